From an optimization exercise on the open Yosys and OpenROAD flow, aimed at small area, a short achievable clock period and few clock cycles per item; shortcuts taken in it are not production practice. Where RTL was checked, it was by simulation tests only, not by an equivalence proof against the original. Order is by start time. A run may have started before the one above it ended, and the first run may already hold edits. Some runs may be left out. An edit can pass the tests and still lose a function that they never use. Function not checked in runs 19, 23 and 24: the RTL went through the layout flow alone. Power is estimated from default activity; no workload was simulated.

## design/flow/config.mk

```make
export PLATFORM = sky130hd
export DESIGN_NAME = dmac_prog_builder
export DESIGN_NICKNAME = dmac_prog_builder
export VERILOG_FILES = /design/flow/design.v
export SDC_FILE = /design/flow/constraint.sdc
export NUM_CORES = 4
export LEC_CHECK = 0
export CAP_MARGIN = 20
export CORE_MARGIN = 2
export CORE_UTILIZATION = 40
export SLEW_MARGIN = 20
```

## design/flow/constraint.sdc

```tcl
create_clock -name core_clock -period 8.0 [get_ports {clk}]
set_input_delay 1.6000 -clock core_clock [delete_from_list [all_inputs] [get_ports {clk}]]
set_output_delay 1.6000 -clock core_clock [all_outputs]
set_load 0.01 [all_outputs]
```

## design/flow/design.v

```verilog
module dmac_prog_builder (
    input  wire        clk,
    input  wire        rst,
    input  wire        cmd_valid,
    output wire        cmd_ready,
    input  wire        cmd_zf,          
    input  wire [31:0] cmd_src,
    input  wire [31:0] cmd_dst,
    input  wire [31:0] cmd_size,
    input  wire [2:0]  cmd_bsz,
    input  wire [4:0]  cmd_blen,
    input  wire [2:0]  cmd_ssz,
    input  wire [5:0]  cmd_periph,
    input  wire [1:0]  cmd_kind,        
    input  wire        cmd_cache,
    input  wire        cmd_nonsecure,
    input  wire [31:0] cmd_buf_base,
    input  wire [31:0] cmd_buf_cap,
    output wire        wr_valid,
    input  wire        wr_ready,
    output wire [31:0] wr_addr,
    output wire [7:0]  wr_data,
    output reg         res_valid,
    output reg  [1:0]  res_status,      
    output reg  [3:0]  res_cause,
    output reg  [31:0] res_length,
    output reg  [31:0] res_needed,
    output reg  [3:0]  res_residual
);
    localparam MAX_BURST_EXP = 3'd4;
    localparam K_M2M = 2'd0;
    localparam K_M2P = 2'd1;
    localparam K_P2M = 2'd2;
    localparam ST_OK   = 2'd0;
    localparam ST_VERR = 2'd1;
    localparam ST_OVF  = 2'd2;
    localparam S_IDLE  = 3'd0;
    localparam S_CHECK = 3'd1;
    localparam S_DIV   = 3'd2;
    localparam S_PLAN  = 3'd3;
    localparam S_EMIT  = 3'd4;
    localparam S_RESP  = 3'd5;
    localparam I_SAR    = 4'd0;
    localparam I_DAR    = 4'd1;
    localparam I_FLUSH  = 4'd2;
    localparam I_CCRB   = 4'd3;
    localparam I_PSEL   = 4'd4;
    localparam I_LP1    = 4'd5;
    localparam I_LP0    = 4'd6;
    localparam I_BODY   = 4'd7;
    localparam I_LPEND0 = 4'd8;
    localparam I_LPEND1 = 4'd9;
    localparam I_CCRT   = 4'd10;
    localparam I_END    = 4'd11;
    localparam I_FIN    = 4'd12;
    reg [2:0]  state;
    reg        r_zf;
    reg [31:0] r_src, r_dst, r_size;
    reg [2:0]  r_bsz, r_ssz;
    reg [4:0]  r_blen;
    reg [5:0]  r_periph;
    reg [1:0]  r_kind;
    reg        r_cache, r_nonsecure;
    reg [31:0] r_base, r_cap;
    reg [31:0] ccr_burst, ccr_tail;
    reg [8:0]  unit_b;           
    reg [31:0] div_q;            
    reg [8:0]  div_r;            
    reg [5:0]  div_cnt;
    reg [15:0] full_left;        
    reg        mid_pend;         
    reg [7:0]  mid_c1;           
    reg        lo_pend;          
    reg [8:0]  lo_c0;            
    reg        tail_pend;        
    reg [7:0]  tail_c0;          
    reg [31:0] required;
    reg [3:0]  ip;
    reg [2:0]  bi;               
    reg        tail_phase;
    reg        outer;            
    reg [7:0]  c0_enc, c1_enc;   
    reg [31:0] off;
    reg [31:0] frame0, frame1;
    reg [47:0] sh;               
    reg [2:0]  cnt;              
    wire       periph_kind = (r_kind != K_M2M);
    wire [7:0] pp          = {r_periph[4:0], 3'b000};
    reg        v_err;
    reg [3:0]  v_cause;
    wire [32:0] buf_end = {1'b0, r_base} + {1'b0, r_cap};
    wire [31:0] bsz_mask = (32'd1 << r_bsz) - 32'd1;
    always @(*) begin
        v_err   = 1'b1;
        v_cause = 4'd0;
        if (r_zf) begin
            if (r_dst[3:0] != 4'd0)                       v_cause = 4'd6;
            else if (buf_end > 33'h1_0000_0000)           v_cause = 4'd8;
            else                                          v_err   = 1'b0;
        end else begin
            if (r_kind == 2'd3)                           v_cause = 4'd10;
            else if (r_bsz > MAX_BURST_EXP)               v_cause = 4'd1;
            else if (r_ssz > MAX_BURST_EXP || r_ssz > r_bsz) v_cause = 4'd2;
            else if (r_blen < 5'd1 || r_blen > 5'd16)     v_cause = 4'd3;
            else if (periph_kind && r_periph > 6'd31)     v_cause = 4'd4;
            else if ((r_src & bsz_mask) != 32'd0)         v_cause = 4'd5;
            else if ((r_dst & bsz_mask) != 32'd0)         v_cause = 4'd6;
            else if (buf_end > 33'h1_0000_0000)           v_cause = 4'd8;
            else                                          v_err   = 1'b0;
        end
    end
    function [31:0] ccr;
        input [2:0] e;
        input [4:0] l;
        input       si, di;
        input [2:0] sc, dc, p;
        reg   [3:0] lm1;
        begin
            lm1 = l[3:0] - 4'd1;
            ccr = {4'd0, dc, p, lm1, e, di, sc, p, lm1, e, si};
        end
    endfunction
    wire       c_si = r_zf ? 1'b0 : (r_kind != K_P2M);
    wire       c_di = r_zf ? 1'b1 : (r_kind != K_M2P);
    wire [2:0] c_sc = (!r_zf && r_cache && r_kind != K_P2M) ? 3'd7 : 3'd1;
    wire [2:0] c_dc = (!r_zf && r_cache && r_kind != K_M2P) ? 3'd7 : 3'd1;
    wire [2:0] c_p  = (!r_zf && r_nonsecure) ? 3'b010 : 3'b000;
    wire [2:0] e_b  = r_zf ? 3'd4  : r_bsz;
    wire [4:0] l_b  = r_zf ? 5'd16 : r_blen;
    wire [2:0] e_t  = r_zf ? 3'd0  : r_ssz;
    wire [2:0]  body_len = r_zf ? 3'd3 : (periph_kind ? 3'd7 : 3'd4);
    wire [4:0]  len_outer = 5'd8 + {2'd0, body_len};    
    wire [4:0]  len_inner = 5'd4 + {2'd0, body_len};    
    wire [4:0]  hdr_len   = r_zf ? 5'd12 : (periph_kind ? 5'd20 : 5'd18);
    wire [31:0] n_units = div_q;
    wire [8:0]  rem1    = div_r;
    wire [7:0]  t_units = rem1[7:0] >> e_t;
    wire [3:0]  resid   = rem1[3:0] & ((4'd1 << e_t) - 4'd1);
    wire [15:0] r_units = n_units[15:0];
    wire        has_mid = (r_units > 16'd256);
    wire        has_lo  = has_mid ? (r_units[7:0] != 8'd0) : (r_units != 16'd0);
    wire [8:0]  lo_cnt  = has_mid ? {1'b0, r_units[7:0]} : r_units[8:0];
    wire [31:0] req_size = {27'd0, hdr_len}
                         + n_units[31:16] * len_outer
                         + (has_mid ? {27'd0, len_outer} : 32'd0)
                         + (has_lo  ? {27'd0, len_inner} : 32'd0)
                         + ((t_units       != 8'd0) ? {27'd0, len_inner} : 32'd0)
                         + 32'd7;
    reg        n_emit;           
    reg [2:0]  n_len;
    reg [47:0] n_bytes;          
    wire       g_burst = ~tail_phase;
    wire [7:0] bjump0 = off[7:0] - frame0[7:0];
    wire [7:0] bjump1 = off[7:0] - frame1[7:0];
    always @(*) begin
        n_emit  = 1'b1;
        n_len   = 3'd1;
        n_bytes = 48'd0;
        case (ip)
            I_SAR:    begin n_len = 3'd6; n_bytes = {r_src, 8'h00, 8'hBC}; end
            I_DAR:    begin n_len = 3'd6; n_bytes = {r_dst, 8'h02, 8'hBC}; end
            I_FLUSH:  begin n_len = 3'd2; n_bytes = {32'd0, pp, 8'h35}; end
            I_CCRB:   begin n_len = 3'd6; n_bytes = {ccr_burst, 8'h01, 8'hBC}; end
            I_CCRT:   begin n_len = 3'd6; n_bytes = {ccr_tail, 8'h01, 8'hBC}; end
            I_LP1:    begin n_len = 3'd2; n_bytes = {32'd0, c1_enc, 8'h22}; end
            I_LP0:    begin n_len = 3'd2; n_bytes = {32'd0, c0_enc, 8'h20}; end
            I_LPEND0: begin n_len = 3'd2; n_bytes = {32'd0, bjump0, 8'h38}; end
            I_LPEND1: begin n_len = 3'd2; n_bytes = {32'd0, bjump1, 8'h3C}; end
            I_END:    begin n_len = 3'd1; n_bytes = 48'h00; end
            I_BODY: begin
                if (r_zf) begin
                    case (bi)
                        3'd0:    n_bytes = 48'h12;           
                        3'd1:    n_bytes = 48'h0C;           
                        default: n_bytes = 48'h13;           
                    endcase
                end else if (!periph_kind) begin
                    case (bi)
                        3'd0:    n_bytes = 48'h04;           
                        3'd1:    n_bytes = 48'h12;           
                        3'd2:    n_bytes = 48'h08;           
                        default: n_bytes = 48'h13;           
                    endcase
                end else begin
                    case (bi)
                        3'd0:    begin n_len = 3'd2; n_bytes = {32'd0, pp, 6'b001100, g_burst, 1'b0}; end  
                        3'd1:    n_bytes = 48'h04;           
                        3'd2:    n_bytes = 48'h12;           
                        3'd3:    begin n_len = 3'd2; n_bytes = {32'd0, pp, 6'b001010, g_burst, 1'b1}; end  
                        default: n_bytes = 48'h13;           
                    endcase
                end
            end
            default:  begin n_emit = 1'b0; n_len = 3'd0; end
        endcase
    end
    wire [2:0]  body_last = r_zf ? 3'd2 : (periph_kind ? 3'd4 : 3'd3);   
    wire [32:0] off_after = {1'b0, off} + {30'd0, n_len};
    wire        no_room   = off_after > {1'b0, r_cap};
    assign cmd_ready = (state == S_IDLE);
    assign wr_valid  = (state == S_EMIT) && (cnt != 3'd0);
    assign wr_addr   = r_base + off;
    assign wr_data   = sh[7:0];
    always @(posedge clk) begin
        if (rst) begin
            state     <= S_IDLE;
            res_valid <= 1'b0;
        end else begin
            res_valid <= 1'b0;
            case (state)
                S_IDLE: begin
                    if (cmd_valid) begin
                        r_zf        <= cmd_zf;
                        r_src       <= cmd_src;
                        r_dst       <= cmd_dst;
                        r_size      <= cmd_size;
                        r_bsz       <= cmd_bsz;
                        r_blen      <= cmd_blen;
                        r_ssz       <= cmd_ssz;
                        r_periph    <= cmd_periph;
                        r_kind      <= cmd_kind;
                        r_cache     <= cmd_cache;
                        r_nonsecure <= cmd_nonsecure;
                        r_base      <= cmd_buf_base;
                        r_cap       <= cmd_buf_cap;
                        state       <= S_CHECK;
                    end
                end
                S_CHECK: begin
                    if (v_err) begin
                        res_status   <= ST_VERR;
                        res_cause    <= v_cause;
                        res_length   <= 32'd0;
                        res_needed   <= 32'd0;
                        res_residual <= 4'd0;
                        state        <= S_RESP;
                    end else begin
                        ccr_burst <= ccr(e_b, l_b, c_si, c_di, c_sc, c_dc, c_p);
                        ccr_tail  <= ccr(e_t, 5'd1, c_si, c_di, c_sc, c_dc, c_p);
                        unit_b    <= {4'd0, l_b} << e_b;
                        div_q     <= r_size;
                        div_r     <= 9'd0;
                        div_cnt   <= 6'd0;
                        state     <= S_DIV;
                    end
                end
                S_DIV: begin
                    if ({div_r[7:0], div_q[31]} >= unit_b) begin
                        div_r <= {div_r[7:0], div_q[31]} - unit_b;
                        div_q <= {div_q[30:0], 1'b1};
                    end else begin
                        div_r <= {div_r[7:0], div_q[31]};
                        div_q <= {div_q[30:0], 1'b0};
                    end
                    div_cnt <= div_cnt + 6'd1;
                    if (div_cnt == 6'd31)
                        state <= S_PLAN;
                end
                S_PLAN: begin
                    full_left  <= n_units[31:16];
                    mid_pend   <= has_mid;
                    mid_c1     <= r_units[15:8];
                    lo_pend    <= has_lo;
                    lo_c0      <= lo_cnt;
                    tail_pend  <= (t_units != 8'd0);
                    tail_c0    <= t_units;
                    required   <= req_size;
                    res_residual <= resid;
                    off        <= 32'd0;
                    frame0     <= 32'd0;
                    frame1     <= 32'd0;
                    cnt        <= 3'd0;
                    tail_phase <= 1'b0;
                    ip         <= r_zf ? I_DAR : I_SAR;
                    state      <= S_EMIT;
                end
                S_EMIT: begin
                    if (cnt != 3'd0) begin
                        if (wr_ready) begin
                            sh  <= {8'd0, sh[47:8]};
                            cnt <= cnt - 3'd1;
                            off <= off + 32'd1;
                        end
                    end else if (n_emit) begin
                        if (no_room) begin
                            res_status <= ST_OVF;
                            res_length <= off;
                            res_needed <= required;
                            state      <= S_RESP;
                        end else begin
                            sh  <= n_bytes;
                            cnt <= n_len;
                            case (ip)
                                I_SAR:    ip <= I_DAR;
                                I_DAR:    ip <= (r_zf || !periph_kind) ? I_CCRB : I_FLUSH;
                                I_FLUSH:  ip <= I_CCRB;
                                I_CCRB:   ip <= I_PSEL;
                                I_CCRT:   begin ip <= I_PSEL; tail_phase <= 1'b1; end
                                I_LP1:    begin ip <= I_LP0; frame1 <= off + 32'd2; end
                                I_LP0:    begin ip <= I_BODY; bi <= 3'd0; frame0 <= off + 32'd2; end
                                I_BODY: begin
                                    if (bi == body_last) ip <= I_LPEND0;
                                    bi <= bi + 3'd1;
                                end
                                I_LPEND0: ip <= outer ? I_LPEND1 : I_PSEL;
                                I_LPEND1: ip <= I_PSEL;
                                default:  ip <= I_FIN;           
                            endcase
                        end
                    end else if (ip == I_PSEL) begin
                        if (!tail_phase) begin
                            if (full_left != 16'd0) begin
                                full_left <= full_left - 16'd1;
                                outer  <= 1'b1;
                                c1_enc <= 8'd255;
                                c0_enc <= 8'd255;
                                ip     <= I_LP1;
                            end else if (mid_pend) begin
                                mid_pend <= 1'b0;
                                outer  <= 1'b1;
                                c1_enc <= mid_c1 - 8'd1;
                                c0_enc <= 8'd255;
                                ip     <= I_LP1;
                            end else if (lo_pend) begin
                                lo_pend <= 1'b0;
                                outer  <= 1'b0;
                                c0_enc <= lo_c0[7:0] - 8'd1;
                                ip     <= I_LP0;
                            end else begin
                                ip     <= I_CCRT;
                            end
                        end else begin
                            if (tail_pend) begin
                                tail_pend <= 1'b0;
                                outer  <= 1'b0;
                                c0_enc <= tail_c0 - 8'd1;
                                ip     <= I_LP0;
                            end else begin
                                ip     <= I_END;
                            end
                        end
                    end else begin
                        res_status <= ST_OK;
                        res_length <= off;
                        res_needed <= required;
                        state      <= S_RESP;
                    end
                end
                S_RESP: begin
                    res_valid <= 1'b1;
                    state     <= S_IDLE;
                end
                default: state <= S_IDLE;
            endcase
        end
    end
endmodule
```

## design/flow/run.sh

```bash
#!/bin/bash
# synth_recipe.tcl (not shown) runs the flow's synth.tcl, then flattens the netlist and writes it again
# the make line also repeats each setting of config.mk as NAME=value (left out here)
make -C /OpenROAD-flow-scripts/flow DESIGN_CONFIG=/design/flow/config.mk WORK_HOME=/design/flow/orfs CLKGATE_MAP_FILE= SYNTH_SCRIPT=/design/flow/synth_recipe.tcl finish
```

==> results of run 1 <==
where the power goes:
| group | internal (mW) | switching (mW) | leakage (nW) |
|---|---|---|---|
| Clock | 1.45 | 1.11 | 0.872 |
| Combinational | 0.851 | 1.12 | 7.87 |
| Sequential | 3.24 | 0.165 | 4.65 |
area by class of cell:
| type | count | area, um^2 | area share [%] |
|---|---|---|---|
| clock buffers | 69 | 1490 | 4.18 |
| clock inverters | 35 | 308 | 0.862 |
| multi-input cells | 1959 | 13700 | 38.4 |
| flip-flops and latches | 509 | 15200 | 42.7 |
| diodes | 2 | 5.00 | 0.0140 |
| inverters | 151 | 567 | 1.59 |
| well taps | 969 | 1210 | 3.40 |
| repair buffers | 318 | 3160 | 8.84 |
registers in the layout, indices dropped and copies added, names as in the netlist, 9 cells and up:
register    count
res_needed     22
r_cap          32
div_q          32
required       22
unit_b          9
off            32
res_length     32
ccr_burst      12
r_base         32
r_src          32
r_dst          32
full_left      16
sh             48
r_size         32
worst max-delay path, cell delays in order (launching register included):
cell and delay [ns]:
edfxtp_1 0.40, inv_1 0.11, nor2_1 0.49, mux2i_1 0.19, or2_2 0.33, o21ai_0 0.27, nor3_1 0.10, and3b_1 0.26
nand2b_1 0.19, fa_1 0.52, inv_1 0.06, fa_1 0.49, inv_1 0.05, fa_1 0.47, inv_1 0.05, fa_1 0.49
ha_1 0.30, a21o_1 0.17, a21oi_1 0.22, o21ai_0 0.16, o41ai_1 0.52, o21ai_0 0.37, o211ai_1 0.29, nand3_1 0.12
a31o_2 0.25, a21oi_1 0.18, xnor2_1 0.09
worst max path at each step:
stage	start	endpoint	slack (ns)	cells after the start
2_1_floorplan	bi[1]	res_length[0]	0.13	23
3_3_place_gp	r_ssz[0]	required[20]	0.90	26
3_5_place_dp	r_ssz[0]	required[20]	0.73	26
4_1_cts	r_ssz[0]	required[20]	0.71	26
6_report	r_ssz[0]	required[20]	0.58	26
5_1_grt	r_ssz[0]	required[20]	0.06	26
metal layers:
metal	GRT usage (%)	vias up	routed length, um
li1	-	10600	-
met1	28.3	11000	36900
met5	0	-	0
met2	38.1	667	43400
met3	2.87	118	4560
met4	6.60	0	2390
per-stage QoR:
stage | area [um^2] | worst slack [ns] | cells | power [mW] | util (%)
4_1_cts | 35700 | 0.711 | 4010 | 8.00 | 48.0
5_1_grt | 35700 | 0.0621 | 4012 | 8.32 | 48.0
3_5_place_dp | 33900 | 0.734 | 3906 | 5.42 | 45.6
6_report | 35700 | 0.585 | 4012 | 7.94 | 48.0
3_3_place_gp | 33900 | 0.904 | 3906 | 5.39 | 45.6
2_1_floorplan | 30000 | 0.128 | 2746 | 4.66 | -
kinds of logic after synthesis:
kind of cell / Yosys count / share of synthesized area (%)
buffers and inverters: 278 / 3.76
adders and majority gates: 254 / 11.8
and+or+nand+nor: 925 / 15.2
DFF: 509 / 50.9
AOI/OAI and AO/OA: 594 / 13.0
muxes: 30 / 1.04
xor gates and xnor gates: 146 / 4.27
other: 1 / 0.0125
synthesized netlist by cell type (54+ instances only):
library cell,instances,area [um^2]
clkbuf_1,96,360
nand2_1,261,980
nor2_1,205,769
nand3_1,54,270
and3_1,77,482
edfxtp_1,505,15200
xor2_1,55,482
inv_1,147,552
o21ai_0,138,691
ha_1,203,2540
a21oi_1,155,776
nor3_1,69,345
xnor2_1,91,797
==> results by group, run 1 <==
Floorplan
  • Starting Density: between 40% and 50%
  • Ports: slightly above 300
  • Die Y: roughly 280 um
  • Num rows: 100
  • Core Footprint: 0.0743 mm^2
  • Die width: 278 um
  • DIE AREA: between 0.07 and 0.08 mm^2

Yosys
  • Synth Flop Type: edfxtp_1
  • Post-synth EDFFs: around 510
  • Synth async-reset ratio: 0%
  • Register area share after synthesis: between 50% and 60%
  • Yosys cell types: 90
  • Seq cells post-synth: 509
  • Mapped cell area: approximately 0.030 mm^2
  • Syn. warnings: 1
  • Gate Count Post-Synth: 2737
  • Synthesized area per cell: ~11 um^2

Finish
  • Most frequent cells in the layout: edfxtp_1 (505), clkdlybuf4s50_1 (292), nand2_1 (260), ha_1 (203), nor2_1 (202)
  • Fraction of layout instances using a drive strength above 1: under 10%
  • Nets@finish: about 3400
  • Filler instances: roughly 6800
  • Commonest non-fill, non-tap cell in the layout: edfxtp_1
  • Layout overhead on the synthesized area: 19.1%

Timing
  • Final slew viol count: 0
  • Final Skew: 0.0279 ns
  • Hold Fails Final Rpt: 0
  • RSZ-0062 raised after global routing: no
  • Setup TNS: 0 ns
  • Min Hold Slack: slightly below 0.5 ns
  • Minimum clock period: around 7.4 ns
  • Max-slew headroom: 24.8%
  • Crit share post-route: between 90% and 100%
  • # setup viols final: 0
  • Worst-margin pin slew: approximately 1.1 ns
  • Fmax: between 0.1 and 0.15 GHz

Critical path
  • WP data required: 8.38 ns
  • Critical Path End Type: flip-flop
  • RR Startpoint: r_ssz[0]
  • Worst EP arrival: a little under 8 ns
  • Setup slack, reg-to-reg: 0.58 ns
  • Worst R2R End: required[20]
  • Critical Path Source Type: flip-flop
  • Worst reg-to-reg path cell count: 26
  • Critical path type: flip-flop to flip-flop
  • Crit path max fanout: 7

Power and ir drop
  • Worst IR drop on VDD: 0.150 mV
  • Pwr Density: 222 mW/mm^2
  • Lkg Pwr: around 13 nW

Clocking
  • CTS hold repair buffers: 0
  • TritonCTS Buffers: 57
  • CTS tree: done
  • # clock sinks: around 510
  • H-tree levels: 2
  • Skew-Pair Late Insertion Delay: between 0.6 and 0.7 ns
  • CTS root buf: clkbuf_16
  • Clk slew on worst S/H paths: roughly 0.06 ns
  • Resized Gates After CTS: 0
  • CTS max path bufs: 3
  • Postcts setup bufs: 0

Drt
  • Post-route DRC: 0
  • Initial DRC Count: 1705
  • Total number of vias: 22500
  • Avg WL per Cell: approximately 22 um
  • Drt first pass iters: 8
  • Vias/cell: roughly 5.6
  • Final ANT Viol Nets: 0
  • Post-Route WL: ~87000 um

GRT
  • Largest net degree at the start of global routing: between 100 and 150
  • Grt total ovfl: 0
  • Number of global-route vias before repair: 22200
  • Initial antenna violation count: 2
  • First-pass GRT wire length: about 130000 um
  • Overall global routing resource usage: between 20% and 30%

Flow run
  • Maximum capacitance violations: 0

Worst hold path
  • Hold depth: 0
  • Hold WC Path Type: flip-flop to flip-flop
  • Worst hold endpoint: mid_c1[3]
  • Hold_sp: div_q[11]

Status
  • Status: timing/DRC/antenna clean

Place
  • Gpl congestion: 0.925
  • I/O Buffers: 292
  • DP Wirelength: about 66000 um
Testbench counts, summed over its fixed seeds: cycles 40,137, builds 384.
==> inputs of run 2 (changes only) <==
==> design/flow/design.v (replaced) <==
module dmac_prog_builder (
    input  wire        clk,
    input  wire        rst,
    input  wire        cmd_valid,
    output wire        cmd_ready,
    input  wire        cmd_zf,          
    input  wire [31:0] cmd_src,
    input  wire [31:0] cmd_dst,
    input  wire [31:0] cmd_size,
    input  wire [2:0]  cmd_bsz,
    input  wire [4:0]  cmd_blen,
    input  wire [2:0]  cmd_ssz,
    input  wire [5:0]  cmd_periph,
    input  wire [1:0]  cmd_kind,        
    input  wire        cmd_cache,
    input  wire        cmd_nonsecure,
    input  wire [31:0] cmd_buf_base,
    input  wire [31:0] cmd_buf_cap,
    output wire        wr_valid,
    input  wire        wr_ready,
    output wire [31:0] wr_addr,
    output wire [7:0]  wr_data,
    output reg         res_valid,
    output wire [1:0]  res_status,      
    output wire [3:0]  res_cause,
    output wire [31:0] res_length,
    output wire [31:0] res_needed,
    output wire [3:0]  res_residual
);
    localparam [3:0] I_SAR  = 4'd0;
    localparam [3:0] I_DAR  = 4'd1;
    localparam [3:0] I_FLP  = 4'd2;
    localparam [3:0] I_CCRB = 4'd3;
    localparam [3:0] I_LP1  = 4'd4;
    localparam [3:0] I_LP0  = 4'd5;
    localparam [3:0] I_BODY = 4'd6;
    localparam [3:0] I_LPE0 = 4'd7;
    localparam [3:0] I_LPE1 = 4'd8;
    localparam [3:0] I_CCRT = 4'd9;
    localparam [3:0] I_END  = 4'd10;
    localparam [3:0] I_DONE = 4'd11;
    localparam [1:0] P_FULL = 2'd0;      
    localparam [1:0] P_MID  = 2'd1;      
    localparam [1:0] P_LO   = 2'd2;      
    localparam [1:0] P_TAIL = 2'd3;      
    reg        idle;             
    reg        chk;              
    reg        run;              
    reg        verr;             
    reg        ovf;              
    reg        r_zf;
    reg [31:0] r_src, r_dst;
    reg [2:0]  r_bsz, r_ssz;
    reg [4:0]  r_blen;
    reg [5:0]  r_periph;
    reg [1:0]  r_kind;
    reg        r_cache, r_nonsecure;
    reg [31:0] room;             
    reg [31:0] q;
    reg [7:0]  rm;
    reg [4:0]  dcnt;             
    reg [3:0]  ip;
    reg [2:0]  bi;               
    reg [1:0]  ptype;
    reg        tph;              
    reg [19:0] off;              
    reg [19:0] at;               
    reg        vld;
    reg [7:0]  dat;
    reg [31:0] addr;
    assign cmd_ready = idle;
    assign wr_valid  = vld;
    assign wr_data   = dat;
    assign wr_addr   = addr;
    wire periph = !r_zf && (r_kind != 2'd0);
    wire [3:0] amask = r_zf ? 4'hF : ~(4'hF << r_bsz);
    wire [33:0] bsum = {2'b00, ~(addr ^ room)} + {1'b0, addr | room, 1'b0};
    wire bad_buf = bsum[33];
    reg  [3:0] cause;
    always @(*) begin
        if (r_zf) begin
            if (r_dst[3:0] != 4'd0)                           cause = 4'd6;
            else                                              cause = 4'd8;
        end else begin
            if (r_kind == 2'd3)                               cause = 4'd10;
            else if (r_bsz > 3'd4)                            cause = 4'd1;
            else if (r_ssz > 3'd4 || r_ssz > r_bsz)           cause = 4'd2;
            else if (r_blen == 5'd0 || r_blen > 5'd16)        cause = 4'd3;
            else if (r_kind != 2'd0 && r_periph[5])           cause = 4'd4;
            else if ((r_src[3:0] & amask) != 4'd0)            cause = 4'd5;
            else if ((r_dst[3:0] & amask) != 4'd0)            cause = 4'd6;
            else                                              cause = 4'd8;
        end
    end
    wire v_err = (cause != 4'd8) || bad_buf;
    wire       ist   = (ip == I_CCRT);
    wire       c_si  = !r_zf && (r_kind != 2'd2);
    wire       c_di  = r_zf || (r_kind != 2'd1);
    wire       c_sc7 = !r_zf && r_cache && (r_kind != 2'd2);
    wire       c_dc7 = !r_zf && r_cache && (r_kind != 2'd1);
    wire       c_p   = !r_zf && r_nonsecure;
    wire [2:0] c_e   = r_zf ? (ist ? 3'd0 : 3'd4) : (ist ? r_ssz : r_bsz);
    wire [3:0] c_l   = ist ? 4'd0 : (r_zf ? 4'd15 : r_blen[3:0] - 4'd1);
    wire [31:0] ccr  = {4'd0, c_dc7, c_dc7, 1'b1, 1'b0, c_p, 1'b0, c_l, c_e, c_di,
                        c_sc7, c_sc7, 1'b1, 1'b0, c_p, 1'b0, c_l, c_e, c_si};
    wire [2:0] e_t     = r_zf ? 3'd0 : r_ssz;
    wire [7:0] t_units = rm >> e_t;
    wire       f_nz    = (q[31:16] != 16'd0);
    wire       mid_c   = (q[15:9] != 7'd0) || (q[8] && q[7:0] != 8'd0);
    wire       lo_nz   = (q[15:0] != 16'd0);
    wire [7:0] pp      = {r_periph[4:0], 3'b000};
    wire [2:0] body_n  = r_zf ? 3'd3 : (periph ? 3'd7 : 3'd4);
    wire [4:0] plan_l  = r_zf ? 5'd11 : (periph ? 5'd15 : 5'd12);
    wire [7:0] cnt_m1  = ((ptype == P_TAIL) ? t_units :
                          (ptype == P_MID)  ? q[15:8] : q[7:0]) - 8'd1;
    wire [31:0] imm  = (ip == I_SAR) ? r_src : (ip == I_DAR) ? r_dst : ccr;
    wire [1:0]  bsel = bi[1:0] - 2'd2;
    wire [7:0]  immb = imm[{bsel, 3'b000} +: 8];
    wire        g    = !tph;
    reg [7:0] nb;        
    reg       st;        
    reg [2:0] ln;        
    reg       lastb;     
    always @(*) begin
        nb    = 8'h00;
        st    = (bi == 3'd0);
        ln    = 3'd2;
        lastb = (bi == 3'd1);
        case (ip)
            I_SAR, I_DAR, I_CCRB, I_CCRT: begin
                ln    = 3'd6;
                lastb = (bi == 3'd5);
                case (bi)
                    3'd0:    nb = 8'hBC;
                    3'd1:    nb = {6'd0, ip == I_DAR, ip == I_CCRB || ip == I_CCRT};
                    default: nb = immb;
                endcase
            end
            I_FLP:  nb = bi[0] ? pp : 8'h35;
            I_LP1:  nb = bi[0] ? ((ptype == P_FULL) ? 8'hFF : cnt_m1) : 8'h22;
            I_LP0:  nb = bi[0] ? ((ptype == P_FULL || ptype == P_MID) ? 8'hFF : cnt_m1) : 8'h20;
            I_LPE0: nb = bi[0] ? {5'd0, body_n} : 8'h38;
            I_LPE1: nb = bi[0] ? {4'd0, body_n + 4'd4} : 8'h3C;
            I_BODY: begin
                ln = 3'd1;
                st = 1'b1;
                if (r_zf) begin
                    lastb = (bi == 3'd2);
                    case (bi)
                        3'd0:    nb = 8'h12;         
                        3'd1:    nb = 8'h0C;         
                        default: nb = 8'h13;         
                    endcase
                end else if (!periph) begin
                    lastb = (bi == 3'd3);
                    case (bi)
                        3'd0:    nb = 8'h04;         
                        3'd1:    nb = 8'h12;         
                        3'd2:    nb = 8'h08;         
                        default: nb = 8'h13;         
                    endcase
                end else begin
                    lastb = (bi == 3'd6);
                    st    = (bi != 3'd1) && (bi != 3'd5);
                    ln    = (bi == 3'd0 || bi == 3'd4) ? 3'd2 : 3'd1;
                    case (bi)
                        3'd0:    nb = {6'b001100, g, 1'b0};      
                        3'd2:    nb = 8'h04;                     
                        3'd3:    nb = 8'h12;                     
                        3'd4:    nb = {6'b001010, g, 1'b1};      
                        3'd6:    nb = 8'h13;                     
                        default: nb = pp;
                    endcase
                end
            end
            default: begin       
                ln    = 3'd1;
                lastb = 1'b1;
            end
        endcase
    end
    reg [3:0] n_ip;
    reg [1:0] n_pt;
    always @(*) begin
        n_ip = I_DONE;
        n_pt = ptype;
        case (ip)
            I_SAR:  n_ip = I_DAR;
            I_DAR:  n_ip = periph ? I_FLP : I_CCRB;
            I_FLP:  n_ip = I_CCRB;
            I_LP1:  n_ip = I_LP0;
            I_LP0:  n_ip = I_BODY;
            I_BODY: n_ip = I_LPE0;
            I_CCRT: begin
                n_ip = (t_units != 8'd0) ? I_LP0 : I_END;
                n_pt = P_TAIL;
            end
            I_END:  n_ip = I_DONE;
            default: begin       
                if (ip == I_LPE0 && (ptype == P_FULL || ptype == P_MID))
                    n_ip = I_LPE1;
                else if (ptype == P_TAIL && ip != I_CCRB)
                    n_ip = I_END;
                else if ((ptype == P_FULL || ip == I_CCRB) && f_nz) begin
                    n_ip = I_LP1; n_pt = P_FULL;
                end else if ((ptype == P_FULL || ip == I_CCRB) && mid_c) begin
                    n_ip = I_LP1; n_pt = P_MID;
                end else if ((ptype == P_FULL || ip == I_CCRB) ? lo_nz :
                             (ptype == P_MID && q[7:0] != 8'd0)) begin
                    n_ip = I_LP0; n_pt = P_LO;
                end else
                    n_ip = I_CCRT;
            end
        endcase
    end
    wire       f_2   = (q[31:17] != 15'd0);
    wire [3:0] s_ip  = f_2 ? I_LP1 : mid_c ? I_LP1 : lo_nz ? I_LP0 : I_CCRT;
    wire [1:0] s_pt  = f_2 ? P_FULL : mid_c ? P_MID : P_LO;
    wire slot_free = !vld || wr_ready;
    wire stall     = (ip == I_CCRB) && (bi == 3'd5) && !dcnt[4];
    wire active    = run || (chk && !v_err);
    wire can       = active && slot_free && !stall && (ip != I_DONE);
    wire fits      = (room[31:3] != 29'd0) || (room[2:0] >= ln);
    wire ovf_now   = st && !fits && !ovf;
    wire wr_now    = !ovf && !ovf_now;
    wire skip      = ovf && (ip == I_LP1) && (bi == 3'd0) && (ptype == P_FULL);
    wire fdec      = (ip == I_LP0) && bi[0] && (ptype == P_FULL);
    wire [8:0] dvs = r_zf ? 9'd256 : ({4'd0, r_blen} << r_bsz);
    wire [8:0] t1  = {rm, q[31]};
    wire       ge1 = (t1 >= dvs);
    wire [8:0] r1  = ge1 ? t1 - dvs : t1;
    wire [8:0] t2  = {r1[7:0], q[30]};
    wire       ge2 = (t2 >= dvs);
    wire [8:0] r2  = ge2 ? t2 - dvs : t2;
    always @(posedge clk) begin
        if (rst) begin
            idle      <= 1'b1;
            chk       <= 1'b0;
            run       <= 1'b0;
            vld       <= 1'b0;
            res_valid <= 1'b0;
        end else begin
            res_valid <= 1'b0;
            if (idle) begin
                if (cmd_valid) begin
                    idle <= 1'b0;
                    chk  <= 1'b1;
                end
            end
            if (chk) begin
                chk <= 1'b0;
                if (v_err) begin
                    res_valid <= 1'b1;
                    idle      <= 1'b1;
                end else
                    run <= 1'b1;
            end
            if (run && ip == I_DONE && slot_free) begin
                run       <= 1'b0;
                res_valid <= 1'b1;
                idle      <= 1'b1;
            end
            if (can)
                vld <= wr_now && !skip;
            else if (wr_ready)
                vld <= 1'b0;
        end
    end
    always @(posedge clk) begin
        if (idle) begin
            r_zf        <= cmd_zf;
            r_src       <= cmd_src;
            r_dst       <= cmd_dst;
            r_bsz       <= cmd_bsz;
            r_blen      <= cmd_blen;
            r_ssz       <= cmd_ssz;
            r_periph    <= cmd_periph;
            r_kind      <= cmd_kind;
            r_cache     <= cmd_cache;
            r_nonsecure <= cmd_nonsecure;
            room        <= cmd_buf_cap;
            addr        <= cmd_buf_base;
            q           <= cmd_size;
            rm          <= 8'd0;
            dcnt        <= 5'd0;
            ip          <= cmd_zf ? I_DAR : I_SAR;
            bi          <= 3'd0;
            ptype       <= P_FULL;
            tph         <= 1'b0;
            off         <= 20'd0;
            ovf         <= 1'b0;
            verr        <= 1'b0;
        end else begin
            if (chk)
                verr <= v_err;
            if (vld && wr_ready)
                addr <= addr + 32'd1;
            if (!dcnt[4]) begin
                q    <= {q[29:0], ge1, ge2};
                rm   <= r2[7:0];
                dcnt <= dcnt + 5'd1;
            end
            if (can) begin
                if (skip) begin
                    off     <= off + {15'd0, plan_l};
                    q[31:16] <= q[31:16] - 16'd1;
                    ip      <= s_ip;
                    ptype   <= s_pt;
                end else begin
                    off <= off + 20'd1;
                    if (ovf_now) begin
                        ovf <= 1'b1;
                        at  <= off;
                    end
                    if (wr_now) begin
                        dat        <= nb;
                        room[19:0] <= room[19:0] - 20'd1;
                    end
                    if (fdec)
                        q[31:16] <= q[31:16] - 16'd1;
                    if (lastb) begin
                        bi    <= 3'd0;
                        ip    <= n_ip;
                        ptype <= n_pt;
                        if (n_ip == I_CCRT)
                            tph <= 1'b1;
                    end else
                        bi <= bi + 3'd1;
                end
            end
        end
    end
    assign res_status   = verr ? 2'd1 : (ovf ? 2'd2 : 2'd0);
    assign res_cause    = cause;
    assign res_length   = {12'd0, ovf ? at : off};
    assign res_needed   = {12'd0, off};
    assign res_residual = rm[3:0] & ~(4'hF << e_t);
endmodule
==> run 2 against run 1 <==
  * Cell count shrank 34%
  * Sequential share of layout area shrank 8.3 points
  * Count of clock-buffer cells in the layout shrank 28
  * Clock skew grew 0.0044 ns
  * Flip-flop and latch count shrank 249
  * Register-to-register slack gained 1.2 ns
  * Critical endpoint is now rm[4]
  * Largest cell class is now multi-input combinational cells
  * Area after synthesis shrank 44%
  * Synthesized cell count shrank 33%
==> results by group, run 2 <==
Clocking
  • CTS max path bufs: 3 (unchanged)
  • # clock sinks: 260 (was 509)
  • CTS hold repair buffers: 0 (unchanged)
  • Resized Gates After CTS: 0 (unchanged)
  • CTS root buf: clkbuf_16 (unchanged)
  • Clk slew on worst S/H paths: 0.08 ns (was 0.06 ns)
  • Postcts setup bufs: 0 (unchanged)
  • CTS tree: done (unchanged)
  • TritonCTS Buffers: 29 (was 57)
  • H-tree levels: 1 (was 2)
  • Skew-Pair Late Insertion Delay: 0.58 ns (was 0.65 ns)

Flow run
  • Maximum capacitance violations: 0 (unchanged)

Floorplan
  • Die Y: 209 um (was 278 um)
  • Ports: 303 (unchanged)
  • DIE AREA: 0.0436 mm^2 (was 0.0771 mm^2)
  • Starting Density: 40.2% (was 40.3%)
  • Core Footprint: 0.0417 mm^2 (was 0.0743 mm^2)
  • Num rows: 75 (was 100)
  • Die width: 209 um (was 278 um)

GRT
  • Grt total ovfl: 0 (unchanged)
  • Overall global routing resource usage: 22.4% (was 21.9%)
  • Largest net degree at the start of global routing: 227 (was 135)
  • First-pass GRT wire length: 78000 um (was 131000 um)
  • Number of global-route vias before repair: 13900 (was 22200)
  • Initial antenna violation count: 0 (was 2)

Drt
  • Post-route DRC: 0 (unchanged)
  • Post-Route WL: 50500 um (was 87200 um)
  • Drt first pass iters: 6 (was 8)
  • Total number of vias: 14500 (was 22500)
  • Final ANT Viol Nets: 0 (unchanged)
  • Avg WL per Cell: 19.2 um (was 21.7 um)
  • Initial DRC Count: 1113 (was 1705)
  • Vias/cell: 5.51 (was 5.60)

Critical path
  • Worst reg-to-reg path cell count: 21 (was 26)
  • WP data required: 8.41 ns (was 8.38 ns)
  • Crit path max fanout: 14 (was 7)
  • Setup slack, reg-to-reg: 1.74 ns (was 0.58 ns)
  • RR Startpoint: r_bsz[0] (was r_ssz[0])
  • Critical Path Source Type: flip-flop (unchanged)
  • CP max stage cell: a211oi_2 (was fa_1)
  • CP peak stage delay: 0.73 ns (was 0.52 ns)
  • Critical-path cell list: mux2i_1, or4_1, ha_1, nor2b_1, o21ai_0, a21boi_0, o21a_1, o22a_1, a211oi_2, mux2i_1, ha_1, nor2b_1, o21ai_0, a21boi_0, o211ai_1, nand2_1, a211oi_1, buf_4, nor2_1, a211oi_1, nor3_1
  • Worst EP arrival: 6.67 ns (was 7.80 ns)
  • Worst R2R End: rm[4] (was required[20])
  • Critical Path End Type: flip-flop (unchanged)
  • Critical path type: flip-flop to flip-flop (unchanged)

Yosys
  • Synthesized area per cell: 9.17 um^2 (was 11.0 um^2)
  • Yosys cell types: 88 (was 90)
  • Register area share after synthesis: 42.9% (was 50.9%)
  • Synth async-reset ratio: 0% (unchanged)
  • Syn. warnings: 1 (unchanged)
  • Post-synth EDFFs: 198 (was 505)
  • Seq cells post-synth: 260 (was 509)
  • Gate Count Post-Synth: 1828 (was 2737)
  • Yosys top cell area share: 35.5% (was 50.6%)
  • Post-synth top cells: edfxtp_1 (198), nand2_1 (198), inv_1 (173), o21ai_0 (138), nor2_1 (137) (was edfxtp_1 (505), nand2_1 (261), nor2_1 (205), ha_1 (203), a21oi_1 (155))
  • Synth Flop Type: edfxtp_1 (unchanged)
  • Cells taking the most area after synthesis: edfxtp_1 (35%), ha_1 (7.5%), dfxtp_1 (7.4%), nand2_1 (4.4%), o21ai_0 (4.1%) (was edfxtp_1 (51%), ha_1 (8.5%), fa_1 (3.3%), nand2_1 (3.3%), xnor2_1 (2.7%))
  • Yosys top cell by area: edfxtp_1 (unchanged)
  • Mapped cell area: 0.0168 mm^2 (was 0.0300 mm^2)

Timing
  • Final Skew: 0.0324 ns (was 0.0279 ns)
  • Final slew viol count: 0 (unchanged)
  • RSZ-0062 raised after global routing: no (unchanged)
  • Crit share post-route: 78.3% (was 92.7%)
  • Hold Fails Final Rpt: 0 (unchanged)
  • # setup viols final: 0 (unchanged)
  • Min Hold Slack: 0.495 ns (was 0.481 ns)
  • Fmax: 0.160 GHz (was 0.135 GHz)
  • Minimum clock period: 6.26 ns (was 7.42 ns)
  • Setup TNS: 0 ns (unchanged)
  • Max-slew headroom: 25.7% (was 24.8%)
  • Worst-margin pin slew: 1.11 ns (was 1.12 ns)

Power and ir drop
  • Total internal power: 3.01 mW (was 5.54 mW)
  • Switch share: 33.3% (was 30.2%)
  • Lkg Pwr: 8.05 nW (was 13.4 nW)
  • Total power draw: 4.52 mW (was 7.94 mW)
  • Pwr Density: 216 mW/mm^2 (was 222 mW/mm^2)
  • NetSw: 1.50 mW (was 2.39 mW)
  • Gate power share: 31.7% (was 24.9%)
  • Seq pwr share: 38.7% (was 42.9%)
  • Worst IR drop on VDD: 0.150 mV (about the same)
  • Clk pwr share: 29.6% (was 32.3%)

Place
  • Cell count after placement: 2575 (was 3906)
  • Gpl congestion: 0.950 (was 0.925)
  • DP Wirelength: 37500 um (was 66100 um)
  • I/O Buffers: 278 (was 292)

Worst hold path
  • Hold WC Path Type: flip-flop to flip-flop (unchanged)
  • Worst hold endpoint: tph (was mid_c1[3])
  • Hold depth: 2 (was 0)
  • Hold_sp: tph (was div_q[11])

Finish
  • Nets@finish: 2356 (was 3434)
  • Fraction of layout instances using a drive strength above 1: 5.98% (was 5.16%)
  • Commonest non-fill, non-tap cell in the layout: clkdlybuf4s50_1 (was edfxtp_1)
  • Layout overhead on the synthesized area: 24.6% (was 19.1%)
  • Most frequent cells in the layout: clkdlybuf4s50_1 (278), nand2_1 (198), edfxtp_1 (198), inv_1 (173), o21ai_0 (138) (was edfxtp_1 (505), clkdlybuf4s50_1 (292), nand2_1 (260), ha_1 (203), nor2_1 (202))
  • Final cell count without fillers: 2629 (was 4012)
  • Core Util, Final: 50.1% (was 48.0%)
  • Filler instances: 3932 (was 6762)

Status
  • Status: timing/DRC/antenna clean (unchanged)
-- run 2: cell types whose count changed after synthesis, moves of 29 or more --
cell / before / now
a21o_1: 48 / 9
ha_1: 203 / 100
mux2_2: 9 / 40
and3_1: 77 / 13
nor2b_1: 49 / 20
nor2_1: 205 / 137
edfxtp_1: 505 / 198
a21oi_1: 155 / 95
nand2_1: 261 / 198
clkbuf_1: 96 / 63
fa_1: 49 / 3
dfxtp_1: 4 / 62
xor2_1: 55 / 20
-- run 2: area by class of cell --
cell class / instances / area (um^2) / share of cell area [%]
antenna: 1 / 2.50 / 0.0120
clock buffer: 41 / 853 / 4.08
clock inverter: 12 / 92.6 / 0.443
inverter: 178 / 668 / 3.20
multi-input combinational: 1303 / 8490 / 40.6
sequential: 260 / 7190 / 34.4
tap: 539 / 674 / 3.23
timing repair buffer: 295 / 2920 / 14.0
-- run 2: per-layer routing --
layer | track usage (%) | share of wire, % | vias up
li1 | - | - | 7046
met4 | 6.33 | 2.4 | 0
met1 | 30.8 | 45 | 6821
met3 | 2.77 | 6.0 | 80
met5 | 0 | 0 | -
met2 | 37.2 | 47 | 534
-- run 2: critical path, delay by kind of cell (launching register included) --
family,cells,cell delay [ns]
compound gates,10,2.75
simple gates,6,1.07
flops,1,0.67
fa+ha+maj,2,0.66
mux,2,0.62
buf+inv,1,0.29
-- run 2: how the worst max path moves through the flow --
stage / from / to / depth (start not counted)
6_report: r_bsz[0] / rm[4] / 21
5_1_grt: r_bsz[0] / rm[4] / 21
4_1_cts: r_bsz[0] / rm[4] / 21
3_5_place_dp: r_bsz[0] / rm[4] / 21
3_3_place_gp: r_bsz[0] / rm[3] / 21
2_1_floorplan: r_zf / rm[7] / 24
-- run 2: cells by family (layout without fill, tap and decap cells) --
kind of cell    count (synthesis)  count (layout)  share of synthesized area, %
xor+xnor                       90              90                          4.70
buf+inv                       288             526                          7.10
simple gates                  612             612                          17.6
fa+ha+maj                     103             103                          7.82
other cells                     1              25                        0.0224
flops                         260             260                          42.9
compound gates                413             413                          15.8
mux                            61              61                          4.09
-- run 2: through the flow --
| step | area (um^2) | setup WS [ns] |
|---|---|---|
| 2_1_floorplan | 16900 | 1.83 |
| 3_3_place_gp | 19900 | 1.90 |
| 3_5_place_dp | 19900 | 1.81 |
| 4_1_cts | 20900 | 1.72 |
| 5_1_grt | 20900 | 1.31 |
| 6_report | 20900 | 1.74 |
-- run 2: power by group through the flow --
stage / registers [mW] / clock network (mW) / logic, mW
floorplan: 1.74 / 0 / 0.973
detailed placement: 1.78 / 0 / 1.42
global route: 1.77 / 1.42 / 1.60
finish: 1.75 / 1.34 / 1.43
global placement: 1.77 / 0 / 1.41
CTS: 1.75 / 1.37 / 1.43
Testbench counts for the RTL of run 2, summed over its fixed seeds: cycles 18,312, builds 384.
==> inputs of run 3 (changes only) <==
--- a/design/flow/design.v
+++ b/design/flow/design.v
@@ -22,10 +22,10 @@
     output wire [7:0]  wr_data,
     output reg         res_valid,
     output wire [1:0]  res_status,      
-    output wire [3:0]  res_cause,
+    output reg  [3:0]  res_cause,
     output wire [31:0] res_length,
     output wire [31:0] res_needed,
-    output wire [3:0]  res_residual
+    output reg  [3:0]  res_residual
 );
     localparam [3:0] I_SAR  = 4'd0;
     localparam [3:0] I_DAR  = 4'd1;
@@ -288,6 +288,7 @@
             ptype       <= P_FULL;
             tph         <= 1'b0;
             off         <= 20'd0;
+            at          <= 20'd0;
             ovf         <= 1'b0;
             verr        <= 1'b0;
         end else begin
@@ -308,11 +309,10 @@
                     ptype   <= s_pt;
                 end else begin
                     off <= off + 20'd1;
-                    if (ovf_now) begin
+                    if (ovf_now)
                         ovf <= 1'b1;
-                        at  <= off;
-                    end
                     if (wr_now) begin
+                        at         <= off + 20'd1;
                         dat        <= nb;
                         room[19:0] <= room[19:0] - 20'd1;
                     end
@@ -330,9 +330,11 @@
             end
         end
     end
-    assign res_status   = verr ? 2'd1 : (ovf ? 2'd2 : 2'd0);
-    assign res_cause    = cause;
-    assign res_length   = {12'd0, ovf ? at : off};
+    always @(posedge clk) begin
+        res_cause    <= cause;
+        res_residual <= rm[3:0] & ~(4'hF << e_t);
+    end
+    assign res_status   = {ovf, verr};
+    assign res_length   = {12'd0, at};
     assign res_needed   = {12'd0, off};
-    assign res_residual = rm[3:0] & ~(4'hF << e_t);
 endmodule
--- a/design/flow/config.mk
+++ b/design/flow/config.mk
@@ -5,7 +5,9 @@
 export SDC_FILE = /design/flow/constraint.sdc
 export NUM_CORES = 4
 export LEC_CHECK = 0
+export ABC_CLOCK_PERIOD_IN_PS = 2500
 export CAP_MARGIN = 20
 export CORE_MARGIN = 2
 export CORE_UTILIZATION = 40
+export SETUP_SLACK_MARGIN = 5
 export SLEW_MARGIN = 20
==> run 3 against run 2 <==
  * Wire length up 17%
  * Largest power group unchanged
  * Synthesized cell count up 4.4%
  * Maximum frequency increased by 32%
==> results by group, run 3 <==
Critical path
  • Critical Path Source Type: flip-flop (unchanged)
  • Worst reg-to-reg path cell count: 24 (was 21)
  • Setup slack, reg-to-reg: 3.27 ns (was 1.74 ns)
  • Critical path type: flip-flop to flip-flop (unchanged)
  • Crit path max fanout: 8 (was 14)
  • RR Startpoint: r_bsz[0] (unchanged)
  • Setup crit end: rm[0] (was rm[4])
  • WP data required: 8.45 ns (was 8.41 ns)
  • CP peak stage delay: 0.55 ns (was 0.73 ns)
  • Critical Path End Type: flip-flop (unchanged)
  • Top cell by count, worst path: mux2_4
  • Worst EP arrival: 5.19 ns (was 6.67 ns)
  • Critical-path cell list: buf_6, mux2_4, nor2_2, a21oi_2, nand2_1, o31a_1, or2_4, ha_4, nand4_1, nor2_2, o21ai_1, nand2_1, a211oi_4, mux2_4, inv_4, ha_4, nor2b_4, o21ai_2, a21boi_2, o211ai_1, a21oi_1, or3_4, mux2_4, a211oi_2 (was mux2i_1, or4_1, ha_1, nor2b_1, o21ai_0, a21boi_0, o21a_1, o22a_1, a211oi_2, mux2i_1, ha_1, nor2b_1, o21ai_0, a21boi_0, o211ai_1, nand2_1, a211oi_1, buf_4, nor2_1, a211oi_1, nor3_1)
  • CP max stage cell: edfxtp_1 (was a211oi_2)
  • CP startpoint: r_bsz[0] (unchanged)
  • Worst R2R End: rm[0] (was rm[4])

Power and ir drop
  • Clk pwr share: 31.6% (was 29.6%)
  • Switch share: 32.7% (was 33.3%)
  • Total internal power: 3.35 mW (was 3.01 mW)
  • Pwr Density: 207 mW/mm^2 (was 216 mW/mm^2)
  • Seq pwr share: 35.1% (was 38.7%)
  • NetSw: 1.63 mW (was 1.50 mW)
  • Lkg Pwr: 9.69 nW (was 8.05 nW)
  • Worst IR drop on VDD: 0.173 mV (was 0.150 mV)
  • Gate power share: 33.3% (was 31.7%)

Floorplan
  • Starting Density: 40.4% (was 40.2%)
  • Core Footprint: 0.0429 mm^2 (was 0.0417 mm^2)
  • DIE AREA: 0.0450 mm^2 (was 0.0436 mm^2)
  • Die width: 212 um (was 209 um)
  • Ports: 303 (unchanged)
  • Die Y: 212 um (was 209 um)
  • Num rows: 76 (was 75)

GRT
  • Met3 usage: 4.14% (was 2.77%)
  • Top Usage Layer GRT: met2 (unchanged)
  • Overall global routing resource usage: 25.5% (was 22.4%)
  • Grt total ovfl: 0 (unchanged)
  • First-pass GRT wire length: 89200 um (was 78000 um)
  • Met1 usage: 34.2% (was 30.8%)
  • Initial antenna violation count: 2 (was 0)
  • Largest net degree at the start of global routing: 91 (was 227)
  • Number of global-route vias before repair: 15700 (was 13900)
  • Met2 Usage GRT: 42.0% (was 37.2%)

Drt
  • Final ANT Viol Nets: 0 (unchanged)
  • Avg WL per Cell: 20.4 um (was 19.2 um)
  • Drt first pass iters: 8 (was 6)
  • Post-route DRC: 0 (unchanged)
  • Post-Route WL: 58900 um (was 50500 um)
  • Vias/cell: 5.60 (was 5.51)
  • Total number of vias: 16200 (was 14500)
  • Initial DRC Count: 1284 (was 1113)

Clocking
  • CTS max path bufs: 3 (unchanged)
  • CTS hold repair buffers: 0 (unchanged)
  • CTS root buf: clkbuf_16 (unchanged)
  • Clk slew on worst S/H paths: 0.06 ns (was 0.08 ns)
  • TritonCTS Buffers: 35 (was 29)
  • # clock sinks: 268 (was 260)
  • Skew-Pair Late Insertion Delay: 0.55 ns (was 0.58 ns)
  • H-tree levels: 2 (was 1)
  • CTS tree: done (unchanged)

Timing
  • Crit share post-route: 59.2% (was 78.3%)
  • Minimum clock period: 4.73 ns (was 6.26 ns)
  • Hold Fails Final Rpt: 0 (unchanged)
  • Final slew viol count: 0 (unchanged)
  • # setup viols final: 0 (unchanged)
  • Setup TNS: 0 ns (unchanged)
  • Worst-margin pin slew: 1.00 ns (was 1.11 ns)
  • Fmax: 0.211 GHz (was 0.160 GHz)
  • Max-slew headroom: 33.1% (was 25.7%)
  • RSZ-0062 raised after global routing: yes (was no)
  • Final Skew: 0.0316 ns (was 0.0324 ns)

Finish
  • Filler instances: 3850 (was 3932)
  • Design Area, Final: 0.0241 mm^2 (was 0.0209 mm^2)
  • Most frequent cells in the layout: clkdlybuf4s50_1 (187), nand2_1 (183), edfxtp_1 (178), inv_1 (154), o21ai_0 (117) (was clkdlybuf4s50_1 (278), nand2_1 (198), edfxtp_1 (198), inv_1 (173), o21ai_0 (138))
  • Commonest non-fill, non-tap cell in the layout: clkdlybuf4s50_1 (unchanged)
  • Register area: 0.00718 mm^2 (was 0.00719 mm^2)
  • Nets@finish: 2559 (was 2356)
  • Fraction of layout instances using a drive strength above 1: 19.0% (was 5.98%)
  • Layout overhead on the synthesized area: 38.9% (was 24.6%)
  • Multi-input gate area: 0.0101 mm^2 (was 0.00849 mm^2)

Yosys
  • Post-synth EDFFs: 178 (was 198)
  • Register area share after synthesis: 41.3% (was 42.9%)
  • Synth Flop Type: edfxtp_1 (unchanged)
  • Yosys top cell area share: 30.9% (was 35.5%)
  • Most frequent cell after synthesis: nand2_1
  • Mapped cell area: 0.0173 mm^2 (was 0.0168 mm^2)
  • Seq cells post-synth: 268 (was 260)
  • Yosys cell types: 97 (was 88)
  • Synth async-reset ratio: 0% (unchanged)
  • Post-synth top cells: nand2_1 (190), edfxtp_1 (178), inv_1 (173), o21ai_0 (141), nor2_1 (120) (was edfxtp_1 (198), nand2_1 (198), inv_1 (173), o21ai_0 (138), nor2_1 (137))
  • Synthesized area per cell: 9.07 um^2 (was 9.17 um^2)
  • Syn. warnings: 1 (unchanged)
  • Gate Count Post-Synth: 1909 (was 1828)
  • Yosys top cell by area: edfxtp_1 (unchanged)
  • Cells taking the most area after synthesis: edfxtp_1 (31%), dfxtp_1 (10%), ha_1 (7.2%), nand2_1 (4.1%), o21ai_0 (4.1%) (was edfxtp_1 (35%), ha_1 (7.5%), dfxtp_1 (7.4%), nand2_1 (4.4%), o21ai_0 (4.1%))

Flow run
  • Maximum capacitance violations: 0 (unchanged)

Place
  • I/O Buffers: 278 (unchanged)
  • DP Wirelength: 40600 um (was 37500 um)
  • Placement Cell Area: 0.0208 mm^2 (was 0.0199 mm^2)
  • Gpl congestion: 0.874 (was 0.950)

Worst hold path
  • Hold WC Path Type: flip-flop to flip-flop (unchanged)

Status
  • Status: timing/DRC/antenna clean (unchanged)
-- run 3: cell types whose count changed after synthesis, sizes merged, moves of 11 or more --
cell | previous run | this run
a21oi | 95 | 107
a311oi | 4 | 19
a31oi | 16 | 34
clkbuf | 63 | 82
dfxtp | 62 | 90
edfxtp | 198 | 178
nand3 | 40 | 51
nor2 | 137 | 122
nor3 | 64 | 48
-- run 3: logic make-up after synthesis --
family	count (synthesis)	share of synthesized area [%]
AOI/OAI and AO/OA	486	18.2
xor gates and xnor gates	88	4.45
muxes	58	3.74
buffers and inverters	303	7.32
adders and majority gates	104	7.63
other	1	0.0217
DFF	268	41.3
and+or+nand+nor	601	17.3
-- run 3: worst min-delay path by stage --
| stage | slack (ns) | start | endpoint | depth (start not counted) |
|---|---|---|---|---|
| 2_1_floorplan | 0.42 | tph | tph | 1 |
| 3_3_place_gp | 0.46 | at[1] | at[1] | 2 |
| 3_5_place_dp | 0.46 | at[1] | at[1] | 2 |
| 4_1_cts | 0.49 | at[1] | at[1] | 2 |
| 5_1_grt | 0.50 | verr | verr | 2 |
| 6_report | 0.49 | at[1] | at[1] | 2 |
-- run 3: what timing repair did --
item	4_1_cts	5_1_grt
pin swaps	59	21
endpoints found under the setup margin	201	123
gates resized for setup	309	73
cloned	10	1
setup buffers	95	25
-- run 3: stage by stage --
stage	power [mW]	util [%]	hold slack [ns]	worst slack, ns	instances
after floorplan	2.67	-	0.424	3.32	1932
after global placement	3.10	48.4	0.457	2.61	2687
after detailed placement	3.11	48.4	0.464	2.49	2687
after CTS	4.90	54.9	0.486	3.31	2856
after global routing	5.25	56.1	0.504	3.01	2883
final	4.98	56.1	0.488	3.27	2884
-- run 3: critical path, delay by kind of cell, from the launching register on --
family,cells,cell delay (ns)
compound gates,9,1.40
simple gates,8,1.13
mux,3,0.88
flops,1,0.55
fa+ha+maj,2,0.42
buf+inv,2,0.26
-- run 3: power groups by stage --
stage,combinational [mW],sequential [mW],clock (mW)
after floorplan,0.912,1.76,0
after global placement,1.31,1.79,0
after detailed placement,1.32,1.79,0
after CTS,1.55,1.75,1.61
after global routing,1.83,1.76,1.66
final,1.66,1.75,1.57
-- run 3: metal layers --
layer  vias up  share of wire, %
met5         -                 0
met4         0               2.8
met3       102               6.8
met2       606                47
met1      7780                44
li1       7668                 -
-- run 3: layout make-up --
class                   count  area share [%]
clock buffers              47            4.13
flip-flops and latches    268            29.9
repair buffers            425            17.5
diodes                      2          0.0208
inverters                 176            2.80
multi-input cells        1364            42.0
well taps                 585            3.04
clock inverters            17           0.645
Testbench counts for the RTL of run 3, summed over its fixed seeds: cycles 18,312, builds 384.
==> inputs of run 4 (changes only) <==
--- a/design/flow/design.v
+++ b/design/flow/design.v
@@ -52,19 +52,26 @@
     reg [31:0] r_src, r_dst;
     reg [2:0]  r_bsz, r_ssz;
     reg [4:0]  r_blen;
-    reg [5:0]  r_periph;
+    reg [4:0]  r_periph;
     reg [1:0]  r_kind;
     reg        r_cache, r_nonsecure;
     reg [31:0] room;             
     reg [31:0] q;
     reg [7:0]  rm;
     reg [4:0]  dcnt;             
+    reg        ddone;            
+    reg [6:0]  d3;               
     reg [3:0]  ip;
     reg [2:0]  bi;               
     reg [1:0]  ptype;
     reg        tph;              
     reg [19:0] off;              
     reg [19:0] at;               
+    reg        a_st;             
+    reg        a_l6;             
+    reg        a_l1;             
+    reg        a_last;           
+    reg        a_ccrbl;          
     reg        vld;
     reg [7:0]  dat;
     reg [31:0] addr;
@@ -73,22 +80,23 @@
     assign wr_data   = dat;
     assign wr_addr   = addr;
     wire periph = !r_zf && (r_kind != 2'd0);
-    wire [3:0] amask = r_zf ? 4'hF : ~(4'hF << r_bsz);
-    wire [33:0] bsum = {2'b00, ~(addr ^ room)} + {1'b0, addr | room, 1'b0};
+    wire [3:0] amask = cmd_zf ? 4'hF : ~(4'hF << cmd_bsz);
+    wire [33:0] bsum = {2'b00, ~(cmd_buf_base ^ cmd_buf_cap)}
+                     + {1'b0, cmd_buf_base | cmd_buf_cap, 1'b0};
     wire bad_buf = bsum[33];
     reg  [3:0] cause;
     always @(*) begin
-        if (r_zf) begin
-            if (r_dst[3:0] != 4'd0)                           cause = 4'd6;
+        if (cmd_zf) begin
+            if (cmd_dst[3:0] != 4'd0)                         cause = 4'd6;
             else                                              cause = 4'd8;
         end else begin
-            if (r_kind == 2'd3)                               cause = 4'd10;
-            else if (r_bsz > 3'd4)                            cause = 4'd1;
-            else if (r_ssz > 3'd4 || r_ssz > r_bsz)           cause = 4'd2;
-            else if (r_blen == 5'd0 || r_blen > 5'd16)        cause = 4'd3;
-            else if (r_kind != 2'd0 && r_periph[5])           cause = 4'd4;
-            else if ((r_src[3:0] & amask) != 4'd0)            cause = 4'd5;
-            else if ((r_dst[3:0] & amask) != 4'd0)            cause = 4'd6;
+            if (cmd_kind == 2'd3)                             cause = 4'd10;
+            else if (cmd_bsz > 3'd4)                          cause = 4'd1;
+            else if (cmd_ssz > 3'd4 || cmd_ssz > cmd_bsz)     cause = 4'd2;
+            else if (cmd_blen == 5'd0 || cmd_blen > 5'd16)    cause = 4'd3;
+            else if (cmd_kind != 2'd0 && cmd_periph[5])       cause = 4'd4;
+            else if ((cmd_src[3:0] & amask) != 4'd0)          cause = 4'd5;
+            else if ((cmd_dst[3:0] & amask) != 4'd0)          cause = 4'd6;
             else                                              cause = 4'd8;
         end
     end
@@ -108,8 +116,9 @@
     wire       f_nz    = (q[31:16] != 16'd0);
     wire       mid_c   = (q[15:9] != 7'd0) || (q[8] && q[7:0] != 8'd0);
     wire       lo_nz   = (q[15:0] != 16'd0);
-    wire [7:0] pp      = {r_periph[4:0], 3'b000};
+    wire [7:0] pp      = {r_periph, 3'b000};
     wire [2:0] body_n  = r_zf ? 3'd3 : (periph ? 3'd7 : 3'd4);
+    wire [2:0] body_l  = r_zf ? 3'd2 : (periph ? 3'd6 : 3'd3);
     wire [4:0] plan_l  = r_zf ? 5'd11 : (periph ? 5'd15 : 5'd12);
     wire [7:0] cnt_m1  = ((ptype == P_TAIL) ? t_units :
                           (ptype == P_MID)  ? q[15:8] : q[7:0]) - 8'd1;
@@ -117,19 +126,11 @@
     wire [1:0]  bsel = bi[1:0] - 2'd2;
     wire [7:0]  immb = imm[{bsel, 3'b000} +: 8];
     wire        g    = !tph;
-    reg [7:0] nb;        
-    reg       st;        
-    reg [2:0] ln;        
-    reg       lastb;     
+    reg [7:0] nb;
     always @(*) begin
-        nb    = 8'h00;
-        st    = (bi == 3'd0);
-        ln    = 3'd2;
-        lastb = (bi == 3'd1);
+        nb = 8'h00;
         case (ip)
             I_SAR, I_DAR, I_CCRB, I_CCRT: begin
-                ln    = 3'd6;
-                lastb = (bi == 3'd5);
                 case (bi)
                     3'd0:    nb = 8'hBC;
                     3'd1:    nb = {6'd0, ip == I_DAR, ip == I_CCRB || ip == I_CCRT};
@@ -142,17 +143,13 @@
             I_LPE0: nb = bi[0] ? {5'd0, body_n} : 8'h38;
             I_LPE1: nb = bi[0] ? {4'd0, body_n + 4'd4} : 8'h3C;
             I_BODY: begin
-                ln = 3'd1;
-                st = 1'b1;
                 if (r_zf) begin
-                    lastb = (bi == 3'd2);
                     case (bi)
                         3'd0:    nb = 8'h12;         
                         3'd1:    nb = 8'h0C;         
                         default: nb = 8'h13;         
                     endcase
                 end else if (!periph) begin
-                    lastb = (bi == 3'd3);
                     case (bi)
                         3'd0:    nb = 8'h04;         
                         3'd1:    nb = 8'h12;         
@@ -160,9 +157,6 @@
                         default: nb = 8'h13;         
                     endcase
                 end else begin
-                    lastb = (bi == 3'd6);
-                    st    = (bi != 3'd1) && (bi != 3'd5);
-                    ln    = (bi == 3'd0 || bi == 3'd4) ? 3'd2 : 3'd1;
                     case (bi)
                         3'd0:    nb = {6'b001100, g, 1'b0};      
                         3'd2:    nb = 8'h04;                     
@@ -173,10 +167,7 @@
                     endcase
                 end
             end
-            default: begin       
-                ln    = 3'd1;
-                lastb = 1'b1;
-            end
+            default: nb = 8'h00;     
         endcase
     end
     reg [3:0] n_ip;
@@ -216,22 +207,36 @@
     wire       f_2   = (q[31:17] != 15'd0);
     wire [3:0] s_ip  = f_2 ? I_LP1 : mid_c ? I_LP1 : lo_nz ? I_LP0 : I_CCRT;
     wire [1:0] s_pt  = f_2 ? P_FULL : mid_c ? P_MID : P_LO;
+    wire [2:0] bn    = bi + 3'd1;
+    wire       b_st  = (ip == I_BODY) && (!periph || (bn != 3'd1 && bn != 3'd5));
+    wire       b_l1  = !periph || bn == 3'd2 || bn == 3'd3 || bn == 3'd6;
+    wire       b_last = (ip == I_BODY) ? (bn == body_l) :
+                        (ip == I_SAR || ip == I_DAR || ip == I_CCRB || ip == I_CCRT) ?
+                        (bn == 3'd5) : 1'b1;
     wire slot_free = !vld || wr_ready;
-    wire stall     = (ip == I_CCRB) && (bi == 3'd5) && !dcnt[4];
-    wire active    = run || (chk && !v_err);
+    wire stall     = a_ccrbl && !ddone;
+    wire active    = run || (chk && !verr);
     wire can       = active && slot_free && !stall && (ip != I_DONE);
-    wire fits      = (room[31:3] != 29'd0) || (room[2:0] >= ln);
-    wire ovf_now   = st && !fits && !ovf;
+    wire fits      = (room[31:3] != 29'd0) ||
+                     (a_l6 ? (room[2:1] == 2'b11) : a_l1 ? (room[2:0] != 3'd0) : (room[2:1] != 2'd0));
+    wire ovf_now   = a_st && !fits && !ovf;
     wire wr_now    = !ovf && !ovf_now;
     wire skip      = ovf && (ip == I_LP1) && (bi == 3'd0) && (ptype == P_FULL);
     wire fdec      = (ip == I_LP0) && bi[0] && (ptype == P_FULL);
-    wire [8:0] dvs = r_zf ? 9'd256 : ({4'd0, r_blen} << r_bsz);
-    wire [8:0] t1  = {rm, q[31]};
-    wire       ge1 = (t1 >= dvs);
-    wire [8:0] r1  = ge1 ? t1 - dvs : t1;
-    wire [8:0] t2  = {r1[7:0], q[30]};
-    wire       ge2 = (t2 >= dvs);
-    wire [8:0] r2  = ge2 ? t2 - dvs : t2;
+    wire [5:0] d1  = r_zf ? 6'd1 : (r_bsz[0] ? {r_blen, 1'b0} : {1'b0, r_blen});
+    wire [6:0] tt  = {rm[4:0], q[31:30]};
+    wire [7:0] x1  = {1'b0, tt} - {2'b0, d1};
+    wire [7:0] x2  = {1'b0, tt} - {1'b0, d1, 1'b0};
+    wire [7:0] x3  = {1'b0, tt} - {1'b0, d3};
+    wire [1:0] qd  = !x3[7] ? 2'd3 : !x2[7] ? 2'd2 : !x1[7] ? 2'd1 : 2'd0;
+    wire [4:0] rn  = !x3[7] ? x3[4:0] : !x2[7] ? x2[4:0] : !x1[7] ? x1[4:0] : tt[4:0];
+    wire [7:0] rfix = r_zf      ? q[31:24] :
+                      r_bsz[2]  ? {rm[3:0], q[31:28]} :
+                      r_bsz[1]  ? {rm[5:0], q[31:30]} : rm;
+    wire [7:0] qtop = r_zf      ? 8'd0 :
+                      r_bsz[2]  ? {4'd0, q[27:24]} :
+                      r_bsz[1]  ? {2'd0, q[29:24]} : q[31:24];
+    wire [6:0] cd1 = cmd_bsz[0] ? {1'b0, cmd_blen, 1'b0} : {2'b0, cmd_blen};
     always @(posedge clk) begin
         if (rst) begin
             idle      <= 1'b1;
@@ -249,7 +254,7 @@
             end
             if (chk) begin
                 chk <= 1'b0;
-                if (v_err) begin
+                if (verr) begin
                     res_valid <= 1'b1;
                     idle      <= 1'b1;
                 end else
@@ -274,39 +279,50 @@
             r_bsz       <= cmd_bsz;
             r_blen      <= cmd_blen;
             r_ssz       <= cmd_ssz;
-            r_periph    <= cmd_periph;
+            r_periph    <= cmd_periph[4:0];
             r_kind      <= cmd_kind;
             r_cache     <= cmd_cache;
             r_nonsecure <= cmd_nonsecure;
             room        <= cmd_buf_cap;
             addr        <= cmd_buf_base;
+            verr        <= v_err;
+            res_cause   <= cause;
             q           <= cmd_size;
             rm          <= 8'd0;
-            dcnt        <= 5'd0;
+            dcnt        <= cmd_zf ? 5'd4 : {3'd0, cmd_bsz[2:1]};
+            ddone       <= 1'b0;
+            d3          <= cmd_zf ? 7'd3 : cd1 + {cd1[5:0], 1'b0};
             ip          <= cmd_zf ? I_DAR : I_SAR;
             bi          <= 3'd0;
+            a_st        <= 1'b1;
+            a_l6        <= 1'b1;
+            a_l1        <= 1'b0;
+            a_last      <= 1'b0;
+            a_ccrbl     <= 1'b0;
             ptype       <= P_FULL;
             tph         <= 1'b0;
             off         <= 20'd0;
             at          <= 20'd0;
             ovf         <= 1'b0;
-            verr        <= 1'b0;
         end else begin
-            if (chk)
-                verr <= v_err;
             if (vld && wr_ready)
                 addr <= addr + 32'd1;
             if (!dcnt[4]) begin
-                q    <= {q[29:0], ge1, ge2};
-                rm   <= r2[7:0];
+                q    <= {q[29:0], qd};
+                rm   <= {3'd0, rn};
                 dcnt <= dcnt + 5'd1;
+            end else if (!ddone) begin
+                q[31:24] <= qtop;
+                rm       <= rfix;
+                ddone    <= 1'b1;
             end
             if (can) begin
                 if (skip) begin
-                    off     <= off + {15'd0, plan_l};
+                    off      <= off + {15'd0, plan_l};
                     q[31:16] <= q[31:16] - 16'd1;
-                    ip      <= s_ip;
-                    ptype   <= s_pt;
+                    ip       <= s_ip;
+                    ptype    <= s_pt;
+                    a_l6     <= (s_ip == I_CCRT);
                 end else begin
                     off <= off + 20'd1;
                     if (ovf_now)
@@ -318,22 +334,31 @@
                     end
                     if (fdec)
                         q[31:16] <= q[31:16] - 16'd1;
-                    if (lastb) begin
-                        bi    <= 3'd0;
-                        ip    <= n_ip;
-                        ptype <= n_pt;
+                    if (a_last) begin
+                        bi      <= 3'd0;
+                        ip      <= n_ip;
+                        ptype   <= n_pt;
+                        a_st    <= 1'b1;
+                        a_l6    <= (n_ip == I_DAR || n_ip == I_CCRB || n_ip == I_CCRT);
+                        a_l1    <= (n_ip == I_END) || (n_ip == I_BODY && !periph);
+                        a_last  <= (n_ip == I_END);
+                        a_ccrbl <= 1'b0;
                         if (n_ip == I_CCRT)
                             tph <= 1'b1;
-                    end else
-                        bi <= bi + 3'd1;
+                    end else begin
+                        bi      <= bn;
+                        a_st    <= b_st;
+                        a_l6    <= 1'b0;
+                        a_l1    <= b_l1;
+                        a_last  <= b_last;
+                        a_ccrbl <= (ip == I_CCRB) && (bn == 3'd5);
+                    end
                 end
             end
         end
     end
-    always @(posedge clk) begin
-        res_cause    <= cause;
+    always @(posedge clk)
         res_residual <= rm[3:0] & ~(4'hF << e_t);
-    end
     assign res_status   = {ovf, verr};
     assign res_length   = {12'd0, at};
     assign res_needed   = {12'd0, off};
==> run 4 against run 3 <==
  * Still clean on timing, DRC and antenna
  * Sequential share of layout area rose by 2.1 points
  * Flip-flop and latch count is 12 higher
  * Clock skew down 0.019 ns
  * Register-to-register slack better by 1.8 ns
  * Core utilization decreased by 2.3 points
  * Cell count up 0.24%
  * Global-route usage fell by 1.5 points
  * Hold slack got worse by 0.0092 ns
  * Critical path depth shrank 13
  * Maximum frequency rose by 37%
  * Largest power group unchanged
==> results by group, run 4 <==
Timing
  • Setup TNS: 0 ns (unchanged)
  • Minimum clock period: 3.46 ns (was 4.73 ns)
  • Min Hold Slack: 0.479 ns (was 0.488 ns)
  • Worst-margin pin slew: 1.06 ns (was 1.00 ns)
  • Max-slew headroom: 29.3% (was 33.1%)
  • Crit share post-route: 43.3% (was 59.2%)
  • Slack of the critical path: 4.54 ns (was 3.27 ns)
  • Fmax: 0.289 GHz (was 0.211 GHz)
  • # setup viols final: 0 (unchanged)
  • Final slew viol count: 0 (unchanged)
  • RSZ-0062 raised after global routing: yes (unchanged)
  • Final Skew: 0.0130 ns (was 0.0316 ns)
  • Hold Fails Final Rpt: 0 (unchanged)

Finish
  • Layout overhead on the synthesized area: 33.1% (was 38.9%)
  • Filler instances: 4116 (was 3850)
  • Multi-input gate area: 0.00995 mm^2 (was 0.0101 mm^2)
  • Most frequent cells in the layout: edfxtp_1 (193), nand2_1 (165), inv_1 (157), nor2_1 (155), o21ai_0 (122) (was clkdlybuf4s50_1 (187), nand2_1 (183), edfxtp_1 (178), inv_1 (154), o21ai_0 (117))
  • Core Util, Final: 53.8% (was 56.1%)
  • Nets@finish: 2565 (was 2559)
  • Fraction of layout instances using a drive strength above 1: 17.9% (was 19.0%)
  • Commonest non-fill, non-tap cell in the layout: edfxtp_1 (was clkdlybuf4s50_1)
  • Register area: 0.00757 mm^2 (was 0.00718 mm^2)

Clocking
  • TritonCTS Buffers: 35 (unchanged)
  • CTS hold repair buffers: 0 (unchanged)
  • CTS tree: done (unchanged)
  • CTS root buf: clkbuf_16 (unchanged)
  • CTS max path bufs: 3 (unchanged)
  • Skew-Pair Late Insertion Delay: 0.55 ns (about the same)
  • H-tree levels: 2 (unchanged)
  • # clock sinks: 280 (was 268)
  • Clk slew on worst S/H paths: 0.06 ns (about the same)

Yosys
  • Synth async-reset ratio: 0% (unchanged)
  • Register area share after synthesis: 42.3% (was 41.3%)
  • Cells taking the most area after synthesis: edfxtp_1 (33%), dfxtp_1 (9.8%), ha_1 (7.6%), inv_1 (4.1%), o21ai_0 (3.8%) (was edfxtp_1 (31%), dfxtp_1 (10%), ha_1 (7.2%), nand2_1 (4.1%), o21ai_0 (4.1%))
  • Synthesized area per cell: 9.19 um^2 (was 9.07 um^2)
  • Yosys top cell by area: edfxtp_1 (unchanged)
  • Post-synth top cells: edfxtp_1 (193), inv_1 (193), nand2_1 (171), nor2_1 (161), o21ai_0 (134) (was nand2_1 (190), edfxtp_1 (178), inv_1 (173), o21ai_0 (141), nor2_1 (120))
  • Seq cells post-synth: 280 (was 268)
  • Mapped cell area: 0.0178 mm^2 (was 0.0173 mm^2)
  • Yosys top cell area share: 32.5% (was 30.9%)
  • Gate Count Post-Synth: 1940 (was 1909)
  • Syn. warnings: 1 (unchanged)
  • Post-synth EDFFs: 193 (was 178)
  • Yosys cell types: 93 (was 97)
  • Synth Flop Type: edfxtp_1 (unchanged)

Critical path
  • Critical-path cell list: clkdlybuf4s50_1, inv_1, ha_1, inv_1, ha_4, nand4_1, nor2_4, nand2_2, nor3_2, a22o_1, or4b_1 (was buf_6, mux2_4, nor2_2, a21oi_2, nand2_1, o31a_1, or2_4, ha_4, nand4_1, nor2_2, o21ai_1, nand2_1, a211oi_4, mux2_4, inv_4, ha_4, nor2b_4, o21ai_2, a21boi_2, o211ai_1, a21oi_1, or3_4, mux2_4, a211oi_2)
  • Worst EP arrival: 3.74 ns (was 5.19 ns)
  • CP peak stage delay: 0.49 ns (was 0.55 ns)
  • Crit path max fanout: 2 (was 8)
  • Top cell by count, worst path: inv_1 (was mux2_4)
  • Critical Path Source Type: input port (was flip-flop)
  • CP max stage cell: clkdlybuf4s50_1 (was edfxtp_1)
  • Critical Path End Type: flip-flop (unchanged)
  • WP data required: 8.28 ns (was 8.45 ns)
  • Critical path type: input port to flip-flop (was flip-flop to flip-flop)

Place
  • Gpl congestion: 0.909 (was 0.874)
  • Dpl ws: 3.32 ns (was 2.49 ns)
  • DP Wirelength: 40400 um (was 40600 um)
  • I/O Buffers: 278 (unchanged)

Drt
  • Initial DRC Count: 1244 (was 1284)
  • Drt first pass iters: 5 (was 8)
  • Final ANT Viol Nets: 0 (unchanged)
  • Post-Route WL: 57800 um (was 58900 um)
  • Post-route DRC: 0 (unchanged)
  • Total number of vias: 15900 (was 16200)
  • Vias/cell: 5.49 (was 5.60)
  • Avg WL per Cell: 20.0 um (was 20.4 um)

GRT
  • Grt total ovfl: 0 (unchanged)
  • First-pass GRT wire length: 87100 um (was 89200 um)
  • Initial antenna violation count: 9 (was 2)
  • Number of global-route vias before repair: 15100 (was 15700)
  • Overall global routing resource usage: 24.0% (was 25.5%)
  • Largest net degree at the start of global routing: 93 (was 91)

Power and ir drop
  • Seq pwr share: 38.4% (was 35.1%)
  • Switch share: 31.8% (was 32.7%)
  • Worst IR drop on VDD: 0.125 mV (was 0.173 mV)
  • Clk pwr share: 32.8% (was 31.6%)
  • Pwr Density: 203 mW/mm^2 (was 207 mW/mm^2)
  • Lkg Pwr: 9.64 nW (was 9.69 nW)
  • Total power draw: 4.82 mW (was 4.98 mW)
  • Gate power share: 28.8% (was 33.3%)
  • NetSw: 1.53 mW (was 1.63 mW)
  • Total internal power: 3.29 mW (was 3.35 mW)

Floorplan
  • Die Y: 215 um (was 212 um)
  • Core Footprint: 0.0441 mm^2 (was 0.0429 mm^2)
  • Num rows: 77 (was 76)
  • DIE AREA: 0.0463 mm^2 (was 0.0450 mm^2)
  • Ports: 303 (unchanged)
  • Starting Density: 40.4% (about the same)
  • Die width: 215 um (was 212 um)

Status
  • Status: timing/DRC/antenna clean (unchanged)

Flow run
  • Maximum capacitance violations: 0 (unchanged)

Worst hold path
  • Hold WC Path Type: flip-flop to flip-flop (unchanged)
==> run 4: changes by cell type after synthesis, moves of 15 or more <==
cell / before / now
edfxtp_1: 178 / 193
a31oi_1: 34 / 10
inv_1: 173 / 193
a211oi_1: 17 / 37
o21ai_1: 1 / 16
nor2_1: 120 / 161
xor2_1: 16 / 45
nand2_1: 190 / 171
==> run 4: final timing paths <==
check | slack, ns | end | cells after the start | start
worst min-delay path | 0.48 | chk | 1 | chk
worst max register to register | 5.06 | dat[5] | 10 | r_zf
worst max-delay path | 4.54 | verr | 11 | cmd_buf_base[28]
worst min register to register | 0.48 | chk | 1 | chk
==> run 4: critical path, delay by kind of cell <==
family	cells	cell delay (ns)
compound gates	1	0.20
fa+ha+maj	2	0.49
buf+inv	3	0.63
simple gates	5	0.82
==> run 4: through the flow <==
step	cells	instance area [um^2]
2_1_floorplan	1963	18100
3_3_place_gp	2730	21200
3_5_place_dp	2730	21200
4_1_cts	2847	23000
5_1_grt	2891	23700
6_report	2891	23700
==> run 4: what timing repair did <==
action	CTS	global route
gates cloned	2	5
setup buffers	53	31
pin swaps	42	62
setup endpoints to repair	216	64
resized for setup	281	184
==> run 4: cell families after synthesis <==
logic type | count (synthesis) | synth area share [%]
mux | 59 | 3.71
simple gates | 602 | 16.7
other cells | 1 | 0.0210
xor+xnor | 104 | 5.11
buf+inv | 316 | 7.27
compound gates | 465 | 16.8
flops | 280 | 42.3
fa+ha+maj | 113 | 8.14
==> run 4: cell type report <==
cell class / instances / area share, %
Clock inverter: 15 / 0.633
Inverter: 194 / 3.20
Tap cell: 592 / 3.12
Multi-Input combinational cell: 1371 / 41.9
Antenna cell: 8 / 0.0844
Clock buffer: 47 / 4.06
Sequential cell: 280 / 31.9
Timing Repair Buffer: 384 / 15.0
==> run 4: power by group through the flow <==
stage | Sequential (mW) | Combinational [mW] | Clock (mW)
6_report | 1.85 | 1.39 | 1.58
3_3_place_gp | 1.90 | 1.13 | 0
2_1_floorplan | 1.84 | 0.782 | 0
3_5_place_dp | 1.90 | 1.15 | 0
4_1_cts | 1.85 | 1.25 | 1.61
5_1_grt | 1.87 | 1.52 | 1.66
==> run 4: per-layer routing <==
metal / up-vias / wire length [um] / GRT usage (%)
met1: 7637 / 25600 / 32.3
met3: 98 / 3260 / 3.96
met2: 524 / 27200 / 38.5
li1: 7600 / - / -
met5: - / 0 / 0
met4: 0 / 1760 / 9.45
Testbench counts for the RTL of run 4, summed over its fixed seeds: cycles 18,015, builds 384.
==> inputs of run 5 (changes only) <==
--- a/design/flow/config.mk
+++ b/design/flow/config.mk
@@ -5,7 +5,6 @@
 export SDC_FILE = /design/flow/constraint.sdc
 export NUM_CORES = 4
 export LEC_CHECK = 0
-export ABC_CLOCK_PERIOD_IN_PS = 2500
 export CAP_MARGIN = 20
 export CORE_MARGIN = 2
 export CORE_UTILIZATION = 40
==> run 5 against run 4 <==
  * Critical endpoint unchanged
  * Wire length stayed put
  * Still clean on timing, DRC and antenna
  * Hold slack is the same
  * Core utilization stayed put
  * Largest power group unchanged
==> results by group, run 5 <==
Finish
  • Design Area, Final: 0.0237 mm^2 (unchanged)
  • Most frequent cells in the layout: edfxtp_1 (193), nand2_1 (165), inv_1 (157), nor2_1 (155), o21ai_0 (122) (unchanged)
  • Nets@finish: 2565 (unchanged)
  • Commonest non-fill, non-tap cell in the layout: edfxtp_1 (unchanged)
  • Layout overhead on the synthesized area: 33.1% (unchanged)
  • Fraction of layout instances using a drive strength above 1: 17.9% (unchanged)
  • Final cell count without fillers: 2891 (unchanged)

Timing
  • Min Hold Slack: 0.479 ns (unchanged)
  • Final Skew: 0.0130 ns (unchanged)
  • Crit share post-route: 43.3% (unchanged)
  • Worst-margin pin slew: 1.06 ns (unchanged)
  • Fmax: 0.289 GHz (unchanged)
  • Setup TNS: 0 ns (unchanged)
  • # setup viols final: 0 (unchanged)
  • Hold Fails Final Rpt: 0 (unchanged)
  • Minimum clock period: 3.46 ns (unchanged)
  • Max-slew headroom: 29.3% (unchanged)
  • RSZ-0062 raised after global routing: yes (unchanged)
  • Final slew viol count: 0 (unchanged)

Worst hold path
  • Hold depth: 1 (unchanged)
  • Hold_sp: chk (unchanged)
  • Worst hold endpoint: chk (unchanged)
  • Hold WC Path Type: flip-flop to flip-flop (unchanged)

Floorplan
  • Starting Density: 40.4% (unchanged)
  • Ports: 303 (unchanged)
  • Num rows: 77 (unchanged)
  • DIE AREA: 0.0463 mm^2 (unchanged)
  • Core Footprint: 0.0441 mm^2 (unchanged)
  • Die Y: 215 um (unchanged)
  • Die width: 215 um (unchanged)

Drt
  • Vias/cell: 5.49 (unchanged)
  • Total number of vias: 15900 (unchanged)
  • Post-route DRC: 0 (unchanged)
  • Drt first pass iters: 5 (unchanged)
  • Final ANT Viol Nets: 0 (unchanged)
  • Post-Route WL: 57800 um (unchanged)
  • Initial DRC Count: 1244 (unchanged)
  • Avg WL per Cell: 20.0 um (unchanged)

Critical path
  • Setup slack, reg-to-reg: 5.06 ns (about the same)
  • Worst reg-to-reg path cell count: 10 (unchanged)
  • Worst EP arrival: 3.74 ns (about the same)
  • Worst R2R End: dat[5] (unchanged)
  • Critical Path End Type: flip-flop (unchanged)
  • Crit path max fanout: 2 (unchanged)
  • Critical Path Source Type: input port (unchanged)
  • WP data required: 8.28 ns (about the same)
  • Critical path type: input port to flip-flop (unchanged)
  • RR Startpoint: r_zf (unchanged)

Flow run
  • Maximum capacitance violations: 0 (unchanged)

Yosys
  • Yosys cell types: 93 (unchanged)
  • Seq cells post-synth: 280 (unchanged)
  • Yosys top cell area share: 32.5% (unchanged)
  • Yosys top cell by area: edfxtp_1 (unchanged)
  • Post-synth top cells: edfxtp_1 (193), inv_1 (193), nand2_1 (171), nor2_1 (161), o21ai_0 (134) (unchanged)
  • Synthesized area per cell: 9.19 um^2 (unchanged)
  • Mapped cell area: 0.0178 mm^2 (unchanged)
  • Register area share after synthesis: 42.3% (unchanged)
  • Gate Count Post-Synth: 1940 (unchanged)
  • Post-synth EDFFs: 193 (unchanged)
  • Cells taking the most area after synthesis: edfxtp_1 (33%), dfxtp_1 (9.8%), ha_1 (7.6%), inv_1 (4.1%), o21ai_0 (3.8%) (unchanged)
  • Synth Flop Type: edfxtp_1 (unchanged)
  • Syn. warnings: 1 (unchanged)
  • Synth async-reset ratio: 0% (unchanged)

Clocking
  • TritonCTS Buffers: 35 (unchanged)
  • CTS tree: done (unchanged)
  • # clock sinks: 280 (unchanged)
  • Skew-Pair Late Insertion Delay: 0.55 ns (about the same)
  • H-tree levels: 2 (unchanged)
  • CTS hold repair buffers: 0 (unchanged)
  • CTS root buf: clkbuf_16 (unchanged)
  • CTS max path bufs: 3 (unchanged)
  • Clk slew on worst S/H paths: 0.06 ns (about the same)

Place
  • Placement Cell Area: 0.0212 mm^2 (unchanged)
  • I/O Buffers: 278 (unchanged)
  • Cell count after placement: 2730 (unchanged)
  • DP Wirelength: 40400 um (unchanged)
  • Gpl congestion: 0.909 (unchanged)

GRT
  • First-pass GRT wire length: 87100 um (unchanged)
  • Initial antenna violation count: 9 (unchanged)
  • Number of global-route vias before repair: 15100 (unchanged)
  • Largest net degree at the start of global routing: 93 (unchanged)
  • Grt total ovfl: 0 (unchanged)
  • Overall global routing resource usage: 24.0% (unchanged)

Power and ir drop
  • Worst IR drop on VDD: 0.125 mV (unchanged)
  • Lkg Pwr: 9.64 nW (unchanged)
  • Total power draw: 4.82 mW (unchanged)
  • Pwr Density: 203 mW/mm^2 (unchanged)

Status
  • Status: timing/DRC/antenna clean (unchanged)
run 5: what timing repair did:
| item | 4_1_cts | 5_1_grt |
|---|---|---|
| endpoints found under the setup margin | 216 | 64 |
| setup buffers | 53 | 31 |
| cloned | 2 | 5 |
| pin swaps | 42 | 62 |
| resized for setup | 281 | 184 |
run 5: final cells by class:
class                      count  area (um^2)
fill                        4116        20400
multi-input combinational   1371         9950
sequential                   280         7570
timing repair buffer         384         3560
clock buffer                  47          963
inverter                     194          758
tap                          592          741
clock inverter                15          150
antenna                        8         20.0
run 5: where the power goes:
group          leakage (nW)  switching, mW  internal (mW)
Combinational          6.40          0.750          0.639
Clock                 0.550          0.637          0.942
Sequential             2.69          0.147           1.70
run 5: worst max path at each step:
| stage | end | startpoint | slack (ns) | cells after the start |
|---|---|---|---|---|
| 3_5_place_dp | verr | cmd_buf_base[18] | 3.32 | 13 |
| 2_1_floorplan | verr | cmd_buf_base[18] | 4.14 | 12 |
| 5_1_grt | verr | cmd_buf_base[20] | 4.46 | 11 |
| 6_report | verr | cmd_buf_base[28] | 4.54 | 11 |
| 4_1_cts | verr | cmd_buf_base[18] | 4.35 | 13 |
| 3_3_place_gp | verr | cmd_buf_base[18] | 3.38 | 13 |
run 5: routing by layer:
metal	part of all wire, %	vias up	track usage, %
met5	0	-	0
met4	3.0	0	9.45
met3	5.6	98	3.96
met2	47	524	38.5
met1	44	7637	32.3
li1	-	7600	-
run 5: critical path, stage by stage:
cell and delay, ns:
clkdlybuf4s50_1 0.49, inv_1 0.05, ha_1 0.28, inv_1 0.09
ha_4 0.21, nand4_1 0.13, nor2_4 0.08, nand2_2 0.09
nor3_2 0.06, a22o_1 0.20, or4b_1 0.46
run 5: stage by stage:
step                util, %  setup slack (ns)
detailed placement     48.0              3.32
finish                 53.8              4.54
floorplan                 -              4.14
global placement       47.9              3.38
CTS                    52.0              4.35
global route           53.8              4.46
run 5: kinds of logic after synthesis:
group                      after synthesis  synth area share [%]
other                                    1                0.0210
and+or+nand+nor                        602                  16.7
muxes                                   59                  3.71
xor gates and xnor gates               104                  5.11
adders and majority gates              113                  8.14
buffers and inverters                  316                  7.27
DFF                                    280                  42.3
AOI/OAI and AO/OA                      465                  16.8
==> inputs of run 6 (changes only) <==
--- a/design/flow/design.v
+++ b/design/flow/design.v
@@ -53,6 +53,7 @@
     reg [2:0]  r_bsz, r_ssz;
     reg [4:0]  r_blen;
     reg [4:0]  r_periph;
+    reg        r_per5;
     reg [1:0]  r_kind;
     reg        r_cache, r_nonsecure;
     reg [31:0] room;             
@@ -66,7 +67,6 @@
     reg [1:0]  ptype;
     reg        tph;              
     reg [19:0] off;              
-    reg [19:0] at;               
     reg        a_st;             
     reg        a_l6;             
     reg        a_l1;             
@@ -80,27 +80,35 @@
     assign wr_data   = dat;
     assign wr_addr   = addr;
     wire periph = !r_zf && (r_kind != 2'd0);
-    wire [3:0] amask = cmd_zf ? 4'hF : ~(4'hF << cmd_bsz);
-    wire [33:0] bsum = {2'b00, ~(cmd_buf_base ^ cmd_buf_cap)}
-                     + {1'b0, cmd_buf_base | cmd_buf_cap, 1'b0};
+    wire [3:0] amask = r_zf ? 4'hF : ~(4'hF << r_bsz);
+    wire [33:0] bsum = {2'b00, ~(addr ^ room)} + {1'b0, addr | room, 1'b0};
     wire bad_buf = bsum[33];
     reg  [3:0] cause;
     always @(*) begin
-        if (cmd_zf) begin
-            if (cmd_dst[3:0] != 4'd0)                         cause = 4'd6;
+        if (r_zf) begin
+            if (r_dst[3:0] != 4'd0)                           cause = 4'd6;
             else                                              cause = 4'd8;
         end else begin
-            if (cmd_kind == 2'd3)                             cause = 4'd10;
-            else if (cmd_bsz > 3'd4)                          cause = 4'd1;
-            else if (cmd_ssz > 3'd4 || cmd_ssz > cmd_bsz)     cause = 4'd2;
-            else if (cmd_blen == 5'd0 || cmd_blen > 5'd16)    cause = 4'd3;
-            else if (cmd_kind != 2'd0 && cmd_periph[5])       cause = 4'd4;
-            else if ((cmd_src[3:0] & amask) != 4'd0)          cause = 4'd5;
-            else if ((cmd_dst[3:0] & amask) != 4'd0)          cause = 4'd6;
+            if (r_kind == 2'd3)                               cause = 4'd10;
+            else if (r_bsz > 3'd4)                            cause = 4'd1;
+            else if (r_ssz > 3'd4 || r_ssz > r_bsz)           cause = 4'd2;
+            else if (r_blen == 5'd0 || r_blen > 5'd16)        cause = 4'd3;
+            else if (r_kind != 2'd0 && r_per5)                cause = 4'd4;
+            else if ((r_src[3:0] & amask) != 4'd0)            cause = 4'd5;
+            else if ((r_dst[3:0] & amask) != 4'd0)            cause = 4'd6;
             else                                              cause = 4'd8;
         end
     end
     wire v_err = (cause != 4'd8) || bad_buf;
+    wire fits0 = (room[31:3] != 29'd0) || (room[2:1] == 2'b11);
+    wire [3:0] c_am  = cmd_zf ? 4'hF : ~(4'hF << cmd_bsz);
+    wire       c_bad = cmd_zf ? (cmd_dst[3:0] != 4'd0) :
+                       (cmd_kind == 2'd3) || (cmd_bsz > 3'd4) || (cmd_ssz > cmd_bsz) ||
+                       (cmd_blen == 5'd0) || (cmd_blen > 5'd16) ||
+                       (cmd_kind != 2'd0 && cmd_periph[5]) ||
+                       ((cmd_src[3:0] | cmd_dst[3:0]) & c_am) != 4'd0;
+    wire       c_fit = (cmd_buf_cap[30:3] != 28'd0) || (cmd_buf_cap[2:1] == 2'b11);
+    wire       quick = !c_bad && !cmd_buf_base[31] && !cmd_buf_cap[31] && c_fit;
     wire       ist   = (ip == I_CCRT);
     wire       c_si  = !r_zf && (r_kind != 2'd2);
     wire       c_di  = r_zf || (r_kind != 2'd1);
@@ -215,10 +223,10 @@
                         (bn == 3'd5) : 1'b1;
     wire slot_free = !vld || wr_ready;
     wire stall     = a_ccrbl && !ddone;
-    wire active    = run || (chk && !verr);
-    wire can       = active && slot_free && !stall && (ip != I_DONE);
+    wire can       = run && slot_free && !stall && (ip != I_DONE);
     wire fits      = (room[31:3] != 29'd0) ||
-                     (a_l6 ? (room[2:1] == 2'b11) : a_l1 ? (room[2:0] != 3'd0) : (room[2:1] != 2'd0));
+                     (a_l6 ? (room[2:0] == 3'd7) : a_l1 ? (room[2:1] != 2'd0) :
+                      (room[2] || room[1:0] == 2'b11));
     wire ovf_now   = a_st && !fits && !ovf;
     wire wr_now    = !ovf && !ovf_now;
     wire skip      = ovf && (ip == I_LP1) && (bi == 3'd0) && (ptype == P_FULL);
@@ -247,27 +255,24 @@
         end else begin
             res_valid <= 1'b0;
             if (idle) begin
-                if (cmd_valid) begin
-                    idle <= 1'b0;
-                    chk  <= 1'b1;
-                end
-            end
-            if (chk) begin
-                chk <= 1'b0;
-                if (verr) begin
-                    res_valid <= 1'b1;
-                    idle      <= 1'b1;
-                end else
-                    run <= 1'b1;
-            end
-            if (run && ip == I_DONE && slot_free) begin
+                idle      <= !cmd_valid;
+                chk       <= cmd_valid && !quick;
+                run       <= cmd_valid && quick;
+                vld       <= cmd_valid && quick;
+            end else if (chk) begin
+                chk       <= 1'b0;
+                res_valid <= v_err;
+                idle      <= v_err;
+                run       <= !v_err;
+                vld       <= !v_err && fits0;
+            end else if (run && ip == I_DONE && slot_free) begin
                 run       <= 1'b0;
                 res_valid <= 1'b1;
                 idle      <= 1'b1;
             end
             if (can)
                 vld <= wr_now && !skip;
-            else if (wr_ready)
+            else if (run && wr_ready)
                 vld <= 1'b0;
         end
     end
@@ -280,31 +285,38 @@
             r_blen      <= cmd_blen;
             r_ssz       <= cmd_ssz;
             r_periph    <= cmd_periph[4:0];
+            r_per5      <= cmd_periph[5];
             r_kind      <= cmd_kind;
             r_cache     <= cmd_cache;
             r_nonsecure <= cmd_nonsecure;
             room        <= cmd_buf_cap;
             addr        <= cmd_buf_base;
-            verr        <= v_err;
-            res_cause   <= cause;
+            verr        <= 1'b0;
             q           <= cmd_size;
             rm          <= 8'd0;
             dcnt        <= cmd_zf ? 5'd4 : {3'd0, cmd_bsz[2:1]};
             ddone       <= 1'b0;
             d3          <= cmd_zf ? 7'd3 : cd1 + {cd1[5:0], 1'b0};
             ip          <= cmd_zf ? I_DAR : I_SAR;
-            bi          <= 3'd0;
-            a_st        <= 1'b1;
-            a_l6        <= 1'b1;
+            bi          <= 3'd1;
+            dat         <= 8'hBC;
+            a_st        <= 1'b0;
+            a_l6        <= 1'b0;
             a_l1        <= 1'b0;
             a_last      <= 1'b0;
             a_ccrbl     <= 1'b0;
             ptype       <= P_FULL;
             tph         <= 1'b0;
-            off         <= 20'd0;
-            at          <= 20'd0;
+            off         <= 20'd1;
             ovf         <= 1'b0;
         end else begin
+            if (chk) begin
+                verr <= v_err;
+                if (!fits0 && !v_err) begin
+                    ovf        <= 1'b1;
+                    room[19:0] <= 20'd0;
+                end
+            end
             if (vld && wr_ready)
                 addr <= addr + 32'd1;
             if (!dcnt[4]) begin
@@ -325,10 +337,11 @@
                     a_l6     <= (s_ip == I_CCRT);
                 end else begin
                     off <= off + 20'd1;
-                    if (ovf_now)
-                        ovf <= 1'b1;
+                    if (ovf_now) begin
+                        ovf        <= 1'b1;
+                        room[19:0] <= off;
+                    end
                     if (wr_now) begin
-                        at         <= off + 20'd1;
                         dat        <= nb;
                         room[19:0] <= room[19:0] - 20'd1;
                     end
@@ -355,11 +368,15 @@
                     end
                 end
             end
+            if (ip == I_DONE && !ovf)
+                room[19:0] <= off;
         end
     end
-    always @(posedge clk)
+    always @(posedge clk) begin
+        res_cause    <= cause;
         res_residual <= rm[3:0] & ~(4'hF << e_t);
+    end
     assign res_status   = {ovf, verr};
-    assign res_length   = {12'd0, at};
+    assign res_length   = {12'd0, room[19:0]};
     assign res_needed   = {12'd0, off};
 endmodule
==> run 6 against run 5 <==
  * Area after synthesis fell by 0.70%
  * Combinational power is 9% higher
  * Worst setup slack gained 0.42 ns
  * Synthesized cell count is 4.6% higher
  * Flip-flop and latch count fell by 19
  * Maximum frequency is 14% higher
  * Via count grew 5.5%
  * Largest power group unchanged
==> results by group, run 6 <==
Drt
  • Drt first pass iters: 6 (was 5)
  • Vias/cell: 5.67 (was 5.49)
  • Post-route DRC: 0 (unchanged)
  • Total number of vias: 16700 (was 15900)
  • Post-Route WL: 61600 um (was 57800 um)
  • Final ANT Viol Nets: 0 (unchanged)
  • Avg WL per Cell: 20.9 um (was 20.0 um)
  • Initial DRC Count: 1564 (was 1244)

Critical path
  • WP data required: 8.51 ns (was 8.28 ns)
  • Critical Path Source Type: flip-flop (was input port)
  • Critical-path cell list: inv_4, ha_4, or4b_4, or4_4, or3_4, o31a_1, a311oi_4, buf_4, o2111ai_1, a311oi_1 (was clkdlybuf4s50_1, inv_1, ha_1, inv_1, ha_4, nand4_1, nor2_4, nand2_2, nor3_2, a22o_1, or4b_1)
  • CP peak stage delay: 0.54 ns (was 0.49 ns)
  • Critical Path End Type: flip-flop (unchanged)
  • Crit path max fanout: 3 (was 2)
  • CP max stage cell: or4_4 (was clkdlybuf4s50_1)
  • Critical path type: flip-flop to flip-flop (was input port to flip-flop)
  • Worst EP arrival: 3.55 ns (was 3.74 ns)

Yosys
  • Synth async-reset ratio: 0% (unchanged)
  • Xor and xnor area share after synthesis: 3.76% (was 5.11%)
  • Yosys top cell by area: edfxtp_1 (unchanged)
  • Adder-Cell Fraction of Synth Area: 8.46% (was 8.14%)
  • Synth Flop Type: edfxtp_1 (unchanged)
  • Synthesized area per cell: 8.72 um^2 (was 9.19 um^2)
  • Largest family of logic cells by synthesized area: compound AO/OA/AOI/OAI gates (unchanged)
  • Gate Count Post-Synth: 2030 (was 1940)
  • Post-synthesis mux area share: 3.87% (was 3.71%)
  • Cells taking the most area after synthesis: edfxtp_1 (27%), dfxtp_1 (11%), ha_1 (7.8%), o21ai_0 (5.0%), inv_1 (4.1%) (was edfxtp_1 (33%), dfxtp_1 (9.8%), ha_1 (7.6%), inv_1 (4.1%), o21ai_0 (3.8%))
  • Syn. warnings: 1 (unchanged)
  • Yosys cell types: 86 (was 93)
  • Seq cells post-synth: 261 (was 280)
  • Compound-gate portion of the synthesized area: 19.4% (was 16.8%)
  • Post-synth EDFFs: 161 (was 193)
  • Mapped cell area: 0.0177 mm^2 (was 0.0178 mm^2)
  • Most frequent cell after synthesis: inv_1
  • Yosys top cell area share: 27.3% (was 32.5%)
  • Simple-Gate Fraction of Synth Area: 17.6% (was 16.7%)
  • Post-synth top cells: inv_1 (192), nand2_1 (190), o21ai_0 (177), edfxtp_1 (161), nor2_1 (139) (was edfxtp_1 (193), inv_1 (193), nand2_1 (171), nor2_1 (161), o21ai_0 (134))
  • Register area share after synthesis: 38.6% (was 42.3%)

Worst hold path
  • Hold WC Path Type: flip-flop to flip-flop (unchanged)

Clocking
  • CTS hold repair buffers: 0 (unchanged)
  • CTS root buf: clkbuf_16 (unchanged)
  • # clock sinks: 261 (was 280)
  • CTS tree: done (unchanged)
  • TritonCTS Buffers: 30 (was 35)
  • CTS max path bufs: 3 (unchanged)
  • Clk slew on worst S/H paths: 0.06 ns (about the same)
  • H-tree levels: 1 (was 2)
  • Skew-Pair Late Insertion Delay: 0.61 ns (was 0.55 ns)

Finish
  • Core Util, Final: 52.9% (was 53.8%)
  • Layout overhead on the synthesized area: 31.2% (was 33.1%)
  • Commonest non-fill, non-tap cell in the layout: inv_1 (was edfxtp_1)
  • Number of inserted diodes: 0 (was 8)
  • Nets@finish: 2637 (was 2565)
  • Filler instances: 4239 (was 4116)
  • Fraction of layout instances using a drive strength above 1: 15.2% (was 17.9%)
  • Most frequent cells in the layout: inv_1 (185), nand2_1 (184), o21ai_0 (168), edfxtp_1 (161), clkdlybuf4s50_1 (159) (was edfxtp_1 (193), nand2_1 (165), inv_1 (157), nor2_1 (155), o21ai_0 (122))

Place
  • Dpl ws: 3.41 ns (was 3.32 ns)
  • I/O Buffers: 278 (unchanged)
  • Gpl congestion: 0.927 (was 0.909)
  • DP Wirelength: 43800 um (was 40400 um)

Floorplan
  • DIE AREA: 0.0459 mm^2 (was 0.0463 mm^2)
  • Core Footprint: 0.0439 mm^2 (was 0.0441 mm^2)
  • Ports: 303 (unchanged)
  • Num rows: 77 (unchanged)
  • Die width: 214 um (was 215 um)
  • Starting Density: 40.3% (was 40.4%)
  • Die Y: 214 um (was 215 um)

Timing
  • # setup viols final: 0 (unchanged)
  • RSZ-0062 raised after global routing: yes (unchanged)
  • Minimum clock period: 3.05 ns (was 3.46 ns)
  • Hold Fails Final Rpt: 0 (unchanged)
  • Max-slew headroom: 29.2% (was 29.3%)
  • Setup TNS: 0 ns (unchanged)
  • Worst-margin pin slew: 1.05 ns (was 1.06 ns)
  • Final slew viol count: 0 (unchanged)
  • Crit share post-route: 38.1% (was 43.3%)
  • Final Skew: 0.0239 ns (was 0.0130 ns)
  • Fmax: 0.328 GHz (was 0.289 GHz)
  • Slack of the critical path: 4.95 ns (was 4.54 ns)

Power and ir drop
  • Worst IR drop on VDD: 0.167 mV (was 0.125 mV)
  • Total power draw: 4.73 mW (was 4.82 mW)
  • Lkg Pwr: 9.45 nW (was 9.64 nW)
  • Pwr Density: 204 mW/mm^2 (was 203 mW/mm^2)

GRT
  • Largest net degree at the start of global routing: 107 (was 93)
  • First-pass GRT wire length: 93400 um (was 87100 um)
  • Grt total ovfl: 0 (unchanged)
  • Number of global-route vias before repair: 16500 (was 15100)
  • Overall global routing resource usage: 25.4% (was 24.0%)
  • Initial antenna violation count: 1 (was 9)

Flow run
  • Maximum capacitance violations: 0 (unchanged)

Status
  • Status: timing/DRC/antenna clean (unchanged)
run 6: cell types whose count changed after synthesis, sizes merged, moves of 11 or more:
cell,before,now
nand2,171,190
buf,42,60
or3,14,30
a211oi,37,14
a21oi,103,114
o21ai,151,178
dfxtp,87,100
xor2,45,15
nor2,163,139
nor4,24,39
edfxtp,193,161
run 6: worst max-delay path: cells and delay by family (launching register included):
kind	cells	cell delay, ns
buffers and inverters	2	0.24
and+or+nand+nor	3	1.37
AOI/OAI and AO/OA	4	0.87
DFF	1	0.35
adders and majority gates	1	0.13
run 6: cell type report:
| class | instances | area (um^2) | share of cell area (%) |
|---|---|---|---|
| well taps | 592 | 741 | 3.19 |
| clock inverters | 21 | 243 | 1.05 |
| repair buffers | 398 | 3680 | 15.9 |
| inverters | 194 | 749 | 3.23 |
| multi-input cells | 1451 | 10100 | 43.4 |
| flip-flops and latches | 261 | 6930 | 29.9 |
| clock buffers | 35 | 801 | 3.45 |
run 6: path summary, 6_finish.rpt:
check | cells past startpoint | to | from | slack, ns
hold reg to reg | 2 | dat[4] | dat[4] | 0.46
setup / recovery | 10 | a_l6 | q[16] | 4.95
hold / removal | 2 | dat[4] | dat[4] | 0.46
setup reg to reg | 10 | a_l6 | q[16] | 4.95
run 6: metal layers:
layer | global-route usage (%) | vias up | part of all wire [%]
met4 | 10.1 | 0 | 4.0
li1 | - | 7931 | -
met1 | 32.1 | 8001 | 41
met5 | 0 | - | 0
met2 | 44.1 | 686 | 48
met3 | 3.13 | 119 | 6.4
run 6: logic make-up (layout without fill, tap and decap cells):
kind of cell	after synthesis	in the layout
xor gates and xnor gates	76	76
buffers and inverters	341	648
muxes	64	64
and+or+nand+nor	635	635
adders and majority gates	117	117
other	1	24
DFF	261	261
AOI/OAI and AO/OA	535	535
run 6: power by group:
part	total, mW	leakage [nW]	switching (mW)	internal (mW)
clock network	1.48	0.504	0.602	0.875
logic	1.52	6.46	0.831	0.686
registers	1.73	2.49	0.154	1.58
run 6: timing repair:
item	CTS	global route
resized for setup	245	87
gates cloned	2	4
pin swaps	35	29
setup buffers	57	39
endpoints found under the setup margin	257	73
run 6: metrics by stage:
| step | cell area [um^2] | hold WS [ns] | std cells |
|---|---|---|---|
| 5_1_grt | 23200 | 0.488 | 2952 |
| 4_1_cts | 22600 | 0.471 | 2909 |
| 2_1_floorplan | 18000 | 0.431 | 2053 |
| 6_report | 23200 | 0.464 | 2952 |
| 3_5_place_dp | 20800 | 0.462 | 2794 |
| 3_3_place_gp | 20800 | 0.457 | 2794 |
Testbench counts for the RTL of run 6, summed over its fixed seeds: cycles 17,742, builds 384.
==> inputs of run 7 (changes only) <==
--- a/design/flow/config.mk
+++ b/design/flow/config.mk
@@ -7,6 +7,6 @@
 export LEC_CHECK = 0
 export CAP_MARGIN = 20
 export CORE_MARGIN = 2
-export CORE_UTILIZATION = 40
+export CORE_UTILIZATION = 65
 export SETUP_SLACK_MARGIN = 5
 export SLEW_MARGIN = 20
==> run 7 against run 6 <==
  * Global-route usage grew 17 points
  * Register-to-register slack got worse by 0.04 ns
  * Design area shrank 1.6%
  * Flip-flop and latch count unchanged
  * Largest cell class unchanged
  * Largest power group unchanged
==> results by group, run 7 <==
Yosys
  • Cells taking the most area after synthesis: edfxtp_1 (27%), dfxtp_1 (11%), ha_1 (7.8%), o21ai_0 (5.0%), inv_1 (4.1%) (unchanged)
  • Post-synth EDFFs: 161 (unchanged)
  • Yosys top cell by area: edfxtp_1 (unchanged)
  • Register area share after synthesis: 38.6% (unchanged)
  • Post-synth top cells: inv_1 (192), nand2_1 (190), o21ai_0 (177), edfxtp_1 (161), nor2_1 (139) (unchanged)
  • Synth Flop Type: edfxtp_1 (unchanged)
  • Gate Count Post-Synth: 2030 (unchanged)
  • Seq cells post-synth: 261 (unchanged)
  • Yosys cell types: 86 (unchanged)
  • Most frequent cell after synthesis: inv_1 (unchanged)
  • Syn. warnings: 1 (unchanged)
  • Synth async-reset ratio: 0% (unchanged)
  • Synthesized area per cell: 8.72 um^2 (unchanged)
  • Yosys top cell area share: 27.3% (unchanged)
  • Mapped cell area: 0.0177 mm^2 (unchanged)

Drt
  • Highest Signal Layer: met4 (unchanged)
  • Final ANT Viol Nets: 0 (unchanged)
  • Drt first pass iters: 6 (unchanged)
  • Total number of vias: 18300 (was 16700)
  • Vias/cell: 6.81 (was 5.67)
  • Initial DRC Count: 2241 (was 1564)
  • Avg WL per Cell: 23.7 um (was 20.9 um)
  • Met2 routed WL: 30200 um (was 29800 um)
  • Met1 WL: 22000 um (was 25400 um)
  • Post-Route WL: 63800 um (was 61600 um)
  • Post-route DRC: 0 (unchanged)
  • DR WL met3: 6930 um (was 3940 um)

Clocking
  • CTS max path bufs: 3 (unchanged)
  • CTS tree: done (unchanged)
  • # clock sinks: 261 (unchanged)
  • TritonCTS Buffers: 28 (was 30)
  • Skew-Pair Late Insertion Delay: 0.57 ns (was 0.61 ns)
  • CTS hold repair buffers: 0 (unchanged)
  • H-tree levels: 1 (unchanged)
  • CTS root buf: clkbuf_16 (unchanged)
  • Clk slew on worst S/H paths: 0.07 ns (was 0.06 ns)

Timing
  • Crit share post-route: 39.2% (was 38.1%)
  • Final slew viol count: 0 (unchanged)
  • Hold Fails Final Rpt: 0 (unchanged)
  • Fmax: 0.319 GHz (was 0.328 GHz)
  • Worst-margin pin slew: 1.11 ns (was 1.05 ns)
  • Final Skew: 0.0167 ns (was 0.0239 ns)
  • # setup viols final: 0 (unchanged)
  • Minimum clock period: 3.13 ns (was 3.05 ns)
  • Setup TNS: 0 ns (unchanged)
  • RSZ-0062 raised after global routing: yes (unchanged)
  • Slack of the critical path: 4.87 ns (was 4.95 ns)
  • Max-slew headroom: 26.2% (was 29.2%)

Floorplan
  • Ports: 303 (unchanged)
  • Starting Density: 65.8% (was 40.3%)
  • Num rows: 60 (was 77)
  • Core Footprint: 0.0269 mm^2 (was 0.0439 mm^2)
  • Die Y: 169 um (was 214 um)
  • Die width: 169 um (was 214 um)
  • DIE AREA: 0.0286 mm^2 (was 0.0459 mm^2)

Critical path
  • Setup slack, reg-to-reg: 4.91 ns (was 4.95 ns)
  • Critical path type: input port to flip-flop (was flip-flop to flip-flop)
  • Worst EP arrival: 3.64 ns (was 3.55 ns)
  • Critical-path cell list: clkdlybuf4s15_1, ha_4, a21o_1, a21oi_2, a31oi_2, nor4_4, o221a_2, a22o_1, buf_4, o21a_1 (was inv_4, ha_4, or4b_4, or4_4, or3_4, o31a_1, a311oi_4, buf_4, o2111ai_1, a311oi_1)
  • Crit path max fanout: 2 (was 3)
  • CP peak stage delay: 0.38 ns (was 0.54 ns)
  • Critical Path End Type: flip-flop (unchanged)
  • Critical Path Source Type: input port (was flip-flop)
  • CP startpoint: cmd_ssz[1] (was q[16])
  • WP data required: 8.51 ns (about the same)
  • RR Startpoint: r_bsz[0] (was q[16])
  • CP max stage cell: nor4_4 (was or4_4)

Finish
  • Most frequent cells in the layout: nand2_1 (184), inv_1 (182), o21ai_0 (169), clkdlybuf4s50_1 (164), edfxtp_1 (161) (was inv_1 (185), nand2_1 (184), o21ai_0 (168), edfxtp_1 (161), clkdlybuf4s50_1 (159))
  • Design Area, Final: 0.0228 mm^2 (was 0.0232 mm^2)
  • Fraction of layout instances using a drive strength above 1: 15.7% (was 15.2%)
  • Commonest non-fill, non-tap cell in the layout: nand2_1 (was inv_1)
  • Layout overhead on the synthesized area: 29.1% (was 31.2%)
  • Nets@finish: 2632 (was 2637)
  • Multi-input gate area: 0.0101 mm^2 (about the same)
  • Register area: 0.00691 mm^2 (was 0.00693 mm^2)
  • Filler instances: 1462 (was 4239)

Power and ir drop
  • Lkg Pwr: 9.41 nW (was 9.45 nW)
  • Pwr Density: 209 mW/mm^2 (was 204 mW/mm^2)
  • Worst IR drop on VDD: 0.249 mV (was 0.167 mV)

GRT
  • Initial antenna violation count: 0 (was 1)
  • Number of global-route vias before repair: 17900 (was 16500)
  • Largest net degree at the start of global routing: 91 (was 107)
  • Overall global routing resource usage: 42.5% (was 25.4%)
  • Grt total ovfl: 0 (unchanged)
  • First-pass GRT wire length: 95900 um (was 93400 um)

Place
  • Placement Cell Area: 0.0205 mm^2 (was 0.0208 mm^2)
  • Gpl congestion: 0.967 (was 0.927)
  • DP Wirelength: 41000 um (was 43800 um)
  • I/O Buffers: 278 (unchanged)
  • Dpl ws: 3.41 ns (about the same)

Worst hold path
  • Hold WC Path Type: flip-flop to flip-flop (unchanged)
  • Hold_sp: dat[2] (was dat[4])

Flow run
  • Maximum capacitance violations: 0 (unchanged)

Status
  • Status: timing/DRC/antenna clean (unchanged)
-- run 7: logic make-up (layout without fill, tap and decap cells) --
group           count (synthesis)  count (layout)  share of synthesized area, %
simple gates                  635             635                          17.6
compound gates                535             535                          19.4
buf+inv                       341             641                          8.22
flops                         261             261                          38.6
fa+ha+maj                     117             117                          8.46
xor+xnor                       76              76                          3.76
mux                            64              64                          3.87
other cells                     1              26                        0.0212
-- run 7: metrics by stage --
stage | cells | hold WS, ns | total power [mW] | utilization [%]
2_1_floorplan | 2053 | 0.431 | 2.66 | -
3_3_place_gp | 2543 | 0.455 | 3.08 | 76.3
3_5_place_dp | 2543 | 0.464 | 3.15 | 76.3
4_1_cts | 2662 | 0.475 | 4.57 | 83.0
5_1_grt | 2694 | 0.526 | 4.93 | 85.0
6_report | 2696 | 0.493 | 4.78 | 85.0
-- run 7: final timing paths --
check / endpoint / cells past startpoint
worst min-delay path: dat[2] / 2
worst min register to register: dat[2] / 2
worst max register to register: rm[0] / 13
worst max-delay path: run / 10
-- run 7: repair_timing --
action / in CTS / in global routing
setup endpoints to repair: 174 / 64
pin swaps: 29 / 32
setup buffers: 64 / 32
gates cloned: 3 / 0
gates resized for setup: 250 / 96
-- run 7: worst max-delay path: cells and delay by family --
| family | cells | cell delay [ns] |
|---|---|---|
| compound gates | 6 | 1.02 |
| simple gates | 1 | 0.38 |
| buf+inv | 2 | 0.36 |
| fa+ha+maj | 1 | 0.28 |
-- run 7: power breakdown --
part / internal, mW / leakage (nW) / switching, mW / total (mW)
logic: 0.737 / 6.45 / 0.937 / 1.67
registers: 1.58 / 2.49 / 0.159 / 1.74
clock network: 0.800 / 0.466 / 0.565 / 1.37
-- run 7: per-layer routing --
layer	GRT usage (%)	vias up
li1	-	7918
met1	50.1	8605
met2	72.3	1459
met3	7.97	366
met4	26.1	0
met5	0	-
-- run 7: final cells by class --
| type | instances | area share, % |
|---|---|---|
| multi-input cells | 1451 | 44.4 |
| flip-flops and latches | 261 | 30.3 |
| repair buffers | 395 | 15.9 |
| clock buffers | 43 | 3.58 |
| inverters | 194 | 3.33 |
| well taps | 341 | 1.87 |
| clock inverters | 9 | 0.592 |
| diodes | 2 | 0.0219 |
==> inputs of run 8 (changes only) <==
--- a/design/flow/design.v
+++ b/design/flow/design.v
@@ -121,9 +121,7 @@
                         c_sc7, c_sc7, 1'b1, 1'b0, c_p, 1'b0, c_l, c_e, c_si};
     wire [2:0] e_t     = r_zf ? 3'd0 : r_ssz;
     wire [7:0] t_units = rm >> e_t;
-    wire       f_nz    = (q[31:16] != 16'd0);
-    wire       mid_c   = (q[15:9] != 7'd0) || (q[8] && q[7:0] != 8'd0);
-    wire       lo_nz   = (q[15:0] != 16'd0);
+    reg        f_nz, mid_c, lo_nz, q7_nz, t_nz;
     wire [7:0] pp      = {r_periph, 3'b000};
     wire [2:0] body_n  = r_zf ? 3'd3 : (periph ? 3'd7 : 3'd4);
     wire [2:0] body_l  = r_zf ? 3'd2 : (periph ? 3'd6 : 3'd3);
@@ -191,7 +189,7 @@
             I_LP0:  n_ip = I_BODY;
             I_BODY: n_ip = I_LPE0;
             I_CCRT: begin
-                n_ip = (t_units != 8'd0) ? I_LP0 : I_END;
+                n_ip = t_nz ? I_LP0 : I_END;
                 n_pt = P_TAIL;
             end
             I_END:  n_ip = I_DONE;
@@ -205,7 +203,7 @@
                 end else if ((ptype == P_FULL || ip == I_CCRB) && mid_c) begin
                     n_ip = I_LP1; n_pt = P_MID;
                 end else if ((ptype == P_FULL || ip == I_CCRB) ? lo_nz :
-                             (ptype == P_MID && q[7:0] != 8'd0)) begin
+                             (ptype == P_MID && q7_nz)) begin
                     n_ip = I_LP0; n_pt = P_LO;
                 end else
                     n_ip = I_CCRT;
@@ -372,6 +370,16 @@
                 room[19:0] <= off;
         end
     end
+    wire        dfix  = dcnt[4] && !ddone;
+    wire [15:0] f_src = dfix ? {qtop, q[23:16]} : q[31:16];
+    wire [7:0]  t_src = (dfix ? rfix : rm) >> e_t;
+    always @(posedge clk) begin
+        f_nz  <= (f_src != 16'd0);
+        mid_c <= (q[15:9] != 7'd0) || (q[8] && q[7:0] != 8'd0);
+        lo_nz <= (q[15:0] != 16'd0);
+        q7_nz <= (q[7:0] != 8'd0);
+        t_nz  <= (t_src != 8'd0);
+    end
     always @(posedge clk) begin
         res_cause    <= cause;
         res_residual <= rm[3:0] & ~(4'hF << e_t);
--- a/design/flow/config.mk
+++ b/design/flow/config.mk
@@ -7,6 +7,6 @@
 export LEC_CHECK = 0
 export CAP_MARGIN = 20
 export CORE_MARGIN = 2
-export CORE_UTILIZATION = 65
+export CORE_UTILIZATION = 40
 export SETUP_SLACK_MARGIN = 5
 export SLEW_MARGIN = 20
==> run 8 against run 7 <==
  * Still clean
  * Global-route usage decreased by 17 points
  * Maximum frequency up 3.1%
  * Synthesized cell count is 0.74% lower
  * Flip-flop and latch count is 5 higher
  * First-iteration DRC count is 43% lower
  * Critical path depth unchanged
  * Design area rose by 2.0%
  * Register-to-register slack improved by 0.05 ns
  * Total power fell by 0.93%
  * Critical path type is now flip-flop to flip-flop
==> results by group, run 8 <==
Status
  • Status: timing/DRC/antenna clean (unchanged)

Finish
  • Most frequent cells in the layout: nand2_1 (181), inv_1 (173), clkdlybuf4s50_1 (163), edfxtp_1 (161), nor2_1 (152) (was nand2_1 (184), inv_1 (182), o21ai_0 (169), clkdlybuf4s50_1 (164), edfxtp_1 (161))
  • Layout overhead on the synthesized area: 31.3% (was 29.1%)
  • Filler instances: 4183 (was 1462)
  • Multi-input gate area: 0.0102 mm^2 (was 0.0101 mm^2)
  • Design Area, Final: 0.0233 mm^2 (was 0.0228 mm^2)
  • Commonest non-fill, non-tap cell in the layout: nand2_1 (unchanged)
  • Register area: 0.00700 mm^2 (was 0.00691 mm^2)
  • Fraction of layout instances using a drive strength above 1: 14.8% (was 15.7%)
  • Nets@finish: 2606 (was 2632)

Drt
  • Final ANT Viol Nets: 0 (unchanged)
  • Avg WL per Cell: 20.8 um (was 23.7 um)
  • Post-Route WL: 60800 um (was 63800 um)
  • Vias/cell: 5.68 (was 6.81)
  • Total number of vias: 16600 (was 18300)
  • Initial DRC Count: 1288 (was 2241)
  • Post-route DRC: 0 (unchanged)
  • Drt first pass iters: 7 (was 6)

Critical path
  • Critical Path Source Type: flip-flop (was input port)
  • Setup slack, reg-to-reg: 4.96 ns (was 4.91 ns)
  • Worst R2R End: vld (was rm[0])
  • RR Startpoint: r_zf (was r_bsz[0])
  • Critical path type: flip-flop to flip-flop (was input port to flip-flop)
  • Crit path max fanout: 6 (was 2)
  • WP data required: 8.46 ns (was 8.51 ns)
  • CP peak stage delay: 0.45 ns (was 0.38 ns)
  • CP max stage cell: edfxtp_1 (was nor4_4)
  • Critical Path End Type: flip-flop (unchanged)
  • Worst EP arrival: 3.50 ns (was 3.64 ns)
  • Critical-path cell list: buf_12, buf_4, a2111oi_1, o311ai_2, nor3b_2, a32oi_4, nor4_4, nand2b_1, and3_1, o32ai_2 (was clkdlybuf4s15_1, ha_4, a21o_1, a21oi_2, a31oi_2, nor4_4, o221a_2, a22o_1, buf_4, o21a_1)
  • Worst reg-to-reg path cell count: 10 (was 13)

Clocking
  • # clock sinks: 266 (was 261)
  • CTS max path bufs: 3 (unchanged)
  • CTS root buf: clkbuf_16 (unchanged)
  • TritonCTS Buffers: 34 (was 28)
  • Skew-Pair Late Insertion Delay: 0.55 ns (was 0.57 ns)
  • H-tree levels: 2 (was 1)
  • CTS tree: done (unchanged)
  • Clk slew on worst S/H paths: 0.06 ns (was 0.07 ns)
  • CTS hold repair buffers: 0 (unchanged)

Floorplan
  • Die Y: 215 um (was 169 um)
  • Die width: 215 um (was 169 um)
  • Num rows: 77 (was 60)
  • DIE AREA: 0.0460 mm^2 (was 0.0286 mm^2)
  • Starting Density: 40.3% (was 65.8%)
  • Ports: 303 (unchanged)
  • Core Footprint: 0.0440 mm^2 (was 0.0269 mm^2)

GRT
  • Largest net degree at the start of global routing: 168 (was 91)
  • Number of global-route vias before repair: 16300 (was 17900)
  • Initial antenna violation count: 3 (was 0)
  • First-pass GRT wire length: 93400 um (was 95900 um)
  • Overall global routing resource usage: 25.7% (was 42.5%)
  • Grt total ovfl: 0 (unchanged)

Timing
  • Setup TNS: 0 ns (unchanged)
  • # setup viols final: 0 (unchanged)
  • Fmax: 0.329 GHz (was 0.319 GHz)
  • Max-slew headroom: 34.8% (was 26.2%)
  • Worst-margin pin slew: 0.978 ns (was 1.11 ns)
  • Minimum clock period: 3.04 ns (was 3.13 ns)
  • Final slew viol count: 0 (unchanged)
  • Final Skew: 0.00954 ns (was 0.0167 ns)
  • Crit share post-route: 38.0% (was 39.2%)
  • RSZ-0062 raised after global routing: yes (unchanged)
  • Hold Fails Final Rpt: 0 (unchanged)

Power and ir drop
  • Pwr Density: 203 mW/mm^2 (was 209 mW/mm^2)
  • Lkg Pwr: 9.32 nW (was 9.41 nW)
  • Worst IR drop on VDD: 0.173 mV (was 0.249 mV)

Place
  • Gpl congestion: 0.877 (was 0.967)
  • I/O Buffers: 278 (unchanged)
  • DP Wirelength: 42900 um (was 41000 um)
  • Placement Cell Area: 0.0209 mm^2 (was 0.0205 mm^2)

Yosys
  • Mapped cell area: 0.0177 mm^2 (about the same)
  • Yosys top cell area share: 27.3% (about the same)
  • Synth Flop Type: edfxtp_1 (unchanged)
  • Register area share after synthesis: 39.1% (was 38.6%)
  • Post-synth EDFFs: 161 (unchanged)
  • Syn. warnings: 1 (unchanged)
  • Synthesized area per cell: 8.80 um^2 (was 8.72 um^2)
  • Synth async-reset ratio: 0% (unchanged)
  • Xor and xnor area share after synthesis: 3.26% (was 3.76%)
  • Gate Count Post-Synth: 2015 (was 2030)
  • Compound-gate portion of the synthesized area: 20.0% (was 19.4%)
  • Cells taking the most area after synthesis: edfxtp_1 (27%), dfxtp_1 (12%), ha_1 (7.8%), o21ai_0 (4.2%), nand2_1 (3.9%) (was edfxtp_1 (27%), dfxtp_1 (11%), ha_1 (7.8%), o21ai_0 (5.0%), inv_1 (4.1%))
  • Yosys cell types: 98 (was 86)
  • Post-synthesis mux area share: 3.67% (was 3.87%)
  • Largest family of logic cells by synthesized area: compound AO/OA/AOI/OAI gates (unchanged)
  • Most frequent cell after synthesis: nand2_1 (was inv_1)
  • Yosys top cell by area: edfxtp_1 (unchanged)
  • Simple-Gate Fraction of Synth Area: 17.6% (about the same)
  • Seq cells post-synth: 266 (was 261)
  • Adder-Cell Fraction of Synth Area: 8.32% (was 8.46%)
  • Post-synth top cells: nand2_1 (184), inv_1 (178), edfxtp_1 (161), nor2_1 (158), o21ai_0 (149) (was inv_1 (192), nand2_1 (190), o21ai_0 (177), edfxtp_1 (161), nor2_1 (139))

Worst hold path
  • Hold depth: 2 (unchanged)
  • Hold_sp: a_ccrbl (was dat[2])
  • Hold WC Path Type: flip-flop to flip-flop (unchanged)
  • Worst hold endpoint: a_ccrbl (was dat[2])

Flow run
  • Maximum capacitance violations: 0 (unchanged)
-- run 8: cell count changes after synthesis, moves of 9 or more --
cell,previous run,this run
a21oi_1,114,132
nand3_1,56,44
nor2_1,139,158
or3_1,29,11
buf_2,2,11
xnor2_1,61,44
o21ai_0,177,149
o21ai_1,1,10
inv_1,192,178
mux2i_1,38,29
-- run 8: cell type report --
type / count / share of cell area [%]
timing repair buffer: 375 / 15.3
tap: 592 / 3.18
multi-input combinational: 1444 / 43.7
clock inverter: 11 / 0.451
sequential: 266 / 30.1
clock buffer: 48 / 4.24
antenna: 2 / 0.0215
inverter: 184 / 3.08
-- run 8: repair_timing --
action                                  in CTS  in global routing
resized for setup                          268                 87
pin swaps                                   28                 33
gates cloned                                 5                  2
setup buffers                               47                 31
endpoints found under the hold margin        0                  0
endpoints found under the setup margin     179                 80
-- run 8: worst max-delay path by stage --
| stage | startpoint | endpoint | cells past startpoint |
|---|---|---|---|
| floorplan | cmd_bsz[0] | d3[6] | 10 |
| global placement | cmd_bsz[0] | vld | 8 |
| detailed placement | cmd_bsz[0] | vld | 9 |
| CTS | bi[0] | off[12] | 17 |
| global route | cmd_src[3] | vld | 9 |
| finish | r_zf | vld | 10 |
-- run 8: cells by family (layout without fill, tap and decap cells) --
family	after synthesis	after routing
mux	57	57
buf+inv	331	618
fa+ha+maj	115	115
flops	266	266
xor+xnor	66	66
simple gates	633	635
compound gates	546	547
other cells	1	26
-- run 8: metal layers --
layer  routed length, um  GRT usage, %  vias to the layer above
met1               25600          32.8                     7934
met3                4060          4.79                      147
met5                  14             0                        -
li1                    -             -                     7838
met4                2700          11.7                        2
met2               28400          42.2                      686
-- run 8: per-stage QoR --
step | util, % | instances | hold slack [ns] | power (mW) | setup WS [ns]
after floorplan | - | 2038 | 0.432 | 2.64 | 4.66
after global placement | 47.4 | 2776 | 0.457 | 3.08 | 3.68
after detailed placement | 47.4 | 2776 | 0.473 | 3.10 | 3.60
after CTS | 51.5 | 2887 | 0.484 | 4.68 | 4.86
after global routing | 52.9 | 2921 | 0.516 | 4.98 | 4.84
final | 52.9 | 2922 | 0.478 | 4.73 | 4.96
-- run 8: worst max-delay path: cells and delay by family, from the launching register on --
family | cells | cell delay (ns)
AOI/OAI and AO/OA | 4 | 1.07
buffers and inverters | 2 | 0.37
DFF | 1 | 0.45
and+or+nand+nor | 4 | 1.04
-- run 8: power by group --
part           switching (mW)  leakage (nW)  internal, mW
Clock                   0.605         0.529         0.922
Sequential              0.174          2.52          1.61
Combinational           0.779          6.27         0.649
Total                    1.56          9.32          3.18
Testbench counts for the RTL of run 8, summed over its fixed seeds: cycles 17,742, builds 384.
==> inputs of run 9 (changes only) <==
==> design/flow/flow/run.sh (new file) <==
#!/bin/bash
set -euo pipefail
sed 's/SETUP_SLACK_MARGIN=[0-9.]*/SETUP_SLACK_MARGIN=5.5/' standard.sh > standard_margin.sh
bash standard_margin.sh > standard.log 2>&1
==> design/flow/standard.sh (new file) <==
#!/bin/bash
# synth_recipe.tcl (not shown) runs the flow's synth.tcl, then flattens the netlist and writes it again
# the make line also repeats each setting of config.mk as NAME=value (left out here)
make -C /OpenROAD-flow-scripts/flow DESIGN_CONFIG=/design/flow/config.mk WORK_HOME=/design/flow/orfs CLKGATE_MAP_FILE= SYNTH_SCRIPT=/design/flow/synth_recipe.tcl "${@:-finish}"
removed: design/flow/run.sh
==> run 9 against run 8 <==
  * Global-route usage rose by 1.8 points
  * Design area rose by 18%
  * Cell count rose by 7.8%
  * Core utilization increased by 9.3 points
  * Register-to-register slack better by 0.18 ns
==> results by group, run 9 <==
Critical path
  • Worst EP arrival: 3.40 ns (was 3.50 ns)
  • CP peak stage delay: 0.54 ns (was 0.45 ns)
  • Crit path max fanout: 2 (was 6)
  • Worst R2R End: dat[2] (was vld)
  • WP data required: 8.46 ns (about the same)
  • Setup slack, reg-to-reg: 5.14 ns (was 4.96 ns)
  • CP max stage cell: clkdlybuf4s50_1 (was edfxtp_1)
  • Critical path type: input port to flip-flop (was flip-flop to flip-flop)
  • CP Buf/Inv Count: 1 (was 2)
  • Crit path max-delay family: compound AO/OA/AOI/OAI gates (unchanged)
  • Worst reg-to-reg path cell count: 14 (was 10)
  • Critical-path cell list: clkdlybuf4s50_1, nand2_1, nand4_1, nor2_2, a2111oi_4, nand2_1, a21o_1, o32ai_2 (was buf_12, buf_4, a2111oi_1, o311ai_2, nor3b_2, a32oi_4, nor4_4, nand2b_1, and3_1, o32ai_2)
  • Critical Path End Type: flip-flop (unchanged)
  • CP startpoint: cmd_buf_cap[2] (was r_zf)
  • Top cell by count, worst path: nand2_1
  • Critical Path Source Type: input port (was flip-flop)
  • Setup crit end: vld (unchanged)
  • Number of cells on the critical path: 8 (was 10)
  • RR Startpoint: r_zf (unchanged)

Clocking
  • CTS max path bufs: 3 (unchanged)
  • CTS root buf: clkbuf_16 (unchanged)
  • CTS hold repair buffers: 0 (unchanged)
  • Clk slew on worst S/H paths: 0.06 ns (about the same)
  • H-tree levels: 2 (unchanged)
  • # clock sinks: 266 (unchanged)
  • CTS tree: done (unchanged)
  • Skew-Pair Late Insertion Delay: 0.55 ns (about the same)
  • TritonCTS Buffers: 35 (was 34)

Yosys
  • Adder-Cell Fraction of Synth Area: 8.32% (unchanged)
  • Syn. warnings: 1 (unchanged)
  • Largest family of logic cells by synthesized area: compound AO/OA/AOI/OAI gates (unchanged)
  • Seq cells post-synth: 266 (unchanged)
  • Mapped cell area: 0.0177 mm^2 (unchanged)
  • Post-synth top cells: nand2_1 (184), inv_1 (178), edfxtp_1 (161), nor2_1 (158), o21ai_0 (149) (unchanged)
  • Most frequent cell after synthesis: nand2_1 (unchanged)
  • Register area share after synthesis: 39.1% (unchanged)
  • Simple-Gate Fraction of Synth Area: 17.6% (unchanged)
  • Cells taking the most area after synthesis: edfxtp_1 (27%), dfxtp_1 (12%), ha_1 (7.8%), o21ai_0 (4.2%), nand2_1 (3.9%) (unchanged)
  • Post-synthesis mux area share: 3.67% (unchanged)
  • Yosys top cell area share: 27.3% (unchanged)
  • Yosys top cell by area: edfxtp_1 (unchanged)
  • Compound-gate portion of the synthesized area: 20.0% (unchanged)
  • Synth Flop Type: edfxtp_1 (unchanged)
  • Yosys cell types: 98 (unchanged)
  • Xor and xnor area share after synthesis: 3.26% (unchanged)
  • Synth async-reset ratio: 0% (unchanged)
  • Gate Count Post-Synth: 2015 (unchanged)
  • Synthesized area per cell: 8.80 um^2 (unchanged)
  • Post-synth EDFFs: 161 (unchanged)

Floorplan
  • Die width: 215 um (unchanged)
  • Die Y: 215 um (unchanged)
  • Ports: 303 (unchanged)
  • Starting Density: 40.3% (unchanged)
  • Core Footprint: 0.0440 mm^2 (unchanged)
  • Num rows: 77 (unchanged)
  • DIE AREA: 0.0460 mm^2 (unchanged)

Timing
  • Setup TNS: 0 ns (unchanged)
  • Minimum clock period: 2.94 ns (was 3.04 ns)
  • RSZ-0062 raised after global routing: yes (unchanged)
  • # setup viols final: 0 (unchanged)
  • Fmax: 0.340 GHz (was 0.329 GHz)
  • Final Skew: 0.0154 ns (was 0.00954 ns)
  • Final slew viol count: 0 (unchanged)
  • Worst-margin pin slew: 0.947 ns (was 0.978 ns)
  • Max-slew headroom: 36.9% (was 34.8%)
  • Crit share post-route: 36.8% (was 38.0%)
  • Hold Fails Final Rpt: 0 (unchanged)

Worst hold path
  • Hold WC Path Type: flip-flop to flip-flop (unchanged)

Power and ir drop
  • Lkg Pwr: 11.0 nW (was 9.32 nW)
  • Worst IR drop on VDD: 0.127 mV (was 0.173 mV)
  • Total power draw: 5.23 mW (was 4.73 mW)
  • Pwr Density: 191 mW/mm^2 (was 203 mW/mm^2)

Place
  • Placement Cell Area: 0.0213 mm^2 (was 0.0209 mm^2)
  • I/O Buffers: 278 (unchanged)
  • DP Wirelength: 42900 um (about the same)
  • Gpl congestion: 0.905 (was 0.877)

GRT
  • Overall global routing resource usage: 27.4% (was 25.7%)
  • Number of global-route vias before repair: 17400 (was 16300)
  • Largest net degree at the start of global routing: 175 (was 168)
  • First-pass GRT wire length: 99900 um (was 93400 um)
  • Grt total ovfl: 0 (unchanged)
  • Initial antenna violation count: 1 (was 3)

Drt
  • Initial DRC Count: 1540 (was 1288)
  • Total number of vias: 18100 (was 16600)
  • Avg WL per Cell: 21.6 um (was 20.8 um)
  • Final ANT Viol Nets: 0 (unchanged)
  • Post-route DRC: 0 (unchanged)
  • Post-Route WL: 68000 um (was 60800 um)
  • Drt first pass iters: 6 (was 7)
  • Vias/cell: 5.74 (was 5.68)

Status
  • Status: timing/DRC/antenna clean (unchanged)

Finish
  • Most frequent cells in the layout: buf_4 (230), nand2_1 (171), edfxtp_1 (161), clkdlybuf4s50_1 (137), nor2_1 (135) (was nand2_1 (181), inv_1 (173), clkdlybuf4s50_1 (163), edfxtp_1 (161), nor2_1 (152))
  • Fraction of layout instances using a drive strength above 1: 37.1% (was 14.8%)
  • Layout overhead on the synthesized area: 54.5% (was 31.3%)
  • Core Util, Final: 62.2% (was 52.9%)
  • Nets@finish: 2831 (was 2606)
  • Design Area, Final: 0.0274 mm^2 (was 0.0233 mm^2)
  • Filler instances: 3564 (was 4183)
  • Commonest non-fill, non-tap cell in the layout: buf_4 (was nand2_1)

Flow run
  • Maximum capacitance violations: 0 (unchanged)
## run 9: report_power, final
| part | switching [mW] | leakage (nW) | internal [mW] |
|---|---|---|---|
| Combinational | 0.977 | 7.87 | 0.915 |
| Sequential | 0.164 | 2.54 | 1.60 |
| Clock | 0.632 | 0.557 | 0.943 |
| Total | 1.77 | 11.0 | 3.46 |
## run 9: worst min-delay path, delay by kind of cell, from the launching register on
kind,cells,cell delay [ns]
and+or+nand+nor,1,0.06
AOI/OAI and AO/OA,1,0.05
DFF,1,0.33
## run 9: worst min path at each step
stage	to	from	depth (start not counted)
2_1_floorplan	tph	tph	2
3_3_place_gp	verr	verr	1
3_5_place_dp	verr	verr	1
4_1_cts	verr	verr	1
5_1_grt	a_ccrbl	a_ccrbl	2
6_report	a_ccrbl	a_ccrbl	2
## run 9: layout make-up
type / instances / area (um^2) / area share, %
Multi-Input combinational cell: 1447 / 11900 / 43.3
Clock buffer: 53 / 1060 / 3.85
Timing Repair Buffer: 596 / 5780 / 21.1
Tap cell: 592 / 741 / 2.70
Inverter: 184 / 768 / 2.80
Antenna cell: 1 / 2.50 / 0.00913
Sequential cell: 266 / 7120 / 26.0
Clock inverter: 10 / 81.3 / 0.297
## run 9: timing repair
| item | 4_1_cts | 5_1_grt |
|---|---|---|
| resized for setup | 835 | 304 |
| endpoints found under the setup margin | 207 | 189 |
| cloned | 14 | 2 |
| pin swaps | 118 | 154 |
| setup buffers | 215 | 80 |
## run 9: cells by family after synthesis
family | count (synthesis)
fa+ha+maj | 115
simple gates | 633
xor+xnor | 66
buf+inv | 331
flops | 266
other cells | 1
compound gates | 546
mux | 57
## run 9: per-layer routing
metal  global-route usage, %  vias to the layer above  wire [um]
li1                        -                     8294          -
met1                    34.6                     8777      27500
met2                    45.8                      801      32200
met3                    5.50                      208       5030
met4                    11.7                        0       3160
met5                       0                        -          0
## run 9: through the flow
step,instances,hold slack [ns],worst slack [ns]
after global placement,2774,0.458,3.71
after global routing,3148,0.500,4.98
after detailed placement,2774,0.472,3.61
after CTS,3066,0.481,4.97
final,3149,0.492,5.06
after floorplan,2038,0.432,4.67
==> inputs of run 10 (changes only) <==
==> design/flow/run.sh (new file) <==
#!/bin/bash
# synth_recipe.tcl (not shown) runs the flow's synth.tcl, then flattens the netlist and writes it again
# the make line also repeats each setting of config.mk as NAME=value (left out here)
make -C /OpenROAD-flow-scripts/flow DESIGN_CONFIG=/design/flow/config.mk WORK_HOME=/design/flow/orfs CLKGATE_MAP_FILE= SYNTH_SCRIPT=/design/flow/synth_recipe.tcl finish
--- a/design/flow/config.mk
+++ b/design/flow/config.mk
@@ -8,5 +8,5 @@
 export CAP_MARGIN = 20
 export CORE_MARGIN = 2
 export CORE_UTILIZATION = 40
-export SETUP_SLACK_MARGIN = 5
+export SETUP_SLACK_MARGIN = 4.5
 export SLEW_MARGIN = 20
removed: design/flow/flow/run.sh
removed: design/flow/standard.sh
==> run 10 against run 9 <==
  * Highest routed layer unchanged
  * Via count shrank 11%
  * Non-clock buffer count shrank 287
  * Flip-flop and latch count is the same
  * Combinational power shrank 31%
  * Still clean
  * Clock power shrank 15%
  * First-iteration DRC count shrank 12%
  * Maximum frequency shrank 15%
  * Global-route usage shrank 3.0 points
  * Clock skew shrank 0.0020 ns
  * Design area shrank 20%
  * Synthesized cell count is the same
==> results by group, run 10 <==
Status
  • Status: timing/DRC/antenna clean (unchanged)

Critical path
  • Critical Path Source Type: flip-flop (was input port)
  • CP max stage cell: clkdlybuf4s50_1 (unchanged)
  • Critical-path cell list: clkdlybuf4s50_1 (was clkdlybuf4s50_1, nand2_1, nand4_1, nor2_2, a2111oi_4, nand2_1, a21o_1, o32ai_2)
  • CP Buf/Inv Count: 1 (unchanged)
  • Critical path type: flip-flop to output port (was input port to flip-flop)
  • Worst EP arrival: 1.86 ns (was 3.40 ns)
  • WP data required: 6.40 ns (was 8.46 ns)
  • Crit path max-delay family: buffers and inverters (was compound AO/OA/AOI/OAI gates)
  • Critical Path End Type: output port (was flip-flop)
  • Crit path max fanout: 10 (was 2)
  • CP peak stage delay: 0.68 ns (was 0.54 ns)

Timing
  • Fmax: 0.289 GHz (was 0.340 GHz)
  • Final slew viol count: 0 (unchanged)
  • Setup TNS: 0 ns (unchanged)
  • Min Hold Slack: 0.486 ns (was 0.492 ns)
  • Worst-margin pin slew: 1.08 ns (was 0.947 ns)
  • Max-slew headroom: 28.1% (was 36.9%)
  • Hold Fails Final Rpt: 0 (unchanged)
  • # setup viols final: 0 (unchanged)
  • Crit share post-route: 43.3% (was 36.8%)
  • RSZ-0062 raised after global routing: yes (unchanged)
  • Final Skew: 0.0134 ns (was 0.0154 ns)
  • Minimum clock period: 3.46 ns (was 2.94 ns)

Clocking
  • CTS max path bufs: 3 (unchanged)
  • TritonCTS Buffers: 31 (was 35)
  • CTS root buf: clkbuf_16 (unchanged)
  • H-tree levels: 1 (was 2)
  • CTS tree: done (unchanged)
  • Skew-Pair Late Insertion Delay: 0.58 ns (was 0.55 ns)
  • # clock sinks: 266 (unchanged)
  • Clk slew on worst S/H paths: 0.06 ns (about the same)
  • CTS hold repair buffers: 0 (unchanged)

Finish
  • Filler instances: 4219 (was 3564)
  • Core Util, Final: 50.0% (was 62.2%)
  • Nets@finish: 2535 (was 2831)
  • Commonest non-fill, non-tap cell in the layout: clkdlybuf4s50_1 (was buf_4)
  • Multi-input gate area: 0.00961 mm^2 (was 0.0119 mm^2)
  • Most frequent cells in the layout: clkdlybuf4s50_1 (273), nand2_1 (183), inv_1 (177), edfxtp_1 (161), nor2_1 (156) (was buf_4 (230), nand2_1 (171), edfxtp_1 (161), clkdlybuf4s50_1 (137), nor2_1 (135))
  • Design Area, Final: 0.0220 mm^2 (was 0.0274 mm^2)
  • Layout overhead on the synthesized area: 24.0% (was 54.5%)
  • Register area: 0.00695 mm^2 (was 0.00712 mm^2)
  • Fraction of layout instances using a drive strength above 1: 7.45% (was 37.1%)

Floorplan
  • Ports: 303 (unchanged)
  • Die Y: 215 um (unchanged)
  • Starting Density: 40.3% (unchanged)
  • DIE AREA: 0.0460 mm^2 (unchanged)
  • Die width: 215 um (unchanged)
  • Core Footprint: 0.0440 mm^2 (unchanged)
  • Num rows: 77 (unchanged)

Yosys
  • Yosys cell types: 98 (unchanged)
  • Post-synth EDFFs: 161 (unchanged)
  • Most frequent cell after synthesis: nand2_1 (unchanged)
  • Seq cells post-synth: 266 (unchanged)
  • Post-synth top cells: nand2_1 (184), inv_1 (178), edfxtp_1 (161), nor2_1 (158), o21ai_0 (149) (unchanged)
  • Synth Flop Type: edfxtp_1 (unchanged)
  • Cells taking the most area after synthesis: edfxtp_1 (27%), dfxtp_1 (12%), ha_1 (7.8%), o21ai_0 (4.2%), nand2_1 (3.9%) (unchanged)
  • Mapped cell area: 0.0177 mm^2 (unchanged)
  • Yosys top cell by area: edfxtp_1 (unchanged)
  • Gate Count Post-Synth: 2015 (unchanged)
  • Register area share after synthesis: 39.1% (unchanged)
  • Syn. warnings: 1 (unchanged)
  • Synthesized area per cell: 8.80 um^2 (unchanged)
  • Yosys top cell area share: 27.3% (unchanged)
  • Synth async-reset ratio: 0% (unchanged)

Power and ir drop
  • Total power draw: 4.43 mW (was 5.23 mW)
  • Pwr Density: 202 mW/mm^2 (was 191 mW/mm^2)
  • Lkg Pwr: 8.46 nW (was 11.0 nW)
  • Worst IR drop on VDD: 0.139 mV (was 0.127 mV)

Place
  • I/O Buffers: 278 (unchanged)
  • Gpl congestion: 0.903 (was 0.905)
  • DP Wirelength: 43200 um (was 42900 um)
  • Placement Cell Area: 0.0207 mm^2 (was 0.0213 mm^2)

Drt
  • Initial DRC Count: 1355 (was 1540)
  • Post-route DRC: 0 (unchanged)
  • Total number of vias: 16100 (was 18100)
  • Avg WL per Cell: 20.4 um (was 21.6 um)
  • Vias/cell: 5.65 (was 5.74)
  • Drt first pass iters: 6 (unchanged)
  • Post-Route WL: 58200 um (was 68000 um)
  • Final ANT Viol Nets: 0 (unchanged)

GRT
  • Number of global-route vias before repair: 15700 (was 17400)
  • Grt total ovfl: 0 (unchanged)
  • Overall global routing resource usage: 24.4% (was 27.4%)
  • Largest net degree at the start of global routing: 189 (was 175)
  • First-pass GRT wire length: 90100 um (was 99900 um)
  • Initial antenna violation count: 1 (unchanged)

Flow run
  • Maximum capacitance violations: 0 (unchanged)

Worst hold path
  • Hold WC Path Type: flip-flop to flip-flop (unchanged)
==> run 10: cell count changes in the layout (fill, tap and decap cells not counted), moves of 41 or more <==
cell,change
buf_6,-129
ha_1,+42
buf_4,-204
clkdlybuf4s50_1,+136
o21ai_1,-41
dfxtp_1,+64
inv_1,+43
o21ai_0,+59
==> run 10: cells by family after synthesis <==
family,Yosys count,share of synthesized area (%)
other,1,0.0211
AO/OA/AOI/OAI,546,20.0
adder cells (fa/ha/maj),115,8.32
multiplexers,57,3.67
AND/OR/NAND/NOR,633,17.6
flip-flops,266,39.1
XOR/XNOR,66,3.26
buffers and inverters,331,8.10
==> run 10: repair_timing <==
item,4_1_cts,5_1_grt
endpoints found under the setup margin,50,46
setup buffers,3,11
cloned,0,1
pin swaps,1,4
gates resized for setup,26,26
==> run 10: layout make-up <==
| cell class | count | share of cell area, % |
|---|---|---|
| Sequential cell | 266 | 31.6 |
| Timing Repair Buffer | 309 | 13.9 |
| Antenna cell | 1 | 0.0114 |
| Inverter | 184 | 3.20 |
| Clock buffer | 35 | 3.64 |
| Tap cell | 592 | 3.37 |
| Clock inverter | 20 | 0.592 |
| Multi-Input combinational cell | 1442 | 43.7 |
==> run 10: worst paths after layout <==
check                           startpoint            end  slack (ns)  cells past startpoint
worst max-delay path                   ovf  res_status[1]        4.54                      1
worst min-delay path                  verr           verr        0.49                      1
worst max register to register        r_zf         dat[2]        4.60                     12
worst min register to register        verr           verr        0.49                      1
==> run 10: metal layers <==
layer / track usage (%) / routed length (um) / share of wire, %
met5: 0 / 0 / 0
met4: 6.85 / 1710 / 2.9
met2: 41.8 / 27700 / 48
met3: 4.28 / 3720 / 6.4
met1: 31.7 / 25100 / 43
==> run 10: worst register-to-register path, delay by kind of cell (launching register included) <==
family	cells	cell delay (ns)
compound gates	6	1.51
xor+xnor	1	0.13
fa+ha+maj	1	0.15
buf+inv	2	0.32
flops	1	0.45
simple gates	2	0.75
==> run 10: metrics by stage <==
stage               setup slack (ns)  std cells
global placement                3.50       2777
CTS                             4.47       2835
finish                          4.54       2849
global route                    4.46       2848
detailed placement              3.33       2777
floorplan                       4.50       2038
==> run 10: where the power goes <==
group	leakage [nW]	switching (mW)	internal (mW)
Combinational	5.49	0.712	0.597
Sequential	2.51	0.179	1.60
Clock	0.456	0.596	0.744
==> inputs of run 11 (changes only) <==
--- a/design/flow/config.mk
+++ b/design/flow/config.mk
@@ -8,5 +8,4 @@
 export CAP_MARGIN = 20
 export CORE_MARGIN = 2
 export CORE_UTILIZATION = 40
-export SETUP_SLACK_MARGIN = 4.5
 export SLEW_MARGIN = 20
==> run 11 against run 10 <==
  * First-iteration DRC count fell by 8.0%
  * Count of clock-buffer cells in the layout rose by 5
  * Hold slack got worse by 0.012 ns
  * Maximum frequency fell by 16%
  * Non-clock buffer count fell by 14
  * Design area fell by 0.72%
  * Die area did not move
  * Clock skew rose by 0.0030 ns
  * Area after synthesis did not move
  * Sequential share of layout area rose by 0.21 points
  * Global-route usage fell by 0.46 points
  * Critical path type is now input port to flip-flop
==> results by group, run 11 <==
Yosys
  • Synthesized area per cell: 8.80 um^2 (unchanged)
  • Post-synth top cells: nand2_1 (184), inv_1 (178), edfxtp_1 (161), nor2_1 (158), o21ai_0 (149) (unchanged)
  • Post-synth EDFFs: 161 (unchanged)
  • Yosys top cell by area: edfxtp_1 (unchanged)
  • Gate Count Post-Synth: 2015 (unchanged)
  • Adder-Cell Fraction of Synth Area: 8.32% (unchanged)
  • Largest family of logic cells by synthesized area: compound AO/OA/AOI/OAI gates (unchanged)
  • Yosys cell types: 98 (unchanged)
  • Post-synthesis mux area share: 3.67% (unchanged)
  • Synth async-reset ratio: 0% (unchanged)
  • Register area share after synthesis: 39.1% (unchanged)
  • Yosys top cell area share: 27.3% (unchanged)
  • Compound-gate portion of the synthesized area: 20.0% (unchanged)
  • Seq cells post-synth: 266 (unchanged)
  • Simple-Gate Fraction of Synth Area: 17.6% (unchanged)
  • Syn. warnings: 1 (unchanged)
  • Cells taking the most area after synthesis: edfxtp_1 (27%), dfxtp_1 (12%), ha_1 (7.8%), o21ai_0 (4.2%), nand2_1 (3.9%) (unchanged)
  • Most frequent cell after synthesis: nand2_1 (unchanged)
  • Mapped cell area: 0.0177 mm^2 (unchanged)
  • Synth Flop Type: edfxtp_1 (unchanged)
  • Xor and xnor area share after synthesis: 3.26% (unchanged)

Status
  • Status: timing/DRC/antenna clean (unchanged)

Floorplan
  • DIE AREA: 0.0460 mm^2 (unchanged)
  • Num rows: 77 (unchanged)
  • Core Footprint: 0.0440 mm^2 (unchanged)
  • Die width: 215 um (unchanged)
  • Die Y: 215 um (unchanged)
  • Starting Density: 40.3% (unchanged)
  • Ports: 303 (unchanged)

GRT
  • Grt total ovfl: 0 (unchanged)
  • Overall global routing resource usage: 24.0% (was 24.4%)
  • Largest net degree at the start of global routing: 188 (was 189)
  • Initial antenna violation count: 0 (was 1)
  • First-pass GRT wire length: 88600 um (was 90100 um)
  • Number of global-route vias before repair: 15600 (was 15700)

Timing
  • Fmax: 0.241 GHz (was 0.289 GHz)
  • Min Hold Slack: 0.474 ns (was 0.486 ns)
  • Max-slew headroom: 27.3% (was 28.1%)
  • Minimum clock period: 4.14 ns (was 3.46 ns)
  • RSZ-0062 raised after global routing: no (was yes)
  • Crit share post-route: 51.8% (was 43.3%)
  • # setup viols final: 0 (unchanged)
  • Hold Fails Final Rpt: 0 (unchanged)
  • Setup TNS: 0 ns (unchanged)
  • Final Skew: 0.0165 ns (was 0.0134 ns)
  • Worst-margin pin slew: 1.09 ns (was 1.08 ns)
  • Final slew viol count: 0 (unchanged)

Power and ir drop
  • Total power draw: 4.58 mW (was 4.43 mW)
  • NetSw: 1.46 mW (was 1.49 mW)
  • Worst IR drop on VDD: 0.172 mV (was 0.139 mV)
  • Lkg Pwr: 8.43 nW (was 8.46 nW)
  • Clk pwr share: 32.9% (was 30.2%)
  • Total internal power: 3.11 mW (was 2.95 mW)
  • Seq pwr share: 39.1% (was 40.2%)
  • Gate power share: 28.0% (was 29.5%)
  • Pwr Density: 210 mW/mm^2 (was 202 mW/mm^2)
  • Switch share: 32.0% (was 33.5%)

Drt
  • Avg WL per Cell: 20.1 um (was 20.4 um)
  • Post-Route WL: 57100 um (was 58200 um)
  • Drt first pass iters: 6 (unchanged)
  • Total number of vias: 16100 (about the same)
  • Final ANT Viol Nets: 0 (unchanged)
  • Vias/cell: 5.69 (was 5.65)
  • Post-route DRC: 0 (unchanged)
  • Initial DRC Count: 1246 (was 1355)

Clocking
  • CTS root buf: clkbuf_16 (unchanged)
  • TritonCTS Buffers: 30 (was 31)
  • Skew-Pair Late Insertion Delay: 0.58 ns (about the same)
  • # clock sinks: 266 (unchanged)
  • Resized Gates After CTS: 0 (was 26)
  • CTS max path bufs: 3 (unchanged)
  • Clk slew on worst S/H paths: 0.06 ns (about the same)
  • CTS tree: done (unchanged)
  • Postcts setup bufs: 0 (was 3)
  • CTS hold repair buffers: 0 (unchanged)
  • H-tree levels: 1 (unchanged)

Place
  • Gpl congestion: 0.922 (was 0.903)
  • DP Wirelength: 42600 um (was 43200 um)
  • I/O Buffers: 278 (unchanged)
  • Cell count after placement: 2778 (was 2777)

Critical path
  • Worst reg-to-reg path cell count: 17 (was 12)
  • WP data required: 8.50 ns (was 6.40 ns)
  • Crit path max fanout: 16 (was 10)
  • Critical Path End Type: flip-flop (was output port)
  • Critical path type: input port to flip-flop (was flip-flop to output port)
  • Worst R2R End: off[12] (was dat[2])
  • Worst EP arrival: 4.64 ns (was 1.86 ns)
  • Setup slack, reg-to-reg: 3.90 ns (was 4.60 ns)
  • RR Startpoint: bi[0] (was r_zf)
  • Critical Path Source Type: input port (was flip-flop)

Worst hold path
  • Hold WC Path Type: flip-flop to flip-flop (unchanged)
  • Hold_sp: a_ccrbl (was verr)
  • Worst hold endpoint: a_ccrbl (was verr)
  • Hold depth: 2 (was 1)

Finish
  • Final cell count without fillers: 2833 (was 2849)
  • Nets@finish: 2519 (was 2535)
  • Most frequent cells in the layout: clkdlybuf4s50_1 (278), nand2_1 (183), inv_1 (178), edfxtp_1 (161), nor2_1 (158) (was clkdlybuf4s50_1 (273), nand2_1 (183), inv_1 (177), edfxtp_1 (161), nor2_1 (156))
  • Filler instances: 4193 (was 4219)
  • Layout overhead on the synthesized area: 23.1% (was 24.0%)
  • Commonest non-fill, non-tap cell in the layout: clkdlybuf4s50_1 (unchanged)
  • Number of inserted diodes: 0 (was 1)
  • Fraction of layout instances using a drive strength above 1: 5.98% (was 7.45%)

Flow run
  • Maximum capacitance violations: 0 (unchanged)
[run 11: cell count changes in the layout (fill, tap and decap cells not counted), sizes merged]
cell and change:
buf -14, clkdlybuf4s50 +5, clkinv -5, bufinv +4
clkbuf +4, clkinvlp -4, dlygate4sd2 -2, clkdlybuf4s15 -1
diode -1, dlymetal6s2s -1, or2 -1
[run 11: how the worst max path moves through the flow]
stage / from / slack, ns / to / cells after the start
4_1_cts: bi[1] / 3.97 / off[12] / 14
3_3_place_gp: wr_ready / 3.50 / dat[1] / 8
3_5_place_dp: wr_ready / 3.40 / dat[1] / 8
5_1_grt: bi[1] / 3.52 / off[12] / 14
6_report: wr_ready / 3.86 / dat[1] / 8
2_1_floorplan: idle / 3.44 / addr[0] / 4
[run 11: kinds of logic (layout without fill, tap and decap cells)]
family / after synthesis / after routing
compound gates: 546 / 546
xor+xnor: 66 / 66
fa+ha+maj: 115 / 115
buf+inv: 331 / 534
flops: 266 / 266
mux: 57 / 57
other cells: 1 / 24
simple gates: 633 / 633
[run 11: power by group through the flow]
| stage | clock network, mW | logic, mW | registers (mW) |
|---|---|---|---|
| after global placement | 0 | 1.24 | 1.81 |
| after global routing | 1.59 | 1.43 | 1.81 |
| after floorplan | 0 | 0.874 | 1.74 |
| after detailed placement | 0 | 1.27 | 1.81 |
| after CTS | 1.54 | 1.28 | 1.78 |
| final | 1.51 | 1.28 | 1.79 |
[run 11: final cells by class]
cell class / instances / area, um^2 / area share [%]
Sequential cell: 266 / 6940 / 31.8
Clock buffer: 40 / 871 / 3.99
Inverter: 184 / 691 / 3.16
Clock inverter: 15 / 208 / 0.951
Timing Repair Buffer: 295 / 2920 / 13.4
Tap cell: 592 / 741 / 3.39
Multi-Input combinational cell: 1441 / 9460 / 43.3
[run 11: critical path, cell delays in order]
cell and delay, ns:
clkdlybuf4s50_1 0.50, nand2b_1 0.16, o2111ai_1 0.13, nor2_1 0.85, nand2_2 0.47, a21oi_1 0.57
o21ai_0 0.17, a21oi_1 0.17
[run 11: stage by stage]
stage                     setup WS (ns)  util, %  cell area (um^2)
after detailed placement           3.40     47.1             20800
after CTS                          3.97     49.6             21800
after global placement             3.50     47.1             20800
after floorplan                    3.44        -             17800
final                              3.86     49.6             21800
after global routing               3.52     49.6             21800
[run 11: routing by layer]
layer	routed length, um	track usage, %
met3	3650	3.97
met2	26800	40.3
met5	0	0
met1	24600	31.5
met4	1990	7.73
==> inputs of run 12 (changes only) <==
--- a/design/flow/design.v
+++ b/design/flow/design.v
@@ -61,7 +61,6 @@
     reg [7:0]  rm;
     reg [4:0]  dcnt;             
     reg        ddone;            
-    reg [6:0]  d3;               
     reg [3:0]  ip;
     reg [2:0]  bi;               
     reg [1:0]  ptype;
@@ -230,19 +229,19 @@
     wire skip      = ovf && (ip == I_LP1) && (bi == 3'd0) && (ptype == P_FULL);
     wire fdec      = (ip == I_LP0) && bi[0] && (ptype == P_FULL);
     wire [5:0] d1  = r_zf ? 6'd1 : (r_bsz[0] ? {r_blen, 1'b0} : {1'b0, r_blen});
-    wire [6:0] tt  = {rm[4:0], q[31:30]};
-    wire [7:0] x1  = {1'b0, tt} - {2'b0, d1};
-    wire [7:0] x2  = {1'b0, tt} - {1'b0, d1, 1'b0};
-    wire [7:0] x3  = {1'b0, tt} - {1'b0, d3};
-    wire [1:0] qd  = !x3[7] ? 2'd3 : !x2[7] ? 2'd2 : !x1[7] ? 2'd1 : 2'd0;
-    wire [4:0] rn  = !x3[7] ? x3[4:0] : !x2[7] ? x2[4:0] : !x1[7] ? x1[4:0] : tt[4:0];
+    wire [5:0] t1  = {rm[4:0], q[31]};
+    wire [6:0] x1  = {1'b0, t1} - {1'b0, d1};
+    wire [4:0] r1  = x1[6] ? t1[4:0] : x1[4:0];
+    wire [5:0] t2  = {r1, q[30]};
+    wire [6:0] x2  = {1'b0, t2} - {1'b0, d1};
+    wire [4:0] rn  = x2[6] ? t2[4:0] : x2[4:0];
+    wire [1:0] qd  = {!x1[6], !x2[6]};
     wire [7:0] rfix = r_zf      ? q[31:24] :
                       r_bsz[2]  ? {rm[3:0], q[31:28]} :
                       r_bsz[1]  ? {rm[5:0], q[31:30]} : rm;
     wire [7:0] qtop = r_zf      ? 8'd0 :
                       r_bsz[2]  ? {4'd0, q[27:24]} :
                       r_bsz[1]  ? {2'd0, q[29:24]} : q[31:24];
-    wire [6:0] cd1 = cmd_bsz[0] ? {1'b0, cmd_blen, 1'b0} : {2'b0, cmd_blen};
     always @(posedge clk) begin
         if (rst) begin
             idle      <= 1'b1;
@@ -294,7 +293,6 @@
             rm          <= 8'd0;
             dcnt        <= cmd_zf ? 5'd4 : {3'd0, cmd_bsz[2:1]};
             ddone       <= 1'b0;
-            d3          <= cmd_zf ? 7'd3 : cd1 + {cd1[5:0], 1'b0};
             ip          <= cmd_zf ? I_DAR : I_SAR;
             bi          <= 3'd1;
             dat         <= 8'hBC;
--- a/design/flow/config.mk
+++ b/design/flow/config.mk
@@ -8,4 +8,5 @@
 export CAP_MARGIN = 20
 export CORE_MARGIN = 2
 export CORE_UTILIZATION = 40
+export SETUP_SLACK_MARGIN = 5
 export SLEW_MARGIN = 20
==> run 12 against run 11 <==
  * Largest cell class unchanged
  * Worst setup slack better by 0.44 ns
  * Register-to-register slack improved by 0.40 ns
  * Hold slack got worse by 0.013 ns
  * Die area fell by 3.1%
  * Critical endpoint is now rm[0]
==> results by group, run 12 <==
Finish
  • Most frequent cells in the layout: inv_1 (174), nand2_1 (172), clkdlybuf4s50_1 (172), edfxtp_1 (154), nor2_1 (153) (was clkdlybuf4s50_1 (278), nand2_1 (183), inv_1 (178), edfxtp_1 (161), nor2_1 (158))
  • Fraction of layout instances using a drive strength above 1: 15.0% (was 5.98%)
  • Nets@finish: 2556 (was 2519)
  • Filler instances: 3828 (was 4193)
  • Commonest non-fill, non-tap cell in the layout: inv_1 (was clkdlybuf4s50_1)
  • Register area: 0.00678 mm^2 (was 0.00694 mm^2)
  • Multi-input gate area: 0.00978 mm^2 (was 0.00946 mm^2)
  • Layout overhead on the synthesized area: 32.1% (was 23.1%)
  • Number of inserted diodes: 0 (unchanged)

Drt
  • Post-route DRC: 0 (unchanged)
  • Initial DRC Count: 1511 (was 1246)
  • Final ANT Viol Nets: 0 (unchanged)
  • Post-Route WL: 58500 um (was 57100 um)
  • Drt first pass iters: 6 (unchanged)
  • Avg WL per Cell: 20.7 um (was 20.1 um)
  • Vias/cell: 5.73 (was 5.69)
  • Total number of vias: 16200 (was 16100)

Floorplan
  • Core Footprint: 0.0421 mm^2 (was 0.0440 mm^2)
  • Ports: 303 (unchanged)
  • Num rows: 75 (was 77)
  • DIE AREA: 0.0446 mm^2 (was 0.0460 mm^2)
  • Starting Density: 40.8% (was 40.3%)
  • Die width: 211 um (was 215 um)
  • Die Y: 211 um (was 215 um)

Flow run
  • Maximum capacitance violations: 0 (unchanged)

Critical path
  • Worst reg-to-reg path cell count: 18 (was 17)
  • RR Startpoint: r_bsz[0] (was bi[0])
  • Setup slack, reg-to-reg: 4.30 ns (was 3.90 ns)
  • Crit path max fanout: 8 (was 16)
  • Critical Path Source Type: flip-flop (was input port)
  • Worst EP arrival: 4.17 ns (was 4.64 ns)
  • Critical path type: flip-flop to flip-flop (was input port to flip-flop)
  • WP data required: 8.47 ns (was 8.50 ns)
  • Worst R2R End: rm[0] (was off[12])
  • Critical Path End Type: flip-flop (unchanged)

Clocking
  • CTS max path bufs: 3 (unchanged)
  • Skew-Pair Late Insertion Delay: 0.55 ns (was 0.58 ns)
  • # clock sinks: 259 (was 266)
  • CTS tree: done (unchanged)
  • Clk slew on worst S/H paths: 0.06 ns (about the same)
  • H-tree levels: 2 (was 1)
  • CTS root buf: clkbuf_16 (unchanged)
  • TritonCTS Buffers: 34 (was 30)

Yosys
  • Yosys top cell by area: edfxtp_1 (unchanged)
  • Synth Flop Type: edfxtp_1 (unchanged)
  • Seq cells post-synth: 259 (was 266)
  • Syn. warnings: 1 (unchanged)
  • Yosys cell types: 82 (was 98)
  • Yosys top cell area share: 26.9% (was 27.3%)
  • Post-synth EDFFs: 154 (was 161)
  • Synth async-reset ratio: 0% (unchanged)
  • Cells taking the most area after synthesis: edfxtp_1 (27%), dfxtp_1 (12%), ha_1 (7.1%), o21ai_0 (4.5%), inv_1 (4.0%) (was edfxtp_1 (27%), dfxtp_1 (12%), ha_1 (7.8%), o21ai_0 (4.2%), nand2_1 (3.9%))
  • Most frequent cell after synthesis: inv_1 (was nand2_1)
  • Synthesized area per cell: 8.69 um^2 (was 8.80 um^2)
  • Register area share after synthesis: 39.2% (was 39.1%)
  • Mapped cell area: 0.0172 mm^2 (was 0.0177 mm^2)
  • Post-synth top cells: inv_1 (181), nand2_1 (177), nor2_1 (159), o21ai_0 (155), edfxtp_1 (154) (was nand2_1 (184), inv_1 (178), edfxtp_1 (161), nor2_1 (158), o21ai_0 (149))
  • Gate Count Post-Synth: 1978 (was 2015)

Status
  • Status: timing/DRC/antenna clean (unchanged)

Timing
  • Hold Fails Final Rpt: 0 (unchanged)
  • Final slew viol count: 0 (unchanged)
  • # setup viols final: 0 (unchanged)
  • Minimum clock period: 3.70 ns (was 4.14 ns)
  • Setup TNS: 0 ns (unchanged)
  • Max-slew headroom: 35.4% (was 27.3%)
  • Worst-margin pin slew: 0.965 ns (was 1.09 ns)
  • RSZ-0062 raised after global routing: yes (was no)
  • Final Skew: 0.0266 ns (was 0.0165 ns)
  • Crit share post-route: 46.3% (was 51.8%)
  • Fmax: 0.270 GHz (was 0.241 GHz)

Power and ir drop
  • Total power draw: 5.29 mW (was 4.58 mW)
  • Lkg Pwr: 9.18 nW (was 8.43 nW)
  • Worst IR drop on VDD: 0.157 mV (was 0.172 mV)
  • Pwr Density: 233 mW/mm^2 (was 210 mW/mm^2)

Worst hold path
  • Hold WC Path Type: flip-flop to flip-flop (unchanged)
  • Hold depth: 2 (unchanged)
  • Hold_sp: dat[7] (was a_ccrbl)
  • Worst hold endpoint: dat[7] (was a_ccrbl)

Place
  • I/O Buffers: 278 (unchanged)
  • DP Wirelength: 42000 um (was 42600 um)
  • Gpl congestion: 0.921 (was 0.922)

GRT
  • First-pass GRT wire length: 88800 um (was 88600 um)
  • Number of global-route vias before repair: 15900 (was 15600)
  • Grt total ovfl: 0 (unchanged)
  • Largest net degree at the start of global routing: 87 (was 188)
  • Initial antenna violation count: 1 (was 0)
  • Overall global routing resource usage: 25.5% (was 24.0%)
## run 12: repair_timing
action,CTS,global route
gates resized for setup,229,70
hold endpoints to repair,0,0
hold buffers,0,0
setup buffers,65,16
pin swaps,33,37
cloned,4,0
endpoints found under the setup margin,185,51
## run 12: logic make-up after synthesis
family | Yosys count | share of synthesized area, %
simple gates | 634 | 17.9
compound gates | 509 | 18.9
buf+inv | 335 | 8.44
flops | 259 | 39.2
fa+ha+maj | 103 | 7.60
mux | 70 | 4.59
xor+xnor | 67 | 3.42
other cells | 1 | 0.0218
## run 12: worst max path at each step
stage / from / slack [ns] / to / cells after the start
floorplan: r_zf / 4.00 / rm[0] / 24
global placement: cmd_zf / 3.39 / vld / 9
detailed placement: wr_ready / 3.34 / q[31] / 8
CTS: r_bsz[0] / 4.34 / rm[0] / 18
global route: r_bsz[0] / 4.15 / rm[0] / 18
finish: r_bsz[0] / 4.30 / rm[0] / 18
## run 12: per-layer routing
layer	vias to the layer above	track usage [%]	routed length [um]
li1	7671	-	-
met2	696	42.4	27600
met3	110	3.90	4160
met4	0	9.30	1740
met1	7743	33.8	25100
met5	-	0	0
## run 12: final cells by class
| cell class | instances | area share [%] |
|---|---|---|
| repair inverters | 1 | 0.0165 |
| repair buffers | 384 | 16.1 |
| well taps | 539 | 2.97 |
| flip-flops and latches | 259 | 29.9 |
| multi-input cells | 1407 | 43.1 |
| clock buffers | 49 | 4.63 |
| clock inverters | 12 | 0.276 |
| inverters | 182 | 3.09 |
## run 12: power by group
group / switching [mW] / internal, mW
Sequential: 0.179 / 1.61
Combinational: 1.08 / 0.911
Clock: 0.601 / 0.914
## run 12: critical path: stages (launching register included)
cell	delay, ns
edfxtp_1	0.49
mux2_2	0.38
nand2_2	0.12
ha_4	0.22
nor2b_2	0.15
o21ai_2	0.14
a21oi_2	0.08
o21ai_2	0.18
nand2b_4	0.10
mux2_4	0.33
fa_2	0.43
nor2b_4	0.12
o21ai_2	0.07
a21boi_2	0.18
o21ai_2	0.09
nand2b_4	0.12
nor2_1	0.06
a211o_1	0.26
a21oi_2	0.11
## run 12: per-stage QoR
step                      setup WS, ns  cells  area (um^2)  utilization (%)  hold slack [ns]
after floorplan                   4.00   2001        17500                -            0.432
after global placement            3.39   2687        20200             48.0            0.447
after detailed placement          3.34   2687        20200             48.0            0.463
after CTS                         4.34   2817        22300             52.9            0.471
after global routing              4.15   2833        22700             53.9            0.486
final                             4.30   2833        22700             53.9            0.461
Testbench counts for the RTL of run 12, summed over its fixed seeds: cycles 17,742, builds 384.
==> inputs of run 13 (changes only) <==
--- a/design/flow/config.mk
+++ b/design/flow/config.mk
@@ -5,6 +5,7 @@
 export SDC_FILE = /design/flow/constraint.sdc
 export NUM_CORES = 4
 export LEC_CHECK = 0
+export ABC_AREA = 1
 export CAP_MARGIN = 20
 export CORE_MARGIN = 2
 export CORE_UTILIZATION = 40
==> run 13 against run 12 <==
  * Still clean
  * Combinational power decreased by 22%
  * Design area grew 0.54%
  * Total power fell by 9.3%
  * Clock skew down 0.014 ns
  * Hold slack better by 0.0054 ns
  * Core utilization shrank 0.89 points
  * Via count rose by 7.6%
  * Die area up 1.7%
  * Register-to-register slack gained 0.37 ns
  * Worst setup slack gained 0.37 ns
  * Cell count is 16% higher
  * Non-clock buffer count is 14 lower
  * Highest routed layer unchanged
==> results by group, run 13 <==
Timing
  • Fmax: 0.300 GHz (was 0.270 GHz)
  • Hold Fails Final Rpt: 0 (unchanged)
  • RSZ-0062 raised after global routing: yes (unchanged)
  • Minimum clock period: 3.33 ns (was 3.70 ns)
  • Max-slew headroom: 39.3% (was 35.4%)
  • Final slew viol count: 0 (unchanged)
  • Final Skew: 0.0129 ns (was 0.0266 ns)
  • Setup TNS: 0 ns (unchanged)
  • # setup viols final: 0 (unchanged)
  • Crit share post-route: 41.6% (was 46.3%)
  • Worst-margin pin slew: 0.911 ns (was 0.965 ns)

Worst hold path
  • Hold depth: 2 (unchanged)
  • Hold WC Path Type: flip-flop to flip-flop (unchanged)
  • Worst hold endpoint: dat[2] (was dat[7])
  • Hold_sp: dat[2] (was dat[7])

Critical path
  • CP peak stage delay: 0.43 ns (was 0.49 ns)
  • Critical Path Source Type: flip-flop (unchanged)
  • Crit path max-delay family: compound AO/OA/AOI/OAI gates (unchanged)
  • Critical-path cell list: buf_12, inv_12, o21ai_4, ha_4, fa_2, inv_2, nand3_2, nand2_4, a21oi_4, o21bai_4, buf_4, nand2_1, o21ai_1, fa_2, o21ai_4, a21oi_2, inv_2, a21o_4, a21oi_2, o21ai_1, a31oi_1 (was mux2_2, nand2_2, ha_4, nor2b_2, o21ai_2, a21oi_2, o21ai_2, nand2b_4, mux2_4, fa_2, nor2b_4, o21ai_2, a21boi_2, o21ai_2, nand2b_4, nor2_1, a211o_1, a21oi_2)
  • Critical path type: flip-flop to flip-flop (unchanged)
  • WP data required: 8.50 ns (was 8.47 ns)
  • CP max stage cell: edfxtp_1 (unchanged)
  • Critical Path End Type: flip-flop (unchanged)
  • Worst R2R End: rm[1] (was rm[0])
  • Worst EP arrival: 3.83 ns (was 4.17 ns)
  • Setup slack, reg-to-reg: 4.67 ns (was 4.30 ns)
  • RR Startpoint: r_zf (was r_bsz[0])
  • CP Buf/Inv Count: 5 (was 0)
  • Worst reg-to-reg path cell count: 21 (was 18)
  • Crit path max fanout: 6 (was 8)

Place
  • I/O Buffers: 278 (unchanged)
  • Placement Cell Area: 0.0206 mm^2 (was 0.0202 mm^2)
  • Gpl congestion: 0.959 (was 0.921)
  • DP Wirelength: 46500 um (was 42000 um)

Yosys
  • Synthesized area per cell: 7.39 um^2 (was 8.69 um^2)
  • Yosys cell types: 60 (was 82)
  • Register area share after synthesis: 38.5% (was 39.2%)
  • Yosys top cell by area: edfxtp_1 (unchanged)
  • Mapped cell area: 0.0175 mm^2 (was 0.0172 mm^2)
  • Post-synth top cells: nand2_1 (626), inv_1 (324), o21ai_0 (172), edfxtp_1 (154), nor2_1 (147) (was inv_1 (181), nand2_1 (177), nor2_1 (159), o21ai_0 (155), edfxtp_1 (154))
  • Seq cells post-synth: 259 (unchanged)
  • Syn. warnings: 1 (unchanged)
  • Yosys top cell area share: 26.4% (was 26.9%)
  • Cells taking the most area after synthesis: edfxtp_1 (26%), nand2_1 (13%), dfxtp_1 (12%), ha_1 (7.0%), inv_1 (7.0%) (was edfxtp_1 (27%), dfxtp_1 (12%), ha_1 (7.1%), o21ai_0 (4.5%), inv_1 (4.0%))
  • Gate Count Post-Synth: 2367 (was 1978)
  • Synth Flop Type: edfxtp_1 (unchanged)
  • Synth async-reset ratio: 0% (unchanged)
  • Post-synth EDFFs: 154 (unchanged)
  • Most frequent cell after synthesis: nand2_1 (was inv_1)

Drt
  • Post-route DRC: 0 (unchanged)
  • Final ANT Viol Nets: 0 (unchanged)
  • Vias/cell: 5.30 (was 5.73)
  • Post-Route WL: 62500 um (was 58500 um)
  • Initial DRC Count: 1421 (was 1511)
  • Total number of vias: 17500 (was 16200)
  • Drt first pass iters: 6 (unchanged)
  • Avg WL per Cell: 19.0 um (was 20.7 um)

Floorplan
  • Ports: 303 (unchanged)
  • Num rows: 76 (was 75)
  • Core Footprint: 0.0431 mm^2 (was 0.0421 mm^2)
  • DIE AREA: 0.0454 mm^2 (was 0.0446 mm^2)
  • Die Y: 213 um (was 211 um)
  • Die width: 213 um (was 211 um)
  • Starting Density: 40.6% (was 40.8%)

Finish
  • Most frequent cells in the layout: nand2_1 (614), inv_1 (311), clkdlybuf4s50_1 (182), o21ai_0 (154), edfxtp_1 (154) (was inv_1 (174), nand2_1 (172), clkdlybuf4s50_1 (172), edfxtp_1 (154), nor2_1 (153))
  • Nets@finish: 2968 (was 2556)
  • Layout overhead on the synthesized area: 30.5% (was 32.1%)
  • Filler instances: 4158 (was 3828)
  • Design Area, Final: 0.0228 mm^2 (was 0.0227 mm^2)
  • Fraction of layout instances using a drive strength above 1: 11.8% (was 15.0%)
  • Core Util, Final: 53.0% (was 53.9%)
  • Commonest non-fill, non-tap cell in the layout: nand2_1 (was inv_1)

GRT
  • Initial antenna violation count: 2 (was 1)
  • Largest net degree at the start of global routing: 182 (was 87)
  • Number of global-route vias before repair: 16800 (was 15900)
  • First-pass GRT wire length: 94400 um (was 88800 um)
  • Grt total ovfl: 0 (unchanged)
  • Overall global routing resource usage: 26.9% (was 25.5%)

Power and ir drop
  • Lkg Pwr: 10.1 nW (was 9.18 nW)
  • Pwr Density: 210 mW/mm^2 (was 233 mW/mm^2)
  • Worst IR drop on VDD: 0.168 mV (was 0.157 mV)

Clocking
  • CTS root buf: clkbuf_16 (unchanged)
  • # clock sinks: 259 (unchanged)
  • CTS max path bufs: 3 (unchanged)
  • Skew-Pair Late Insertion Delay: 0.59 ns (was 0.55 ns)
  • TritonCTS Buffers: 30 (was 34)
  • Clk slew on worst S/H paths: 0.06 ns (about the same)
  • CTS tree: done (unchanged)
  • H-tree levels: 1 (was 2)

Flow run
  • Maximum capacitance violations: 0 (unchanged)

Status
  • Status: timing/DRC/antenna clean (unchanged)
run 13: changes by cell type in the layout (fill, tap and decap cells not counted), moves of 20 or more:
| cell | before | now |
|---|---|---|
| inv_1 | 174 | 311 |
| mux2_2 | 29 | 0 |
| mux2i_1 | 35 | 0 |
| nand2_1 | 172 | 614 |
| nand2b_1 | 20 | 0 |
| nand3_1 | 41 | 118 |
| nand4_1 | 19 | 46 |
| nor3_1 | 63 | 35 |
| or3_1 | 21 | 0 |
| xnor2_1 | 46 | 7 |
| xor2_1 | 19 | 43 |
run 13: power by group:
part	internal (mW)	switching, mW
Combinational	0.656	0.893
Sequential	1.55	0.115
Clock	0.979	0.608
Total	3.18	1.62
run 13: worst min-delay path: stages (launching register included):
cell and delay [ns]:
dfxtp_1 0.32, a21oi_1 0.06, nand2_1 0.05
run 13: how the worst max path moves through the flow:
stage | startpoint | endpoint | slack (ns) | depth (start not counted)
after detailed placement | r_zf | rm[4] | 3.75 | 19
after CTS | r_zf | rm[1] | 4.68 | 21
after global routing | r_zf | rm[3] | 4.49 | 18
after floorplan | r_zf | rm[1] | 4.50 | 25
final | r_zf | rm[1] | 4.67 | 21
after global placement | wr_ready | q[18] | 3.80 | 10
run 13: repair_timing:
action / CTS / global route
gates resized for setup: 188 / 54
pin swaps: 20 / 27
endpoints found under the setup margin: 169 / 62
hold buffers: 0 / 0
cloned: 5 / 2
setup buffers: 54 / 28
run 13: cell families (layout without fill, tap and decap cells):
kind of cell	Yosys count	count (layout)	share of synthesized area (%)
other	1	26	0.0214
adder cells (fa/ha/maj)	101	101	7.36
buffers and inverters	454	768	11.0
AND/OR/NAND/NOR	1049	1049	25.9
XOR/XNOR	51	51	2.55
AO/OA/AOI/OAI	452	453	14.7
flip-flops	259	259	38.5
run 13: layer usage:
metal / track usage, % / vias up / wire length (um) / part of all wire (%)
li1: - / 8497 / - / -
met1: 35.2 / 8182 / 26800 / 43
met2: 45.7 / 650 / 29600 / 47
met3: 2.87 / 125 / 3650 / 5.8
met4: 10.5 / 0 / 2450 / 3.9
met5: 0 / - / 0 / 0
run 13: layout make-up:
class | count | area (um^2) | area share (%)
Antenna cell | 2 | 5.00 | 0.0219
Clock buffer | 34 | 797 | 3.49
Clock inverter | 22 | 339 | 1.49
Inverter | 337 | 1340 | 5.85
Multi-Input combinational cell | 1678 | 9360 | 41.0
Sequential cell | 259 | 6790 | 29.8
Tap cell | 585 | 732 | 3.21
Timing Repair Buffer | 370 | 3430 | 15.0
Timing Repair inverter | 5 | 40.0 | 0.175
run 13: stage by stage:
stage | setup WS [ns] | power, mW | std cells | hold WS (ns)
finish | 4.67 | 4.80 | 3292 | 0.466
global route | 4.49 | 5.06 | 3291 | 0.495
CTS | 4.68 | 4.70 | 3260 | 0.469
detailed placement | 3.75 | 3.01 | 3145 | 0.458
global placement | 3.80 | 2.99 | 3144 | 0.460
floorplan | 4.50 | 2.57 | 2390 | 0.432
==> inputs of run 14 (changes only) <==
--- a/design/flow/design.v
+++ b/design/flow/design.v
@@ -61,6 +61,7 @@
     reg [7:0]  rm;
     reg [4:0]  dcnt;             
     reg        ddone;            
+    reg [6:0]  d3;               
     reg [3:0]  ip;
     reg [2:0]  bi;               
     reg [1:0]  ptype;
@@ -229,19 +230,19 @@
     wire skip      = ovf && (ip == I_LP1) && (bi == 3'd0) && (ptype == P_FULL);
     wire fdec      = (ip == I_LP0) && bi[0] && (ptype == P_FULL);
     wire [5:0] d1  = r_zf ? 6'd1 : (r_bsz[0] ? {r_blen, 1'b0} : {1'b0, r_blen});
-    wire [5:0] t1  = {rm[4:0], q[31]};
-    wire [6:0] x1  = {1'b0, t1} - {1'b0, d1};
-    wire [4:0] r1  = x1[6] ? t1[4:0] : x1[4:0];
-    wire [5:0] t2  = {r1, q[30]};
-    wire [6:0] x2  = {1'b0, t2} - {1'b0, d1};
-    wire [4:0] rn  = x2[6] ? t2[4:0] : x2[4:0];
-    wire [1:0] qd  = {!x1[6], !x2[6]};
+    wire [6:0] tt  = {rm[4:0], q[31:30]};
+    wire [7:0] x1  = {1'b0, tt} - {2'b0, d1};
+    wire [7:0] x2  = {1'b0, tt} - {1'b0, d1, 1'b0};
+    wire [7:0] x3  = {1'b0, tt} - {1'b0, d3};
+    wire [1:0] qd  = !x3[7] ? 2'd3 : !x2[7] ? 2'd2 : !x1[7] ? 2'd1 : 2'd0;
+    wire [4:0] rn  = !x3[7] ? x3[4:0] : !x2[7] ? x2[4:0] : !x1[7] ? x1[4:0] : tt[4:0];
     wire [7:0] rfix = r_zf      ? q[31:24] :
                       r_bsz[2]  ? {rm[3:0], q[31:28]} :
                       r_bsz[1]  ? {rm[5:0], q[31:30]} : rm;
     wire [7:0] qtop = r_zf      ? 8'd0 :
                       r_bsz[2]  ? {4'd0, q[27:24]} :
                       r_bsz[1]  ? {2'd0, q[29:24]} : q[31:24];
+    wire [6:0] cd1 = cmd_bsz[0] ? {1'b0, cmd_blen, 1'b0} : {2'b0, cmd_blen};
     always @(posedge clk) begin
         if (rst) begin
             idle      <= 1'b1;
@@ -293,6 +294,7 @@
             rm          <= 8'd0;
             dcnt        <= cmd_zf ? 5'd4 : {3'd0, cmd_bsz[2:1]};
             ddone       <= 1'b0;
+            d3          <= cmd_zf ? 7'd3 : cd1 + {cd1[5:0], 1'b0};
             ip          <= cmd_zf ? I_DAR : I_SAR;
             bi          <= 3'd1;
             dat         <= 8'hBC;
--- a/design/flow/config.mk
+++ b/design/flow/config.mk
@@ -5,9 +5,9 @@
 export SDC_FILE = /design/flow/constraint.sdc
 export NUM_CORES = 4
 export LEC_CHECK = 0
-export ABC_AREA = 1
 export CAP_MARGIN = 20
 export CORE_MARGIN = 2
 export CORE_UTILIZATION = 40
+export CTS_CLUSTER_SIZE = 30
 export SETUP_SLACK_MARGIN = 5
 export SLEW_MARGIN = 20
==> run 14 against run 13 <==
  * Still clean on timing, DRC and antenna
  * Register-to-register slack better by 0.29 ns
  * Sequential power up 7%
  * Clock skew down 0.0034 ns
  * Non-clock buffer count up 5
  * Largest cell class unchanged
==> results by group, run 14 <==
Drt
  • Avg WL per Cell: 20.8 um (was 19.0 um)
  • Drt first pass iters: 7 (was 6)
  • Total number of vias: 16600 (was 17500)
  • Initial DRC Count: 1288 (was 1421)
  • Vias/cell: 5.68 (was 5.30)
  • Post-Route WL: 60800 um (was 62500 um)
  • Post-route DRC: 0 (unchanged)
  • Final ANT Viol Nets: 0 (unchanged)

Clocking
  • CTS root buf: clkbuf_16 (unchanged)
  • Skew-Pair Late Insertion Delay: 0.55 ns (was 0.59 ns)
  • # clock sinks: 266 (was 259)
  • H-tree levels: 2 (was 1)
  • CTS max path bufs: 3 (unchanged)
  • CTS hold repair buffers: 0 (unchanged)
  • TritonCTS Buffers: 34 (was 30)
  • Clk slew on worst S/H paths: 0.06 ns (about the same)
  • CTS tree: done (unchanged)

Finish
  • Most frequent cells in the layout: nand2_1 (181), inv_1 (173), clkdlybuf4s50_1 (163), edfxtp_1 (161), nor2_1 (152) (was nand2_1 (614), inv_1 (311), clkdlybuf4s50_1 (182), o21ai_0 (154), edfxtp_1 (154))
  • Nets@finish: 2606 (was 2968)
  • Commonest non-fill, non-tap cell in the layout: nand2_1 (unchanged)
  • Fraction of layout instances using a drive strength above 1: 14.8% (was 11.8%)
  • Layout overhead on the synthesized area: 31.3% (was 30.5%)
  • Design Area, Final: 0.0233 mm^2 (was 0.0228 mm^2)
  • Core Util, Final: 52.9% (was 53.0%)

Critical path
  • Crit path max-delay family: compound AO/OA/AOI/OAI gates (unchanged)
  • CP peak stage delay: 0.45 ns (was 0.43 ns)
  • CP max stage cell: edfxtp_1 (unchanged)
  • Critical Path End Type: flip-flop (unchanged)
  • Critical path type: flip-flop to flip-flop (unchanged)
  • WP data required: 8.46 ns (was 8.50 ns)
  • Critical Path Source Type: flip-flop (unchanged)
  • Critical-path cell list: buf_12, buf_4, a2111oi_1, o311ai_2, nor3b_2, a32oi_4, nor4_4, nand2b_1, and3_1, o32ai_2 (was buf_12, inv_12, o21ai_4, ha_4, fa_2, inv_2, nand3_2, nand2_4, a21oi_4, o21bai_4, buf_4, nand2_1, o21ai_1, fa_2, o21ai_4, a21oi_2, inv_2, a21o_4, a21oi_2, o21ai_1, a31oi_1)
  • CP Buf/Inv Count: 2 (was 5)
  • Worst EP arrival: 3.50 ns (was 3.83 ns)
  • Crit path max fanout: 6 (unchanged)

Place
  • DP Wirelength: 42900 um (was 46500 um)
  • I/O Buffers: 278 (unchanged)
  • Gpl congestion: 0.877 (was 0.959)
  • Placement Cell Area: 0.0209 mm^2 (was 0.0206 mm^2)

GRT
  • Initial antenna violation count: 3 (was 2)
  • First-pass GRT wire length: 93400 um (was 94400 um)
  • Grt total ovfl: 0 (unchanged)
  • Number of global-route vias before repair: 16300 (was 16800)
  • Overall global routing resource usage: 25.7% (was 26.9%)
  • Largest net degree at the start of global routing: 168 (was 182)

Timing
  • Setup TNS: 0 ns (unchanged)
  • Minimum clock period: 3.04 ns (was 3.33 ns)
  • Final slew viol count: 0 (unchanged)
  • # setup viols final: 0 (unchanged)
  • Final Skew: 0.00954 ns (was 0.0129 ns)
  • RSZ-0062 raised after global routing: yes (unchanged)
  • Max-slew headroom: 34.8% (was 39.3%)
  • Fmax: 0.329 GHz (was 0.300 GHz)
  • Worst-margin pin slew: 0.978 ns (was 0.911 ns)
  • Hold Fails Final Rpt: 0 (unchanged)
  • Crit share post-route: 38.0% (was 41.6%)

Yosys
  • Register area share after synthesis: 39.1% (was 38.5%)
  • Gate Count Post-Synth: 2015 (was 2367)
  • Synth Flop Type: edfxtp_1 (unchanged)
  • Synthesized area per cell: 8.80 um^2 (was 7.39 um^2)
  • Mapped cell area: 0.0177 mm^2 (was 0.0175 mm^2)
  • Post-synth top cells: nand2_1 (184), inv_1 (178), edfxtp_1 (161), nor2_1 (158), o21ai_0 (149) (was nand2_1 (626), inv_1 (324), o21ai_0 (172), edfxtp_1 (154), nor2_1 (147))
  • Syn. warnings: 1 (unchanged)
  • Yosys top cell area share: 27.3% (was 26.4%)
  • Most frequent cell after synthesis: nand2_1 (unchanged)
  • Post-synth EDFFs: 161 (was 154)
  • Cells taking the most area after synthesis: edfxtp_1 (27%), dfxtp_1 (12%), ha_1 (7.8%), o21ai_0 (4.2%), nand2_1 (3.9%) (was edfxtp_1 (26%), nand2_1 (13%), dfxtp_1 (12%), ha_1 (7.0%), inv_1 (7.0%))
  • Seq cells post-synth: 266 (was 259)
  • Yosys cell types: 98 (was 60)
  • Yosys top cell by area: edfxtp_1 (unchanged)
  • Synth async-reset ratio: 0% (unchanged)

Floorplan
  • Ports: 303 (unchanged)
  • DIE AREA: 0.0460 mm^2 (was 0.0454 mm^2)
  • Die width: 215 um (was 213 um)
  • Starting Density: 40.3% (was 40.6%)
  • Num rows: 77 (was 76)
  • Die Y: 215 um (was 213 um)
  • Core Footprint: 0.0440 mm^2 (was 0.0431 mm^2)

Worst hold path
  • Hold WC Path Type: flip-flop to flip-flop (unchanged)

Status
  • Status: timing/DRC/antenna clean (unchanged)

Power and ir drop
  • Pwr Density: 203 mW/mm^2 (was 210 mW/mm^2)
  • Lkg Pwr: 9.32 nW (was 10.1 nW)
  • Worst IR drop on VDD: 0.173 mV (was 0.168 mV)

Flow run
  • Maximum capacitance violations: 0 (unchanged)
run 14: cell count changes after synthesis, sizes merged, moves of 21 or more:
cell,before,now
nand2b,0,21
xor2,43,22
xnor2,8,44
mux2,0,24
o21ai,184,160
clkbuf,43,80
nor2b,0,27
nand3,122,44
nand2,637,186
nand4,49,26
inv,335,179
mux2i,0,29
run 14: final cells by class:
cell class              instances  area (um^2)
clock inverters                11          105
repair buffers                375         3570
well taps                     592          741
diodes                          2         5.00
clock buffers                  48          987
fillers                      4183        20700
inverters                     184          718
flip-flops and latches        266         7000
multi-input cells            1444        10200
run 14: final timing paths:
path	end	slack (ns)	cells past startpoint	startpoint
min	a_ccrbl	0.48	2	a_ccrbl
max	vld	4.96	10	r_zf
max reg2reg	vld	4.96	10	r_zf
min reg2reg	a_ccrbl	0.48	2	a_ccrbl
run 14: report_power, final:
group / leakage (nW) / switching [mW] / internal [mW]
clock: 0.529 / 0.605 / 0.922
combinational: 6.27 / 0.779 / 0.649
sequential: 2.52 / 0.174 / 1.61
run 14: kinds of logic (layout without fill, tap and decap cells):
| kind of cell | after synthesis | count (layout) | synth area share (%) |
|---|---|---|---|
| multiplexers | 57 | 57 | 3.67 |
| flip-flops | 266 | 266 | 39.1 |
| XOR/XNOR | 66 | 66 | 3.26 |
| AND/OR/NAND/NOR | 633 | 635 | 17.6 |
| AO/OA/AOI/OAI | 546 | 547 | 20.0 |
| adder cells (fa/ha/maj) | 115 | 115 | 8.32 |
| other | 1 | 26 | 0.0211 |
| buffers and inverters | 331 | 618 | 8.10 |
run 14: per-layer routing:
| metal | GRT usage (%) | wire (um) | share of wire, % |
|---|---|---|---|
| met1 | 32.8 | 25600 | 42 |
| met2 | 42.2 | 28400 | 47 |
| met3 | 4.79 | 4060 | 6.7 |
| met4 | 11.7 | 2700 | 4.4 |
| met5 | 0 | 14 | 0.023 |
run 14: worst register-to-register path, cell delays in order, from the launching register on:
cell and delay (ns):
edfxtp_1 0.45, buf_12 0.18, buf_4 0.19, a2111oi_1 0.43
o311ai_2 0.20, nor3b_2 0.32, a32oi_4 0.21, nor4_4 0.44
nand2b_1 0.09, and3_1 0.19, o32ai_2 0.24
run 14: per-stage QoR:
| stage | hold slack (ns) | total power, mW | worst slack (ns) | std cells |
|---|---|---|---|---|
| 2_1_floorplan | 0.432 | 2.64 | 4.66 | 2038 |
| 3_3_place_gp | 0.457 | 3.08 | 3.68 | 2776 |
| 3_5_place_dp | 0.473 | 3.10 | 3.60 | 2776 |
| 4_1_cts | 0.484 | 4.68 | 4.86 | 2887 |
| 5_1_grt | 0.516 | 4.98 | 4.84 | 2921 |
| 6_report | 0.478 | 4.73 | 4.96 | 2922 |
run 14: repair_timing:
action | in CTS | in global routing
pin swaps | 28 | 33
gates resized for setup | 268 | 87
endpoints found under the hold margin | 0 | 0
endpoints found under the setup margin | 179 | 80
cloned | 5 | 2
setup buffers | 47 | 31
Testbench counts for the RTL of run 14, summed over its fixed seeds: cycles 17,742, builds 384.
==> inputs of run 15 (changes only) <==
--- a/design/flow/config.mk
+++ b/design/flow/config.mk
@@ -8,6 +8,7 @@
 export CAP_MARGIN = 20
 export CORE_MARGIN = 2
 export CORE_UTILIZATION = 40
+export CTS_BUF_LIST = sky130_fd_sc_hd__clkbuf_8
 export CTS_CLUSTER_SIZE = 30
 export SETUP_SLACK_MARGIN = 5
 export SLEW_MARGIN = 20
==> run 15 against run 14 <==
  * Still clean
  * Clock power fell by 8%
  * Design area increased by 0.14%
  * Highest routed layer unchanged
  * Die area is the same
  * Critical path type is now flip-flop to output port
  * Synthesized cell count did not move
==> results by group, run 15 <==
Timing
  • # setup viols final: 0 (unchanged)
  • Crit share post-route: 36.9% (was 38.0%)
  • Minimum clock period: 2.96 ns (was 3.04 ns)
  • Setup TNS: 0 ns (unchanged)
  • RSZ-0062 raised after global routing: yes (unchanged)
  • Hold Fails Final Rpt: 0 (unchanged)
  • Final slew viol count: 0 (unchanged)
  • Fmax: 0.338 GHz (was 0.329 GHz)
  • Worst-margin pin slew: 0.996 ns (was 0.978 ns)
  • Final Skew: 0.0144 ns (was 0.00954 ns)
  • Max-slew headroom: 33.6% (was 34.8%)

Yosys
  • Most frequent cell after synthesis: nand2_1 (unchanged)
  • Synthesized area per cell: 8.80 um^2 (unchanged)
  • Yosys top cell area share: 27.3% (unchanged)
  • Post-synthesis mux area share: 3.67% (unchanged)
  • Yosys cell types: 98 (unchanged)
  • Compound-gate portion of the synthesized area: 20.0% (unchanged)
  • Mapped cell area: 0.0177 mm^2 (unchanged)
  • Gate Count Post-Synth: 2015 (unchanged)
  • Synth Flop Type: edfxtp_1 (unchanged)
  • Register area share after synthesis: 39.1% (unchanged)
  • Yosys top cell by area: edfxtp_1 (unchanged)
  • Post-synth top cells: nand2_1 (184), inv_1 (178), edfxtp_1 (161), nor2_1 (158), o21ai_0 (149) (unchanged)
  • Seq cells post-synth: 266 (unchanged)
  • Post-synth EDFFs: 161 (unchanged)
  • Cells taking the most area after synthesis: edfxtp_1 (27%), dfxtp_1 (12%), ha_1 (7.8%), o21ai_0 (4.2%), nand2_1 (3.9%) (unchanged)
  • Adder-Cell Fraction of Synth Area: 8.32% (unchanged)
  • Xor and xnor area share after synthesis: 3.26% (unchanged)
  • Syn. warnings: 1 (unchanged)
  • Largest family of logic cells by synthesized area: compound AO/OA/AOI/OAI gates (unchanged)
  • Simple-Gate Fraction of Synth Area: 17.6% (unchanged)
  • Synth async-reset ratio: 0% (unchanged)

GRT
  • Initial antenna violation count: 3 (unchanged)
  • First-pass GRT wire length: 93500 um (was 93400 um)
  • Grt total ovfl: 0 (unchanged)
  • Number of global-route vias before repair: 16500 (was 16300)
  • Largest net degree at the start of global routing: 168 (unchanged)
  • Overall global routing resource usage: 25.6% (was 25.7%)

Critical path
  • CP startpoint: vld (was r_zf)
  • Critical Path Source Type: flip-flop (unchanged)
  • CP max stage cell: dfxtp_1 (was edfxtp_1)
  • CP Buf/Inv Count: 1 (was 2)
  • CP peak stage delay: 0.42 ns (was 0.45 ns)
  • Critical Path End Type: output port (was flip-flop)
  • Crit path max-delay family: flip-flops (was compound AO/OA/AOI/OAI gates)
  • Crit path max fanout: 4 (was 6)
  • WP data required: 6.40 ns (was 8.46 ns)
  • Worst EP arrival: 1.36 ns (was 3.50 ns)
  • RR Startpoint: ip[0] (was r_zf)
  • Critical-path cell list: clkdlybuf4s15_2 (was buf_12, buf_4, a2111oi_1, o311ai_2, nor3b_2, a32oi_4, nor4_4, nand2b_1, and3_1, o32ai_2)
  • Critical path type: flip-flop to output port (was flip-flop to flip-flop)

Place
  • I/O Buffers: 278 (unchanged)
  • DP Wirelength: 42900 um (unchanged)
  • Gpl congestion: 0.877 (unchanged)
  • Cell count after placement: 2776 (unchanged)

Power and ir drop
  • Worst IR drop on VDD: 0.170 mV (was 0.173 mV)
  • Lkg Pwr: 9.41 nW (was 9.32 nW)
  • Pwr Density: 198 mW/mm^2 (was 203 mW/mm^2)

Floorplan
  • Starting Density: 40.3% (unchanged)
  • Num rows: 77 (unchanged)
  • Die Y: 215 um (unchanged)
  • Core Footprint: 0.0440 mm^2 (unchanged)
  • Die width: 215 um (unchanged)
  • Ports: 303 (unchanged)
  • DIE AREA: 0.0460 mm^2 (unchanged)

Clocking
  • CTS root buf: clkbuf_8 (was clkbuf_16)
  • CTS max path bufs: 3 (unchanged)
  • H-tree levels: 2 (unchanged)
  • Clk slew on worst S/H paths: 0.06 ns (about the same)
  • CTS tree: done (unchanged)
  • TritonCTS Buffers: 50 (was 34)
  • # clock sinks: 266 (unchanged)
  • Skew-Pair Late Insertion Delay: 0.63 ns (was 0.55 ns)
  • CTS hold repair buffers: 0 (unchanged)

Status
  • Status: timing/DRC/antenna clean (unchanged)

Worst hold path
  • Hold WC Path Type: flip-flop to flip-flop (unchanged)
  • Hold_sp: a_ccrbl (unchanged)

Finish
  • Layout overhead on the synthesized area: 31.5% (was 31.3%)
  • Filler instances: 4125 (was 4183)
  • Nets@finish: 2628 (was 2606)
  • Most frequent cells in the layout: nand2_1 (183), inv_1 (181), clkdlybuf4s50_1 (163), edfxtp_1 (161), nor2_1 (152) (was nand2_1 (181), inv_1 (173), clkdlybuf4s50_1 (163), edfxtp_1 (161), nor2_1 (152))
  • Fraction of layout instances using a drive strength above 1: 16.2% (was 14.8%)
  • Commonest non-fill, non-tap cell in the layout: nand2_1 (unchanged)
  • Final cell count without fillers: 2958 (was 2922)

Drt
  • Total number of vias: 16600 (about the same)
  • Final ANT Viol Nets: 0 (unchanged)
  • Post-route DRC: 0 (unchanged)
  • Drt first pass iters: 5 (was 7)
  • Initial DRC Count: 1393 (was 1288)
  • Vias/cell: 5.61 (was 5.68)
  • Avg WL per Cell: 20.5 um (was 20.8 um)
  • Post-Route WL: 60700 um (was 60800 um)

Flow run
  • Maximum capacitance violations: 0 (unchanged)
==> run 15: cell counts after synthesis <==
Identical to the previous run, type by type.
==> run 15: area by class of cell <==
cell class	instances	area [um^2]	share of cell area, %
tap	592	741	3.17
antenna	2	5.00	0.0215
clock buffer	58	798	3.42
multi-input combinational	1442	10200	43.6
timing repair buffer	383	3640	15.6
sequential	266	7010	30.0
clock inverter	31	238	1.02
inverter	184	718	3.08
==> run 15: timing repair <==
item,in CTS,in global routing
cloned,5,0
resized for setup,249,113
pin swaps,23,39
setup buffers,60,26
setup endpoints to repair,177,57
==> run 15: cell families (layout without fill, tap and decap cells) <==
kind of cell,count (synthesis),after routing
compound gates,546,546
flops,266,266
buf+inv,331,656
simple gates,633,634
xor+xnor,66,66
fa+ha+maj,115,115
other cells,1,26
mux,57,57
==> run 15: report_power, final <==
group	internal (mW)	total [mW]	switching (mW)	leakage [nW]
registers	1.61	1.77	0.166	2.52
clock network	0.787	1.40	0.611	0.572
logic	0.663	1.46	0.792	6.31
==> run 15: worst register-to-register path, cell delays in order (launching register included) <==
cell	delay [ns]
edfxtp_1	0.54
buf_12	0.21
or4_1	0.83
o21ai_0	0.26
o21ai_0	0.22
nand4_1	0.16
nand4_1	0.17
a221oi_1	0.31
o21ai_0	0.13
==> run 15: worst paths after layout <==
kind / endpoint / slack (ns) / cells after the start
hold / removal: a_ccrbl / 0.48 / 2
hold reg to reg: a_ccrbl / 0.48 / 2
setup reg to reg: dat[3] / 5.06 / 8
setup / recovery: wr_valid / 5.04 / 1
==> run 15: routing by layer <==
metal	vias up	wire, um	share of wire (%)	track usage, %
met1	7879	25700	42	32.9
met2	678	28500	47	42.1
met5	-	14	0.023	0
met4	2	2410	4.0	11.1
met3	146	4170	6.9	4.67
li1	7898	-	-	-
==> run 15: stage by stage <==
stage	power, mW	area (um^2)	utilization [%]	setup WS [ns]	hold WS, ns
2_1_floorplan	2.64	18000	-	4.66	0.432
3_3_place_gp	3.08	20900	47.4	3.68	0.457
3_5_place_dp	3.10	20900	47.4	3.60	0.473
4_1_cts	4.57	22700	51.6	4.93	0.482
5_1_grt	4.88	23300	53.0	4.91	0.514
6_report	4.63	23300	53.0	5.04	0.478
==> inputs of run 16 (changes only) <==
--- a/design/flow/config.mk
+++ b/design/flow/config.mk
@@ -8,7 +8,6 @@
 export CAP_MARGIN = 20
 export CORE_MARGIN = 2
 export CORE_UTILIZATION = 40
-export CTS_BUF_LIST = sky130_fd_sc_hd__clkbuf_8
-export CTS_CLUSTER_SIZE = 30
+export CTS_BUF_LIST = sky130_fd_sc_hd__clkbuf_4
 export SETUP_SLACK_MARGIN = 5
 export SLEW_MARGIN = 20
==> run 16 against run 15 <==
  * Wire length rose by 1.1%
  * Clock skew grew 0.051 ns
  * Global-route usage up 0.15 points
  * Critical endpoint is now wr_addr[18]
  * Register-to-register slack gained 0.02 ns
  * Hold slack worse by 0.0015 ns
  * Count of clock-buffer cells in the layout rose by 61
  * Worst setup slack got worse by 0.034 ns
  * Area after synthesis is the same
==> results by group, run 16 <==
Worst hold path
  • Hold depth: 2 (unchanged)
  • Hold WC Path Type: flip-flop to flip-flop (unchanged)
  • Hold_sp: a_ccrbl (unchanged)

Critical path
  • Number of cells on the critical path: 1 (unchanged)
  • Critical-path cell list: buf_6 (was clkdlybuf4s15_2)
  • WP data required: 6.40 ns (about the same)
  • CP max stage cell: edfxtp_1 (was dfxtp_1)
  • Crit path max fanout: 2 (was 4)
  • Critical Path End Type: output port (unchanged)
  • Worst EP arrival: 1.39 ns (was 1.36 ns)
  • Critical path type: flip-flop to output port (unchanged)
  • CP Buf/Inv Count: 1 (unchanged)
  • Crit path max-delay family: flip-flops (unchanged)
  • Worst reg-to-reg path cell count: 9 (was 8)
  • CP peak stage delay: 0.44 ns (was 0.42 ns)
  • Critical Path Source Type: flip-flop (unchanged)
  • RR Startpoint: ip[1] (was ip[0])
  • CP startpoint: addr[18] (was vld)

Yosys
  • Post-synth EDFFs: 161 (unchanged)
  • Yosys top cell by area: edfxtp_1 (unchanged)
  • Post-synth top cells: nand2_1 (184), inv_1 (178), edfxtp_1 (161), nor2_1 (158), o21ai_0 (149) (unchanged)
  • Syn. warnings: 1 (unchanged)
  • Mapped cell area: 0.0177 mm^2 (unchanged)
  • Yosys cell types: 98 (unchanged)
  • Most frequent cell after synthesis: nand2_1 (unchanged)
  • Register area share after synthesis: 39.1% (unchanged)
  • Synth async-reset ratio: 0% (unchanged)
  • Seq cells post-synth: 266 (unchanged)
  • Synthesized area per cell: 8.80 um^2 (unchanged)
  • Gate Count Post-Synth: 2015 (unchanged)
  • Yosys top cell area share: 27.3% (unchanged)
  • Synth Flop Type: edfxtp_1 (unchanged)
  • Cells taking the most area after synthesis: edfxtp_1 (27%), dfxtp_1 (12%), ha_1 (7.8%), o21ai_0 (4.2%), nand2_1 (3.9%) (unchanged)

Clocking
  • TritonCTS Buffers: 77 (was 50)
  • CTS hold repair buffers: 0 (unchanged)
  • H-tree levels: 3 (was 2)
  • CTS max path bufs: 3 (unchanged)
  • Skew-Pair Late Insertion Delay: 0.80 ns (was 0.63 ns)
  • # clock sinks: 266 (unchanged)
  • Clk slew on worst S/H paths: 0.07 ns (was 0.06 ns)
  • CTS tree: done (unchanged)
  • CTS root buf: clkbuf_4 (was clkbuf_8)

Timing
  • Slack of the critical path: 5.01 ns (was 5.04 ns)
  • Fmax: 0.335 GHz (was 0.338 GHz)
  • Hold Fails Final Rpt: 0 (unchanged)
  • # setup viols final: 0 (unchanged)
  • Final slew viol count: 0 (unchanged)
  • Minimum clock period: 2.99 ns (was 2.96 ns)
  • Max-slew headroom: 33.6% (about the same)
  • Crit share post-route: 37.4% (was 36.9%)
  • RSZ-0062 raised after global routing: yes (unchanged)
  • Final Skew: 0.0658 ns (was 0.0144 ns)
  • Worst-margin pin slew: 0.997 ns (was 0.996 ns)
  • Setup TNS: 0 ns (unchanged)

Place
  • Gpl congestion: 0.877 (unchanged)
  • I/O Buffers: 278 (unchanged)
  • Dpl ws: 3.60 ns (unchanged)
  • Placement Cell Area: 0.0209 mm^2 (unchanged)
  • DP Wirelength: 42900 um (unchanged)

Finish
  • Fraction of layout instances using a drive strength above 1: 22.7% (was 16.2%)
  • Design Area, Final: 0.0232 mm^2 (was 0.0233 mm^2)
  • Most frequent cells in the layout: nand2_1 (182), inv_1 (171), clkdlybuf4s50_1 (166), edfxtp_1 (161), nor2_1 (152) (was nand2_1 (183), inv_1 (181), clkdlybuf4s50_1 (163), edfxtp_1 (161), nor2_1 (152))
  • Filler instances: 4213 (was 4125)
  • Layout overhead on the synthesized area: 30.5% (was 31.5%)
  • Register area: 0.00709 mm^2 (was 0.00701 mm^2)
  • Commonest non-fill, non-tap cell in the layout: nand2_1 (unchanged)
  • Multi-input gate area: 0.0101 mm^2 (was 0.0102 mm^2)
  • Core Util, Final: 52.6% (was 53.0%)
  • Nets@finish: 2679 (was 2628)

GRT
  • Largest net degree at the start of global routing: 168 (unchanged)
  • Initial antenna violation count: 5 (was 3)
  • First-pass GRT wire length: 93800 um (was 93500 um)
  • Grt total ovfl: 0 (unchanged)
  • Number of global-route vias before repair: 16800 (was 16500)
  • Overall global routing resource usage: 25.7% (was 25.6%)

Floorplan
  • Starting Density: 40.3% (unchanged)
  • Num rows: 77 (unchanged)
  • DIE AREA: 0.0460 mm^2 (unchanged)
  • Ports: 303 (unchanged)
  • Die width: 215 um (unchanged)
  • Die Y: 215 um (unchanged)
  • Core Footprint: 0.0440 mm^2 (unchanged)

Status
  • Status: timing/DRC/antenna clean (unchanged)

Drt
  • Post-Route WL: 61400 um (was 60700 um)
  • Final ANT Viol Nets: 0 (unchanged)
  • Vias/cell: 5.60 (was 5.61)
  • Avg WL per Cell: 20.2 um (was 20.5 um)
  • Total number of vias: 17000 (was 16600)
  • Drt first pass iters: 5 (unchanged)
  • Initial DRC Count: 1356 (was 1393)
  • Post-route DRC: 0 (unchanged)

Flow run
  • Maximum capacitance violations: 0 (unchanged)

Power and ir drop
  • Lkg Pwr: 9.39 nW (was 9.41 nW)
  • Pwr Density: 195 mW/mm^2 (was 198 mW/mm^2)
  • Worst IR drop on VDD: 0.128 mV (was 0.170 mV)
[run 16: changes by cell type in the layout (fill, tap and decap cells not counted), moves of 7 or more]
cell,delta
clkbuf_4,+118
dlygate4sd2_1,-88
buf_2,+67
clkbuf_8,-58
buf_4,+30
dfxtp_4,+24
dfxtp_1,-18
clkdlybuf4s15_2,+12
inv_1,-10
clkinv_2,-9
clkinv_1,+7
[run 16: final cells by class]
cell class / count / share of cell area, %
clock buffer: 119 / 3.86
inverter: 184 / 3.08
multi-input combinational: 1443 / 43.4
sequential: 266 / 30.6
clock inverter: 18 / 0.313
antenna: 6 / 0.0649
tap: 592 / 3.20
timing repair buffer: 406 / 15.4
[run 16: layer usage]
| metal | up-vias | wire length [um] | global-route usage [%] |
|---|---|---|---|
| met5 | - | 11 | 0 |
| met4 | 2 | 2110 | 9.84 |
| met3 | 146 | 4540 | 5.89 |
| met2 | 723 | 29000 | 42.7 |
| met1 | 8080 | 25700 | 32.6 |
| li1 | 8041 | - | - |
[run 16: through the flow]
stage          std cells  hold slack, ns  total power, mW
2_1_floorplan       2038           0.432             2.64
3_3_place_gp        2776           0.457             3.08
3_5_place_dp        2776           0.473             3.10
4_1_cts             2997           0.482             4.46
5_1_grt             3033           0.508             4.78
6_report            3034           0.476             4.50
[run 16: path summary, 6_finish.rpt]
check,slack (ns),to
setup reg to reg,5.08,dat[4]
hold reg to reg,0.48,a_ccrbl
setup / recovery,5.01,wr_addr[18]
hold / removal,0.48,a_ccrbl
[run 16: report_power, final]
| group | switching (mW) | internal (mW) |
|---|---|---|
| sequential | 0.162 | 1.60 |
| clock | 0.615 | 0.673 |
| combinational | 0.795 | 0.658 |
[run 16: repair_timing]
| item | in CTS | in global routing |
|---|---|---|
| cloned | 3 | 3 |
| gates resized for setup | 497 | 114 |
| pin swaps | 14 | 35 |
| setup buffers | 81 | 28 |
| endpoints found under the setup margin | 171 | 88 |
[run 16: cells by family (layout without fill, tap and decap cells)]
group / Yosys count / count (layout) / share of synthesized area [%]
multiplexers: 57 / 57 / 3.67
AO/OA/AOI/OAI: 546 / 547 / 20.0
other: 1 / 30 / 0.0211
flip-flops: 266 / 266 / 39.1
AND/OR/NAND/NOR: 633 / 634 / 17.6
buffers and inverters: 331 / 727 / 8.10
adder cells (fa/ha/maj): 115 / 115 / 8.32
XOR/XNOR: 66 / 66 / 3.26
==> inputs of run 17 (changes only) <==
--- a/design/flow/config.mk
+++ b/design/flow/config.mk
@@ -8,6 +8,6 @@
 export CAP_MARGIN = 20
 export CORE_MARGIN = 2
 export CORE_UTILIZATION = 40
-export CTS_BUF_LIST = sky130_fd_sc_hd__clkbuf_4
+export CTS_BUF_LIST = sky130_fd_sc_hd__clkbuf_8
 export SETUP_SLACK_MARGIN = 5
 export SLEW_MARGIN = 20
==> run 17 against run 16 <==
  * Still clean
  * Largest cell class unchanged
  * Wire length decreased by 1.1%
  * Critical endpoint is now wr_valid
  * Maximum frequency increased by 1.2%
  * Synthesized cell count unchanged
==> results by group, run 17 <==
Finish
  • Nets@finish: 2628 (was 2679)
  • Most frequent cells in the layout: nand2_1 (183), inv_1 (181), clkdlybuf4s50_1 (163), edfxtp_1 (161), nor2_1 (152) (was nand2_1 (182), inv_1 (171), clkdlybuf4s50_1 (166), edfxtp_1 (161), nor2_1 (152))
  • Layout overhead on the synthesized area: 31.5% (was 30.5%)
  • Core Util, Final: 53.0% (was 52.6%)
  • Commonest non-fill, non-tap cell in the layout: nand2_1 (unchanged)
  • Fraction of layout instances using a drive strength above 1: 16.2% (was 22.7%)

Power and ir drop
  • Worst IR drop on VDD: 0.170 mV (was 0.128 mV)
  • Pwr Density: 198 mW/mm^2 (was 195 mW/mm^2)
  • Lkg Pwr: 9.41 nW (was 9.39 nW)

Drt
  • Final ANT Viol Nets: 0 (unchanged)
  • Initial DRC Count: 1393 (was 1356)
  • Vias/cell: 5.61 (was 5.60)
  • Drt first pass iters: 5 (unchanged)
  • Post-route DRC: 0 (unchanged)
  • Total number of vias: 16600 (was 17000)
  • Post-Route WL: 60700 um (was 61400 um)
  • Avg WL per Cell: 20.5 um (was 20.2 um)

Floorplan
  • Ports: 303 (unchanged)
  • DIE AREA: 0.0460 mm^2 (unchanged)
  • Core Footprint: 0.0440 mm^2 (unchanged)
  • Starting Density: 40.3% (unchanged)
  • Num rows: 77 (unchanged)
  • Die Y: 215 um (unchanged)
  • Die width: 215 um (unchanged)

Yosys
  • Post-synth top cells: nand2_1 (184), inv_1 (178), edfxtp_1 (161), nor2_1 (158), o21ai_0 (149) (unchanged)
  • Yosys top cell by area: edfxtp_1 (unchanged)
  • Most frequent cell after synthesis: nand2_1 (unchanged)
  • Simple-Gate Fraction of Synth Area: 17.6% (unchanged)
  • Seq cells post-synth: 266 (unchanged)
  • Cells taking the most area after synthesis: edfxtp_1 (27%), dfxtp_1 (12%), ha_1 (7.8%), o21ai_0 (4.2%), nand2_1 (3.9%) (unchanged)
  • Largest family of logic cells by synthesized area: compound AO/OA/AOI/OAI gates (unchanged)
  • Adder-Cell Fraction of Synth Area: 8.32% (unchanged)
  • Syn. warnings: 1 (unchanged)
  • Synth Flop Type: edfxtp_1 (unchanged)
  • Mapped cell area: 0.0177 mm^2 (unchanged)
  • Register area share after synthesis: 39.1% (unchanged)
  • Synthesized area per cell: 8.80 um^2 (unchanged)
  • Compound-gate portion of the synthesized area: 20.0% (unchanged)
  • Gate Count Post-Synth: 2015 (unchanged)
  • Post-synth EDFFs: 161 (unchanged)
  • Xor and xnor area share after synthesis: 3.26% (unchanged)
  • Yosys top cell area share: 27.3% (unchanged)
  • Synth async-reset ratio: 0% (unchanged)
  • Yosys cell types: 98 (unchanged)
  • Post-synthesis mux area share: 3.67% (unchanged)

Critical path
  • RR Startpoint: ip[0] (was ip[1])
  • Worst reg-to-reg path cell count: 8 (was 9)
  • CP peak stage delay: 0.42 ns (was 0.44 ns)
  • CP Buf/Inv Count: 1 (unchanged)
  • Critical Path Source Type: flip-flop (unchanged)
  • WP data required: 6.40 ns (about the same)
  • Crit path max-delay family: flip-flops (unchanged)
  • Critical-path cell list: clkdlybuf4s15_2 (was buf_6)
  • Critical Path End Type: output port (unchanged)
  • Critical path type: flip-flop to output port (unchanged)
  • CP max stage cell: dfxtp_1 (was edfxtp_1)
  • Worst EP arrival: 1.36 ns (was 1.39 ns)
  • Crit path max fanout: 4 (was 2)
  • Worst R2R End: dat[3] (was dat[4])
  • Setup slack, reg-to-reg: 5.06 ns (was 5.08 ns)

Clocking
  • H-tree levels: 2 (was 3)
  • # clock sinks: 266 (unchanged)
  • Clk slew on worst S/H paths: 0.06 ns (was 0.07 ns)
  • Skew-Pair Late Insertion Delay: 0.63 ns (was 0.80 ns)
  • CTS root buf: clkbuf_8 (was clkbuf_4)
  • CTS tree: done (unchanged)
  • CTS max path bufs: 3 (unchanged)
  • TritonCTS Buffers: 50 (was 77)

Timing
  • Max-slew headroom: 33.6% (about the same)
  • Fmax: 0.338 GHz (was 0.335 GHz)
  • RSZ-0062 raised after global routing: yes (unchanged)
  • Crit share post-route: 36.9% (was 37.4%)
  • Final Skew: 0.0144 ns (was 0.0658 ns)
  • # setup viols final: 0 (unchanged)
  • Worst-margin pin slew: 0.996 ns (was 0.997 ns)
  • Final slew viol count: 0 (unchanged)
  • Hold Fails Final Rpt: 0 (unchanged)
  • Setup TNS: 0 ns (unchanged)
  • Minimum clock period: 2.96 ns (was 2.99 ns)

GRT
  • Overall global routing resource usage: 25.6% (was 25.7%)
  • Largest net degree at the start of global routing: 168 (unchanged)
  • Initial antenna violation count: 3 (was 5)
  • Number of global-route vias before repair: 16500 (was 16800)
  • Grt total ovfl: 0 (unchanged)
  • First-pass GRT wire length: 93500 um (was 93800 um)

Worst hold path
  • Hold WC Path Type: flip-flop to flip-flop (unchanged)
  • Hold depth: 2 (unchanged)
  • Hold_sp: a_ccrbl (unchanged)
  • Worst hold endpoint: a_ccrbl (unchanged)

Place
  • DP Wirelength: 42900 um (unchanged)
  • I/O Buffers: 278 (unchanged)
  • Gpl congestion: 0.877 (unchanged)

Flow run
  • Maximum capacitance violations: 0 (unchanged)

Status
  • Status: timing/DRC/antenna clean (unchanged)
==> run 17: worst max-delay path by stage <==
stage / start / endpoint / slack, ns / cells past startpoint
2_1_floorplan: cmd_bsz[0] / d3[6] / 4.66 / 10
3_3_place_gp: cmd_bsz[0] / vld / 3.68 / 8
3_5_place_dp: cmd_bsz[0] / vld / 3.60 / 9
4_1_cts: addr[18] / room[1] / 4.93 / 13
5_1_grt: r_zf / vld / 4.91 / 10
6_report: vld / wr_valid / 5.04 / 1
==> run 17: area by class of cell <==
| cell class | instances | area, um^2 |
|---|---|---|
| Fill cell | 4125 | 20700 |
| Multi-Input combinational cell | 1442 | 10200 |
| Sequential cell | 266 | 7010 |
| Timing Repair Buffer | 383 | 3640 |
| Clock buffer | 58 | 798 |
| Tap cell | 592 | 741 |
| Inverter | 184 | 718 |
| Clock inverter | 31 | 238 |
| Antenna cell | 2 | 5.00 |
==> run 17: routing by layer <==
layer | up-vias | wire, um | GRT usage [%]
met5 | - | 14 | 0
met4 | 2 | 2410 | 11.1
met3 | 146 | 4170 | 4.67
met2 | 678 | 28500 | 42.1
met1 | 7879 | 25700 | 32.9
li1 | 7898 | - | -
==> run 17: kinds of logic after synthesis <==
kind of cell / Yosys count
AND/OR/NAND/NOR: 633
AO/OA/AOI/OAI: 546
buffers and inverters: 331
flip-flops: 266
adder cells (fa/ha/maj): 115
XOR/XNOR: 66
multiplexers: 57
other: 1
==> run 17: repair_timing <==
| item | in CTS | in global routing |
|---|---|---|
| gates cloned | 5 | 0 |
| setup buffers | 60 | 26 |
| setup endpoints to repair | 177 | 57 |
| resized for setup | 249 | 113 |
| hold buffers | 0 | 0 |
| pin swaps | 23 | 39 |
==> run 17: metrics by stage <==
stage | power, mW | area (um^2) | hold slack (ns) | cells | worst slack (ns)
after floorplan | 2.64 | 18000 | 0.432 | 2038 | 4.66
after global placement | 3.08 | 20900 | 0.457 | 2776 | 3.68
after detailed placement | 3.10 | 20900 | 0.473 | 2776 | 3.60
after CTS | 4.57 | 22700 | 0.482 | 2930 | 4.93
after global routing | 4.88 | 23300 | 0.514 | 2957 | 4.91
final | 4.63 | 23300 | 0.478 | 2958 | 5.04
==> run 17: where the power goes <==
group | switching (mW) | internal [mW]
Clock | 0.611 | 0.787
Sequential | 0.166 | 1.61
Combinational | 0.792 | 0.663
==> inputs of run 18 (changes only) <==
--- a/design/flow/design.v
+++ b/design/flow/design.v
@@ -121,7 +121,9 @@
                         c_sc7, c_sc7, 1'b1, 1'b0, c_p, 1'b0, c_l, c_e, c_si};
     wire [2:0] e_t     = r_zf ? 3'd0 : r_ssz;
     wire [7:0] t_units = rm >> e_t;
-    reg        f_nz, mid_c, lo_nz, q7_nz, t_nz;
+    wire       f_nz    = (q[31:16] != 16'd0);
+    wire       mid_c   = (q[15:9] != 7'd0) || (q[8] && q[7:0] != 8'd0);
+    wire       lo_nz   = (q[15:0] != 16'd0);
     wire [7:0] pp      = {r_periph, 3'b000};
     wire [2:0] body_n  = r_zf ? 3'd3 : (periph ? 3'd7 : 3'd4);
     wire [2:0] body_l  = r_zf ? 3'd2 : (periph ? 3'd6 : 3'd3);
@@ -189,7 +191,7 @@
             I_LP0:  n_ip = I_BODY;
             I_BODY: n_ip = I_LPE0;
             I_CCRT: begin
-                n_ip = t_nz ? I_LP0 : I_END;
+                n_ip = (t_units != 8'd0) ? I_LP0 : I_END;
                 n_pt = P_TAIL;
             end
             I_END:  n_ip = I_DONE;
@@ -203,7 +205,7 @@
                 end else if ((ptype == P_FULL || ip == I_CCRB) && mid_c) begin
                     n_ip = I_LP1; n_pt = P_MID;
                 end else if ((ptype == P_FULL || ip == I_CCRB) ? lo_nz :
-                             (ptype == P_MID && q7_nz)) begin
+                             (ptype == P_MID && q[7:0] != 8'd0)) begin
                     n_ip = I_LP0; n_pt = P_LO;
                 end else
                     n_ip = I_CCRT;
@@ -370,16 +372,6 @@
                 room[19:0] <= off;
         end
     end
-    wire        dfix  = dcnt[4] && !ddone;
-    wire [15:0] f_src = dfix ? {qtop, q[23:16]} : q[31:16];
-    wire [7:0]  t_src = (dfix ? rfix : rm) >> e_t;
-    always @(posedge clk) begin
-        f_nz  <= (f_src != 16'd0);
-        mid_c <= (q[15:9] != 7'd0) || (q[8] && q[7:0] != 8'd0);
-        lo_nz <= (q[15:0] != 16'd0);
-        q7_nz <= (q[7:0] != 8'd0);
-        t_nz  <= (t_src != 8'd0);
-    end
     always @(posedge clk) begin
         res_cause    <= cause;
         res_residual <= rm[3:0] & ~(4'hF << e_t);
==> run 18 against run 17 <==
  * Sequential power decreased by 2%
  * Critical path depth increased by 10
  * Clock skew increased by 0.017 ns
==> results by group, run 18 <==
Drt
  • Post-route DRC: 0 (unchanged)
  • Final ANT Viol Nets: 0 (unchanged)
  • Total number of vias: 16700 (was 16600)
  • Initial DRC Count: 1404 (was 1393)
  • Vias/cell: 5.59 (was 5.61)
  • Avg WL per Cell: 20.4 um (was 20.5 um)
  • Drt first pass iters: 6 (was 5)
  • Post-Route WL: 60900 um (was 60700 um)

Finish
  • Filler instances: 4242 (was 4125)
  • Nets@finish: 2666 (was 2628)
  • Number of inserted diodes: 0 (was 2)
  • Layout overhead on the synthesized area: 30.8% (was 31.5%)
  • Commonest non-fill, non-tap cell in the layout: inv_1 (was nand2_1)
  • Fraction of layout instances using a drive strength above 1: 15.9% (was 16.2%)
  • Most frequent cells in the layout: inv_1 (202), nand2_1 (183), o21ai_0 (169), clkdlybuf4s50_1 (165), edfxtp_1 (161) (was nand2_1 (183), inv_1 (181), clkdlybuf4s50_1 (163), edfxtp_1 (161), nor2_1 (152))

Clocking
  • CTS hold repair buffers: 0 (unchanged)
  • # clock sinks: 261 (was 266)
  • Skew-Pair Late Insertion Delay: 0.64 ns (was 0.63 ns)
  • CTS tree: done (unchanged)
  • TritonCTS Buffers: 48 (was 50)
  • Clk slew on worst S/H paths: 0.06 ns (about the same)
  • CTS root buf: clkbuf_8 (unchanged)
  • CTS max path bufs: 3 (unchanged)
  • H-tree levels: 2 (unchanged)

Yosys
  • Compound-gate portion of the synthesized area: 19.4% (was 20.0%)
  • Synth async-reset ratio: 0% (unchanged)
  • Post-synth top cells: inv_1 (192), nand2_1 (190), o21ai_0 (177), edfxtp_1 (161), nor2_1 (139) (was nand2_1 (184), inv_1 (178), edfxtp_1 (161), nor2_1 (158), o21ai_0 (149))
  • Mapped cell area: 0.0177 mm^2 (about the same)
  • Largest family of logic cells by synthesized area: compound AO/OA/AOI/OAI gates (unchanged)
  • Cells taking the most area after synthesis: edfxtp_1 (27%), dfxtp_1 (11%), ha_1 (7.8%), o21ai_0 (5.0%), inv_1 (4.1%) (was edfxtp_1 (27%), dfxtp_1 (12%), ha_1 (7.8%), o21ai_0 (4.2%), nand2_1 (3.9%))
  • Gate Count Post-Synth: 2030 (was 2015)
  • Yosys top cell by area: edfxtp_1 (unchanged)
  • Yosys cell types: 86 (was 98)
  • Yosys top cell area share: 27.3% (about the same)
  • Synth Flop Type: edfxtp_1 (unchanged)
  • Register area share after synthesis: 38.6% (was 39.1%)
  • Seq cells post-synth: 261 (was 266)
  • Synthesized area per cell: 8.72 um^2 (was 8.80 um^2)
  • Most frequent cell after synthesis: inv_1 (was nand2_1)
  • Syn. warnings: 1 (unchanged)
  • Simple-Gate Fraction of Synth Area: 17.6% (about the same)
  • Xor and xnor area share after synthesis: 3.76% (was 3.26%)
  • Adder-Cell Fraction of Synth Area: 8.46% (was 8.32%)
  • Post-synth EDFFs: 161 (unchanged)
  • Post-synthesis mux area share: 3.87% (was 3.67%)

Critical path
  • CP startpoint: q[16] (was vld)
  • WP data required: 8.56 ns (was 6.40 ns)
  • Crit path max fanout: 5 (was 4)
  • Worst EP arrival: 3.64 ns (was 1.36 ns)
  • Worst reg-to-reg path cell count: 11 (was 8)
  • Setup slack, reg-to-reg: 4.92 ns (was 5.06 ns)
  • Critical Path Source Type: flip-flop (unchanged)
  • Worst R2R End: tph (was dat[3])
  • Critical Path End Type: flip-flop (was output port)
  • Critical path type: flip-flop to flip-flop (was flip-flop to output port)
  • Setup crit end: tph (was wr_valid)
  • RR Startpoint: q[16] (was ip[0])

Place
  • DP Wirelength: 43800 um (was 42900 um)
  • Dpl ws: 3.41 ns (was 3.60 ns)
  • I/O Buffers: 278 (unchanged)
  • Gpl congestion: 0.927 (was 0.877)

Floorplan
  • Core Footprint: 0.0439 mm^2 (was 0.0440 mm^2)
  • DIE AREA: 0.0459 mm^2 (was 0.0460 mm^2)
  • Starting Density: 40.3% (about the same)
  • Die Y: 214 um (was 215 um)
  • Die width: 214 um (was 215 um)
  • Num rows: 77 (unchanged)
  • Ports: 303 (unchanged)

GRT
  • Initial antenna violation count: 1 (was 3)
  • Grt total ovfl: 0 (unchanged)
  • Overall global routing resource usage: 25.5% (was 25.6%)
  • First-pass GRT wire length: 93200 um (was 93500 um)
  • Number of global-route vias before repair: 16600 (was 16500)
  • Largest net degree at the start of global routing: 107 (was 168)

Status
  • Status: timing/DRC/antenna clean (unchanged)

Power and ir drop
  • Total power draw: 4.48 mW (was 4.63 mW)
  • Lkg Pwr: 9.49 nW (was 9.41 nW)
  • Pwr Density: 194 mW/mm^2 (was 198 mW/mm^2)
  • Worst IR drop on VDD: 0.111 mV (was 0.170 mV)

Timing
  • RSZ-0062 raised after global routing: yes (unchanged)
  • # setup viols final: 0 (unchanged)
  • Slack of the critical path: 4.92 ns (was 5.04 ns)
  • Worst-margin pin slew: 1.07 ns (was 0.996 ns)
  • Final Skew: 0.0318 ns (was 0.0144 ns)
  • Final slew viol count: 0 (unchanged)
  • Hold Fails Final Rpt: 0 (unchanged)
  • Minimum clock period: 3.08 ns (was 2.96 ns)
  • Fmax: 0.324 GHz (was 0.338 GHz)
  • Crit share post-route: 38.5% (was 36.9%)
  • Max-slew headroom: 27.8% (was 33.6%)
  • Setup TNS: 0 ns (unchanged)

Flow run
  • Maximum capacitance violations: 0 (unchanged)

Worst hold path
  • Hold WC Path Type: flip-flop to flip-flop (unchanged)
## run 18: changes by cell type in the layout (fill, tap and decap cells not counted), moves of 17 or more
cell	delta
nor2_1	-17
xnor2_1	+17
o21ai_0	+29
inv_1	+21
or3_1	+18
buf_4	+24
a21oi_1	-17
## run 18: per-layer routing
| layer | global-route usage (%) | part of all wire [%] |
|---|---|---|
| met1 | 32.1 | 42 |
| met2 | 44.0 | 48 |
| met3 | 4.07 | 6.2 |
| met4 | 9.68 | 3.9 |
| met5 | 0 | 0 |
## run 18: logic make-up after synthesis
group | Yosys count
xor gates and xnor gates | 76
other | 1
adders and majority gates | 117
DFF | 261
muxes | 64
AOI/OAI and AO/OA | 535
and+or+nand+nor | 635
buffers and inverters | 341
## run 18: how the worst min path moves through the flow
stage,end,startpoint,slack [ns],cells after the start
after global routing,dat[2],dat[2],0.49,2
final,dat[4],dat[4],0.46,2
after global placement,verr,verr,0.46,2
after floorplan,tph,tph,0.43,2
after detailed placement,dat[4],dat[4],0.46,2
after CTS,dat[4],dat[4],0.47,2
## run 18: worst max-delay path, cell delays in order, from the launching register on
cell      delay, ns
dfxtp_4        0.35
inv_4          0.06
ha_4           0.13
or4b_4         0.47
or4_4          0.47
or3_4          0.36
o31a_1         0.29
a311oi_4       0.37
buf_4          0.18
buf_6          0.08
nand4_1        0.08
a21oi_1        0.17
## run 18: power by group
group	internal, mW	leakage, nW	total, mW	switching (mW)
sequential	1.58	2.49	1.73	0.152
combinational	0.693	6.47	1.52	0.828
clock	0.634	0.532	1.23	0.593
total	2.91	9.49	4.48	1.57
## run 18: cell type report
cell class,instances,area [um^2],area share [%]
Clock inverter,31,129,0.557
Multi-Input combinational cell,1451,10000,43.4
Timing Repair Buffer,409,3780,16.3
Sequential cell,261,6930,29.9
Inverter,194,754,3.26
Tap cell,592,741,3.20
Clock buffer,56,771,3.33
## run 18: repair_timing
| item | 4_1_cts | 5_1_grt |
|---|---|---|
| resized for setup | 245 | 82 |
| pin swaps | 27 | 27 |
| endpoints found under the setup margin | 256 | 69 |
| endpoints found under the hold margin | 0 | 0 |
| gates cloned | 2 | 2 |
| setup buffers | 66 | 43 |
## run 18: metrics by stage
step / std cells / util [%] / hold slack, ns / area (um^2)
after global routing: 2994 / 52.7 / 0.489 / 23200
after floorplan: 2053 / - / 0.431 / 18000
after detailed placement: 2794 / 47.4 / 0.462 / 20800
after global placement: 2794 / 47.4 / 0.457 / 20800
after CTS: 2949 / 51.3 / 0.472 / 22600
final: 2994 / 52.7 / 0.464 / 23200
Testbench counts for the RTL of run 18, summed over its fixed seeds: cycles 17,742, builds 384.
==> inputs of run 19 (changes only) <==
--- a/design/flow/design.v
+++ b/design/flow/design.v
@@ -121,9 +121,7 @@
                         c_sc7, c_sc7, 1'b1, 1'b0, c_p, 1'b0, c_l, c_e, c_si};
     wire [2:0] e_t     = r_zf ? 3'd0 : r_ssz;
     wire [7:0] t_units = rm >> e_t;
-    wire       f_nz    = (q[31:16] != 16'd0);
-    wire       mid_c   = (q[15:9] != 7'd0) || (q[8] && q[7:0] != 8'd0);
-    wire       lo_nz   = (q[15:0] != 16'd0);
+    reg        f_nz, mid_c, lo_nz, q7_nz, t_nz;
     wire [7:0] pp      = {r_periph, 3'b000};
     wire [2:0] body_n  = r_zf ? 3'd3 : (periph ? 3'd7 : 3'd4);
     wire [2:0] body_l  = r_zf ? 3'd2 : (periph ? 3'd6 : 3'd3);
@@ -191,7 +189,7 @@
             I_LP0:  n_ip = I_BODY;
             I_BODY: n_ip = I_LPE0;
             I_CCRT: begin
-                n_ip = (t_units != 8'd0) ? I_LP0 : I_END;
+                n_ip = t_nz ? I_LP0 : I_END;
                 n_pt = P_TAIL;
             end
             I_END:  n_ip = I_DONE;
@@ -205,7 +203,7 @@
                 end else if ((ptype == P_FULL || ip == I_CCRB) && mid_c) begin
                     n_ip = I_LP1; n_pt = P_MID;
                 end else if ((ptype == P_FULL || ip == I_CCRB) ? lo_nz :
-                             (ptype == P_MID && q[7:0] != 8'd0)) begin
+                             (ptype == P_MID && q7_nz)) begin
                     n_ip = I_LP0; n_pt = P_LO;
                 end else
                     n_ip = I_CCRT;
@@ -292,10 +290,10 @@
             room        <= cmd_buf_cap;
             addr        <= cmd_buf_base;
             verr        <= 1'b0;
-            q           <= cmd_size;
-            rm          <= 8'd0;
-            dcnt        <= cmd_zf ? 5'd4 : {3'd0, cmd_bsz[2:1]};
-            ddone       <= 1'b0;
+            q           <= cmd_zf ? {8'd0, cmd_size[31:8]} : cmd_size;
+            rm          <= cmd_zf ? cmd_size[7:0] : 8'd0;
+            dcnt        <= cmd_zf ? 5'd16 : {3'd0, cmd_bsz[2:1]};
+            ddone       <= cmd_zf;
             d3          <= cmd_zf ? 7'd3 : cd1 + {cd1[5:0], 1'b0};
             ip          <= cmd_zf ? I_DAR : I_SAR;
             bi          <= 3'd1;
@@ -372,6 +370,16 @@
                 room[19:0] <= off;
         end
     end
+    wire        dfix  = dcnt[4] && !ddone;
+    wire [15:0] f_src = dfix ? {qtop, q[23:16]} : q[31:16];
+    wire [7:0]  t_src = (dfix ? rfix : rm) >> e_t;
+    always @(posedge clk) begin
+        f_nz  <= (f_src != 16'd0);
+        mid_c <= (q[15:9] != 7'd0) || (q[8] && q[7:0] != 8'd0);
+        lo_nz <= (q[15:0] != 16'd0);
+        q7_nz <= (q[7:0] != 8'd0);
+        t_nz  <= (t_src != 8'd0);
+    end
     always @(posedge clk) begin
         res_cause    <= cause;
         res_residual <= rm[3:0] & ~(4'hF << e_t);
==> run 19 against run 18 <==
  * Global-route usage rose by 0.077 points
  * Total power rose by 12%
  * Critical path type unchanged
  * Clock skew fell by 0.010 ns
  * Non-clock buffer count fell by 10
  * Clock power rose by 6%
  * Core utilization rose by 0.35 points
  * Flip-flop and latch count rose by 5
  * Worst setup slack got worse by 0.0017 ns
==> results by group, run 19 <==
Yosys
  • Gate Count Post-Synth: 2085 (was 2030)
  • Synth Flop Type: edfxtp_1 (unchanged)
  • Post-synth EDFFs: 170 (was 161)
  • Post-synth top cells: inv_1 (186), nand2_1 (175), nor2_1 (171), edfxtp_1 (170), o21ai_0 (167) (was inv_1 (192), nand2_1 (190), o21ai_0 (177), edfxtp_1 (161), nor2_1 (139))
  • Synthesized area per cell: 8.72 um^2 (about the same)
  • Yosys cell types: 91 (was 86)
  • Seq cells post-synth: 266 (was 261)
  • Register area share after synthesis: 38.7% (was 38.6%)
  • Synth async-reset ratio: 0% (unchanged)
  • Syn. warnings: 1 (unchanged)
  • Yosys top cell area share: 28.1% (was 27.3%)
  • Yosys top cell by area: edfxtp_1 (unchanged)
  • Cells taking the most area after synthesis: edfxtp_1 (28%), dfxtp_1 (11%), ha_1 (7.6%), o21ai_0 (4.6%), a21oi_1 (4.1%) (was edfxtp_1 (27%), dfxtp_1 (11%), ha_1 (7.8%), o21ai_0 (5.0%), inv_1 (4.1%))
  • Mapped cell area: 0.0182 mm^2 (was 0.0177 mm^2)
  • Most frequent cell after synthesis: inv_1 (unchanged)

Drt
  • Post-route DRC: 0 (unchanged)
  • Final ANT Viol Nets: 0 (unchanged)
  • Initial DRC Count: 1625 (was 1404)
  • Avg WL per Cell: 20.8 um (was 20.4 um)
  • Drt first pass iters: 5 (was 6)
  • Total number of vias: 17300 (was 16700)
  • Post-Route WL: 63300 um (was 60900 um)
  • Vias/cell: 5.69 (was 5.59)

Finish
  • Nets@finish: 2709 (was 2666)
  • Filler instances: 4135 (was 4242)
  • Register area: 0.00711 mm^2 (was 0.00693 mm^2)
  • Multi-input gate area: 0.0105 mm^2 (was 0.0100 mm^2)
  • Fraction of layout instances using a drive strength above 1: 16.6% (was 15.9%)
  • Most frequent cells in the layout: inv_1 (189), clkdlybuf4s50_1 (171), edfxtp_1 (170), nand2_1 (167), nor2_1 (167) (was inv_1 (202), nand2_1 (183), o21ai_0 (169), clkdlybuf4s50_1 (165), edfxtp_1 (161))
  • Commonest non-fill, non-tap cell in the layout: inv_1 (unchanged)
  • Layout overhead on the synthesized area: 31.6% (was 30.8%)

Floorplan
  • Die width: 217 um (was 214 um)
  • Ports: 303 (unchanged)
  • Die Y: 217 um (was 214 um)
  • Num rows: 78 (was 77)
  • Core Footprint: 0.0451 mm^2 (was 0.0439 mm^2)
  • DIE AREA: 0.0472 mm^2 (was 0.0459 mm^2)
  • Starting Density: 40.3% (about the same)

GRT
  • Overall global routing resource usage: 25.6% (was 25.5%)
  • Number of global-route vias before repair: 16800 (was 16600)
  • Initial antenna violation count: 1 (unchanged)
  • Largest net degree at the start of global routing: 200 (was 107)
  • Grt total ovfl: 0 (unchanged)
  • First-pass GRT wire length: 94700 um (was 93200 um)

Place
  • Gpl congestion: 0.892 (was 0.927)
  • DP Wirelength: 44000 um (was 43800 um)
  • Dpl ws: 3.65 ns (was 3.41 ns)
  • I/O Buffers: 278 (unchanged)

Power and ir drop
  • Gate power share: 36.9% (was 33.9%)
  • Switch share: 36.9% (was 35.1%)
  • Worst IR drop on VDD: 0.138 mV (was 0.111 mV)
  • NetSw: 1.85 mW (was 1.57 mW)
  • Pwr Density: 209 mW/mm^2 (was 194 mW/mm^2)
  • Seq pwr share: 37.2% (was 38.7%)
  • Clk pwr share: 25.9% (was 27.4%)
  • Total power draw: 5.01 mW (was 4.48 mW)
  • Lkg Pwr: 9.61 nW (was 9.49 nW)
  • Total internal power: 3.16 mW (was 2.91 mW)

Critical path
  • Worst reg-to-reg path cell count: 13 (was 11)
  • Setup slack, reg-to-reg: 4.92 ns (about the same)
  • Worst EP arrival: 3.47 ns (was 3.64 ns)
  • Worst R2R End: rm[1] (was tph)
  • RR Startpoint: r_zf (was q[16])
  • Critical Path Source Type: flip-flop (unchanged)
  • CP startpoint: r_zf (was q[16])
  • Crit path max fanout: 25 (was 5)
  • WP data required: 8.39 ns (was 8.56 ns)
  • Critical Path End Type: flip-flop (unchanged)
  • Setup crit end: rm[1] (was tph)
  • Critical path type: flip-flop to flip-flop (unchanged)

Timing
  • Final Skew: 0.0217 ns (was 0.0318 ns)
  • Slack of the critical path: 4.92 ns (about the same)
  • Worst-margin pin slew: 1.01 ns (was 1.07 ns)
  • RSZ-0062 raised after global routing: yes (unchanged)
  • # setup viols final: 0 (unchanged)
  • Fmax: 0.324 GHz (about the same)
  • Final slew viol count: 0 (unchanged)
  • Setup TNS: 0 ns (unchanged)
  • Crit share post-route: 38.6% (was 38.5%)
  • Minimum clock period: 3.08 ns (about the same)
  • Hold Fails Final Rpt: 0 (unchanged)
  • Max-slew headroom: 32.7% (was 27.8%)
  • Min Hold Slack: 0.467 ns (was 0.464 ns)

Flow run
  • Maximum capacitance violations: 0 (unchanged)

Clocking
  • CTS hold repair buffers: 0 (unchanged)
  • TritonCTS Buffers: 50 (was 48)
  • H-tree levels: 2 (unchanged)
  • Skew-Pair Late Insertion Delay: 0.65 ns (was 0.64 ns)
  • Clk slew on worst S/H paths: 0.06 ns (about the same)
  • CTS tree: done (unchanged)
  • # clock sinks: 266 (was 261)
  • CTS root buf: clkbuf_8 (unchanged)
  • CTS max path bufs: 3 (unchanged)

Status
  • Status: timing/DRC/antenna clean (unchanged)

Worst hold path
  • Hold WC Path Type: flip-flop to flip-flop (unchanged)
## run 19: cell count changes in the layout (fill, tap and decap cells not counted), moves of 17 or more
cell           change
mux2i_1           +17
o21ai_0           -17
a21oi_1           +33
buf_4             -18
or3_1             -20
dlygate4sd2_1     -18
nor2_1            +32
## run 19: power by group through the flow
stage | registers (mW) | clock network, mW | logic, mW
final | 1.86 | 1.30 | 1.85
after global routing | 1.88 | 1.38 | 2.03
after CTS | 1.86 | 1.32 | 1.70
after detailed placement | 1.91 | 0 | 1.58
after global placement | 1.91 | 0 | 1.55
after floorplan | 1.83 | 0 | 1.09
## run 19: stage by stage
stage | instances | util (%) | cell area [um^2]
after floorplan | 2108 | - | 18500
after global placement | 2853 | 47.3 | 21300
after detailed placement | 2853 | 47.3 | 21300
after CTS | 3014 | 51.5 | 23200
after global routing | 3047 | 53.0 | 23900
final | 3049 | 53.1 | 23900
## run 19: cells by family (layout without fill, tap and decap cells)
logic type,Yosys count,count (layout),share of synthesized area (%)
flip-flops,266,266,38.7
AND/OR/NAND/NOR,647,647,17.6
multiplexers,69,69,3.90
AO/OA/AOI/OAI,574,574,20.1
XOR/XNOR,70,70,3.37
other,1,26,0.0206
adder cells (fa/ha/maj),116,116,8.18
buffers and inverters,342,681,8.20
## run 19: cell type report
| type | instances | share of cell area [%] |
|---|---|---|
| antenna | 2 | 0.0209 |
| clock buffer | 56 | 3.22 |
| inverter | 191 | 3.14 |
| timing repair buffer | 399 | 16.1 |
| sequential | 266 | 29.7 |
| multi-input combinational | 1500 | 43.9 |
| clock inverter | 35 | 0.743 |
| tap | 600 | 3.14 |
## run 19: how the worst min path moves through the flow
stage | to | from | cells after the start | slack, ns
floorplan | tph | tph | 2 | 0.43
global placement | verr | verr | 2 | 0.46
detailed placement | verr | verr | 2 | 0.46
CTS | verr | verr | 2 | 0.47
global route | dat[0] | dat[0] | 2 | 0.50
finish | verr | verr | 2 | 0.47
## run 19: critical path, cell delays in order (launching register included)
cell and delay (ns):
edfxtp_1 0.43, buf_12 0.20, clkinv_8 0.15, o21ai_1 0.17
ha_2 0.24, fa_2 0.22, nor2b_1 0.05, o21a_1 0.16
o21a_1 0.17, o21ai_2 0.17, nand2b_4 0.12, a211o_1 0.29
a21o_1 0.16, a221o_1 0.28
## run 19: layer usage
layer / share of wire (%) / vias up / track usage (%)
li1: - / 8189 / -
met1: 42 / 8275 / 32.6
met2: 48 / 749 / 43.4
met3: 7.6 / 132 / 5.24
met4: 3.0 / 2 / 8.06
met5: 0.013 / - / 0
## run 19: timing repair
action,4_1_cts,5_1_grt
endpoints found under the setup margin,175,66
pin swaps,44,37
gates resized for setup,261,105
gates cloned,1,5
setup buffers,69,28
==> inputs of run 20 (changes only) <==
--- a/design/flow/design.v
+++ b/design/flow/design.v
@@ -290,10 +290,10 @@
             room        <= cmd_buf_cap;
             addr        <= cmd_buf_base;
             verr        <= 1'b0;
-            q           <= cmd_zf ? {8'd0, cmd_size[31:8]} : cmd_size;
-            rm          <= cmd_zf ? cmd_size[7:0] : 8'd0;
-            dcnt        <= cmd_zf ? 5'd16 : {3'd0, cmd_bsz[2:1]};
-            ddone       <= cmd_zf;
+            q           <= cmd_size;
+            rm          <= 8'd0;
+            dcnt        <= cmd_zf ? 5'd4 : {3'd0, cmd_bsz[2:1]};
+            ddone       <= 1'b0;
             d3          <= cmd_zf ? 7'd3 : cd1 + {cd1[5:0], 1'b0};
             ip          <= cmd_zf ? I_DAR : I_SAR;
             bi          <= 3'd1;
--- a/design/flow/config.mk
+++ b/design/flow/config.mk
@@ -9,5 +9,6 @@
 export CORE_MARGIN = 2
 export CORE_UTILIZATION = 40
 export CTS_BUF_LIST = sky130_fd_sc_hd__clkbuf_8
+export PLACE_DENSITY = 0.75
 export SETUP_SLACK_MARGIN = 5
 export SLEW_MARGIN = 20
==> run 20 against run 19 <==
  * Maximum frequency rose by 1.3%
  * Wire length fell by 3.7%
  * Area after synthesis fell by 2.4%
  * Global-route usage fell by 0.19 points
  * Non-clock buffer count fell by 24
  * Sequential share of layout area rose by 0.71 points
  * Largest power group unchanged
==> results by group, run 20 <==
Status
  • Status: timing/DRC/antenna clean (unchanged)

Flow run
  • Maximum capacitance violations: 0 (unchanged)

Yosys
  • Most frequent cell after synthesis: nand2_1 (was inv_1)
  • Syn. warnings: 1 (unchanged)
  • Seq cells post-synth: 266 (unchanged)
  • Yosys cell types: 98 (was 91)
  • Yosys top cell area share: 27.3% (was 28.1%)
  • Register area share after synthesis: 39.1% (was 38.7%)
  • Yosys top cell by area: edfxtp_1 (unchanged)
  • Post-synth top cells: nand2_1 (184), inv_1 (178), edfxtp_1 (161), nor2_1 (158), o21ai_0 (149) (was inv_1 (186), nand2_1 (175), nor2_1 (171), edfxtp_1 (170), o21ai_0 (167))
  • Post-synth EDFFs: 161 (was 170)
  • Mapped cell area: 0.0177 mm^2 (was 0.0182 mm^2)
  • Synthesized area per cell: 8.80 um^2 (was 8.72 um^2)
  • Cells taking the most area after synthesis: edfxtp_1 (27%), dfxtp_1 (12%), ha_1 (7.8%), o21ai_0 (4.2%), nand2_1 (3.9%) (was edfxtp_1 (28%), dfxtp_1 (11%), ha_1 (7.6%), o21ai_0 (4.6%), a21oi_1 (4.1%))
  • Synth async-reset ratio: 0% (unchanged)
  • Synth Flop Type: edfxtp_1 (unchanged)
  • Gate Count Post-Synth: 2015 (was 2085)

Timing
  • Setup TNS: 0 ns (unchanged)
  • Max-slew headroom: 41.1% (was 32.7%)
  • # setup viols final: 0 (unchanged)
  • Final Skew: 0.0373 ns (was 0.0217 ns)
  • Minimum clock period: 3.04 ns (was 3.08 ns)
  • Worst-margin pin slew: 0.883 ns (was 1.01 ns)
  • Hold Fails Final Rpt: 0 (unchanged)
  • Crit share post-route: 38.1% (was 38.6%)
  • Final slew viol count: 0 (unchanged)
  • Slack of the critical path: 4.96 ns (was 4.92 ns)
  • RSZ-0062 raised after global routing: yes (unchanged)
  • Fmax: 0.328 GHz (was 0.324 GHz)

Power and ir drop
  • Seq pwr share: 39.7% (was 37.2%)
  • Lkg Pwr: 9.34 nW (was 9.61 nW)
  • Gate power share: 32.2% (was 36.9%)
  • Total internal power: 2.90 mW (was 3.16 mW)
  • Pwr Density: 194 mW/mm^2 (was 209 mW/mm^2)
  • Switch share: 35.0% (was 36.9%)
  • Clk pwr share: 28.1% (was 25.9%)
  • NetSw: 1.56 mW (was 1.85 mW)
  • Worst IR drop on VDD: 0.125 mV (was 0.138 mV)

GRT
  • Overall global routing resource usage: 25.4% (was 25.6%)
  • Initial antenna violation count: 3 (was 1)
  • Number of global-route vias before repair: 16700 (was 16800)
  • First-pass GRT wire length: 93000 um (was 94700 um)
  • Largest net degree at the start of global routing: 76 (was 200)
  • Grt total ovfl: 0 (unchanged)

Critical path
  • Critical Path Source Type: flip-flop (unchanged)
  • RR Startpoint: r_zf (unchanged)
  • Worst R2R End: dat[2] (was rm[1])
  • Worst reg-to-reg path cell count: 13 (unchanged)
  • Worst EP arrival: 1.44 ns (was 3.47 ns)
  • Critical Path End Type: output port (was flip-flop)
  • CP startpoint: addr[23] (was r_zf)
  • WP data required: 6.40 ns (was 8.39 ns)
  • Setup slack, reg-to-reg: 4.98 ns (was 4.92 ns)
  • Crit path max fanout: 2 (was 25)
  • Critical path type: flip-flop to output port (was flip-flop to flip-flop)

Clocking
  • CTS root buf: clkbuf_8 (unchanged)
  • CTS tree: done (unchanged)
  • CTS hold repair buffers: 0 (unchanged)
  • # clock sinks: 266 (unchanged)
  • Skew-Pair Late Insertion Delay: 0.65 ns (about the same)
  • CTS max path bufs: 3 (unchanged)
  • H-tree levels: 2 (unchanged)
  • TritonCTS Buffers: 48 (was 50)
  • Clk slew on worst S/H paths: 0.06 ns (about the same)

Worst hold path
  • Worst hold endpoint: verr (unchanged)
  • Hold_sp: verr (unchanged)
  • Hold WC Path Type: flip-flop to flip-flop (unchanged)
  • Hold depth: 1 (was 2)

Drt
  • Avg WL per Cell: 20.7 um (was 20.8 um)
  • Post-Route WL: 61000 um (was 63300 um)
  • Total number of vias: 17100 (was 17300)
  • Vias/cell: 5.81 (was 5.69)
  • Initial DRC Count: 1828 (was 1625)
  • Post-route DRC: 0 (unchanged)
  • Drt first pass iters: 8 (was 5)
  • Final ANT Viol Nets: 0 (unchanged)

Floorplan
  • Num rows: 77 (was 78)
  • Die width: 215 um (was 217 um)
  • Core Footprint: 0.0440 mm^2 (was 0.0451 mm^2)
  • Ports: 303 (unchanged)
  • Die Y: 215 um (was 217 um)
  • DIE AREA: 0.0460 mm^2 (was 0.0472 mm^2)
  • Starting Density: 40.3% (about the same)

Finish
  • Final cell count without fillers: 2950 (was 3049)
  • Multi-input gate area: 0.0100 mm^2 (was 0.0105 mm^2)
  • Fraction of layout instances using a drive strength above 1: 15.6% (was 16.6%)
  • Nets@finish: 2618 (was 2709)
  • Layout overhead on the synthesized area: 29.8% (was 31.6%)
  • Commonest non-fill, non-tap cell in the layout: inv_1 (unchanged)
  • Register area: 0.00701 mm^2 (was 0.00711 mm^2)
  • Filler instances: 4013 (was 4135)
  • Most frequent cells in the layout: inv_1 (191), nand2_1 (180), clkdlybuf4s50_1 (163), edfxtp_1 (161), nor2_1 (152) (was inv_1 (189), clkdlybuf4s50_1 (171), edfxtp_1 (170), nand2_1 (167), nor2_1 (167))

Place
  • I/O Buffers: 278 (unchanged)
  • Gpl congestion: 0.926 (was 0.892)
  • DP Wirelength: 43000 um (was 44000 um)
  • Dpl ws: 3.60 ns (was 3.65 ns)
  • Cell count after placement: 2777 (was 2853)
## run 20: changes by cell type in the layout (fill, tap and decap cells not counted), moves of 12 or more
cell and change:
a21oi_1 -18, nand2_1 +13, ha_4 -12, o21ai_0 -13
nor2_1 -15, buf_4 -18, ha_1 +14, mux2i_1 -26
## run 20: metrics by stage
stage	hold WS [ns]	total power, mW	util (%)	instance area [um^2]
2_1_floorplan	0.432	2.64	-	18000
3_5_place_dp	0.469	3.09	47.4	20900
5_1_grt	0.520	4.68	52.3	23000
4_1_cts	0.479	4.40	51.2	22500
3_3_place_gp	0.452	3.05	47.4	20900
6_report	0.473	4.46	52.3	23000
## run 20: layout make-up
class                           count  area share, %
Multi-Input combinational cell   1442           43.6
Sequential cell                   266           30.4
Timing Repair Buffer              375           15.7
Tap cell                          592           3.22
Clock buffer                       53           3.17
Inverter                          184           3.11
Clock inverter                     36          0.772
Antenna cell                        2         0.0217
## run 20: worst max path at each step
stage | end | slack [ns]
floorplan | d3[6] | 4.66
global placement | vld | 3.62
detailed placement | vld | 3.60
CTS | vld | 4.96
global route | dat[2] | 4.89
finish | wr_addr[23] | 4.96
## run 20: cells by family after synthesis
kind of cell	share of synthesized area [%]
AOI/OAI and AO/OA	20.0
xor gates and xnor gates	3.26
adders and majority gates	8.32
buffers and inverters	8.10
DFF	39.1
muxes	3.67
other	0.0211
and+or+nand+nor	17.6
## run 20: timing repair
item	4_1_cts	5_1_grt
endpoints found under the setup margin	176	85
cloned	4	1
setup buffers	54	23
resized for setup	252	96
pin swaps	22	25
## run 20: power groups by stage
stage | sequential (mW) | combinational (mW) | clock [mW]
floorplan | 1.74 | 0.900 | 0
global placement | 1.81 | 1.24 | 0
detailed placement | 1.82 | 1.27 | 0
CTS | 1.76 | 1.36 | 1.28
global route | 1.78 | 1.57 | 1.33
finish | 1.77 | 1.44 | 1.25
## run 20: worst max-delay path, cell delays in order, from the launching register on
cell and delay (ns):
edfxtp_1 0.40, buf_4 0.15, dlygate4sd2_1 0.28
## run 20: per-layer routing
metal / up-vias / GRT usage [%] / routed length (um)
met2: 935 / 42.1 / 28200
met1: 8122 / 31.9 / 24500
met3: 190 / 5.43 / 5560
li1: 7888 / - / -
met4: 4 / 11.2 / 2680
met5: - / 0 / 26
Testbench counts for the RTL of run 20, summed over its fixed seeds: cycles 17,742, builds 384.
==> inputs of run 21 (changes only) <==
--- a/design/flow/config.mk
+++ b/design/flow/config.mk
@@ -9,6 +9,5 @@
 export CORE_MARGIN = 2
 export CORE_UTILIZATION = 40
 export CTS_BUF_LIST = sky130_fd_sc_hd__clkbuf_8
-export PLACE_DENSITY = 0.75
-export SETUP_SLACK_MARGIN = 5
+export SETUP_SLACK_MARGIN = 4.8
 export SLEW_MARGIN = 20
==> run 21 against run 20 <==
  * Worst setup slack got worse by 0.14 ns
  * Area after synthesis did not move
  * Sequential share of layout area rose by 0.49 points
  * Critical path type is now input port to flip-flop
  * Largest cell class unchanged
  * Largest power group unchanged
==> results by group, run 21 <==
Status
  • Status: timing/DRC/antenna clean (unchanged)

Yosys
  • Most frequent cell after synthesis: nand2_1 (unchanged)
  • Yosys top cell by area: edfxtp_1 (unchanged)
  • Post-synth EDFFs: 161 (unchanged)
  • Syn. warnings: 1 (unchanged)
  • Yosys top cell area share: 27.3% (unchanged)
  • Cells taking the most area after synthesis: edfxtp_1 (27%), dfxtp_1 (12%), ha_1 (7.8%), o21ai_0 (4.2%), nand2_1 (3.9%) (unchanged)
  • Gate Count Post-Synth: 2015 (unchanged)
  • Seq cells post-synth: 266 (unchanged)
  • Register area share after synthesis: 39.1% (unchanged)
  • Synthesized area per cell: 8.80 um^2 (unchanged)
  • Synth async-reset ratio: 0% (unchanged)
  • Mapped cell area: 0.0177 mm^2 (unchanged)
  • Synth Flop Type: edfxtp_1 (unchanged)
  • Post-synth top cells: nand2_1 (184), inv_1 (178), edfxtp_1 (161), nor2_1 (158), o21ai_0 (149) (unchanged)
  • Yosys cell types: 98 (unchanged)

Critical path
  • Setup crit end: vld (was wr_addr[23])
  • Crit path max fanout: 2 (unchanged)
  • Critical Path End Type: flip-flop (was output port)
  • CP startpoint: cmd_src[3] (was addr[23])
  • WP data required: 8.54 ns (was 6.40 ns)
  • CP peak stage delay: 0.44 ns (was 0.40 ns)
  • Worst EP arrival: 3.73 ns (was 1.44 ns)
  • Setup slack, reg-to-reg: 4.90 ns (was 4.98 ns)
  • Critical path type: input port to flip-flop (was flip-flop to output port)
  • Worst reg-to-reg path cell count: 12 (was 13)
  • Critical-path cell list: clkdlybuf4s50_1, o41ai_2, o221ai_1, nor3_2, nand3_4, a2111oi_4, nand2_1, a21o_1, o32ai_1 (was buf_4, dlygate4sd2_1)
  • CP max stage cell: clkdlybuf4s50_1 (was edfxtp_1)
  • RR Startpoint: r_zf (unchanged)
  • Critical Path Source Type: input port (was flip-flop)
  • Worst R2R End: dat[2] (unchanged)

Floorplan
  • DIE AREA: 0.0460 mm^2 (unchanged)
  • Starting Density: 40.3% (unchanged)
  • Die Y: 215 um (unchanged)
  • Num rows: 77 (unchanged)
  • Core Footprint: 0.0440 mm^2 (unchanged)
  • Die width: 215 um (unchanged)
  • Ports: 303 (unchanged)

Timing
  • Minimum clock period: 3.19 ns (was 3.04 ns)
  • Hold Fails Final Rpt: 0 (unchanged)
  • Fmax: 0.314 GHz (was 0.328 GHz)
  • Max-slew headroom: 28.2% (was 41.1%)
  • RSZ-0062 raised after global routing: yes (unchanged)
  • Crit share post-route: 39.9% (was 38.1%)
  • Final Skew: 0.0367 ns (was 0.0373 ns)
  • Worst-margin pin slew: 1.08 ns (was 0.883 ns)
  • # setup viols final: 0 (unchanged)
  • Final slew viol count: 0 (unchanged)
  • Setup TNS: 0 ns (unchanged)

Place
  • DP Wirelength: 43200 um (was 43000 um)
  • Placement Cell Area: 0.0208 mm^2 (was 0.0209 mm^2)
  • I/O Buffers: 278 (unchanged)
  • Gpl congestion: 0.913 (was 0.926)

Clocking
  • TritonCTS Buffers: 50 (was 48)
  • Clk slew on worst S/H paths: 0.06 ns (about the same)
  • CTS tree: done (unchanged)
  • H-tree levels: 2 (unchanged)
  • CTS max path bufs: 3 (unchanged)
  • # clock sinks: 266 (unchanged)
  • CTS root buf: clkbuf_8 (unchanged)
  • Skew-Pair Late Insertion Delay: 0.65 ns (about the same)

Drt
  • Initial DRC Count: 1284 (was 1828)
  • Post-Route WL: 60400 um (was 61000 um)
  • Vias/cell: 5.68 (was 5.81)
  • Drt first pass iters: 6 (was 8)
  • Total number of vias: 16600 (was 17100)
  • Post-route DRC: 0 (unchanged)
  • Avg WL per Cell: 20.7 um (about the same)
  • Final ANT Viol Nets: 0 (unchanged)

Finish
  • Fraction of layout instances using a drive strength above 1: 12.4% (was 15.6%)
  • Filler instances: 4204 (was 4013)
  • Layout overhead on the synthesized area: 27.5% (was 29.8%)
  • Nets@finish: 2590 (was 2618)
  • Commonest non-fill, non-tap cell in the layout: clkdlybuf4s50_1 (was inv_1)
  • Most frequent cells in the layout: clkdlybuf4s50_1 (197), inv_1 (191), nand2_1 (182), edfxtp_1 (161), nor2_1 (153) (was inv_1 (191), nand2_1 (180), clkdlybuf4s50_1 (163), edfxtp_1 (161), nor2_1 (152))
  • Design Area, Final: 0.0226 mm^2 (was 0.0230 mm^2)

GRT
  • First-pass GRT wire length: 92600 um (was 93000 um)
  • Met1 usage: 32.3% (was 31.9%)
  • Initial antenna violation count: 1 (was 3)
  • Met2 Usage GRT: 42.9% (was 42.1%)
  • Met3 usage: 4.48% (was 5.43%)
  • Overall global routing resource usage: 25.4% (about the same)
  • Top Usage Layer GRT: met2 (unchanged)
  • Largest net degree at the start of global routing: 89 (was 76)
  • Number of global-route vias before repair: 16300 (was 16700)
  • Grt total ovfl: 0 (unchanged)

Flow run
  • Maximum capacitance violations: 0 (unchanged)

Power and ir drop
  • Pwr Density: 203 mW/mm^2 (was 194 mW/mm^2)
  • Lkg Pwr: 9.08 nW (was 9.34 nW)
  • Worst IR drop on VDD: 0.0977 mV (was 0.125 mV)

Worst hold path
  • Hold WC Path Type: flip-flop to flip-flop (unchanged)
-- run 21: worst min path at each step --
stage	from	end	cells past startpoint	slack, ns
after global routing	verr	verr	1	0.49
final	verr	verr	1	0.47
after detailed placement	verr	verr	1	0.46
after floorplan	tph	tph	2	0.43
after global placement	verr	verr	1	0.45
after CTS	verr	verr	1	0.47
-- run 21: cell families after synthesis --
logic type | after synthesis | synth area share [%]
simple gates | 633 | 17.6
compound gates | 546 | 20.0
buf+inv | 331 | 8.10
flops | 266 | 39.1
fa+ha+maj | 115 | 8.32
xor+xnor | 66 | 3.26
mux | 57 | 3.67
other cells | 1 | 0.0211
-- run 21: per-layer routing --
layer | wire length (um) | vias up
met5 | 0 | -
met4 | 1930 | 0
met3 | 4050 | 119
met2 | 28900 | 673
met1 | 25500 | 7986
li1 | - | 7815
-- run 21: where the power goes --
part	total [mW]	switching [mW]	leakage, nW	internal [mW]
Clock	1.46	0.617	0.609	0.840
Sequential	1.77	0.169	2.52	1.61
Combinational	1.36	0.749	5.94	0.610
-- run 21: layout make-up --
type                       count  area (um^2)  area share, %
multi-input combinational   1442         9800           43.3
sequential                   266         6990           30.9
timing repair buffer         345         3280           14.5
clock buffer                  60          826           3.65
tap                          592          741           3.28
inverter                     184          708           3.13
clock inverter                31          265           1.17
antenna                        2         5.00         0.0221
-- run 21: critical path, delay by kind of cell --
kind            cells  cell delay [ns]
buf+inv             1             0.44
simple gates        3             0.50
compound gates      5             1.19
-- run 21: stage by stage --
step	hold WS, ns	instances	power, mW	worst slack [ns]	utilization (%)
floorplan	0.432	2038	2.62	4.66	-
global placement	0.454	2776	3.06	3.47	47.2
detailed placement	0.464	2776	3.09	3.38	47.2
CTS	0.473	2904	4.59	4.79	50.7
global route	0.493	2920	4.85	4.68	51.3
finish	0.468	2922	4.59	4.81	51.4
-- run 21: timing repair --
| item | 4_1_cts | 5_1_grt |
|---|---|---|
| gates resized for setup | 159 | 36 |
| hold buffers | 0 | 0 |
| gates cloned | 1 | 3 |
| setup buffers | 36 | 13 |
| setup endpoints to repair | 159 | 57 |
| pin swaps | 11 | 7 |
==> inputs of run 22 (changes only) <==
--- a/design/flow/config.mk
+++ b/design/flow/config.mk
@@ -9,5 +9,6 @@
 export CORE_MARGIN = 2
 export CORE_UTILIZATION = 40
 export CTS_BUF_LIST = sky130_fd_sc_hd__clkbuf_8
-export SETUP_SLACK_MARGIN = 4.8
+export SETUP_SLACK_MARGIN = 5
 export SLEW_MARGIN = 20
+export TNS_END_PERCENT = 10
==> run 22 against run 21 <==
  * Count of clock-buffer cells in the layout is 3 lower
  * Largest cell class unchanged
  * First-iteration DRC count grew 17%
  * Highest routed layer is now met5
  * Hold slack improved by 0.019 ns
  * Still clean on timing, DRC and antenna
  * Cell count hardly changed
  * Total power down 2.0%
==> results by group, run 22 <==
GRT
  • Largest net degree at the start of global routing: 201 (was 89)
  • Number of global-route vias before repair: 16100 (was 16300)
  • Grt total ovfl: 0 (unchanged)
  • Initial antenna violation count: 2 (was 1)
  • First-pass GRT wire length: 91400 um (was 92600 um)
  • Overall global routing resource usage: 25.0% (was 25.4%)

Finish
  • Most frequent cells in the layout: clkdlybuf4s50_1 (260), inv_1 (188), nand2_1 (182), edfxtp_1 (161), nor2_1 (152) (was clkdlybuf4s50_1 (197), inv_1 (191), nand2_1 (182), edfxtp_1 (161), nor2_1 (153))
  • Design Area, Final: 0.0227 mm^2 (was 0.0226 mm^2)
  • Commonest non-fill, non-tap cell in the layout: clkdlybuf4s50_1 (unchanged)
  • Layout overhead on the synthesized area: 27.9% (was 27.5%)
  • Fraction of layout instances using a drive strength above 1: 12.4% (about the same)
  • Final cell count without fillers: 2923 (was 2922)
  • Nets@finish: 2594 (was 2590)

Power and ir drop
  • Worst IR drop on VDD: 0.134 mV (was 0.0977 mV)
  • Pwr Density: 198 mW/mm^2 (was 203 mW/mm^2)
  • Total power draw: 4.50 mW (was 4.59 mW)
  • Lkg Pwr: 8.97 nW (was 9.08 nW)

Place
  • DP Wirelength: 42800 um (was 43200 um)
  • Cell count after placement: 2778 (was 2776)
  • Placement Cell Area: 0.0208 mm^2 (about the same)
  • Gpl congestion: 0.893 (was 0.913)
  • Dpl ws: 3.40 ns (was 3.38 ns)
  • I/O Buffers: 278 (unchanged)

Worst hold path
  • Hold depth: 2 (was 1)
  • Hold WC Path Type: flip-flop to flip-flop (unchanged)
  • Worst hold endpoint: a_ccrbl (was verr)
  • Hold_sp: a_ccrbl (was verr)

Timing
  • Worst-margin pin slew: 0.976 ns (was 1.08 ns)
  • Setup TNS: 0 ns (unchanged)
  • Hold Fails Final Rpt: 0 (unchanged)
  • Final Skew: 0.0336 ns (was 0.0367 ns)
  • Crit share post-route: 40.6% (was 39.9%)
  • Minimum clock period: 3.24 ns (was 3.19 ns)
  • Max-slew headroom: 34.9% (was 28.2%)
  • RSZ-0062 raised after global routing: yes (unchanged)
  • Final slew viol count: 0 (unchanged)
  • # setup viols final: 0 (unchanged)
  • Slack of the critical path: 4.76 ns (was 4.81 ns)
  • Fmax: 0.308 GHz (was 0.314 GHz)

Critical path
  • RR Startpoint: addr[20] (was r_zf)
  • Crit path max-delay family: buffers and inverters (was compound AO/OA/AOI/OAI gates)
  • WP data required: 6.40 ns (was 8.54 ns)
  • Critical-path cell list: clkdlybuf4s50_1 (was clkdlybuf4s50_1, o41ai_2, o221ai_1, nor3_2, nand3_4, a2111oi_4, nand2_1, a21o_1, o32ai_1)
  • Worst EP arrival: 1.64 ns (was 3.73 ns)
  • Worst reg-to-reg path cell count: 13 (was 12)
  • Worst R2R End: room[1] (was dat[2])
  • CP peak stage delay: 0.61 ns (was 0.44 ns)
  • Critical Path Source Type: flip-flop (was input port)
  • Setup slack, reg-to-reg: 4.91 ns (was 4.90 ns)
  • CP startpoint: room[15] (was cmd_src[3])
  • CP Buf/Inv Count: 1 (unchanged)
  • CP max stage cell: clkdlybuf4s50_1 (unchanged)
  • Critical path type: flip-flop to output port (was input port to flip-flop)
  • Critical Path End Type: output port (was flip-flop)
  • Crit path max fanout: 8 (was 2)

Yosys
  • Register area share after synthesis: 39.1% (unchanged)
  • Yosys cell types: 98 (unchanged)
  • Xor and xnor area share after synthesis: 3.26% (unchanged)
  • Post-synth top cells: nand2_1 (184), inv_1 (178), edfxtp_1 (161), nor2_1 (158), o21ai_0 (149) (unchanged)
  • Seq cells post-synth: 266 (unchanged)
  • Yosys top cell by area: edfxtp_1 (unchanged)
  • Largest family of logic cells by synthesized area: compound AO/OA/AOI/OAI gates (unchanged)
  • Most frequent cell after synthesis: nand2_1 (unchanged)
  • Synthesized area per cell: 8.80 um^2 (unchanged)
  • Simple-Gate Fraction of Synth Area: 17.6% (unchanged)
  • Compound-gate portion of the synthesized area: 20.0% (unchanged)
  • Cells taking the most area after synthesis: edfxtp_1 (27%), dfxtp_1 (12%), ha_1 (7.8%), o21ai_0 (4.2%), nand2_1 (3.9%) (unchanged)
  • Post-synthesis mux area share: 3.67% (unchanged)
  • Syn. warnings: 1 (unchanged)
  • Adder-Cell Fraction of Synth Area: 8.32% (unchanged)
  • Yosys top cell area share: 27.3% (unchanged)
  • Gate Count Post-Synth: 2015 (unchanged)
  • Post-synth EDFFs: 161 (unchanged)
  • Synth Flop Type: edfxtp_1 (unchanged)
  • Mapped cell area: 0.0177 mm^2 (unchanged)
  • Synth async-reset ratio: 0% (unchanged)

Floorplan
  • Die Y: 215 um (unchanged)
  • DIE AREA: 0.0460 mm^2 (unchanged)
  • Num rows: 77 (unchanged)
  • Ports: 303 (unchanged)
  • Die width: 215 um (unchanged)
  • Starting Density: 40.3% (unchanged)
  • Core Footprint: 0.0440 mm^2 (unchanged)

Clocking
  • TritonCTS Buffers: 48 (was 50)
  • Skew-Pair Late Insertion Delay: 0.64 ns (was 0.65 ns)
  • CTS max path bufs: 3 (unchanged)
  • CTS root buf: clkbuf_8 (unchanged)
  • Clk slew on worst S/H paths: 0.06 ns (about the same)
  • # clock sinks: 266 (unchanged)
  • H-tree levels: 2 (unchanged)
  • CTS tree: done (unchanged)
  • CTS hold repair buffers: 0 (unchanged)

Flow run
  • Maximum capacitance violations: 0 (unchanged)

Drt
  • Final ANT Viol Nets: 0 (unchanged)
  • Avg WL per Cell: 20.7 um (about the same)
  • Initial DRC Count: 1507 (was 1284)
  • Total number of vias: 16600 (about the same)
  • Vias/cell: 5.66 (was 5.68)
  • Drt first pass iters: 5 (was 6)
  • Post-route DRC: 0 (unchanged)
  • Post-Route WL: 60600 um (was 60400 um)

Status
  • Status: timing/DRC/antenna clean (unchanged)
==> run 22: cell counts after synthesis <==
Identical to the previous run, type by type.
==> run 22: cell type report <==
| cell class | instances | area (um^2) |
|---|---|---|
| fillers | 4137 | 21300 |
| multi-input cells | 1443 | 9830 |
| flip-flops and latches | 266 | 6980 |
| repair buffers | 350 | 3460 |
| clock buffers | 57 | 785 |
| well taps | 592 | 741 |
| inverters | 184 | 713 |
| clock inverters | 29 | 179 |
| diodes | 2 | 5.00 |
==> run 22: worst max-delay path by stage <==
stage | to | slack (ns) | depth (start not counted)
5_1_grt | wr_addr[2] | 4.69 | 1
2_1_floorplan | vld | 4.57 | 9
4_1_cts | res_needed[13] | 4.72 | 1
3_3_place_gp | dat[1] | 3.52 | 8
6_report | res_length[15] | 4.76 | 1
3_5_place_dp | dat[1] | 3.40 | 8
==> run 22: what timing repair did <==
action	in CTS	in global routing
pin swaps	5	17
gates cloned	0	6
setup buffers	26	25
resized for setup	83	72
setup endpoints to repair	186	172
==> run 22: kinds of logic (layout without fill, tap and decap cells) <==
| logic type | Yosys count | in the layout |
|---|---|---|
| flip-flops | 266 | 266 |
| adder cells (fa/ha/maj) | 115 | 115 |
| AO/OA/AOI/OAI | 546 | 547 |
| buffers and inverters | 331 | 620 |
| other | 1 | 26 |
| multiplexers | 57 | 57 |
| XOR/XNOR | 66 | 66 |
| AND/OR/NAND/NOR | 633 | 634 |
==> run 22: tightest hold or removal path: stages (launching register included) <==
cell and delay, ns:
dfxtp_1 0.33, nand2_1 0.06, a21oi_1 0.05
==> run 22: through the flow <==
step / hold WS [ns] / util [%]
after floorplan: 0.432 / -
after global placement: 0.461 / 47.2
after detailed placement: 0.467 / 47.2
after CTS: 0.475 / 50.3
after global routing: 0.525 / 51.5
final: 0.487 / 51.5
==> run 22: per-layer routing <==
metal  up-vias  share of wire [%]  routed length (um)  GRT usage (%)
li1       7834                  -                   -              -
met1      7909                 42               25600           32.0
met2       678                 47               28600           41.2
met3       135                7.2                4340           5.66
met4         2                3.4                2090           9.03
met5         -              0.023                  14              0
==> run 22: report_power, final <==
part	leakage [nW]	internal, mW	switching (mW)
sequential	2.52	1.61	0.172
combinational	5.90	0.639	0.754
clock	0.550	0.711	0.617
total	8.97	2.96	1.54
==> inputs of run 23 (changes only) <==
--- a/design/flow/design.v
+++ b/design/flow/design.v
@@ -72,6 +72,9 @@
     reg        a_l1;             
     reg        a_last;           
     reg        a_ccrbl;          
+    reg        a_lp1f;           
+    reg        a_lp0f;           
+    reg        a_done;           
     reg        vld;
     reg [7:0]  dat;
     reg [31:0] addr;
@@ -221,14 +224,14 @@
                         (bn == 3'd5) : 1'b1;
     wire slot_free = !vld || wr_ready;
     wire stall     = a_ccrbl && !ddone;
-    wire can       = run && slot_free && !stall && (ip != I_DONE);
+    wire can       = run && slot_free && !stall && !a_done;
     wire fits      = (room[31:3] != 29'd0) ||
                      (a_l6 ? (room[2:0] == 3'd7) : a_l1 ? (room[2:1] != 2'd0) :
                       (room[2] || room[1:0] == 2'b11));
     wire ovf_now   = a_st && !fits && !ovf;
     wire wr_now    = !ovf && !ovf_now;
-    wire skip      = ovf && (ip == I_LP1) && (bi == 3'd0) && (ptype == P_FULL);
-    wire fdec      = (ip == I_LP0) && bi[0] && (ptype == P_FULL);
+    wire skip      = ovf && a_lp1f;
+    wire fdec      = a_lp0f;
     wire [5:0] d1  = r_zf ? 6'd1 : (r_bsz[0] ? {r_blen, 1'b0} : {1'b0, r_blen});
     wire [6:0] tt  = {rm[4:0], q[31:30]};
     wire [7:0] x1  = {1'b0, tt} - {2'b0, d1};
@@ -263,7 +266,7 @@
                 idle      <= v_err;
                 run       <= !v_err;
                 vld       <= !v_err && fits0;
-            end else if (run && ip == I_DONE && slot_free) begin
+            end else if (run && a_done && slot_free) begin
                 run       <= 1'b0;
                 res_valid <= 1'b1;
                 idle      <= 1'b1;
@@ -303,6 +306,9 @@
             a_l1        <= 1'b0;
             a_last      <= 1'b0;
             a_ccrbl     <= 1'b0;
+            a_lp1f      <= 1'b0;
+            a_lp0f      <= 1'b0;
+            a_done      <= 1'b0;
             ptype       <= P_FULL;
             tph         <= 1'b0;
             off         <= 20'd1;
@@ -333,6 +339,7 @@
                     ip       <= s_ip;
                     ptype    <= s_pt;
                     a_l6     <= (s_ip == I_CCRT);
+                    a_lp1f   <= f_2;
                 end else begin
                     off <= off + 20'd1;
                     if (ovf_now) begin
@@ -354,6 +361,9 @@
                         a_l1    <= (n_ip == I_END) || (n_ip == I_BODY && !periph);
                         a_last  <= (n_ip == I_END);
                         a_ccrbl <= 1'b0;
+                        a_lp1f  <= (n_ip == I_LP1) && (n_pt == P_FULL);
+                        a_lp0f  <= 1'b0;
+                        a_done  <= (n_ip == I_DONE);
                         if (n_ip == I_CCRT)
                             tph <= 1'b1;
                     end else begin
@@ -363,10 +373,12 @@
                         a_l1    <= b_l1;
                         a_last  <= b_last;
                         a_ccrbl <= (ip == I_CCRB) && (bn == 3'd5);
+                        a_lp1f  <= 1'b0;
+                        a_lp0f  <= (ip == I_LP0) && (ptype == P_FULL);
                     end
                 end
             end
-            if (ip == I_DONE && !ovf)
+            if (a_done && !ovf)
                 room[19:0] <= off;
         end
     end
--- a/design/flow/config.mk
+++ b/design/flow/config.mk
@@ -11,4 +11,3 @@
 export CTS_BUF_LIST = sky130_fd_sc_hd__clkbuf_8
 export SETUP_SLACK_MARGIN = 5
 export SLEW_MARGIN = 20
-export TNS_END_PERCENT = 10
==> run 23 against run 22 <==
  * Still clean on timing, DRC and antenna
  * Sequential share of layout area fell by 0.85 points
  * Worst setup slack worse by 0.038 ns
  * Non-clock buffer count is 56 higher
  * Critical endpoint is now dat[4]
  * Largest cell class unchanged
==> results by group, run 23 <==
Timing
  • Hold Fails Final Rpt: 0 (unchanged)
  • Worst-margin pin slew: 0.995 ns (was 0.976 ns)
  • Minimum clock period: 3.28 ns (was 3.24 ns)
  • Max-slew headroom: 33.2% (was 34.9%)
  • RSZ-0062 raised after global routing: yes (unchanged)
  • Crit share post-route: 41.0% (was 40.6%)
  • Final slew viol count: 0 (unchanged)
  • # setup viols final: 0 (unchanged)
  • Setup TNS: 0 ns (unchanged)
  • Fmax: 0.305 GHz (was 0.308 GHz)
  • Final Skew: 0.0362 ns (was 0.0336 ns)
  • Slack of the critical path: 4.72 ns (was 4.76 ns)

Drt
  • Post-route DRC: 0 (unchanged)
  • Total number of vias: 17100 (was 16600)
  • Final ANT Viol Nets: 0 (unchanged)
  • Avg WL per Cell: 20.5 um (was 20.7 um)
  • Vias/cell: 5.64 (was 5.66)
  • Drt first pass iters: 7 (was 5)
  • Post-Route WL: 62100 um (was 60600 um)
  • Initial DRC Count: 1355 (was 1507)

Clocking
  • Skew-Pair Late Insertion Delay: 0.66 ns (was 0.64 ns)
  • CTS root buf: clkbuf_8 (unchanged)
  • CTS hold repair buffers: 0 (unchanged)
  • H-tree levels: 2 (unchanged)
  • # clock sinks: 269 (was 266)
  • CTS tree: done (unchanged)
  • TritonCTS Buffers: 51 (was 48)
  • Clk slew on worst S/H paths: 0.06 ns (about the same)
  • CTS max path bufs: 3 (unchanged)

Power and ir drop
  • Pwr Density: 202 mW/mm^2 (was 198 mW/mm^2)
  • Worst IR drop on VDD: 0.116 mV (was 0.134 mV)
  • Lkg Pwr: 9.56 nW (was 8.97 nW)

Floorplan
  • Starting Density: 40.7% (was 40.3%)
  • Ports: 303 (unchanged)
  • Die width: 217 um (was 215 um)
  • Die Y: 217 um (was 215 um)
  • Core Footprint: 0.0445 mm^2 (was 0.0440 mm^2)
  • DIE AREA: 0.0470 mm^2 (was 0.0460 mm^2)
  • Num rows: 77 (unchanged)

GRT
  • Overall global routing resource usage: 25.5% (was 25.0%)
  • Number of global-route vias before repair: 16500 (was 16100)
  • Largest net degree at the start of global routing: 95 (was 201)
  • Grt total ovfl: 0 (unchanged)
  • First-pass GRT wire length: 94200 um (was 91400 um)
  • Initial antenna violation count: 3 (was 2)

Place
  • DP Wirelength: 43800 um (was 42800 um)
  • I/O Buffers: 278 (unchanged)
  • Gpl congestion: 0.905 (was 0.893)
  • Dpl ws: 3.44 ns (was 3.40 ns)

Critical path
  • WP data required: 8.55 ns (was 6.40 ns)
  • Critical Path Source Type: flip-flop (unchanged)
  • Critical path type: flip-flop to flip-flop (was flip-flop to output port)
  • Top cell by count, worst path: a221o_1
  • Critical Path End Type: flip-flop (was output port)
  • CP max stage cell: or4b_4 (was clkdlybuf4s50_1)
  • Crit path max fanout: 9 (was 8)
  • Worst EP arrival: 3.83 ns (was 1.64 ns)
  • CP Buf/Inv Count: 3 (was 1)
  • Critical-path cell list: buf_12, or4b_4, o2111a_1, a221o_1, inv_1, ha_2, inv_2, nor3_4, xnor2_1, o21a_1, or4_4, a221o_1 (was clkdlybuf4s50_1)
  • CP peak stage delay: 0.51 ns (was 0.61 ns)
  • Crit path max-delay family: compound AO/OA/AOI/OAI gates (was buffers and inverters)

Worst hold path
  • Hold WC Path Type: flip-flop to flip-flop (unchanged)

Yosys
  • Synth async-reset ratio: 0% (unchanged)
  • Most frequent cell after synthesis: inv_1 (was nand2_1)
  • Yosys cell types: 90 (was 98)
  • Post-synth top cells: inv_1 (191), nand2_1 (187), o21ai_0 (175), edfxtp_1 (161), nor2_1 (140) (was nand2_1 (184), inv_1 (178), edfxtp_1 (161), nor2_1 (158), o21ai_0 (149))
  • Syn. warnings: 1 (unchanged)
  • Yosys top cell by area: edfxtp_1 (unchanged)
  • Seq cells post-synth: 269 (was 266)
  • Synth Flop Type: edfxtp_1 (unchanged)
  • Synthesized area per cell: 8.72 um^2 (was 8.80 um^2)
  • Cells taking the most area after synthesis: edfxtp_1 (27%), dfxtp_1 (12%), ha_1 (7.6%), o21ai_0 (4.8%), inv_1 (4.0%) (was edfxtp_1 (27%), dfxtp_1 (12%), ha_1 (7.8%), o21ai_0 (4.2%), nand2_1 (3.9%))
  • Yosys top cell area share: 26.7% (was 27.3%)
  • Register area share after synthesis: 38.6% (was 39.1%)
  • Mapped cell area: 0.0181 mm^2 (was 0.0177 mm^2)
  • Gate Count Post-Synth: 2078 (was 2015)
  • Post-synth EDFFs: 161 (unchanged)

Finish
  • Register area: 0.00707 mm^2 (was 0.00698 mm^2)
  • Multi-input gate area: 0.0103 mm^2 (was 0.00983 mm^2)
  • Nets@finish: 2703 (was 2594)
  • Filler instances: 4177 (was 4137)
  • Commonest non-fill, non-tap cell in the layout: inv_1 (was clkdlybuf4s50_1)
  • Core Util, Final: 53.1% (was 51.5%)
  • Most frequent cells in the layout: inv_1 (197), nand2_1 (181), clkdlybuf4s50_1 (169), o21ai_0 (165), edfxtp_1 (161) (was clkdlybuf4s50_1 (260), inv_1 (188), nand2_1 (182), edfxtp_1 (161), nor2_1 (152))
  • Fraction of layout instances using a drive strength above 1: 17.0% (was 12.4%)
  • Layout overhead on the synthesized area: 30.5% (was 27.9%)

Flow run
  • Maximum capacitance violations: 0 (unchanged)

Status
  • Status: timing/DRC/antenna clean (unchanged)
run 23: cell type report:
| type | instances | area share (%) |
|---|---|---|
| Timing Repair Buffer | 406 | 15.9 |
| Clock buffer | 57 | 3.32 |
| Antenna cell | 4 | 0.0423 |
| Clock inverter | 36 | 1.20 |
| Tap cell | 592 | 3.13 |
| Sequential cell | 269 | 29.9 |
| Inverter | 194 | 3.13 |
| Multi-Input combinational cell | 1480 | 43.4 |
run 23: worst reg2reg max path, cell delays in order, from the launching register on:
cell and delay [ns]:
edfxtp_1 0.43, buf_12 0.17, or4b_4 0.51, o2111a_1 0.29, a221o_1 0.35, inv_1 0.07, ha_2 0.16, inv_2 0.06
nor3_4 0.13, xnor2_1 0.10, o21a_1 0.20, or4_4 0.42, a221o_1 0.30
run 23: report_power, final:
part,total [mW],internal (mW),switching (mW)
Combinational,1.55,0.710,0.841
Clock,1.44,0.810,0.629
Sequential,1.78,1.62,0.159
Total,4.77,3.14,1.63
run 23: metal layers:
layer	up-vias	GRT usage [%]	part of all wire (%)
li1	8153	-	-
met1	8163	32.6	42
met2	699	41.9	47
met3	131	6.18	8.0
met4	0	9.34	3.4
met5	-	0	0
run 23: timing repair:
item / 4_1_cts / 5_1_grt
cloned: 2 / 0
endpoints found under the setup margin: 181 / 106
pin swaps: 15 / 34
resized for setup: 233 / 153
setup buffers: 68 / 35
run 23: worst paths after layout:
check	end	slack, ns	depth (start not counted)	from
worst max-delay path	dat[4]	4.72	12	r_zf
worst min-delay path	a_ccrbl	0.47	2	a_ccrbl
worst max register to register	dat[4]	4.72	12	r_zf
worst min register to register	a_ccrbl	0.47	2	a_ccrbl
run 23: kinds of logic (layout without fill, tap and decap cells):
kind of cell | Yosys count | count (layout) | synth area share, %
AND/OR/NAND/NOR | 628 | 628 | 17.4
AO/OA/AOI/OAI | 590 | 590 | 20.9
buffers and inverters | 352 | 693 | 8.40
flip-flops | 269 | 269 | 38.6
adder cells (fa/ha/maj) | 118 | 118 | 8.31
XOR/XNOR | 70 | 70 | 3.38
multiplexers | 50 | 50 | 2.98
other | 1 | 28 | 0.0207
run 23: metrics by stage:
step	hold slack (ns)	instances	instance area (um^2)	total power, mW
after floorplan	0.431	2101	18300	2.66
final	0.466	3038	23700	4.77
after detailed placement	0.455	2836	21200	3.14
after CTS	0.468	2999	23000	4.69
after global placement	0.446	2836	21200	3.12
after global routing	0.484	3034	23600	5.06
==> inputs of run 24 (changes only) <==
--- a/design/flow/design.v
+++ b/design/flow/design.v
@@ -72,9 +72,6 @@
     reg        a_l1;             
     reg        a_last;           
     reg        a_ccrbl;          
-    reg        a_lp1f;           
-    reg        a_lp0f;           
-    reg        a_done;           
     reg        vld;
     reg [7:0]  dat;
     reg [31:0] addr;
@@ -84,8 +81,7 @@
     assign wr_addr   = addr;
     wire periph = !r_zf && (r_kind != 2'd0);
     wire [3:0] amask = r_zf ? 4'hF : ~(4'hF << r_bsz);
-    wire [33:0] bsum = {2'b00, ~(addr ^ room)} + {1'b0, addr | room, 1'b0};
-    wire bad_buf = bsum[33];
+    wire bad_buf = (room != 32'd0) && ((room - 32'd1) > ~addr);
     reg  [3:0] cause;
     always @(*) begin
         if (r_zf) begin
@@ -224,14 +220,14 @@
                         (bn == 3'd5) : 1'b1;
     wire slot_free = !vld || wr_ready;
     wire stall     = a_ccrbl && !ddone;
-    wire can       = run && slot_free && !stall && !a_done;
+    wire can       = run && slot_free && !stall && (ip != I_DONE);
     wire fits      = (room[31:3] != 29'd0) ||
                      (a_l6 ? (room[2:0] == 3'd7) : a_l1 ? (room[2:1] != 2'd0) :
                       (room[2] || room[1:0] == 2'b11));
     wire ovf_now   = a_st && !fits && !ovf;
     wire wr_now    = !ovf && !ovf_now;
-    wire skip      = ovf && a_lp1f;
-    wire fdec      = a_lp0f;
+    wire skip      = ovf && (ip == I_LP1) && (bi == 3'd0) && (ptype == P_FULL);
+    wire fdec      = (ip == I_LP0) && bi[0] && (ptype == P_FULL);
     wire [5:0] d1  = r_zf ? 6'd1 : (r_bsz[0] ? {r_blen, 1'b0} : {1'b0, r_blen});
     wire [6:0] tt  = {rm[4:0], q[31:30]};
     wire [7:0] x1  = {1'b0, tt} - {2'b0, d1};
@@ -266,7 +262,7 @@
                 idle      <= v_err;
                 run       <= !v_err;
                 vld       <= !v_err && fits0;
-            end else if (run && a_done && slot_free) begin
+            end else if (run && ip == I_DONE && slot_free) begin
                 run       <= 1'b0;
                 res_valid <= 1'b1;
                 idle      <= 1'b1;
@@ -306,9 +302,6 @@
             a_l1        <= 1'b0;
             a_last      <= 1'b0;
             a_ccrbl     <= 1'b0;
-            a_lp1f      <= 1'b0;
-            a_lp0f      <= 1'b0;
-            a_done      <= 1'b0;
             ptype       <= P_FULL;
             tph         <= 1'b0;
             off         <= 20'd1;
@@ -339,7 +332,6 @@
                     ip       <= s_ip;
                     ptype    <= s_pt;
                     a_l6     <= (s_ip == I_CCRT);
-                    a_lp1f   <= f_2;
                 end else begin
                     off <= off + 20'd1;
                     if (ovf_now) begin
@@ -361,9 +353,6 @@
                         a_l1    <= (n_ip == I_END) || (n_ip == I_BODY && !periph);
                         a_last  <= (n_ip == I_END);
                         a_ccrbl <= 1'b0;
-                        a_lp1f  <= (n_ip == I_LP1) && (n_pt == P_FULL);
-                        a_lp0f  <= 1'b0;
-                        a_done  <= (n_ip == I_DONE);
                         if (n_ip == I_CCRT)
                             tph <= 1'b1;
                     end else begin
@@ -373,12 +362,10 @@
                         a_l1    <= b_l1;
                         a_last  <= b_last;
                         a_ccrbl <= (ip == I_CCRB) && (bn == 3'd5);
-                        a_lp1f  <= 1'b0;
-                        a_lp0f  <= (ip == I_LP0) && (ptype == P_FULL);
                     end
                 end
             end
-            if (a_done && !ovf)
+            if (ip == I_DONE && !ovf)
                 room[19:0] <= off;
         end
     end
==> run 24 against run 23 <==
  * Area after synthesis is 3.8% lower
  * Clock power decreased by 11%
  * Die area fell by 3.7%
  * Flip-flop and latch count shrank 3
  * Hold slack gained 0.019 ns
  * Largest power group unchanged
  * Still clean on timing, DRC and antenna
==> results by group, run 24 <==
Status
  • Status: timing/DRC/antenna clean (unchanged)

Clocking
  • H-tree levels: 2 (unchanged)
  • Clk slew on worst S/H paths: 0.06 ns (about the same)
  • Skew-Pair Late Insertion Delay: 0.65 ns (was 0.66 ns)
  • CTS root buf: clkbuf_8 (unchanged)
  • TritonCTS Buffers: 47 (was 51)
  • CTS hold repair buffers: 0 (unchanged)
  • CTS tree: done (unchanged)
  • CTS max path bufs: 3 (unchanged)
  • # clock sinks: 266 (was 269)

Place
  • I/O Buffers: 278 (unchanged)
  • DP Wirelength: 43100 um (was 43800 um)
  • Gpl congestion: 0.928 (was 0.905)
  • Placement Cell Area: 0.0206 mm^2 (was 0.0212 mm^2)

Yosys
  • Post-synth EDFFs: 161 (unchanged)
  • Cells taking the most area after synthesis: edfxtp_1 (28%), dfxtp_1 (12%), ha_1 (5.9%), o21ai_0 (4.2%), nand2_1 (4.2%) (was edfxtp_1 (27%), dfxtp_1 (12%), ha_1 (7.6%), o21ai_0 (4.8%), inv_1 (4.0%))
  • Synthesized area per cell: 8.95 um^2 (was 8.72 um^2)
  • Mapped cell area: 0.0174 mm^2 (was 0.0181 mm^2)
  • Yosys top cell by area: edfxtp_1 (unchanged)
  • Synth async-reset ratio: 0% (unchanged)
  • Gate Count Post-Synth: 1948 (was 2078)
  • Synth Flop Type: edfxtp_1 (unchanged)
  • Seq cells post-synth: 266 (was 269)
  • Syn. warnings: 1 (unchanged)
  • Yosys top cell area share: 27.7% (was 26.7%)
  • Most frequent cell after synthesis: nand2_1 (was inv_1)
  • Post-synth top cells: nand2_1 (195), edfxtp_1 (161), nor2_1 (160), o21ai_0 (148), a21oi_1 (135) (was inv_1 (191), nand2_1 (187), o21ai_0 (175), edfxtp_1 (161), nor2_1 (140))
  • Register area share after synthesis: 39.8% (was 38.6%)
  • Yosys cell types: 98 (was 90)

Drt
  • Drt first pass iters: 5 (was 7)
  • Avg WL per Cell: 21.4 um (was 20.5 um)
  • Vias/cell: 5.75 (was 5.64)
  • Post-route DRC: 0 (unchanged)
  • Total number of vias: 16700 (was 17100)
  • Initial DRC Count: 1348 (was 1355)
  • Final ANT Viol Nets: 0 (unchanged)
  • Post-Route WL: 62100 um (about the same)

Timing
  • Final slew viol count: 0 (unchanged)
  • # setup viols final: 0 (unchanged)
  • Max-slew headroom: 31.8% (was 33.2%)
  • Setup TNS: 0 ns (unchanged)
  • RSZ-0062 raised after global routing: yes (unchanged)
  • Crit share post-route: 49.4% (was 41.0%)
  • Minimum clock period: 3.95 ns (was 3.28 ns)
  • Fmax: 0.253 GHz (was 0.305 GHz)
  • Worst-margin pin slew: 0.997 ns (was 0.995 ns)
  • Final Skew: 0.0264 ns (was 0.0362 ns)
  • Hold Fails Final Rpt: 0 (unchanged)

Finish
  • Fraction of layout instances using a drive strength above 1: 18.0% (was 17.0%)
  • Layout overhead on the synthesized area: 32.2% (was 30.5%)
  • Filler instances: 3993 (was 4177)
  • Commonest non-fill, non-tap cell in the layout: nand2_1 (was inv_1)
  • Most frequent cells in the layout: nand2_1 (185), clkdlybuf4s50_1 (172), edfxtp_1 (161), nor2_1 (148), o21ai_0 (139) (was inv_1 (197), nand2_1 (181), clkdlybuf4s50_1 (169), o21ai_0 (165), edfxtp_1 (161))
  • Nets@finish: 2553 (was 2703)
  • Register area: 0.00702 mm^2 (was 0.00707 mm^2)
  • Multi-input gate area: 0.0102 mm^2 (was 0.0103 mm^2)
  • Design Area, Final: 0.0231 mm^2 (was 0.0237 mm^2)

GRT
  • Overall global routing resource usage: 26.5% (was 25.5%)
  • Grt total ovfl: 0 (unchanged)
  • Largest net degree at the start of global routing: 172 (was 95)
  • First-pass GRT wire length: 92300 um (was 94200 um)
  • Initial antenna violation count: 2 (was 3)
  • Number of global-route vias before repair: 16200 (was 16500)

Power and ir drop
  • Worst IR drop on VDD: 0.150 mV (was 0.116 mV)
  • Total power draw: 4.71 mW (was 4.77 mW)
  • Pwr Density: 204 mW/mm^2 (was 202 mW/mm^2)
  • Lkg Pwr: 8.98 nW (was 9.56 nW)

Floorplan
  • Starting Density: 40.5% (was 40.7%)
  • Num rows: 76 (was 77)
  • Ports: 303 (unchanged)
  • Core Footprint: 0.0431 mm^2 (was 0.0445 mm^2)
  • Die width: 213 um (was 217 um)
  • DIE AREA: 0.0453 mm^2 (was 0.0470 mm^2)
  • Die Y: 213 um (was 217 um)

Critical path
  • Critical Path Source Type: flip-flop (unchanged)
  • Setup slack, reg-to-reg: 4.05 ns (was 4.72 ns)
  • Critical Path End Type: flip-flop (unchanged)
  • Crit path max fanout: 5 (was 9)
  • RR Startpoint: room[10] (was r_zf)
  • Worst reg-to-reg path cell count: 16 (was 12)
  • CP startpoint: room[10] (was r_zf)
  • Worst R2R End: ovf (was dat[4])
  • Worst EP arrival: 4.47 ns (was 3.83 ns)
  • WP data required: 8.52 ns (was 8.55 ns)
  • Critical path type: flip-flop to flip-flop (unchanged)

Worst hold path
  • Hold depth: 2 (unchanged)
  • Worst hold endpoint: dat[0] (was a_ccrbl)
  • Hold WC Path Type: flip-flop to flip-flop (unchanged)
  • Hold_sp: dat[0] (was a_ccrbl)

Flow run
  • Maximum capacitance violations: 0 (unchanged)
## run 24: changes by cell type after synthesis, moves of 10 or more
cell	change
inv_1	-123
xor2_1	+40
nor2_1	+20
and3_1	+10
o21ai_0	-27
xnor2_1	-18
mux2i_1	+10
ha_1	-28
o21ai_1	+11
nand2b_1	-11
## run 24: power by group
part	switching [mW]	total (mW)	internal, mW
clock network	0.606	1.28	0.673
logic	0.888	1.60	0.716
registers	0.190	1.83	1.64
## run 24: timing repair
| action | CTS | global route |
|---|---|---|
| endpoints found under the hold margin | 0 | 0 |
| pin swaps | 30 | 37 |
| gates resized for setup | 250 | 74 |
| gates cloned | 3 | 2 |
| setup buffers | 78 | 35 |
| setup endpoints to repair | 170 | 62 |
## run 24: cells by family after synthesis
family	synth area share, %
XOR/XNOR	4.62
AND/OR/NAND/NOR	19.5
flip-flops	39.8
AO/OA/AOI/OAI	19.5
adder cells (fa/ha/maj)	6.57
other	0.0215
multiplexers	4.00
buffers and inverters	6.04
## run 24: critical path: stages (launching register included)
cell      delay (ns)
dfxtp_2         0.35
or4_4           0.59
nor4b_4         0.34
nand2_2         0.14
nor3_4          0.21
nand2b_4        0.11
nor4_2          0.18
xor2_1          0.12
ha_1            0.31
nand4_1         0.21
nor3_2          0.24
a221oi_1        0.10
nand4_1         0.15
nand3_1         0.10
and4bb_4        0.24
and3_4          0.19
o31a_1          0.27
## run 24: per-layer routing
metal / global-route usage [%] / vias to the layer above / wire [um]
li1: - / 7826 / -
met1: 33.1 / 8028 / 25600
met2: 45.2 / 655 / 29500
met3: 4.31 / 162 / 4360
met4: 11.2 / 2 / 2540
met5: 0 / - / 13
## run 24: worst max path at each step
stage                    to  slack [ns]  cells after the start
floorplan           room[1]        4.25                     16
global placement        vld        3.47                      9
finish                  ovf        4.05                     16
detailed placement      vld        3.41                      9
global route        room[2]        3.89                     16
CTS                     ovf        3.97                     17
## run 24: layout make-up
class | count | area share, %
clock inverters | 35 | 0.971
flip-flops and latches | 266 | 30.5
well taps | 585 | 3.17
repair buffers | 411 | 17.0
diodes | 1 | 0.0109
inverters | 72 | 1.26
multi-input cells | 1482 | 44.1
clock buffers | 50 | 2.98
## run 24: metrics by stage
step / hold slack, ns / util [%] / instances / setup slack (ns)
6_report: 0.485 / 53.5 / 2902 / 4.05
5_1_grt: 0.518 / 53.5 / 2901 / 3.89
4_1_cts: 0.490 / 52.1 / 2864 / 3.97
3_5_place_dp: 0.479 / 47.9 / 2698 / 3.41
3_3_place_gp: 0.467 / 47.9 / 2698 / 3.47
2_1_floorplan: 0.432 / - / 1971 / 4.25
==> inputs of run 25 (changes only) <==
--- a/design/flow/design.v
+++ b/design/flow/design.v
@@ -81,7 +81,8 @@
     assign wr_addr   = addr;
     wire periph = !r_zf && (r_kind != 2'd0);
     wire [3:0] amask = r_zf ? 4'hF : ~(4'hF << r_bsz);
-    wire bad_buf = (room != 32'd0) && ((room - 32'd1) > ~addr);
+    wire [33:0] bsum = {2'b00, ~(addr ^ room)} + {1'b0, addr | room, 1'b0};
+    wire bad_buf = bsum[33];
     reg  [3:0] cause;
     always @(*) begin
         if (r_zf) begin
--- a/design/flow/config.mk
+++ b/design/flow/config.mk
@@ -7,7 +7,7 @@
 export LEC_CHECK = 0
 export CAP_MARGIN = 20
 export CORE_MARGIN = 2
-export CORE_UTILIZATION = 40
+export CORE_UTILIZATION = 35
 export CTS_BUF_LIST = sky130_fd_sc_hd__clkbuf_8
 export SETUP_SLACK_MARGIN = 5
 export SLEW_MARGIN = 20
==> run 25 against run 24 <==
  * Critical path depth is 7 lower
  * Sequential share of layout area fell by 0.59 points
  * Die area up 16%
  * Sequential power down 3%
  * Via count rose by 0.17%
  * Worst setup slack better by 0.95 ns
  * Global-route usage down 3.4 points
  * Synthesized cell count up 3.4%
  * First-iteration DRC count grew 7.2%
==> results by group, run 25 <==
Worst hold path
  • Hold WC Path Type: flip-flop to flip-flop (unchanged)
  • Hold depth: 1 (was 2)
  • Worst hold endpoint: verr (was dat[0])
  • Hold_sp: verr (was dat[0])

Yosys
  • Yosys top cell by area: edfxtp_1 (unchanged)
  • Post-synth EDFFs: 161 (unchanged)
  • Mapped cell area: 0.0177 mm^2 (was 0.0174 mm^2)
  • Yosys cell types: 98 (unchanged)
  • Synthesized area per cell: 8.80 um^2 (was 8.95 um^2)
  • Cells taking the most area after synthesis: edfxtp_1 (27%), dfxtp_1 (12%), ha_1 (7.8%), o21ai_0 (4.2%), nand2_1 (3.9%) (was edfxtp_1 (28%), dfxtp_1 (12%), ha_1 (5.9%), o21ai_0 (4.2%), nand2_1 (4.2%))
  • Most frequent cell after synthesis: nand2_1 (unchanged)
  • Seq cells post-synth: 266 (unchanged)
  • Synth Flop Type: edfxtp_1 (unchanged)
  • Post-synth top cells: nand2_1 (184), inv_1 (178), edfxtp_1 (161), nor2_1 (158), o21ai_0 (149) (was nand2_1 (195), edfxtp_1 (161), nor2_1 (160), o21ai_0 (148), a21oi_1 (135))
  • Register area share after synthesis: 39.1% (was 39.8%)
  • Syn. warnings: 1 (unchanged)
  • Synth async-reset ratio: 0% (unchanged)
  • Gate Count Post-Synth: 2015 (was 1948)
  • Yosys top cell area share: 27.3% (was 27.7%)

Clocking
  • Skew-Pair Late Insertion Delay: 0.64 ns (was 0.65 ns)
  • CTS root buf: clkbuf_8 (unchanged)
  • CTS tree: done (unchanged)
  • CTS hold repair buffers: 0 (unchanged)
  • H-tree levels: 2 (unchanged)
  • # clock sinks: 266 (unchanged)
  • TritonCTS Buffers: 51 (was 47)
  • Clk slew on worst S/H paths: 0.06 ns (about the same)
  • CTS max path bufs: 3 (unchanged)

Power and ir drop
  • Pwr Density: 199 mW/mm^2 (was 204 mW/mm^2)
  • Lkg Pwr: 9.42 nW (was 8.98 nW)
  • Worst IR drop on VDD: 0.104 mV (was 0.150 mV)

GRT
  • First-pass GRT wire length: 95300 um (was 92300 um)
  • Overall global routing resource usage: 23.1% (was 26.5%)
  • Grt total ovfl: 0 (unchanged)
  • Largest net degree at the start of global routing: 92 (was 172)
  • Number of global-route vias before repair: 16300 (was 16200)
  • Initial antenna violation count: 5 (was 2)

Critical path
  • Critical Path Source Type: input port (was flip-flop)
  • Crit path max fanout: 2 (was 5)
  • Worst R2R End: vld (was ovf)
  • Worst reg-to-reg path cell count: 11 (was 16)
  • Worst EP arrival: 3.56 ns (was 4.47 ns)
  • WP data required: 8.55 ns (was 8.52 ns)
  • Critical Path End Type: flip-flop (unchanged)
  • RR Startpoint: r_zf (was room[10])
  • Critical path type: input port to flip-flop (was flip-flop to flip-flop)
  • Setup slack, reg-to-reg: 5.02 ns (was 4.05 ns)

Drt
  • Initial DRC Count: 1445 (was 1348)
  • Vias/cell: 5.47 (was 5.75)
  • Avg WL per Cell: 20.7 um (was 21.4 um)
  • Final ANT Viol Nets: 0 (unchanged)
  • Post-Route WL: 63300 um (was 62100 um)
  • Post-route DRC: 0 (unchanged)
  • Drt first pass iters: 6 (was 5)
  • Total number of vias: 16700 (about the same)

Floorplan
  • Die width: 229 um (was 213 um)
  • Core Footprint: 0.0501 mm^2 (was 0.0431 mm^2)
  • Ports: 303 (unchanged)
  • Num rows: 82 (was 76)
  • Die Y: 229 um (was 213 um)
  • DIE AREA: 0.0525 mm^2 (was 0.0453 mm^2)
  • Starting Density: 35.4% (was 40.5%)

Timing
  • Final Skew: 0.0170 ns (was 0.0264 ns)
  • # setup viols final: 0 (unchanged)
  • Minimum clock period: 3.00 ns (was 3.95 ns)
  • Max-slew headroom: 39.3% (was 31.8%)
  • Final slew viol count: 0 (unchanged)
  • RSZ-0062 raised after global routing: yes (unchanged)
  • Fmax: 0.333 GHz (was 0.253 GHz)
  • Worst-margin pin slew: 0.911 ns (was 0.997 ns)
  • Setup TNS: 0 ns (unchanged)
  • Hold Fails Final Rpt: 0 (unchanged)
  • Crit share post-route: 37.5% (was 49.4%)
  • Min Hold Slack: 0.464 ns (was 0.485 ns)

Finish
  • Nets@finish: 2638 (was 2553)
  • Fraction of layout instances using a drive strength above 1: 16.7% (was 18.0%)
  • Most frequent cells in the layout: inv_1 (183), nand2_1 (183), clkdlybuf4s50_1 (163), edfxtp_1 (161), nor2_1 (152) (was nand2_1 (185), clkdlybuf4s50_1 (172), edfxtp_1 (161), nor2_1 (148), o21ai_0 (139))
  • Layout overhead on the synthesized area: 32.1% (was 32.2%)

Place
  • DP Wirelength: 45100 um (was 43100 um)
  • Gpl congestion: 0.894 (was 0.928)
  • I/O Buffers: 278 (unchanged)

Flow run
  • Maximum capacitance violations: 0 (unchanged)

Status
  • Status: timing/DRC/antenna clean (unchanged)
[run 25: worst max-delay path by stage]
stage,start,to
after floorplan,cmd_bsz[0],d3[6]
after global placement,cmd_bsz[0],vld
after detailed placement,cmd_bsz[0],vld
after CTS,r_zf,rm[1]
after global routing,cmd_src[3],vld
final,cmd_src[3],vld
[run 25: logic make-up after synthesis]
logic type                 count (synthesis)  share of synthesized area [%]
and+or+nand+nor                          633                           17.6
DFF                                      266                           39.1
muxes                                     57                           3.67
buffers and inverters                    331                           8.10
other                                      1                         0.0211
xor gates and xnor gates                  66                           3.26
adders and majority gates                115                           8.32
AOI/OAI and AO/OA                        546                           20.0
[run 25: power by group]
part	internal [mW]	switching (mW)	leakage [nW]
combinational	0.654	0.792	6.33
sequential	1.61	0.161	2.52
clock	0.788	0.654	0.572
[run 25: through the flow]
step / cells / setup slack [ns] / total power, mW / util, % / cell area [um^2]
2_1_floorplan: 2038 / 4.66 / 2.64 / - / 18000
3_3_place_gp: 2859 / 3.63 / 3.09 / 41.9 / 21000
3_5_place_dp: 2859 / 3.59 / 3.11 / 41.9 / 21000
4_1_cts: 3019 / 4.93 / 4.62 / 45.6 / 22800
5_1_grt: 3052 / 4.87 / 4.92 / 46.8 / 23400
6_report: 3054 / 5.00 / 4.65 / 46.8 / 23400
[run 25: worst max-delay path: stages]
cell	delay, ns
dlygate4sd2_1	0.28
o41ai_4	0.25
o221ai_2	0.15
nor3_2	0.27
nand3_4	0.16
a2111oi_4	0.38
nand2_1	0.08
a21o_1	0.18
o32ai_2	0.18
[run 25: what timing repair did]
action / 4_1_cts / 5_1_grt
setup buffers: 60 / 30
gates resized for setup: 260 / 102
pin swaps: 22 / 36
setup endpoints to repair: 172 / 77
cloned: 4 / 2
[run 25: routing by layer]
| metal | up-vias | GRT usage, % | routed length (um) |
|---|---|---|---|
| li1 | 7911 | - | - |
| met1 | 7954 | 29.5 | 26600 |
| met2 | 701 | 38.2 | 29700 |
| met3 | 131 | 5.50 | 4940 |
| met4 | 4 | 7.85 | 2080 |
| met5 | - | 0 | 27 |
[run 25: cell type report]
type                       count  area [um^2]
fill                        4876        26600
multi-input combinational   1443        10100
sequential                   266         7000
timing repair buffer         391         3710
tap                          672          841
clock buffer                  57          785
inverter                     184          714
clock inverter                39          290
antenna                        2         5.00
Testbench counts for the RTL of run 25, summed over its fixed seeds: cycles 17,742, builds 384.
==> inputs of run 26 (changes only) <==
==> design/flow/config.mk (replaced) <==
export PLATFORM = sky130hd
export DESIGN_NAME = dmac_prog_builder
export DESIGN_NICKNAME = dmac_prog_builder
export VERILOG_FILES = /design/flow/design.v
export SDC_FILE = /design/flow/constraint.sdc
export NUM_CORES = 4
export LEC_CHECK = 0
export CAP_MARGIN = 10
export CORE_MARGIN = 2
export CORE_UTILIZATION = 40
export CTS_BUF_LIST = sky130_fd_sc_hd__clkbuf_8
export SETUP_SLACK_MARGIN = 5
export SLEW_MARGIN = 10
==> run 26 against run 25 <==
  * Still clean
  * Area after synthesis did not move
  * Critical path depth shrank 8
  * Flip-flop and latch count did not move
  * Design area decreased by 0.43%
  * Total power down 0.55%
  * Cell count fell by 3.1%
==> results by group, run 26 <==
Timing
  • Final Skew: 0.0132 ns (was 0.0170 ns)
  • RSZ-0062 raised after global routing: yes (unchanged)
  • Fmax: 0.339 GHz (was 0.333 GHz)
  • Hold Fails Final Rpt: 0 (unchanged)
  • Minimum clock period: 2.95 ns (was 3.00 ns)
  • Worst-margin pin slew: 1.12 ns (was 0.911 ns)
  • Max-slew headroom: 25.3% (was 39.3%)
  • Crit share post-route: 36.9% (was 37.5%)
  • Final slew viol count: 0 (unchanged)
  • # setup viols final: 0 (unchanged)
  • Setup TNS: 0 ns (unchanged)

Floorplan
  • Ports: 303 (unchanged)
  • Starting Density: 40.3% (was 35.4%)
  • Num rows: 77 (was 82)
  • Die width: 215 um (was 229 um)
  • Die Y: 215 um (was 229 um)
  • Core Footprint: 0.0440 mm^2 (was 0.0501 mm^2)
  • DIE AREA: 0.0460 mm^2 (was 0.0525 mm^2)

Flow run
  • Maximum capacitance violations: 0 (unchanged)

Critical path
  • CP startpoint: addr[3] (was cmd_src[3])
  • Critical Path End Type: output port (was flip-flop)
  • CP Buf/Inv Count: 1 (unchanged)
  • Critical Path Source Type: flip-flop (was input port)
  • Crit path max fanout: 2 (unchanged)
  • CP max stage cell: edfxtp_1 (was a2111oi_4)
  • CP peak stage delay: 0.42 ns (was 0.38 ns)
  • Critical-path cell list: dlygate4sd2_1 (was dlygate4sd2_1, o41ai_4, o221ai_2, nor3_2, nand3_4, a2111oi_4, nand2_1, a21o_1, o32ai_2)
  • WP data required: 6.40 ns (was 8.55 ns)
  • Setup slack, reg-to-reg: 5.05 ns (was 5.02 ns)
  • Worst R2R End: dat[3] (was vld)
  • Worst reg-to-reg path cell count: 8 (was 11)
  • RR Startpoint: ip[0] (was r_zf)
  • Worst EP arrival: 1.35 ns (was 3.56 ns)
  • Critical path type: flip-flop to output port (was input port to flip-flop)
  • Crit path max-delay family: flip-flops (was compound AO/OA/AOI/OAI gates)

GRT
  • Overall global routing resource usage: 25.6% (was 23.1%)
  • Initial antenna violation count: 3 (was 5)
  • First-pass GRT wire length: 93500 um (was 95300 um)
  • Number of global-route vias before repair: 16500 (was 16300)
  • Largest net degree at the start of global routing: 168 (was 92)
  • Grt total ovfl: 0 (unchanged)

Yosys
  • Synth Flop Type: edfxtp_1 (unchanged)
  • Most frequent cell after synthesis: nand2_1 (unchanged)
  • Synth async-reset ratio: 0% (unchanged)
  • Mapped cell area: 0.0177 mm^2 (unchanged)
  • Yosys top cell area share: 27.3% (unchanged)
  • Gate Count Post-Synth: 2015 (unchanged)
  • Yosys cell types: 98 (unchanged)
  • Yosys top cell by area: edfxtp_1 (unchanged)
  • Seq cells post-synth: 266 (unchanged)
  • Register area share after synthesis: 39.1% (unchanged)
  • Post-synth top cells: nand2_1 (184), inv_1 (178), edfxtp_1 (161), nor2_1 (158), o21ai_0 (149) (unchanged)
  • Cells taking the most area after synthesis: edfxtp_1 (27%), dfxtp_1 (12%), ha_1 (7.8%), o21ai_0 (4.2%), nand2_1 (3.9%) (unchanged)
  • Synthesized area per cell: 8.80 um^2 (unchanged)
  • Post-synth EDFFs: 161 (unchanged)
  • Syn. warnings: 1 (unchanged)

Place
  • Gpl congestion: 0.877 (was 0.894)
  • DP Wirelength: 42900 um (was 45100 um)
  • I/O Buffers: 278 (unchanged)

Power and ir drop
  • Pwr Density: 198 mW/mm^2 (was 199 mW/mm^2)
  • Lkg Pwr: 9.41 nW (was 9.42 nW)
  • Total power draw: 4.63 mW (was 4.65 mW)
  • Worst IR drop on VDD: 0.169 mV (was 0.104 mV)

Drt
  • Post-route DRC: 0 (unchanged)
  • Avg WL per Cell: 20.5 um (was 20.7 um)
  • Vias/cell: 5.63 (was 5.47)
  • Final ANT Viol Nets: 0 (unchanged)
  • Initial DRC Count: 1374 (was 1445)
  • Post-Route WL: 60800 um (was 63300 um)
  • Total number of vias: 16600 (was 16700)
  • Drt first pass iters: 6 (unchanged)

Finish
  • Commonest non-fill, non-tap cell in the layout: nand2_1
  • Most frequent cells in the layout: nand2_1 (184), inv_1 (181), clkdlybuf4s50_1 (163), edfxtp_1 (161), nor2_1 (152) (was inv_1 (183), nand2_1 (183), clkdlybuf4s50_1 (163), edfxtp_1 (161), nor2_1 (152))
  • Layout overhead on the synthesized area: 31.5% (was 32.1%)
  • Nets@finish: 2628 (was 2638)
  • Fraction of layout instances using a drive strength above 1: 16.2% (was 16.7%)

Clocking
  • Skew-Pair Late Insertion Delay: 0.62 ns (was 0.64 ns)
  • H-tree levels: 2 (unchanged)
  • TritonCTS Buffers: 50 (was 51)
  • # clock sinks: 266 (unchanged)
  • CTS tree: done (unchanged)
  • CTS root buf: clkbuf_8 (unchanged)
  • CTS max path bufs: 3 (unchanged)
  • Clk slew on worst S/H paths: 0.05 ns (was 0.06 ns)

Status
  • Status: timing/DRC/antenna clean (unchanged)

Worst hold path
  • Hold depth: 2 (was 1)
  • Hold_sp: a_ccrbl (was verr)
  • Hold WC Path Type: flip-flop to flip-flop (unchanged)
  • Worst hold endpoint: a_ccrbl (was verr)
[run 26: cell counts after synthesis]
Identical to the previous run, type by type.
[run 26: routing by layer]
layer	wire, um	track usage (%)	up-vias
li1	-	-	7902
met1	25400	32.9	7879
met2	28500	42.1	723
met3	4420	4.67	142
met4	2380	11.1	2
met5	14	0	-
[run 26: worst min-delay path: cells and delay by family (launching register included)]
| family | cells | cell delay (ns) |
|---|---|---|
| AND/OR/NAND/NOR | 1 | 0.06 |
| flip-flops | 1 | 0.32 |
| AO/OA/AOI/OAI | 1 | 0.05 |
[run 26: final cells by class]
type	instances	area (um^2)
Sequential cell	266	7010
Inverter	184	718
Timing Repair Buffer	383	3640
Clock buffer	58	798
Multi-Input combinational cell	1442	10200
Antenna cell	2	5.00
Fill cell	4123	20700
Clock inverter	31	238
Tap cell	592	741
[run 26: per-stage QoR]
step                      worst slack [ns]  util (%)  instances  cell area (um^2)  hold WS, ns
after CTS                             4.93      51.6       2930             22700        0.482
after floorplan                       4.66         -       2038             18000        0.432
after global routing                  4.91      53.0       2957             23300        0.514
after global placement                3.68      47.4       2776             20900        0.457
final                                 5.05      53.0       2958             23300        0.478
after detailed placement              3.60      47.4       2776             20900        0.473
[run 26: report_power, final]
group | internal, mW | switching (mW)
registers | 1.61 | 0.166
clock network | 0.787 | 0.612
logic | 0.665 | 0.794
[run 26: how the worst max path moves through the flow]
stage,endpoint,slack (ns),cells after the start
CTS,room[1],4.93,13
global route,vld,4.91,10
detailed placement,vld,3.60,9
global placement,vld,3.68,8
finish,wr_addr[3],5.05,1
floorplan,d3[6],4.66,10
[run 26: logic make-up (layout without fill, tap and decap cells)]
logic type / Yosys count / in the layout / synth area share [%]
compound gates: 546 / 546 / 20.0
xor+xnor: 66 / 66 / 3.26
fa+ha+maj: 115 / 115 / 8.32
buf+inv: 331 / 656 / 8.10
flops: 266 / 266 / 39.1
mux: 57 / 57 / 3.67
other cells: 1 / 26 / 0.0211
simple gates: 633 / 634 / 17.6
[run 26: what timing repair did]
action                                  in CTS  in global routing
endpoints found under the setup margin     177                 57
cloned                                       5                  0
resized for setup                          249                114
setup buffers                               60                 26
pin swaps                                   23                 39
hold buffers                                 0                  0
==> inputs of run 27 (changes only) <==
--- a/design/flow/config.mk
+++ b/design/flow/config.mk
@@ -5,9 +5,10 @@
 export SDC_FILE = /design/flow/constraint.sdc
 export NUM_CORES = 4
 export LEC_CHECK = 0
-export CAP_MARGIN = 10
+export CAP_MARGIN = 20
 export CORE_MARGIN = 2
 export CORE_UTILIZATION = 40
 export CTS_BUF_LIST = sky130_fd_sc_hd__clkbuf_8
+export GPL_TIMING_DRIVEN = 0
 export SETUP_SLACK_MARGIN = 5
-export SLEW_MARGIN = 10
+export SLEW_MARGIN = 20
==> run 27 against run 26 <==
  * Global-route usage is 3.0 points higher
  * Worst setup slack worse by 0.11 ns
  * Area after synthesis stayed put
  * Design area is 4.4% higher
  * Largest cell class unchanged
  * Hold slack worse by 0.026 ns
  * Clock skew is 0.025 ns higher
  * Critical path type is now flip-flop to flip-flop
  * First-iteration DRC count is 1.7% lower
  * Critical path depth is 17 higher
  * Synthesized cell count stayed put
==> results by group, run 27 <==
Status
  • Status: timing/DRC/antenna clean (unchanged)

GRT
  • Overall global routing resource usage: 28.5% (was 25.6%)
  • Number of global-route vias before repair: 17400 (was 16500)
  • Grt total ovfl: 0 (unchanged)
  • Largest net degree at the start of global routing: 32 (was 168)
  • Initial antenna violation count: 1 (was 3)
  • First-pass GRT wire length: 102000 um (was 93500 um)

Critical path
  • CP peak stage delay: 0.40 ns (was 0.42 ns)
  • Worst R2R End: rm[3] (was dat[3])
  • RR Startpoint: r_zf (was ip[0])
  • Critical path type: flip-flop to flip-flop (was flip-flop to output port)
  • Critical-path cell list: buf_6, buf_8, buf_8, buf_12, buf_8, clkbuf_16, or2_4, inv_4, fa_2, nor2b_2, o21a_1, o21a_1, o21ai_2, nand2b_1, clkbuf_8, o21ai_2, o211ai_1, a221oi_2 (was dlygate4sd2_1)
  • Critical Path Source Type: flip-flop (unchanged)
  • Worst EP arrival: 3.59 ns (was 1.35 ns)
  • WP data required: 8.53 ns (was 6.40 ns)
  • Crit path max fanout: 7 (was 2)
  • Setup slack, reg-to-reg: 4.94 ns (was 5.05 ns)
  • Top cell by count, worst path: buf_8
  • Critical Path End Type: flip-flop (was output port)
  • Worst reg-to-reg path cell count: 18 (was 8)
  • CP max stage cell: edfxtp_1 (unchanged)

Timing
  • Fmax: 0.326 GHz (was 0.339 GHz)
  • RSZ-0062 raised after global routing: yes (unchanged)
  • Crit share post-route: 38.3% (was 36.9%)
  • Worst-margin pin slew: 0.906 ns (was 1.12 ns)
  • Hold Fails Final Rpt: 0 (unchanged)
  • Min Hold Slack: 0.452 ns (was 0.478 ns)
  • Final slew viol count: 0 (unchanged)
  • Setup TNS: 0 ns (unchanged)
  • # setup viols final: 0 (unchanged)
  • Final Skew: 0.0383 ns (was 0.0132 ns)
  • Max-slew headroom: 39.6% (was 25.3%)
  • Minimum clock period: 3.06 ns (was 2.95 ns)
  • Slack of the critical path: 4.94 ns (was 5.05 ns)

Yosys
  • Gate Count Post-Synth: 2015 (unchanged)
  • Mapped cell area: 0.0177 mm^2 (unchanged)
  • Synth Flop Type: edfxtp_1 (unchanged)
  • Post-synth EDFFs: 161 (unchanged)
  • Synthesized area per cell: 8.80 um^2 (unchanged)
  • Seq cells post-synth: 266 (unchanged)
  • Cells taking the most area after synthesis: edfxtp_1 (27%), dfxtp_1 (12%), ha_1 (7.8%), o21ai_0 (4.2%), nand2_1 (3.9%) (unchanged)
  • Yosys top cell area share: 27.3% (unchanged)
  • Post-synth top cells: nand2_1 (184), inv_1 (178), edfxtp_1 (161), nor2_1 (158), o21ai_0 (149) (unchanged)
  • Yosys top cell by area: edfxtp_1 (unchanged)
  • Yosys cell types: 98 (unchanged)
  • Syn. warnings: 1 (unchanged)
  • Register area share after synthesis: 39.1% (unchanged)
  • Most frequent cell after synthesis: nand2_1 (unchanged)
  • Synth async-reset ratio: 0% (unchanged)

Clocking
  • H-tree levels: 2 (unchanged)
  • CTS root buf: clkbuf_8 (unchanged)
  • CTS max path bufs: 3 (unchanged)
  • # clock sinks: 266 (unchanged)
  • CTS hold repair buffers: 0 (unchanged)
  • Skew-Pair Late Insertion Delay: 0.64 ns (was 0.62 ns)
  • Clk slew on worst S/H paths: 0.06 ns (was 0.05 ns)
  • TritonCTS Buffers: 50 (unchanged)
  • CTS tree: done (unchanged)

Finish
  • Core Util, Final: 55.3% (was 53.0%)
  • Layout overhead on the synthesized area: 37.4% (was 31.5%)
  • Nets@finish: 2789 (was 2628)
  • Final cell count without fillers: 3118 (was 2958)
  • Commonest non-fill, non-tap cell in the layout: inv_1 (was nand2_1)
  • Most frequent cells in the layout: inv_1 (192), nand2_1 (179), clkdlybuf4s50_1 (163), buf_4 (161), edfxtp_1 (161) (was nand2_1 (184), inv_1 (181), clkdlybuf4s50_1 (163), edfxtp_1 (161), nor2_1 (152))
  • Design Area, Final: 0.0244 mm^2 (was 0.0233 mm^2)
  • Fraction of layout instances using a drive strength above 1: 20.3% (was 16.2%)

Drt
  • Initial DRC Count: 1350 (was 1374)
  • Drt first pass iters: 5 (was 6)
  • Avg WL per Cell: 21.8 um (was 20.5 um)
  • Post-Route WL: 67900 um (was 60800 um)
  • Total number of vias: 17600 (was 16600)
  • Final ANT Viol Nets: 0 (unchanged)
  • Vias/cell: 5.63 (about the same)
  • Post-route DRC: 0 (unchanged)

Worst hold path
  • Hold depth: 2 (unchanged)
  • Hold_sp: dat[1] (was a_ccrbl)
  • Worst hold endpoint: dat[1] (was a_ccrbl)
  • Hold WC Path Type: flip-flop to flip-flop (unchanged)

Floorplan
  • Core Footprint: 0.0440 mm^2 (unchanged)
  • Starting Density: 40.3% (unchanged)
  • Die Y: 215 um (unchanged)
  • Ports: 303 (unchanged)
  • DIE AREA: 0.0460 mm^2 (unchanged)
  • Num rows: 77 (unchanged)
  • Die width: 215 um (unchanged)

Power and ir drop
  • Total power draw: 4.62 mW (was 4.63 mW)
  • Pwr Density: 190 mW/mm^2 (was 198 mW/mm^2)
  • Lkg Pwr: 10.1 nW (was 9.41 nW)
  • Worst IR drop on VDD: 0.125 mV (was 0.169 mV)

Place
  • Gpl congestion: 0.936 (was 0.877)
  • DP Wirelength: 50600 um (was 42900 um)
  • I/O Buffers: 278 (unchanged)
  • Cell count after placement: 2910 (was 2776)
  • Placement Cell Area: 0.0216 mm^2 (was 0.0209 mm^2)
  • Dpl ws: 3.53 ns (was 3.60 ns)

Flow run
  • Maximum capacitance violations: 0 (unchanged)
[run 27: how the worst max path moves through the flow]
stage	startpoint	to	slack, ns	cells past startpoint
after global placement	idle	addr[29]	3.10	4
after CTS	ptype[0]	off[8]	4.93	17
after detailed placement	cmd_bsz[1]	vld	3.53	11
final	r_zf	rm[3]	4.94	18
after global routing	r_zf	rm[3]	4.83	18
after floorplan	cmd_bsz[0]	d3[6]	4.66	10
[run 27: logic make-up (layout without fill, tap and decap cells)]
kind of cell    after synthesis  after routing  share of synthesized area (%)
compound gates              546            546                           20.0
xor+xnor                     66             66                           3.26
fa+ha+maj                   115            115                           8.32
buf+inv                     331            818                           8.10
flops                       266            266                           39.1
mux                          57             57                           3.67
other cells                   1             25                         0.0211
simple gates                633            633                           17.6
[run 27: routing by layer]
layer	vias up	GRT usage (%)	part of all wire, %
met3	163	4.74	6.3
met2	734	48.4	48
met1	8438	36.1	42
li1	8223	-	-
met4	2	11.6	4.2
met5	-	0	0.019
[run 27: repair_timing]
item | CTS | global route
pin swaps | 40 | 40
endpoints found under the hold margin | 0 | 0
setup endpoints to repair | 290 | 123
setup buffers | 76 | 37
cloned | 4 | 1
resized for setup | 354 | 146
[run 27: area by class of cell]
type	count	area, um^2
buffer	147	1060
multi-input combinational	1441	10200
clock inverter	34	139
inverter	184	723
timing repair buffer	398	3710
fill	4100	19700
clock buffer	55	757
sequential	266	7040
tap	592	741
antenna	1	2.50
[run 27: worst max-delay path, delay by kind of cell (launching register included)]
kind | cells | cell delay (ns)
AOI/OAI and AO/OA | 6 | 0.91
adders and majority gates | 1 | 0.20
buffers and inverters | 8 | 1.02
DFF | 1 | 0.40
and+or+nand+nor | 3 | 0.42
[run 27: power breakdown]
| group | internal [mW] | switching, mW | leakage, nW |
|---|---|---|---|
| logic | 0.754 | 0.896 | 6.99 |
| registers | 1.61 | 0.129 | 2.53 |
| clock network | 0.625 | 0.610 | 0.548 |

separate check: timing with driven ports:
The flow's constraints put no driver on any port. The routed layouts listed below were extracted and timed again, unchanged, in two steps.
Step 1 (the two cells are an assumption about what drives the block):
set clk [get_ports {clk}]
set_driving_cell -lib_cell sky130_fd_sc_hd__clkbuf_16 $clk
set_driving_cell -lib_cell sky130_fd_sc_hd__buf_2 [delete_from_list [all_inputs] $clk]
Step 2 times the ports against the registers' clock, not the clock port: input delays grow and output delays shrink by t, the midpoint of the rising clock arrivals with the driver on.
a / b / c = no drivers / after step 1 / after step 2; a / b = the first two.
| run | t, ns | setup WS [ns] | latest minus earliest clock arrival (ns) |
|---|---|---|---|
| run 1 | 0.699 | 0.585 / 0.585 / 0.585 | 0.029 / 0.028 |
| run 2 | 0.617 | 1.738 / 1.738 / 1.738 | 0.032 / 0.032 |
| run 3 | 0.595 | 3.266 / 3.266 / 3.266 | 0.035 / 0.034 |
| run 4 | 0.599 | 4.538 / 4.540 / 3.941 | 0.014 / 0.013 |
| run 5 | 0.599 | 4.538 / 4.540 / 3.941 | 0.014 / 0.013 |
| run 6 | 0.651 | 4.955 / 4.955 / 4.400 | 0.025 / 0.024 |
| run 7 | 0.612 | 4.866 / 4.898 / 4.286 | 0.019 / 0.018 |
| run 8 | 0.599 | 4.962 / 4.934 / 4.405 | 0.010 / 0.010 |
| run 9 | 0.601 | 5.059 / 5.067 / 4.486 | 0.016 / 0.015 |
| run 10 | 0.633 | 4.539 / 4.483 / 3.996 | 0.014 / 0.013 |
| run 11 | 0.631 | 3.856 / 3.827 / 3.195 | 0.017 / 0.017 |
| run 12 | 0.593 | 4.299 / 4.299 / 4.299 | 0.027 / 0.027 |
| run 13 | 0.634 | 4.670 / 4.670 / 4.328 | 0.014 / 0.014 |
| run 14 | 0.599 | 4.962 / 4.934 / 4.405 | 0.010 / 0.010 |
| run 15 | 0.671 | 5.045 / 4.992 / 4.389 | 0.017 / 0.017 |
| run 16 | 0.818 | 5.011 / 4.961 / 4.164 | 0.066 / 0.066 |
| run 17 | 0.671 | 5.045 / 4.992 / 4.389 | 0.017 / 0.017 |
| run 18 | 0.673 | 4.917 / 4.917 / 4.368 | 0.032 / 0.032 |
| run 19 | 0.690 | 4.915 / 4.887 / 4.377 | 0.022 / 0.022 |
| run 20 | 0.681 | 4.956 / 4.908 / 4.361 | 0.044 / 0.044 |
| run 21 | 0.684 | 4.811 / 4.807 / 4.158 | 0.037 / 0.037 |
| run 22 | 0.678 | 4.755 / 4.701 / 4.160 | 0.034 / 0.034 |
| run 23 | 0.700 | 4.717 / 4.717 / 4.197 | 0.040 / 0.041 |
| run 24 | 0.684 | 4.049 / 4.049 / 3.995 | 0.027 / 0.027 |
| run 25 | 0.689 | 4.998 / 4.995 / 4.344 | 0.021 / 0.021 |
| run 26 | 0.671 | 5.051 / 4.998 / 4.397 | 0.017 / 0.016 |
| run 27 | 0.671 | 4.937 / 4.913 / 4.325 | 0.043 / 0.043 |
After both steps setup and hold are still met in every run listed. The setup slack of run 16, which loses most, moves by -0.050 ns with the drivers and by -0.847 ns with both steps.
